From an optimization exercise on the open Yosys and OpenROAD flow, aimed at small area, a short achievable clock period and few clock cycles per item; shortcuts taken in it are not production practice. Function was checked by simulation only, so behaviour that the tests miss may differ from the original. Runs are listed by start time; runs that overlapped did not see each other's results, and the first one shown may already differ from the original design. Some runs may be left out. An edit can pass the tests and still lose a function that they never use.

### config.mk
export PLATFORM = sky130hd
export DESIGN_NAME = kwla_acc
export DESIGN_NICKNAME = kwla_acc
export VERILOG_FILES = /design/flow/design.v
export SDC_FILE = /design/flow/constraint.sdc
export NUM_CORES = 4
export LEC_CHECK = 0
export CAP_MARGIN = 20
export CORE_MARGIN = 2
export CORE_UTILIZATION = 40
export SLEW_MARGIN = 20
export SYNTH_HIERARCHICAL = 1
### constraint.sdc
create_clock -name core_clock -period 28.0 [get_ports {clk}]
set_input_delay 5.6000 -clock core_clock [delete_from_list [all_inputs] [get_ports {clk}]]
set_output_delay 5.6000 -clock core_clock [all_outputs]
set_load 0.01 [all_outputs]
### design.v
module kwla_sq52 (
    input  wire [51:0]  f,
    output wire [105:0] ra,
    output wire [105:0] rb
);
    wire p0_1 = f[0] & f[1];
    wire p0_2 = f[0] & f[2];
    wire p0_3 = f[0] & f[3];
    wire p0_4 = f[0] & f[4];
    wire p0_5 = f[0] & f[5];
    wire p0_6 = f[0] & f[6];
    wire p0_7 = f[0] & f[7];
    wire p0_8 = f[0] & f[8];
    wire p0_9 = f[0] & f[9];
    wire p0_10 = f[0] & f[10];
    wire p0_11 = f[0] & f[11];
    wire p0_12 = f[0] & f[12];
    wire p0_13 = f[0] & f[13];
    wire p0_14 = f[0] & f[14];
    wire p0_15 = f[0] & f[15];
    wire p0_16 = f[0] & f[16];
    wire p0_17 = f[0] & f[17];
    wire p0_18 = f[0] & f[18];
    wire p0_19 = f[0] & f[19];
    wire p0_20 = f[0] & f[20];
    wire p0_21 = f[0] & f[21];
    wire p0_22 = f[0] & f[22];
    wire p0_23 = f[0] & f[23];
    wire p0_24 = f[0] & f[24];
    wire p0_25 = f[0] & f[25];
    wire p0_26 = f[0] & f[26];
    wire p0_27 = f[0] & f[27];
    wire p0_28 = f[0] & f[28];
    wire p0_29 = f[0] & f[29];
    wire p0_30 = f[0] & f[30];
    wire p0_31 = f[0] & f[31];
    wire p0_32 = f[0] & f[32];
    wire p0_33 = f[0] & f[33];
    wire p0_34 = f[0] & f[34];
    wire p0_35 = f[0] & f[35];
    wire p0_36 = f[0] & f[36];
    wire p0_37 = f[0] & f[37];
    wire p0_38 = f[0] & f[38];
    wire p0_39 = f[0] & f[39];
    wire p0_40 = f[0] & f[40];
    wire p0_41 = f[0] & f[41];
    wire p0_42 = f[0] & f[42];
    wire p0_43 = f[0] & f[43];
    wire p0_44 = f[0] & f[44];
    wire p0_45 = f[0] & f[45];
    wire p0_46 = f[0] & f[46];
    wire p0_47 = f[0] & f[47];
    wire p0_48 = f[0] & f[48];
    wire p0_49 = f[0] & f[49];
    wire p0_50 = f[0] & f[50];
    wire p0_51 = f[0] & f[51];
    wire p1_2 = f[1] & f[2];
    wire p1_3 = f[1] & f[3];
    wire p1_4 = f[1] & f[4];
    wire p1_5 = f[1] & f[5];
    wire p1_6 = f[1] & f[6];
    wire p1_7 = f[1] & f[7];
    wire p1_8 = f[1] & f[8];
    wire p1_9 = f[1] & f[9];
    wire p1_10 = f[1] & f[10];
    wire p1_11 = f[1] & f[11];
    wire p1_12 = f[1] & f[12];
    wire p1_13 = f[1] & f[13];
    wire p1_14 = f[1] & f[14];
    wire p1_15 = f[1] & f[15];
    wire p1_16 = f[1] & f[16];
    wire p1_17 = f[1] & f[17];
    wire p1_18 = f[1] & f[18];
    wire p1_19 = f[1] & f[19];
    wire p1_20 = f[1] & f[20];
    wire p1_21 = f[1] & f[21];
    wire p1_22 = f[1] & f[22];
    wire p1_23 = f[1] & f[23];
    wire p1_24 = f[1] & f[24];
    wire p1_25 = f[1] & f[25];
    wire p1_26 = f[1] & f[26];
    wire p1_27 = f[1] & f[27];
    wire p1_28 = f[1] & f[28];
    wire p1_29 = f[1] & f[29];
    wire p1_30 = f[1] & f[30];
    wire p1_31 = f[1] & f[31];
    wire p1_32 = f[1] & f[32];
    wire p1_33 = f[1] & f[33];
    wire p1_34 = f[1] & f[34];
    wire p1_35 = f[1] & f[35];
    wire p1_36 = f[1] & f[36];
    wire p1_37 = f[1] & f[37];
    wire p1_38 = f[1] & f[38];
    wire p1_39 = f[1] & f[39];
    wire p1_40 = f[1] & f[40];
    wire p1_41 = f[1] & f[41];
    wire p1_42 = f[1] & f[42];
    wire p1_43 = f[1] & f[43];
    wire p1_44 = f[1] & f[44];
    wire p1_45 = f[1] & f[45];
    wire p1_46 = f[1] & f[46];
    wire p1_47 = f[1] & f[47];
    wire p1_48 = f[1] & f[48];
    wire p1_49 = f[1] & f[49];
    wire p1_50 = f[1] & f[50];
    wire p1_51 = f[1] & f[51];
    wire p2_3 = f[2] & f[3];
    wire p2_4 = f[2] & f[4];
    wire p2_5 = f[2] & f[5];
    wire p2_6 = f[2] & f[6];
    wire p2_7 = f[2] & f[7];
    wire p2_8 = f[2] & f[8];
    wire p2_9 = f[2] & f[9];
    wire p2_10 = f[2] & f[10];
    wire p2_11 = f[2] & f[11];
    wire p2_12 = f[2] & f[12];
    wire p2_13 = f[2] & f[13];
    wire p2_14 = f[2] & f[14];
    wire p2_15 = f[2] & f[15];
    wire p2_16 = f[2] & f[16];
    wire p2_17 = f[2] & f[17];
    wire p2_18 = f[2] & f[18];
    wire p2_19 = f[2] & f[19];
    wire p2_20 = f[2] & f[20];
    wire p2_21 = f[2] & f[21];
    wire p2_22 = f[2] & f[22];
    wire p2_23 = f[2] & f[23];
    wire p2_24 = f[2] & f[24];
    wire p2_25 = f[2] & f[25];
    wire p2_26 = f[2] & f[26];
    wire p2_27 = f[2] & f[27];
    wire p2_28 = f[2] & f[28];
    wire p2_29 = f[2] & f[29];
    wire p2_30 = f[2] & f[30];
    wire p2_31 = f[2] & f[31];
    wire p2_32 = f[2] & f[32];
    wire p2_33 = f[2] & f[33];
    wire p2_34 = f[2] & f[34];
    wire p2_35 = f[2] & f[35];
    wire p2_36 = f[2] & f[36];
    wire p2_37 = f[2] & f[37];
    wire p2_38 = f[2] & f[38];
    wire p2_39 = f[2] & f[39];
    wire p2_40 = f[2] & f[40];
    wire p2_41 = f[2] & f[41];
    wire p2_42 = f[2] & f[42];
    wire p2_43 = f[2] & f[43];
    wire p2_44 = f[2] & f[44];
    wire p2_45 = f[2] & f[45];
    wire p2_46 = f[2] & f[46];
    wire p2_47 = f[2] & f[47];
    wire p2_48 = f[2] & f[48];
    wire p2_49 = f[2] & f[49];
    wire p2_50 = f[2] & f[50];
    wire p2_51 = f[2] & f[51];
    wire p3_4 = f[3] & f[4];
    wire p3_5 = f[3] & f[5];
    wire p3_6 = f[3] & f[6];
    wire p3_7 = f[3] & f[7];
    wire p3_8 = f[3] & f[8];
    wire p3_9 = f[3] & f[9];
    wire p3_10 = f[3] & f[10];
    wire p3_11 = f[3] & f[11];
    wire p3_12 = f[3] & f[12];
    wire p3_13 = f[3] & f[13];
    wire p3_14 = f[3] & f[14];
    wire p3_15 = f[3] & f[15];
    wire p3_16 = f[3] & f[16];
    wire p3_17 = f[3] & f[17];
    wire p3_18 = f[3] & f[18];
    wire p3_19 = f[3] & f[19];
    wire p3_20 = f[3] & f[20];
    wire p3_21 = f[3] & f[21];
    wire p3_22 = f[3] & f[22];
    wire p3_23 = f[3] & f[23];
    wire p3_24 = f[3] & f[24];
    wire p3_25 = f[3] & f[25];
    wire p3_26 = f[3] & f[26];
    wire p3_27 = f[3] & f[27];
    wire p3_28 = f[3] & f[28];
    wire p3_29 = f[3] & f[29];
    wire p3_30 = f[3] & f[30];
    wire p3_31 = f[3] & f[31];
    wire p3_32 = f[3] & f[32];
    wire p3_33 = f[3] & f[33];
    wire p3_34 = f[3] & f[34];
    wire p3_35 = f[3] & f[35];
    wire p3_36 = f[3] & f[36];
    wire p3_37 = f[3] & f[37];
    wire p3_38 = f[3] & f[38];
    wire p3_39 = f[3] & f[39];
    wire p3_40 = f[3] & f[40];
    wire p3_41 = f[3] & f[41];
    wire p3_42 = f[3] & f[42];
    wire p3_43 = f[3] & f[43];
    wire p3_44 = f[3] & f[44];
    wire p3_45 = f[3] & f[45];
    wire p3_46 = f[3] & f[46];
    wire p3_47 = f[3] & f[47];
    wire p3_48 = f[3] & f[48];
    wire p3_49 = f[3] & f[49];
    wire p3_50 = f[3] & f[50];
    wire p3_51 = f[3] & f[51];
    wire p4_5 = f[4] & f[5];
    wire p4_6 = f[4] & f[6];
    wire p4_7 = f[4] & f[7];
    wire p4_8 = f[4] & f[8];
    wire p4_9 = f[4] & f[9];
    wire p4_10 = f[4] & f[10];
    wire p4_11 = f[4] & f[11];
    wire p4_12 = f[4] & f[12];
    wire p4_13 = f[4] & f[13];
    wire p4_14 = f[4] & f[14];
    wire p4_15 = f[4] & f[15];
    wire p4_16 = f[4] & f[16];
    wire p4_17 = f[4] & f[17];
    wire p4_18 = f[4] & f[18];
    wire p4_19 = f[4] & f[19];
    wire p4_20 = f[4] & f[20];
    wire p4_21 = f[4] & f[21];
    wire p4_22 = f[4] & f[22];
    wire p4_23 = f[4] & f[23];
    wire p4_24 = f[4] & f[24];
    wire p4_25 = f[4] & f[25];
    wire p4_26 = f[4] & f[26];
    wire p4_27 = f[4] & f[27];
    wire p4_28 = f[4] & f[28];
    wire p4_29 = f[4] & f[29];
    wire p4_30 = f[4] & f[30];
    wire p4_31 = f[4] & f[31];
    wire p4_32 = f[4] & f[32];
    wire p4_33 = f[4] & f[33];
    wire p4_34 = f[4] & f[34];
    wire p4_35 = f[4] & f[35];
    wire p4_36 = f[4] & f[36];
    wire p4_37 = f[4] & f[37];
    wire p4_38 = f[4] & f[38];
    wire p4_39 = f[4] & f[39];
    wire p4_40 = f[4] & f[40];
    wire p4_41 = f[4] & f[41];
    wire p4_42 = f[4] & f[42];
    wire p4_43 = f[4] & f[43];
    wire p4_44 = f[4] & f[44];
    wire p4_45 = f[4] & f[45];
    wire p4_46 = f[4] & f[46];
    wire p4_47 = f[4] & f[47];
    wire p4_48 = f[4] & f[48];
    wire p4_49 = f[4] & f[49];
    wire p4_50 = f[4] & f[50];
    wire p4_51 = f[4] & f[51];
    wire p5_6 = f[5] & f[6];
    wire p5_7 = f[5] & f[7];
    wire p5_8 = f[5] & f[8];
    wire p5_9 = f[5] & f[9];
    wire p5_10 = f[5] & f[10];
    wire p5_11 = f[5] & f[11];
    wire p5_12 = f[5] & f[12];
    wire p5_13 = f[5] & f[13];
    wire p5_14 = f[5] & f[14];
    wire p5_15 = f[5] & f[15];
    wire p5_16 = f[5] & f[16];
    wire p5_17 = f[5] & f[17];
    wire p5_18 = f[5] & f[18];
    wire p5_19 = f[5] & f[19];
    wire p5_20 = f[5] & f[20];
    wire p5_21 = f[5] & f[21];
    wire p5_22 = f[5] & f[22];
    wire p5_23 = f[5] & f[23];
    wire p5_24 = f[5] & f[24];
    wire p5_25 = f[5] & f[25];
    wire p5_26 = f[5] & f[26];
    wire p5_27 = f[5] & f[27];
    wire p5_28 = f[5] & f[28];
    wire p5_29 = f[5] & f[29];
    wire p5_30 = f[5] & f[30];
    wire p5_31 = f[5] & f[31];
    wire p5_32 = f[5] & f[32];
    wire p5_33 = f[5] & f[33];
    wire p5_34 = f[5] & f[34];
    wire p5_35 = f[5] & f[35];
    wire p5_36 = f[5] & f[36];
    wire p5_37 = f[5] & f[37];
    wire p5_38 = f[5] & f[38];
    wire p5_39 = f[5] & f[39];
    wire p5_40 = f[5] & f[40];
    wire p5_41 = f[5] & f[41];
    wire p5_42 = f[5] & f[42];
    wire p5_43 = f[5] & f[43];
    wire p5_44 = f[5] & f[44];
    wire p5_45 = f[5] & f[45];
    wire p5_46 = f[5] & f[46];
    wire p5_47 = f[5] & f[47];
    wire p5_48 = f[5] & f[48];
    wire p5_49 = f[5] & f[49];
    wire p5_50 = f[5] & f[50];
    wire p5_51 = f[5] & f[51];
    wire p6_7 = f[6] & f[7];
    wire p6_8 = f[6] & f[8];
    wire p6_9 = f[6] & f[9];
    wire p6_10 = f[6] & f[10];
    wire p6_11 = f[6] & f[11];
    wire p6_12 = f[6] & f[12];
    wire p6_13 = f[6] & f[13];
    wire p6_14 = f[6] & f[14];
    wire p6_15 = f[6] & f[15];
    wire p6_16 = f[6] & f[16];
    wire p6_17 = f[6] & f[17];
    wire p6_18 = f[6] & f[18];
    wire p6_19 = f[6] & f[19];
    wire p6_20 = f[6] & f[20];
    wire p6_21 = f[6] & f[21];
    wire p6_22 = f[6] & f[22];
    wire p6_23 = f[6] & f[23];
    wire p6_24 = f[6] & f[24];
    wire p6_25 = f[6] & f[25];
    wire p6_26 = f[6] & f[26];
    wire p6_27 = f[6] & f[27];
    wire p6_28 = f[6] & f[28];
    wire p6_29 = f[6] & f[29];
    wire p6_30 = f[6] & f[30];
    wire p6_31 = f[6] & f[31];
    wire p6_32 = f[6] & f[32];
    wire p6_33 = f[6] & f[33];
    wire p6_34 = f[6] & f[34];
    wire p6_35 = f[6] & f[35];
    wire p6_36 = f[6] & f[36];
    wire p6_37 = f[6] & f[37];
    wire p6_38 = f[6] & f[38];
    wire p6_39 = f[6] & f[39];
    wire p6_40 = f[6] & f[40];
    wire p6_41 = f[6] & f[41];
    wire p6_42 = f[6] & f[42];
    wire p6_43 = f[6] & f[43];
    wire p6_44 = f[6] & f[44];
    wire p6_45 = f[6] & f[45];
    wire p6_46 = f[6] & f[46];
    wire p6_47 = f[6] & f[47];
    wire p6_48 = f[6] & f[48];
    wire p6_49 = f[6] & f[49];
    wire p6_50 = f[6] & f[50];
    wire p6_51 = f[6] & f[51];
    wire p7_8 = f[7] & f[8];
    wire p7_9 = f[7] & f[9];
    wire p7_10 = f[7] & f[10];
    wire p7_11 = f[7] & f[11];
    wire p7_12 = f[7] & f[12];
    wire p7_13 = f[7] & f[13];
    wire p7_14 = f[7] & f[14];
    wire p7_15 = f[7] & f[15];
    wire p7_16 = f[7] & f[16];
    wire p7_17 = f[7] & f[17];
    wire p7_18 = f[7] & f[18];
    wire p7_19 = f[7] & f[19];
    wire p7_20 = f[7] & f[20];
    wire p7_21 = f[7] & f[21];
    wire p7_22 = f[7] & f[22];
    wire p7_23 = f[7] & f[23];
    wire p7_24 = f[7] & f[24];
    wire p7_25 = f[7] & f[25];
    wire p7_26 = f[7] & f[26];
    wire p7_27 = f[7] & f[27];
    wire p7_28 = f[7] & f[28];
    wire p7_29 = f[7] & f[29];
    wire p7_30 = f[7] & f[30];
    wire p7_31 = f[7] & f[31];
    wire p7_32 = f[7] & f[32];
    wire p7_33 = f[7] & f[33];
    wire p7_34 = f[7] & f[34];
    wire p7_35 = f[7] & f[35];
    wire p7_36 = f[7] & f[36];
    wire p7_37 = f[7] & f[37];
    wire p7_38 = f[7] & f[38];
    wire p7_39 = f[7] & f[39];
    wire p7_40 = f[7] & f[40];
    wire p7_41 = f[7] & f[41];
    wire p7_42 = f[7] & f[42];
    wire p7_43 = f[7] & f[43];
    wire p7_44 = f[7] & f[44];
    wire p7_45 = f[7] & f[45];
    wire p7_46 = f[7] & f[46];
    wire p7_47 = f[7] & f[47];
    wire p7_48 = f[7] & f[48];
    wire p7_49 = f[7] & f[49];
    wire p7_50 = f[7] & f[50];
    wire p7_51 = f[7] & f[51];
    wire p8_9 = f[8] & f[9];
    wire p8_10 = f[8] & f[10];
    wire p8_11 = f[8] & f[11];
    wire p8_12 = f[8] & f[12];
    wire p8_13 = f[8] & f[13];
    wire p8_14 = f[8] & f[14];
    wire p8_15 = f[8] & f[15];
    wire p8_16 = f[8] & f[16];
    wire p8_17 = f[8] & f[17];
    wire p8_18 = f[8] & f[18];
    wire p8_19 = f[8] & f[19];
    wire p8_20 = f[8] & f[20];
    wire p8_21 = f[8] & f[21];
    wire p8_22 = f[8] & f[22];
    wire p8_23 = f[8] & f[23];
    wire p8_24 = f[8] & f[24];
    wire p8_25 = f[8] & f[25];
    wire p8_26 = f[8] & f[26];
    wire p8_27 = f[8] & f[27];
    wire p8_28 = f[8] & f[28];
    wire p8_29 = f[8] & f[29];
    wire p8_30 = f[8] & f[30];
    wire p8_31 = f[8] & f[31];
    wire p8_32 = f[8] & f[32];
    wire p8_33 = f[8] & f[33];
    wire p8_34 = f[8] & f[34];
    wire p8_35 = f[8] & f[35];
    wire p8_36 = f[8] & f[36];
    wire p8_37 = f[8] & f[37];
    wire p8_38 = f[8] & f[38];
    wire p8_39 = f[8] & f[39];
    wire p8_40 = f[8] & f[40];
    wire p8_41 = f[8] & f[41];
    wire p8_42 = f[8] & f[42];
    wire p8_43 = f[8] & f[43];
    wire p8_44 = f[8] & f[44];
    wire p8_45 = f[8] & f[45];
    wire p8_46 = f[8] & f[46];
    wire p8_47 = f[8] & f[47];
    wire p8_48 = f[8] & f[48];
    wire p8_49 = f[8] & f[49];
    wire p8_50 = f[8] & f[50];
    wire p8_51 = f[8] & f[51];
    wire p9_10 = f[9] & f[10];
    wire p9_11 = f[9] & f[11];
    wire p9_12 = f[9] & f[12];
    wire p9_13 = f[9] & f[13];
    wire p9_14 = f[9] & f[14];
    wire p9_15 = f[9] & f[15];
    wire p9_16 = f[9] & f[16];
    wire p9_17 = f[9] & f[17];
    wire p9_18 = f[9] & f[18];
    wire p9_19 = f[9] & f[19];
    wire p9_20 = f[9] & f[20];
    wire p9_21 = f[9] & f[21];
    wire p9_22 = f[9] & f[22];
    wire p9_23 = f[9] & f[23];
    wire p9_24 = f[9] & f[24];
    wire p9_25 = f[9] & f[25];
    wire p9_26 = f[9] & f[26];
    wire p9_27 = f[9] & f[27];
    wire p9_28 = f[9] & f[28];
    wire p9_29 = f[9] & f[29];
    wire p9_30 = f[9] & f[30];
    wire p9_31 = f[9] & f[31];
    wire p9_32 = f[9] & f[32];
    wire p9_33 = f[9] & f[33];
    wire p9_34 = f[9] & f[34];
    wire p9_35 = f[9] & f[35];
    wire p9_36 = f[9] & f[36];
    wire p9_37 = f[9] & f[37];
    wire p9_38 = f[9] & f[38];
    wire p9_39 = f[9] & f[39];
    wire p9_40 = f[9] & f[40];
    wire p9_41 = f[9] & f[41];
    wire p9_42 = f[9] & f[42];
    wire p9_43 = f[9] & f[43];
    wire p9_44 = f[9] & f[44];
    wire p9_45 = f[9] & f[45];
    wire p9_46 = f[9] & f[46];
    wire p9_47 = f[9] & f[47];
    wire p9_48 = f[9] & f[48];
    wire p9_49 = f[9] & f[49];
    wire p9_50 = f[9] & f[50];
    wire p9_51 = f[9] & f[51];
    wire p10_11 = f[10] & f[11];
    wire p10_12 = f[10] & f[12];
    wire p10_13 = f[10] & f[13];
    wire p10_14 = f[10] & f[14];
    wire p10_15 = f[10] & f[15];
    wire p10_16 = f[10] & f[16];
    wire p10_17 = f[10] & f[17];
    wire p10_18 = f[10] & f[18];
    wire p10_19 = f[10] & f[19];
    wire p10_20 = f[10] & f[20];
    wire p10_21 = f[10] & f[21];
    wire p10_22 = f[10] & f[22];
    wire p10_23 = f[10] & f[23];
    wire p10_24 = f[10] & f[24];
    wire p10_25 = f[10] & f[25];
    wire p10_26 = f[10] & f[26];
    wire p10_27 = f[10] & f[27];
    wire p10_28 = f[10] & f[28];
    wire p10_29 = f[10] & f[29];
    wire p10_30 = f[10] & f[30];
    wire p10_31 = f[10] & f[31];
    wire p10_32 = f[10] & f[32];
    wire p10_33 = f[10] & f[33];
    wire p10_34 = f[10] & f[34];
    wire p10_35 = f[10] & f[35];
    wire p10_36 = f[10] & f[36];
    wire p10_37 = f[10] & f[37];
    wire p10_38 = f[10] & f[38];
    wire p10_39 = f[10] & f[39];
    wire p10_40 = f[10] & f[40];
    wire p10_41 = f[10] & f[41];
    wire p10_42 = f[10] & f[42];
    wire p10_43 = f[10] & f[43];
    wire p10_44 = f[10] & f[44];
    wire p10_45 = f[10] & f[45];
    wire p10_46 = f[10] & f[46];
    wire p10_47 = f[10] & f[47];
    wire p10_48 = f[10] & f[48];
    wire p10_49 = f[10] & f[49];
    wire p10_50 = f[10] & f[50];
    wire p10_51 = f[10] & f[51];
    wire p11_12 = f[11] & f[12];
    wire p11_13 = f[11] & f[13];
    wire p11_14 = f[11] & f[14];
    wire p11_15 = f[11] & f[15];
    wire p11_16 = f[11] & f[16];
    wire p11_17 = f[11] & f[17];
    wire p11_18 = f[11] & f[18];
    wire p11_19 = f[11] & f[19];
    wire p11_20 = f[11] & f[20];
    wire p11_21 = f[11] & f[21];
    wire p11_22 = f[11] & f[22];
    wire p11_23 = f[11] & f[23];
    wire p11_24 = f[11] & f[24];
    wire p11_25 = f[11] & f[25];
    wire p11_26 = f[11] & f[26];
    wire p11_27 = f[11] & f[27];
    wire p11_28 = f[11] & f[28];
    wire p11_29 = f[11] & f[29];
    wire p11_30 = f[11] & f[30];
    wire p11_31 = f[11] & f[31];
    wire p11_32 = f[11] & f[32];
    wire p11_33 = f[11] & f[33];
    wire p11_34 = f[11] & f[34];
    wire p11_35 = f[11] & f[35];
    wire p11_36 = f[11] & f[36];
    wire p11_37 = f[11] & f[37];
    wire p11_38 = f[11] & f[38];
    wire p11_39 = f[11] & f[39];
    wire p11_40 = f[11] & f[40];
    wire p11_41 = f[11] & f[41];
    wire p11_42 = f[11] & f[42];
    wire p11_43 = f[11] & f[43];
    wire p11_44 = f[11] & f[44];
    wire p11_45 = f[11] & f[45];
    wire p11_46 = f[11] & f[46];
    wire p11_47 = f[11] & f[47];
    wire p11_48 = f[11] & f[48];
    wire p11_49 = f[11] & f[49];
    wire p11_50 = f[11] & f[50];
    wire p11_51 = f[11] & f[51];
    wire p12_13 = f[12] & f[13];
    wire p12_14 = f[12] & f[14];
    wire p12_15 = f[12] & f[15];
    wire p12_16 = f[12] & f[16];
    wire p12_17 = f[12] & f[17];
    wire p12_18 = f[12] & f[18];
    wire p12_19 = f[12] & f[19];
    wire p12_20 = f[12] & f[20];
    wire p12_21 = f[12] & f[21];
    wire p12_22 = f[12] & f[22];
    wire p12_23 = f[12] & f[23];
    wire p12_24 = f[12] & f[24];
    wire p12_25 = f[12] & f[25];
    wire p12_26 = f[12] & f[26];
    wire p12_27 = f[12] & f[27];
    wire p12_28 = f[12] & f[28];
    wire p12_29 = f[12] & f[29];
    wire p12_30 = f[12] & f[30];
    wire p12_31 = f[12] & f[31];
    wire p12_32 = f[12] & f[32];
    wire p12_33 = f[12] & f[33];
    wire p12_34 = f[12] & f[34];
    wire p12_35 = f[12] & f[35];
    wire p12_36 = f[12] & f[36];
    wire p12_37 = f[12] & f[37];
    wire p12_38 = f[12] & f[38];
    wire p12_39 = f[12] & f[39];
    wire p12_40 = f[12] & f[40];
    wire p12_41 = f[12] & f[41];
    wire p12_42 = f[12] & f[42];
    wire p12_43 = f[12] & f[43];
    wire p12_44 = f[12] & f[44];
    wire p12_45 = f[12] & f[45];
    wire p12_46 = f[12] & f[46];
    wire p12_47 = f[12] & f[47];
    wire p12_48 = f[12] & f[48];
    wire p12_49 = f[12] & f[49];
    wire p12_50 = f[12] & f[50];
    wire p12_51 = f[12] & f[51];
    wire p13_14 = f[13] & f[14];
    wire p13_15 = f[13] & f[15];
    wire p13_16 = f[13] & f[16];
    wire p13_17 = f[13] & f[17];
    wire p13_18 = f[13] & f[18];
    wire p13_19 = f[13] & f[19];
    wire p13_20 = f[13] & f[20];
    wire p13_21 = f[13] & f[21];
    wire p13_22 = f[13] & f[22];
    wire p13_23 = f[13] & f[23];
    wire p13_24 = f[13] & f[24];
    wire p13_25 = f[13] & f[25];
    wire p13_26 = f[13] & f[26];
    wire p13_27 = f[13] & f[27];
    wire p13_28 = f[13] & f[28];
    wire p13_29 = f[13] & f[29];
    wire p13_30 = f[13] & f[30];
    wire p13_31 = f[13] & f[31];
    wire p13_32 = f[13] & f[32];
    wire p13_33 = f[13] & f[33];
    wire p13_34 = f[13] & f[34];
    wire p13_35 = f[13] & f[35];
    wire p13_36 = f[13] & f[36];
    wire p13_37 = f[13] & f[37];
    wire p13_38 = f[13] & f[38];
    wire p13_39 = f[13] & f[39];
    wire p13_40 = f[13] & f[40];
    wire p13_41 = f[13] & f[41];
    wire p13_42 = f[13] & f[42];
    wire p13_43 = f[13] & f[43];
    wire p13_44 = f[13] & f[44];
    wire p13_45 = f[13] & f[45];
    wire p13_46 = f[13] & f[46];
    wire p13_47 = f[13] & f[47];
    wire p13_48 = f[13] & f[48];
    wire p13_49 = f[13] & f[49];
    wire p13_50 = f[13] & f[50];
    wire p13_51 = f[13] & f[51];
    wire p14_15 = f[14] & f[15];
    wire p14_16 = f[14] & f[16];
    wire p14_17 = f[14] & f[17];
    wire p14_18 = f[14] & f[18];
    wire p14_19 = f[14] & f[19];
    wire p14_20 = f[14] & f[20];
    wire p14_21 = f[14] & f[21];
    wire p14_22 = f[14] & f[22];
    wire p14_23 = f[14] & f[23];
    wire p14_24 = f[14] & f[24];
    wire p14_25 = f[14] & f[25];
    wire p14_26 = f[14] & f[26];
    wire p14_27 = f[14] & f[27];
    wire p14_28 = f[14] & f[28];
    wire p14_29 = f[14] & f[29];
    wire p14_30 = f[14] & f[30];
    wire p14_31 = f[14] & f[31];
    wire p14_32 = f[14] & f[32];
    wire p14_33 = f[14] & f[33];
    wire p14_34 = f[14] & f[34];
    wire p14_35 = f[14] & f[35];
    wire p14_36 = f[14] & f[36];
    wire p14_37 = f[14] & f[37];
    wire p14_38 = f[14] & f[38];
    wire p14_39 = f[14] & f[39];
    wire p14_40 = f[14] & f[40];
    wire p14_41 = f[14] & f[41];
    wire p14_42 = f[14] & f[42];
    wire p14_43 = f[14] & f[43];
    wire p14_44 = f[14] & f[44];
    wire p14_45 = f[14] & f[45];
    wire p14_46 = f[14] & f[46];
    wire p14_47 = f[14] & f[47];
    wire p14_48 = f[14] & f[48];
    wire p14_49 = f[14] & f[49];
    wire p14_50 = f[14] & f[50];
    wire p14_51 = f[14] & f[51];
    wire p15_16 = f[15] & f[16];
    wire p15_17 = f[15] & f[17];
    wire p15_18 = f[15] & f[18];
    wire p15_19 = f[15] & f[19];
    wire p15_20 = f[15] & f[20];
    wire p15_21 = f[15] & f[21];
    wire p15_22 = f[15] & f[22];
    wire p15_23 = f[15] & f[23];
    wire p15_24 = f[15] & f[24];
    wire p15_25 = f[15] & f[25];
    wire p15_26 = f[15] & f[26];
    wire p15_27 = f[15] & f[27];
    wire p15_28 = f[15] & f[28];
    wire p15_29 = f[15] & f[29];
    wire p15_30 = f[15] & f[30];
    wire p15_31 = f[15] & f[31];
    wire p15_32 = f[15] & f[32];
    wire p15_33 = f[15] & f[33];
    wire p15_34 = f[15] & f[34];
    wire p15_35 = f[15] & f[35];
    wire p15_36 = f[15] & f[36];
    wire p15_37 = f[15] & f[37];
    wire p15_38 = f[15] & f[38];
    wire p15_39 = f[15] & f[39];
    wire p15_40 = f[15] & f[40];
    wire p15_41 = f[15] & f[41];
    wire p15_42 = f[15] & f[42];
    wire p15_43 = f[15] & f[43];
    wire p15_44 = f[15] & f[44];
    wire p15_45 = f[15] & f[45];
    wire p15_46 = f[15] & f[46];
    wire p15_47 = f[15] & f[47];
    wire p15_48 = f[15] & f[48];
    wire p15_49 = f[15] & f[49];
    wire p15_50 = f[15] & f[50];
    wire p15_51 = f[15] & f[51];
    wire p16_17 = f[16] & f[17];
    wire p16_18 = f[16] & f[18];
    wire p16_19 = f[16] & f[19];
    wire p16_20 = f[16] & f[20];
    wire p16_21 = f[16] & f[21];
    wire p16_22 = f[16] & f[22];
    wire p16_23 = f[16] & f[23];
    wire p16_24 = f[16] & f[24];
    wire p16_25 = f[16] & f[25];
    wire p16_26 = f[16] & f[26];
    wire p16_27 = f[16] & f[27];
    wire p16_28 = f[16] & f[28];
    wire p16_29 = f[16] & f[29];
    wire p16_30 = f[16] & f[30];
    wire p16_31 = f[16] & f[31];
    wire p16_32 = f[16] & f[32];
    wire p16_33 = f[16] & f[33];
    wire p16_34 = f[16] & f[34];
    wire p16_35 = f[16] & f[35];
    wire p16_36 = f[16] & f[36];
    wire p16_37 = f[16] & f[37];
    wire p16_38 = f[16] & f[38];
    wire p16_39 = f[16] & f[39];
    wire p16_40 = f[16] & f[40];
    wire p16_41 = f[16] & f[41];
    wire p16_42 = f[16] & f[42];
    wire p16_43 = f[16] & f[43];
    wire p16_44 = f[16] & f[44];
    wire p16_45 = f[16] & f[45];
    wire p16_46 = f[16] & f[46];
    wire p16_47 = f[16] & f[47];
    wire p16_48 = f[16] & f[48];
    wire p16_49 = f[16] & f[49];
    wire p16_50 = f[16] & f[50];
    wire p16_51 = f[16] & f[51];
    wire p17_18 = f[17] & f[18];
    wire p17_19 = f[17] & f[19];
    wire p17_20 = f[17] & f[20];
    wire p17_21 = f[17] & f[21];
    wire p17_22 = f[17] & f[22];
    wire p17_23 = f[17] & f[23];
    wire p17_24 = f[17] & f[24];
    wire p17_25 = f[17] & f[25];
    wire p17_26 = f[17] & f[26];
    wire p17_27 = f[17] & f[27];
    wire p17_28 = f[17] & f[28];
    wire p17_29 = f[17] & f[29];
    wire p17_30 = f[17] & f[30];
    wire p17_31 = f[17] & f[31];
    wire p17_32 = f[17] & f[32];
    wire p17_33 = f[17] & f[33];
    wire p17_34 = f[17] & f[34];
    wire p17_35 = f[17] & f[35];
    wire p17_36 = f[17] & f[36];
    wire p17_37 = f[17] & f[37];
    wire p17_38 = f[17] & f[38];
    wire p17_39 = f[17] & f[39];
    wire p17_40 = f[17] & f[40];
    wire p17_41 = f[17] & f[41];
    wire p17_42 = f[17] & f[42];
    wire p17_43 = f[17] & f[43];
    wire p17_44 = f[17] & f[44];
    wire p17_45 = f[17] & f[45];
    wire p17_46 = f[17] & f[46];
    wire p17_47 = f[17] & f[47];
    wire p17_48 = f[17] & f[48];
    wire p17_49 = f[17] & f[49];
    wire p17_50 = f[17] & f[50];
    wire p17_51 = f[17] & f[51];
    wire p18_19 = f[18] & f[19];
    wire p18_20 = f[18] & f[20];
    wire p18_21 = f[18] & f[21];
    wire p18_22 = f[18] & f[22];
    wire p18_23 = f[18] & f[23];
    wire p18_24 = f[18] & f[24];
    wire p18_25 = f[18] & f[25];
    wire p18_26 = f[18] & f[26];
    wire p18_27 = f[18] & f[27];
    wire p18_28 = f[18] & f[28];
    wire p18_29 = f[18] & f[29];
    wire p18_30 = f[18] & f[30];
    wire p18_31 = f[18] & f[31];
    wire p18_32 = f[18] & f[32];
    wire p18_33 = f[18] & f[33];
    wire p18_34 = f[18] & f[34];
    wire p18_35 = f[18] & f[35];
    wire p18_36 = f[18] & f[36];
    wire p18_37 = f[18] & f[37];
    wire p18_38 = f[18] & f[38];
    wire p18_39 = f[18] & f[39];
    wire p18_40 = f[18] & f[40];
    wire p18_41 = f[18] & f[41];
    wire p18_42 = f[18] & f[42];
    wire p18_43 = f[18] & f[43];
    wire p18_44 = f[18] & f[44];
    wire p18_45 = f[18] & f[45];
    wire p18_46 = f[18] & f[46];
    wire p18_47 = f[18] & f[47];
    wire p18_48 = f[18] & f[48];
    wire p18_49 = f[18] & f[49];
    wire p18_50 = f[18] & f[50];
    wire p18_51 = f[18] & f[51];
    wire p19_20 = f[19] & f[20];
    wire p19_21 = f[19] & f[21];
    wire p19_22 = f[19] & f[22];
    wire p19_23 = f[19] & f[23];
    wire p19_24 = f[19] & f[24];
    wire p19_25 = f[19] & f[25];
    wire p19_26 = f[19] & f[26];
    wire p19_27 = f[19] & f[27];
    wire p19_28 = f[19] & f[28];
    wire p19_29 = f[19] & f[29];
    wire p19_30 = f[19] & f[30];
    wire p19_31 = f[19] & f[31];
    wire p19_32 = f[19] & f[32];
    wire p19_33 = f[19] & f[33];
    wire p19_34 = f[19] & f[34];
    wire p19_35 = f[19] & f[35];
    wire p19_36 = f[19] & f[36];
    wire p19_37 = f[19] & f[37];
    wire p19_38 = f[19] & f[38];
    wire p19_39 = f[19] & f[39];
    wire p19_40 = f[19] & f[40];
    wire p19_41 = f[19] & f[41];
    wire p19_42 = f[19] & f[42];
    wire p19_43 = f[19] & f[43];
    wire p19_44 = f[19] & f[44];
    wire p19_45 = f[19] & f[45];
    wire p19_46 = f[19] & f[46];
    wire p19_47 = f[19] & f[47];
    wire p19_48 = f[19] & f[48];
    wire p19_49 = f[19] & f[49];
    wire p19_50 = f[19] & f[50];
    wire p19_51 = f[19] & f[51];
    wire p20_21 = f[20] & f[21];
    wire p20_22 = f[20] & f[22];
    wire p20_23 = f[20] & f[23];
    wire p20_24 = f[20] & f[24];
    wire p20_25 = f[20] & f[25];
    wire p20_26 = f[20] & f[26];
    wire p20_27 = f[20] & f[27];
    wire p20_28 = f[20] & f[28];
    wire p20_29 = f[20] & f[29];
    wire p20_30 = f[20] & f[30];
    wire p20_31 = f[20] & f[31];
    wire p20_32 = f[20] & f[32];
    wire p20_33 = f[20] & f[33];
    wire p20_34 = f[20] & f[34];
    wire p20_35 = f[20] & f[35];
    wire p20_36 = f[20] & f[36];
    wire p20_37 = f[20] & f[37];
    wire p20_38 = f[20] & f[38];
    wire p20_39 = f[20] & f[39];
    wire p20_40 = f[20] & f[40];
    wire p20_41 = f[20] & f[41];
    wire p20_42 = f[20] & f[42];
    wire p20_43 = f[20] & f[43];
    wire p20_44 = f[20] & f[44];
    wire p20_45 = f[20] & f[45];
    wire p20_46 = f[20] & f[46];
    wire p20_47 = f[20] & f[47];
    wire p20_48 = f[20] & f[48];
    wire p20_49 = f[20] & f[49];
    wire p20_50 = f[20] & f[50];
    wire p20_51 = f[20] & f[51];
    wire p21_22 = f[21] & f[22];
    wire p21_23 = f[21] & f[23];
    wire p21_24 = f[21] & f[24];
    wire p21_25 = f[21] & f[25];
    wire p21_26 = f[21] & f[26];
    wire p21_27 = f[21] & f[27];
    wire p21_28 = f[21] & f[28];
    wire p21_29 = f[21] & f[29];
    wire p21_30 = f[21] & f[30];
    wire p21_31 = f[21] & f[31];
    wire p21_32 = f[21] & f[32];
    wire p21_33 = f[21] & f[33];
    wire p21_34 = f[21] & f[34];
    wire p21_35 = f[21] & f[35];
    wire p21_36 = f[21] & f[36];
    wire p21_37 = f[21] & f[37];
    wire p21_38 = f[21] & f[38];
    wire p21_39 = f[21] & f[39];
    wire p21_40 = f[21] & f[40];
    wire p21_41 = f[21] & f[41];
    wire p21_42 = f[21] & f[42];
    wire p21_43 = f[21] & f[43];
    wire p21_44 = f[21] & f[44];
    wire p21_45 = f[21] & f[45];
    wire p21_46 = f[21] & f[46];
    wire p21_47 = f[21] & f[47];
    wire p21_48 = f[21] & f[48];
    wire p21_49 = f[21] & f[49];
    wire p21_50 = f[21] & f[50];
    wire p21_51 = f[21] & f[51];
    wire p22_23 = f[22] & f[23];
    wire p22_24 = f[22] & f[24];
    wire p22_25 = f[22] & f[25];
    wire p22_26 = f[22] & f[26];
    wire p22_27 = f[22] & f[27];
    wire p22_28 = f[22] & f[28];
    wire p22_29 = f[22] & f[29];
    wire p22_30 = f[22] & f[30];
    wire p22_31 = f[22] & f[31];
    wire p22_32 = f[22] & f[32];
    wire p22_33 = f[22] & f[33];
    wire p22_34 = f[22] & f[34];
    wire p22_35 = f[22] & f[35];
    wire p22_36 = f[22] & f[36];
    wire p22_37 = f[22] & f[37];
    wire p22_38 = f[22] & f[38];
    wire p22_39 = f[22] & f[39];
    wire p22_40 = f[22] & f[40];
    wire p22_41 = f[22] & f[41];
    wire p22_42 = f[22] & f[42];
    wire p22_43 = f[22] & f[43];
    wire p22_44 = f[22] & f[44];
    wire p22_45 = f[22] & f[45];
    wire p22_46 = f[22] & f[46];
    wire p22_47 = f[22] & f[47];
    wire p22_48 = f[22] & f[48];
    wire p22_49 = f[22] & f[49];
    wire p22_50 = f[22] & f[50];
    wire p22_51 = f[22] & f[51];
    wire p23_24 = f[23] & f[24];
    wire p23_25 = f[23] & f[25];
    wire p23_26 = f[23] & f[26];
    wire p23_27 = f[23] & f[27];
    wire p23_28 = f[23] & f[28];
    wire p23_29 = f[23] & f[29];
    wire p23_30 = f[23] & f[30];
    wire p23_31 = f[23] & f[31];
    wire p23_32 = f[23] & f[32];
    wire p23_33 = f[23] & f[33];
    wire p23_34 = f[23] & f[34];
    wire p23_35 = f[23] & f[35];
    wire p23_36 = f[23] & f[36];
    wire p23_37 = f[23] & f[37];
    wire p23_38 = f[23] & f[38];
    wire p23_39 = f[23] & f[39];
    wire p23_40 = f[23] & f[40];
    wire p23_41 = f[23] & f[41];
    wire p23_42 = f[23] & f[42];
    wire p23_43 = f[23] & f[43];
    wire p23_44 = f[23] & f[44];
    wire p23_45 = f[23] & f[45];
    wire p23_46 = f[23] & f[46];
    wire p23_47 = f[23] & f[47];
    wire p23_48 = f[23] & f[48];
    wire p23_49 = f[23] & f[49];
    wire p23_50 = f[23] & f[50];
    wire p23_51 = f[23] & f[51];
    wire p24_25 = f[24] & f[25];
    wire p24_26 = f[24] & f[26];
    wire p24_27 = f[24] & f[27];
    wire p24_28 = f[24] & f[28];
    wire p24_29 = f[24] & f[29];
    wire p24_30 = f[24] & f[30];
    wire p24_31 = f[24] & f[31];
    wire p24_32 = f[24] & f[32];
    wire p24_33 = f[24] & f[33];
    wire p24_34 = f[24] & f[34];
    wire p24_35 = f[24] & f[35];
    wire p24_36 = f[24] & f[36];
    wire p24_37 = f[24] & f[37];
    wire p24_38 = f[24] & f[38];
    wire p24_39 = f[24] & f[39];
    wire p24_40 = f[24] & f[40];
    wire p24_41 = f[24] & f[41];
    wire p24_42 = f[24] & f[42];
    wire p24_43 = f[24] & f[43];
    wire p24_44 = f[24] & f[44];
    wire p24_45 = f[24] & f[45];
    wire p24_46 = f[24] & f[46];
    wire p24_47 = f[24] & f[47];
    wire p24_48 = f[24] & f[48];
    wire p24_49 = f[24] & f[49];
    wire p24_50 = f[24] & f[50];
    wire p24_51 = f[24] & f[51];
    wire p25_26 = f[25] & f[26];
    wire p25_27 = f[25] & f[27];
    wire p25_28 = f[25] & f[28];
    wire p25_29 = f[25] & f[29];
    wire p25_30 = f[25] & f[30];
    wire p25_31 = f[25] & f[31];
    wire p25_32 = f[25] & f[32];
    wire p25_33 = f[25] & f[33];
    wire p25_34 = f[25] & f[34];
    wire p25_35 = f[25] & f[35];
    wire p25_36 = f[25] & f[36];
    wire p25_37 = f[25] & f[37];
    wire p25_38 = f[25] & f[38];
    wire p25_39 = f[25] & f[39];
    wire p25_40 = f[25] & f[40];
    wire p25_41 = f[25] & f[41];
    wire p25_42 = f[25] & f[42];
    wire p25_43 = f[25] & f[43];
    wire p25_44 = f[25] & f[44];
    wire p25_45 = f[25] & f[45];
    wire p25_46 = f[25] & f[46];
    wire p25_47 = f[25] & f[47];
    wire p25_48 = f[25] & f[48];
    wire p25_49 = f[25] & f[49];
    wire p25_50 = f[25] & f[50];
    wire p25_51 = f[25] & f[51];
    wire p26_27 = f[26] & f[27];
    wire p26_28 = f[26] & f[28];
    wire p26_29 = f[26] & f[29];
    wire p26_30 = f[26] & f[30];
    wire p26_31 = f[26] & f[31];
    wire p26_32 = f[26] & f[32];
    wire p26_33 = f[26] & f[33];
    wire p26_34 = f[26] & f[34];
    wire p26_35 = f[26] & f[35];
    wire p26_36 = f[26] & f[36];
    wire p26_37 = f[26] & f[37];
    wire p26_38 = f[26] & f[38];
    wire p26_39 = f[26] & f[39];
    wire p26_40 = f[26] & f[40];
    wire p26_41 = f[26] & f[41];
    wire p26_42 = f[26] & f[42];
    wire p26_43 = f[26] & f[43];
    wire p26_44 = f[26] & f[44];
    wire p26_45 = f[26] & f[45];
    wire p26_46 = f[26] & f[46];
    wire p26_47 = f[26] & f[47];
    wire p26_48 = f[26] & f[48];
    wire p26_49 = f[26] & f[49];
    wire p26_50 = f[26] & f[50];
    wire p26_51 = f[26] & f[51];
    wire p27_28 = f[27] & f[28];
    wire p27_29 = f[27] & f[29];
    wire p27_30 = f[27] & f[30];
    wire p27_31 = f[27] & f[31];
    wire p27_32 = f[27] & f[32];
    wire p27_33 = f[27] & f[33];
    wire p27_34 = f[27] & f[34];
    wire p27_35 = f[27] & f[35];
    wire p27_36 = f[27] & f[36];
    wire p27_37 = f[27] & f[37];
    wire p27_38 = f[27] & f[38];
    wire p27_39 = f[27] & f[39];
    wire p27_40 = f[27] & f[40];
    wire p27_41 = f[27] & f[41];
    wire p27_42 = f[27] & f[42];
    wire p27_43 = f[27] & f[43];
    wire p27_44 = f[27] & f[44];
    wire p27_45 = f[27] & f[45];
    wire p27_46 = f[27] & f[46];
    wire p27_47 = f[27] & f[47];
    wire p27_48 = f[27] & f[48];
    wire p27_49 = f[27] & f[49];
    wire p27_50 = f[27] & f[50];
    wire p27_51 = f[27] & f[51];
    wire p28_29 = f[28] & f[29];
    wire p28_30 = f[28] & f[30];
    wire p28_31 = f[28] & f[31];
    wire p28_32 = f[28] & f[32];
    wire p28_33 = f[28] & f[33];
    wire p28_34 = f[28] & f[34];
    wire p28_35 = f[28] & f[35];
    wire p28_36 = f[28] & f[36];
    wire p28_37 = f[28] & f[37];
    wire p28_38 = f[28] & f[38];
    wire p28_39 = f[28] & f[39];
    wire p28_40 = f[28] & f[40];
    wire p28_41 = f[28] & f[41];
    wire p28_42 = f[28] & f[42];
    wire p28_43 = f[28] & f[43];
    wire p28_44 = f[28] & f[44];
    wire p28_45 = f[28] & f[45];
    wire p28_46 = f[28] & f[46];
    wire p28_47 = f[28] & f[47];
    wire p28_48 = f[28] & f[48];
    wire p28_49 = f[28] & f[49];
    wire p28_50 = f[28] & f[50];
    wire p28_51 = f[28] & f[51];
    wire p29_30 = f[29] & f[30];
    wire p29_31 = f[29] & f[31];
    wire p29_32 = f[29] & f[32];
    wire p29_33 = f[29] & f[33];
    wire p29_34 = f[29] & f[34];
    wire p29_35 = f[29] & f[35];
    wire p29_36 = f[29] & f[36];
    wire p29_37 = f[29] & f[37];
    wire p29_38 = f[29] & f[38];
    wire p29_39 = f[29] & f[39];
    wire p29_40 = f[29] & f[40];
    wire p29_41 = f[29] & f[41];
    wire p29_42 = f[29] & f[42];
    wire p29_43 = f[29] & f[43];
    wire p29_44 = f[29] & f[44];
    wire p29_45 = f[29] & f[45];
    wire p29_46 = f[29] & f[46];
    wire p29_47 = f[29] & f[47];
    wire p29_48 = f[29] & f[48];
    wire p29_49 = f[29] & f[49];
    wire p29_50 = f[29] & f[50];
    wire p29_51 = f[29] & f[51];
    wire p30_31 = f[30] & f[31];
    wire p30_32 = f[30] & f[32];
    wire p30_33 = f[30] & f[33];
    wire p30_34 = f[30] & f[34];
    wire p30_35 = f[30] & f[35];
    wire p30_36 = f[30] & f[36];
    wire p30_37 = f[30] & f[37];
    wire p30_38 = f[30] & f[38];
    wire p30_39 = f[30] & f[39];
    wire p30_40 = f[30] & f[40];
    wire p30_41 = f[30] & f[41];
    wire p30_42 = f[30] & f[42];
    wire p30_43 = f[30] & f[43];
    wire p30_44 = f[30] & f[44];
    wire p30_45 = f[30] & f[45];
    wire p30_46 = f[30] & f[46];
    wire p30_47 = f[30] & f[47];
    wire p30_48 = f[30] & f[48];
    wire p30_49 = f[30] & f[49];
    wire p30_50 = f[30] & f[50];
    wire p30_51 = f[30] & f[51];
    wire p31_32 = f[31] & f[32];
    wire p31_33 = f[31] & f[33];
    wire p31_34 = f[31] & f[34];
    wire p31_35 = f[31] & f[35];
    wire p31_36 = f[31] & f[36];
    wire p31_37 = f[31] & f[37];
    wire p31_38 = f[31] & f[38];
    wire p31_39 = f[31] & f[39];
    wire p31_40 = f[31] & f[40];
    wire p31_41 = f[31] & f[41];
    wire p31_42 = f[31] & f[42];
    wire p31_43 = f[31] & f[43];
    wire p31_44 = f[31] & f[44];
    wire p31_45 = f[31] & f[45];
    wire p31_46 = f[31] & f[46];
    wire p31_47 = f[31] & f[47];
    wire p31_48 = f[31] & f[48];
    wire p31_49 = f[31] & f[49];
    wire p31_50 = f[31] & f[50];
    wire p31_51 = f[31] & f[51];
    wire p32_33 = f[32] & f[33];
    wire p32_34 = f[32] & f[34];
    wire p32_35 = f[32] & f[35];
    wire p32_36 = f[32] & f[36];
    wire p32_37 = f[32] & f[37];
    wire p32_38 = f[32] & f[38];
    wire p32_39 = f[32] & f[39];
    wire p32_40 = f[32] & f[40];
    wire p32_41 = f[32] & f[41];
    wire p32_42 = f[32] & f[42];
    wire p32_43 = f[32] & f[43];
    wire p32_44 = f[32] & f[44];
    wire p32_45 = f[32] & f[45];
    wire p32_46 = f[32] & f[46];
    wire p32_47 = f[32] & f[47];
    wire p32_48 = f[32] & f[48];
    wire p32_49 = f[32] & f[49];
    wire p32_50 = f[32] & f[50];
    wire p32_51 = f[32] & f[51];
    wire p33_34 = f[33] & f[34];
    wire p33_35 = f[33] & f[35];
    wire p33_36 = f[33] & f[36];
    wire p33_37 = f[33] & f[37];
    wire p33_38 = f[33] & f[38];
    wire p33_39 = f[33] & f[39];
    wire p33_40 = f[33] & f[40];
    wire p33_41 = f[33] & f[41];
    wire p33_42 = f[33] & f[42];
    wire p33_43 = f[33] & f[43];
    wire p33_44 = f[33] & f[44];
    wire p33_45 = f[33] & f[45];
    wire p33_46 = f[33] & f[46];
    wire p33_47 = f[33] & f[47];
    wire p33_48 = f[33] & f[48];
    wire p33_49 = f[33] & f[49];
    wire p33_50 = f[33] & f[50];
    wire p33_51 = f[33] & f[51];
    wire p34_35 = f[34] & f[35];
    wire p34_36 = f[34] & f[36];
    wire p34_37 = f[34] & f[37];
    wire p34_38 = f[34] & f[38];
    wire p34_39 = f[34] & f[39];
    wire p34_40 = f[34] & f[40];
    wire p34_41 = f[34] & f[41];
    wire p34_42 = f[34] & f[42];
    wire p34_43 = f[34] & f[43];
    wire p34_44 = f[34] & f[44];
    wire p34_45 = f[34] & f[45];
    wire p34_46 = f[34] & f[46];
    wire p34_47 = f[34] & f[47];
    wire p34_48 = f[34] & f[48];
    wire p34_49 = f[34] & f[49];
    wire p34_50 = f[34] & f[50];
    wire p34_51 = f[34] & f[51];
    wire p35_36 = f[35] & f[36];
    wire p35_37 = f[35] & f[37];
    wire p35_38 = f[35] & f[38];
    wire p35_39 = f[35] & f[39];
    wire p35_40 = f[35] & f[40];
    wire p35_41 = f[35] & f[41];
    wire p35_42 = f[35] & f[42];
    wire p35_43 = f[35] & f[43];
    wire p35_44 = f[35] & f[44];
    wire p35_45 = f[35] & f[45];
    wire p35_46 = f[35] & f[46];
    wire p35_47 = f[35] & f[47];
    wire p35_48 = f[35] & f[48];
    wire p35_49 = f[35] & f[49];
    wire p35_50 = f[35] & f[50];
    wire p35_51 = f[35] & f[51];
    wire p36_37 = f[36] & f[37];
    wire p36_38 = f[36] & f[38];
    wire p36_39 = f[36] & f[39];
    wire p36_40 = f[36] & f[40];
    wire p36_41 = f[36] & f[41];
    wire p36_42 = f[36] & f[42];
    wire p36_43 = f[36] & f[43];
    wire p36_44 = f[36] & f[44];
    wire p36_45 = f[36] & f[45];
    wire p36_46 = f[36] & f[46];
    wire p36_47 = f[36] & f[47];
    wire p36_48 = f[36] & f[48];
    wire p36_49 = f[36] & f[49];
    wire p36_50 = f[36] & f[50];
    wire p36_51 = f[36] & f[51];
    wire p37_38 = f[37] & f[38];
    wire p37_39 = f[37] & f[39];
    wire p37_40 = f[37] & f[40];
    wire p37_41 = f[37] & f[41];
    wire p37_42 = f[37] & f[42];
    wire p37_43 = f[37] & f[43];
    wire p37_44 = f[37] & f[44];
    wire p37_45 = f[37] & f[45];
    wire p37_46 = f[37] & f[46];
    wire p37_47 = f[37] & f[47];
    wire p37_48 = f[37] & f[48];
    wire p37_49 = f[37] & f[49];
    wire p37_50 = f[37] & f[50];
    wire p37_51 = f[37] & f[51];
    wire p38_39 = f[38] & f[39];
    wire p38_40 = f[38] & f[40];
    wire p38_41 = f[38] & f[41];
    wire p38_42 = f[38] & f[42];
    wire p38_43 = f[38] & f[43];
    wire p38_44 = f[38] & f[44];
    wire p38_45 = f[38] & f[45];
    wire p38_46 = f[38] & f[46];
    wire p38_47 = f[38] & f[47];
    wire p38_48 = f[38] & f[48];
    wire p38_49 = f[38] & f[49];
    wire p38_50 = f[38] & f[50];
    wire p38_51 = f[38] & f[51];
    wire p39_40 = f[39] & f[40];
    wire p39_41 = f[39] & f[41];
    wire p39_42 = f[39] & f[42];
    wire p39_43 = f[39] & f[43];
    wire p39_44 = f[39] & f[44];
    wire p39_45 = f[39] & f[45];
    wire p39_46 = f[39] & f[46];
    wire p39_47 = f[39] & f[47];
    wire p39_48 = f[39] & f[48];
    wire p39_49 = f[39] & f[49];
    wire p39_50 = f[39] & f[50];
    wire p39_51 = f[39] & f[51];
    wire p40_41 = f[40] & f[41];
    wire p40_42 = f[40] & f[42];
    wire p40_43 = f[40] & f[43];
    wire p40_44 = f[40] & f[44];
    wire p40_45 = f[40] & f[45];
    wire p40_46 = f[40] & f[46];
    wire p40_47 = f[40] & f[47];
    wire p40_48 = f[40] & f[48];
    wire p40_49 = f[40] & f[49];
    wire p40_50 = f[40] & f[50];
    wire p40_51 = f[40] & f[51];
    wire p41_42 = f[41] & f[42];
    wire p41_43 = f[41] & f[43];
    wire p41_44 = f[41] & f[44];
    wire p41_45 = f[41] & f[45];
    wire p41_46 = f[41] & f[46];
    wire p41_47 = f[41] & f[47];
    wire p41_48 = f[41] & f[48];
    wire p41_49 = f[41] & f[49];
    wire p41_50 = f[41] & f[50];
    wire p41_51 = f[41] & f[51];
    wire p42_43 = f[42] & f[43];
    wire p42_44 = f[42] & f[44];
    wire p42_45 = f[42] & f[45];
    wire p42_46 = f[42] & f[46];
    wire p42_47 = f[42] & f[47];
    wire p42_48 = f[42] & f[48];
    wire p42_49 = f[42] & f[49];
    wire p42_50 = f[42] & f[50];
    wire p42_51 = f[42] & f[51];
    wire p43_44 = f[43] & f[44];
    wire p43_45 = f[43] & f[45];
    wire p43_46 = f[43] & f[46];
    wire p43_47 = f[43] & f[47];
    wire p43_48 = f[43] & f[48];
    wire p43_49 = f[43] & f[49];
    wire p43_50 = f[43] & f[50];
    wire p43_51 = f[43] & f[51];
    wire p44_45 = f[44] & f[45];
    wire p44_46 = f[44] & f[46];
    wire p44_47 = f[44] & f[47];
    wire p44_48 = f[44] & f[48];
    wire p44_49 = f[44] & f[49];
    wire p44_50 = f[44] & f[50];
    wire p44_51 = f[44] & f[51];
    wire p45_46 = f[45] & f[46];
    wire p45_47 = f[45] & f[47];
    wire p45_48 = f[45] & f[48];
    wire p45_49 = f[45] & f[49];
    wire p45_50 = f[45] & f[50];
    wire p45_51 = f[45] & f[51];
    wire p46_47 = f[46] & f[47];
    wire p46_48 = f[46] & f[48];
    wire p46_49 = f[46] & f[49];
    wire p46_50 = f[46] & f[50];
    wire p46_51 = f[46] & f[51];
    wire p47_48 = f[47] & f[48];
    wire p47_49 = f[47] & f[49];
    wire p47_50 = f[47] & f[50];
    wire p47_51 = f[47] & f[51];
    wire p48_49 = f[48] & f[49];
    wire p48_50 = f[48] & f[50];
    wire p48_51 = f[48] & f[51];
    wire p49_50 = f[49] & f[50];
    wire p49_51 = f[49] & f[51];
    wire p50_51 = f[50] & f[51];
    wire t1, t2;
    kwla_ha u_t1 (.a(p0_37), .b(p1_36), .s(t1), .co(t2));
    wire t3, t4;
    kwla_ha u_t3 (.a(p0_38), .b(p1_37), .s(t3), .co(t4));
    wire t5, t6;
    kwla_fa u_t5 (.a(p0_39), .b(p1_38), .c(p2_37), .s(t5), .co(t6));
    wire t7, t8;
    kwla_ha u_t7 (.a(p3_36), .b(p4_35), .s(t7), .co(t8));
    wire t9, t10;
    kwla_fa u_t9 (.a(p0_40), .b(p1_39), .c(p2_38), .s(t9), .co(t10));
    wire t11, t12;
    kwla_ha u_t11 (.a(p3_37), .b(p4_36), .s(t11), .co(t12));
    wire t13, t14;
    kwla_fa u_t13 (.a(p0_41), .b(p1_40), .c(p2_39), .s(t13), .co(t14));
    wire t15, t16;
    kwla_fa u_t15 (.a(p3_38), .b(p4_37), .c(p5_36), .s(t15), .co(t16));
    wire t17, t18;
    kwla_ha u_t17 (.a(p6_35), .b(p7_34), .s(t17), .co(t18));
    wire t19, t20;
    kwla_fa u_t19 (.a(p0_42), .b(p1_41), .c(p2_40), .s(t19), .co(t20));
    wire t21, t22;
    kwla_fa u_t21 (.a(p3_39), .b(p4_38), .c(p5_37), .s(t21), .co(t22));
    wire t23, t24;
    kwla_ha u_t23 (.a(p6_36), .b(p7_35), .s(t23), .co(t24));
    wire t25, t26;
    kwla_fa u_t25 (.a(p0_43), .b(p1_42), .c(p2_41), .s(t25), .co(t26));
    wire t27, t28;
    kwla_fa u_t27 (.a(p3_40), .b(p4_39), .c(p5_38), .s(t27), .co(t28));
    wire t29, t30;
    kwla_fa u_t29 (.a(p6_37), .b(p7_36), .c(p8_35), .s(t29), .co(t30));
    wire t31, t32;
    kwla_ha u_t31 (.a(p9_34), .b(p10_33), .s(t31), .co(t32));
    wire t33, t34;
    kwla_fa u_t33 (.a(p0_44), .b(p1_43), .c(p2_42), .s(t33), .co(t34));
    wire t35, t36;
    kwla_fa u_t35 (.a(p3_41), .b(p4_40), .c(p5_39), .s(t35), .co(t36));
    wire t37, t38;
    kwla_fa u_t37 (.a(p6_38), .b(p7_37), .c(p8_36), .s(t37), .co(t38));
    wire t39, t40;
    kwla_ha u_t39 (.a(p9_35), .b(p10_34), .s(t39), .co(t40));
    wire t41, t42;
    kwla_fa u_t41 (.a(p0_45), .b(p1_44), .c(p2_43), .s(t41), .co(t42));
    wire t43, t44;
    kwla_fa u_t43 (.a(p3_42), .b(p4_41), .c(p5_40), .s(t43), .co(t44));
    wire t45, t46;
    kwla_fa u_t45 (.a(p6_39), .b(p7_38), .c(p8_37), .s(t45), .co(t46));
    wire t47, t48;
    kwla_fa u_t47 (.a(p9_36), .b(p10_35), .c(p11_34), .s(t47), .co(t48));
    wire t49, t50;
    kwla_ha u_t49 (.a(p12_33), .b(p13_32), .s(t49), .co(t50));
    wire t51, t52;
    kwla_fa u_t51 (.a(p0_46), .b(p1_45), .c(p2_44), .s(t51), .co(t52));
    wire t53, t54;
    kwla_fa u_t53 (.a(p3_43), .b(p4_42), .c(p5_41), .s(t53), .co(t54));
    wire t55, t56;
    kwla_fa u_t55 (.a(p6_40), .b(p7_39), .c(p8_38), .s(t55), .co(t56));
    wire t57, t58;
    kwla_fa u_t57 (.a(p9_37), .b(p10_36), .c(p11_35), .s(t57), .co(t58));
    wire t59, t60;
    kwla_ha u_t59 (.a(p12_34), .b(p13_33), .s(t59), .co(t60));
    wire t61, t62;
    kwla_fa u_t61 (.a(p0_47), .b(p1_46), .c(p2_45), .s(t61), .co(t62));
    wire t63, t64;
    kwla_fa u_t63 (.a(p3_44), .b(p4_43), .c(p5_42), .s(t63), .co(t64));
    wire t65, t66;
    kwla_fa u_t65 (.a(p6_41), .b(p7_40), .c(p8_39), .s(t65), .co(t66));
    wire t67, t68;
    kwla_fa u_t67 (.a(p9_38), .b(p10_37), .c(p11_36), .s(t67), .co(t68));
    wire t69, t70;
    kwla_fa u_t69 (.a(p12_35), .b(p13_34), .c(p14_33), .s(t69), .co(t70));
    wire t71, t72;
    kwla_ha u_t71 (.a(p15_32), .b(p16_31), .s(t71), .co(t72));
    wire t73, t74;
    kwla_fa u_t73 (.a(p0_48), .b(p1_47), .c(p2_46), .s(t73), .co(t74));
    wire t75, t76;
    kwla_fa u_t75 (.a(p3_45), .b(p4_44), .c(p5_43), .s(t75), .co(t76));
    wire t77, t78;
    kwla_fa u_t77 (.a(p6_42), .b(p7_41), .c(p8_40), .s(t77), .co(t78));
    wire t79, t80;
    kwla_fa u_t79 (.a(p9_39), .b(p10_38), .c(p11_37), .s(t79), .co(t80));
    wire t81, t82;
    kwla_fa u_t81 (.a(p12_36), .b(p13_35), .c(p14_34), .s(t81), .co(t82));
    wire t83, t84;
    kwla_ha u_t83 (.a(p15_33), .b(p16_32), .s(t83), .co(t84));
    wire t85, t86;
    kwla_fa u_t85 (.a(p0_49), .b(p1_48), .c(p2_47), .s(t85), .co(t86));
    wire t87, t88;
    kwla_fa u_t87 (.a(p3_46), .b(p4_45), .c(p5_44), .s(t87), .co(t88));
    wire t89, t90;
    kwla_fa u_t89 (.a(p6_43), .b(p7_42), .c(p8_41), .s(t89), .co(t90));
    wire t91, t92;
    kwla_fa u_t91 (.a(p9_40), .b(p10_39), .c(p11_38), .s(t91), .co(t92));
    wire t93, t94;
    kwla_fa u_t93 (.a(p12_37), .b(p13_36), .c(p14_35), .s(t93), .co(t94));
    wire t95, t96;
    kwla_fa u_t95 (.a(p15_34), .b(p16_33), .c(p17_32), .s(t95), .co(t96));
    wire t97, t98;
    kwla_ha u_t97 (.a(p18_31), .b(p19_30), .s(t97), .co(t98));
    wire t99, t100;
    kwla_fa u_t99 (.a(p0_50), .b(p1_49), .c(p2_48), .s(t99), .co(t100));
    wire t101, t102;
    kwla_fa u_t101 (.a(p3_47), .b(p4_46), .c(p5_45), .s(t101), .co(t102));
    wire t103, t104;
    kwla_fa u_t103 (.a(p6_44), .b(p7_43), .c(p8_42), .s(t103), .co(t104));
    wire t105, t106;
    kwla_fa u_t105 (.a(p9_41), .b(p10_40), .c(p11_39), .s(t105), .co(t106));
    wire t107, t108;
    kwla_fa u_t107 (.a(p12_38), .b(p13_37), .c(p14_36), .s(t107), .co(t108));
    wire t109, t110;
    kwla_fa u_t109 (.a(p15_35), .b(p16_34), .c(p17_33), .s(t109), .co(t110));
    wire t111, t112;
    kwla_ha u_t111 (.a(p18_32), .b(p19_31), .s(t111), .co(t112));
    wire t113, t114;
    kwla_fa u_t113 (.a(p0_51), .b(p1_50), .c(p2_49), .s(t113), .co(t114));
    wire t115, t116;
    kwla_fa u_t115 (.a(p3_48), .b(p4_47), .c(p5_46), .s(t115), .co(t116));
    wire t117, t118;
    kwla_fa u_t117 (.a(p6_45), .b(p7_44), .c(p8_43), .s(t117), .co(t118));
    wire t119, t120;
    kwla_fa u_t119 (.a(p9_42), .b(p10_41), .c(p11_40), .s(t119), .co(t120));
    wire t121, t122;
    kwla_fa u_t121 (.a(p12_39), .b(p13_38), .c(p14_37), .s(t121), .co(t122));
    wire t123, t124;
    kwla_fa u_t123 (.a(p15_36), .b(p16_35), .c(p17_34), .s(t123), .co(t124));
    wire t125, t126;
    kwla_fa u_t125 (.a(p18_33), .b(p19_32), .c(p20_31), .s(t125), .co(t126));
    wire t127, t128;
    kwla_ha u_t127 (.a(p21_30), .b(p22_29), .s(t127), .co(t128));
    wire t129, t130;
    kwla_fa u_t129 (.a(p1_51), .b(p2_50), .c(p3_49), .s(t129), .co(t130));
    wire t131, t132;
    kwla_fa u_t131 (.a(p4_48), .b(p5_47), .c(p6_46), .s(t131), .co(t132));
    wire t133, t134;
    kwla_fa u_t133 (.a(p7_45), .b(p8_44), .c(p9_43), .s(t133), .co(t134));
    wire t135, t136;
    kwla_fa u_t135 (.a(p10_42), .b(p11_41), .c(p12_40), .s(t135), .co(t136));
    wire t137, t138;
    kwla_fa u_t137 (.a(p13_39), .b(p14_38), .c(p15_37), .s(t137), .co(t138));
    wire t139, t140;
    kwla_fa u_t139 (.a(p16_36), .b(p17_35), .c(p18_34), .s(t139), .co(t140));
    wire t141, t142;
    kwla_fa u_t141 (.a(p19_33), .b(p20_32), .c(p21_31), .s(t141), .co(t142));
    wire t143, t144;
    kwla_ha u_t143 (.a(p22_30), .b(p23_29), .s(t143), .co(t144));
    wire t145, t146;
    kwla_fa u_t145 (.a(p2_51), .b(p3_50), .c(p4_49), .s(t145), .co(t146));
    wire t147, t148;
    kwla_fa u_t147 (.a(p5_48), .b(p6_47), .c(p7_46), .s(t147), .co(t148));
    wire t149, t150;
    kwla_fa u_t149 (.a(p8_45), .b(p9_44), .c(p10_43), .s(t149), .co(t150));
    wire t151, t152;
    kwla_fa u_t151 (.a(p11_42), .b(p12_41), .c(p13_40), .s(t151), .co(t152));
    wire t153, t154;
    kwla_fa u_t153 (.a(p14_39), .b(p15_38), .c(p16_37), .s(t153), .co(t154));
    wire t155, t156;
    kwla_fa u_t155 (.a(p17_36), .b(p18_35), .c(p19_34), .s(t155), .co(t156));
    wire t157, t158;
    kwla_fa u_t157 (.a(p20_33), .b(p21_32), .c(p22_31), .s(t157), .co(t158));
    wire t159, t160;
    kwla_fa u_t159 (.a(p23_30), .b(p24_29), .c(p25_28), .s(t159), .co(t160));
    wire t161, t162;
    kwla_fa u_t161 (.a(p3_51), .b(p4_50), .c(p5_49), .s(t161), .co(t162));
    wire t163, t164;
    kwla_fa u_t163 (.a(p6_48), .b(p7_47), .c(p8_46), .s(t163), .co(t164));
    wire t165, t166;
    kwla_fa u_t165 (.a(p9_45), .b(p10_44), .c(p11_43), .s(t165), .co(t166));
    wire t167, t168;
    kwla_fa u_t167 (.a(p12_42), .b(p13_41), .c(p14_40), .s(t167), .co(t168));
    wire t169, t170;
    kwla_fa u_t169 (.a(p15_39), .b(p16_38), .c(p17_37), .s(t169), .co(t170));
    wire t171, t172;
    kwla_fa u_t171 (.a(p18_36), .b(p19_35), .c(p20_34), .s(t171), .co(t172));
    wire t173, t174;
    kwla_fa u_t173 (.a(p21_33), .b(p22_32), .c(p23_31), .s(t173), .co(t174));
    wire t175, t176;
    kwla_fa u_t175 (.a(p4_51), .b(p5_50), .c(p6_49), .s(t175), .co(t176));
    wire t177, t178;
    kwla_fa u_t177 (.a(p7_48), .b(p8_47), .c(p9_46), .s(t177), .co(t178));
    wire t179, t180;
    kwla_fa u_t179 (.a(p10_45), .b(p11_44), .c(p12_43), .s(t179), .co(t180));
    wire t181, t182;
    kwla_fa u_t181 (.a(p13_42), .b(p14_41), .c(p15_40), .s(t181), .co(t182));
    wire t183, t184;
    kwla_fa u_t183 (.a(p16_39), .b(p17_38), .c(p18_37), .s(t183), .co(t184));
    wire t185, t186;
    kwla_fa u_t185 (.a(p19_36), .b(p20_35), .c(p21_34), .s(t185), .co(t186));
    wire t187, t188;
    kwla_fa u_t187 (.a(p22_33), .b(p23_32), .c(p24_31), .s(t187), .co(t188));
    wire t189, t190;
    kwla_fa u_t189 (.a(p5_51), .b(p6_50), .c(p7_49), .s(t189), .co(t190));
    wire t191, t192;
    kwla_fa u_t191 (.a(p8_48), .b(p9_47), .c(p10_46), .s(t191), .co(t192));
    wire t193, t194;
    kwla_fa u_t193 (.a(p11_45), .b(p12_44), .c(p13_43), .s(t193), .co(t194));
    wire t195, t196;
    kwla_fa u_t195 (.a(p14_42), .b(p15_41), .c(p16_40), .s(t195), .co(t196));
    wire t197, t198;
    kwla_fa u_t197 (.a(p17_39), .b(p18_38), .c(p19_37), .s(t197), .co(t198));
    wire t199, t200;
    kwla_fa u_t199 (.a(p20_36), .b(p21_35), .c(p22_34), .s(t199), .co(t200));
    wire t201, t202;
    kwla_fa u_t201 (.a(p6_51), .b(p7_50), .c(p8_49), .s(t201), .co(t202));
    wire t203, t204;
    kwla_fa u_t203 (.a(p9_48), .b(p10_47), .c(p11_46), .s(t203), .co(t204));
    wire t205, t206;
    kwla_fa u_t205 (.a(p12_45), .b(p13_44), .c(p14_43), .s(t205), .co(t206));
    wire t207, t208;
    kwla_fa u_t207 (.a(p15_42), .b(p16_41), .c(p17_40), .s(t207), .co(t208));
    wire t209, t210;
    kwla_fa u_t209 (.a(p18_39), .b(p19_38), .c(p20_37), .s(t209), .co(t210));
    wire t211, t212;
    kwla_fa u_t211 (.a(p21_36), .b(p22_35), .c(p23_34), .s(t211), .co(t212));
    wire t213, t214;
    kwla_fa u_t213 (.a(p7_51), .b(p8_50), .c(p9_49), .s(t213), .co(t214));
    wire t215, t216;
    kwla_fa u_t215 (.a(p10_48), .b(p11_47), .c(p12_46), .s(t215), .co(t216));
    wire t217, t218;
    kwla_fa u_t217 (.a(p13_45), .b(p14_44), .c(p15_43), .s(t217), .co(t218));
    wire t219, t220;
    kwla_fa u_t219 (.a(p16_42), .b(p17_41), .c(p18_40), .s(t219), .co(t220));
    wire t221, t222;
    kwla_fa u_t221 (.a(p19_39), .b(p20_38), .c(p21_37), .s(t221), .co(t222));
    wire t223, t224;
    kwla_fa u_t223 (.a(p8_51), .b(p9_50), .c(p10_49), .s(t223), .co(t224));
    wire t225, t226;
    kwla_fa u_t225 (.a(p11_48), .b(p12_47), .c(p13_46), .s(t225), .co(t226));
    wire t227, t228;
    kwla_fa u_t227 (.a(p14_45), .b(p15_44), .c(p16_43), .s(t227), .co(t228));
    wire t229, t230;
    kwla_fa u_t229 (.a(p17_42), .b(p18_41), .c(p19_40), .s(t229), .co(t230));
    wire t231, t232;
    kwla_fa u_t231 (.a(p20_39), .b(p21_38), .c(p22_37), .s(t231), .co(t232));
    wire t233, t234;
    kwla_fa u_t233 (.a(p9_51), .b(p10_50), .c(p11_49), .s(t233), .co(t234));
    wire t235, t236;
    kwla_fa u_t235 (.a(p12_48), .b(p13_47), .c(p14_46), .s(t235), .co(t236));
    wire t237, t238;
    kwla_fa u_t237 (.a(p15_45), .b(p16_44), .c(p17_43), .s(t237), .co(t238));
    wire t239, t240;
    kwla_fa u_t239 (.a(p18_42), .b(p19_41), .c(p20_40), .s(t239), .co(t240));
    wire t241, t242;
    kwla_fa u_t241 (.a(p10_51), .b(p11_50), .c(p12_49), .s(t241), .co(t242));
    wire t243, t244;
    kwla_fa u_t243 (.a(p13_48), .b(p14_47), .c(p15_46), .s(t243), .co(t244));
    wire t245, t246;
    kwla_fa u_t245 (.a(p16_45), .b(p17_44), .c(p18_43), .s(t245), .co(t246));
    wire t247, t248;
    kwla_fa u_t247 (.a(p19_42), .b(p20_41), .c(p21_40), .s(t247), .co(t248));
    wire t249, t250;
    kwla_fa u_t249 (.a(p11_51), .b(p12_50), .c(p13_49), .s(t249), .co(t250));
    wire t251, t252;
    kwla_fa u_t251 (.a(p14_48), .b(p15_47), .c(p16_46), .s(t251), .co(t252));
    wire t253, t254;
    kwla_fa u_t253 (.a(p17_45), .b(p18_44), .c(p19_43), .s(t253), .co(t254));
    wire t255, t256;
    kwla_fa u_t255 (.a(p12_51), .b(p13_50), .c(p14_49), .s(t255), .co(t256));
    wire t257, t258;
    kwla_fa u_t257 (.a(p15_48), .b(p16_47), .c(p17_46), .s(t257), .co(t258));
    wire t259, t260;
    kwla_fa u_t259 (.a(p18_45), .b(p19_44), .c(p20_43), .s(t259), .co(t260));
    wire t261, t262;
    kwla_fa u_t261 (.a(p13_51), .b(p14_50), .c(p15_49), .s(t261), .co(t262));
    wire t263, t264;
    kwla_fa u_t263 (.a(p16_48), .b(p17_47), .c(p18_46), .s(t263), .co(t264));
    wire t265, t266;
    kwla_fa u_t265 (.a(p14_51), .b(p15_50), .c(p16_49), .s(t265), .co(t266));
    wire t267, t268;
    kwla_fa u_t267 (.a(p17_48), .b(p18_47), .c(p19_46), .s(t267), .co(t268));
    wire t269, t270;
    kwla_fa u_t269 (.a(p15_51), .b(p16_50), .c(p17_49), .s(t269), .co(t270));
    wire t271, t272;
    kwla_fa u_t271 (.a(p16_51), .b(p17_50), .c(p18_49), .s(t271), .co(t272));
    wire t273, t274;
    kwla_ha u_t273 (.a(p0_25), .b(p1_24), .s(t273), .co(t274));
    wire t275, t276;
    kwla_ha u_t275 (.a(p0_26), .b(p1_25), .s(t275), .co(t276));
    wire t277, t278;
    kwla_fa u_t277 (.a(p0_27), .b(p1_26), .c(p2_25), .s(t277), .co(t278));
    wire t279, t280;
    kwla_ha u_t279 (.a(p3_24), .b(p4_23), .s(t279), .co(t280));
    wire t281, t282;
    kwla_fa u_t281 (.a(p0_28), .b(p1_27), .c(p2_26), .s(t281), .co(t282));
    wire t283, t284;
    kwla_ha u_t283 (.a(p3_25), .b(p4_24), .s(t283), .co(t284));
    wire t285, t286;
    kwla_fa u_t285 (.a(p0_29), .b(p1_28), .c(p2_27), .s(t285), .co(t286));
    wire t287, t288;
    kwla_fa u_t287 (.a(p3_26), .b(p4_25), .c(p5_24), .s(t287), .co(t288));
    wire t289, t290;
    kwla_ha u_t289 (.a(p6_23), .b(p7_22), .s(t289), .co(t290));
    wire t291, t292;
    kwla_fa u_t291 (.a(p0_30), .b(p1_29), .c(p2_28), .s(t291), .co(t292));
    wire t293, t294;
    kwla_fa u_t293 (.a(p3_27), .b(p4_26), .c(p5_25), .s(t293), .co(t294));
    wire t295, t296;
    kwla_ha u_t295 (.a(p6_24), .b(p7_23), .s(t295), .co(t296));
    wire t297, t298;
    kwla_fa u_t297 (.a(p0_31), .b(p1_30), .c(p2_29), .s(t297), .co(t298));
    wire t299, t300;
    kwla_fa u_t299 (.a(p3_28), .b(p4_27), .c(p5_26), .s(t299), .co(t300));
    wire t301, t302;
    kwla_fa u_t301 (.a(p6_25), .b(p7_24), .c(p8_23), .s(t301), .co(t302));
    wire t303, t304;
    kwla_ha u_t303 (.a(p9_22), .b(p10_21), .s(t303), .co(t304));
    wire t305, t306;
    kwla_fa u_t305 (.a(p0_32), .b(p1_31), .c(p2_30), .s(t305), .co(t306));
    wire t307, t308;
    kwla_fa u_t307 (.a(p3_29), .b(p4_28), .c(p5_27), .s(t307), .co(t308));
    wire t309, t310;
    kwla_fa u_t309 (.a(p6_26), .b(p7_25), .c(p8_24), .s(t309), .co(t310));
    wire t311, t312;
    kwla_ha u_t311 (.a(p9_23), .b(p10_22), .s(t311), .co(t312));
    wire t313, t314;
    kwla_fa u_t313 (.a(p0_33), .b(p1_32), .c(p2_31), .s(t313), .co(t314));
    wire t315, t316;
    kwla_fa u_t315 (.a(p3_30), .b(p4_29), .c(p5_28), .s(t315), .co(t316));
    wire t317, t318;
    kwla_fa u_t317 (.a(p6_27), .b(p7_26), .c(p8_25), .s(t317), .co(t318));
    wire t319, t320;
    kwla_fa u_t319 (.a(p9_24), .b(p10_23), .c(p11_22), .s(t319), .co(t320));
    wire t321, t322;
    kwla_ha u_t321 (.a(p12_21), .b(p13_20), .s(t321), .co(t322));
    wire t323, t324;
    kwla_fa u_t323 (.a(p0_34), .b(p1_33), .c(p2_32), .s(t323), .co(t324));
    wire t325, t326;
    kwla_fa u_t325 (.a(p3_31), .b(p4_30), .c(p5_29), .s(t325), .co(t326));
    wire t327, t328;
    kwla_fa u_t327 (.a(p6_28), .b(p7_27), .c(p8_26), .s(t327), .co(t328));
    wire t329, t330;
    kwla_fa u_t329 (.a(p9_25), .b(p10_24), .c(p11_23), .s(t329), .co(t330));
    wire t331, t332;
    kwla_ha u_t331 (.a(p12_22), .b(p13_21), .s(t331), .co(t332));
    wire t333, t334;
    kwla_fa u_t333 (.a(p0_35), .b(p1_34), .c(p2_33), .s(t333), .co(t334));
    wire t335, t336;
    kwla_fa u_t335 (.a(p3_32), .b(p4_31), .c(p5_30), .s(t335), .co(t336));
    wire t337, t338;
    kwla_fa u_t337 (.a(p6_29), .b(p7_28), .c(p8_27), .s(t337), .co(t338));
    wire t339, t340;
    kwla_fa u_t339 (.a(p9_26), .b(p10_25), .c(p11_24), .s(t339), .co(t340));
    wire t341, t342;
    kwla_fa u_t341 (.a(p12_23), .b(p13_22), .c(p14_21), .s(t341), .co(t342));
    wire t343, t344;
    kwla_ha u_t343 (.a(p15_20), .b(p16_19), .s(t343), .co(t344));
    wire t345, t346;
    kwla_fa u_t345 (.a(p0_36), .b(p1_35), .c(p2_34), .s(t345), .co(t346));
    wire t347, t348;
    kwla_fa u_t347 (.a(p3_33), .b(p4_32), .c(p5_31), .s(t347), .co(t348));
    wire t349, t350;
    kwla_fa u_t349 (.a(p6_30), .b(p7_29), .c(p8_28), .s(t349), .co(t350));
    wire t351, t352;
    kwla_fa u_t351 (.a(p9_27), .b(p10_26), .c(p11_25), .s(t351), .co(t352));
    wire t353, t354;
    kwla_fa u_t353 (.a(p12_24), .b(p13_23), .c(p14_22), .s(t353), .co(t354));
    wire t355, t356;
    kwla_ha u_t355 (.a(p15_21), .b(p16_20), .s(t355), .co(t356));
    wire t357, t358;
    kwla_fa u_t357 (.a(p2_35), .b(p3_34), .c(p4_33), .s(t357), .co(t358));
    wire t359, t360;
    kwla_fa u_t359 (.a(p5_32), .b(p6_31), .c(p7_30), .s(t359), .co(t360));
    wire t361, t362;
    kwla_fa u_t361 (.a(p8_29), .b(p9_28), .c(p10_27), .s(t361), .co(t362));
    wire t363, t364;
    kwla_fa u_t363 (.a(p11_26), .b(p12_25), .c(p13_24), .s(t363), .co(t364));
    wire t365, t366;
    kwla_fa u_t365 (.a(p14_23), .b(p15_22), .c(p16_21), .s(t365), .co(t366));
    wire t367, t368;
    kwla_fa u_t367 (.a(p17_20), .b(p18_19), .c(f[19]), .s(t367), .co(t368));
    wire t369, t370;
    kwla_fa u_t369 (.a(p2_36), .b(p3_35), .c(p4_34), .s(t369), .co(t370));
    wire t371, t372;
    kwla_fa u_t371 (.a(p5_33), .b(p6_32), .c(p7_31), .s(t371), .co(t372));
    wire t373, t374;
    kwla_fa u_t373 (.a(p8_30), .b(p9_29), .c(p10_28), .s(t373), .co(t374));
    wire t375, t376;
    kwla_fa u_t375 (.a(p11_27), .b(p12_26), .c(p13_25), .s(t375), .co(t376));
    wire t377, t378;
    kwla_fa u_t377 (.a(p14_24), .b(p15_23), .c(p16_22), .s(t377), .co(t378));
    wire t379, t380;
    kwla_fa u_t379 (.a(p17_21), .b(p18_20), .c(t2), .s(t379), .co(t380));
    wire t381, t382;
    kwla_fa u_t381 (.a(p5_34), .b(p6_33), .c(p7_32), .s(t381), .co(t382));
    wire t383, t384;
    kwla_fa u_t383 (.a(p8_31), .b(p9_30), .c(p10_29), .s(t383), .co(t384));
    wire t385, t386;
    kwla_fa u_t385 (.a(p11_28), .b(p12_27), .c(p13_26), .s(t385), .co(t386));
    wire t387, t388;
    kwla_fa u_t387 (.a(p14_25), .b(p15_24), .c(p16_23), .s(t387), .co(t388));
    wire t389, t390;
    kwla_fa u_t389 (.a(p17_22), .b(p18_21), .c(p19_20), .s(t389), .co(t390));
    wire t391, t392;
    kwla_fa u_t391 (.a(f[20]), .b(t4), .c(t5), .s(t391), .co(t392));
    wire t393, t394;
    kwla_fa u_t393 (.a(p5_35), .b(p6_34), .c(p7_33), .s(t393), .co(t394));
    wire t395, t396;
    kwla_fa u_t395 (.a(p8_32), .b(p9_31), .c(p10_30), .s(t395), .co(t396));
    wire t397, t398;
    kwla_fa u_t397 (.a(p11_29), .b(p12_28), .c(p13_27), .s(t397), .co(t398));
    wire t399, t400;
    kwla_fa u_t399 (.a(p14_26), .b(p15_25), .c(p16_24), .s(t399), .co(t400));
    wire t401, t402;
    kwla_fa u_t401 (.a(p17_23), .b(p18_22), .c(p19_21), .s(t401), .co(t402));
    wire t403, t404;
    kwla_fa u_t403 (.a(t6), .b(t8), .c(t9), .s(t403), .co(t404));
    wire t405, t406;
    kwla_fa u_t405 (.a(p8_33), .b(p9_32), .c(p10_31), .s(t405), .co(t406));
    wire t407, t408;
    kwla_fa u_t407 (.a(p11_30), .b(p12_29), .c(p13_28), .s(t407), .co(t408));
    wire t409, t410;
    kwla_fa u_t409 (.a(p14_27), .b(p15_26), .c(p16_25), .s(t409), .co(t410));
    wire t411, t412;
    kwla_fa u_t411 (.a(p17_24), .b(p18_23), .c(p19_22), .s(t411), .co(t412));
    wire t413, t414;
    kwla_fa u_t413 (.a(p20_21), .b(f[21]), .c(t10), .s(t413), .co(t414));
    wire t415, t416;
    kwla_fa u_t415 (.a(t12), .b(t13), .c(t15), .s(t415), .co(t416));
    wire t417, t418;
    kwla_fa u_t417 (.a(p8_34), .b(p9_33), .c(p10_32), .s(t417), .co(t418));
    wire t419, t420;
    kwla_fa u_t419 (.a(p11_31), .b(p12_30), .c(p13_29), .s(t419), .co(t420));
    wire t421, t422;
    kwla_fa u_t421 (.a(p14_28), .b(p15_27), .c(p16_26), .s(t421), .co(t422));
    wire t423, t424;
    kwla_fa u_t423 (.a(p17_25), .b(p18_24), .c(p19_23), .s(t423), .co(t424));
    wire t425, t426;
    kwla_fa u_t425 (.a(p20_22), .b(t14), .c(t16), .s(t425), .co(t426));
    wire t427, t428;
    kwla_fa u_t427 (.a(t18), .b(t19), .c(t21), .s(t427), .co(t428));
    wire t429, t430;
    kwla_fa u_t429 (.a(p11_32), .b(p12_31), .c(p13_30), .s(t429), .co(t430));
    wire t431, t432;
    kwla_fa u_t431 (.a(p14_29), .b(p15_28), .c(p16_27), .s(t431), .co(t432));
    wire t433, t434;
    kwla_fa u_t433 (.a(p17_26), .b(p18_25), .c(p19_24), .s(t433), .co(t434));
    wire t435, t436;
    kwla_fa u_t435 (.a(p20_23), .b(p21_22), .c(f[22]), .s(t435), .co(t436));
    wire t437, t438;
    kwla_fa u_t437 (.a(t20), .b(t22), .c(t24), .s(t437), .co(t438));
    wire t439, t440;
    kwla_fa u_t439 (.a(t25), .b(t27), .c(t29), .s(t439), .co(t440));
    wire t441, t442;
    kwla_fa u_t441 (.a(p11_33), .b(p12_32), .c(p13_31), .s(t441), .co(t442));
    wire t443, t444;
    kwla_fa u_t443 (.a(p14_30), .b(p15_29), .c(p16_28), .s(t443), .co(t444));
    wire t445, t446;
    kwla_fa u_t445 (.a(p17_27), .b(p18_26), .c(p19_25), .s(t445), .co(t446));
    wire t447, t448;
    kwla_fa u_t447 (.a(p20_24), .b(p21_23), .c(t26), .s(t447), .co(t448));
    wire t449, t450;
    kwla_fa u_t449 (.a(t28), .b(t30), .c(t32), .s(t449), .co(t450));
    wire t451, t452;
    kwla_fa u_t451 (.a(t33), .b(t35), .c(t37), .s(t451), .co(t452));
    wire t453, t454;
    kwla_fa u_t453 (.a(p14_31), .b(p15_30), .c(p16_29), .s(t453), .co(t454));
    wire t455, t456;
    kwla_fa u_t455 (.a(p17_28), .b(p18_27), .c(p19_26), .s(t455), .co(t456));
    wire t457, t458;
    kwla_fa u_t457 (.a(p20_25), .b(p21_24), .c(p22_23), .s(t457), .co(t458));
    wire t459, t460;
    kwla_fa u_t459 (.a(f[23]), .b(t34), .c(t36), .s(t459), .co(t460));
    wire t461, t462;
    kwla_fa u_t461 (.a(t38), .b(t40), .c(t41), .s(t461), .co(t462));
    wire t463, t464;
    kwla_fa u_t463 (.a(t43), .b(t45), .c(t47), .s(t463), .co(t464));
    wire t465, t466;
    kwla_fa u_t465 (.a(p14_32), .b(p15_31), .c(p16_30), .s(t465), .co(t466));
    wire t467, t468;
    kwla_fa u_t467 (.a(p17_29), .b(p18_28), .c(p19_27), .s(t467), .co(t468));
    wire t469, t470;
    kwla_fa u_t469 (.a(p20_26), .b(p21_25), .c(p22_24), .s(t469), .co(t470));
    wire t471, t472;
    kwla_fa u_t471 (.a(t42), .b(t44), .c(t46), .s(t471), .co(t472));
    wire t473, t474;
    kwla_fa u_t473 (.a(t48), .b(t50), .c(t51), .s(t473), .co(t474));
    wire t475, t476;
    kwla_fa u_t475 (.a(t53), .b(t55), .c(t57), .s(t475), .co(t476));
    wire t477, t478;
    kwla_fa u_t477 (.a(p17_30), .b(p18_29), .c(p19_28), .s(t477), .co(t478));
    wire t479, t480;
    kwla_fa u_t479 (.a(p20_27), .b(p21_26), .c(p22_25), .s(t479), .co(t480));
    wire t481, t482;
    kwla_fa u_t481 (.a(p23_24), .b(f[24]), .c(t52), .s(t481), .co(t482));
    wire t483, t484;
    kwla_fa u_t483 (.a(t54), .b(t56), .c(t58), .s(t483), .co(t484));
    wire t485, t486;
    kwla_fa u_t485 (.a(t60), .b(t61), .c(t63), .s(t485), .co(t486));
    wire t487, t488;
    kwla_fa u_t487 (.a(t65), .b(t67), .c(t69), .s(t487), .co(t488));
    wire t489, t490;
    kwla_fa u_t489 (.a(p17_31), .b(p18_30), .c(p19_29), .s(t489), .co(t490));
    wire t491, t492;
    kwla_fa u_t491 (.a(p20_28), .b(p21_27), .c(p22_26), .s(t491), .co(t492));
    wire t493, t494;
    kwla_fa u_t493 (.a(p23_25), .b(t62), .c(t64), .s(t493), .co(t494));
    wire t495, t496;
    kwla_fa u_t495 (.a(t66), .b(t68), .c(t70), .s(t495), .co(t496));
    wire t497, t498;
    kwla_fa u_t497 (.a(t72), .b(t73), .c(t75), .s(t497), .co(t498));
    wire t499, t500;
    kwla_fa u_t499 (.a(t77), .b(t79), .c(t81), .s(t499), .co(t500));
    wire t501, t502;
    kwla_fa u_t501 (.a(p20_29), .b(p21_28), .c(p22_27), .s(t501), .co(t502));
    wire t503, t504;
    kwla_fa u_t503 (.a(p23_26), .b(p24_25), .c(f[25]), .s(t503), .co(t504));
    wire t505, t506;
    kwla_fa u_t505 (.a(t74), .b(t76), .c(t78), .s(t505), .co(t506));
    wire t507, t508;
    kwla_fa u_t507 (.a(t80), .b(t82), .c(t84), .s(t507), .co(t508));
    wire t509, t510;
    kwla_fa u_t509 (.a(t85), .b(t87), .c(t89), .s(t509), .co(t510));
    wire t511, t512;
    kwla_fa u_t511 (.a(t91), .b(t93), .c(t95), .s(t511), .co(t512));
    wire t513, t514;
    kwla_fa u_t513 (.a(p20_30), .b(p21_29), .c(p22_28), .s(t513), .co(t514));
    wire t515, t516;
    kwla_fa u_t515 (.a(p23_27), .b(p24_26), .c(t86), .s(t515), .co(t516));
    wire t517, t518;
    kwla_fa u_t517 (.a(t88), .b(t90), .c(t92), .s(t517), .co(t518));
    wire t519, t520;
    kwla_fa u_t519 (.a(t94), .b(t96), .c(t98), .s(t519), .co(t520));
    wire t521, t522;
    kwla_fa u_t521 (.a(t99), .b(t101), .c(t103), .s(t521), .co(t522));
    wire t523, t524;
    kwla_fa u_t523 (.a(t105), .b(t107), .c(t109), .s(t523), .co(t524));
    wire t525, t526;
    kwla_fa u_t525 (.a(p23_28), .b(p24_27), .c(p25_26), .s(t525), .co(t526));
    wire t527, t528;
    kwla_fa u_t527 (.a(f[26]), .b(t100), .c(t102), .s(t527), .co(t528));
    wire t529, t530;
    kwla_fa u_t529 (.a(t104), .b(t106), .c(t108), .s(t529), .co(t530));
    wire t531, t532;
    kwla_fa u_t531 (.a(t110), .b(t112), .c(t113), .s(t531), .co(t532));
    wire t533, t534;
    kwla_fa u_t533 (.a(t115), .b(t117), .c(t119), .s(t533), .co(t534));
    wire t535, t536;
    kwla_fa u_t535 (.a(t121), .b(t123), .c(t125), .s(t535), .co(t536));
    wire t537, t538;
    kwla_fa u_t537 (.a(p24_28), .b(p25_27), .c(f[0]), .s(t537), .co(t538));
    wire t539, t540;
    kwla_fa u_t539 (.a(t114), .b(t116), .c(t118), .s(t539), .co(t540));
    wire t541, t542;
    kwla_fa u_t541 (.a(t120), .b(t122), .c(t124), .s(t541), .co(t542));
    wire t543, t544;
    kwla_fa u_t543 (.a(t126), .b(t128), .c(t129), .s(t543), .co(t544));
    wire t545, t546;
    kwla_fa u_t545 (.a(t131), .b(t133), .c(t135), .s(t545), .co(t546));
    wire t547, t548;
    kwla_fa u_t547 (.a(t137), .b(t139), .c(t141), .s(t547), .co(t548));
    wire t549, t550;
    kwla_fa u_t549 (.a(p26_27), .b(f[27]), .c(f[1]), .s(t549), .co(t550));
    wire t551, t552;
    kwla_fa u_t551 (.a(t130), .b(t132), .c(t134), .s(t551), .co(t552));
    wire t553, t554;
    kwla_fa u_t553 (.a(t136), .b(t138), .c(t140), .s(t553), .co(t554));
    wire t555, t556;
    kwla_fa u_t555 (.a(t142), .b(t144), .c(t145), .s(t555), .co(t556));
    wire t557, t558;
    kwla_fa u_t557 (.a(t147), .b(t149), .c(t151), .s(t557), .co(t558));
    wire t559, t560;
    kwla_fa u_t559 (.a(t153), .b(t155), .c(t157), .s(t559), .co(t560));
    wire t561, t562;
    kwla_fa u_t561 (.a(p24_30), .b(p25_29), .c(p26_28), .s(t561), .co(t562));
    wire t563, t564;
    kwla_fa u_t563 (.a(f[2]), .b(t146), .c(t148), .s(t563), .co(t564));
    wire t565, t566;
    kwla_fa u_t565 (.a(t150), .b(t152), .c(t154), .s(t565), .co(t566));
    wire t567, t568;
    kwla_fa u_t567 (.a(t156), .b(t158), .c(t160), .s(t567), .co(t568));
    wire t569, t570;
    kwla_fa u_t569 (.a(t161), .b(t163), .c(t165), .s(t569), .co(t570));
    wire t571, t572;
    kwla_fa u_t571 (.a(t167), .b(t169), .c(t171), .s(t571), .co(t572));
    wire t573, t574;
    kwla_fa u_t573 (.a(p25_30), .b(p26_29), .c(p27_28), .s(t573), .co(t574));
    wire t575, t576;
    kwla_fa u_t575 (.a(f[28]), .b(f[3]), .c(t162), .s(t575), .co(t576));
    wire t577, t578;
    kwla_fa u_t577 (.a(t164), .b(t166), .c(t168), .s(t577), .co(t578));
    wire t579, t580;
    kwla_fa u_t579 (.a(t170), .b(t172), .c(t174), .s(t579), .co(t580));
    wire t581, t582;
    kwla_fa u_t581 (.a(t175), .b(t177), .c(t179), .s(t581), .co(t582));
    wire t583, t584;
    kwla_fa u_t583 (.a(t181), .b(t183), .c(t185), .s(t583), .co(t584));
    wire t585, t586;
    kwla_fa u_t585 (.a(p23_33), .b(p24_32), .c(p25_31), .s(t585), .co(t586));
    wire t587, t588;
    kwla_fa u_t587 (.a(p26_30), .b(p27_29), .c(f[4]), .s(t587), .co(t588));
    wire t589, t590;
    kwla_fa u_t589 (.a(t176), .b(t178), .c(t180), .s(t589), .co(t590));
    wire t591, t592;
    kwla_fa u_t591 (.a(t182), .b(t184), .c(t186), .s(t591), .co(t592));
    wire t593, t594;
    kwla_fa u_t593 (.a(t188), .b(t189), .c(t191), .s(t593), .co(t594));
    wire t595, t596;
    kwla_fa u_t595 (.a(t193), .b(t195), .c(t197), .s(t595), .co(t596));
    wire t597, t598;
    kwla_fa u_t597 (.a(p24_33), .b(p25_32), .c(p26_31), .s(t597), .co(t598));
    wire t599, t600;
    kwla_fa u_t599 (.a(p27_30), .b(p28_29), .c(f[29]), .s(t599), .co(t600));
    wire t601, t602;
    kwla_fa u_t601 (.a(f[5]), .b(t190), .c(t192), .s(t601), .co(t602));
    wire t603, t604;
    kwla_fa u_t603 (.a(t194), .b(t196), .c(t198), .s(t603), .co(t604));
    wire t605, t606;
    kwla_fa u_t605 (.a(t200), .b(t201), .c(t203), .s(t605), .co(t606));
    wire t607, t608;
    kwla_fa u_t607 (.a(t205), .b(t207), .c(t209), .s(t607), .co(t608));
    wire t609, t610;
    kwla_fa u_t609 (.a(p22_36), .b(p23_35), .c(p24_34), .s(t609), .co(t610));
    wire t611, t612;
    kwla_fa u_t611 (.a(p25_33), .b(p26_32), .c(p27_31), .s(t611), .co(t612));
    wire t613, t614;
    kwla_fa u_t613 (.a(p28_30), .b(f[6]), .c(t202), .s(t613), .co(t614));
    wire t615, t616;
    kwla_fa u_t615 (.a(t204), .b(t206), .c(t208), .s(t615), .co(t616));
    wire t617, t618;
    kwla_fa u_t617 (.a(t210), .b(t212), .c(t213), .s(t617), .co(t618));
    wire t619, t620;
    kwla_fa u_t619 (.a(t215), .b(t217), .c(t219), .s(t619), .co(t620));
    wire t621, t622;
    kwla_fa u_t621 (.a(p23_36), .b(p24_35), .c(p25_34), .s(t621), .co(t622));
    wire t623, t624;
    kwla_fa u_t623 (.a(p26_33), .b(p27_32), .c(p28_31), .s(t623), .co(t624));
    wire t625, t626;
    kwla_fa u_t625 (.a(p29_30), .b(f[30]), .c(f[7]), .s(t625), .co(t626));
    wire t627, t628;
    kwla_fa u_t627 (.a(t214), .b(t216), .c(t218), .s(t627), .co(t628));
    wire t629, t630;
    kwla_fa u_t629 (.a(t220), .b(t222), .c(t223), .s(t629), .co(t630));
    wire t631, t632;
    kwla_fa u_t631 (.a(t225), .b(t227), .c(t229), .s(t631), .co(t632));
    wire t633, t634;
    kwla_fa u_t633 (.a(p21_39), .b(p22_38), .c(p23_37), .s(t633), .co(t634));
    wire t635, t636;
    kwla_fa u_t635 (.a(p24_36), .b(p25_35), .c(p26_34), .s(t635), .co(t636));
    wire t637, t638;
    kwla_fa u_t637 (.a(p27_33), .b(p28_32), .c(p29_31), .s(t637), .co(t638));
    wire t639, t640;
    kwla_fa u_t639 (.a(f[8]), .b(t224), .c(t226), .s(t639), .co(t640));
    wire t641, t642;
    kwla_fa u_t641 (.a(t228), .b(t230), .c(t232), .s(t641), .co(t642));
    wire t643, t644;
    kwla_fa u_t643 (.a(t233), .b(t235), .c(t237), .s(t643), .co(t644));
    wire t645, t646;
    kwla_fa u_t645 (.a(p22_39), .b(p23_38), .c(p24_37), .s(t645), .co(t646));
    wire t647, t648;
    kwla_fa u_t647 (.a(p25_36), .b(p26_35), .c(p27_34), .s(t647), .co(t648));
    wire t649, t650;
    kwla_fa u_t649 (.a(p28_33), .b(p29_32), .c(p30_31), .s(t649), .co(t650));
    wire t651, t652;
    kwla_fa u_t651 (.a(f[31]), .b(f[9]), .c(t234), .s(t651), .co(t652));
    wire t653, t654;
    kwla_fa u_t653 (.a(t236), .b(t238), .c(t240), .s(t653), .co(t654));
    wire t655, t656;
    kwla_fa u_t655 (.a(t241), .b(t243), .c(t245), .s(t655), .co(t656));
    wire t657, t658;
    kwla_fa u_t657 (.a(p20_42), .b(p21_41), .c(p22_40), .s(t657), .co(t658));
    wire t659, t660;
    kwla_fa u_t659 (.a(p23_39), .b(p24_38), .c(p25_37), .s(t659), .co(t660));
    wire t661, t662;
    kwla_fa u_t661 (.a(p26_36), .b(p27_35), .c(p28_34), .s(t661), .co(t662));
    wire t663, t664;
    kwla_fa u_t663 (.a(p29_33), .b(p30_32), .c(f[10]), .s(t663), .co(t664));
    wire t665, t666;
    kwla_fa u_t665 (.a(t242), .b(t244), .c(t246), .s(t665), .co(t666));
    wire t667, t668;
    kwla_fa u_t667 (.a(t248), .b(t249), .c(t251), .s(t667), .co(t668));
    wire t669, t670;
    kwla_fa u_t669 (.a(p21_42), .b(p22_41), .c(p23_40), .s(t669), .co(t670));
    wire t671, t672;
    kwla_fa u_t671 (.a(p24_39), .b(p25_38), .c(p26_37), .s(t671), .co(t672));
    wire t673, t674;
    kwla_fa u_t673 (.a(p27_36), .b(p28_35), .c(p29_34), .s(t673), .co(t674));
    wire t675, t676;
    kwla_fa u_t675 (.a(p30_33), .b(p31_32), .c(f[32]), .s(t675), .co(t676));
    wire t677, t678;
    kwla_fa u_t677 (.a(f[11]), .b(t250), .c(t252), .s(t677), .co(t678));
    wire t679, t680;
    kwla_fa u_t679 (.a(t254), .b(t255), .c(t257), .s(t679), .co(t680));
    wire t681, t682;
    kwla_fa u_t681 (.a(p19_45), .b(p20_44), .c(p21_43), .s(t681), .co(t682));
    wire t683, t684;
    kwla_fa u_t683 (.a(p22_42), .b(p23_41), .c(p24_40), .s(t683), .co(t684));
    wire t685, t686;
    kwla_fa u_t685 (.a(p25_39), .b(p26_38), .c(p27_37), .s(t685), .co(t686));
    wire t687, t688;
    kwla_fa u_t687 (.a(p28_36), .b(p29_35), .c(p30_34), .s(t687), .co(t688));
    wire t689, t690;
    kwla_fa u_t689 (.a(p31_33), .b(f[12]), .c(t256), .s(t689), .co(t690));
    wire t691, t692;
    kwla_fa u_t691 (.a(t258), .b(t260), .c(t261), .s(t691), .co(t692));
    wire t693, t694;
    kwla_fa u_t693 (.a(p20_45), .b(p21_44), .c(p22_43), .s(t693), .co(t694));
    wire t695, t696;
    kwla_fa u_t695 (.a(p23_42), .b(p24_41), .c(p25_40), .s(t695), .co(t696));
    wire t697, t698;
    kwla_fa u_t697 (.a(p26_39), .b(p27_38), .c(p28_37), .s(t697), .co(t698));
    wire t699, t700;
    kwla_fa u_t699 (.a(p29_36), .b(p30_35), .c(p31_34), .s(t699), .co(t700));
    wire t701, t702;
    kwla_fa u_t701 (.a(p32_33), .b(f[33]), .c(f[13]), .s(t701), .co(t702));
    wire t703, t704;
    kwla_fa u_t703 (.a(t262), .b(t264), .c(t265), .s(t703), .co(t704));
    wire t705, t706;
    kwla_fa u_t705 (.a(p18_48), .b(p19_47), .c(p20_46), .s(t705), .co(t706));
    wire t707, t708;
    kwla_fa u_t707 (.a(p21_45), .b(p22_44), .c(p23_43), .s(t707), .co(t708));
    wire t709, t710;
    kwla_fa u_t709 (.a(p24_42), .b(p25_41), .c(p26_40), .s(t709), .co(t710));
    wire t711, t712;
    kwla_fa u_t711 (.a(p27_39), .b(p28_38), .c(p29_37), .s(t711), .co(t712));
    wire t713, t714;
    kwla_fa u_t713 (.a(p30_36), .b(p31_35), .c(p32_34), .s(t713), .co(t714));
    wire t715, t716;
    kwla_fa u_t715 (.a(f[14]), .b(t266), .c(t268), .s(t715), .co(t716));
    wire t717, t718;
    kwla_fa u_t717 (.a(p19_48), .b(p20_47), .c(p21_46), .s(t717), .co(t718));
    wire t719, t720;
    kwla_fa u_t719 (.a(p22_45), .b(p23_44), .c(p24_43), .s(t719), .co(t720));
    wire t721, t722;
    kwla_fa u_t721 (.a(p25_42), .b(p26_41), .c(p27_40), .s(t721), .co(t722));
    wire t723, t724;
    kwla_fa u_t723 (.a(p28_39), .b(p29_38), .c(p30_37), .s(t723), .co(t724));
    wire t725, t726;
    kwla_fa u_t725 (.a(p31_36), .b(p32_35), .c(p33_34), .s(t725), .co(t726));
    wire t727, t728;
    kwla_fa u_t727 (.a(f[34]), .b(f[15]), .c(t270), .s(t727), .co(t728));
    wire t729, t730;
    kwla_fa u_t729 (.a(p17_51), .b(p18_50), .c(p19_49), .s(t729), .co(t730));
    wire t731, t732;
    kwla_fa u_t731 (.a(p20_48), .b(p21_47), .c(p22_46), .s(t731), .co(t732));
    wire t733, t734;
    kwla_fa u_t733 (.a(p23_45), .b(p24_44), .c(p25_43), .s(t733), .co(t734));
    wire t735, t736;
    kwla_fa u_t735 (.a(p26_42), .b(p27_41), .c(p28_40), .s(t735), .co(t736));
    wire t737, t738;
    kwla_fa u_t737 (.a(p29_39), .b(p30_38), .c(p31_37), .s(t737), .co(t738));
    wire t739, t740;
    kwla_fa u_t739 (.a(p32_36), .b(p33_35), .c(f[16]), .s(t739), .co(t740));
    wire t741, t742;
    kwla_fa u_t741 (.a(p18_51), .b(p19_50), .c(p20_49), .s(t741), .co(t742));
    wire t743, t744;
    kwla_fa u_t743 (.a(p21_48), .b(p22_47), .c(p23_46), .s(t743), .co(t744));
    wire t745, t746;
    kwla_fa u_t745 (.a(p24_45), .b(p25_44), .c(p26_43), .s(t745), .co(t746));
    wire t747, t748;
    kwla_fa u_t747 (.a(p27_42), .b(p28_41), .c(p29_40), .s(t747), .co(t748));
    wire t749, t750;
    kwla_fa u_t749 (.a(p30_39), .b(p31_38), .c(p32_37), .s(t749), .co(t750));
    wire t751, t752;
    kwla_fa u_t751 (.a(p33_36), .b(p34_35), .c(f[35]), .s(t751), .co(t752));
    wire t753, t754;
    kwla_fa u_t753 (.a(p19_51), .b(p20_50), .c(p21_49), .s(t753), .co(t754));
    wire t755, t756;
    kwla_fa u_t755 (.a(p22_48), .b(p23_47), .c(p24_46), .s(t755), .co(t756));
    wire t757, t758;
    kwla_fa u_t757 (.a(p25_45), .b(p26_44), .c(p27_43), .s(t757), .co(t758));
    wire t759, t760;
    kwla_fa u_t759 (.a(p28_42), .b(p29_41), .c(p30_40), .s(t759), .co(t760));
    wire t761, t762;
    kwla_fa u_t761 (.a(p31_39), .b(p32_38), .c(p33_37), .s(t761), .co(t762));
    wire t763, t764;
    kwla_fa u_t763 (.a(p20_51), .b(p21_50), .c(p22_49), .s(t763), .co(t764));
    wire t765, t766;
    kwla_fa u_t765 (.a(p23_48), .b(p24_47), .c(p25_46), .s(t765), .co(t766));
    wire t767, t768;
    kwla_fa u_t767 (.a(p26_45), .b(p27_44), .c(p28_43), .s(t767), .co(t768));
    wire t769, t770;
    kwla_fa u_t769 (.a(p29_42), .b(p30_41), .c(p31_40), .s(t769), .co(t770));
    wire t771, t772;
    kwla_fa u_t771 (.a(p32_39), .b(p33_38), .c(p34_37), .s(t771), .co(t772));
    wire t773, t774;
    kwla_fa u_t773 (.a(p21_51), .b(p22_50), .c(p23_49), .s(t773), .co(t774));
    wire t775, t776;
    kwla_fa u_t775 (.a(p24_48), .b(p25_47), .c(p26_46), .s(t775), .co(t776));
    wire t777, t778;
    kwla_fa u_t777 (.a(p27_45), .b(p28_44), .c(p29_43), .s(t777), .co(t778));
    wire t779, t780;
    kwla_fa u_t779 (.a(p30_42), .b(p31_41), .c(p32_40), .s(t779), .co(t780));
    wire t781, t782;
    kwla_fa u_t781 (.a(p22_51), .b(p23_50), .c(p24_49), .s(t781), .co(t782));
    wire t783, t784;
    kwla_fa u_t783 (.a(p25_48), .b(p26_47), .c(p27_46), .s(t783), .co(t784));
    wire t785, t786;
    kwla_fa u_t785 (.a(p28_45), .b(p29_44), .c(p30_43), .s(t785), .co(t786));
    wire t787, t788;
    kwla_fa u_t787 (.a(p31_42), .b(p32_41), .c(p33_40), .s(t787), .co(t788));
    wire t789, t790;
    kwla_fa u_t789 (.a(p23_51), .b(p24_50), .c(p25_49), .s(t789), .co(t790));
    wire t791, t792;
    kwla_fa u_t791 (.a(p26_48), .b(p27_47), .c(p28_46), .s(t791), .co(t792));
    wire t793, t794;
    kwla_fa u_t793 (.a(p29_45), .b(p30_44), .c(p31_43), .s(t793), .co(t794));
    wire t795, t796;
    kwla_fa u_t795 (.a(p24_51), .b(p25_50), .c(p26_49), .s(t795), .co(t796));
    wire t797, t798;
    kwla_fa u_t797 (.a(p27_48), .b(p28_47), .c(p29_46), .s(t797), .co(t798));
    wire t799, t800;
    kwla_fa u_t799 (.a(p30_45), .b(p31_44), .c(p32_43), .s(t799), .co(t800));
    wire t801, t802;
    kwla_fa u_t801 (.a(p25_51), .b(p26_50), .c(p27_49), .s(t801), .co(t802));
    wire t803, t804;
    kwla_fa u_t803 (.a(p28_48), .b(p29_47), .c(p30_46), .s(t803), .co(t804));
    wire t805, t806;
    kwla_fa u_t805 (.a(p26_51), .b(p27_50), .c(p28_49), .s(t805), .co(t806));
    wire t807, t808;
    kwla_fa u_t807 (.a(p29_48), .b(p30_47), .c(p31_46), .s(t807), .co(t808));
    wire t809, t810;
    kwla_fa u_t809 (.a(p27_51), .b(p28_50), .c(p29_49), .s(t809), .co(t810));
    wire t811, t812;
    kwla_fa u_t811 (.a(p28_51), .b(p29_50), .c(p30_49), .s(t811), .co(t812));
    wire t813, t814;
    kwla_ha u_t813 (.a(p0_17), .b(p1_16), .s(t813), .co(t814));
    wire t815, t816;
    kwla_ha u_t815 (.a(p0_18), .b(p1_17), .s(t815), .co(t816));
    wire t817, t818;
    kwla_fa u_t817 (.a(p0_19), .b(p1_18), .c(p2_17), .s(t817), .co(t818));
    wire t819, t820;
    kwla_ha u_t819 (.a(p3_16), .b(p4_15), .s(t819), .co(t820));
    wire t821, t822;
    kwla_fa u_t821 (.a(p0_20), .b(p1_19), .c(p2_18), .s(t821), .co(t822));
    wire t823, t824;
    kwla_ha u_t823 (.a(p3_17), .b(p4_16), .s(t823), .co(t824));
    wire t825, t826;
    kwla_fa u_t825 (.a(p0_21), .b(p1_20), .c(p2_19), .s(t825), .co(t826));
    wire t827, t828;
    kwla_fa u_t827 (.a(p3_18), .b(p4_17), .c(p5_16), .s(t827), .co(t828));
    wire t829, t830;
    kwla_ha u_t829 (.a(p6_15), .b(p7_14), .s(t829), .co(t830));
    wire t831, t832;
    kwla_fa u_t831 (.a(p0_22), .b(p1_21), .c(p2_20), .s(t831), .co(t832));
    wire t833, t834;
    kwla_fa u_t833 (.a(p3_19), .b(p4_18), .c(p5_17), .s(t833), .co(t834));
    wire t835, t836;
    kwla_ha u_t835 (.a(p6_16), .b(p7_15), .s(t835), .co(t836));
    wire t837, t838;
    kwla_fa u_t837 (.a(p0_23), .b(p1_22), .c(p2_21), .s(t837), .co(t838));
    wire t839, t840;
    kwla_fa u_t839 (.a(p3_20), .b(p4_19), .c(p5_18), .s(t839), .co(t840));
    wire t841, t842;
    kwla_fa u_t841 (.a(p6_17), .b(p7_16), .c(p8_15), .s(t841), .co(t842));
    wire t843, t844;
    kwla_ha u_t843 (.a(p9_14), .b(p10_13), .s(t843), .co(t844));
    wire t845, t846;
    kwla_fa u_t845 (.a(p0_24), .b(p1_23), .c(p2_22), .s(t845), .co(t846));
    wire t847, t848;
    kwla_fa u_t847 (.a(p3_21), .b(p4_20), .c(p5_19), .s(t847), .co(t848));
    wire t849, t850;
    kwla_fa u_t849 (.a(p6_18), .b(p7_17), .c(p8_16), .s(t849), .co(t850));
    wire t851, t852;
    kwla_ha u_t851 (.a(p9_15), .b(p10_14), .s(t851), .co(t852));
    wire t853, t854;
    kwla_fa u_t853 (.a(p2_23), .b(p3_22), .c(p4_21), .s(t853), .co(t854));
    wire t855, t856;
    kwla_fa u_t855 (.a(p5_20), .b(p6_19), .c(p7_18), .s(t855), .co(t856));
    wire t857, t858;
    kwla_fa u_t857 (.a(p8_17), .b(p9_16), .c(p10_15), .s(t857), .co(t858));
    wire t859, t860;
    kwla_fa u_t859 (.a(p11_14), .b(p12_13), .c(f[13]), .s(t859), .co(t860));
    wire t861, t862;
    kwla_fa u_t861 (.a(p2_24), .b(p3_23), .c(p4_22), .s(t861), .co(t862));
    wire t863, t864;
    kwla_fa u_t863 (.a(p5_21), .b(p6_20), .c(p7_19), .s(t863), .co(t864));
    wire t865, t866;
    kwla_fa u_t865 (.a(p8_18), .b(p9_17), .c(p10_16), .s(t865), .co(t866));
    wire t867, t868;
    kwla_fa u_t867 (.a(p11_15), .b(p12_14), .c(t274), .s(t867), .co(t868));
    wire t869, t870;
    kwla_fa u_t869 (.a(p5_22), .b(p6_21), .c(p7_20), .s(t869), .co(t870));
    wire t871, t872;
    kwla_fa u_t871 (.a(p8_19), .b(p9_18), .c(p10_17), .s(t871), .co(t872));
    wire t873, t874;
    kwla_fa u_t873 (.a(p11_16), .b(p12_15), .c(p13_14), .s(t873), .co(t874));
    wire t875, t876;
    kwla_fa u_t875 (.a(f[14]), .b(t276), .c(t277), .s(t875), .co(t876));
    wire t877, t878;
    kwla_fa u_t877 (.a(p5_23), .b(p6_22), .c(p7_21), .s(t877), .co(t878));
    wire t879, t880;
    kwla_fa u_t879 (.a(p8_20), .b(p9_19), .c(p10_18), .s(t879), .co(t880));
    wire t881, t882;
    kwla_fa u_t881 (.a(p11_17), .b(p12_16), .c(p13_15), .s(t881), .co(t882));
    wire t883, t884;
    kwla_fa u_t883 (.a(t278), .b(t280), .c(t281), .s(t883), .co(t884));
    wire t885, t886;
    kwla_fa u_t885 (.a(p8_21), .b(p9_20), .c(p10_19), .s(t885), .co(t886));
    wire t887, t888;
    kwla_fa u_t887 (.a(p11_18), .b(p12_17), .c(p13_16), .s(t887), .co(t888));
    wire t889, t890;
    kwla_fa u_t889 (.a(p14_15), .b(f[15]), .c(t282), .s(t889), .co(t890));
    wire t891, t892;
    kwla_fa u_t891 (.a(t284), .b(t285), .c(t287), .s(t891), .co(t892));
    wire t893, t894;
    kwla_fa u_t893 (.a(p8_22), .b(p9_21), .c(p10_20), .s(t893), .co(t894));
    wire t895, t896;
    kwla_fa u_t895 (.a(p11_19), .b(p12_18), .c(p13_17), .s(t895), .co(t896));
    wire t897, t898;
    kwla_fa u_t897 (.a(p14_16), .b(t286), .c(t288), .s(t897), .co(t898));
    wire t899, t900;
    kwla_fa u_t899 (.a(t290), .b(t291), .c(t293), .s(t899), .co(t900));
    wire t901, t902;
    kwla_fa u_t901 (.a(p11_20), .b(p12_19), .c(p13_18), .s(t901), .co(t902));
    wire t903, t904;
    kwla_fa u_t903 (.a(p14_17), .b(p15_16), .c(f[16]), .s(t903), .co(t904));
    wire t905, t906;
    kwla_fa u_t905 (.a(t292), .b(t294), .c(t296), .s(t905), .co(t906));
    wire t907, t908;
    kwla_fa u_t907 (.a(t297), .b(t299), .c(t301), .s(t907), .co(t908));
    wire t909, t910;
    kwla_fa u_t909 (.a(p11_21), .b(p12_20), .c(p13_19), .s(t909), .co(t910));
    wire t911, t912;
    kwla_fa u_t911 (.a(p14_18), .b(p15_17), .c(t298), .s(t911), .co(t912));
    wire t913, t914;
    kwla_fa u_t913 (.a(t300), .b(t302), .c(t304), .s(t913), .co(t914));
    wire t915, t916;
    kwla_fa u_t915 (.a(t305), .b(t307), .c(t309), .s(t915), .co(t916));
    wire t917, t918;
    kwla_fa u_t917 (.a(p14_19), .b(p15_18), .c(p16_17), .s(t917), .co(t918));
    wire t919, t920;
    kwla_fa u_t919 (.a(f[17]), .b(t306), .c(t308), .s(t919), .co(t920));
    wire t921, t922;
    kwla_fa u_t921 (.a(t310), .b(t312), .c(t313), .s(t921), .co(t922));
    wire t923, t924;
    kwla_fa u_t923 (.a(t315), .b(t317), .c(t319), .s(t923), .co(t924));
    wire t925, t926;
    kwla_fa u_t925 (.a(p14_20), .b(p15_19), .c(p16_18), .s(t925), .co(t926));
    wire t927, t928;
    kwla_fa u_t927 (.a(t314), .b(t316), .c(t318), .s(t927), .co(t928));
    wire t929, t930;
    kwla_fa u_t929 (.a(t320), .b(t322), .c(t323), .s(t929), .co(t930));
    wire t931, t932;
    kwla_fa u_t931 (.a(t325), .b(t327), .c(t329), .s(t931), .co(t932));
    wire t933, t934;
    kwla_fa u_t933 (.a(p17_18), .b(f[18]), .c(t324), .s(t933), .co(t934));
    wire t935, t936;
    kwla_fa u_t935 (.a(t326), .b(t328), .c(t330), .s(t935), .co(t936));
    wire t937, t938;
    kwla_fa u_t937 (.a(t332), .b(t333), .c(t335), .s(t937), .co(t938));
    wire t939, t940;
    kwla_fa u_t939 (.a(t337), .b(t339), .c(t341), .s(t939), .co(t940));
    wire t941, t942;
    kwla_fa u_t941 (.a(p17_19), .b(t334), .c(t336), .s(t941), .co(t942));
    wire t943, t944;
    kwla_fa u_t943 (.a(t338), .b(t340), .c(t342), .s(t943), .co(t944));
    wire t945, t946;
    kwla_fa u_t945 (.a(t344), .b(t345), .c(t347), .s(t945), .co(t946));
    wire t947, t948;
    kwla_fa u_t947 (.a(t349), .b(t351), .c(t353), .s(t947), .co(t948));
    wire t949, t950;
    kwla_fa u_t949 (.a(t1), .b(t346), .c(t348), .s(t949), .co(t950));
    wire t951, t952;
    kwla_fa u_t951 (.a(t350), .b(t352), .c(t354), .s(t951), .co(t952));
    wire t953, t954;
    kwla_fa u_t953 (.a(t356), .b(t357), .c(t359), .s(t953), .co(t954));
    wire t955, t956;
    kwla_fa u_t955 (.a(t361), .b(t363), .c(t365), .s(t955), .co(t956));
    wire t957, t958;
    kwla_fa u_t957 (.a(t3), .b(t358), .c(t360), .s(t957), .co(t958));
    wire t959, t960;
    kwla_fa u_t959 (.a(t362), .b(t364), .c(t366), .s(t959), .co(t960));
    wire t961, t962;
    kwla_fa u_t961 (.a(t368), .b(t369), .c(t371), .s(t961), .co(t962));
    wire t963, t964;
    kwla_fa u_t963 (.a(t373), .b(t375), .c(t377), .s(t963), .co(t964));
    wire t965, t966;
    kwla_fa u_t965 (.a(t7), .b(t370), .c(t372), .s(t965), .co(t966));
    wire t967, t968;
    kwla_fa u_t967 (.a(t374), .b(t376), .c(t378), .s(t967), .co(t968));
    wire t969, t970;
    kwla_fa u_t969 (.a(t380), .b(t381), .c(t383), .s(t969), .co(t970));
    wire t971, t972;
    kwla_fa u_t971 (.a(t385), .b(t387), .c(t389), .s(t971), .co(t972));
    wire t973, t974;
    kwla_fa u_t973 (.a(t11), .b(t382), .c(t384), .s(t973), .co(t974));
    wire t975, t976;
    kwla_fa u_t975 (.a(t386), .b(t388), .c(t390), .s(t975), .co(t976));
    wire t977, t978;
    kwla_fa u_t977 (.a(t392), .b(t393), .c(t395), .s(t977), .co(t978));
    wire t979, t980;
    kwla_fa u_t979 (.a(t397), .b(t399), .c(t401), .s(t979), .co(t980));
    wire t981, t982;
    kwla_fa u_t981 (.a(t17), .b(t394), .c(t396), .s(t981), .co(t982));
    wire t983, t984;
    kwla_fa u_t983 (.a(t398), .b(t400), .c(t402), .s(t983), .co(t984));
    wire t985, t986;
    kwla_fa u_t985 (.a(t404), .b(t405), .c(t407), .s(t985), .co(t986));
    wire t987, t988;
    kwla_fa u_t987 (.a(t409), .b(t411), .c(t413), .s(t987), .co(t988));
    wire t989, t990;
    kwla_fa u_t989 (.a(t23), .b(t406), .c(t408), .s(t989), .co(t990));
    wire t991, t992;
    kwla_fa u_t991 (.a(t410), .b(t412), .c(t414), .s(t991), .co(t992));
    wire t993, t994;
    kwla_fa u_t993 (.a(t416), .b(t417), .c(t419), .s(t993), .co(t994));
    wire t995, t996;
    kwla_fa u_t995 (.a(t421), .b(t423), .c(t425), .s(t995), .co(t996));
    wire t997, t998;
    kwla_fa u_t997 (.a(t31), .b(t418), .c(t420), .s(t997), .co(t998));
    wire t999, t1000;
    kwla_fa u_t999 (.a(t422), .b(t424), .c(t426), .s(t999), .co(t1000));
    wire t1001, t1002;
    kwla_fa u_t1001 (.a(t428), .b(t429), .c(t431), .s(t1001), .co(t1002));
    wire t1003, t1004;
    kwla_fa u_t1003 (.a(t433), .b(t435), .c(t437), .s(t1003), .co(t1004));
    wire t1005, t1006;
    kwla_fa u_t1005 (.a(t39), .b(t430), .c(t432), .s(t1005), .co(t1006));
    wire t1007, t1008;
    kwla_fa u_t1007 (.a(t434), .b(t436), .c(t438), .s(t1007), .co(t1008));
    wire t1009, t1010;
    kwla_fa u_t1009 (.a(t440), .b(t441), .c(t443), .s(t1009), .co(t1010));
    wire t1011, t1012;
    kwla_fa u_t1011 (.a(t445), .b(t447), .c(t449), .s(t1011), .co(t1012));
    wire t1013, t1014;
    kwla_fa u_t1013 (.a(t49), .b(t442), .c(t444), .s(t1013), .co(t1014));
    wire t1015, t1016;
    kwla_fa u_t1015 (.a(t446), .b(t448), .c(t450), .s(t1015), .co(t1016));
    wire t1017, t1018;
    kwla_fa u_t1017 (.a(t452), .b(t453), .c(t455), .s(t1017), .co(t1018));
    wire t1019, t1020;
    kwla_fa u_t1019 (.a(t457), .b(t459), .c(t461), .s(t1019), .co(t1020));
    wire t1021, t1022;
    kwla_fa u_t1021 (.a(t59), .b(t454), .c(t456), .s(t1021), .co(t1022));
    wire t1023, t1024;
    kwla_fa u_t1023 (.a(t458), .b(t460), .c(t462), .s(t1023), .co(t1024));
    wire t1025, t1026;
    kwla_fa u_t1025 (.a(t464), .b(t465), .c(t467), .s(t1025), .co(t1026));
    wire t1027, t1028;
    kwla_fa u_t1027 (.a(t469), .b(t471), .c(t473), .s(t1027), .co(t1028));
    wire t1029, t1030;
    kwla_fa u_t1029 (.a(t71), .b(t466), .c(t468), .s(t1029), .co(t1030));
    wire t1031, t1032;
    kwla_fa u_t1031 (.a(t470), .b(t472), .c(t474), .s(t1031), .co(t1032));
    wire t1033, t1034;
    kwla_fa u_t1033 (.a(t476), .b(t477), .c(t479), .s(t1033), .co(t1034));
    wire t1035, t1036;
    kwla_fa u_t1035 (.a(t481), .b(t483), .c(t485), .s(t1035), .co(t1036));
    wire t1037, t1038;
    kwla_fa u_t1037 (.a(t83), .b(t478), .c(t480), .s(t1037), .co(t1038));
    wire t1039, t1040;
    kwla_fa u_t1039 (.a(t482), .b(t484), .c(t486), .s(t1039), .co(t1040));
    wire t1041, t1042;
    kwla_fa u_t1041 (.a(t488), .b(t489), .c(t491), .s(t1041), .co(t1042));
    wire t1043, t1044;
    kwla_fa u_t1043 (.a(t493), .b(t495), .c(t497), .s(t1043), .co(t1044));
    wire t1045, t1046;
    kwla_fa u_t1045 (.a(t97), .b(t490), .c(t492), .s(t1045), .co(t1046));
    wire t1047, t1048;
    kwla_fa u_t1047 (.a(t494), .b(t496), .c(t498), .s(t1047), .co(t1048));
    wire t1049, t1050;
    kwla_fa u_t1049 (.a(t500), .b(t501), .c(t503), .s(t1049), .co(t1050));
    wire t1051, t1052;
    kwla_fa u_t1051 (.a(t505), .b(t507), .c(t509), .s(t1051), .co(t1052));
    wire t1053, t1054;
    kwla_fa u_t1053 (.a(t111), .b(t502), .c(t504), .s(t1053), .co(t1054));
    wire t1055, t1056;
    kwla_fa u_t1055 (.a(t506), .b(t508), .c(t510), .s(t1055), .co(t1056));
    wire t1057, t1058;
    kwla_fa u_t1057 (.a(t512), .b(t513), .c(t515), .s(t1057), .co(t1058));
    wire t1059, t1060;
    kwla_fa u_t1059 (.a(t517), .b(t519), .c(t521), .s(t1059), .co(t1060));
    wire t1061, t1062;
    kwla_fa u_t1061 (.a(t127), .b(t514), .c(t516), .s(t1061), .co(t1062));
    wire t1063, t1064;
    kwla_fa u_t1063 (.a(t518), .b(t520), .c(t522), .s(t1063), .co(t1064));
    wire t1065, t1066;
    kwla_fa u_t1065 (.a(t524), .b(t525), .c(t527), .s(t1065), .co(t1066));
    wire t1067, t1068;
    kwla_fa u_t1067 (.a(t529), .b(t531), .c(t533), .s(t1067), .co(t1068));
    wire t1069, t1070;
    kwla_fa u_t1069 (.a(t143), .b(t526), .c(t528), .s(t1069), .co(t1070));
    wire t1071, t1072;
    kwla_fa u_t1071 (.a(t530), .b(t532), .c(t534), .s(t1071), .co(t1072));
    wire t1073, t1074;
    kwla_fa u_t1073 (.a(t536), .b(t537), .c(t539), .s(t1073), .co(t1074));
    wire t1075, t1076;
    kwla_fa u_t1075 (.a(t541), .b(t543), .c(t545), .s(t1075), .co(t1076));
    wire t1077, t1078;
    kwla_fa u_t1077 (.a(t159), .b(t538), .c(t540), .s(t1077), .co(t1078));
    wire t1079, t1080;
    kwla_fa u_t1079 (.a(t542), .b(t544), .c(t546), .s(t1079), .co(t1080));
    wire t1081, t1082;
    kwla_fa u_t1081 (.a(t548), .b(t549), .c(t551), .s(t1081), .co(t1082));
    wire t1083, t1084;
    kwla_fa u_t1083 (.a(t553), .b(t555), .c(t557), .s(t1083), .co(t1084));
    wire t1085, t1086;
    kwla_fa u_t1085 (.a(t173), .b(t550), .c(t552), .s(t1085), .co(t1086));
    wire t1087, t1088;
    kwla_fa u_t1087 (.a(t554), .b(t556), .c(t558), .s(t1087), .co(t1088));
    wire t1089, t1090;
    kwla_fa u_t1089 (.a(t560), .b(t561), .c(t563), .s(t1089), .co(t1090));
    wire t1091, t1092;
    kwla_fa u_t1091 (.a(t565), .b(t567), .c(t569), .s(t1091), .co(t1092));
    wire t1093, t1094;
    kwla_fa u_t1093 (.a(t187), .b(t562), .c(t564), .s(t1093), .co(t1094));
    wire t1095, t1096;
    kwla_fa u_t1095 (.a(t566), .b(t568), .c(t570), .s(t1095), .co(t1096));
    wire t1097, t1098;
    kwla_fa u_t1097 (.a(t572), .b(t573), .c(t575), .s(t1097), .co(t1098));
    wire t1099, t1100;
    kwla_fa u_t1099 (.a(t577), .b(t579), .c(t581), .s(t1099), .co(t1100));
    wire t1101, t1102;
    kwla_fa u_t1101 (.a(t199), .b(t574), .c(t576), .s(t1101), .co(t1102));
    wire t1103, t1104;
    kwla_fa u_t1103 (.a(t578), .b(t580), .c(t582), .s(t1103), .co(t1104));
    wire t1105, t1106;
    kwla_fa u_t1105 (.a(t584), .b(t585), .c(t587), .s(t1105), .co(t1106));
    wire t1107, t1108;
    kwla_fa u_t1107 (.a(t589), .b(t591), .c(t593), .s(t1107), .co(t1108));
    wire t1109, t1110;
    kwla_fa u_t1109 (.a(t211), .b(t586), .c(t588), .s(t1109), .co(t1110));
    wire t1111, t1112;
    kwla_fa u_t1111 (.a(t590), .b(t592), .c(t594), .s(t1111), .co(t1112));
    wire t1113, t1114;
    kwla_fa u_t1113 (.a(t596), .b(t597), .c(t599), .s(t1113), .co(t1114));
    wire t1115, t1116;
    kwla_fa u_t1115 (.a(t601), .b(t603), .c(t605), .s(t1115), .co(t1116));
    wire t1117, t1118;
    kwla_fa u_t1117 (.a(t221), .b(t598), .c(t600), .s(t1117), .co(t1118));
    wire t1119, t1120;
    kwla_fa u_t1119 (.a(t602), .b(t604), .c(t606), .s(t1119), .co(t1120));
    wire t1121, t1122;
    kwla_fa u_t1121 (.a(t608), .b(t609), .c(t611), .s(t1121), .co(t1122));
    wire t1123, t1124;
    kwla_fa u_t1123 (.a(t613), .b(t615), .c(t617), .s(t1123), .co(t1124));
    wire t1125, t1126;
    kwla_fa u_t1125 (.a(t231), .b(t610), .c(t612), .s(t1125), .co(t1126));
    wire t1127, t1128;
    kwla_fa u_t1127 (.a(t614), .b(t616), .c(t618), .s(t1127), .co(t1128));
    wire t1129, t1130;
    kwla_fa u_t1129 (.a(t620), .b(t621), .c(t623), .s(t1129), .co(t1130));
    wire t1131, t1132;
    kwla_fa u_t1131 (.a(t625), .b(t627), .c(t629), .s(t1131), .co(t1132));
    wire t1133, t1134;
    kwla_fa u_t1133 (.a(t239), .b(t622), .c(t624), .s(t1133), .co(t1134));
    wire t1135, t1136;
    kwla_fa u_t1135 (.a(t626), .b(t628), .c(t630), .s(t1135), .co(t1136));
    wire t1137, t1138;
    kwla_fa u_t1137 (.a(t632), .b(t633), .c(t635), .s(t1137), .co(t1138));
    wire t1139, t1140;
    kwla_fa u_t1139 (.a(t637), .b(t639), .c(t641), .s(t1139), .co(t1140));
    wire t1141, t1142;
    kwla_fa u_t1141 (.a(t247), .b(t634), .c(t636), .s(t1141), .co(t1142));
    wire t1143, t1144;
    kwla_fa u_t1143 (.a(t638), .b(t640), .c(t642), .s(t1143), .co(t1144));
    wire t1145, t1146;
    kwla_fa u_t1145 (.a(t644), .b(t645), .c(t647), .s(t1145), .co(t1146));
    wire t1147, t1148;
    kwla_fa u_t1147 (.a(t649), .b(t651), .c(t653), .s(t1147), .co(t1148));
    wire t1149, t1150;
    kwla_fa u_t1149 (.a(t253), .b(t646), .c(t648), .s(t1149), .co(t1150));
    wire t1151, t1152;
    kwla_fa u_t1151 (.a(t650), .b(t652), .c(t654), .s(t1151), .co(t1152));
    wire t1153, t1154;
    kwla_fa u_t1153 (.a(t656), .b(t657), .c(t659), .s(t1153), .co(t1154));
    wire t1155, t1156;
    kwla_fa u_t1155 (.a(t661), .b(t663), .c(t665), .s(t1155), .co(t1156));
    wire t1157, t1158;
    kwla_fa u_t1157 (.a(t259), .b(t658), .c(t660), .s(t1157), .co(t1158));
    wire t1159, t1160;
    kwla_fa u_t1159 (.a(t662), .b(t664), .c(t666), .s(t1159), .co(t1160));
    wire t1161, t1162;
    kwla_fa u_t1161 (.a(t668), .b(t669), .c(t671), .s(t1161), .co(t1162));
    wire t1163, t1164;
    kwla_fa u_t1163 (.a(t673), .b(t675), .c(t677), .s(t1163), .co(t1164));
    wire t1165, t1166;
    kwla_fa u_t1165 (.a(t263), .b(t670), .c(t672), .s(t1165), .co(t1166));
    wire t1167, t1168;
    kwla_fa u_t1167 (.a(t674), .b(t676), .c(t678), .s(t1167), .co(t1168));
    wire t1169, t1170;
    kwla_fa u_t1169 (.a(t680), .b(t681), .c(t683), .s(t1169), .co(t1170));
    wire t1171, t1172;
    kwla_fa u_t1171 (.a(t685), .b(t687), .c(t689), .s(t1171), .co(t1172));
    wire t1173, t1174;
    kwla_fa u_t1173 (.a(t267), .b(t682), .c(t684), .s(t1173), .co(t1174));
    wire t1175, t1176;
    kwla_fa u_t1175 (.a(t686), .b(t688), .c(t690), .s(t1175), .co(t1176));
    wire t1177, t1178;
    kwla_fa u_t1177 (.a(t692), .b(t693), .c(t695), .s(t1177), .co(t1178));
    wire t1179, t1180;
    kwla_fa u_t1179 (.a(t697), .b(t699), .c(t701), .s(t1179), .co(t1180));
    wire t1181, t1182;
    kwla_fa u_t1181 (.a(t269), .b(t694), .c(t696), .s(t1181), .co(t1182));
    wire t1183, t1184;
    kwla_fa u_t1183 (.a(t698), .b(t700), .c(t702), .s(t1183), .co(t1184));
    wire t1185, t1186;
    kwla_fa u_t1185 (.a(t704), .b(t705), .c(t707), .s(t1185), .co(t1186));
    wire t1187, t1188;
    kwla_fa u_t1187 (.a(t709), .b(t711), .c(t713), .s(t1187), .co(t1188));
    wire t1189, t1190;
    kwla_fa u_t1189 (.a(t271), .b(t706), .c(t708), .s(t1189), .co(t1190));
    wire t1191, t1192;
    kwla_fa u_t1191 (.a(t710), .b(t712), .c(t714), .s(t1191), .co(t1192));
    wire t1193, t1194;
    kwla_fa u_t1193 (.a(t716), .b(t717), .c(t719), .s(t1193), .co(t1194));
    wire t1195, t1196;
    kwla_fa u_t1195 (.a(t721), .b(t723), .c(t725), .s(t1195), .co(t1196));
    wire t1197, t1198;
    kwla_fa u_t1197 (.a(t272), .b(t718), .c(t720), .s(t1197), .co(t1198));
    wire t1199, t1200;
    kwla_fa u_t1199 (.a(t722), .b(t724), .c(t726), .s(t1199), .co(t1200));
    wire t1201, t1202;
    kwla_fa u_t1201 (.a(t728), .b(t729), .c(t731), .s(t1201), .co(t1202));
    wire t1203, t1204;
    kwla_fa u_t1203 (.a(t733), .b(t735), .c(t737), .s(t1203), .co(t1204));
    wire t1205, t1206;
    kwla_fa u_t1205 (.a(f[17]), .b(t730), .c(t732), .s(t1205), .co(t1206));
    wire t1207, t1208;
    kwla_fa u_t1207 (.a(t734), .b(t736), .c(t738), .s(t1207), .co(t1208));
    wire t1209, t1210;
    kwla_fa u_t1209 (.a(t740), .b(t741), .c(t743), .s(t1209), .co(t1210));
    wire t1211, t1212;
    kwla_fa u_t1211 (.a(t745), .b(t747), .c(t749), .s(t1211), .co(t1212));
    wire t1213, t1214;
    kwla_fa u_t1213 (.a(p34_36), .b(f[18]), .c(t742), .s(t1213), .co(t1214));
    wire t1215, t1216;
    kwla_fa u_t1215 (.a(t744), .b(t746), .c(t748), .s(t1215), .co(t1216));
    wire t1217, t1218;
    kwla_fa u_t1217 (.a(t750), .b(t752), .c(t753), .s(t1217), .co(t1218));
    wire t1219, t1220;
    kwla_fa u_t1219 (.a(t755), .b(t757), .c(t759), .s(t1219), .co(t1220));
    wire t1221, t1222;
    kwla_fa u_t1221 (.a(p35_36), .b(f[36]), .c(f[19]), .s(t1221), .co(t1222));
    wire t1223, t1224;
    kwla_fa u_t1223 (.a(t754), .b(t756), .c(t758), .s(t1223), .co(t1224));
    wire t1225, t1226;
    kwla_fa u_t1225 (.a(t760), .b(t762), .c(t763), .s(t1225), .co(t1226));
    wire t1227, t1228;
    kwla_fa u_t1227 (.a(t765), .b(t767), .c(t769), .s(t1227), .co(t1228));
    wire t1229, t1230;
    kwla_fa u_t1229 (.a(p33_39), .b(p34_38), .c(p35_37), .s(t1229), .co(t1230));
    wire t1231, t1232;
    kwla_fa u_t1231 (.a(f[20]), .b(t764), .c(t766), .s(t1231), .co(t1232));
    wire t1233, t1234;
    kwla_fa u_t1233 (.a(t768), .b(t770), .c(t772), .s(t1233), .co(t1234));
    wire t1235, t1236;
    kwla_fa u_t1235 (.a(t773), .b(t775), .c(t777), .s(t1235), .co(t1236));
    wire t1237, t1238;
    kwla_fa u_t1237 (.a(p34_39), .b(p35_38), .c(p36_37), .s(t1237), .co(t1238));
    wire t1239, t1240;
    kwla_fa u_t1239 (.a(f[37]), .b(f[21]), .c(t774), .s(t1239), .co(t1240));
    wire t1241, t1242;
    kwla_fa u_t1241 (.a(t776), .b(t778), .c(t780), .s(t1241), .co(t1242));
    wire t1243, t1244;
    kwla_fa u_t1243 (.a(t781), .b(t783), .c(t785), .s(t1243), .co(t1244));
    wire t1245, t1246;
    kwla_fa u_t1245 (.a(p32_42), .b(p33_41), .c(p34_40), .s(t1245), .co(t1246));
    wire t1247, t1248;
    kwla_fa u_t1247 (.a(p35_39), .b(p36_38), .c(f[22]), .s(t1247), .co(t1248));
    wire t1249, t1250;
    kwla_fa u_t1249 (.a(t782), .b(t784), .c(t786), .s(t1249), .co(t1250));
    wire t1251, t1252;
    kwla_fa u_t1251 (.a(t788), .b(t789), .c(t791), .s(t1251), .co(t1252));
    wire t1253, t1254;
    kwla_fa u_t1253 (.a(p33_42), .b(p34_41), .c(p35_40), .s(t1253), .co(t1254));
    wire t1255, t1256;
    kwla_fa u_t1255 (.a(p36_39), .b(p37_38), .c(f[38]), .s(t1255), .co(t1256));
    wire t1257, t1258;
    kwla_fa u_t1257 (.a(f[23]), .b(t790), .c(t792), .s(t1257), .co(t1258));
    wire t1259, t1260;
    kwla_fa u_t1259 (.a(t794), .b(t795), .c(t797), .s(t1259), .co(t1260));
    wire t1261, t1262;
    kwla_fa u_t1261 (.a(p31_45), .b(p32_44), .c(p33_43), .s(t1261), .co(t1262));
    wire t1263, t1264;
    kwla_fa u_t1263 (.a(p34_42), .b(p35_41), .c(p36_40), .s(t1263), .co(t1264));
    wire t1265, t1266;
    kwla_fa u_t1265 (.a(p37_39), .b(f[24]), .c(t796), .s(t1265), .co(t1266));
    wire t1267, t1268;
    kwla_fa u_t1267 (.a(t798), .b(t800), .c(t801), .s(t1267), .co(t1268));
    wire t1269, t1270;
    kwla_fa u_t1269 (.a(p32_45), .b(p33_44), .c(p34_43), .s(t1269), .co(t1270));
    wire t1271, t1272;
    kwla_fa u_t1271 (.a(p35_42), .b(p36_41), .c(p37_40), .s(t1271), .co(t1272));
    wire t1273, t1274;
    kwla_fa u_t1273 (.a(p38_39), .b(f[39]), .c(f[25]), .s(t1273), .co(t1274));
    wire t1275, t1276;
    kwla_fa u_t1275 (.a(t802), .b(t804), .c(t805), .s(t1275), .co(t1276));
    wire t1277, t1278;
    kwla_fa u_t1277 (.a(p30_48), .b(p31_47), .c(p32_46), .s(t1277), .co(t1278));
    wire t1279, t1280;
    kwla_fa u_t1279 (.a(p33_45), .b(p34_44), .c(p35_43), .s(t1279), .co(t1280));
    wire t1281, t1282;
    kwla_fa u_t1281 (.a(p36_42), .b(p37_41), .c(p38_40), .s(t1281), .co(t1282));
    wire t1283, t1284;
    kwla_fa u_t1283 (.a(f[26]), .b(t806), .c(t808), .s(t1283), .co(t1284));
    wire t1285, t1286;
    kwla_fa u_t1285 (.a(p31_48), .b(p32_47), .c(p33_46), .s(t1285), .co(t1286));
    wire t1287, t1288;
    kwla_fa u_t1287 (.a(p34_45), .b(p35_44), .c(p36_43), .s(t1287), .co(t1288));
    wire t1289, t1290;
    kwla_fa u_t1289 (.a(p37_42), .b(p38_41), .c(p39_40), .s(t1289), .co(t1290));
    wire t1291, t1292;
    kwla_fa u_t1291 (.a(f[40]), .b(f[27]), .c(t810), .s(t1291), .co(t1292));
    wire t1293, t1294;
    kwla_fa u_t1293 (.a(p29_51), .b(p30_50), .c(p31_49), .s(t1293), .co(t1294));
    wire t1295, t1296;
    kwla_fa u_t1295 (.a(p32_48), .b(p33_47), .c(p34_46), .s(t1295), .co(t1296));
    wire t1297, t1298;
    kwla_fa u_t1297 (.a(p35_45), .b(p36_44), .c(p37_43), .s(t1297), .co(t1298));
    wire t1299, t1300;
    kwla_fa u_t1299 (.a(p38_42), .b(p39_41), .c(f[28]), .s(t1299), .co(t1300));
    wire t1301, t1302;
    kwla_fa u_t1301 (.a(p30_51), .b(p31_50), .c(p32_49), .s(t1301), .co(t1302));
    wire t1303, t1304;
    kwla_fa u_t1303 (.a(p33_48), .b(p34_47), .c(p35_46), .s(t1303), .co(t1304));
    wire t1305, t1306;
    kwla_fa u_t1305 (.a(p36_45), .b(p37_44), .c(p38_43), .s(t1305), .co(t1306));
    wire t1307, t1308;
    kwla_fa u_t1307 (.a(p39_42), .b(p40_41), .c(f[41]), .s(t1307), .co(t1308));
    wire t1309, t1310;
    kwla_fa u_t1309 (.a(p31_51), .b(p32_50), .c(p33_49), .s(t1309), .co(t1310));
    wire t1311, t1312;
    kwla_fa u_t1311 (.a(p34_48), .b(p35_47), .c(p36_46), .s(t1311), .co(t1312));
    wire t1313, t1314;
    kwla_fa u_t1313 (.a(p37_45), .b(p38_44), .c(p39_43), .s(t1313), .co(t1314));
    wire t1315, t1316;
    kwla_fa u_t1315 (.a(p32_51), .b(p33_50), .c(p34_49), .s(t1315), .co(t1316));
    wire t1317, t1318;
    kwla_fa u_t1317 (.a(p35_48), .b(p36_47), .c(p37_46), .s(t1317), .co(t1318));
    wire t1319, t1320;
    kwla_fa u_t1319 (.a(p38_45), .b(p39_44), .c(p40_43), .s(t1319), .co(t1320));
    wire t1321, t1322;
    kwla_fa u_t1321 (.a(p33_51), .b(p34_50), .c(p35_49), .s(t1321), .co(t1322));
    wire t1323, t1324;
    kwla_fa u_t1323 (.a(p36_48), .b(p37_47), .c(p38_46), .s(t1323), .co(t1324));
    wire t1325, t1326;
    kwla_fa u_t1325 (.a(p34_51), .b(p35_50), .c(p36_49), .s(t1325), .co(t1326));
    wire t1327, t1328;
    kwla_fa u_t1327 (.a(p37_48), .b(p38_47), .c(p39_46), .s(t1327), .co(t1328));
    wire t1329, t1330;
    kwla_fa u_t1329 (.a(p35_51), .b(p36_50), .c(p37_49), .s(t1329), .co(t1330));
    wire t1331, t1332;
    kwla_fa u_t1331 (.a(p36_51), .b(p37_50), .c(p38_49), .s(t1331), .co(t1332));
    wire t1333, t1334;
    kwla_ha u_t1333 (.a(p0_11), .b(p1_10), .s(t1333), .co(t1334));
    wire t1335, t1336;
    kwla_ha u_t1335 (.a(p0_12), .b(p1_11), .s(t1335), .co(t1336));
    wire t1337, t1338;
    kwla_fa u_t1337 (.a(p0_13), .b(p1_12), .c(p2_11), .s(t1337), .co(t1338));
    wire t1339, t1340;
    kwla_ha u_t1339 (.a(p3_10), .b(p4_9), .s(t1339), .co(t1340));
    wire t1341, t1342;
    kwla_fa u_t1341 (.a(p0_14), .b(p1_13), .c(p2_12), .s(t1341), .co(t1342));
    wire t1343, t1344;
    kwla_ha u_t1343 (.a(p3_11), .b(p4_10), .s(t1343), .co(t1344));
    wire t1345, t1346;
    kwla_fa u_t1345 (.a(p0_15), .b(p1_14), .c(p2_13), .s(t1345), .co(t1346));
    wire t1347, t1348;
    kwla_fa u_t1347 (.a(p3_12), .b(p4_11), .c(p5_10), .s(t1347), .co(t1348));
    wire t1349, t1350;
    kwla_ha u_t1349 (.a(p6_9), .b(p7_8), .s(t1349), .co(t1350));
    wire t1351, t1352;
    kwla_fa u_t1351 (.a(p0_16), .b(p1_15), .c(p2_14), .s(t1351), .co(t1352));
    wire t1353, t1354;
    kwla_fa u_t1353 (.a(p3_13), .b(p4_12), .c(p5_11), .s(t1353), .co(t1354));
    wire t1355, t1356;
    kwla_ha u_t1355 (.a(p6_10), .b(p7_9), .s(t1355), .co(t1356));
    wire t1357, t1358;
    kwla_fa u_t1357 (.a(p2_15), .b(p3_14), .c(p4_13), .s(t1357), .co(t1358));
    wire t1359, t1360;
    kwla_fa u_t1359 (.a(p5_12), .b(p6_11), .c(p7_10), .s(t1359), .co(t1360));
    wire t1361, t1362;
    kwla_fa u_t1361 (.a(p8_9), .b(f[9]), .c(t813), .s(t1361), .co(t1362));
    wire t1363, t1364;
    kwla_fa u_t1363 (.a(p2_16), .b(p3_15), .c(p4_14), .s(t1363), .co(t1364));
    wire t1365, t1366;
    kwla_fa u_t1365 (.a(p5_13), .b(p6_12), .c(p7_11), .s(t1365), .co(t1366));
    wire t1367, t1368;
    kwla_fa u_t1367 (.a(p8_10), .b(t814), .c(t815), .s(t1367), .co(t1368));
    wire t1369, t1370;
    kwla_fa u_t1369 (.a(p5_14), .b(p6_13), .c(p7_12), .s(t1369), .co(t1370));
    wire t1371, t1372;
    kwla_fa u_t1371 (.a(p8_11), .b(p9_10), .c(f[10]), .s(t1371), .co(t1372));
    wire t1373, t1374;
    kwla_fa u_t1373 (.a(t816), .b(t817), .c(t819), .s(t1373), .co(t1374));
    wire t1375, t1376;
    kwla_fa u_t1375 (.a(p5_15), .b(p6_14), .c(p7_13), .s(t1375), .co(t1376));
    wire t1377, t1378;
    kwla_fa u_t1377 (.a(p8_12), .b(p9_11), .c(t818), .s(t1377), .co(t1378));
    wire t1379, t1380;
    kwla_fa u_t1379 (.a(t820), .b(t821), .c(t823), .s(t1379), .co(t1380));
    wire t1381, t1382;
    kwla_fa u_t1381 (.a(p8_13), .b(p9_12), .c(p10_11), .s(t1381), .co(t1382));
    wire t1383, t1384;
    kwla_fa u_t1383 (.a(f[11]), .b(t822), .c(t824), .s(t1383), .co(t1384));
    wire t1385, t1386;
    kwla_fa u_t1385 (.a(t825), .b(t827), .c(t829), .s(t1385), .co(t1386));
    wire t1387, t1388;
    kwla_fa u_t1387 (.a(p8_14), .b(p9_13), .c(p10_12), .s(t1387), .co(t1388));
    wire t1389, t1390;
    kwla_fa u_t1389 (.a(t826), .b(t828), .c(t830), .s(t1389), .co(t1390));
    wire t1391, t1392;
    kwla_fa u_t1391 (.a(t831), .b(t833), .c(t835), .s(t1391), .co(t1392));
    wire t1393, t1394;
    kwla_fa u_t1393 (.a(p11_12), .b(f[12]), .c(t832), .s(t1393), .co(t1394));
    wire t1395, t1396;
    kwla_fa u_t1395 (.a(t834), .b(t836), .c(t837), .s(t1395), .co(t1396));
    wire t1397, t1398;
    kwla_fa u_t1397 (.a(t839), .b(t841), .c(t843), .s(t1397), .co(t1398));
    wire t1399, t1400;
    kwla_fa u_t1399 (.a(p11_13), .b(t838), .c(t840), .s(t1399), .co(t1400));
    wire t1401, t1402;
    kwla_fa u_t1401 (.a(t842), .b(t844), .c(t845), .s(t1401), .co(t1402));
    wire t1403, t1404;
    kwla_fa u_t1403 (.a(t847), .b(t849), .c(t851), .s(t1403), .co(t1404));
    wire t1405, t1406;
    kwla_fa u_t1405 (.a(t273), .b(t846), .c(t848), .s(t1405), .co(t1406));
    wire t1407, t1408;
    kwla_fa u_t1407 (.a(t850), .b(t852), .c(t853), .s(t1407), .co(t1408));
    wire t1409, t1410;
    kwla_fa u_t1409 (.a(t855), .b(t857), .c(t859), .s(t1409), .co(t1410));
    wire t1411, t1412;
    kwla_fa u_t1411 (.a(t275), .b(t854), .c(t856), .s(t1411), .co(t1412));
    wire t1413, t1414;
    kwla_fa u_t1413 (.a(t858), .b(t860), .c(t861), .s(t1413), .co(t1414));
    wire t1415, t1416;
    kwla_fa u_t1415 (.a(t863), .b(t865), .c(t867), .s(t1415), .co(t1416));
    wire t1417, t1418;
    kwla_fa u_t1417 (.a(t279), .b(t862), .c(t864), .s(t1417), .co(t1418));
    wire t1419, t1420;
    kwla_fa u_t1419 (.a(t866), .b(t868), .c(t869), .s(t1419), .co(t1420));
    wire t1421, t1422;
    kwla_fa u_t1421 (.a(t871), .b(t873), .c(t875), .s(t1421), .co(t1422));
    wire t1423, t1424;
    kwla_fa u_t1423 (.a(t283), .b(t870), .c(t872), .s(t1423), .co(t1424));
    wire t1425, t1426;
    kwla_fa u_t1425 (.a(t874), .b(t876), .c(t877), .s(t1425), .co(t1426));
    wire t1427, t1428;
    kwla_fa u_t1427 (.a(t879), .b(t881), .c(t883), .s(t1427), .co(t1428));
    wire t1429, t1430;
    kwla_fa u_t1429 (.a(t289), .b(t878), .c(t880), .s(t1429), .co(t1430));
    wire t1431, t1432;
    kwla_fa u_t1431 (.a(t882), .b(t884), .c(t885), .s(t1431), .co(t1432));
    wire t1433, t1434;
    kwla_fa u_t1433 (.a(t887), .b(t889), .c(t891), .s(t1433), .co(t1434));
    wire t1435, t1436;
    kwla_fa u_t1435 (.a(t295), .b(t886), .c(t888), .s(t1435), .co(t1436));
    wire t1437, t1438;
    kwla_fa u_t1437 (.a(t890), .b(t892), .c(t893), .s(t1437), .co(t1438));
    wire t1439, t1440;
    kwla_fa u_t1439 (.a(t895), .b(t897), .c(t899), .s(t1439), .co(t1440));
    wire t1441, t1442;
    kwla_fa u_t1441 (.a(t303), .b(t894), .c(t896), .s(t1441), .co(t1442));
    wire t1443, t1444;
    kwla_fa u_t1443 (.a(t898), .b(t900), .c(t901), .s(t1443), .co(t1444));
    wire t1445, t1446;
    kwla_fa u_t1445 (.a(t903), .b(t905), .c(t907), .s(t1445), .co(t1446));
    wire t1447, t1448;
    kwla_fa u_t1447 (.a(t311), .b(t902), .c(t904), .s(t1447), .co(t1448));
    wire t1449, t1450;
    kwla_fa u_t1449 (.a(t906), .b(t908), .c(t909), .s(t1449), .co(t1450));
    wire t1451, t1452;
    kwla_fa u_t1451 (.a(t911), .b(t913), .c(t915), .s(t1451), .co(t1452));
    wire t1453, t1454;
    kwla_fa u_t1453 (.a(t321), .b(t910), .c(t912), .s(t1453), .co(t1454));
    wire t1455, t1456;
    kwla_fa u_t1455 (.a(t914), .b(t916), .c(t917), .s(t1455), .co(t1456));
    wire t1457, t1458;
    kwla_fa u_t1457 (.a(t919), .b(t921), .c(t923), .s(t1457), .co(t1458));
    wire t1459, t1460;
    kwla_fa u_t1459 (.a(t331), .b(t918), .c(t920), .s(t1459), .co(t1460));
    wire t1461, t1462;
    kwla_fa u_t1461 (.a(t922), .b(t924), .c(t925), .s(t1461), .co(t1462));
    wire t1463, t1464;
    kwla_fa u_t1463 (.a(t927), .b(t929), .c(t931), .s(t1463), .co(t1464));
    wire t1465, t1466;
    kwla_fa u_t1465 (.a(t343), .b(t926), .c(t928), .s(t1465), .co(t1466));
    wire t1467, t1468;
    kwla_fa u_t1467 (.a(t930), .b(t932), .c(t933), .s(t1467), .co(t1468));
    wire t1469, t1470;
    kwla_fa u_t1469 (.a(t935), .b(t937), .c(t939), .s(t1469), .co(t1470));
    wire t1471, t1472;
    kwla_fa u_t1471 (.a(t355), .b(t934), .c(t936), .s(t1471), .co(t1472));
    wire t1473, t1474;
    kwla_fa u_t1473 (.a(t938), .b(t940), .c(t941), .s(t1473), .co(t1474));
    wire t1475, t1476;
    kwla_fa u_t1475 (.a(t943), .b(t945), .c(t947), .s(t1475), .co(t1476));
    wire t1477, t1478;
    kwla_fa u_t1477 (.a(t367), .b(t942), .c(t944), .s(t1477), .co(t1478));
    wire t1479, t1480;
    kwla_fa u_t1479 (.a(t946), .b(t948), .c(t949), .s(t1479), .co(t1480));
    wire t1481, t1482;
    kwla_fa u_t1481 (.a(t951), .b(t953), .c(t955), .s(t1481), .co(t1482));
    wire t1483, t1484;
    kwla_fa u_t1483 (.a(t379), .b(t950), .c(t952), .s(t1483), .co(t1484));
    wire t1485, t1486;
    kwla_fa u_t1485 (.a(t954), .b(t956), .c(t957), .s(t1485), .co(t1486));
    wire t1487, t1488;
    kwla_fa u_t1487 (.a(t959), .b(t961), .c(t963), .s(t1487), .co(t1488));
    wire t1489, t1490;
    kwla_fa u_t1489 (.a(t391), .b(t958), .c(t960), .s(t1489), .co(t1490));
    wire t1491, t1492;
    kwla_fa u_t1491 (.a(t962), .b(t964), .c(t965), .s(t1491), .co(t1492));
    wire t1493, t1494;
    kwla_fa u_t1493 (.a(t967), .b(t969), .c(t971), .s(t1493), .co(t1494));
    wire t1495, t1496;
    kwla_fa u_t1495 (.a(t403), .b(t966), .c(t968), .s(t1495), .co(t1496));
    wire t1497, t1498;
    kwla_fa u_t1497 (.a(t970), .b(t972), .c(t973), .s(t1497), .co(t1498));
    wire t1499, t1500;
    kwla_fa u_t1499 (.a(t975), .b(t977), .c(t979), .s(t1499), .co(t1500));
    wire t1501, t1502;
    kwla_fa u_t1501 (.a(t415), .b(t974), .c(t976), .s(t1501), .co(t1502));
    wire t1503, t1504;
    kwla_fa u_t1503 (.a(t978), .b(t980), .c(t981), .s(t1503), .co(t1504));
    wire t1505, t1506;
    kwla_fa u_t1505 (.a(t983), .b(t985), .c(t987), .s(t1505), .co(t1506));
    wire t1507, t1508;
    kwla_fa u_t1507 (.a(t427), .b(t982), .c(t984), .s(t1507), .co(t1508));
    wire t1509, t1510;
    kwla_fa u_t1509 (.a(t986), .b(t988), .c(t989), .s(t1509), .co(t1510));
    wire t1511, t1512;
    kwla_fa u_t1511 (.a(t991), .b(t993), .c(t995), .s(t1511), .co(t1512));
    wire t1513, t1514;
    kwla_fa u_t1513 (.a(t439), .b(t990), .c(t992), .s(t1513), .co(t1514));
    wire t1515, t1516;
    kwla_fa u_t1515 (.a(t994), .b(t996), .c(t997), .s(t1515), .co(t1516));
    wire t1517, t1518;
    kwla_fa u_t1517 (.a(t999), .b(t1001), .c(t1003), .s(t1517), .co(t1518));
    wire t1519, t1520;
    kwla_fa u_t1519 (.a(t451), .b(t998), .c(t1000), .s(t1519), .co(t1520));
    wire t1521, t1522;
    kwla_fa u_t1521 (.a(t1002), .b(t1004), .c(t1005), .s(t1521), .co(t1522));
    wire t1523, t1524;
    kwla_fa u_t1523 (.a(t1007), .b(t1009), .c(t1011), .s(t1523), .co(t1524));
    wire t1525, t1526;
    kwla_fa u_t1525 (.a(t463), .b(t1006), .c(t1008), .s(t1525), .co(t1526));
    wire t1527, t1528;
    kwla_fa u_t1527 (.a(t1010), .b(t1012), .c(t1013), .s(t1527), .co(t1528));
    wire t1529, t1530;
    kwla_fa u_t1529 (.a(t1015), .b(t1017), .c(t1019), .s(t1529), .co(t1530));
    wire t1531, t1532;
    kwla_fa u_t1531 (.a(t475), .b(t1014), .c(t1016), .s(t1531), .co(t1532));
    wire t1533, t1534;
    kwla_fa u_t1533 (.a(t1018), .b(t1020), .c(t1021), .s(t1533), .co(t1534));
    wire t1535, t1536;
    kwla_fa u_t1535 (.a(t1023), .b(t1025), .c(t1027), .s(t1535), .co(t1536));
    wire t1537, t1538;
    kwla_fa u_t1537 (.a(t487), .b(t1022), .c(t1024), .s(t1537), .co(t1538));
    wire t1539, t1540;
    kwla_fa u_t1539 (.a(t1026), .b(t1028), .c(t1029), .s(t1539), .co(t1540));
    wire t1541, t1542;
    kwla_fa u_t1541 (.a(t1031), .b(t1033), .c(t1035), .s(t1541), .co(t1542));
    wire t1543, t1544;
    kwla_fa u_t1543 (.a(t499), .b(t1030), .c(t1032), .s(t1543), .co(t1544));
    wire t1545, t1546;
    kwla_fa u_t1545 (.a(t1034), .b(t1036), .c(t1037), .s(t1545), .co(t1546));
    wire t1547, t1548;
    kwla_fa u_t1547 (.a(t1039), .b(t1041), .c(t1043), .s(t1547), .co(t1548));
    wire t1549, t1550;
    kwla_fa u_t1549 (.a(t511), .b(t1038), .c(t1040), .s(t1549), .co(t1550));
    wire t1551, t1552;
    kwla_fa u_t1551 (.a(t1042), .b(t1044), .c(t1045), .s(t1551), .co(t1552));
    wire t1553, t1554;
    kwla_fa u_t1553 (.a(t1047), .b(t1049), .c(t1051), .s(t1553), .co(t1554));
    wire t1555, t1556;
    kwla_fa u_t1555 (.a(t523), .b(t1046), .c(t1048), .s(t1555), .co(t1556));
    wire t1557, t1558;
    kwla_fa u_t1557 (.a(t1050), .b(t1052), .c(t1053), .s(t1557), .co(t1558));
    wire t1559, t1560;
    kwla_fa u_t1559 (.a(t1055), .b(t1057), .c(t1059), .s(t1559), .co(t1560));
    wire t1561, t1562;
    kwla_fa u_t1561 (.a(t535), .b(t1054), .c(t1056), .s(t1561), .co(t1562));
    wire t1563, t1564;
    kwla_fa u_t1563 (.a(t1058), .b(t1060), .c(t1061), .s(t1563), .co(t1564));
    wire t1565, t1566;
    kwla_fa u_t1565 (.a(t1063), .b(t1065), .c(t1067), .s(t1565), .co(t1566));
    wire t1567, t1568;
    kwla_fa u_t1567 (.a(t547), .b(t1062), .c(t1064), .s(t1567), .co(t1568));
    wire t1569, t1570;
    kwla_fa u_t1569 (.a(t1066), .b(t1068), .c(t1069), .s(t1569), .co(t1570));
    wire t1571, t1572;
    kwla_fa u_t1571 (.a(t1071), .b(t1073), .c(t1075), .s(t1571), .co(t1572));
    wire t1573, t1574;
    kwla_fa u_t1573 (.a(t559), .b(t1070), .c(t1072), .s(t1573), .co(t1574));
    wire t1575, t1576;
    kwla_fa u_t1575 (.a(t1074), .b(t1076), .c(t1077), .s(t1575), .co(t1576));
    wire t1577, t1578;
    kwla_fa u_t1577 (.a(t1079), .b(t1081), .c(t1083), .s(t1577), .co(t1578));
    wire t1579, t1580;
    kwla_fa u_t1579 (.a(t571), .b(t1078), .c(t1080), .s(t1579), .co(t1580));
    wire t1581, t1582;
    kwla_fa u_t1581 (.a(t1082), .b(t1084), .c(t1085), .s(t1581), .co(t1582));
    wire t1583, t1584;
    kwla_fa u_t1583 (.a(t1087), .b(t1089), .c(t1091), .s(t1583), .co(t1584));
    wire t1585, t1586;
    kwla_fa u_t1585 (.a(t583), .b(t1086), .c(t1088), .s(t1585), .co(t1586));
    wire t1587, t1588;
    kwla_fa u_t1587 (.a(t1090), .b(t1092), .c(t1093), .s(t1587), .co(t1588));
    wire t1589, t1590;
    kwla_fa u_t1589 (.a(t1095), .b(t1097), .c(t1099), .s(t1589), .co(t1590));
    wire t1591, t1592;
    kwla_fa u_t1591 (.a(t595), .b(t1094), .c(t1096), .s(t1591), .co(t1592));
    wire t1593, t1594;
    kwla_fa u_t1593 (.a(t1098), .b(t1100), .c(t1101), .s(t1593), .co(t1594));
    wire t1595, t1596;
    kwla_fa u_t1595 (.a(t1103), .b(t1105), .c(t1107), .s(t1595), .co(t1596));
    wire t1597, t1598;
    kwla_fa u_t1597 (.a(t607), .b(t1102), .c(t1104), .s(t1597), .co(t1598));
    wire t1599, t1600;
    kwla_fa u_t1599 (.a(t1106), .b(t1108), .c(t1109), .s(t1599), .co(t1600));
    wire t1601, t1602;
    kwla_fa u_t1601 (.a(t1111), .b(t1113), .c(t1115), .s(t1601), .co(t1602));
    wire t1603, t1604;
    kwla_fa u_t1603 (.a(t619), .b(t1110), .c(t1112), .s(t1603), .co(t1604));
    wire t1605, t1606;
    kwla_fa u_t1605 (.a(t1114), .b(t1116), .c(t1117), .s(t1605), .co(t1606));
    wire t1607, t1608;
    kwla_fa u_t1607 (.a(t1119), .b(t1121), .c(t1123), .s(t1607), .co(t1608));
    wire t1609, t1610;
    kwla_fa u_t1609 (.a(t631), .b(t1118), .c(t1120), .s(t1609), .co(t1610));
    wire t1611, t1612;
    kwla_fa u_t1611 (.a(t1122), .b(t1124), .c(t1125), .s(t1611), .co(t1612));
    wire t1613, t1614;
    kwla_fa u_t1613 (.a(t1127), .b(t1129), .c(t1131), .s(t1613), .co(t1614));
    wire t1615, t1616;
    kwla_fa u_t1615 (.a(t643), .b(t1126), .c(t1128), .s(t1615), .co(t1616));
    wire t1617, t1618;
    kwla_fa u_t1617 (.a(t1130), .b(t1132), .c(t1133), .s(t1617), .co(t1618));
    wire t1619, t1620;
    kwla_fa u_t1619 (.a(t1135), .b(t1137), .c(t1139), .s(t1619), .co(t1620));
    wire t1621, t1622;
    kwla_fa u_t1621 (.a(t655), .b(t1134), .c(t1136), .s(t1621), .co(t1622));
    wire t1623, t1624;
    kwla_fa u_t1623 (.a(t1138), .b(t1140), .c(t1141), .s(t1623), .co(t1624));
    wire t1625, t1626;
    kwla_fa u_t1625 (.a(t1143), .b(t1145), .c(t1147), .s(t1625), .co(t1626));
    wire t1627, t1628;
    kwla_fa u_t1627 (.a(t667), .b(t1142), .c(t1144), .s(t1627), .co(t1628));
    wire t1629, t1630;
    kwla_fa u_t1629 (.a(t1146), .b(t1148), .c(t1149), .s(t1629), .co(t1630));
    wire t1631, t1632;
    kwla_fa u_t1631 (.a(t1151), .b(t1153), .c(t1155), .s(t1631), .co(t1632));
    wire t1633, t1634;
    kwla_fa u_t1633 (.a(t679), .b(t1150), .c(t1152), .s(t1633), .co(t1634));
    wire t1635, t1636;
    kwla_fa u_t1635 (.a(t1154), .b(t1156), .c(t1157), .s(t1635), .co(t1636));
    wire t1637, t1638;
    kwla_fa u_t1637 (.a(t1159), .b(t1161), .c(t1163), .s(t1637), .co(t1638));
    wire t1639, t1640;
    kwla_fa u_t1639 (.a(t691), .b(t1158), .c(t1160), .s(t1639), .co(t1640));
    wire t1641, t1642;
    kwla_fa u_t1641 (.a(t1162), .b(t1164), .c(t1165), .s(t1641), .co(t1642));
    wire t1643, t1644;
    kwla_fa u_t1643 (.a(t1167), .b(t1169), .c(t1171), .s(t1643), .co(t1644));
    wire t1645, t1646;
    kwla_fa u_t1645 (.a(t703), .b(t1166), .c(t1168), .s(t1645), .co(t1646));
    wire t1647, t1648;
    kwla_fa u_t1647 (.a(t1170), .b(t1172), .c(t1173), .s(t1647), .co(t1648));
    wire t1649, t1650;
    kwla_fa u_t1649 (.a(t1175), .b(t1177), .c(t1179), .s(t1649), .co(t1650));
    wire t1651, t1652;
    kwla_fa u_t1651 (.a(t715), .b(t1174), .c(t1176), .s(t1651), .co(t1652));
    wire t1653, t1654;
    kwla_fa u_t1653 (.a(t1178), .b(t1180), .c(t1181), .s(t1653), .co(t1654));
    wire t1655, t1656;
    kwla_fa u_t1655 (.a(t1183), .b(t1185), .c(t1187), .s(t1655), .co(t1656));
    wire t1657, t1658;
    kwla_fa u_t1657 (.a(t727), .b(t1182), .c(t1184), .s(t1657), .co(t1658));
    wire t1659, t1660;
    kwla_fa u_t1659 (.a(t1186), .b(t1188), .c(t1189), .s(t1659), .co(t1660));
    wire t1661, t1662;
    kwla_fa u_t1661 (.a(t1191), .b(t1193), .c(t1195), .s(t1661), .co(t1662));
    wire t1663, t1664;
    kwla_fa u_t1663 (.a(t739), .b(t1190), .c(t1192), .s(t1663), .co(t1664));
    wire t1665, t1666;
    kwla_fa u_t1665 (.a(t1194), .b(t1196), .c(t1197), .s(t1665), .co(t1666));
    wire t1667, t1668;
    kwla_fa u_t1667 (.a(t1199), .b(t1201), .c(t1203), .s(t1667), .co(t1668));
    wire t1669, t1670;
    kwla_fa u_t1669 (.a(t751), .b(t1198), .c(t1200), .s(t1669), .co(t1670));
    wire t1671, t1672;
    kwla_fa u_t1671 (.a(t1202), .b(t1204), .c(t1205), .s(t1671), .co(t1672));
    wire t1673, t1674;
    kwla_fa u_t1673 (.a(t1207), .b(t1209), .c(t1211), .s(t1673), .co(t1674));
    wire t1675, t1676;
    kwla_fa u_t1675 (.a(t761), .b(t1206), .c(t1208), .s(t1675), .co(t1676));
    wire t1677, t1678;
    kwla_fa u_t1677 (.a(t1210), .b(t1212), .c(t1213), .s(t1677), .co(t1678));
    wire t1679, t1680;
    kwla_fa u_t1679 (.a(t1215), .b(t1217), .c(t1219), .s(t1679), .co(t1680));
    wire t1681, t1682;
    kwla_fa u_t1681 (.a(t771), .b(t1214), .c(t1216), .s(t1681), .co(t1682));
    wire t1683, t1684;
    kwla_fa u_t1683 (.a(t1218), .b(t1220), .c(t1221), .s(t1683), .co(t1684));
    wire t1685, t1686;
    kwla_fa u_t1685 (.a(t1223), .b(t1225), .c(t1227), .s(t1685), .co(t1686));
    wire t1687, t1688;
    kwla_fa u_t1687 (.a(t779), .b(t1222), .c(t1224), .s(t1687), .co(t1688));
    wire t1689, t1690;
    kwla_fa u_t1689 (.a(t1226), .b(t1228), .c(t1229), .s(t1689), .co(t1690));
    wire t1691, t1692;
    kwla_fa u_t1691 (.a(t1231), .b(t1233), .c(t1235), .s(t1691), .co(t1692));
    wire t1693, t1694;
    kwla_fa u_t1693 (.a(t787), .b(t1230), .c(t1232), .s(t1693), .co(t1694));
    wire t1695, t1696;
    kwla_fa u_t1695 (.a(t1234), .b(t1236), .c(t1237), .s(t1695), .co(t1696));
    wire t1697, t1698;
    kwla_fa u_t1697 (.a(t1239), .b(t1241), .c(t1243), .s(t1697), .co(t1698));
    wire t1699, t1700;
    kwla_fa u_t1699 (.a(t793), .b(t1238), .c(t1240), .s(t1699), .co(t1700));
    wire t1701, t1702;
    kwla_fa u_t1701 (.a(t1242), .b(t1244), .c(t1245), .s(t1701), .co(t1702));
    wire t1703, t1704;
    kwla_fa u_t1703 (.a(t1247), .b(t1249), .c(t1251), .s(t1703), .co(t1704));
    wire t1705, t1706;
    kwla_fa u_t1705 (.a(t799), .b(t1246), .c(t1248), .s(t1705), .co(t1706));
    wire t1707, t1708;
    kwla_fa u_t1707 (.a(t1250), .b(t1252), .c(t1253), .s(t1707), .co(t1708));
    wire t1709, t1710;
    kwla_fa u_t1709 (.a(t1255), .b(t1257), .c(t1259), .s(t1709), .co(t1710));
    wire t1711, t1712;
    kwla_fa u_t1711 (.a(t803), .b(t1254), .c(t1256), .s(t1711), .co(t1712));
    wire t1713, t1714;
    kwla_fa u_t1713 (.a(t1258), .b(t1260), .c(t1261), .s(t1713), .co(t1714));
    wire t1715, t1716;
    kwla_fa u_t1715 (.a(t1263), .b(t1265), .c(t1267), .s(t1715), .co(t1716));
    wire t1717, t1718;
    kwla_fa u_t1717 (.a(t807), .b(t1262), .c(t1264), .s(t1717), .co(t1718));
    wire t1719, t1720;
    kwla_fa u_t1719 (.a(t1266), .b(t1268), .c(t1269), .s(t1719), .co(t1720));
    wire t1721, t1722;
    kwla_fa u_t1721 (.a(t1271), .b(t1273), .c(t1275), .s(t1721), .co(t1722));
    wire t1723, t1724;
    kwla_fa u_t1723 (.a(t809), .b(t1270), .c(t1272), .s(t1723), .co(t1724));
    wire t1725, t1726;
    kwla_fa u_t1725 (.a(t1274), .b(t1276), .c(t1277), .s(t1725), .co(t1726));
    wire t1727, t1728;
    kwla_fa u_t1727 (.a(t1279), .b(t1281), .c(t1283), .s(t1727), .co(t1728));
    wire t1729, t1730;
    kwla_fa u_t1729 (.a(t811), .b(t1278), .c(t1280), .s(t1729), .co(t1730));
    wire t1731, t1732;
    kwla_fa u_t1731 (.a(t1282), .b(t1284), .c(t1285), .s(t1731), .co(t1732));
    wire t1733, t1734;
    kwla_fa u_t1733 (.a(t1287), .b(t1289), .c(t1291), .s(t1733), .co(t1734));
    wire t1735, t1736;
    kwla_fa u_t1735 (.a(t812), .b(t1286), .c(t1288), .s(t1735), .co(t1736));
    wire t1737, t1738;
    kwla_fa u_t1737 (.a(t1290), .b(t1292), .c(t1293), .s(t1737), .co(t1738));
    wire t1739, t1740;
    kwla_fa u_t1739 (.a(t1295), .b(t1297), .c(t1299), .s(t1739), .co(t1740));
    wire t1741, t1742;
    kwla_fa u_t1741 (.a(f[29]), .b(t1294), .c(t1296), .s(t1741), .co(t1742));
    wire t1743, t1744;
    kwla_fa u_t1743 (.a(t1298), .b(t1300), .c(t1301), .s(t1743), .co(t1744));
    wire t1745, t1746;
    kwla_fa u_t1745 (.a(t1303), .b(t1305), .c(t1307), .s(t1745), .co(t1746));
    wire t1747, t1748;
    kwla_fa u_t1747 (.a(p40_42), .b(f[30]), .c(t1302), .s(t1747), .co(t1748));
    wire t1749, t1750;
    kwla_fa u_t1749 (.a(t1304), .b(t1306), .c(t1308), .s(t1749), .co(t1750));
    wire t1751, t1752;
    kwla_fa u_t1751 (.a(t1309), .b(t1311), .c(t1313), .s(t1751), .co(t1752));
    wire t1753, t1754;
    kwla_fa u_t1753 (.a(p41_42), .b(f[42]), .c(f[31]), .s(t1753), .co(t1754));
    wire t1755, t1756;
    kwla_fa u_t1755 (.a(t1310), .b(t1312), .c(t1314), .s(t1755), .co(t1756));
    wire t1757, t1758;
    kwla_fa u_t1757 (.a(t1315), .b(t1317), .c(t1319), .s(t1757), .co(t1758));
    wire t1759, t1760;
    kwla_fa u_t1759 (.a(p39_45), .b(p40_44), .c(p41_43), .s(t1759), .co(t1760));
    wire t1761, t1762;
    kwla_fa u_t1761 (.a(f[32]), .b(t1316), .c(t1318), .s(t1761), .co(t1762));
    wire t1763, t1764;
    kwla_fa u_t1763 (.a(t1320), .b(t1321), .c(t1323), .s(t1763), .co(t1764));
    wire t1765, t1766;
    kwla_fa u_t1765 (.a(p40_45), .b(p41_44), .c(p42_43), .s(t1765), .co(t1766));
    wire t1767, t1768;
    kwla_fa u_t1767 (.a(f[43]), .b(f[33]), .c(t1322), .s(t1767), .co(t1768));
    wire t1769, t1770;
    kwla_fa u_t1769 (.a(t1324), .b(t1325), .c(t1327), .s(t1769), .co(t1770));
    wire t1771, t1772;
    kwla_fa u_t1771 (.a(p38_48), .b(p39_47), .c(p40_46), .s(t1771), .co(t1772));
    wire t1773, t1774;
    kwla_fa u_t1773 (.a(p41_45), .b(p42_44), .c(f[34]), .s(t1773), .co(t1774));
    wire t1775, t1776;
    kwla_fa u_t1775 (.a(t1326), .b(t1328), .c(t1329), .s(t1775), .co(t1776));
    wire t1777, t1778;
    kwla_fa u_t1777 (.a(p39_48), .b(p40_47), .c(p41_46), .s(t1777), .co(t1778));
    wire t1779, t1780;
    kwla_fa u_t1779 (.a(p42_45), .b(p43_44), .c(f[44]), .s(t1779), .co(t1780));
    wire t1781, t1782;
    kwla_fa u_t1781 (.a(f[35]), .b(t1330), .c(t1331), .s(t1781), .co(t1782));
    wire t1783, t1784;
    kwla_fa u_t1783 (.a(p37_51), .b(p38_50), .c(p39_49), .s(t1783), .co(t1784));
    wire t1785, t1786;
    kwla_fa u_t1785 (.a(p40_48), .b(p41_47), .c(p42_46), .s(t1785), .co(t1786));
    wire t1787, t1788;
    kwla_fa u_t1787 (.a(p43_45), .b(f[36]), .c(t1332), .s(t1787), .co(t1788));
    wire t1789, t1790;
    kwla_fa u_t1789 (.a(p38_51), .b(p39_50), .c(p40_49), .s(t1789), .co(t1790));
    wire t1791, t1792;
    kwla_fa u_t1791 (.a(p41_48), .b(p42_47), .c(p43_46), .s(t1791), .co(t1792));
    wire t1793, t1794;
    kwla_fa u_t1793 (.a(p44_45), .b(f[45]), .c(f[37]), .s(t1793), .co(t1794));
    wire t1795, t1796;
    kwla_fa u_t1795 (.a(p39_51), .b(p40_50), .c(p41_49), .s(t1795), .co(t1796));
    wire t1797, t1798;
    kwla_fa u_t1797 (.a(p42_48), .b(p43_47), .c(p44_46), .s(t1797), .co(t1798));
    wire t1799, t1800;
    kwla_fa u_t1799 (.a(p40_51), .b(p41_50), .c(p42_49), .s(t1799), .co(t1800));
    wire t1801, t1802;
    kwla_fa u_t1801 (.a(p43_48), .b(p44_47), .c(p45_46), .s(t1801), .co(t1802));
    wire t1803, t1804;
    kwla_fa u_t1803 (.a(p41_51), .b(p42_50), .c(p43_49), .s(t1803), .co(t1804));
    wire t1805, t1806;
    kwla_fa u_t1805 (.a(p42_51), .b(p43_50), .c(p44_49), .s(t1805), .co(t1806));
    wire t1807, t1808;
    kwla_ha u_t1807 (.a(p0_7), .b(p1_6), .s(t1807), .co(t1808));
    wire t1809, t1810;
    kwla_ha u_t1809 (.a(p0_8), .b(p1_7), .s(t1809), .co(t1810));
    wire t1811, t1812;
    kwla_fa u_t1811 (.a(p0_9), .b(p1_8), .c(p2_7), .s(t1811), .co(t1812));
    wire t1813, t1814;
    kwla_ha u_t1813 (.a(p3_6), .b(p4_5), .s(t1813), .co(t1814));
    wire t1815, t1816;
    kwla_fa u_t1815 (.a(p0_10), .b(p1_9), .c(p2_8), .s(t1815), .co(t1816));
    wire t1817, t1818;
    kwla_ha u_t1817 (.a(p3_7), .b(p4_6), .s(t1817), .co(t1818));
    wire t1819, t1820;
    kwla_fa u_t1819 (.a(p2_9), .b(p3_8), .c(p4_7), .s(t1819), .co(t1820));
    wire t1821, t1822;
    kwla_fa u_t1821 (.a(p5_6), .b(f[6]), .c(t1333), .s(t1821), .co(t1822));
    wire t1823, t1824;
    kwla_fa u_t1823 (.a(p2_10), .b(p3_9), .c(p4_8), .s(t1823), .co(t1824));
    wire t1825, t1826;
    kwla_fa u_t1825 (.a(p5_7), .b(t1334), .c(t1335), .s(t1825), .co(t1826));
    wire t1827, t1828;
    kwla_fa u_t1827 (.a(p5_8), .b(p6_7), .c(f[7]), .s(t1827), .co(t1828));
    wire t1829, t1830;
    kwla_fa u_t1829 (.a(t1336), .b(t1337), .c(t1339), .s(t1829), .co(t1830));
    wire t1831, t1832;
    kwla_fa u_t1831 (.a(p5_9), .b(p6_8), .c(t1338), .s(t1831), .co(t1832));
    wire t1833, t1834;
    kwla_fa u_t1833 (.a(t1340), .b(t1341), .c(t1343), .s(t1833), .co(t1834));
    wire t1835, t1836;
    kwla_fa u_t1835 (.a(f[8]), .b(t1342), .c(t1344), .s(t1835), .co(t1836));
    wire t1837, t1838;
    kwla_fa u_t1837 (.a(t1345), .b(t1347), .c(t1349), .s(t1837), .co(t1838));
    wire t1839, t1840;
    kwla_fa u_t1839 (.a(t1346), .b(t1348), .c(t1350), .s(t1839), .co(t1840));
    wire t1841, t1842;
    kwla_fa u_t1841 (.a(t1351), .b(t1353), .c(t1355), .s(t1841), .co(t1842));
    wire t1843, t1844;
    kwla_fa u_t1843 (.a(t1352), .b(t1354), .c(t1356), .s(t1843), .co(t1844));
    wire t1845, t1846;
    kwla_fa u_t1845 (.a(t1357), .b(t1359), .c(t1361), .s(t1845), .co(t1846));
    wire t1847, t1848;
    kwla_fa u_t1847 (.a(t1358), .b(t1360), .c(t1362), .s(t1847), .co(t1848));
    wire t1849, t1850;
    kwla_fa u_t1849 (.a(t1363), .b(t1365), .c(t1367), .s(t1849), .co(t1850));
    wire t1851, t1852;
    kwla_fa u_t1851 (.a(t1364), .b(t1366), .c(t1368), .s(t1851), .co(t1852));
    wire t1853, t1854;
    kwla_fa u_t1853 (.a(t1369), .b(t1371), .c(t1373), .s(t1853), .co(t1854));
    wire t1855, t1856;
    kwla_fa u_t1855 (.a(t1370), .b(t1372), .c(t1374), .s(t1855), .co(t1856));
    wire t1857, t1858;
    kwla_fa u_t1857 (.a(t1375), .b(t1377), .c(t1379), .s(t1857), .co(t1858));
    wire t1859, t1860;
    kwla_fa u_t1859 (.a(t1376), .b(t1378), .c(t1380), .s(t1859), .co(t1860));
    wire t1861, t1862;
    kwla_fa u_t1861 (.a(t1381), .b(t1383), .c(t1385), .s(t1861), .co(t1862));
    wire t1863, t1864;
    kwla_fa u_t1863 (.a(t1382), .b(t1384), .c(t1386), .s(t1863), .co(t1864));
    wire t1865, t1866;
    kwla_fa u_t1865 (.a(t1387), .b(t1389), .c(t1391), .s(t1865), .co(t1866));
    wire t1867, t1868;
    kwla_fa u_t1867 (.a(t1388), .b(t1390), .c(t1392), .s(t1867), .co(t1868));
    wire t1869, t1870;
    kwla_fa u_t1869 (.a(t1393), .b(t1395), .c(t1397), .s(t1869), .co(t1870));
    wire t1871, t1872;
    kwla_fa u_t1871 (.a(t1394), .b(t1396), .c(t1398), .s(t1871), .co(t1872));
    wire t1873, t1874;
    kwla_fa u_t1873 (.a(t1399), .b(t1401), .c(t1403), .s(t1873), .co(t1874));
    wire t1875, t1876;
    kwla_fa u_t1875 (.a(t1400), .b(t1402), .c(t1404), .s(t1875), .co(t1876));
    wire t1877, t1878;
    kwla_fa u_t1877 (.a(t1405), .b(t1407), .c(t1409), .s(t1877), .co(t1878));
    wire t1879, t1880;
    kwla_fa u_t1879 (.a(t1406), .b(t1408), .c(t1410), .s(t1879), .co(t1880));
    wire t1881, t1882;
    kwla_fa u_t1881 (.a(t1411), .b(t1413), .c(t1415), .s(t1881), .co(t1882));
    wire t1883, t1884;
    kwla_fa u_t1883 (.a(t1412), .b(t1414), .c(t1416), .s(t1883), .co(t1884));
    wire t1885, t1886;
    kwla_fa u_t1885 (.a(t1417), .b(t1419), .c(t1421), .s(t1885), .co(t1886));
    wire t1887, t1888;
    kwla_fa u_t1887 (.a(t1418), .b(t1420), .c(t1422), .s(t1887), .co(t1888));
    wire t1889, t1890;
    kwla_fa u_t1889 (.a(t1423), .b(t1425), .c(t1427), .s(t1889), .co(t1890));
    wire t1891, t1892;
    kwla_fa u_t1891 (.a(t1424), .b(t1426), .c(t1428), .s(t1891), .co(t1892));
    wire t1893, t1894;
    kwla_fa u_t1893 (.a(t1429), .b(t1431), .c(t1433), .s(t1893), .co(t1894));
    wire t1895, t1896;
    kwla_fa u_t1895 (.a(t1430), .b(t1432), .c(t1434), .s(t1895), .co(t1896));
    wire t1897, t1898;
    kwla_fa u_t1897 (.a(t1435), .b(t1437), .c(t1439), .s(t1897), .co(t1898));
    wire t1899, t1900;
    kwla_fa u_t1899 (.a(t1436), .b(t1438), .c(t1440), .s(t1899), .co(t1900));
    wire t1901, t1902;
    kwla_fa u_t1901 (.a(t1441), .b(t1443), .c(t1445), .s(t1901), .co(t1902));
    wire t1903, t1904;
    kwla_fa u_t1903 (.a(t1442), .b(t1444), .c(t1446), .s(t1903), .co(t1904));
    wire t1905, t1906;
    kwla_fa u_t1905 (.a(t1447), .b(t1449), .c(t1451), .s(t1905), .co(t1906));
    wire t1907, t1908;
    kwla_fa u_t1907 (.a(t1448), .b(t1450), .c(t1452), .s(t1907), .co(t1908));
    wire t1909, t1910;
    kwla_fa u_t1909 (.a(t1453), .b(t1455), .c(t1457), .s(t1909), .co(t1910));
    wire t1911, t1912;
    kwla_fa u_t1911 (.a(t1454), .b(t1456), .c(t1458), .s(t1911), .co(t1912));
    wire t1913, t1914;
    kwla_fa u_t1913 (.a(t1459), .b(t1461), .c(t1463), .s(t1913), .co(t1914));
    wire t1915, t1916;
    kwla_fa u_t1915 (.a(t1460), .b(t1462), .c(t1464), .s(t1915), .co(t1916));
    wire t1917, t1918;
    kwla_fa u_t1917 (.a(t1465), .b(t1467), .c(t1469), .s(t1917), .co(t1918));
    wire t1919, t1920;
    kwla_fa u_t1919 (.a(t1466), .b(t1468), .c(t1470), .s(t1919), .co(t1920));
    wire t1921, t1922;
    kwla_fa u_t1921 (.a(t1471), .b(t1473), .c(t1475), .s(t1921), .co(t1922));
    wire t1923, t1924;
    kwla_fa u_t1923 (.a(t1472), .b(t1474), .c(t1476), .s(t1923), .co(t1924));
    wire t1925, t1926;
    kwla_fa u_t1925 (.a(t1477), .b(t1479), .c(t1481), .s(t1925), .co(t1926));
    wire t1927, t1928;
    kwla_fa u_t1927 (.a(t1478), .b(t1480), .c(t1482), .s(t1927), .co(t1928));
    wire t1929, t1930;
    kwla_fa u_t1929 (.a(t1483), .b(t1485), .c(t1487), .s(t1929), .co(t1930));
    wire t1931, t1932;
    kwla_fa u_t1931 (.a(t1484), .b(t1486), .c(t1488), .s(t1931), .co(t1932));
    wire t1933, t1934;
    kwla_fa u_t1933 (.a(t1489), .b(t1491), .c(t1493), .s(t1933), .co(t1934));
    wire t1935, t1936;
    kwla_fa u_t1935 (.a(t1490), .b(t1492), .c(t1494), .s(t1935), .co(t1936));
    wire t1937, t1938;
    kwla_fa u_t1937 (.a(t1495), .b(t1497), .c(t1499), .s(t1937), .co(t1938));
    wire t1939, t1940;
    kwla_fa u_t1939 (.a(t1496), .b(t1498), .c(t1500), .s(t1939), .co(t1940));
    wire t1941, t1942;
    kwla_fa u_t1941 (.a(t1501), .b(t1503), .c(t1505), .s(t1941), .co(t1942));
    wire t1943, t1944;
    kwla_fa u_t1943 (.a(t1502), .b(t1504), .c(t1506), .s(t1943), .co(t1944));
    wire t1945, t1946;
    kwla_fa u_t1945 (.a(t1507), .b(t1509), .c(t1511), .s(t1945), .co(t1946));
    wire t1947, t1948;
    kwla_fa u_t1947 (.a(t1508), .b(t1510), .c(t1512), .s(t1947), .co(t1948));
    wire t1949, t1950;
    kwla_fa u_t1949 (.a(t1513), .b(t1515), .c(t1517), .s(t1949), .co(t1950));
    wire t1951, t1952;
    kwla_fa u_t1951 (.a(t1514), .b(t1516), .c(t1518), .s(t1951), .co(t1952));
    wire t1953, t1954;
    kwla_fa u_t1953 (.a(t1519), .b(t1521), .c(t1523), .s(t1953), .co(t1954));
    wire t1955, t1956;
    kwla_fa u_t1955 (.a(t1520), .b(t1522), .c(t1524), .s(t1955), .co(t1956));
    wire t1957, t1958;
    kwla_fa u_t1957 (.a(t1525), .b(t1527), .c(t1529), .s(t1957), .co(t1958));
    wire t1959, t1960;
    kwla_fa u_t1959 (.a(t1526), .b(t1528), .c(t1530), .s(t1959), .co(t1960));
    wire t1961, t1962;
    kwla_fa u_t1961 (.a(t1531), .b(t1533), .c(t1535), .s(t1961), .co(t1962));
    wire t1963, t1964;
    kwla_fa u_t1963 (.a(t1532), .b(t1534), .c(t1536), .s(t1963), .co(t1964));
    wire t1965, t1966;
    kwla_fa u_t1965 (.a(t1537), .b(t1539), .c(t1541), .s(t1965), .co(t1966));
    wire t1967, t1968;
    kwla_fa u_t1967 (.a(t1538), .b(t1540), .c(t1542), .s(t1967), .co(t1968));
    wire t1969, t1970;
    kwla_fa u_t1969 (.a(t1543), .b(t1545), .c(t1547), .s(t1969), .co(t1970));
    wire t1971, t1972;
    kwla_fa u_t1971 (.a(t1544), .b(t1546), .c(t1548), .s(t1971), .co(t1972));
    wire t1973, t1974;
    kwla_fa u_t1973 (.a(t1549), .b(t1551), .c(t1553), .s(t1973), .co(t1974));
    wire t1975, t1976;
    kwla_fa u_t1975 (.a(t1550), .b(t1552), .c(t1554), .s(t1975), .co(t1976));
    wire t1977, t1978;
    kwla_fa u_t1977 (.a(t1555), .b(t1557), .c(t1559), .s(t1977), .co(t1978));
    wire t1979, t1980;
    kwla_fa u_t1979 (.a(t1556), .b(t1558), .c(t1560), .s(t1979), .co(t1980));
    wire t1981, t1982;
    kwla_fa u_t1981 (.a(t1561), .b(t1563), .c(t1565), .s(t1981), .co(t1982));
    wire t1983, t1984;
    kwla_fa u_t1983 (.a(t1562), .b(t1564), .c(t1566), .s(t1983), .co(t1984));
    wire t1985, t1986;
    kwla_fa u_t1985 (.a(t1567), .b(t1569), .c(t1571), .s(t1985), .co(t1986));
    wire t1987, t1988;
    kwla_fa u_t1987 (.a(t1568), .b(t1570), .c(t1572), .s(t1987), .co(t1988));
    wire t1989, t1990;
    kwla_fa u_t1989 (.a(t1573), .b(t1575), .c(t1577), .s(t1989), .co(t1990));
    wire t1991, t1992;
    kwla_fa u_t1991 (.a(t1574), .b(t1576), .c(t1578), .s(t1991), .co(t1992));
    wire t1993, t1994;
    kwla_fa u_t1993 (.a(t1579), .b(t1581), .c(t1583), .s(t1993), .co(t1994));
    wire t1995, t1996;
    kwla_fa u_t1995 (.a(t1580), .b(t1582), .c(t1584), .s(t1995), .co(t1996));
    wire t1997, t1998;
    kwla_fa u_t1997 (.a(t1585), .b(t1587), .c(t1589), .s(t1997), .co(t1998));
    wire t1999, t2000;
    kwla_fa u_t1999 (.a(t1586), .b(t1588), .c(t1590), .s(t1999), .co(t2000));
    wire t2001, t2002;
    kwla_fa u_t2001 (.a(t1591), .b(t1593), .c(t1595), .s(t2001), .co(t2002));
    wire t2003, t2004;
    kwla_fa u_t2003 (.a(t1592), .b(t1594), .c(t1596), .s(t2003), .co(t2004));
    wire t2005, t2006;
    kwla_fa u_t2005 (.a(t1597), .b(t1599), .c(t1601), .s(t2005), .co(t2006));
    wire t2007, t2008;
    kwla_fa u_t2007 (.a(t1598), .b(t1600), .c(t1602), .s(t2007), .co(t2008));
    wire t2009, t2010;
    kwla_fa u_t2009 (.a(t1603), .b(t1605), .c(t1607), .s(t2009), .co(t2010));
    wire t2011, t2012;
    kwla_fa u_t2011 (.a(t1604), .b(t1606), .c(t1608), .s(t2011), .co(t2012));
    wire t2013, t2014;
    kwla_fa u_t2013 (.a(t1609), .b(t1611), .c(t1613), .s(t2013), .co(t2014));
    wire t2015, t2016;
    kwla_fa u_t2015 (.a(t1610), .b(t1612), .c(t1614), .s(t2015), .co(t2016));
    wire t2017, t2018;
    kwla_fa u_t2017 (.a(t1615), .b(t1617), .c(t1619), .s(t2017), .co(t2018));
    wire t2019, t2020;
    kwla_fa u_t2019 (.a(t1616), .b(t1618), .c(t1620), .s(t2019), .co(t2020));
    wire t2021, t2022;
    kwla_fa u_t2021 (.a(t1621), .b(t1623), .c(t1625), .s(t2021), .co(t2022));
    wire t2023, t2024;
    kwla_fa u_t2023 (.a(t1622), .b(t1624), .c(t1626), .s(t2023), .co(t2024));
    wire t2025, t2026;
    kwla_fa u_t2025 (.a(t1627), .b(t1629), .c(t1631), .s(t2025), .co(t2026));
    wire t2027, t2028;
    kwla_fa u_t2027 (.a(t1628), .b(t1630), .c(t1632), .s(t2027), .co(t2028));
    wire t2029, t2030;
    kwla_fa u_t2029 (.a(t1633), .b(t1635), .c(t1637), .s(t2029), .co(t2030));
    wire t2031, t2032;
    kwla_fa u_t2031 (.a(t1634), .b(t1636), .c(t1638), .s(t2031), .co(t2032));
    wire t2033, t2034;
    kwla_fa u_t2033 (.a(t1639), .b(t1641), .c(t1643), .s(t2033), .co(t2034));
    wire t2035, t2036;
    kwla_fa u_t2035 (.a(t1640), .b(t1642), .c(t1644), .s(t2035), .co(t2036));
    wire t2037, t2038;
    kwla_fa u_t2037 (.a(t1645), .b(t1647), .c(t1649), .s(t2037), .co(t2038));
    wire t2039, t2040;
    kwla_fa u_t2039 (.a(t1646), .b(t1648), .c(t1650), .s(t2039), .co(t2040));
    wire t2041, t2042;
    kwla_fa u_t2041 (.a(t1651), .b(t1653), .c(t1655), .s(t2041), .co(t2042));
    wire t2043, t2044;
    kwla_fa u_t2043 (.a(t1652), .b(t1654), .c(t1656), .s(t2043), .co(t2044));
    wire t2045, t2046;
    kwla_fa u_t2045 (.a(t1657), .b(t1659), .c(t1661), .s(t2045), .co(t2046));
    wire t2047, t2048;
    kwla_fa u_t2047 (.a(t1658), .b(t1660), .c(t1662), .s(t2047), .co(t2048));
    wire t2049, t2050;
    kwla_fa u_t2049 (.a(t1663), .b(t1665), .c(t1667), .s(t2049), .co(t2050));
    wire t2051, t2052;
    kwla_fa u_t2051 (.a(t1664), .b(t1666), .c(t1668), .s(t2051), .co(t2052));
    wire t2053, t2054;
    kwla_fa u_t2053 (.a(t1669), .b(t1671), .c(t1673), .s(t2053), .co(t2054));
    wire t2055, t2056;
    kwla_fa u_t2055 (.a(t1670), .b(t1672), .c(t1674), .s(t2055), .co(t2056));
    wire t2057, t2058;
    kwla_fa u_t2057 (.a(t1675), .b(t1677), .c(t1679), .s(t2057), .co(t2058));
    wire t2059, t2060;
    kwla_fa u_t2059 (.a(t1676), .b(t1678), .c(t1680), .s(t2059), .co(t2060));
    wire t2061, t2062;
    kwla_fa u_t2061 (.a(t1681), .b(t1683), .c(t1685), .s(t2061), .co(t2062));
    wire t2063, t2064;
    kwla_fa u_t2063 (.a(t1682), .b(t1684), .c(t1686), .s(t2063), .co(t2064));
    wire t2065, t2066;
    kwla_fa u_t2065 (.a(t1687), .b(t1689), .c(t1691), .s(t2065), .co(t2066));
    wire t2067, t2068;
    kwla_fa u_t2067 (.a(t1688), .b(t1690), .c(t1692), .s(t2067), .co(t2068));
    wire t2069, t2070;
    kwla_fa u_t2069 (.a(t1693), .b(t1695), .c(t1697), .s(t2069), .co(t2070));
    wire t2071, t2072;
    kwla_fa u_t2071 (.a(t1694), .b(t1696), .c(t1698), .s(t2071), .co(t2072));
    wire t2073, t2074;
    kwla_fa u_t2073 (.a(t1699), .b(t1701), .c(t1703), .s(t2073), .co(t2074));
    wire t2075, t2076;
    kwla_fa u_t2075 (.a(t1700), .b(t1702), .c(t1704), .s(t2075), .co(t2076));
    wire t2077, t2078;
    kwla_fa u_t2077 (.a(t1705), .b(t1707), .c(t1709), .s(t2077), .co(t2078));
    wire t2079, t2080;
    kwla_fa u_t2079 (.a(t1706), .b(t1708), .c(t1710), .s(t2079), .co(t2080));
    wire t2081, t2082;
    kwla_fa u_t2081 (.a(t1711), .b(t1713), .c(t1715), .s(t2081), .co(t2082));
    wire t2083, t2084;
    kwla_fa u_t2083 (.a(t1712), .b(t1714), .c(t1716), .s(t2083), .co(t2084));
    wire t2085, t2086;
    kwla_fa u_t2085 (.a(t1717), .b(t1719), .c(t1721), .s(t2085), .co(t2086));
    wire t2087, t2088;
    kwla_fa u_t2087 (.a(t1718), .b(t1720), .c(t1722), .s(t2087), .co(t2088));
    wire t2089, t2090;
    kwla_fa u_t2089 (.a(t1723), .b(t1725), .c(t1727), .s(t2089), .co(t2090));
    wire t2091, t2092;
    kwla_fa u_t2091 (.a(t1724), .b(t1726), .c(t1728), .s(t2091), .co(t2092));
    wire t2093, t2094;
    kwla_fa u_t2093 (.a(t1729), .b(t1731), .c(t1733), .s(t2093), .co(t2094));
    wire t2095, t2096;
    kwla_fa u_t2095 (.a(t1730), .b(t1732), .c(t1734), .s(t2095), .co(t2096));
    wire t2097, t2098;
    kwla_fa u_t2097 (.a(t1735), .b(t1737), .c(t1739), .s(t2097), .co(t2098));
    wire t2099, t2100;
    kwla_fa u_t2099 (.a(t1736), .b(t1738), .c(t1740), .s(t2099), .co(t2100));
    wire t2101, t2102;
    kwla_fa u_t2101 (.a(t1741), .b(t1743), .c(t1745), .s(t2101), .co(t2102));
    wire t2103, t2104;
    kwla_fa u_t2103 (.a(t1742), .b(t1744), .c(t1746), .s(t2103), .co(t2104));
    wire t2105, t2106;
    kwla_fa u_t2105 (.a(t1747), .b(t1749), .c(t1751), .s(t2105), .co(t2106));
    wire t2107, t2108;
    kwla_fa u_t2107 (.a(t1748), .b(t1750), .c(t1752), .s(t2107), .co(t2108));
    wire t2109, t2110;
    kwla_fa u_t2109 (.a(t1753), .b(t1755), .c(t1757), .s(t2109), .co(t2110));
    wire t2111, t2112;
    kwla_fa u_t2111 (.a(t1754), .b(t1756), .c(t1758), .s(t2111), .co(t2112));
    wire t2113, t2114;
    kwla_fa u_t2113 (.a(t1759), .b(t1761), .c(t1763), .s(t2113), .co(t2114));
    wire t2115, t2116;
    kwla_fa u_t2115 (.a(t1760), .b(t1762), .c(t1764), .s(t2115), .co(t2116));
    wire t2117, t2118;
    kwla_fa u_t2117 (.a(t1765), .b(t1767), .c(t1769), .s(t2117), .co(t2118));
    wire t2119, t2120;
    kwla_fa u_t2119 (.a(t1766), .b(t1768), .c(t1770), .s(t2119), .co(t2120));
    wire t2121, t2122;
    kwla_fa u_t2121 (.a(t1771), .b(t1773), .c(t1775), .s(t2121), .co(t2122));
    wire t2123, t2124;
    kwla_fa u_t2123 (.a(t1772), .b(t1774), .c(t1776), .s(t2123), .co(t2124));
    wire t2125, t2126;
    kwla_fa u_t2125 (.a(t1777), .b(t1779), .c(t1781), .s(t2125), .co(t2126));
    wire t2127, t2128;
    kwla_fa u_t2127 (.a(t1778), .b(t1780), .c(t1782), .s(t2127), .co(t2128));
    wire t2129, t2130;
    kwla_fa u_t2129 (.a(t1783), .b(t1785), .c(t1787), .s(t2129), .co(t2130));
    wire t2131, t2132;
    kwla_fa u_t2131 (.a(t1784), .b(t1786), .c(t1788), .s(t2131), .co(t2132));
    wire t2133, t2134;
    kwla_fa u_t2133 (.a(t1789), .b(t1791), .c(t1793), .s(t2133), .co(t2134));
    wire t2135, t2136;
    kwla_fa u_t2135 (.a(f[38]), .b(t1790), .c(t1792), .s(t2135), .co(t2136));
    wire t2137, t2138;
    kwla_fa u_t2137 (.a(t1794), .b(t1795), .c(t1797), .s(t2137), .co(t2138));
    wire t2139, t2140;
    kwla_fa u_t2139 (.a(f[46]), .b(f[39]), .c(t1796), .s(t2139), .co(t2140));
    wire t2141, t2142;
    kwla_fa u_t2141 (.a(t1798), .b(t1799), .c(t1801), .s(t2141), .co(t2142));
    wire t2143, t2144;
    kwla_fa u_t2143 (.a(p44_48), .b(p45_47), .c(f[40]), .s(t2143), .co(t2144));
    wire t2145, t2146;
    kwla_fa u_t2145 (.a(t1800), .b(t1802), .c(t1803), .s(t2145), .co(t2146));
    wire t2147, t2148;
    kwla_fa u_t2147 (.a(p45_48), .b(p46_47), .c(f[47]), .s(t2147), .co(t2148));
    wire t2149, t2150;
    kwla_fa u_t2149 (.a(f[41]), .b(t1804), .c(t1805), .s(t2149), .co(t2150));
    wire t2151, t2152;
    kwla_fa u_t2151 (.a(p43_51), .b(p44_50), .c(p45_49), .s(t2151), .co(t2152));
    wire t2153, t2154;
    kwla_fa u_t2153 (.a(p46_48), .b(f[42]), .c(t1806), .s(t2153), .co(t2154));
    wire t2155, t2156;
    kwla_fa u_t2155 (.a(p44_51), .b(p45_50), .c(p46_49), .s(t2155), .co(t2156));
    wire t2157, t2158;
    kwla_fa u_t2157 (.a(p47_48), .b(f[48]), .c(f[43]), .s(t2157), .co(t2158));
    wire t2159, t2160;
    kwla_fa u_t2159 (.a(p45_51), .b(p46_50), .c(p47_49), .s(t2159), .co(t2160));
    wire t2161, t2162;
    kwla_fa u_t2161 (.a(p46_51), .b(p47_50), .c(p48_49), .s(t2161), .co(t2162));
    wire t2163, t2164;
    kwla_ha u_t2163 (.a(p0_5), .b(p1_4), .s(t2163), .co(t2164));
    wire t2165, t2166;
    kwla_ha u_t2165 (.a(p0_6), .b(p1_5), .s(t2165), .co(t2166));
    wire t2167, t2168;
    kwla_fa u_t2167 (.a(p2_5), .b(p3_4), .c(f[4]), .s(t2167), .co(t2168));
    wire t2169, t2170;
    kwla_fa u_t2169 (.a(p2_6), .b(p3_5), .c(t1808), .s(t2169), .co(t2170));
    wire t2171, t2172;
    kwla_fa u_t2171 (.a(f[5]), .b(t1810), .c(t1811), .s(t2171), .co(t2172));
    wire t2173, t2174;
    kwla_fa u_t2173 (.a(t1812), .b(t1814), .c(t1815), .s(t2173), .co(t2174));
    wire t2175, t2176;
    kwla_fa u_t2175 (.a(t1816), .b(t1818), .c(t1819), .s(t2175), .co(t2176));
    wire t2177, t2178;
    kwla_fa u_t2177 (.a(t1820), .b(t1822), .c(t1823), .s(t2177), .co(t2178));
    wire t2179, t2180;
    kwla_fa u_t2179 (.a(t1824), .b(t1826), .c(t1827), .s(t2179), .co(t2180));
    wire t2181, t2182;
    kwla_fa u_t2181 (.a(t1828), .b(t1830), .c(t1831), .s(t2181), .co(t2182));
    wire t2183, t2184;
    kwla_fa u_t2183 (.a(t1832), .b(t1834), .c(t1835), .s(t2183), .co(t2184));
    wire t2185, t2186;
    kwla_fa u_t2185 (.a(t1836), .b(t1838), .c(t1839), .s(t2185), .co(t2186));
    wire t2187, t2188;
    kwla_fa u_t2187 (.a(t1840), .b(t1842), .c(t1843), .s(t2187), .co(t2188));
    wire t2189, t2190;
    kwla_fa u_t2189 (.a(t1844), .b(t1846), .c(t1847), .s(t2189), .co(t2190));
    wire t2191, t2192;
    kwla_fa u_t2191 (.a(t1848), .b(t1850), .c(t1851), .s(t2191), .co(t2192));
    wire t2193, t2194;
    kwla_fa u_t2193 (.a(t1852), .b(t1854), .c(t1855), .s(t2193), .co(t2194));
    wire t2195, t2196;
    kwla_fa u_t2195 (.a(t1856), .b(t1858), .c(t1859), .s(t2195), .co(t2196));
    wire t2197, t2198;
    kwla_fa u_t2197 (.a(t1860), .b(t1862), .c(t1863), .s(t2197), .co(t2198));
    wire t2199, t2200;
    kwla_fa u_t2199 (.a(t1864), .b(t1866), .c(t1867), .s(t2199), .co(t2200));
    wire t2201, t2202;
    kwla_fa u_t2201 (.a(t1868), .b(t1870), .c(t1871), .s(t2201), .co(t2202));
    wire t2203, t2204;
    kwla_fa u_t2203 (.a(t1872), .b(t1874), .c(t1875), .s(t2203), .co(t2204));
    wire t2205, t2206;
    kwla_fa u_t2205 (.a(t1876), .b(t1878), .c(t1879), .s(t2205), .co(t2206));
    wire t2207, t2208;
    kwla_fa u_t2207 (.a(t1880), .b(t1882), .c(t1883), .s(t2207), .co(t2208));
    wire t2209, t2210;
    kwla_fa u_t2209 (.a(t1884), .b(t1886), .c(t1887), .s(t2209), .co(t2210));
    wire t2211, t2212;
    kwla_fa u_t2211 (.a(t1888), .b(t1890), .c(t1891), .s(t2211), .co(t2212));
    wire t2213, t2214;
    kwla_fa u_t2213 (.a(t1892), .b(t1894), .c(t1895), .s(t2213), .co(t2214));
    wire t2215, t2216;
    kwla_fa u_t2215 (.a(t1896), .b(t1898), .c(t1899), .s(t2215), .co(t2216));
    wire t2217, t2218;
    kwla_fa u_t2217 (.a(t1900), .b(t1902), .c(t1903), .s(t2217), .co(t2218));
    wire t2219, t2220;
    kwla_fa u_t2219 (.a(t1904), .b(t1906), .c(t1907), .s(t2219), .co(t2220));
    wire t2221, t2222;
    kwla_fa u_t2221 (.a(t1908), .b(t1910), .c(t1911), .s(t2221), .co(t2222));
    wire t2223, t2224;
    kwla_fa u_t2223 (.a(t1912), .b(t1914), .c(t1915), .s(t2223), .co(t2224));
    wire t2225, t2226;
    kwla_fa u_t2225 (.a(t1916), .b(t1918), .c(t1919), .s(t2225), .co(t2226));
    wire t2227, t2228;
    kwla_fa u_t2227 (.a(t1920), .b(t1922), .c(t1923), .s(t2227), .co(t2228));
    wire t2229, t2230;
    kwla_fa u_t2229 (.a(t1924), .b(t1926), .c(t1927), .s(t2229), .co(t2230));
    wire t2231, t2232;
    kwla_fa u_t2231 (.a(t1928), .b(t1930), .c(t1931), .s(t2231), .co(t2232));
    wire t2233, t2234;
    kwla_fa u_t2233 (.a(t1932), .b(t1934), .c(t1935), .s(t2233), .co(t2234));
    wire t2235, t2236;
    kwla_fa u_t2235 (.a(t1936), .b(t1938), .c(t1939), .s(t2235), .co(t2236));
    wire t2237, t2238;
    kwla_fa u_t2237 (.a(t1940), .b(t1942), .c(t1943), .s(t2237), .co(t2238));
    wire t2239, t2240;
    kwla_fa u_t2239 (.a(t1944), .b(t1946), .c(t1947), .s(t2239), .co(t2240));
    wire t2241, t2242;
    kwla_fa u_t2241 (.a(t1948), .b(t1950), .c(t1951), .s(t2241), .co(t2242));
    wire t2243, t2244;
    kwla_fa u_t2243 (.a(t1952), .b(t1954), .c(t1955), .s(t2243), .co(t2244));
    wire t2245, t2246;
    kwla_fa u_t2245 (.a(t1956), .b(t1958), .c(t1959), .s(t2245), .co(t2246));
    wire t2247, t2248;
    kwla_fa u_t2247 (.a(t1960), .b(t1962), .c(t1963), .s(t2247), .co(t2248));
    wire t2249, t2250;
    kwla_fa u_t2249 (.a(t1964), .b(t1966), .c(t1967), .s(t2249), .co(t2250));
    wire t2251, t2252;
    kwla_fa u_t2251 (.a(t1968), .b(t1970), .c(t1971), .s(t2251), .co(t2252));
    wire t2253, t2254;
    kwla_fa u_t2253 (.a(t1972), .b(t1974), .c(t1975), .s(t2253), .co(t2254));
    wire t2255, t2256;
    kwla_fa u_t2255 (.a(t1976), .b(t1978), .c(t1979), .s(t2255), .co(t2256));
    wire t2257, t2258;
    kwla_fa u_t2257 (.a(t1980), .b(t1982), .c(t1983), .s(t2257), .co(t2258));
    wire t2259, t2260;
    kwla_fa u_t2259 (.a(t1984), .b(t1986), .c(t1987), .s(t2259), .co(t2260));
    wire t2261, t2262;
    kwla_fa u_t2261 (.a(t1988), .b(t1990), .c(t1991), .s(t2261), .co(t2262));
    wire t2263, t2264;
    kwla_fa u_t2263 (.a(t1992), .b(t1994), .c(t1995), .s(t2263), .co(t2264));
    wire t2265, t2266;
    kwla_fa u_t2265 (.a(t1996), .b(t1998), .c(t1999), .s(t2265), .co(t2266));
    wire t2267, t2268;
    kwla_fa u_t2267 (.a(t2000), .b(t2002), .c(t2003), .s(t2267), .co(t2268));
    wire t2269, t2270;
    kwla_fa u_t2269 (.a(t2004), .b(t2006), .c(t2007), .s(t2269), .co(t2270));
    wire t2271, t2272;
    kwla_fa u_t2271 (.a(t2008), .b(t2010), .c(t2011), .s(t2271), .co(t2272));
    wire t2273, t2274;
    kwla_fa u_t2273 (.a(t2012), .b(t2014), .c(t2015), .s(t2273), .co(t2274));
    wire t2275, t2276;
    kwla_fa u_t2275 (.a(t2016), .b(t2018), .c(t2019), .s(t2275), .co(t2276));
    wire t2277, t2278;
    kwla_fa u_t2277 (.a(t2020), .b(t2022), .c(t2023), .s(t2277), .co(t2278));
    wire t2279, t2280;
    kwla_fa u_t2279 (.a(t2024), .b(t2026), .c(t2027), .s(t2279), .co(t2280));
    wire t2281, t2282;
    kwla_fa u_t2281 (.a(t2028), .b(t2030), .c(t2031), .s(t2281), .co(t2282));
    wire t2283, t2284;
    kwla_fa u_t2283 (.a(t2032), .b(t2034), .c(t2035), .s(t2283), .co(t2284));
    wire t2285, t2286;
    kwla_fa u_t2285 (.a(t2036), .b(t2038), .c(t2039), .s(t2285), .co(t2286));
    wire t2287, t2288;
    kwla_fa u_t2287 (.a(t2040), .b(t2042), .c(t2043), .s(t2287), .co(t2288));
    wire t2289, t2290;
    kwla_fa u_t2289 (.a(t2044), .b(t2046), .c(t2047), .s(t2289), .co(t2290));
    wire t2291, t2292;
    kwla_fa u_t2291 (.a(t2048), .b(t2050), .c(t2051), .s(t2291), .co(t2292));
    wire t2293, t2294;
    kwla_fa u_t2293 (.a(t2052), .b(t2054), .c(t2055), .s(t2293), .co(t2294));
    wire t2295, t2296;
    kwla_fa u_t2295 (.a(t2056), .b(t2058), .c(t2059), .s(t2295), .co(t2296));
    wire t2297, t2298;
    kwla_fa u_t2297 (.a(t2060), .b(t2062), .c(t2063), .s(t2297), .co(t2298));
    wire t2299, t2300;
    kwla_fa u_t2299 (.a(t2064), .b(t2066), .c(t2067), .s(t2299), .co(t2300));
    wire t2301, t2302;
    kwla_fa u_t2301 (.a(t2068), .b(t2070), .c(t2071), .s(t2301), .co(t2302));
    wire t2303, t2304;
    kwla_fa u_t2303 (.a(t2072), .b(t2074), .c(t2075), .s(t2303), .co(t2304));
    wire t2305, t2306;
    kwla_fa u_t2305 (.a(t2076), .b(t2078), .c(t2079), .s(t2305), .co(t2306));
    wire t2307, t2308;
    kwla_fa u_t2307 (.a(t2080), .b(t2082), .c(t2083), .s(t2307), .co(t2308));
    wire t2309, t2310;
    kwla_fa u_t2309 (.a(t2084), .b(t2086), .c(t2087), .s(t2309), .co(t2310));
    wire t2311, t2312;
    kwla_fa u_t2311 (.a(t2088), .b(t2090), .c(t2091), .s(t2311), .co(t2312));
    wire t2313, t2314;
    kwla_fa u_t2313 (.a(t2092), .b(t2094), .c(t2095), .s(t2313), .co(t2314));
    wire t2315, t2316;
    kwla_fa u_t2315 (.a(t2096), .b(t2098), .c(t2099), .s(t2315), .co(t2316));
    wire t2317, t2318;
    kwla_fa u_t2317 (.a(t2100), .b(t2102), .c(t2103), .s(t2317), .co(t2318));
    wire t2319, t2320;
    kwla_fa u_t2319 (.a(t2104), .b(t2106), .c(t2107), .s(t2319), .co(t2320));
    wire t2321, t2322;
    kwla_fa u_t2321 (.a(t2108), .b(t2110), .c(t2111), .s(t2321), .co(t2322));
    wire t2323, t2324;
    kwla_fa u_t2323 (.a(t2112), .b(t2114), .c(t2115), .s(t2323), .co(t2324));
    wire t2325, t2326;
    kwla_fa u_t2325 (.a(t2116), .b(t2118), .c(t2119), .s(t2325), .co(t2326));
    wire t2327, t2328;
    kwla_fa u_t2327 (.a(t2120), .b(t2122), .c(t2123), .s(t2327), .co(t2328));
    wire t2329, t2330;
    kwla_fa u_t2329 (.a(t2124), .b(t2126), .c(t2127), .s(t2329), .co(t2330));
    wire t2331, t2332;
    kwla_fa u_t2331 (.a(t2128), .b(t2130), .c(t2131), .s(t2331), .co(t2332));
    wire t2333, t2334;
    kwla_fa u_t2333 (.a(t2132), .b(t2134), .c(t2135), .s(t2333), .co(t2334));
    wire t2335, t2336;
    kwla_fa u_t2335 (.a(t2136), .b(t2138), .c(t2139), .s(t2335), .co(t2336));
    wire t2337, t2338;
    kwla_fa u_t2337 (.a(t2140), .b(t2142), .c(t2143), .s(t2337), .co(t2338));
    wire t2339, t2340;
    kwla_fa u_t2339 (.a(t2144), .b(t2146), .c(t2147), .s(t2339), .co(t2340));
    wire t2341, t2342;
    kwla_fa u_t2341 (.a(t2148), .b(t2150), .c(t2151), .s(t2341), .co(t2342));
    wire t2343, t2344;
    kwla_fa u_t2343 (.a(t2152), .b(t2154), .c(t2155), .s(t2343), .co(t2344));
    wire t2345, t2346;
    kwla_fa u_t2345 (.a(f[44]), .b(t2156), .c(t2158), .s(t2345), .co(t2346));
    wire t2347, t2348;
    kwla_fa u_t2347 (.a(f[49]), .b(f[45]), .c(t2160), .s(t2347), .co(t2348));
    wire t2349, t2350;
    kwla_fa u_t2349 (.a(p47_51), .b(p48_50), .c(f[46]), .s(t2349), .co(t2350));
    wire t2351, t2352;
    kwla_fa u_t2351 (.a(p48_51), .b(p49_50), .c(f[50]), .s(t2351), .co(t2352));
    wire t2353, t2354;
    kwla_ha u_t2353 (.a(p0_3), .b(p1_2), .s(t2353), .co(t2354));
    wire t2355, t2356;
    kwla_ha u_t2355 (.a(p0_4), .b(p1_3), .s(t2355), .co(t2356));
    wire t2357, t2358;
    kwla_fa u_t2357 (.a(p2_3), .b(f[3]), .c(t2163), .s(t2357), .co(t2358));
    wire t2359, t2360;
    kwla_fa u_t2359 (.a(p2_4), .b(t2164), .c(t2165), .s(t2359), .co(t2360));
    wire t2361, t2362;
    kwla_fa u_t2361 (.a(t1807), .b(t2166), .c(t2167), .s(t2361), .co(t2362));
    wire t2363, t2364;
    kwla_fa u_t2363 (.a(t1809), .b(t2168), .c(t2169), .s(t2363), .co(t2364));
    wire t2365, t2366;
    kwla_fa u_t2365 (.a(t1813), .b(t2170), .c(t2171), .s(t2365), .co(t2366));
    wire t2367, t2368;
    kwla_fa u_t2367 (.a(t1817), .b(t2172), .c(t2173), .s(t2367), .co(t2368));
    wire t2369, t2370;
    kwla_fa u_t2369 (.a(t1821), .b(t2174), .c(t2175), .s(t2369), .co(t2370));
    wire t2371, t2372;
    kwla_fa u_t2371 (.a(t1825), .b(t2176), .c(t2177), .s(t2371), .co(t2372));
    wire t2373, t2374;
    kwla_fa u_t2373 (.a(t1829), .b(t2178), .c(t2179), .s(t2373), .co(t2374));
    wire t2375, t2376;
    kwla_fa u_t2375 (.a(t1833), .b(t2180), .c(t2181), .s(t2375), .co(t2376));
    wire t2377, t2378;
    kwla_fa u_t2377 (.a(t1837), .b(t2182), .c(t2183), .s(t2377), .co(t2378));
    wire t2379, t2380;
    kwla_fa u_t2379 (.a(t1841), .b(t2184), .c(t2185), .s(t2379), .co(t2380));
    wire t2381, t2382;
    kwla_fa u_t2381 (.a(t1845), .b(t2186), .c(t2187), .s(t2381), .co(t2382));
    wire t2383, t2384;
    kwla_fa u_t2383 (.a(t1849), .b(t2188), .c(t2189), .s(t2383), .co(t2384));
    wire t2385, t2386;
    kwla_fa u_t2385 (.a(t1853), .b(t2190), .c(t2191), .s(t2385), .co(t2386));
    wire t2387, t2388;
    kwla_fa u_t2387 (.a(t1857), .b(t2192), .c(t2193), .s(t2387), .co(t2388));
    wire t2389, t2390;
    kwla_fa u_t2389 (.a(t1861), .b(t2194), .c(t2195), .s(t2389), .co(t2390));
    wire t2391, t2392;
    kwla_fa u_t2391 (.a(t1865), .b(t2196), .c(t2197), .s(t2391), .co(t2392));
    wire t2393, t2394;
    kwla_fa u_t2393 (.a(t1869), .b(t2198), .c(t2199), .s(t2393), .co(t2394));
    wire t2395, t2396;
    kwla_fa u_t2395 (.a(t1873), .b(t2200), .c(t2201), .s(t2395), .co(t2396));
    wire t2397, t2398;
    kwla_fa u_t2397 (.a(t1877), .b(t2202), .c(t2203), .s(t2397), .co(t2398));
    wire t2399, t2400;
    kwla_fa u_t2399 (.a(t1881), .b(t2204), .c(t2205), .s(t2399), .co(t2400));
    wire t2401, t2402;
    kwla_fa u_t2401 (.a(t1885), .b(t2206), .c(t2207), .s(t2401), .co(t2402));
    wire t2403, t2404;
    kwla_fa u_t2403 (.a(t1889), .b(t2208), .c(t2209), .s(t2403), .co(t2404));
    wire t2405, t2406;
    kwla_fa u_t2405 (.a(t1893), .b(t2210), .c(t2211), .s(t2405), .co(t2406));
    wire t2407, t2408;
    kwla_fa u_t2407 (.a(t1897), .b(t2212), .c(t2213), .s(t2407), .co(t2408));
    wire t2409, t2410;
    kwla_fa u_t2409 (.a(t1901), .b(t2214), .c(t2215), .s(t2409), .co(t2410));
    wire t2411, t2412;
    kwla_fa u_t2411 (.a(t1905), .b(t2216), .c(t2217), .s(t2411), .co(t2412));
    wire t2413, t2414;
    kwla_fa u_t2413 (.a(t1909), .b(t2218), .c(t2219), .s(t2413), .co(t2414));
    wire t2415, t2416;
    kwla_fa u_t2415 (.a(t1913), .b(t2220), .c(t2221), .s(t2415), .co(t2416));
    wire t2417, t2418;
    kwla_fa u_t2417 (.a(t1917), .b(t2222), .c(t2223), .s(t2417), .co(t2418));
    wire t2419, t2420;
    kwla_fa u_t2419 (.a(t1921), .b(t2224), .c(t2225), .s(t2419), .co(t2420));
    wire t2421, t2422;
    kwla_fa u_t2421 (.a(t1925), .b(t2226), .c(t2227), .s(t2421), .co(t2422));
    wire t2423, t2424;
    kwla_fa u_t2423 (.a(t1929), .b(t2228), .c(t2229), .s(t2423), .co(t2424));
    wire t2425, t2426;
    kwla_fa u_t2425 (.a(t1933), .b(t2230), .c(t2231), .s(t2425), .co(t2426));
    wire t2427, t2428;
    kwla_fa u_t2427 (.a(t1937), .b(t2232), .c(t2233), .s(t2427), .co(t2428));
    wire t2429, t2430;
    kwla_fa u_t2429 (.a(t1941), .b(t2234), .c(t2235), .s(t2429), .co(t2430));
    wire t2431, t2432;
    kwla_fa u_t2431 (.a(t1945), .b(t2236), .c(t2237), .s(t2431), .co(t2432));
    wire t2433, t2434;
    kwla_fa u_t2433 (.a(t1949), .b(t2238), .c(t2239), .s(t2433), .co(t2434));
    wire t2435, t2436;
    kwla_fa u_t2435 (.a(t1953), .b(t2240), .c(t2241), .s(t2435), .co(t2436));
    wire t2437, t2438;
    kwla_fa u_t2437 (.a(t1957), .b(t2242), .c(t2243), .s(t2437), .co(t2438));
    wire t2439, t2440;
    kwla_fa u_t2439 (.a(t1961), .b(t2244), .c(t2245), .s(t2439), .co(t2440));
    wire t2441, t2442;
    kwla_fa u_t2441 (.a(t1965), .b(t2246), .c(t2247), .s(t2441), .co(t2442));
    wire t2443, t2444;
    kwla_fa u_t2443 (.a(t1969), .b(t2248), .c(t2249), .s(t2443), .co(t2444));
    wire t2445, t2446;
    kwla_fa u_t2445 (.a(t1973), .b(t2250), .c(t2251), .s(t2445), .co(t2446));
    wire t2447, t2448;
    kwla_fa u_t2447 (.a(t1977), .b(t2252), .c(t2253), .s(t2447), .co(t2448));
    wire t2449, t2450;
    kwla_fa u_t2449 (.a(t1981), .b(t2254), .c(t2255), .s(t2449), .co(t2450));
    wire t2451, t2452;
    kwla_fa u_t2451 (.a(t1985), .b(t2256), .c(t2257), .s(t2451), .co(t2452));
    wire t2453, t2454;
    kwla_fa u_t2453 (.a(t1989), .b(t2258), .c(t2259), .s(t2453), .co(t2454));
    wire t2455, t2456;
    kwla_fa u_t2455 (.a(t1993), .b(t2260), .c(t2261), .s(t2455), .co(t2456));
    wire t2457, t2458;
    kwla_fa u_t2457 (.a(t1997), .b(t2262), .c(t2263), .s(t2457), .co(t2458));
    wire t2459, t2460;
    kwla_fa u_t2459 (.a(t2001), .b(t2264), .c(t2265), .s(t2459), .co(t2460));
    wire t2461, t2462;
    kwla_fa u_t2461 (.a(t2005), .b(t2266), .c(t2267), .s(t2461), .co(t2462));
    wire t2463, t2464;
    kwla_fa u_t2463 (.a(t2009), .b(t2268), .c(t2269), .s(t2463), .co(t2464));
    wire t2465, t2466;
    kwla_fa u_t2465 (.a(t2013), .b(t2270), .c(t2271), .s(t2465), .co(t2466));
    wire t2467, t2468;
    kwla_fa u_t2467 (.a(t2017), .b(t2272), .c(t2273), .s(t2467), .co(t2468));
    wire t2469, t2470;
    kwla_fa u_t2469 (.a(t2021), .b(t2274), .c(t2275), .s(t2469), .co(t2470));
    wire t2471, t2472;
    kwla_fa u_t2471 (.a(t2025), .b(t2276), .c(t2277), .s(t2471), .co(t2472));
    wire t2473, t2474;
    kwla_fa u_t2473 (.a(t2029), .b(t2278), .c(t2279), .s(t2473), .co(t2474));
    wire t2475, t2476;
    kwla_fa u_t2475 (.a(t2033), .b(t2280), .c(t2281), .s(t2475), .co(t2476));
    wire t2477, t2478;
    kwla_fa u_t2477 (.a(t2037), .b(t2282), .c(t2283), .s(t2477), .co(t2478));
    wire t2479, t2480;
    kwla_fa u_t2479 (.a(t2041), .b(t2284), .c(t2285), .s(t2479), .co(t2480));
    wire t2481, t2482;
    kwla_fa u_t2481 (.a(t2045), .b(t2286), .c(t2287), .s(t2481), .co(t2482));
    wire t2483, t2484;
    kwla_fa u_t2483 (.a(t2049), .b(t2288), .c(t2289), .s(t2483), .co(t2484));
    wire t2485, t2486;
    kwla_fa u_t2485 (.a(t2053), .b(t2290), .c(t2291), .s(t2485), .co(t2486));
    wire t2487, t2488;
    kwla_fa u_t2487 (.a(t2057), .b(t2292), .c(t2293), .s(t2487), .co(t2488));
    wire t2489, t2490;
    kwla_fa u_t2489 (.a(t2061), .b(t2294), .c(t2295), .s(t2489), .co(t2490));
    wire t2491, t2492;
    kwla_fa u_t2491 (.a(t2065), .b(t2296), .c(t2297), .s(t2491), .co(t2492));
    wire t2493, t2494;
    kwla_fa u_t2493 (.a(t2069), .b(t2298), .c(t2299), .s(t2493), .co(t2494));
    wire t2495, t2496;
    kwla_fa u_t2495 (.a(t2073), .b(t2300), .c(t2301), .s(t2495), .co(t2496));
    wire t2497, t2498;
    kwla_fa u_t2497 (.a(t2077), .b(t2302), .c(t2303), .s(t2497), .co(t2498));
    wire t2499, t2500;
    kwla_fa u_t2499 (.a(t2081), .b(t2304), .c(t2305), .s(t2499), .co(t2500));
    wire t2501, t2502;
    kwla_fa u_t2501 (.a(t2085), .b(t2306), .c(t2307), .s(t2501), .co(t2502));
    wire t2503, t2504;
    kwla_fa u_t2503 (.a(t2089), .b(t2308), .c(t2309), .s(t2503), .co(t2504));
    wire t2505, t2506;
    kwla_fa u_t2505 (.a(t2093), .b(t2310), .c(t2311), .s(t2505), .co(t2506));
    wire t2507, t2508;
    kwla_fa u_t2507 (.a(t2097), .b(t2312), .c(t2313), .s(t2507), .co(t2508));
    wire t2509, t2510;
    kwla_fa u_t2509 (.a(t2101), .b(t2314), .c(t2315), .s(t2509), .co(t2510));
    wire t2511, t2512;
    kwla_fa u_t2511 (.a(t2105), .b(t2316), .c(t2317), .s(t2511), .co(t2512));
    wire t2513, t2514;
    kwla_fa u_t2513 (.a(t2109), .b(t2318), .c(t2319), .s(t2513), .co(t2514));
    wire t2515, t2516;
    kwla_fa u_t2515 (.a(t2113), .b(t2320), .c(t2321), .s(t2515), .co(t2516));
    wire t2517, t2518;
    kwla_fa u_t2517 (.a(t2117), .b(t2322), .c(t2323), .s(t2517), .co(t2518));
    wire t2519, t2520;
    kwla_fa u_t2519 (.a(t2121), .b(t2324), .c(t2325), .s(t2519), .co(t2520));
    wire t2521, t2522;
    kwla_fa u_t2521 (.a(t2125), .b(t2326), .c(t2327), .s(t2521), .co(t2522));
    wire t2523, t2524;
    kwla_fa u_t2523 (.a(t2129), .b(t2328), .c(t2329), .s(t2523), .co(t2524));
    wire t2525, t2526;
    kwla_fa u_t2525 (.a(t2133), .b(t2330), .c(t2331), .s(t2525), .co(t2526));
    wire t2527, t2528;
    kwla_fa u_t2527 (.a(t2137), .b(t2332), .c(t2333), .s(t2527), .co(t2528));
    wire t2529, t2530;
    kwla_fa u_t2529 (.a(t2141), .b(t2334), .c(t2335), .s(t2529), .co(t2530));
    wire t2531, t2532;
    kwla_fa u_t2531 (.a(t2145), .b(t2336), .c(t2337), .s(t2531), .co(t2532));
    wire t2533, t2534;
    kwla_fa u_t2533 (.a(t2149), .b(t2338), .c(t2339), .s(t2533), .co(t2534));
    wire t2535, t2536;
    kwla_fa u_t2535 (.a(t2153), .b(t2340), .c(t2341), .s(t2535), .co(t2536));
    wire t2537, t2538;
    kwla_fa u_t2537 (.a(t2157), .b(t2342), .c(t2343), .s(t2537), .co(t2538));
    wire t2539, t2540;
    kwla_fa u_t2539 (.a(t2159), .b(t2344), .c(t2345), .s(t2539), .co(t2540));
    wire t2541, t2542;
    kwla_fa u_t2541 (.a(t2161), .b(t2346), .c(t2347), .s(t2541), .co(t2542));
    wire t2543, t2544;
    kwla_fa u_t2543 (.a(t2162), .b(t2348), .c(t2349), .s(t2543), .co(t2544));
    wire t2545, t2546;
    kwla_fa u_t2545 (.a(f[47]), .b(t2350), .c(t2351), .s(t2545), .co(t2546));
    wire t2547, t2548;
    kwla_fa u_t2547 (.a(p49_51), .b(f[48]), .c(t2352), .s(t2547), .co(t2548));
    wire t2549, t2550;
    kwla_fa u_t2549 (.a(p50_51), .b(f[51]), .c(f[49]), .s(t2549), .co(t2550));
    assign ra = {1'b0, f[51], f[50], t2548, t2546, t2544, t2542, t2540, t2538, t2536, t2534, t2532, t2530, t2528, t2526, t2524, t2522, t2520, t2518, t2516, t2514, t2512, t2510, t2508, t2506, t2504, t2502, t2500, t2498, t2496, t2494, t2492, t2490, t2488, t2486, t2484, t2482, t2480, t2478, t2476, t2474, t2472, t2470, t2468, t2466, t2464, t2462, t2460, t2458, t2456, t2454, t2452, t2450, t2448, t2446, t2444, t2442, t2440, t2438, t2436, t2434, t2432, t2430, t2428, t2426, t2424, t2422, t2420, t2418, t2416, t2414, t2412, t2410, t2408, t2406, t2404, t2402, t2400, t2398, t2396, t2394, t2392, t2390, t2388, t2386, t2384, t2382, t2380, t2378, t2376, t2374, t2372, t2370, t2368, t2366, t2364, t2362, t2360, t2358, t2356, t2354, f[2], p0_2, p0_1, 1'b0, f[0]};
    assign rb = {1'b0, 1'b1, t2550, t2549, t2547, t2545, t2543, t2541, t2539, t2537, t2535, t2533, t2531, t2529, t2527, t2525, t2523, t2521, t2519, t2517, t2515, t2513, t2511, t2509, t2507, t2505, t2503, t2501, t2499, t2497, t2495, t2493, t2491, t2489, t2487, t2485, t2483, t2481, t2479, t2477, t2475, t2473, t2471, t2469, t2467, t2465, t2463, t2461, t2459, t2457, t2455, t2453, t2451, t2449, t2447, t2445, t2443, t2441, t2439, t2437, t2435, t2433, t2431, t2429, t2427, t2425, t2423, t2421, t2419, t2417, t2415, t2413, t2411, t2409, t2407, t2405, t2403, t2401, t2399, t2397, t2395, t2393, t2391, t2389, t2387, t2385, t2383, t2381, t2379, t2377, t2375, t2373, t2371, t2369, t2367, t2365, t2363, t2361, t2359, t2357, t2355, t2353, 1'b0, f[1], 1'b0, 1'b0};
endmodule
module kwla_fa (input wire a, input wire b, input wire c, output wire s, output wire co);
    assign s  = a ^ b ^ c;
    assign co = (a & b) | (a & c) | (b & c);
endmodule
module kwla_ha (input wire a, input wire b, output wire s, output wire co);
    assign s  = a ^ b;
    assign co = a & b;
endmodule
module kwla_acc (
    input  wire        clk,
    input  wire        rst,          
    input  wire        cmd_valid,
    output wire        cmd_ready,
    input  wire        cmd_op,       
    input  wire [3:0]  cmd_ch,       
    input  wire [63:0] cmd_x,        
    output reg         rsp_valid,
    output wire [3:0]  rsp_cause,    
    input  wire [3:0]  rd_ch,
    output wire [63:0] rd_acc,
    output wire [31:0] rd_cnt
);
    localparam N_CH = 8;
    assign cmd_ready = 1'b1;
    integer k;
    reg        v1;
    reg        op1;
    reg [3:0]  ch1;
    reg [62:0] x1;           
    always @(posedge clk) begin
        v1  <= cmd_valid & ~rst;
        op1 <= cmd_op;
        ch1 <= cmd_ch;
        x1  <= cmd_x[62:0];
    end
    wire [10:0]  xe = x1[62:52];
    wire [105:0] ra, rb;
    kwla_sq52 u_sq (
        .f  (x1[51:0]),
        .ra (ra),
        .rb (rb)
    );
    wire [51:0] plo  = {1'b0, ra[50:0]} + {1'b0, rb[50:0]};
    wire [54:0] pw   = ra[105:51] + rb[105:51] + {54'd0, plo[51]};
    wire        pst  = |x1[25:0];
    wire        ptop = pw[54];
    wire        pnorm = xe[10] | xe[9];
    wire [53:0] ptn  = ptop ? pw[54:1] : pw[53:0];
    wire        psn  = pst | (ptop & pw[0]);
    wire [8:0]  psa9 = ~xe[8:0];                             
    wire [4:0]  psa  = (|psa9[8:5]) ? 5'd31 : psa9[4:0];
    wire [52:0] pwh  = pw[54:2];
    wire [52:0] pts  = pwh >> {psa, 1'b0};
    reg  [52:0] pmask;
    always @* begin
        for (k = 0; k < 53; k = k + 1)
            pmask[k] = ({psa, 1'b0} > k);
    end
    wire        pss  = pst | pw[1] | pw[0] | (|(pwh & pmask));
    wire [53:0] pt   = pnorm ? ptn : {1'b0, pts};
    wire        pstk = pnorm ? psn : pss;
    wire [52:0] pm   = pt[53:1];
    wire        pg   = pt[0];
    wire [53:0] pmr  = {1'b0, pm} + {53'd0, pg & (pstk | pm[0])};
    wire [11:0] pe0  = {xe, 1'b0} - 12'd1023;
    wire [11:0] pe1  = {xe, 1'b0} - 12'd1022;
    wire [11:0] pe2  = {xe, 1'b0} - 12'd1021;
    wire        po0  = ({xe, 1'b0} >= 12'd3070);              
    wire        po1  = ({xe, 1'b0} >= 12'd3069);
    wire        po2  = ({xe, 1'b0} >= 12'd3068);
    reg  [11:0] pen;
    reg         pon;
    always @* begin
        case ({ptop, pmr[53]})
            2'b00:   begin pen = pe0; pon = po0; end
            2'b11:   begin pen = pe2; pon = po2; end
            default: begin pen = pe1; pon = po1; end
        endcase
    end
    wire [10:0] pe_next   = pnorm ? pen[10:0] : {10'd0, pmr[52]};
    wire        povf_next = pnorm & pon;
    reg        v2;
    reg        op2;
    reg [7:0]  sel2;         
    reg        chbad2;
    reg        xbad2;
    reg [62:0] p2;
    reg        povf2;
    always @(posedge clk) begin
        v2     <= v1 & ~rst;
        op2    <= op1;
        for (k = 0; k < N_CH; k = k + 1)
            sel2[k] <= (ch1[2:0] == k);
        chbad2 <= ch1[3];
        xbad2  <= (xe == 11'h7FF);
        p2     <= {pe_next, pmr[51:0]};
        povf2  <= povf_next;
    end
    wire [62:0] acc_q [0:N_CH-1];
    wire [31:0] cnt_q [0:N_CH-1];
    reg  [62:0] acc_cur;
    reg  [31:0] cnt_cur;
    always @* begin
        acc_cur = 63'd0;
        cnt_cur = 32'd0;
        for (k = 0; k < N_CH; k = k + 1) begin
            acc_cur = acc_cur | ({63{sel2[k]}} & acc_q[k]);
            cnt_cur = cnt_cur | ({32{sel2[k]}} & cnt_q[k]);
        end
    end
    wire [10:0] ea = acc_cur[62:52];
    wire [10:0] ep = p2[62:52];
    wire        hA = |ea;
    wire        hP = |ep;
    wire [10:0] eA = {ea[10:1], ea[0] | ~hA};
    wire [10:0] eP = {ep[10:1], ep[0] | ~hP};
    wire [52:0] mA = {hA, acc_cur[51:0]};
    wire [52:0] mP = {hP, p2[51:0]};
    wire [11:0] dAP  = {1'b0, eA} - {1'b0, eP};
    wire [11:0] dPA  = {1'b0, eP} - {1'b0, eA};
    wire        aBig = ~dAP[11];
    wire [10:0] d    = aBig ? dAP[10:0] : dPA[10:0];
    wire [10:0] eB   = aBig ? eA : eP;
    wire [52:0] mB   = aBig ? mA : mP;
    wire [52:0] mS   = aBig ? mP : mA;
    wire [5:0]  sh   = (|d[10:6]) ? 6'd63 : d[5:0];
    wire [54:0] sx   = {mS, 2'b00};
    wire [54:0] sal  = sx >> sh;
    reg  [54:0] smask;
    always @* begin
        for (k = 0; k < 55; k = k + 1)
            smask[k] = (sh > k);
    end
    wire        sstk = |(sx & smask);
    wire [56:0] sum  = {1'b0, mB, 3'b000} + {1'b0, sal, sstk};
    wire        sc   = sum[56];
    wire [52:0] am   = sc ? sum[56:4] : sum[55:3];
    wire        ag   = sc ? sum[3] : sum[2];
    wire        ast  = sc ? (|sum[2:0]) : (|sum[1:0]);
    wire [53:0] amr  = {1'b0, am} + {53'd0, ag & (ast | am[0])};
    wire [10:0] eB1  = eB + 11'd1;
    wire [10:0] eB2  = eB + 11'd2;
    wire        eBo1 = (eB == 11'd2046);                     
    wire        eBo2 = (eB >= 11'd2045);                     
    reg  [10:0] aen;
    reg         aovf;
    always @* begin
        case ({sc, amr[53]})
            2'b00:   begin aen = eB;  aovf = 1'b0; end
            2'b11:   begin aen = eB2; aovf = eBo2; end
            default: begin aen = eB1; aovf = eBo1; end
        endcase
    end
    wire [10:0] ae     = (amr[53] | amr[52]) ? aen : 11'd0;
    wire [62:0] a_next = {ae, amr[51:0]};
    wire        cfull = &cnt_cur;
    wire        acc_ok = v2 & op2 & ~chbad2 & ~xbad2;        
    wire        ok    = ~cfull & ~povf2 & ~aovf;
    wire        clr   = rst | (v2 & ~op2);
    wire [62:0] acc_d = clr ? 63'd0 : a_next;
    wire [31:0] cnt_d = clr ? 32'd0 : (cnt_cur + 32'd1);
    genvar gc;
    generate
        for (gc = 0; gc < N_CH; gc = gc + 1) begin : g_lane
            wire en = clr | (acc_ok & sel2[gc] & ok);
            reg [62:0] acc_r;
            reg [31:0] cnt_r;
            always @(posedge clk) begin
                if (en) begin
                    acc_r <= acc_d;
                    cnt_r <= cnt_d;
                end
            end
            assign acc_q[gc] = acc_r;
            assign cnt_q[gc] = cnt_r;
        end
    endgenerate
    wire e_ch = chbad2;
    wire e_x  = ~chbad2 & xbad2;
    wire e_ov = ~chbad2 & ~xbad2 & ~ok;
    reg  rc3, rc0;
    always @(posedge clk) begin
        rsp_valid <= v2 & ~rst;
        rc3 <= op2 & (e_x | e_ov);
        rc0 <= op2 & (e_ch | e_ov);
    end
    assign rsp_cause = {rc3, 1'b0, rc0 & ~rc3, rc0};
    reg [62:0] rd_a;
    reg [31:0] rd_c;
    always @* begin
        rd_a = 63'd0;
        rd_c = 32'd0;
        for (k = 0; k < N_CH; k = k + 1) begin
            if (rd_ch == k) begin
                rd_a = acc_q[k];
                rd_c = cnt_q[k];
            end
        end
    end
    assign rd_acc = {1'b0, rd_a};
    assign rd_cnt = rd_c;
endmodule
### run.sh
#!/bin/bash
# synth_recipe.tcl (not shown) runs the flow's synth.tcl, then flattens the netlist and writes it again
# the make line also repeats each setting of config.mk as NAME=value (left out here)
make -C /OpenROAD-flow-scripts/flow DESIGN_CONFIG=/design/flow/config.mk WORK_HOME=/design/flow/orfs CLKGATE_MAP_FILE= SYNTH_SCRIPT=/design/flow/synth_recipe.tcl finish
==> flow_summary.yaml, run 1 <==
drt:
  vias: 80810
  vias_per_cell: 6.446
  drtIter0Drc: 9264
  drcViolationCount: 0
  routed_wl_microns: 384000
  avgRoutedWirePerCell_microns: 30.63
  drt.antenna.violating_nets: 0
  first_pass_iters: 7
critical_path:
  slowest_stage: "ha_1"
  slowest_delay_ns: 0.94
  cp_common_cell: "buf_4"
  start_kind: "flop"
  worstPathRequired_ns: 28.33
  critical_path_class: "flop to flop"
  critPathBufInv: 8
  worst-path-max-fanout: 132
  cp-end-kind: "flop"
  arrival_ns: 19.26
  cpLargestDelayFamily: "simple AND/OR/NAND/NOR gates"
placement:
  gp_congestion: 1.032
  hpwl_microns: 259100
  port_buffers: 173
  dp.cells: 12340
floorplanning:
  die_area_sq_um: 248500
  start_util_pct: 40.21
  num_rows: 181
  coreArea_sq_um: 243200
  die_w_microns: 498.5
  ios: 178
  die_h_microns: 498.5
finish:
  layout-drive-gt1-share_pct: 7.701
  final_cells: 12536
  fin_nets: 10787
  area.growth.synth_to_final_pct: 6.518
clock_tree:
  postCtsSetupBuffers: 0
  hold_buffers: 0
  cts_resized: 0
  clock-root-buffer: "clkbuf_16"
  clk_pin_slew_worst_paths_ns: 0.06
  clock_path_buffers: 3
  htreeDepth: 3
  cts_tree: "built"
  cts_buffers: 100
  clkLatencyLatePin_ns: 0.82
  clock-sinks: 908
status:
  outcome: "complete, no violations"
timing:
  rsz0062_at_grt: "false"
  slew_viol_final: 0
  fin_skew_ns: 0.1214
  fin_crit_ns: 18.92
  finalSetupViolations: 0
  finalHoldViolCount: 0
  tns_ns: 0
  worst_pin_slew_ns: 1.271
  maxSlewHeadroom_pct: 14.88
  fmax_mhz: 52.84
  finalCritPeriodShare_pct: 67.59
grt:
  antenna_found_initial: 11
  grt_pass1_wl_microns: 562600
  grt-ovfl-total: 0
  first_global_vias: 83496
  grt_max_degree: 133
  grt_use_total_pct: 30.20
synthesis:
  synthCells: 9707
  yosys_warnings: 7
  ys_ff_latch: 908
  ys_types: 126
  synth_edf_count: 760
  synthFlopType: "edfxtp_1"
  syn_area_sq_um: 97800
  syn_area_per_cell_sq_um: 10.07
  seq_area_frac_synth_pct: 26.37
  synthArstFlopShare_pct: 0
worst_hold_path:
  hold_path_class: "flop to flop"
job:
  cap_violations: 0
-- per-stage QoR --
stage / hold slack (ns) / worst slack, ns / util, % / area (sq um)
floorplan: 0.3096 / 14.39 / - / 97820
global placement: 0.3159 / 9.416 / 41.39 / 100700
detailed placement: 0.3121 / 9.349 / 41.39 / 100700
CTS: 0.3264 / 9.217 / 42.80 / 104100
global route: 0.3391 / 8.281 / 42.82 / 104100
finish: 0.3257 / 9.075 / 42.83 / 104200
-- path summary, 6_finish.rpt --
path / from / to / slack, ns / depth (start not counted)
hold reg to reg: ch1[3] / chbad2 / 0.33 / 0
setup / recovery: sel2[1] / g_lane[1].acc_r[24] / 9.08 / 50
hold / removal: ch1[3] / chbad2 / 0.33 / 0
setup reg to reg: sel2[1] / g_lane[1].acc_r[24] / 9.08 / 50
-- Yosys cell counts, types with 18 or more instances --
cell,instances,share of area [%]
a211o_1,20,0.18
a211oi_1,68,0.52
a21o_1,84,0.64
a21oi_1,399,2.0
a221oi_1,54,0.48
a22o_1,34,0.30
a22oi_1,648,5.0
a31oi_1,85,0.54
and2_1,1258,8.0
and2_2,114,0.88
and3_1,52,0.33
and4_1,20,0.18
buf_1,71,0.27
buf_2,220,1.1
buf_4,228,1.8
clkbuf_1,310,1.2
clkbuf_2,112,0.57
dfxtp_1,148,3.0
edfxtp_1,760,23
fa_1,1230,25
ha_1,241,3.1
inv_1,88,0.34
mux2_2,19,0.22
mux2i_1,190,1.9
nand2_1,584,2.2
nand2b_1,41,0.26
nand3_1,170,0.87
nand4_1,242,1.5
nor2_1,705,2.7
nor2b_1,41,0.26
nor3_1,127,0.65
nor4_1,66,0.42
o2111ai_1,18,0.16
o211ai_1,62,0.48
o21a_1,41,0.31
o21ai_0,340,1.7
o21ai_1,28,0.14
o221ai_1,26,0.23
o22ai_1,58,0.37
o31ai_1,29,0.22
or2_2,31,0.20
or3_1,44,0.28
xnor2_1,122,1.1
xor2_1,71,0.64
-- cell families (layout without fill, tap and decap cells) --
logic type,after synthesis,count (layout),share of synthesized area (%)
buf+inv,1034,645,5.294
fa+ha+maj,1471,1471,28.26
simple gates,3606,3606,19.88
mux,213,213,2.256
compound gates,2276,2276,16.16
other cells,4,20,0.01535
flops,908,908,26.37
xor+xnor,195,195,1.762
-- Yosys stat by module (local to each module, per instance) --
module     flip-flops and latches  area, sq um  cells
kwla_fa                         0        20.02      1
kwla_ha                         0        12.51      1
kwla_acc                      908        61310   6632
kwla_sq52                       0        11340   1800
-- sequential cells by signal, indices dropped and copies added, names as in the netlist, 4 cells and up --
name,flops
ch1,4
g_lane.cnt_r,256
p2,63
sel2,8
g_lane.acc_r,504
x1,63
-- per-layer routing --
metal  GRT usage (%)  part of all wire (%)  wire length (microns)  up-vias
met1           39.31                    39                 151700    41261
met4           15.48                   5.8                  22310        8
met3           5.043                   8.7                  33540     1074
met5               0                 0.012                     45        -
li1                -                     -                      -    33735
met2           48.48                    46                 176400     4732
-- layout make-up --
class / instances / area [sq um]
inverter: 90 / 340.3
fill: 23043 / 139100
clock buffer: 115 / 2559
tap: 3202 / 4006
multi-input combinational: 7771 / 67150
sequential: 908 / 25930
antenna: 10 / 25.02
timing repair buffer: 369 / 3278
clock inverter: 71 / 874.6
-- cell usage in the layout (no fill, tap or decap), drive strengths merged, types with 37 or more instances in the layout --
| master | instances |
|---|---|
| nand3 | 173 |
| or3 | 45 |
| nor2 | 711 |
| buf | 196 |
| or2 | 37 |
| and3 | 52 |
| o211ai | 64 |
| xnor2 | 124 |
| nor4 | 76 |
| a21oi | 408 |
| xor2 | 71 |
| clkdlybuf4s50 | 173 |
| mux2i | 190 |
| a211oi | 75 |
| o22ai | 58 |
| nor3 | 134 |
| o21a | 41 |
| fa | 1230 |
| a22oi | 649 |
| nor2b | 41 |
| a21o | 84 |
| o21ai | 371 |
| nand4 | 243 |
| clkinv | 47 |
| a221oi | 57 |
| inv | 97 |
| edfxtp | 760 |
| dfxtp | 148 |
| nand2 | 584 |
| a31oi | 86 |
| nand2b | 41 |
| and2 | 1374 |
| ha | 241 |
| clkbuf | 115 |
Testbench counts, summed over its fixed seeds: cycles 12,012, items 12,000.
Power of run 1 is left out: the tool's default activity adds up to more than one toggle a clock period on the data nets, which glitch-free logic cannot reach.
==> run 2: too many edits to list; what changed since run 1 <==
design.v: 4086 -> 4084 lines; modules unchanged: 1
  kwla_sq52: edited, 3884 -> 3885 lines, shown in part
  kwla_acc: edited, 194 -> 195 lines
  removed: kwla_ha
==> module kwla_sq52 as of run 2, first 55 of 3885 lines <==
module kwla_sq52 (
    input  wire [51:0]  f,
    output wire [105:0] ra_n,
    output wire [105:0] rb_n
);
    wire [51:0] fn = ~f;
    wire p0_1 = ~(f[0] & f[1]);
    wire p0_2 = ~(f[0] & f[2]);
    wire p0_3 = ~(f[0] & f[3]);
    wire p0_4 = ~(f[0] & f[4]);
    wire p0_5 = ~(f[0] & f[5]);
    wire p0_6 = ~(f[0] & f[6]);
    wire p0_7 = ~(f[0] & f[7]);
    wire p0_8 = ~(f[0] & f[8]);
    wire p0_9 = ~(f[0] & f[9]);
    wire p0_10 = ~(f[0] & f[10]);
    wire p0_11 = ~(f[0] & f[11]);
    wire p0_12 = ~(f[0] & f[12]);
    wire p0_13 = ~(f[0] & f[13]);
    wire p0_14 = ~(f[0] & f[14]);
    wire p0_15 = ~(f[0] & f[15]);
    wire p0_16 = ~(f[0] & f[16]);
    wire p0_17 = ~(f[0] & f[17]);
    wire p0_18 = ~(f[0] & f[18]);
    wire p0_19 = ~(f[0] & f[19]);
    wire p0_20 = ~(f[0] & f[20]);
    wire p0_21 = ~(f[0] & f[21]);
    wire p0_22 = ~(f[0] & f[22]);
    wire p0_23 = ~(f[0] & f[23]);
    wire p0_24 = ~(f[0] & f[24]);
    wire p0_25 = ~(f[0] & f[25]);
    wire p0_26 = ~(f[0] & f[26]);
    wire p0_27 = ~(f[0] & f[27]);
    wire p0_28 = ~(f[0] & f[28]);
    wire p0_29 = ~(f[0] & f[29]);
    wire p0_30 = ~(f[0] & f[30]);
    wire p0_31 = ~(f[0] & f[31]);
    wire p0_32 = ~(f[0] & f[32]);
    wire p0_33 = ~(f[0] & f[33]);
    wire p0_34 = ~(f[0] & f[34]);
    wire p0_35 = ~(f[0] & f[35]);
    wire p0_36 = ~(f[0] & f[36]);
    wire p0_37 = ~(f[0] & f[37]);
    wire p0_38 = ~(f[0] & f[38]);
    wire p0_39 = ~(f[0] & f[39]);
    wire p0_40 = ~(f[0] & f[40]);
    wire p0_41 = ~(f[0] & f[41]);
    wire p0_42 = ~(f[0] & f[42]);
    wire p0_43 = ~(f[0] & f[43]);
    wire p0_44 = ~(f[0] & f[44]);
    wire p0_45 = ~(f[0] & f[45]);
    wire p0_46 = ~(f[0] & f[46]);
    wire p0_47 = ~(f[0] & f[47]);
    wire p0_48 = ~(f[0] & f[48]);
    wire p0_49 = ~(f[0] & f[49]);
==> module kwla_acc, changes in run 2 <==
@@ -27,12 +27,13 @@
     end
     wire [10:0]  xe = x1[62:52];
-    wire [105:0] ra, rb;
+    wire [105:0] ra_n, rb_n;
     kwla_sq52 u_sq (
-        .f  (x1[51:0]),
-        .ra (ra),
-        .rb (rb)
+        .f    (x1[51:0]),
+        .ra_n (ra_n),
+        .rb_n (rb_n)
     );
-    wire [51:0] plo  = {1'b0, ra[50:0]} + {1'b0, rb[50:0]};
-    wire [54:0] pw   = ra[105:51] + rb[105:51] + {54'd0, plo[51]};
+    wire [51:0] plo  = {1'b0, ra_n[50:0]} + {1'b0, rb_n[50:0]} + 52'd1;
+    wire [54:0] pwn  = ra_n[105:51] + rb_n[105:51] + {54'd0, plo[51]};
+    wire [54:0] pw   = ~pwn;
     wire        pst  = |x1[25:0];
     wire        ptop = pw[54];
removed: run.sh
==> flow/run.sh (new file) <==
#!/bin/bash
# The standard ORFS layout (standard.sh, unchanged synthesis, floorplan,
# power grid, placement, CTS and routing) with a larger setup margin for
# ORFS's repair_timing steps, so that timing repair keeps optimising the
# register-to-register paths well below the 28 ns clock. The SDC (clock
# period, I/O delays, loads) is the standard flow's, unchanged.
set -euo pipefail
bash standard.sh SETUP_SLACK_MARGIN=15 finish > standard_flow.log 2>&1
==> standard.sh (new file) <==
#!/bin/bash
# synth_recipe.tcl (not shown) runs the flow's synth.tcl, then flattens the netlist and writes it again
# the make line also repeats each setting of config.mk as NAME=value (left out here)
make -C /OpenROAD-flow-scripts/flow DESIGN_CONFIG=/design/flow/config.mk WORK_HOME=/design/flow/orfs CLKGATE_MAP_FILE= SYNTH_SCRIPT=/design/flow/synth_recipe.tcl "${@:-finish}"
--- a/config.mk
+++ b/config.mk
@@ -11,2 +11,3 @@
 export SLEW_MARGIN = 20
 export SYNTH_HIERARCHICAL = 1
+export SYNTH_MINIMUM_KEEP_SIZE = 0
==> flow_summary.yaml, run 2 <==
status:
  outcome: "complete, no violations"
clock_tree:
  cts_buffers: 97
  clock-root-buffer: "clkbuf_16"
  hold_buffers: 0
  cts_tree: "built"
  clk_pin_slew_worst_paths_ns: 0.06
  clock_path_buffers: 3
  htreeDepth: 3
  clock-sinks: 908
  clkLatencyLatePin_ns: 0.81
synthesis:
  synth_fa_ha_area_share_pct: 28.93
  synth_common_cells: "nand2_1, fa_1, edfxtp_1"
  syn_area_per_cell_sq_um: 9.825
  synth.most_common_cell: "nand2_1"
  seq_area_frac_synth_pct: 26.63
  synth_compound_area_share_pct: 15.77
  yosys_warnings: 7
  synthFlopType: "edfxtp_1"
  synthArstFlopShare_pct: 0
  ys_types: 123
  synth_largest_area_cell: "fa_1"
  synth_top_area_share_pct: 26.46
  synthXorXnorAreaFrac_pct: 2.017
  synthMuxAreaShare_pct: 2.214
  synth_edf_count: 760
  ys_ff_latch: 908
  synthSimpleGateAreaFrac_pct: 16.87
  syn_area_sq_um: 96830
  synth_comb_area_leader: "adder cells"
  yosys-top-cells-area: "fa_1, edfxtp_1, nand2_1, a22oi_1, buf_6"
  synthCells: 9855
floorplanning:
  die_w_microns: 496.0
  ios: 178
  start_util_pct: 40.26
  num_rows: 180
  die_area_sq_um: 246000
  coreArea_sq_um: 240500
  die_h_microns: 496.0
grt:
  grt_pass1_wl_microns: 616000
  grt-ovfl-total: 0
  first_global_vias: 86751
  grt_max_degree: 75
  grt_use_total_pct: 34.32
  antenna_found_initial: 19
critical_path:
  cp-end-kind: "output port"
  slowest_delay_ns: 0.34
  path_cells: "buf_12, buf_6, nor4b_4, buf_4, clkbuf_16, buf_6, buf_16, a222oi_1, nand3_1, o21ai_0, a31oi_1, buf_2"
  worst-path-max-fanout: 8
  r2r_start: "sel2[1]"
  startpoint: "rd_ch[3]"
  cpLargestDelayFamily: "buffers and inverters"
  slowest_stage: "a31oi_1"
  critPathBufInv: 7
  worstPathRequired_ns: 22.40
  arrival_ns: 7.58
  cp_common_cell: "buf_6"
  critical_path_class: "primary input to output port"
  start_kind: "primary input"
finish:
  area.growth.synth_to_final_pct: 14.27
  regMostFlops: "g_lane.acc_r"
  fin_nets: 11420
  largestRegisters: "g_lane.acc_r (504), g_lane.cnt_r (256)"
  layout-drive-gt1-share_pct: 14.05
  largest_register_ffs: 504
  final_cell_mix: "nand2_1, fa_1, edfxtp_1, nor2_1, a22oi_1"
  final_common_cell: "nand2_1"
  n_fill_cell: 22244
  final_core_util_pct: 46.00
  final_area_sq_um: 110600
drt:
  vias: 88069
  drcViolationCount: 0
  drt.antenna.violating_nets: 0
  routed_wl_microns: 447700
  vias_per_cell: 6.700
  first_pass_iters: 9
  drtIter0Drc: 13337
  avgRoutedWirePerCell_microns: 34.06
timing:
  fmax_mhz: 75.88
  worst_pin_slew_ns: 1.276
  layout_setup_ws_ns: 14.82
  fin_crit_ns: 13.18
  finalSetupViolations: 0
  finalHoldViolCount: 0
  tns_ns: 0
  rsz0062_at_grt: "true"
  maxSlewHeadroom_pct: 14.18
  slew_viol_final: 0
  finalCritPeriodShare_pct: 47.07
  fin_skew_ns: 0.1105
job:
  cap_violations: 0
placement:
  port_buffers: 173
  placed_area_sq_um: 98180
  hpwl_microns: 268700
  dpl_worst_slack_ns: 9.049
  gp_congestion: 1.047
worst_hold_path:
  hold_path_class: "flop to flop"
  min-delay-start: "ch1[3]"
==> run 2: cell count changes in the layout (fill, tap and decap cells not counted), moves of 62 or more <==
| cell | previous run | this run |
|---|---|---|
| clkdlybuf4s50_1 | 173 | 74 |
| and2_2 | 114 | 1 |
| nand2_1 | 574 | 1931 |
| buf_12 | 6 | 68 |
| and2_1 | 1258 | 31 |
| buf_16 | 0 | 70 |
| ha_1 | 241 | 175 |
| buf_4 | 190 | 395 |
==> run 2: cells by family after synthesis <==
kind of cell / count (synthesis)
AO/OA/AOI/OAI: 2221
flip-flops: 908
adder cells (fa/ha/maj): 1471
multiplexers: 203
XOR/XNOR: 220
AND/OR/NAND/NOR: 3695
buffers and inverters: 1133
other: 4
==> run 2: worst paths after layout <==
| check | endpoint | slack (ns) | cells after the start |
|---|---|---|---|
| worst min register to register | chbad2 | 0.33 | 0 |
| worst max-delay path | rd_acc[21] | 14.82 | 12 |
| worst max register to register | g_lane[0].cnt_r[7] | 15.25 | 57 |
| worst min-delay path | chbad2 | 0.33 | 0 |
==> run 2: metrics by stage <==
stage	cells	hold WS [ns]
global route	13140	0.3412
global placement	12501	0.3150
floorplan	9911	0.3096
detailed placement	12501	0.3121
finish	13145	0.3270
CTS	12915	0.3288
==> run 2: area by class of cell <==
class	instances	area [sq um]	area share (%)
inverter	137	529.3	0.4783
timing repair buffer	836	10580	9.562
multi-input combinational	7892	66360	59.97
clock buffer	124	2581	2.333
timing repair inverter	1	6.256	0.005654
antenna	6	15.01	0.01357
sequential	908	25970	23.47
tap	3185	3985	3.602
clock inverter	56	618.1	0.5586
==> run 2: metal layers <==
layer | GRT usage, % | part of all wire, % | up-vias
li1 | - | - | 34975
met1 | 43.48 | 35 | 43934
met2 | 53.03 | 43 | 7323
met3 | 8.498 | 13 | 1813
met4 | 20.71 | 7.9 | 24
met5 | 0 | 0.045 | -
==> run 2: Yosys stat by module, one instance, submodules excluded <==
| module | area (sq um) | cells | flip-flops and latches | copies in the design |
|---|---|---|---|---|
| kwla_acc | 61210 | 6676 | 908 | 1 |
| kwla_fa | 20.02 | 1 | 0 | 1275 |
| kwla_sq52 | 10090 | 1904 | 0 | 1 |
==> run 2: what timing repair did <==
action,CTS,global route
resized for setup,749,423
cloned,75,63
setup buffers,159,160
pin swaps,109,124
endpoints found under the setup margin,1409,1037
Testbench counts for the RTL of run 2, summed over its fixed seeds: cycles 12,012, items 12,000.
Power of run 2 is left out for the same reason.
==> run 3: changes to the inputs <==
--- a/config.mk
+++ b/config.mk
@@ -8,5 +8,6 @@
 export CAP_MARGIN = 20
 export CORE_MARGIN = 2
-export CORE_UTILIZATION = 40
+export CORE_UTILIZATION = 55
+export PLACE_DENSITY = 0.68
 export SLEW_MARGIN = 20
 export SYNTH_HIERARCHICAL = 1
==> flow_summary.yaml, run 3 <==
status:
  outcome: "complete, no violations"
finish:
  regMostFlops: "g_lane.acc_r"
  layout-drive-gt1-share_pct: 13.44
  largest_register_ffs: 504
  final_common_cell: "nand2_1"
  fin_nets: 11311
  area.growth.synth_to_final_pct: 11.84
  n_fill_cell: 13920
  largestRegisters: "g_lane.acc_r (504), g_lane.cnt_r (256)"
  final_cells: 12173
  final_cell_mix: "nand2_1, fa_1, edfxtp_1, nor2_1, a22oi_1"
clock_tree:
  hold_buffers: 0
  htreeDepth: 3
  clk_pin_slew_worst_paths_ns: 0.06
  clock-root-buffer: "clkbuf_16"
  clkLatencyLatePin_ns: 0.79
  cts_tree: "built"
  clock_path_buffers: 3
  clock-sinks: 908
  cts_buffers: 95
floorplanning:
  ios: 178
  die_area_sq_um: 179400
  die_h_microns: 423.6
  start_util_pct: 55.52
  die_w_microns: 423.6
  coreArea_sq_um: 174400
  num_rows: 153
worst_hold_path:
  min-delay-start: "ch1[3]"
  min_to: "chbad2"
  hold_path_class: "flop to flop"
  hold_depth: 0
grt:
  grt_pass1_wl_microns: 596800
  grt_use_total_pct: 45.46
  grt-ovfl-total: 0
  first_global_vias: 87274
  grt_max_degree: 64
  antenna_found_initial: 9
timing:
  finalHoldViolCount: 0
  maxSlewHeadroom_pct: 13.61
  finalCritPeriodShare_pct: 47.30
  fin_skew_ns: 0.1021
  fmax_mhz: 75.51
  hold_ws_ns: 0.3277
  fin_crit_ns: 13.24
  layout_setup_ws_ns: 14.76
  finalSetupViolations: 0
  rsz0062_at_grt: "true"
  worst_pin_slew_ns: 1.263
  tns_ns: 0
  slew_viol_final: 0
synthesis:
  ys_ff_latch: 908
  yosys_warnings: 7
  synthCells: 9855
  synth_edf_count: 760
  syn_area_per_cell_sq_um: 9.825
  synthFlopType: "edfxtp_1"
  synth_top_area_share_pct: 26.46
  yosys-top-cells-area: "fa_1, edfxtp_1, nand2_1, a22oi_1, buf_6"
  syn_area_sq_um: 96830
  synth_largest_area_cell: "fa_1"
  synthArstFlopShare_pct: 0
  ys_types: 123
  synth_common_cells: "nand2_1, fa_1, edfxtp_1"
  synth.most_common_cell: "nand2_1"
  seq_area_frac_synth_pct: 26.63
job:
  cap_violations: 0
critical_path:
  cp-end-kind: "output port"
  critical_path_class: "primary input to output port"
  worstPathRequired_ns: 22.40
  r2r_cells: 46
  r2r-end: "g_lane[6].acc_r[11]"
  start_kind: "primary input"
  r2r_start: "sel2[3]"
  worst-path-max-fanout: 11
  ff2ff_setup_slack_ns: 15.19
  arrival_ns: 7.64
drt:
  first_pass_iters: 8
  vias: 87666
  vias_per_cell: 7.202
  drtIter0Drc: 13620
  avgRoutedWirePerCell_microns: 34.78
  drt.antenna.violating_nets: 0
  routed_wl_microns: 423400
  drcViolationCount: 0
placement:
  port_buffers: 173
  hpwl_microns: 261100
  gp_congestion: 1.065
  dp.cells: 11635
  dpl_worst_slack_ns: 9.565
## run 3: cell types whose count changed in the layout (fill, tap and decap cells not counted), moves of 6 or more
cell       before  now
a211oi_2       25   19
a22oi_1       651  642
a22oi_2        11   20
a31oi_1        63   57
buf_16         70   57
buf_4         395  325
clkbuf_1       22   15
clkbuf_16     157  123
dfxtp_2        15   28
dfxtp_4        45   32
nor2_2         26   13
nor2_4          9   19
o21ai_1        46   33
## run 3: area by class of cell
| type | count | area, sq um | share of cell area [%] |
|---|---|---|---|
| sequential | 908 | 25940 | 23.95 |
| multi-input combinational | 7890 | 66700 | 61.59 |
| inverter | 137 | 521.8 | 0.4818 |
| timing repair buffer | 732 | 8921 | 8.238 |
| clock inverter | 61 | 759.5 | 0.7014 |
| clock buffer | 117 | 2530 | 2.336 |
| tap | 2325 | 2909 | 2.686 |
| antenna | 3 | 7.507 | 0.006933 |
## run 3: how the worst max path moves through the flow
stage / start / endpoint / cells after the start
after global routing: rd_ch[0] / rd_acc[6] / 9
after floorplan: sel2[3] / g_lane[3].acc_r[0] / 53
final: rd_ch[0] / rd_acc[6] / 9
after CTS: rd_ch[3] / rd_acc[61] / 10
after detailed placement: sel2[0] / g_lane[6].acc_r[15] / 48
after global placement: sel2[0] / g_lane[6].acc_r[11] / 48
## run 3: kinds of logic after synthesis
| kind of cell | after synthesis | synth area share, % |
|---|---|---|
| other cells | 4 | 0.01550 |
| mux | 203 | 2.214 |
| fa+ha+maj | 1471 | 28.93 |
| buf+inv | 1133 | 7.555 |
| simple gates | 3695 | 16.87 |
| compound gates | 2221 | 15.77 |
| xor+xnor | 220 | 2.017 |
| flops | 908 | 26.63 |
## run 3: repair_timing
item,4_1_cts,5_1_grt
pin swaps,90,114
gates resized for setup,710,413
endpoints found under the setup margin,1414,1054
cloned,70,30
setup buffers,155,101
## run 3: worst max-delay path, cell delays in order
cell,delay [ns]
buf_16,0.12
nor4_4,0.41
clkbuf_16,0.27
buf_16,0.18
a22oi_1,0.12
nand4_1,0.11
o21ai_0,0.10
nand2_1,0.15
clkdlybuf4s50_1,0.56
## run 3: per-layer routing
| layer | GRT usage (%) | wire (microns) | share of wire, % | vias up |
|---|---|---|---|---|
| met2 | 67.77 | 182500 | 43 | 7733 |
| li1 | - | - | - | 34739 |
| met1 | 56.91 | 144400 | 34 | 43341 |
| met3 | 13.24 | 59360 | 14 | 1837 |
| met4 | 31.99 | 37000 | 8.7 | 16 |
| met5 | 0 | 163 | 0.038 | - |
## run 3: stage by stage
step                util [%]  instance area, sq um
floorplan                  -                 97050
global placement       55.66                 97060
detailed placement     55.66                 97080
CTS                    60.42                105400
global route           62.09                108300
finish                 62.09                108300
## run 3: modules after synthesis (local to each module, per instance)
module     cell area, sq um  times used
kwla_acc              61210           1
kwla_sq52             10090           1
kwla_fa               20.02        1275
Power of run 3 is left out for the same reason.
## Run 4: large edit since run 3, in outline
design.v: 4084 -> 3248 lines; modules unchanged: 1
  kwla_sq52: edited, 3885 -> 3043 lines, shown in part
  kwla_bpp: new, 3 lines
  kwla_ha: new, 4 lines
  kwla_acc: edited, 195 -> 194 lines
==> module kwla_sq52 as of run 4, first 36 of 3043 lines <==
module kwla_sq52 (
    input  wire [51:0]  f,
    output wire [105:0] ra,
    output wire [105:0] rb
);
    wire one0 = f[0] ^ 1'b0;
    wire two0 = (f[1] & ~f[0] & ~1'b0) | (~f[1] & f[0] & 1'b0);
    wire neg0 = f[1];
    wire b0_0 = ((one0 & (f[0] ^ 1'b0)) | (two0 & 1'b0)) ^ neg0;
    wire b0_1 = ((one0 & (f[1] | (f[0] & 1'b0))) | (two0 & (f[0] ^ 1'b0))) ^ neg0;
    wire b0_2 = ((one0 & f[1]) | (two0 & (f[1] | (f[0] & 1'b0)))) ^ neg0;
    wire b0_3;
    kwla_bpp u_b0_3 (.one(one0), .two(two0), .neg(neg0), .z0(f[2]), .z1(f[1]), .pp(b0_3));
    wire b0_4;
    kwla_bpp u_b0_4 (.one(one0), .two(two0), .neg(neg0), .z0(f[3]), .z1(f[2]), .pp(b0_4));
    wire b0_5;
    kwla_bpp u_b0_5 (.one(one0), .two(two0), .neg(neg0), .z0(f[4]), .z1(f[3]), .pp(b0_5));
    wire b0_6;
    kwla_bpp u_b0_6 (.one(one0), .two(two0), .neg(neg0), .z0(f[5]), .z1(f[4]), .pp(b0_6));
    wire b0_7;
    kwla_bpp u_b0_7 (.one(one0), .two(two0), .neg(neg0), .z0(f[6]), .z1(f[5]), .pp(b0_7));
    wire b0_8;
    kwla_bpp u_b0_8 (.one(one0), .two(two0), .neg(neg0), .z0(f[7]), .z1(f[6]), .pp(b0_8));
    wire b0_9;
    kwla_bpp u_b0_9 (.one(one0), .two(two0), .neg(neg0), .z0(f[8]), .z1(f[7]), .pp(b0_9));
    wire b0_10;
    kwla_bpp u_b0_10 (.one(one0), .two(two0), .neg(neg0), .z0(f[9]), .z1(f[8]), .pp(b0_10));
    wire b0_11;
    kwla_bpp u_b0_11 (.one(one0), .two(two0), .neg(neg0), .z0(f[10]), .z1(f[9]), .pp(b0_11));
    wire b0_12;
    kwla_bpp u_b0_12 (.one(one0), .two(two0), .neg(neg0), .z0(f[11]), .z1(f[10]), .pp(b0_12));
    wire b0_13;
    kwla_bpp u_b0_13 (.one(one0), .two(two0), .neg(neg0), .z0(f[12]), .z1(f[11]), .pp(b0_13));
    wire b0_14;
    kwla_bpp u_b0_14 (.one(one0), .two(two0), .neg(neg0), .z0(f[13]), .z1(f[12]), .pp(b0_14));
    wire b0_15;
==> module kwla_bpp as of run 4 <==
module kwla_bpp (input wire one, input wire two, input wire neg, input wire z0, input wire z1, output wire pp);
    assign pp = ((one & z0) | (two & z1)) ^ neg;
endmodule
==> module kwla_ha as of run 4 <==
module kwla_ha (input wire a, input wire b, output wire s, output wire co);
    assign s  = a ^ b;
    assign co = a & b;
endmodule
==> module kwla_acc, changes in run 4 <==
@@ -27,13 +27,12 @@
     end
     wire [10:0]  xe = x1[62:52];
-    wire [105:0] ra_n, rb_n;
+    wire [105:0] ra, rb;
     kwla_sq52 u_sq (
-        .f    (x1[51:0]),
-        .ra_n (ra_n),
-        .rb_n (rb_n)
+        .f  (x1[51:0]),
+        .ra (ra),
+        .rb (rb)
     );
-    wire [51:0] plo  = {1'b0, ra_n[50:0]} + {1'b0, rb_n[50:0]} + 52'd1;
-    wire [54:0] pwn  = ra_n[105:51] + rb_n[105:51] + {54'd0, plo[51]};
-    wire [54:0] pw   = ~pwn;
+    wire [51:0] plo  = {1'b0, ra[50:0]} + {1'b0, rb[50:0]};
+    wire [54:0] pw   = ra[105:51] + rb[105:51] + {54'd0, plo[51]};
     wire        pst  = |x1[25:0];
     wire        ptop = pw[54];
==> flow_summary.yaml, run 4 <==
status:
  outcome: "complete, no violations"
grt:
  grt_use_total_pct: 45.81
  grt_pass1_wl_microns: 590600
  antenna_found_initial: 9
  grt-ovfl-total: 0
  first_global_vias: 85569
  grt_max_degree: 80
timing:
  fin_crit_ns: 13.18
  maxSlewHeadroom_pct: 14.93
  hold_ws_ns: 0.3288
  tns_ns: 0
  rsz0062_at_grt: "true"
  fin_skew_ns: 0.09921
  worst_pin_slew_ns: 1.271
  fmax_mhz: 75.86
  finalCritPeriodShare_pct: 47.08
  finalSetupViolations: 0
  slew_viol_final: 0
  finalHoldViolCount: 0
clock_tree:
  clkLatencyLatePin_ns: 0.82
  cts_buffers: 96
  clock-sinks: 908
  htreeDepth: 3
  clock-root-buffer: "clkbuf_16"
  clk_pin_slew_worst_paths_ns: 0.06
  hold_buffers: 0
  cts_tree: "built"
  clock_path_buffers: 3
floorplanning:
  num_rows: 151
  start_util_pct: 55.44
  die_area_sq_um: 174300
  die_w_microns: 417.5
  ios: 178
  coreArea_sq_um: 169700
  die_h_microns: 417.5
synthesis:
  synth_largest_area_cell: "edfxtp_1"
  synth_edf_count: 760
  synth_common_cells: "xnor2_1, edfxtp_1, a22oi_2"
  ys_types: 115
  synthFlopType: "edfxtp_1"
  yosys_warnings: 7
  syn_area_per_cell_sq_um: 10.17
  synthCells: 9252
  synth_top_area_share_pct: 24.27
  yosys-top-cells-area: "edfxtp_1, fa_1, a22oi_2, xnor2_1, a22oi_1"
  synthArstFlopShare_pct: 0
  synth.most_common_cell: "xnor2_1"
  seq_area_frac_synth_pct: 27.42
  syn_area_sq_um: 94050
  ys_ff_latch: 908
finish:
  layout-drive-gt1-share_pct: 21.49
  largest_register_ffs: 504
  fin_nets: 10478
  final_area_sq_um: 108000
  final_common_cell: "xnor2_1"
  final_cell_mix: "xnor2_1, edfxtp_1, a22oi_2, fa_1, a22oi_1"
  area.growth.synth_to_final_pct: 14.83
  n_fill_cell: 13356
  largestRegisters: "g_lane.acc_r (504), g_lane.cnt_r (256)"
  regMostFlops: "g_lane.acc_r"
drt:
  routed_wl_microns: 415200
  drt.antenna.violating_nets: 0
  drcViolationCount: 0
  drtIter0Drc: 12609
  vias_per_cell: 7.464
  first_pass_iters: 8
  vias: 87721
  avgRoutedWirePerCell_microns: 35.33
worst_hold_path:
  min_to: "chbad2"
  hold_depth: 0
  min-delay-start: "ch1[3]"
  hold_path_class: "flop to flop"
critical_path:
  slowest_delay_ns: 0.27
  critical_path_class: "primary input to output port"
  ff2ff_setup_slack_ns: 15.08
  r2r_cells: 51
  r2r_start: "sel2[3]"
  startpoint: "rd_ch[1]"
  worst-path-max-fanout: 7
  arrival_ns: 7.58
  start_kind: "primary input"
  path_cells: "buf_12, buf_6, nor4b_4, buf_4, clkbuf_16, buf_16, buf_12, buf_16, a22oi_1, nand4_1, o21ai_0, nand2_1, clkdlybuf4s15_2"
  r2r-end: "g_lane[1].acc_r[34]"
  worstPathRequired_ns: 22.40
  cp-end-kind: "output port"
  slowest_stage: "clkdlybuf4s15_2"
placement:
  hpwl_microns: 256600
  placed_area_sq_um: 97780
  gp_congestion: 1.059
  port_buffers: 173
job:
  cap_violations: 0
[run 4: changes by cell type in the layout (fill, tap and decap cells not counted), moves of 24 or more]
cell	previous run	this run
nand3_1	133	176
or2_2	27	51
xnor2_1	113	808
conb_1	60	32
nor2_1	727	598
a22oi_2	20	718
ha_1	177	270
mux2_2	17	59
a22o_1	10	34
nand2_1	1930	576
buf_4	325	375
fa_1	1276	651
mux2i_1	154	191
[run 4: final cells by class]
type	count	area (sq um)	area share [%]
multi-input cells	7543	66480	61.55
flip-flops and latches	908	25930	24.01
repair buffers	768	9181	8.501
well taps	2218	2775	2.570
clock buffers	115	2484	2.300
clock inverters	61	598.1	0.5538
inverters	135	539.3	0.4993
diodes	4	10.01	0.009268
[run 4: logic make-up (layout without fill, tap and decap cells)]
logic type	count (synthesis)	in the layout	share of synthesized area (%)
compound gates	3030	3038	26.36
simple gates	2278	2282	11.84
fa+ha+maj	971	971	18.09
xor+xnor	928	928	8.642
flops	908	908	27.42
buf+inv	841	1079	4.401
mux	292	292	3.239
other cells	4	36	0.01596
[run 4: repair_timing]
item,4_1_cts,5_1_grt
resized for setup,578,374
setup buffers,130,112
endpoints found under the setup margin,1416,1060
gates cloned,66,19
pin swaps,67,105
[run 4: layer usage]
layer / wire length, microns / GRT usage (%) / vias to the layer above / part of all wire, %
met2: 183100 / 70.81 / 6964 / 44
li1: - / - / 35673 / -
met4: 38750 / 33.73 / 14 / 9.3
met1: 143200 / 55.98 / 43156 / 34
met3: 50060 / 10.87 / 1914 / 12
met5: 88 / 0 / - / 0.021
[run 4: modules after synthesis, one instance, submodules excluded]
module / copies in the design / area (sq um) / flops+latches / cells inside
kwla_acc: 1 / 61230 / 908 / 6582
kwla_bpp: 700 / 21.27 / 0 / 2
kwla_fa: 650 / 20.02 / 0 / 1
kwla_ha: 75 / 12.51 / 0 / 1
kwla_sq52: 1 / 3981 / 0 / 545
[run 4: how the worst max path moves through the flow]
stage	endpoint	slack (ns)
detailed placement	g_lane[6].acc_r[25]	9.02
finish	rd_acc[49]	14.82
floorplan	g_lane[0].acc_r[0]	14.95
global placement	g_lane[2].acc_r[34]	9.11
global route	rd_acc[6]	14.81
CTS	rd_acc[38]	14.78
[run 4: worst max-delay path, delay by kind of cell]
family / cells / cell delay [ns]
compound gates: 2 / 0.32
buf+inv: 8 / 1.23
simple gates: 3 / 0.44
[run 4: stage by stage]
stage / instances / setup slack [ns] / utilization [%]
after global routing: 11748 / 14.81 / 63.65
after CTS: 11616 / 14.78 / 62.26
after detailed placement: 11244 / 9.016 / 57.63
after global placement: 11244 / 9.114 / 57.63
after floorplan: 9280 / 14.95 / -
final: 11752 / 14.82 / 63.66
Testbench counts for the RTL of run 4, summed over its fixed seeds: cycles 12,012, items 12,000.
Power of run 4 is left out for the same reason.
==> run 5: changes to the inputs <==
==> design.v: back to that of run 2 <==
--- a/config.mk
+++ b/config.mk
@@ -13,2 +13,3 @@
 export SYNTH_HIERARCHICAL = 1
 export SYNTH_MINIMUM_KEEP_SIZE = 0
+export TNS_END_PERCENT = 0
==> flow_summary.yaml, run 5 <==
placement:
  hpwl_microns: 266700
  dp.cells: 11655
  gp_congestion: 1.051
  port_buffers: 173
clock_tree:
  clock-root-buffer: "clkbuf_16"
  clock-sinks: 908
  hold_buffers: 0
  clk_pin_slew_worst_paths_ns: 0.06
  htreeDepth: 3
  clock_path_buffers: 3
  clkLatencyLatePin_ns: 0.76
  cts_tree: "built"
  cts_buffers: 95
status:
  outcome: "complete, no violations"
finish:
  regArea_sq_um: 25910
  antenna_cells_inserted: 0
  fin_nets: 11176
  final_cell_mix: "nand2_1, fa_1, edfxtp_1, nor2_1, a22oi_1"
  final_common_cell: "nand2_1"
  final_cells: 12030
  largestRegisters: "g_lane.acc_r (504), g_lane.cnt_r (256)"
  regMostFlops: "g_lane.acc_r"
  layout-drive-gt1-share_pct: 10.81
  largest_register_ffs: 504
  multi_input_area_sq_um: 66010
  n_fill_cell: 14425
  area.growth.synth_to_final_pct: 8.868
synthesis:
  synth.most_common_cell: "nand2_1"
  synthFlopType: "edfxtp_1"
  yosys_warnings: 7
  synthMuxAreaShare_pct: 2.214
  synth_fa_ha_area_share_pct: 28.93
  yosys-top-cells-area: "fa_1, edfxtp_1, nand2_1, a22oi_1, buf_6"
  seq_area_frac_synth_pct: 26.63
  synthSimpleGateAreaFrac_pct: 16.87
  synthArstFlopShare_pct: 0
  ys_ff_latch: 908
  synth_common_cells: "nand2_1, fa_1, edfxtp_1"
  synthXorXnorAreaFrac_pct: 2.017
  synth_comb_area_leader: "adder cells"
  synth_largest_area_cell: "fa_1"
  syn_area_per_cell_sq_um: 9.825
  synth_compound_area_share_pct: 15.77
  syn_area_sq_um: 96830
  synthCells: 9855
  ys_types: 123
  synth_top_area_share_pct: 26.46
  synth_edf_count: 760
floorplanning:
  ios: 178
  die_w_microns: 423.6
  start_util_pct: 55.52
  coreArea_sq_um: 174400
  num_rows: 153
  die_h_microns: 423.6
  die_area_sq_um: 179400
grt:
  grt-ovfl-total: 0
  grt_max_degree: 63
  antenna_found_initial: 13
  grt_pass1_wl_microns: 598700
  first_global_vias: 86495
  grt_use_total_pct: 45.84
drt:
  first_pass_iters: 10
  top_layer: "met5"
  vias_per_cell: 7.187
  routed_wl_microns: 421900
  drt.antenna.violating_nets: 0
  wl_met2_microns: 181900
  drcViolationCount: 0
  avgRoutedWirePerCell_microns: 35.07
  drt-met1-wl_microns: 144600
  vias: 86456
  drtIter0Drc: 12873
  wl_met3_microns: 58190
timing:
  fin_skew_ns: 0.07505
  worst_pin_slew_ns: 1.227
  tns_ns: 0
  fin_crit_ns: 13.42
  hold_ws_ns: 0.3280
  fmax_mhz: 74.54
  slew_viol_final: 0
  rsz0062_at_grt: "true"
  maxSlewHeadroom_pct: 17.73
  finalHoldViolCount: 0
  finalCritPeriodShare_pct: 47.91
  finalSetupViolations: 0
worst_hold_path:
  hold_path_class: "flop to flop"
critical_path:
  cp-end-kind: "output port"
  worstPathRequired_ns: 22.40
  worst-path-max-fanout: 13
  critical_path_class: "primary input to output port"
  start_kind: "primary input"
  arrival_ns: 7.82
job:
  cap_violations: 0
==> run 5: changes by cell type in the layout (fill, tap and decap cells not counted), moves of 99 or more <==
cell	delta
nand2_1	+1360
a22oi_2	-717
xnor2_1	-690
fa_1	+626
nor2_1	+130
buf_4	-99
==> run 5: per-stage QoR <==
| stage | worst slack [ns] | utilization, % | cell area, sq um |
|---|---|---|---|
| after floorplan | 14.27 | - | 97040 |
| after CTS | 14.76 | 59.61 | 104000 |
| after detailed placement | 8.959 | 55.74 | 97210 |
| after global routing | 14.52 | 60.45 | 105400 |
| final | 14.58 | 60.45 | 105400 |
| after global placement | 9.112 | 55.73 | 97200 |
==> run 5: worst max-delay path: stages <==
cell and delay [ns]:
buf_4 0.17, nor4b_4 0.39, buf_4 0.19, clkbuf_16 0.15
bufbuf_16 0.33, a222oi_1 0.11, nand3_1 0.10, o21ai_0 0.13
a31oi_2 0.32, dlygate4sd2_1 0.31
==> run 5: metal layers <==
| metal | GRT usage [%] | up-vias |
|---|---|---|
| met5 | 0 | - |
| met4 | 32.31 | 14 |
| met3 | 13.80 | 1883 |
| met2 | 68.96 | 7328 |
| met1 | 56.51 | 42771 |
| li1 | - | 34460 |
==> run 5: kinds of logic (layout without fill, tap and decap cells) <==
group,count (synthesis),in the layout
AND/OR/NAND/NOR,3695,3713
AO/OA/AOI/OAI,2221,2221
adder cells (fa/ha/maj),1471,1471
buffers and inverters,1133,909
flip-flops,908,908
XOR/XNOR,220,220
multiplexers,203,203
other,4,60
==> run 5: modules after synthesis (local to each module, per instance) <==
module     flops+latches  times used  cells  cell area (sq um)
kwla_sq52              0           1   1904              10090
kwla_acc             908           1   6676              61210
kwla_fa                0        1275      1              20.02
==> run 5: what timing repair did <==
item                                     CTS  global route
hold endpoints to repair                   0             0
pin swaps                                 58            41
endpoints found under the setup margin  1408          1067
setup buffers                             89            46
gates resized for setup                  459           183
gates cloned                              52            15
==> run 5: worst paths after layout <==
path	endpoint	cells after the start	slack (ns)	start
setup / recovery	rd_acc[26]	10	14.58	rd_ch[3]
hold / removal	op2	0	0.33	op1
setup reg to reg	p2[58]	39	14.82	x1[43]
hold reg to reg	op2	0	0.33	op1
==> run 5: final cells by class <==
cell class              instances  area share, %
multi-input cells            7888          62.62
inverters                     137         0.4949
clock inverters                52         0.4843
clock buffers                 121          2.380
well taps                    2325          2.760
flip-flops and latches        908          24.58
repair buffers                599          6.675
Testbench counts for the RTL of run 5, summed over its fixed seeds: cycles 12,012, items 12,000.
Power of run 5 is left out for the same reason.
==> run 6: too many edits to list; what changed since run 5 <==
design.v: 4084 -> 3246 lines; modules unchanged: 1
  kwla_sq52: edited, 3885 -> 3043 lines, shown in part
  kwla_bpp: new, 3 lines
  kwla_ha: new, 4 lines
  kwla_acc: edited, 195 -> 192 lines
==> module kwla_sq52 as of run 6, first 36 of 3043 lines <==
module kwla_sq52 (
    input  wire [51:0]  f,
    output wire [105:0] ra,
    output wire [105:0] rb
);
    wire one0 = f[0] ^ 1'b0;
    wire two0 = (f[1] & ~f[0] & ~1'b0) | (~f[1] & f[0] & 1'b0);
    wire neg0 = f[1];
    wire b0_0 = ((one0 & (f[0] ^ 1'b0)) | (two0 & 1'b0)) ^ neg0;
    wire b0_1 = ((one0 & (f[1] | (f[0] & 1'b0))) | (two0 & (f[0] ^ 1'b0))) ^ neg0;
    wire b0_2 = ((one0 & f[1]) | (two0 & (f[1] | (f[0] & 1'b0)))) ^ neg0;
    wire b0_3;
    kwla_bpp u_b0_3 (.one(one0), .two(two0), .neg(neg0), .z0(f[2]), .z1(f[1]), .pp(b0_3));
    wire b0_4;
    kwla_bpp u_b0_4 (.one(one0), .two(two0), .neg(neg0), .z0(f[3]), .z1(f[2]), .pp(b0_4));
    wire b0_5;
    kwla_bpp u_b0_5 (.one(one0), .two(two0), .neg(neg0), .z0(f[4]), .z1(f[3]), .pp(b0_5));
    wire b0_6;
    kwla_bpp u_b0_6 (.one(one0), .two(two0), .neg(neg0), .z0(f[5]), .z1(f[4]), .pp(b0_6));
    wire b0_7;
    kwla_bpp u_b0_7 (.one(one0), .two(two0), .neg(neg0), .z0(f[6]), .z1(f[5]), .pp(b0_7));
    wire b0_8;
    kwla_bpp u_b0_8 (.one(one0), .two(two0), .neg(neg0), .z0(f[7]), .z1(f[6]), .pp(b0_8));
    wire b0_9;
    kwla_bpp u_b0_9 (.one(one0), .two(two0), .neg(neg0), .z0(f[8]), .z1(f[7]), .pp(b0_9));
    wire b0_10;
    kwla_bpp u_b0_10 (.one(one0), .two(two0), .neg(neg0), .z0(f[9]), .z1(f[8]), .pp(b0_10));
    wire b0_11;
    kwla_bpp u_b0_11 (.one(one0), .two(two0), .neg(neg0), .z0(f[10]), .z1(f[9]), .pp(b0_11));
    wire b0_12;
    kwla_bpp u_b0_12 (.one(one0), .two(two0), .neg(neg0), .z0(f[11]), .z1(f[10]), .pp(b0_12));
    wire b0_13;
    kwla_bpp u_b0_13 (.one(one0), .two(two0), .neg(neg0), .z0(f[12]), .z1(f[11]), .pp(b0_13));
    wire b0_14;
    kwla_bpp u_b0_14 (.one(one0), .two(two0), .neg(neg0), .z0(f[13]), .z1(f[12]), .pp(b0_14));
    wire b0_15;
==> module kwla_bpp as of run 6 <==
module kwla_bpp (input wire one, input wire two, input wire neg, input wire z0, input wire z1, output wire pp);
    assign pp = ((one & z0) | (two & z1)) ^ neg;
endmodule
==> module kwla_ha as of run 6 <==
module kwla_ha (input wire a, input wire b, output wire s, output wire co);
    assign s  = a ^ b;
    assign co = a & b;
endmodule
==> module kwla_acc, changes in run 6 <==
@@ -27,13 +27,12 @@
     end
     wire [10:0]  xe = x1[62:52];
-    wire [105:0] ra_n, rb_n;
+    wire [105:0] ra, rb;
     kwla_sq52 u_sq (
-        .f    (x1[51:0]),
-        .ra_n (ra_n),
-        .rb_n (rb_n)
+        .f  (x1[51:0]),
+        .ra (ra),
+        .rb (rb)
     );
-    wire [51:0] plo  = {1'b0, ra_n[50:0]} + {1'b0, rb_n[50:0]} + 52'd1;
-    wire [54:0] pwn  = ra_n[105:51] + rb_n[105:51] + {54'd0, plo[51]};
-    wire [54:0] pw   = ~pwn;
+    wire [51:0] plo  = {1'b0, ra[50:0]} + {1'b0, rb[50:0]};
+    wire [54:0] pw   = ra[105:51] + rb[105:51] + {54'd0, plo[51]};
     wire        pst  = |x1[25:0];
     wire        ptop = pw[54];
@@ -185,8 +184,6 @@
         rd_c = 32'd0;
         for (k = 0; k < N_CH; k = k + 1) begin
-            if (rd_ch == k) begin
-                rd_a = acc_q[k];
-                rd_c = cnt_q[k];
-            end
+            rd_a = rd_a | ({63{rd_ch == k}} & acc_q[k]);
+            rd_c = rd_c | ({32{rd_ch == k}} & cnt_q[k]);
         end
     end
==> flow_summary.yaml, run 6 <==
synthesis:
  synth_common_cells: "xnor2_1, a22oi_1, edfxtp_1"
  ys_types: 115
  syn_area_per_cell_sq_um: 10.22
  synth.most_common_cell: "xnor2_1"
  synth_edf_count: 760
  synthArstFlopShare_pct: 0
  yosys-top-cells-area: "edfxtp_1, fa_1, a22oi_2, xnor2_1, a22oi_1"
  synth_largest_area_cell: "edfxtp_1"
  synthCells: 9198
  ys_ff_latch: 908
  syn_area_sq_um: 94030
  synthFlopType: "edfxtp_1"
  seq_area_frac_synth_pct: 27.42
  yosys_warnings: 7
  synth_top_area_share_pct: 24.27
timing:
  tns_ns: 0
  rsz0062_at_grt: "true"
  worst_pin_slew_ns: 1.354
  slew_viol_final: 0
  finalCritPeriodShare_pct: 47.61
  fin_skew_ns: 0.05916
  finalSetupViolations: 0
  maxSlewHeadroom_pct: 9.728
  fin_crit_ns: 13.33
  finalHoldViolCount: 0
  fmax_mhz: 75.02
finish:
  layout-drive-gt1-share_pct: 19.89
  final_cells: 11589
  fin_nets: 10316
  largestRegisters: "g_lane.acc_r (504), g_lane.cnt_r (256)"
  regMostFlops: "g_lane.acc_r"
  final_area_sq_um: 106500
  area.growth.synth_to_final_pct: 13.32
  final_common_cell: "xnor2_1"
  final_cell_mix: "xnor2_1, a22oi_1, edfxtp_1, a22oi_2, fa_1"
  largest_register_ffs: 504
  n_fill_cell: 13569
grt:
  antenna_found_initial: 19
  grt_max_degree: 81
  grt-ovfl-total: 0
  grt_pass1_wl_microns: 583500
  first_global_vias: 84624
  grt_use_total_pct: 45.41
critical_path:
  r2r_cells: 58
  slowest_delay_ns: 0.39
  cp-end-kind: "output port"
  path_cells: "clkdlybuf4s18_2, nand2b_4, nor2_4, buf_4, buf_12, bufbuf_16, a22oi_1, nand4_1, dlygate4sd2_1"
  critPathCapture: "rd_acc[34]"
  r2r_start: "sel2[2]"
  critical_path_class: "primary input to output port"
  slowest_stage: "dlygate4sd2_1"
  arrival_ns: 7.73
  r2r-end: "g_lane[5].acc_r[18]"
  startpoint: "rd_ch[2]"
  worstPathRequired_ns: 22.40
  worst-path-max-fanout: 10
  start_kind: "primary input"
  ff2ff_setup_slack_ns: 14.80
placement:
  dp.cells: 11153
  hpwl_microns: 257100
  gp_congestion: 1.060
  port_buffers: 173
  placed_area_sq_um: 97430
clock_tree:
  clkLatencyLatePin_ns: 0.81
  cts_buffers: 93
  clock-sinks: 908
  clock_path_buffers: 3
  clk_pin_slew_worst_paths_ns: 0.06
  clock-root-buffer: "clkbuf_16"
  hold_buffers: 0
  htreeDepth: 3
  cts_tree: "built"
status:
  outcome: "complete, no violations"
drt:
  routed_wl_microns: 409400
  avgRoutedWirePerCell_microns: 35.32
  first_pass_iters: 7
  drt.antenna.violating_nets: 0
  vias_per_cell: 7.481
  drcViolationCount: 0
  vias: 86702
  drtIter0Drc: 12673
floorplanning:
  ios: 178
  die_area_sq_um: 174300
  num_rows: 151
  coreArea_sq_um: 169700
  start_util_pct: 55.42
  die_w_microns: 417.5
  die_h_microns: 417.5
job:
  cap_violations: 0
worst_hold_path:
  hold_path_class: "flop to flop"
  hold_depth: 0
-- run 6: cell count changes after synthesis, sizes merged, moves of 38 or more --
cell	delta
a21oi	+48
nor2	-84
nand2	-1509
buf	-252
clkbuf	-38
o21ai	-54
xnor2	+711
fa	-625
a22oi	+828
ha	+104
-- run 6: worst min path at each step --
stage / startpoint / endpoint / slack (ns)
finish: op1 / op2 / 0.35
global route: op1 / op2 / 0.36
CTS: op1 / op2 / 0.35
detailed placement: op1 / op2 / 0.34
global placement: ch1[3] / chbad2 / 0.31
floorplan: ch1[3] / chbad2 / 0.31
-- run 6: metrics by stage --
step	utilization, %	hold slack, ns	worst slack (ns)
detailed placement	57.42	0.3388	9.493
global placement	57.42	0.3142	9.601
floorplan	-	0.3096	14.35
finish	62.80	0.3509	14.67
CTS	61.93	0.3528	14.73
global route	62.80	0.3562	14.44
-- run 6: metal layers --
metal / track usage, % / vias up / wire length (microns)
met5: 0 / - / 143
met2: 71.11 / 6802 / 182100
met3: 10.74 / 1796 / 49490
li1: - / 35506 / -
met4: 32.02 / 20 / 36080
met1: 55.29 / 42578 / 141500
-- run 6: repair_timing --
action,4_1_cts,5_1_grt
pin swaps,68,45
setup buffers,121,56
endpoints found under the setup margin,1401,1091
gates resized for setup,444,182
cloned,64,16
-- run 6: area by class of cell --
type | instances | area, sq um | share of cell area, %
Antenna cell | 4 | 10.01 | 0.009394
Tap cell | 2218 | 2775 | 2.605
Clock buffer | 113 | 2412 | 2.264
Inverter | 127 | 485.5 | 0.4556
Sequential cell | 908 | 25940 | 24.34
Timing Repair Buffer | 651 | 7951 | 7.463
Clock inverter | 59 | 641.9 | 0.6024
Multi-Input combinational cell | 7509 | 66330 | 62.26
-- run 6: modules after synthesis (local to each module, per instance) --
module / area, sq um / cells
kwla_acc: 61210 / 6528
kwla_fa: 20.02 / 1
kwla_ha: 12.51 / 1
kwla_bpp: 21.27 / 2
kwla_sq52: 3981 / 545
-- run 6: cells by family (layout without fill, tap and decap cells) --
logic type	after synthesis	after routing	synth area share (%)
AOI/OAI and AO/OA	3097	3120	27.14
xor gates and xnor gates	938	938	8.745
adders and majority gates	970	970	18.08
buffers and inverters	833	950	4.342
DFF	908	908	27.42
muxes	215	215	2.470
other	4	36	0.01596
and+or+nand+nor	2233	2234	11.78
-- run 6: critical path: cells and delay by family --
family / cells / cell delay [ns]
compound gates: 1 / 0.22
buf+inv: 5 / 1.29
simple gates: 3 / 0.61
Testbench counts for the RTL of run 6, summed over its fixed seeds: cycles 12,012, items 12,000.
Power of run 6 is left out for the same reason.
==> run 7: changes to the inputs <==
--- a/config.mk
+++ b/config.mk
@@ -8,6 +8,7 @@
 export CAP_MARGIN = 20
 export CORE_MARGIN = 2
-export CORE_UTILIZATION = 55
-export PLACE_DENSITY = 0.68
+export CORE_UTILIZATION = 62
+export CTS_BUF_LIST = sky130_fd_sc_hd__clkbuf_8
+export PLACE_DENSITY = 0.75
 export SLEW_MARGIN = 20
 export SYNTH_HIERARCHICAL = 1
==> flow_summary.yaml, run 7 <==
status:
  outcome: "complete, no violations"
drt:
  routed_wl_microns: 404100
  vias: 88668
  drt.antenna.violating_nets: 0
  avgRoutedWirePerCell_microns: 35.33
  first_pass_iters: 7
  drcViolationCount: 0
  drtIter0Drc: 14456
  vias_per_cell: 7.751
synthesis:
  synthFlopType: "edfxtp_1"
  syn_area_per_cell_sq_um: 10.22
  synthSimpleGateAreaFrac_pct: 11.78
  synth_comb_area_leader: "compound AO/OA/AOI/OAI gates"
  synth_common_cells: "xnor2_1, a22oi_1, edfxtp_1"
  yosys-top-cells-area: "edfxtp_1, fa_1, a22oi_2, xnor2_1, a22oi_1"
  synth.most_common_cell: "xnor2_1"
  synthArstFlopShare_pct: 0
  yosys_warnings: 7
  synthXorXnorAreaFrac_pct: 8.745
  seq_area_frac_synth_pct: 27.42
  ys_ff_latch: 908
  synthCells: 9198
  synth_edf_count: 760
  synth_top_area_share_pct: 24.27
  synth_fa_ha_area_share_pct: 18.08
  synthMuxAreaShare_pct: 2.470
  synth_compound_area_share_pct: 27.14
  synth_largest_area_cell: "edfxtp_1"
  syn_area_sq_um: 94030
  ys_types: 115
clock_tree:
  hold_buffers: 0
  clkLatencyLatePin_ns: 0.98
  cts_tree: "built"
  clock-sinks: 908
  clk_pin_slew_worst_paths_ns: 0.07
  htreeDepth: 4
  clock-root-buffer: "clkbuf_8"
  cts_buffers: 145
  clock_path_buffers: 3
critical_path:
  critical_path_class: "primary input to output port"
  start_kind: "primary input"
  arrival_ns: 7.85
  worstPathRequired_ns: 22.40
  worst-path-max-fanout: 17
  cp-end-kind: "output port"
timing:
  finalSetupViolations: 0
  fin_skew_ns: 0.09132
  finalHoldViolCount: 0
  maxSlewHeadroom_pct: 13.34
  fmax_mhz: 74.33
  fin_crit_ns: 13.45
  worst_pin_slew_ns: 1.298
  rsz0062_at_grt: "true"
  slew_viol_final: 0
  finalCritPeriodShare_pct: 48.05
  hold_ws_ns: 0.3289
  tns_ns: 0
finish:
  final_common_cell: "xnor2_1"
  largest_register_ffs: 504
  final_cells: 11440
  regArea_sq_um: 25940
  layout-drive-gt1-share_pct: 19.86
  fin_nets: 10328
  regMostFlops: "g_lane.acc_r"
  area.growth.synth_to_final_pct: 11.85
  final_cell_mix: "xnor2_1, a22oi_1, edfxtp_1, a22oi_2, fa_1"
  n_fill_cell: 10494
  largestRegisters: "g_lane.acc_r (504), g_lane.cnt_r (256)"
  multi_input_area_sq_um: 66070
grt:
  grt-ovfl-total: 0
  grt_use_total_pct: 50.23
  antenna_found_initial: 15
  first_global_vias: 87259
  grt_max_degree: 67
  grt_pass1_wl_microns: 581900
placement:
  port_buffers: 173
  hpwl_microns: 249900
  dp.cells: 10943
  gp_congestion: 1.071
floorplanning:
  die_area_sq_um: 154800
  ios: 178
  coreArea_sq_um: 150100
  num_rows: 142
  start_util_pct: 62.63
  die_h_microns: 393.4
  die_w_microns: 393.4
job:
  cap_violations: 0
worst_hold_path:
  hold_path_class: "flop to flop"
-- run 7: final cells by class --
type	instances	area share [%]
multi-input combinational	7501	62.83
sequential	908	24.66
timing repair buffer	619	6.926
tap	2016	2.398
clock buffer	149	1.950
clock inverter	110	0.7424
inverter	127	0.4711
antenna	10	0.02379
-- run 7: per-layer routing --
metal  share of wire [%]  vias to the layer above  wire, microns  global-route usage (%)
met5               0.011                        -             44                       0
met4                  10                        8          42110                   41.04
met3                  14                     2467          55650                   15.19
met2                  43                     8122         175400                   76.96
met1                  32                    42564         130900                   58.26
li1                    -                    35507              -                       -
-- run 7: critical path, stage by stage --
cell and delay, ns:
clkdlybuf4s15_2 0.29, nand2b_4 0.21, nor3_4 0.26, buf_12 0.19
bufbuf_16 0.36, a22oi_1 0.09, nand4_1 0.24, clkdlybuf4s50_1 0.60
-- run 7: cells by family after synthesis --
| logic type | count (synthesis) |
|---|---|
| AOI/OAI and AO/OA | 3097 |
| and+or+nand+nor | 2233 |
| adders and majority gates | 970 |
| xor gates and xnor gates | 938 |
| DFF | 908 |
| buffers and inverters | 833 |
| muxes | 215 |
| other | 4 |
-- run 7: what timing repair did --
item                                    in CTS  in global routing
pin swaps                                   58                 54
gates resized for setup                    392                179
endpoints found under the setup margin    1383               1090
setup buffers                              111                 58
cloned                                      55                  3
endpoints found under the hold margin        0                  0
-- run 7: worst paths after layout --
check	startpoint	end	slack, ns	cells past startpoint
worst max-delay path	rd_ch[0]	rd_acc[51]	14.55	8
worst min-delay path	ch1[3]	chbad2	0.33	0
worst max register to register	sel2[0]	g_lane[2].acc_r[20]	14.65	52
worst min register to register	ch1[3]	chbad2	0.33	0
-- run 7: per-module statistics from Yosys (local to each module, per instance) --
module / flops+latches / cells inside / times used
kwla_fa: 0 / 1 / 650
kwla_acc: 908 / 6528 / 1
kwla_sq52: 0 / 545 / 1
kwla_bpp: 0 / 2 / 700
kwla_ha: 0 / 1 / 75
-- run 7: through the flow --
stage | area [sq um] | util [%] | setup slack (ns)
floorplan | 94200 | - | 14.35
global placement | 97080 | 64.67 | 9.883
detailed placement | 97080 | 64.67 | 9.747
CTS | 103800 | 69.15 | 14.73
global route | 105100 | 70.04 | 14.31
finish | 105200 | 70.05 | 14.55
Power of run 7 is left out for the same reason.
==> run 8: too many edits to list; what changed since run 7 <==
design.v: 3246 -> 4096 lines; modules unchanged: 1
  kwla_sq52: edited, 3043 -> 3885 lines, shown in part
  kwla_acc: edited, 192 -> 200 lines
  kwla_mux8: new, 7 lines
  removed: kwla_bpp, kwla_ha
==> module kwla_sq52 as of run 8, first 55 of 3885 lines <==
module kwla_sq52 (
    input  wire [51:0]  f,
    output wire [105:0] ra_n,
    output wire [105:0] rb_n
);
    wire [51:0] fn = ~f;
    wire p0_1 = ~(f[0] & f[1]);
    wire p0_2 = ~(f[0] & f[2]);
    wire p0_3 = ~(f[0] & f[3]);
    wire p0_4 = ~(f[0] & f[4]);
    wire p0_5 = ~(f[0] & f[5]);
    wire p0_6 = ~(f[0] & f[6]);
    wire p0_7 = ~(f[0] & f[7]);
    wire p0_8 = ~(f[0] & f[8]);
    wire p0_9 = ~(f[0] & f[9]);
    wire p0_10 = ~(f[0] & f[10]);
    wire p0_11 = ~(f[0] & f[11]);
    wire p0_12 = ~(f[0] & f[12]);
    wire p0_13 = ~(f[0] & f[13]);
    wire p0_14 = ~(f[0] & f[14]);
    wire p0_15 = ~(f[0] & f[15]);
    wire p0_16 = ~(f[0] & f[16]);
    wire p0_17 = ~(f[0] & f[17]);
    wire p0_18 = ~(f[0] & f[18]);
    wire p0_19 = ~(f[0] & f[19]);
    wire p0_20 = ~(f[0] & f[20]);
    wire p0_21 = ~(f[0] & f[21]);
    wire p0_22 = ~(f[0] & f[22]);
    wire p0_23 = ~(f[0] & f[23]);
    wire p0_24 = ~(f[0] & f[24]);
    wire p0_25 = ~(f[0] & f[25]);
    wire p0_26 = ~(f[0] & f[26]);
    wire p0_27 = ~(f[0] & f[27]);
    wire p0_28 = ~(f[0] & f[28]);
    wire p0_29 = ~(f[0] & f[29]);
    wire p0_30 = ~(f[0] & f[30]);
    wire p0_31 = ~(f[0] & f[31]);
    wire p0_32 = ~(f[0] & f[32]);
    wire p0_33 = ~(f[0] & f[33]);
    wire p0_34 = ~(f[0] & f[34]);
    wire p0_35 = ~(f[0] & f[35]);
    wire p0_36 = ~(f[0] & f[36]);
    wire p0_37 = ~(f[0] & f[37]);
    wire p0_38 = ~(f[0] & f[38]);
    wire p0_39 = ~(f[0] & f[39]);
    wire p0_40 = ~(f[0] & f[40]);
    wire p0_41 = ~(f[0] & f[41]);
    wire p0_42 = ~(f[0] & f[42]);
    wire p0_43 = ~(f[0] & f[43]);
    wire p0_44 = ~(f[0] & f[44]);
    wire p0_45 = ~(f[0] & f[45]);
    wire p0_46 = ~(f[0] & f[46]);
    wire p0_47 = ~(f[0] & f[47]);
    wire p0_48 = ~(f[0] & f[48]);
    wire p0_49 = ~(f[0] & f[49]);
==> module kwla_acc, changes in run 8 <==
@@ -27,12 +27,13 @@
     end
     wire [10:0]  xe = x1[62:52];
-    wire [105:0] ra, rb;
+    wire [105:0] ra_n, rb_n;
     kwla_sq52 u_sq (
-        .f  (x1[51:0]),
-        .ra (ra),
-        .rb (rb)
+        .f    (x1[51:0]),
+        .ra_n (ra_n),
+        .rb_n (rb_n)
     );
-    wire [51:0] plo  = {1'b0, ra[50:0]} + {1'b0, rb[50:0]};
-    wire [54:0] pw   = ra[105:51] + rb[105:51] + {54'd0, plo[51]};
+    wire [51:0] plo  = {1'b0, ra_n[50:0]} + {1'b0, rb_n[50:0]} + 52'd1;
+    wire [54:0] pwn  = ra_n[105:51] + rb_n[105:51] + {54'd0, plo[51]};
+    wire [54:0] pw   = ~pwn;
     wire        pst  = |x1[25:0];
     wire        ptop = pw[54];
@@ -91,14 +92,31 @@
     wire [62:0] acc_q [0:N_CH-1];
     wire [31:0] cnt_q [0:N_CH-1];
-    reg  [62:0] acc_cur;
-    reg  [31:0] cnt_cur;
-    always @* begin
-        acc_cur = 63'd0;
-        cnt_cur = 32'd0;
-        for (k = 0; k < N_CH; k = k + 1) begin
-            acc_cur = acc_cur | ({63{sel2[k]}} & acc_q[k]);
-            cnt_cur = cnt_cur | ({32{sel2[k]}} & cnt_q[k]);
-        end
-    end
+    wire [62:0] acc_cur;
+    wire [31:0] cnt_cur;
+    wire [62:0] rd_a;
+    wire [31:0] rd_c;
+    wire [7:0]  rd_sel;      
+    genvar gb, gl;
+    generate
+        for (gl = 0; gl < N_CH; gl = gl + 1) begin : g_rdsel
+            assign rd_sel[gl] = (rd_ch == gl);
+        end
+        for (gb = 0; gb < 63; gb = gb + 1) begin : g_amux
+            wire [7:0] d;
+            for (gl = 0; gl < N_CH; gl = gl + 1) begin : g_l
+                assign d[gl] = acc_q[gl][gb];
+            end
+            kwla_mux8 u_cur (.s(sel2),   .d(d), .y(acc_cur[gb]));
+            kwla_mux8 u_rd  (.s(rd_sel), .d(d), .y(rd_a[gb]));
+        end
+        for (gb = 0; gb < 32; gb = gb + 1) begin : g_cmux
+            wire [7:0] d;
+            for (gl = 0; gl < N_CH; gl = gl + 1) begin : g_l
+                assign d[gl] = cnt_q[gl][gb];
+            end
+            kwla_mux8 u_cur (.s(sel2),   .d(d), .y(cnt_cur[gb]));
+            kwla_mux8 u_rd  (.s(rd_sel), .d(d), .y(rd_c[gb]));
+        end
+    endgenerate
     wire [10:0] ea = acc_cur[62:52];
     wire [10:0] ep = p2[62:52];
@@ -178,14 +196,4 @@
     end
     assign rsp_cause = {rc3, 1'b0, rc0 & ~rc3, rc0};
-    reg [62:0] rd_a;
-    reg [31:0] rd_c;
-    always @* begin
-        rd_a = 63'd0;
-        rd_c = 32'd0;
-        for (k = 0; k < N_CH; k = k + 1) begin
-            rd_a = rd_a | ({63{rd_ch == k}} & acc_q[k]);
-            rd_c = rd_c | ({32{rd_ch == k}} & cnt_q[k]);
-        end
-    end
     assign rd_acc = {1'b0, rd_a};
     assign rd_cnt = rd_c;
==> module kwla_mux8 as of run 8 <==
module kwla_mux8 (
    input  wire [7:0] s,
    input  wire [7:0] d,
    output wire       y
);
    assign y = |(s & d);
endmodule
==> flow_summary.yaml, run 8 <==
status:
  outcome: "complete, no violations"
critical_path:
  worstPathRequired_ns: 22.40
  startpoint: "rd_ch[1]"
  slowest_stage: "nand4_1"
  slowest_delay_ns: 0.41
  critPathBufInv: 5
  path_depth: 9
  ff2ff_setup_slack_ns: 14.89
  critical_path_class: "primary input to output port"
  r2r-end: "g_lane[4].acc_r[29]"
  start_kind: "primary input"
  r2r_cells: 48
  cpLargestDelayFamily: "buffers and inverters"
  cp-end-kind: "output port"
  cp_common_cell: "buf_4"
  critPathCapture: "rd_acc[38]"
  arrival_ns: 7.67
  r2r_start: "sel2[4]"
  path_cells: "clkbuf_4, nand2_2, nor3_4, buf_4, buf_12, buf_4, a22oi_1, nand4_1, clkdlybuf4s15_1"
  worst-path-max-fanout: 11
clock_tree:
  clock-sinks: 908
  clkLatencyLatePin_ns: 1.00
  cts_buffers: 145
  clock-root-buffer: "clkbuf_8"
  hold_buffers: 0
  clock_path_buffers: 3
  clk_pin_slew_worst_paths_ns: 0.06
  htreeDepth: 4
  cts_tree: "built"
floorplanning:
  die_area_sq_um: 159800
  num_rows: 145
  start_util_pct: 62.30
  die_h_microns: 399.7
  die_w_microns: 399.7
  coreArea_sq_um: 155800
  ios: 178
placement:
  gp_congestion: 1.097
  dp.cells: 11333
  port_buffers: 173
  placed_area_sq_um: 97270
  hpwl_microns: 262500
synthesis:
  synthArstFlopShare_pct: 0
  synthFlopType: "edfxtp_1"
  synthCells: 9689
  ys_types: 130
  synth.most_common_cell: "nand2_1"
  synth_largest_area_cell: "fa_1"
  synth_edf_count: 760
  yosys_warnings: 7
  syn_area_per_cell_sq_um: 10.02
  syn_area_sq_um: 97090
  synth_top_area_share_pct: 26.39
  yosys-top-cells-area: "fa_1, edfxtp_1, nand2_1, a22oi_1, buf_6"
  ys_ff_latch: 908
  synth_common_cells: "nand2_1, fa_1, a22oi_1"
  seq_area_frac_synth_pct: 26.56
finish:
  final_common_cell: "nand2_1"
  final_area_sq_um: 104600
  fin_nets: 11151
  layout-drive-gt1-share_pct: 9.689
  largestRegisters: "g_lane.acc_r (504), g_lane.cnt_r (256)"
  area.growth.synth_to_final_pct: 7.754
  final_cell_mix: "nand2_1, fa_1, a22oi_1, edfxtp_1, nor2_1"
  final_cells: 11783
  largest_register_ffs: 504
  n_fill_cell: 11756
  regMostFlops: "g_lane.acc_r"
drt:
  first_pass_iters: 10
  avgRoutedWirePerCell_microns: 35.60
  drtIter0Drc: 14435
  drt.antenna.violating_nets: 0
  routed_wl_microns: 419500
  vias: 88935
  drcViolationCount: 0
  vias_per_cell: 7.548
worst_hold_path:
  hold_path_class: "flop to flop"
timing:
  rsz0062_at_grt: "true"
  fin_skew_ns: 0.09335
  slew_viol_final: 0
  tns_ns: 0
  finalHoldViolCount: 0
  finalSetupViolations: 0
  fmax_mhz: 75.36
  worst_pin_slew_ns: 1.175
  finalCritPeriodShare_pct: 47.39
  fin_crit_ns: 13.27
  maxSlewHeadroom_pct: 20.84
grt:
  grt-ovfl-total: 0
  grt_max_degree: 76
  grt_pass1_wl_microns: 588700
  first_global_vias: 87455
  grt_use_total_pct: 50.90
  antenna_found_initial: 25
job:
  cap_violations: 0
## run 8: final cells by class
cell class / count / area (sq um) / area share [%]
multi-input cells: 7866 / 66040 / 63.12
diodes: 13 / 32.53 / 0.03109
repair buffers: 541 / 6666 / 6.372
well taps: 2058 / 2575 / 2.461
clock buffers: 147 / 2023 / 1.934
clock inverters: 108 / 802.0 / 0.7666
flip-flops and latches: 908 / 25930 / 24.79
inverters: 142 / 553.0 / 0.5286
## run 8: worst min path at each step
stage,startpoint,endpoint,slack (ns),depth (start not counted)
2_1_floorplan,ch1[3],chbad2,0.31,0
3_3_place_gp,ch1[3],chbad2,0.31,0
4_1_cts,ch1[3],chbad2,0.33,0
3_5_place_dp,ch1[3],chbad2,0.31,0
5_1_grt,op1,op2,0.34,0
6_report,ch1[3],chbad2,0.33,0
## run 8: kinds of logic (layout without fill, tap and decap cells)
logic type,Yosys count,in the layout,synth area share [%]
AND/OR/NAND/NOR,3563,3565,16.41
AO/OA/AOI/OAI,2338,2348,16.97
adder cells (fa/ha/maj),1472,1472,28.86
buffers and inverters,983,938,7.019
flip-flops,908,908,26.56
XOR/XNOR,222,222,2.018
multiplexers,199,199,2.140
other,4,73,0.01546
## run 8: what timing repair did
action,in CTS,in global routing
cloned,40,20
setup buffers,67,54
endpoints found under the setup margin,1376,1070
gates resized for setup,334,248
pin swaps,50,27
## run 8: Yosys stat by module, one instance, submodules excluded
module	times used	flip-flops and latches	cell area, sq um	cells inside
kwla_fa	1275	0	20.02	1
kwla_mux8	190	0	36.28	5
kwla_sq52	1	0	10090	1904
kwla_acc	1	908	54580	5560
## run 8: routing by layer
| metal | track usage, % | up-vias | part of all wire, % |
|---|---|---|---|
| met2 | 73.65 | 8653 | 42 |
| met5 | 0.09080 | - | 0.037 |
| met3 | 18.17 | 2486 | 16 |
| met4 | 41.36 | 24 | 10 |
| met1 | 61.33 | 43057 | 32 |
| li1 | - | 34715 | - |
## run 8: worst register-to-register path, delay by kind of cell, from the launching register on
kind,cells,cell delay [ns]
AOI/OAI and AO/OA,16,4.43
and+or+nand+nor,17,4.09
buffers and inverters,10,2.34
adders and majority gates,3,1.00
DFF,1,0.51
muxes,2,0.39
## run 8: metrics by stage
stage	utilization (%)	hold WS, ns	setup slack (ns)
5_1_grt	67.11	0.3351	14.64
6_report	67.13	0.3251	14.73
4_1_cts	65.88	0.3255	14.73
3_5_place_dp	62.42	0.3121	9.916
3_3_place_gp	62.41	0.3118	10.05
2_1_floorplan	-	0.3096	14.03
Testbench counts for the RTL of run 8, summed over its fixed seeds: cycles 12,012, items 12,000.
Power of run 8 is left out for the same reason.
==> run 9: changes to the inputs <==
--- a/config.mk
+++ b/config.mk
@@ -14,3 +14,3 @@
 export SYNTH_HIERARCHICAL = 1
 export SYNTH_MINIMUM_KEEP_SIZE = 0
-export TNS_END_PERCENT = 0
+export TNS_END_PERCENT = 10
==> flow_summary.yaml, run 9 <==
finish:
  largest_register_ffs: 504
  final_common_cell: "nand2_1"
  final_cell_mix: "nand2_1, fa_1, a22oi_1, edfxtp_1, nor2_1"
  area.growth.synth_to_final_pct: 7.845
  regMostFlops: "g_lane.acc_r"
  layout-drive-gt1-share_pct: 9.993
  largestRegisters: "g_lane.acc_r (504), g_lane.cnt_r (256)"
  final_cells: 11792
  fin_nets: 11166
worst_hold_path:
  min_to: "chbad2"
  hold_path_class: "flop to flop"
  hold_depth: 0
  min-delay-start: "ch1[3]"
drt:
  avgRoutedWirePerCell_microns: 35.53
  drtIter0Drc: 14569
  vias_per_cell: 7.538
  routed_wl_microns: 418900
  drcViolationCount: 0
  drt.antenna.violating_nets: 0
  first_pass_iters: 9
  vias: 88883
floorplanning:
  die_h_microns: 399.7
  start_util_pct: 62.30
  ios: 178
  coreArea_sq_um: 155800
  die_area_sq_um: 159800
  num_rows: 145
  die_w_microns: 399.7
timing:
  finalHoldViolCount: 0
  maxSlewHeadroom_pct: 17.88
  fin_crit_ns: 13.42
  tns_ns: 0
  slew_viol_final: 0
  worst_pin_slew_ns: 1.227
  finalSetupViolations: 0
  rsz0062_at_grt: "true"
  fmax_mhz: 74.54
  finalCritPeriodShare_pct: 47.92
  fin_skew_ns: 0.09510
synthesis:
  yosys_warnings: 7
  yosys-top-cells-area: "fa_1, edfxtp_1, nand2_1, a22oi_1, buf_6"
  synth.most_common_cell: "nand2_1"
  ys_types: 130
  synth_edf_count: 760
  synth_largest_area_cell: "fa_1"
  synth_top_area_share_pct: 26.39
  synthFlopType: "edfxtp_1"
  seq_area_frac_synth_pct: 26.56
  syn_area_sq_um: 97090
  syn_area_per_cell_sq_um: 10.02
  ys_ff_latch: 908
  synthCells: 9689
  synthArstFlopShare_pct: 0
  synth_common_cells: "nand2_1, fa_1, a22oi_1"
clock_tree:
  clk_pin_slew_worst_paths_ns: 0.06
  clock_path_buffers: 3
  clock-root-buffer: "clkbuf_8"
  hold_buffers: 0
  cts_tree: "built"
  htreeDepth: 4
  clock-sinks: 908
  cts_buffers: 145
  clkLatencyLatePin_ns: 0.96
critical_path:
  critical_path_class: "primary input to output port"
  worstPathRequired_ns: 22.40
  critPathBufInv: 4
  path_cells: "clkdlybuf4s18_2, nand2b_4, nor2_4, buf_4, bufbuf_16, a22oi_1, nand4_1, clkdlybuf4s15_1"
  cpLargestDelayFamily: "buffers and inverters"
  path_depth: 8
  ff2ff_setup_slack_ns: 14.87
  slowest_delay_ns: 0.45
  slowest_stage: "nand4_1"
  start_kind: "primary input"
  arrival_ns: 7.82
  r2r-end: "p2[55]"
  r2r_cells: 40
  r2r_start: "x1[20]"
  worst-path-max-fanout: 12
  cp-end-kind: "output port"
grt:
  grt_use_total_pct: 51.42
  grt_pass1_wl_microns: 593500
  antenna_found_initial: 19
  grt-ovfl-total: 0
  first_global_vias: 87722
  grt_max_degree: 76
placement:
  port_buffers: 173
  gp_congestion: 1.097
  dp.cells: 11333
  hpwl_microns: 262500
status:
  outcome: "complete, no violations"
job:
  cap_violations: 0
run 9: cell counts after synthesis:
Identical to the previous run, type by type.
run 9: Yosys stat by module, one instance, submodules excluded:
module     flops+latches  area [sq um]  cells inside  times used
kwla_mux8              0         36.28             5         190
kwla_fa                0         20.02             1        1275
kwla_acc             908         54580          5560           1
kwla_sq52              0         10090          1904           1
run 9: cells by family after synthesis:
kind of cell             synth area share, %
XOR/XNOR                               2.018
other                                0.01546
adder cells (fa/ha/maj)                28.86
multiplexers                           2.140
buffers and inverters                  7.019
flip-flops                             26.56
AND/OR/NAND/NOR                        16.41
AO/OA/AOI/OAI                          16.97
run 9: final cells by class:
class                      instances  area (sq um)
fill                           11751         51130
clock inverter                   108         802.0
clock buffer                     147          2023
multi-input combinational       7865         66100
inverter                         142         553.0
sequential                       908         25930
tap                             2058          2575
timing repair buffer             557          6703
antenna                            7         17.52
run 9: worst max-delay path by stage:
stage | from | endpoint | slack [ns]
6_report | rd_ch[3] | rd_acc[38] | 14.58
5_1_grt | x1[13] | p2[59] | 14.62
4_1_cts | x1[40] | p2[55] | 14.73
3_5_place_dp | sel2[2] | g_lane[4].acc_r[38] | 9.92
3_3_place_gp | sel2[2] | g_lane[2].acc_r[37] | 10.05
2_1_floorplan | rd_ch[3] | rd_acc[0] | 14.03
run 9: timing repair:
item                                    CTS  global route
gates cloned                             46            10
setup buffers                            73            67
endpoints found under the hold margin     0             0
pin swaps                                53            36
setup endpoints to repair              1376          1044
resized for setup                       348           242
run 9: through the flow:
| step | area, sq um | hold WS [ns] | util, % | setup slack [ns] |
|---|---|---|---|---|
| 2_1_floorplan | 97370 | 0.3096 | - | 14.03 |
| 3_3_place_gp | 97260 | 0.3118 | 62.41 | 10.05 |
| 3_5_place_dp | 97270 | 0.3121 | 62.42 | 9.916 |
| 4_1_cts | 103000 | 0.3255 | 66.08 | 14.73 |
| 5_1_grt | 104700 | 0.3351 | 67.18 | 14.62 |
| 6_report | 104700 | 0.3254 | 67.19 | 14.58 |
run 9: routing by layer:
layer  global-route usage [%]  routed length [microns]  share of wire [%]  up-vias
li1                         -                        -                  -    34736
met4                    42.27                    44070                 11       14
met1                    61.72                   134500                 32    43102
met2                    74.32                   174600                 42     8641
met3                    18.54                    65630                 16     2390
met5                        0                       82              0.020        -
run 9: worst register-to-register path, delay by kind of cell, from the launching register on:
kind | cells | cell delay (ns)
buffers and inverters | 5 | 1.59
adders and majority gates | 10 | 4.45
and+or+nand+nor | 12 | 3.42
AOI/OAI and AO/OA | 13 | 2.83
DFF | 1 | 0.65
Power of run 9 is left out for the same reason.

re-timing with driven ports:
Ports are ideal in the flow. The routed layouts listed here were re-timed in OpenROAD. Step 1 sets driving cells, clkbuf_16 on the clock port and buf_2 on the other inputs (assumed; they add their load-dependent delay and slew). Step 2 times the ports against the registers' clock, not the clock port: input delays grow and output delays shrink by t, the midpoint of the rising clock arrivals with the driver on. Slacks: ideal ports / drivers / drivers and shift; pairs: ideal ports / drivers.
| run | t (ns) | setup slack, ns | worst setup path after step 2 |
|---|---|---|---|
| run 1 | 0.848 | 9.075 / 9.075 / 9.075 | register to register |
| run 2 | 0.840 | 14.821 / 14.768 / 14.768 | input to output |
| run 3 | 0.826 | 14.757 / 14.691 / 14.691 | input to output |
| run 4 | 0.865 | 14.817 / 14.758 / 14.758 | input to output |
| run 5 | 0.812 | 14.584 / 14.552 / 14.552 | input to output |
| run 6 | 0.879 | 14.670 / 14.637 / 14.637 | input to output |
| run 7 | 1.022 | 14.546 / 14.515 / 14.515 | input to output |
| run 8 | 1.029 | 14.730 / 14.700 / 14.700 | input to output |
| run 9 | 0.989 | 14.584 / 14.546 / 14.546 | input to output |
After both steps every run listed still meets setup and hold. For run 3, which loses most, drivers alone change the setup slack by -0.066 ns; drivers and shift together by -0.066 ns.
